Background: an optimization exercise with open tools, aiming at small area, a short achievable clock period and few clock cycles. Do not read the settings as production practice. The RTL was checked by simulation tests, not by an equivalence proof against the original design. The runs stand in the order in which they began. Some may have run side by side, so a run need not build on the results above it, and the first need not be the original design. The series may have gaps, and a smaller design here may also do less where the tests do not look. No activity file was given, so power comes from the tool's default toggle rates.

==> flow/design.v <==
module nbc_stream_enc (
    input  wire        clk,
    input  wire        rst,
    input  wire        cmd_valid,
    output wire        cmd_ready,
    input  wire [31:0] cmd_count,
    input  wire [1:0]  cmd_mode,
    input  wire [63:0] cmd_acc,
    input  wire        in_valid,
    output wire        in_ready,
    input  wire [63:0] in_data,
    output reg         out_valid,
    input  wire        out_ready,
    output reg  [63:0] out_data,
    output reg  [3:0]  out_nbytes,
    output reg         out_last
);
    localparam MODE_RAW   = 2'd0;
    localparam MODE_DELTA = 2'd1;
    localparam MODE_XOR   = 2'd2;
    localparam S_IDLE    = 3'd0;
    localparam S_COUNT   = 3'd1;
    localparam S_COLLECT = 3'd2;
    localparam S_HDR     = 3'd3;
    localparam S_SLOT    = 3'd4;
    localparam S_PAD     = 3'd5;
    localparam S_FLUSH   = 3'd6;
    reg [2:0]   state;
    reg [31:0]  count;       
    reg [1:0]   mode;
    reg [63:0]  acc;         
    reg [63:0]  slot [0:7];
    reg [2:0]   idx;         
    reg [4:0]   blk_n;       
    reg [7:0]   blk_m;       
    reg [127:0] nib_acc;
    reg [4:0]   nib_cnt;
    assign cmd_ready = (state == S_IDLE);
    assign in_ready  = (state == S_COLLECT);
    wire out_free = !out_valid || out_ready;
    reg [63:0] t_val;
    always @(*) begin
        case (mode)
            MODE_DELTA: t_val = in_data - acc;
            MODE_XOR:   t_val = in_data ^ acc;
            default:    t_val = in_data;
        endcase
    end
    reg [7:0]  zmask;
    reg [63:0] or_all;
    reg [4:0]  width_n;
    integer j;
    always @(*) begin
        or_all = 64'd0;
        for (j = 0; j < 8; j = j + 1) begin
            zmask[j] = (slot[j] == 64'd0);
            or_all   = or_all | slot[j];
        end
        width_n = 5'd0;
        for (j = 0; j < 16; j = j + 1)
            if (or_all[4*j +: 4] != 4'd0)
                width_n = j + 1;
    end
    reg [63:0] app_val;
    reg [4:0]  app_nibs;
    always @(*) begin
        app_val  = 64'd0;
        app_nibs = 5'd0;
        case (state)
            S_COUNT: begin
                app_val  = {32'd0, count};
                app_nibs = 5'd8;
            end
            S_HDR: begin
                app_val  = {48'd0, zmask, 3'd0, width_n};
                app_nibs = 5'd4;
            end
            S_SLOT: begin
                app_val  = slot[idx];
                app_nibs = blk_m[idx] ? 5'd0 : blk_n;
            end
            S_PAD: begin
                app_val  = 64'd0;
                app_nibs = {4'd0, nib_cnt[0]};
            end
            default: ;
        endcase
    end
    wire [127:0] merged    = nib_acc | ({64'd0, app_val} << {nib_cnt, 2'b00});
    wire [5:0]   merged_nc = {1'b0, nib_cnt} + {1'b0, app_nibs};
    wire         emit_full = (merged_nc > 6'd16);
    wire appending = (state == S_COUNT) || (state == S_HDR) ||
                     (state == S_SLOT)  || (state == S_PAD);
    always @(posedge clk) begin
        if (rst) begin
            state     <= S_IDLE;
            count     <= 32'd0;
            mode      <= MODE_RAW;
            acc       <= 64'd0;
            idx       <= 3'd0;
            blk_n     <= 5'd0;
            blk_m     <= 8'd0;
            nib_acc   <= 128'd0;
            nib_cnt   <= 5'd0;
            out_valid <= 1'b0;
            out_data  <= 64'd0;
            out_nbytes <= 4'd0;
            out_last  <= 1'b0;
            for (j = 0; j < 8; j = j + 1)
                slot[j] <= 64'd0;
        end else begin
            if (out_valid && out_ready)
                out_valid <= 1'b0;
            case (state)
                S_IDLE: begin
                    if (cmd_valid) begin
                        count <= cmd_count;
                        mode  <= cmd_mode;
                        acc   <= cmd_acc;
                        state <= S_COUNT;
                    end
                end
                S_COLLECT: begin
                    if (in_valid) begin
                        slot[idx] <= t_val;
                        if (mode != MODE_RAW)
                            acc <= in_data;
                        count <= count - 32'd1;
                        if (count == 32'd1) begin
                            for (j = 0; j < 8; j = j + 1)
                                if (j > idx)
                                    slot[j] <= 64'd0;
                            state <= S_HDR;
                        end else if (idx == 3'd7) begin
                            state <= S_HDR;
                        end
                        idx <= idx + 3'd1;
                    end
                end
                S_FLUSH: begin
                    if (out_free) begin
                        out_valid  <= 1'b1;
                        out_data   <= nib_acc[63:0];
                        out_nbytes <= nib_cnt[4:1];
                        out_last   <= 1'b1;
                        nib_acc    <= 128'd0;
                        nib_cnt    <= 5'd0;
                        state      <= S_IDLE;
                    end
                end
                default: begin
                    if (appending && out_free) begin
                        if (emit_full) begin
                            out_valid  <= 1'b1;
                            out_data   <= merged[63:0];
                            out_nbytes <= 4'd8;
                            out_last   <= 1'b0;
                            nib_acc    <= merged >> 64;
                            nib_cnt    <= merged_nc[4:0] - 5'd16;
                        end else begin
                            nib_acc    <= merged;
                            nib_cnt    <= merged_nc[4:0];
                        end
                        case (state)
                            S_COUNT: begin
                                idx   <= 3'd0;
                                state <= (count == 32'd0) ? S_FLUSH : S_COLLECT;
                            end
                            S_HDR: begin
                                blk_n <= width_n;
                                blk_m <= zmask;
                                idx   <= 3'd0;
                                state <= S_SLOT;
                            end
                            S_SLOT: begin
                                idx <= idx + 3'd1;
                                if (idx == 3'd7)
                                    state <= S_PAD;
                            end
                            S_PAD: begin
                                idx   <= 3'd0;
                                state <= (count == 32'd0) ? S_FLUSH : S_COLLECT;
                            end
                            default: ;
                        endcase
                    end
                end
            endcase
        end
    end
endmodule
==> flow/run.sh <==
#!/bin/bash
# synth_recipe.tcl (not shown) runs the flow's synth.tcl, then flattens the netlist and writes it again
# the make line also repeats each setting of config.mk as NAME=value (left out here)
make -C /OpenROAD-flow-scripts/flow DESIGN_CONFIG=/design/flow/config.mk WORK_HOME=/design/flow/orfs CLKGATE_MAP_FILE= SYNTH_SCRIPT=/design/flow/synth_recipe.tcl finish
==> flow/config.mk <==
export PLATFORM = sky130hd
export DESIGN_NAME = nbc_stream_enc
export DESIGN_NICKNAME = nbc_stream_enc
export VERILOG_FILES = /design/flow/design.v
export SDC_FILE = /design/flow/constraint.sdc
export NUM_CORES = 4
export LEC_CHECK = 0
export CAP_MARGIN = 20
export CORE_MARGIN = 2
export CORE_UTILIZATION = 40
export SLEW_MARGIN = 20
==> flow/constraint.sdc <==
create_clock -name core_clock -period 8.0 [get_ports {clk}]
set_input_delay 1.6000 -clock core_clock [delete_from_list [all_inputs] [get_ports {clk}]]
set_output_delay 1.6000 -clock core_clock [all_outputs]
set_load 0.01 [all_outputs]
==> run notes, run 1 <==
The warning count from the yosys run is 1, and the maximum fanout encountered on the critical timing path is 39. The slew at the pin closest to its max-slew limit was 1.28 ns; the maximum cell stage delay along the critical path was 0.95 ns. After detailed routing, the number of remaining DRC violations is 0. Summed over all cells, the static leakage comes to 18.8 nW. The max-slew headroom at the worst pin was 0.136. STA classifies the critical path startpoint as a flop. After clock tree synthesis, the setup repair step added 0 buffers. Entering global routing, the biggest net connects 129 pins. The post-layout instance count excluding filler cells was 6566; the number of nets in the final layout was 5210.

The minimum clock period was 5.94 ns. The power per standard cell area was 327 nW/um^2; the boundary pin count was 239. Clock tree synthesis inserted a total of 93 buffers. The run gives 0 as the aggregate global routing overflow. The wire length reported by the detailed router was 179 mm.

The die covers 119000 sq um. The run gives 4886 as the synthesized instance count. Largest area contributor in the synthesized netlist: sky130_fd_sc_hd__edfxtp_1. Synthesized flop and latch total: 835. At the worst endpoint, the arrival time is 6.53 ns.

The y dimension of the die is 345 microns, and the number of enable-type register cells in the synthesized netlist is 512. Measured along the x axis, the die boundary spans 345 microns. The layout cell share with drive strength beyond 1 came out at 0.104.

The run gives 129 mm as the total half-perimeter wirelength after legalization and detailed placement. The detail route stage leaves a number of antenna-violating nets equal to 0. The number of buffers and inverters on the critical path is 1, and the number of gates resized after CTS is 0. The tools report the global router's overall resource usage as 0.290. Share of the clock period used by the worst path: 0.743. The class of the most critical setup path was reg -> reg. VDD sags by at most 0.000219 V. The simple logic cell fraction of the synthesized area works out to 0.189.

For the fmax, the log shows 168 MHz. The number of antenna violations at the first check in global routing came out at 0. The slowest stage of the critical path belongs to the cell sky130_fd_sc_hd__nor2_2.

The logs give 53600 sq um for the area of all placed cells without fillers and 0.450 ns for the final worst hold slack. The CTS root buffer was sky130_fd_sc_hd__clkbuf_16. Synthesis produced a netlist with a net count of 5131. For the proportion of synthesized chip area in sequential cells, the log shows 0.468.

The parity-gate share of the synthesized area counting xor and xnor cells works out to 0.00714. Across all register-to-register paths, the minimum setup slack is 2.06 ns. The post-synthesis compound-gate area fraction works out to 0.177. Across the routed clock network, the largest skew measured is 0.0623 ns.

The post-detailed-placement cell area was 50400 sq um. The tools report the maximum clock path buffer count as 3. The tools report the final number of setup-violating endpoints as 0.

After synthesis, the largest family of logic cells by area is simple AND/OR/NAND/NOR gates. The run gives 1.01 as the placer congestion estimate. The clock latency on the worst-skew pair is 0.72 ns.

The initialized floorplan defines 125 standard-cell rows. The first global-routing pass estimated 262 mm of wire. Synthesis instantiated 95 different standard cells from the library. The area share of the largest cell type after synthesis was 0.330.

The sum of negative setup slack is 0 ns, and the layout-stage area growth over the synthesis result is 15.0%. The via-per-instance ratio was 6.34. Setup repair after global routing left no endpoint under its margin. In this run the number of H-tree levels came out at 3. The TritonCTS sink count was 835. The final max-slew violation count came out at 0.

The run finished with no timing, DRC or antenna violations. The top cell family by delay on the critical path was simple AND/OR/NAND/NOR gates. The clock-pin slew of the registers on the worst-case setup and hold paths was 0.06 ns. Sorting the synthesized cells by area gives the leading types as sky130_fd_sc_hd__edfxtp_1 (33%), sky130_fd_sc_hd__dfxtp_1 (14%), sky130_fd_sc_hd__nor2_1 (7.2%). The per-instance average area after synthesis was 9.55 sq um; the count of maximum capacitance violations was 0.

The total of buffers placed on input and output ports works out to 238. The critical path goes through or3b_2 -> buf_4 -> a211oi_1 -> and2_1 -> ha_1 -> a21o_1 -> a21oi_1 -> xnor2_1 -> o41ai_1 -> nand2_1 -> nor2_2 -> nor2_1 -> o21ai_0. Number of global-route vias before repair: 39200.

The required time of the critical path is 8.58 ns, and the area of the mapped netlist is 46600 sq um. The kind of path behind the tightest hold check was reg -> reg. The routed layout has 41700 vias.

The nature of the critical path endpoint is a flop. Initial core utilization: 0.402. The run gives 0 as the number of antenna diodes.

The adder-cell area share of the yosys netlist is 0.0212, and the number of buffers inserted by hold repair at cts is 0. The overall power of the completed layout is 17.6 mW, and the mux contribution to synthesized area is 0.0959. Among all flip-flop cells after synthesis, the most frequent one is sky130_fd_sc_hd__edfxtp_1. TritonCTS built the clock tree. The share of flip-flops with an asynchronous set or reset came out at 0. The mean routed wirelength per cell was 27.3 microns; the number of instances in the placed design was 6392.

The run gives 0 as the number of hold violations in the final report. The core region is 116000 sq um. The iteration count of the initial detailed-routing pass came out at 8. In this run, the number of DRC markers left after iteration 0 of detailed routing was 4970.
[power breakdown]
part	internal, mW	switching (mW)
clock network	2.62	1.91
logic	2.52	4.87
registers	5.12	0.532
total	10.3	7.31
[state kept, by name, summed over array words and instances, names as in the netlist, 3 cells and up, named ones only]
signal      cells
out_data       64
slot          512
blk_n           5
state           3
out_nbytes      4
nib_acc       128
count          32
acc            64
blk_m           8
nib_cnt         5
idx             3
[layout by cell type (no fill, tap or decap), types with 88 or more instances in the layout]
cell type	count
sky130_fd_sc_hd__nor2_1	888
sky130_fd_sc_hd__edfxtp_1	512
sky130_fd_sc_hd__nand2_1	462
sky130_fd_sc_hd__dfxtp_1	315
sky130_fd_sc_hd__a21oi_1	259
sky130_fd_sc_hd__clkdlybuf4s50_1	237
sky130_fd_sc_hd__o21ai_0	212
sky130_fd_sc_hd__nor3_1	168
sky130_fd_sc_hd__nor4_1	140
sky130_fd_sc_hd__mux4_2	131
sky130_fd_sc_hd__inv_1	111
sky130_fd_sc_hd__clkbuf_16	94
sky130_fd_sc_hd__mux2i_1	90
sky130_fd_sc_hd__buf_4	88
[cells by family (layout without fill, tap and decap cells)]
group | after synthesis | after routing
xor gates and xnor gates | 38 | 38
DFF | 835 | 835
buffers and inverters | 463 | 619
AOI/OAI and AO/OA | 1209 | 1209
and+or+nand+nor | 1987 | 1987
adders and majority gates | 78 | 78
muxes | 276 | 276
[worst paths after layout]
| path | from | end | cells after the start |
|---|---|---|---|
| setup / recovery | state[1] | nib_acc[18] | 13 |
| hold / removal | nib_acc[90] | nib_acc[90] | 2 |
| setup reg to reg | state[1] | nib_acc[18] | 13 |
| hold reg to reg | nib_acc[90] | nib_acc[90] | 2 |
[stage by stage]
stage / utilization / worst slack [ns]
after CTS: 0.462 / 2.27
after global placement: 0.435 / 1.68
after global routing: 0.463 / 1.81
after detailed placement: 0.435 / 1.53
final: 0.463 / 2.06
after floorplan: - / 2.63
[cell usage after synthesis (33+ instances only)]
| library cell | count |
|---|---|
| sky130_fd_sc_hd__a211oi_1 | 80 |
| sky130_fd_sc_hd__ha_1 | 76 |
| sky130_fd_sc_hd__a21oi_1 | 260 |
| sky130_fd_sc_hd__nand3_1 | 66 |
| sky130_fd_sc_hd__mux4_2 | 131 |
| sky130_fd_sc_hd__inv_1 | 111 |
| sky130_fd_sc_hd__clkbuf_1 | 276 |
| sky130_fd_sc_hd__a31oi_1 | 52 |
| sky130_fd_sc_hd__a311oi_1 | 71 |
| sky130_fd_sc_hd__o211ai_1 | 35 |
| sky130_fd_sc_hd__o221ai_1 | 42 |
| sky130_fd_sc_hd__o21ai_0 | 213 |
| sky130_fd_sc_hd__nand4_1 | 86 |
| sky130_fd_sc_hd__nor2_1 | 895 |
| sky130_fd_sc_hd__a22oi_1 | 47 |
| sky130_fd_sc_hd__edfxtp_1 | 512 |
| sky130_fd_sc_hd__nor4_1 | 146 |
| sky130_fd_sc_hd__dfxtp_1 | 323 |
| sky130_fd_sc_hd__o21ai_1 | 33 |
| sky130_fd_sc_hd__a21o_1 | 60 |
| sky130_fd_sc_hd__nor3_1 | 169 |
| sky130_fd_sc_hd__mux2i_1 | 90 |
| sky130_fd_sc_hd__nand2_1 | 469 |
| sky130_fd_sc_hd__o22ai_1 | 33 |
| sky130_fd_sc_hd__mux2_2 | 55 |
[routing by layer]
metal	vias to the layer above	share of wire	global-route usage
met3	431	0.088	0.0501
met2	2298	0.46	0.466
met5	-	0	0
li1	18600	-	-
met1	20400	0.39	0.375
met4	0	0.058	0.154
[worst reg2reg max path: cells and delay by family, from the launching register on]
kind / cells / cell delay (ns)
flops: 1 / 0.57
xor+xnor: 1 / 0.12
simple gates: 5 / 2.94
compound gates: 5 / 1.66
buf+inv: 1 / 0.29
fa+ha+maj: 1 / 0.26
[cell type report]
type                       count  area, sq um
sequential                   835        21900
fill                       11000        62300
clock inverter                50          652
multi-input combinational   3588        23100
inverter                     115          434
timing repair buffer         332         3160
tap                         1524         1910
clock buffer                 122         2550
Testbench counts, summed over its fixed seeds: cycles 34,553.
==> run 2: changes to the inputs <==
==> flow/design.v (replaced) <==
module nbc_stream_enc (
    input  wire        clk,
    input  wire        rst,
    input  wire        cmd_valid,
    output wire        cmd_ready,
    input  wire [31:0] cmd_count,
    input  wire [1:0]  cmd_mode,
    input  wire [63:0] cmd_acc,
    input  wire        in_valid,
    output wire        in_ready,
    input  wire [63:0] in_data,
    output wire        out_valid,
    input  wire        out_ready,
    output wire [63:0] out_data,
    output wire [3:0]  out_nbytes,
    output wire        out_last
);
    localparam MODE_DELTA = 2'd1;
    localparam MODE_XOR   = 2'd2;
    integer j, i;
    reg [63:0] sd [0:7];
    reg [7:0]  tv, tc, tf, te, tl;
    reg        active;       
    reg [31:0] rem;          
    reg [1:0]  mode;
    reg [63:0] acc;          
    reg [2:0]  gpos;         
    reg [135:0] nbuf;        
    reg [5:0]   cnt;         
    reg         fin;         
    reg [3:0]   lnb;         
    reg [4:0]   blk_n;       
    reg [6:0]   bm;          
    reg         blk_last;    
    reg [15:0] nzn [0:7];
    reg [7:0]  zz, ing, mk;
    reg [15:0] nor_n;
    reg [4:0]  n_c;
    reg        lastgrp;
    always @(*) begin
        for (j = 0; j < 8; j = j + 1) begin
            for (i = 0; i < 16; i = i + 1)
                nzn[j][i] = |sd[j][4*i +: 4];
            zz[j] = ~|nzn[j];
        end
        ing[0] = 1'b1;
        for (j = 1; j < 8; j = j + 1)
            ing[j] = ing[j-1] & ~te[j-1];
        mk = ~ing | zz;
        nor_n = 16'd0;
        lastgrp = 1'b0;
        for (j = 0; j < 8; j = j + 1) begin
            nor_n = nor_n | (nzn[j] & {16{ing[j]}});
            lastgrp = lastgrp | (ing[j] & tl[j]);
        end
        n_c = 5'd0;
        for (i = 0; i < 16; i = i + 1)
            if (nor_n[i]) n_c = i + 1;
    end
    wire v0 = tv[0];
    wire c0 = tc[0];
    wire f0 = tf[0];
    wire l0 = tl[0];
    wire head_noop = ~v0 | (~c0 & ~f0 & bm[0]);
    assign out_valid  = cnt[5] | cnt[4] | fin;
    assign out_last   = fin & (cnt == 6'd16);
    assign out_data   = nbuf[63:0];
    assign out_nbytes = lnb;
    wire xfer = out_valid & out_ready;
    wire ok2    = fin ? (cnt == 6'd16) : ~cnt[5];
    wire out_ok = (~cnt[5] & ~cnt[4]) | (out_ready & ok2);
    wire head_go = head_noop | out_ok;
    assign cmd_ready = ~active & head_go;
    assign in_ready  = active & head_go;
    wire cmd_fire = cmd_valid & cmd_ready;
    wire in_fire  = in_valid & in_ready;
    wire step = head_go & (~active | in_valid | (gpos == 3'd0));
    wire pk   = step & ~head_noop;
    reg [63:0] t_val;
    always @(*) begin
        case (mode)
            MODE_DELTA: t_val = in_data - acc;
            MODE_XOR:   t_val = in_data ^ acc;
            default:    t_val = in_data;
        endcase
    end
    wire        last_v  = (rem == 32'd1);
    wire [63:0] ins_d   = active ? t_val : {32'd0, cmd_count};
    wire        ins_v   = in_fire | cmd_fire;
    wire        ins_c   = ~active;
    wire        ins_f   = active & (gpos == 3'd0);
    wire        ins_e   = active & ((gpos == 3'd7) | last_v);
    wire        ins_l   = active ? last_v : (cmd_count == 32'd0);
    wire [4:0] n_use = f0 ? n_c : blk_n;
    wire       z0    = f0 ? mk[0] : bm[0];
    wire       more  = f0 ? ~&mk[7:1] : ~&bm[6:1];
    wire [5:0] len   = c0 ? 6'd8 : ({1'b0, f0, 2'b00} + {1'b0, (z0 ? 5'd0 : n_use)});
    wire [3:0] q     = cnt[3:0];
    wire [5:0] tot0  = {2'b00, q} + len;
    wire       pad   = ~c0 & ~more & tot0[0];
    wire [5:0] tot   = tot0 + {5'd0, pad};
    wire       fin_set = c0 ? l0 : ((f0 ? lastgrp : blk_last) & ~more);
    wire [79:0]  app   = f0 ? {sd[0], mk, 3'b000, n_c} : {16'd0, sd[0]};
    wire [135:0] app_s = {56'd0, app} << {q, 2'b00};
    wire [135:0] base  = xfer ? {64'd0, nbuf[135:64]} : nbuf;
    wire [5:0]   bcnt  = xfer ? cnt - 6'd16 : cnt;
    wire         bfin  = fin & ~(xfer & out_last);
    wire [5:0]   tot_r = (tot[3:0] == 4'd0) ? tot : {tot[5:4] + 2'd1, 4'd0};
    always @(posedge clk) begin
        if (step) begin
            for (j = 0; j < 7; j = j + 1)
                sd[j] <= sd[j+1];
            sd[7] <= ins_d;
        end
        if (in_fire)
            acc <= in_data;
        else if (cmd_fire)
            acc <= cmd_acc;
        if (cmd_fire) begin
            mode <= cmd_mode;
        end
        if (step & v0 & ~c0) begin
            if (f0) begin
                bm       <= mk[7:1];
                blk_n    <= n_c;
                blk_last <= lastgrp;
            end else begin
                bm <= {1'b1, bm[6:1]};
            end
        end
        if (pk & fin_set)
            lnb <= (tot[3:0] == 4'd0) ? 4'd8 : {1'b0, tot[3:1]};
        if (rst) begin
            tv     <= 8'd0;
            active <= 1'b0;
            nbuf   <= 136'd0;
            cnt    <= 6'd0;
            fin    <= 1'b0;
        end else begin
            if (step) begin
                tv <= {ins_v, tv[7:1]};
                tc <= {ins_c, tc[7:1]};
                tf <= {ins_f, tf[7:1]};
                te <= {ins_e, te[7:1]};
                tl <= {ins_l, tl[7:1]};
            end
            if (cmd_fire) begin
                rem    <= cmd_count;
                gpos   <= 3'd0;
                active <= (cmd_count != 32'd0);
            end else if (in_fire) begin
                rem  <= rem - 32'd1;
                gpos <= ins_e ? 3'd0 : gpos + 3'd1;
                if (last_v)
                    active <= 1'b0;
            end
            if (pk) begin
                nbuf <= base | app_s;
                cnt  <= fin_set ? tot_r : tot;
                fin  <= fin_set;
            end else begin
                nbuf <= base;
                cnt  <= bcnt;
                fin  <= bfin;
            end
        end
    end
endmodule
==> run 2 against run 1 <==
Still clean on timing, DRC and antenna. Flip-flop and latch count decreased by 21. First-iteration DRC count decreased by 32%. Non-clock buffer count decreased by 44. Core utilization increased by 0.12 points. Global-route usage decreased by 6.1 points. Clock power decreased by 9.7%. Sequential power increased by 0.9%. Wire length decreased by 33%. Worst hold slack got worse by 0.033 ns. Register-to-register slack got worse by 0.15 ns. Cell count decreased by 23%. Critical endpoint is now cnt[5]. Largest cell class is now flip-flops and latches.
==> run notes, run 2 <==
The flow ran to the end and the layout has no timing, DRC or antenna violations. The cell sitting at the root of the clock tree is a sky130_fd_sc_hd__clkbuf_16. The tools report the placement row count as 116 (-7.2%).

The internal power contribution is 8.27 mW (-19%), and the total half-perimeter wirelength after legalization and detailed placement is 88.5 mm (-31%). For the switching component of the power, the log shows 3.22 mW (-56%). Last element of the critical path: cnt[5].

Area of the mapped netlist: 40100 sq um (-14%). In this design, the critical path's most frequently occurring cell is sky130_fd_sc_hd__nor2_1. The tools report the reg-to-reg endpoint as cnt[5]. The instance count along the most critical hold path was 0 (-2); the boundary pin count was 239 (unchanged). Worst ir drop on vdd: 0.000159 V (-28%). The area share of the largest cell type after synthesis came out at 0.495 (+0.166). The via count is 29900 (-28%). The post-CTS repair timing setup buffer count is 0 (unchanged). For the TritonCTS sink count, the log shows 814 (-2.5%). The warning count from the yosys run is 3 (+2), and the number of flip-flops under the largest register name is 512 (unchanged). The layout cell share with drive strength beyond 1 was 0.0978 (-0.00570); the DRC violations left was 0 (unchanged). The post-layout instance count excluding filler cells was 5081 (-23%). The run gives 0.571 (+0.103) as the proportion of synthesized chip area in sequential cells. The number of buffers inserted by hold repair at cts was 0 (unchanged). The number of enable-type register cells in the synthesized netlist was 662 (+29%). The iteration-0 DRC count of the detailed router is 3399 (-32%). Overall power of the completed layout: 11.5 mW (-35%).

The worst setup path is captured at a flop. The per-instance average area after synthesis was 11.2 sq um (+17%); the total of buffers placed on input and output ports was 238 (unchanged). For the fmax, the log shows 164 MHz (-2.4%). The number of nets in the final layout came out at 3957 (-24%).

The maximum fanout encountered on the critical timing path came out at 20 (-49%). The CTS H-tree depth is 3 (unchanged). The tools report the hold path startpoint as tc[4]. The count of maximum capacitance violations is 0 (unchanged), and the total core area is 99900 sq um (-14%). The worst setup path is launched from a flop.

The maximum cell stage delay along the critical path is 0.81 ns (-0.14 ns). The share of flip-flops with an asynchronous set or reset works out to 0 (unchanged). For the required time of the critical path, the log shows 8.53 ns (-0.05 ns). For this run, the leading register cell type out of synthesis is sky130_fd_sc_hd__edfxtp_1. The slack of the worst reg-to-reg path was 1.91 ns (-0.15 ns). The via-per-instance ratio is 5.89 (-7.1%).

In the final layout, the registers with the most flip-flops are sd x512, nbuf x136, acc x64. TritonCTS built the clock tree. The library cell used most frequently in the layout, excluding fill and tap cells, is sky130_fd_sc_hd__edfxtp_1. For the wire length of the first global-routing pass, the log shows 180 mm (-31%). The cell with the most instances after synthesis was sky130_fd_sc_hd__edfxtp_1. In this run the critical register-to-register path is launched from te[2]. Switching share of power: 0.280 (-0.136). Minimum clock period: 6.09 ns (+0.148 ns). The logs give 209 (+62%) for the largest net degree at the start of global routing and 4916 (-23%) for the number of instances in the placed design. The aggregate global routing overflow was 0 (unchanged); the global router's overall resource usage was 0.230 (-0.0608).

The run gives 28800 (-27%) as the number of global-route vias before repair. For the post-placement worst setup slack, the log shows 2.00 ns (+0.463 ns). Residual antenna-violating net count after detailed routing: 0 (unchanged).

The leakage dissipation came out at 16.8 nW (-11%). The mean routed wirelength per cell is 23.6 microns (-13%), and the final number of setup-violating endpoints is 0 (unchanged). The share of the clock period used by the worst path came out at 0.762 (+0.0185). Setup repair after global routing left no endpoint under its margin. The y dimension of the die came out at 321 microns (-7.1%). The proportion of power drawn by the clock network came out at 0.356 (+0.098). The sum of negative setup slack is 0 ns (unchanged), and the iteration count of the initial detailed-routing pass is 6 (-2). For the die footprint, the log shows 103000 sq um (-14%). Clock tree skew after final layout: 0.0426 ns (-0.0197 ns). The power per standard cell area works out to 248 nW/um^2 (-24%). For the number of hold violations in the final report, the log shows 0 (unchanged). The final max-slew violation count came out at 0 (unchanged). Counting flops per register, the top entry is sd.

Sorting the synthesized cells by area gives the leading types as sky130_fd_sc_hd__edfxtp_1 (50%), sky130_fd_sc_hd__dfxtp_1 (7.6%), sky130_fd_sc_hd__nand2_1 (3.6%). The portion of total power attributed to combinational logic is 0.148 (-0.273). The largest area contributor in the synthesized netlist is sky130_fd_sc_hd__edfxtp_1. For the wire length reported by the detailed router, the log shows 120 mm (-33%). Walking the worst path, the cells encountered are or4_1 -> or4_1 -> o21ai_1 -> a221oi_1 -> nor4b_1 -> nand4_1 -> o21ai_1 -> a21oi_1 -> ha_1 -> or2_2 -> ha_1 -> inv_1 -> nor2_1 -> nor2_1 -> or3_1 -> nor4_1 -> a221oi_1 -> o2111ai_1 -> xnor2_1 -> xnor2_1 -> a21oi_1 -> nor2_1. The fraction of power consumed by sequential logic is 0.496 (+0.174).

The horizontal die dimension is 321 microns (-7.1%). The logs give 97 (+2.1%) for the number of library cell types mapped by synthesis and 3836 (-25%) for the post-synth net total. The tools report the synthesized instance count as 3588 (-27%).

The initial core utilization is 0.402 (-0.000441), and the TritonCTS buffer count is 88 (-5.4%). The run gives 1 (+1) as the number of antenna violations at the first check in global routing. The tools report the number of gates resized after CTS as 0 (unchanged).

The worst hold path belongs to the class reg -> reg. The synthesized flop and latch total came out at 814 (-2.5%). In the synthesized netlist, the cells that appear most often are sky130_fd_sc_hd__edfxtp_1 (662), sky130_fd_sc_hd__nand2_1 (389), sky130_fd_sc_hd__nor2_1 (349).

For the critical path data arrival time, the log shows 6.62 ns (+0.09 ns). The slew at the pin closest to its max-slew limit was 1.19 ns (-0.0932 ns); the maximum clock path buffer count was 3 (unchanged). The clock-pin slew of the registers on the worst-case setup and hold paths was 0.06 ns (about the same).

The cell with the largest stage delay on the worst path was sky130_fd_sc_hd__edfxtp_1. The class of the most critical setup path is reg -> reg. The placer congestion estimate came out at 0.948 (-6.5%). The number of cell instances on the worst register-to-register path is 22 (+9). The tools report the final worst setup slack as 1.91 ns (-0.148 ns). The critical path starts at te[2]. Relative to the synthesized area, the layout overhead comes to 15.4%. The clock latency on the worst-skew pair came out at 0.67 ns (-0.05 ns). For the max-slew headroom at the worst pin, the log shows 0.199 (+0.0627). In the layout the commonest cells are sky130_fd_sc_hd__edfxtp_1 (662), sky130_fd_sc_hd__nand2_1 (386), sky130_fd_sc_hd__nor2_1 (346), sky130_fd_sc_hd__clkdlybuf4s50_1 (237), sky130_fd_sc_hd__o21ai_0 (222).
[run 2: changes by cell type after synthesis, moves of 65 or more]
cell / delta
sky130_fd_sc_hd__edfxtp_1: +150
sky130_fd_sc_hd__clkbuf_1: -120
sky130_fd_sc_hd__mux4_2: -94
sky130_fd_sc_hd__dfxtp_1: -171
sky130_fd_sc_hd__nor3_1: -124
sky130_fd_sc_hd__a311oi_1: -65
sky130_fd_sc_hd__nand2_1: -80
sky130_fd_sc_hd__nor2_1: -546
[run 2: power by group through the flow]
| stage | sequential, mW | combinational, mW | clock (mW) |
|---|---|---|---|
| 2_1_floorplan | 5.58 | 1.07 | 0 |
| 3_3_place_gp | 5.77 | 1.66 | 0 |
| 5_1_grt | 5.76 | 1.83 | 4.33 |
| 4_1_cts | 5.70 | 1.67 | 4.17 |
| 6_report | 5.70 | 1.70 | 4.09 |
| 3_5_place_dp | 5.79 | 1.66 | 0 |
[run 2: cells by family (layout without fill, tap and decap cells)]
kind of cell,after synthesis,count (layout),synth area share
and+or+nand+nor,1139,1139,0.131
buffers and inverters,374,568,0.0416
DFF,814,814,0.571
xor gates and xnor gates,56,56,0.0122
AOI/OAI and AO/OA,906,906,0.150
adders and majority gates,81,81,0.0256
other,0,1,0
muxes,218,218,0.0686
[run 2: through the flow]
step	util	cell area (sq um)	hold slack, ns
2_1_floorplan	-	40100	0.400
3_3_place_gp	0.434	43400	0.401
3_5_place_dp	0.435	43400	0.405
4_1_cts	0.464	46300	0.418
5_1_grt	0.464	46300	0.428
6_report	0.464	46300	0.416
[run 2: worst min path at each step]
stage / endpoint / slack, ns
final: tc[3] / 0.42
after global routing: tc[1] / 0.43
after CTS: tc[3] / 0.42
after detailed placement: tf[5] / 0.40
after global placement: tc[6] / 0.40
after floorplan: tc[0] / 0.40
[run 2: critical path: cells and delay by family, from the launching register on]
family,cells,cell delay [ns]
AO/OA/AOI/OAI,7,1.96
XOR/XNOR,2,0.34
adder cells (fa/ha/maj),2,0.58
buffers and inverters,1,0.08
flip-flops,1,0.81
AND/OR/NAND/NOR,10,2.16
[run 2: final cells by class]
class / instances / area [sq um]
fill: 9206 / 53500
sequential: 814 / 22900
multi-input combinational: 2400 / 15600
timing repair buffer: 288 / 2810
clock buffer: 108 / 2350
tap: 1298 / 1620
clock inverter: 55 / 549
inverter: 117 / 465
antenna: 1 / 2.50
[run 2: layer usage]
metal / wire length, microns / track usage
met5: 0 / 0
met4: 5380 / 0.0979
met1: 49000 / 0.299
met2: 56900 / 0.382
met3: 8620 / 0.0352
Testbench counts for the RTL of run 2, summed over its fixed seeds: cycles 15,185.
==> run 3: changes to the inputs <==
--- a/flow/config.mk
+++ b/flow/config.mk
@@ -7,2 +7,3 @@
 export LEC_CHECK = 0
+export ABC_CLOCK_PERIOD_IN_PS = 4000
 export CAP_MARGIN = 20
@@ -10,2 +11,3 @@
 export CORE_UTILIZATION = 40
+export SETUP_SLACK_MARGIN = 3.5
 export SLEW_MARGIN = 20
==> run 3 against run 2 <==
Design area increased by 3.8%. Clock power is 7.8% higher. Sequential power is 1% higher. Worst setup slack improved by 1.1 ns. Largest power group unchanged. Global-route usage rose by 0.59 points. Synthesized cell count unchanged. Cell count is 0.91% higher. Sequential share of layout area shrank 1.8 points. Worst hold slack about the same. Count of clock-buffer cells in the layout decreased by 1.
==> run notes, run 3 <==
STA classifies the critical path startpoint as a flop. The via-per-instance ratio works out to 5.90 (about the same). The switching component of the power was 3.37 mW (+4.5%); the area share of the largest cell type after synthesis was 0.495 (unchanged). The area of the mapped netlist is 40100 sq um (unchanged), and the count of filler cells inserted in the layout is 9000 (-2.2%). DRC violations left: 0 (unchanged).

The total half-perimeter wirelength after legalization and detailed placement is 90.6 mm (+2.3%), and the number of flip-flops under the largest register name is 512 (unchanged). The number of antenna violations at the first check in global routing is 1 (unchanged). The number of enable-type register cells in the synthesized netlist is 662 (unchanged). The run gives 0 (unchanged) as the final max-slew violation count. The instance count along the most critical hold path works out to 0 (unchanged).

The largest net degree at the start of global routing is 269 (+29%). The proportion of power drawn by the clock network is 0.367 (+0.011), and the placer congestion estimate is 0.934 (-1.5%). After synthesis, the most frequently instantiated cells are sky130_fd_sc_hd__edfxtp_1 (662), sky130_fd_sc_hd__nand2_1 (389), sky130_fd_sc_hd__nor2_1 (349).

The number of cell instances on the worst register-to-register path was 22 (unchanged); the CTS H-tree depth was 3 (unchanged). The fraction of power consumed by sequential logic was 0.479 (-0.017). The mean routed wirelength per cell is 24.1 microns (+2.3%). Power per standard cell area: 250 nW/um^2 (+0.70%). Aggregate global routing overflow: 0 (unchanged).

Share of the clock period used by the worst path: 0.627 (-0.134). The layout cell share with drive strength beyond 1 is 0.150 (+0.0518). The total of buffers placed on input and output ports was 238 (unchanged); the horizontal die dimension was 321 microns (unchanged). The critical path data arrival time came out at 5.53 ns (-1.09 ns). Kind of path behind the tightest hold check: reg -> reg. The residual antenna-violating net count after detailed routing came out at 0 (unchanged). The share of flip-flops with an asynchronous set or reset works out to 0 (unchanged). The nature of the critical path endpoint is a flop.

The clock tree skew after final layout is 0.0394 ns (-0.00316 ns), and the wire length of the first global-routing pass is 184 mm (+2.3%). The initial core utilization is 0.402 (unchanged). For the via count, the log shows 30200 (+0.98%). The clock latency on the worst-skew pair came out at 0.68 ns (about the same). Leakage dissipation: 17.3 nW (+3.1%). The tools report the CTS root buffer as sky130_fd_sc_hd__clkbuf_16.

Boundary pin count: 239 (unchanged). The iteration-0 DRC count of the detailed router is 3342 (-1.7%). Clock-pin slew of the registers on the worst-case setup and hold paths: 0.06 ns (about the same). For the number of global-route vias before repair, the log shows 29100 (+1.0%).

The minimum clock period is 5.02 ns (-1.07 ns). The library cell used most frequently in the layout, excluding fill and tap cells, is sky130_fd_sc_hd__edfxtp_1. The final worst hold slack came out at 0.416 ns (+0.000240 ns). The logs give 199 MHz (+21%) for the fmax and 0.252 (+0.0523) for the max-slew headroom at the worst pin. The global router's overall resource usage was 0.236 (+0.00589); the warning count from the yosys run was 3 (unchanged). The y dimension of the die works out to 321 microns (unchanged).

The switching share of power works out to 0.280 (about the same). The flow ran to the end and the layout has no timing, DRC or antenna violations. The slew at the pin closest to its max-slew limit works out to 1.11 ns (-0.0761 ns). The class of the most critical setup path was reg -> reg.

The portion of total power attributed to combinational logic is 0.154 (+0.006). In the post-synthesis netlist, the biggest area contributors are sky130_fd_sc_hd__edfxtp_1 (50%), sky130_fd_sc_hd__dfxtp_1 (7.6%), sky130_fd_sc_hd__nand2_1 (3.6%). The placement row count is 116 (unchanged). The tools report the worst ir drop on vdd as 0.000175 V (+10%). The maximum fanout encountered on the critical timing path was 10 (-50%). Setup repair after global routing could not meet its margin everywhere. The largest total area in the synthesized netlist belongs to sky130_fd_sc_hd__edfxtp_1.

The register containing the most flip-flops in the final layout is sd. Post-synth net total: 3836 (unchanged). The run gives 3588 (unchanged) as the synthesized instance count.

The TritonCTS sink count is 814 (unchanged), and the number of antenna diodes is 0 (-1). The required time of the critical path was 8.51 ns (-0.02 ns); the proportion of synthesized chip area in sequential cells was 0.571 (unchanged). Maximum clock path buffer count: 3 (unchanged). The iteration count of the initial detailed-routing pass is 6 (unchanged), and the number of library cell types mapped by synthesis is 97 (unchanged). The logs give 0 (unchanged) for the number of hold violations in the final report and 103000 sq um (unchanged) for the die footprint. By instance count, the leading cell after synthesis is sky130_fd_sc_hd__edfxtp_1. Count of maximum capacitance violations: 0 (unchanged). The final number of setup-violating endpoints is 0 (unchanged).

In the final layout, the registers with the most flip-flops are sd x512, nbuf x136, acc x64. In the synthesized netlist the dominant register cell turns out to be sky130_fd_sc_hd__edfxtp_1. The layout-stage area growth over the synthesis result is 19.9%. The per-instance average area after synthesis is 11.2 sq um (unchanged). For the total core area, the log shows 99900 sq um (unchanged). TritonCTS built the clock tree. The internal power contribution is 8.66 mW (+4.6%). The library cells used most frequently in the layout, excluding fill and tap cells, are sky130_fd_sc_hd__edfxtp_1 (662), sky130_fd_sc_hd__nand2_1 (385), sky130_fd_sc_hd__nor2_1 (342), sky130_fd_sc_hd__clkdlybuf4s50_1 (227), sky130_fd_sc_hd__o21ai_0 (215). The logs give 0 ns (unchanged) for the sum of negative setup slack and 4001 (+1.1%) for the number of nets in the final layout.

The TritonCTS buffer count is 90 (+2.3%). The wire length reported by the detailed router came out at 124 mm (+3.3%). Synthesized flop and latch total: 814 (unchanged).
## run 3: final cells by class
cell class                      instances  area [sq um]  share of cell area
Clock buffer                          107          2340              0.0486
Clock inverter                         61           846              0.0176
Inverter                              117           469             0.00975
Multi-Input combinational cell       2401         16800               0.348
Sequential cell                       814         22900               0.477
Tap cell                             1298          1620              0.0338
Timing Repair Buffer                  329          3140              0.0653
## run 3: worst max-delay path: stages (launching register included)
cell and delay, ns:
sky130_fd_sc_hd__edfxtp_1 0.43, sky130_fd_sc_hd__buf_4 0.19, sky130_fd_sc_hd__nor4_4 0.75, sky130_fd_sc_hd__a22oi_1 0.24
sky130_fd_sc_hd__o211a_1 0.22, sky130_fd_sc_hd__and4_4 0.19, sky130_fd_sc_hd__o2111a_2 0.27, sky130_fd_sc_hd__nor4_4 0.17
sky130_fd_sc_hd__ha_2 0.26, sky130_fd_sc_hd__ha_4 0.21, sky130_fd_sc_hd__or2_4 0.23, sky130_fd_sc_hd__ha_4 0.28
sky130_fd_sc_hd__inv_4 0.04, sky130_fd_sc_hd__nor2_4 0.10, sky130_fd_sc_hd__nor2_4 0.06, sky130_fd_sc_hd__or3_4 0.34
sky130_fd_sc_hd__nor4_4 0.15, sky130_fd_sc_hd__a221oi_2 0.08, sky130_fd_sc_hd__xor2_1 0.20, sky130_fd_sc_hd__a221oi_2 0.21
sky130_fd_sc_hd__xnor2_1 0.09, sky130_fd_sc_hd__a21oi_1 0.12, sky130_fd_sc_hd__nor2_1 0.05
## run 3: per-layer routing
metal | wire length, microns | GRT usage
met2 | 58700 | 0.396
met3 | 8770 | 0.0368
met4 | 6040 | 0.0996
met5 | 0 | 0
met1 | 50300 | 0.303
## run 3: worst paths after layout
check             start      to  slack (ns)
hold reg to reg   tc[3]   tc[2]        0.42
setup / recovery  te[1]  cnt[5]        2.98
hold / removal    tc[3]   tc[2]        0.42
setup reg to reg  te[1]  cnt[5]        2.98
## run 3: through the flow
step,setup WS [ns],utilization,instances,instance area (sq um),power [mW]
finish,2.98,0.482,5127,48100,12.0
global route,2.79,0.482,5127,48100,12.4
CTS,3.03,0.476,5118,47500,12.0
detailed placement,2.17,0.436,4920,43500,7.49
global placement,2.20,0.435,4919,43500,7.47
floorplan,2.85,-,3588,40300,6.65
## run 3: kinds of logic (layout without fill, tap and decap cells)
logic type | Yosys count | in the layout | share of synthesized area
adders and majority gates | 81 | 81 | 0.0256
and+or+nand+nor | 1139 | 1140 | 0.131
AOI/OAI and AO/OA | 906 | 906 | 0.150
buffers and inverters | 374 | 614 | 0.0416
xor gates and xnor gates | 56 | 56 | 0.0122
muxes | 218 | 218 | 0.0686
DFF | 814 | 814 | 0.571
## run 3: power groups by stage
stage | clock, mW | combinational, mW | sequential, mW
finish | 4.41 | 1.85 | 5.76
global route | 4.65 | 1.97 | 5.82
CTS | 4.49 | 1.77 | 5.74
detailed placement | 0 | 1.69 | 5.80
global placement | 0 | 1.69 | 5.78
floorplan | 0 | 1.08 | 5.57
## run 3: timing repair
| action | 4_1_cts | 5_1_grt |
|---|---|---|
| gates cloned | 1 | 0 |
| setup endpoints to repair | 358 | 36 |
| pin swaps | 24 | 16 |
| setup buffers | 29 | 9 |
| resized for setup | 113 | 90 |
| hold buffers | 0 | 0 |
| endpoints found under the hold margin | 0 | 0 |
==> run 4: changes to the inputs <==
==> flow/design.v (replaced) <==
module nbc_stream_enc (
    input  wire        clk,
    input  wire        rst,
    input  wire        cmd_valid,
    output wire        cmd_ready,
    input  wire [31:0] cmd_count,
    input  wire [1:0]  cmd_mode,
    input  wire [63:0] cmd_acc,
    input  wire        in_valid,
    output wire        in_ready,
    input  wire [63:0] in_data,
    output wire        out_valid,
    input  wire        out_ready,
    output wire [63:0] out_data,
    output wire [3:0]  out_nbytes,
    output wire        out_last
);
    localparam MODE_DELTA = 2'd1;
    localparam MODE_XOR   = 2'd2;
    integer j, i;
    reg [63:0] sd [0:7];
    reg [7:0]  tv, tc, tx;
    reg        active;       
    reg [31:0] rem;          
    reg [1:0]  mode;
    reg [63:0] acc;          
    reg [2:0]  gpos;         
    reg [15:0] nz_acc;       
    reg [6:0]  m_acc;        
    reg        pend_full;
    reg [15:0] pend_nz;
    reg [7:0]  pend_m;
    reg        pend_last;    
    reg [135:0] nbuf;        
    reg [5:0]   cnt;         
    reg         fin;         
    reg [3:0]   lnb;         
    reg [4:0]   blk_n;       
    reg [6:0]   bm;          
    reg         blk_last;    
    wire v0 = tv[0];
    wire c0 = tc[0];
    wire f0 = ~c0 & tx[0];
    wire head_noop = ~v0 | (~c0 & ~tx[0] & bm[0]);
    assign out_valid  = cnt[5] | cnt[4] | fin;
    assign out_last   = fin & (cnt == 6'd16);
    assign out_data   = nbuf[63:0];
    assign out_nbytes = lnb;
    wire xfer = out_valid & out_ready;
    wire ok2     = fin ? (cnt == 6'd16) : ~cnt[5];
    wire out_ok  = (~cnt[5] & ~cnt[4]) | (out_ready & ok2);
    wire head_go = head_noop | out_ok;
    reg [63:0] t_val;
    always @(*) begin
        case (mode)
            MODE_DELTA: t_val = in_data - acc;
            MODE_XOR:   t_val = in_data ^ acc;
            default:    t_val = in_data;
        endcase
    end
    reg [15:0] nzt;
    always @(*)
        for (i = 0; i < 16; i = i + 1)
            nzt[i] = |t_val[4*i +: 4];
    wire zt = ~|nzt;
    wire last_v  = (rem == 32'd1);
    wire ins_e   = (gpos == 3'd7) | last_v;
    wire e_ok    = ~pend_full | (v0 & f0);
    wire blocked = active & ins_e & ~e_ok;
    assign cmd_ready = ~active & head_go;
    assign in_ready  = active & head_go & ~blocked;
    wire cmd_fire = cmd_valid & cmd_ready;
    wire in_fire  = in_valid & in_ready;
    wire step = head_go & (~active | in_valid | (gpos == 3'd0) | blocked);
    wire [63:0] ins_d = active ? t_val : {32'd0, cmd_count};
    wire        ins_v = in_fire | cmd_fire;
    wire        ins_x = active ? (gpos == 3'd0) : (cmd_count == 32'd0);
    wire [15:0] nz_new = ((gpos == 3'd0) ? 16'd0 : nz_acc) | nzt;
    reg  [7:0]  m_full;
    always @(*)
        for (j = 0; j < 8; j = j + 1)
            m_full[j] = (j < gpos) ? m_acc[j] : ((j == gpos) ? zt : 1'b1);
    reg [4:0] n_h;
    always @(*) begin
        n_h = 5'd0;
        for (i = 0; i < 16; i = i + 1)
            if (pend_nz[i]) n_h = i + 1;
    end
    wire       pk    = step & ~head_noop;
    wire [4:0] n_use = f0 ? n_h : blk_n;
    wire       z0    = f0 ? pend_m[0] : bm[0];
    wire       more  = f0 ? ~&pend_m[7:1] : ~&bm[6:1];
    wire [5:0] len   = c0 ? 6'd8 : ({1'b0, f0, 2'b00} + {1'b0, (z0 ? 5'd0 : n_use)});
    wire [3:0] q     = cnt[3:0];
    wire [5:0] tot0  = {2'b00, q} + len;
    wire       pad   = ~c0 & ~more & tot0[0];
    wire [5:0] tot   = tot0 + {5'd0, pad};
    wire       fin_set = c0 ? tx[0] : ((f0 ? pend_last : blk_last) & ~more);
    wire [79:0]  app   = f0 ? {sd[0], pend_m, 3'b000, n_h} : {16'd0, sd[0]};
    wire [135:0] app_s = {56'd0, app} << {q, 2'b00};
    wire [135:0] base  = xfer ? {64'd0, nbuf[135:64]} : nbuf;
    wire [5:0]   bcnt  = xfer ? cnt - 6'd16 : cnt;
    wire         bfin  = fin & ~(xfer & out_last);
    wire [5:0]   tot_r = (tot[3:0] == 4'd0) ? tot : {tot[5:4] + 2'd1, 4'd0};
    always @(posedge clk) begin
        if (step) begin
            for (j = 0; j < 7; j = j + 1)
                sd[j] <= sd[j+1];
            sd[7] <= ins_d;
            tc <= {~active, tc[7:1]};
            tx <= {ins_x, tx[7:1]};
        end
        if (in_fire)
            acc <= in_data;
        else if (cmd_fire)
            acc <= cmd_acc;
        if (cmd_fire) begin
            mode <= cmd_mode;
            rem  <= cmd_count;
            gpos <= 3'd0;
        end else if (in_fire) begin
            rem  <= rem - 32'd1;
            gpos <= ins_e ? 3'd0 : gpos + 3'd1;
            if (ins_e) begin
                pend_nz   <= nz_new;
                pend_m    <= m_full;
                pend_last <= last_v;
            end else begin
                nz_acc       <= nz_new;
                m_acc[gpos]  <= zt;
            end
        end
        if (step & v0 & ~c0) begin
            if (f0) begin
                bm       <= pend_m[7:1];
                blk_n    <= n_h;
                blk_last <= pend_last;
            end else begin
                bm <= {1'b1, bm[6:1]};
            end
        end
        if (pk & fin_set)
            lnb <= (tot[3:0] == 4'd0) ? 4'd8 : {1'b0, tot[3:1]};
        if (pk)
            nbuf <= (c0 ? 136'd0 : base) | app_s;
        else
            nbuf <= base;
        if (rst) begin
            tv        <= 8'd0;
            active    <= 1'b0;
            pend_full <= 1'b0;
            cnt       <= 6'd0;
            fin       <= 1'b0;
        end else begin
            if (step)
                tv <= {ins_v, tv[7:1]};
            if (cmd_fire)
                active <= (cmd_count != 32'd0);
            else if (in_fire & last_v)
                active <= 1'b0;
            if (in_fire & ins_e)
                pend_full <= 1'b1;
            else if (step & v0 & f0)
                pend_full <= 1'b0;
            if (pk) begin
                cnt <= fin_set ? tot_r : tot;
                fin <= fin_set;
            end else begin
                cnt <= bcnt;
                fin <= bfin;
            end
        end
    end
endmodule
--- a/flow/config.mk
+++ b/flow/config.mk
@@ -7,3 +7,2 @@
 export LEC_CHECK = 0
-export ABC_CLOCK_PERIOD_IN_PS = 4000
 export CAP_MARGIN = 20
@@ -11,3 +10,2 @@
 export CORE_UTILIZATION = 40
-export SETUP_SLACK_MARGIN = 3.5
 export SLEW_MARGIN = 20
==> run 4 against run 3 <==
Cell count shrank 5.7%. Still clean on timing, DRC and antenna. Synthesized area is essentially flat. Worst hold slack lost 0.0069 ns.
==> run notes, run 4 <==
The flow ran to the end and the layout has no timing, DRC or antenna violations. The via count is 26700 (-12%), and the wire length of the first global-routing pass is 158 mm (-14%). The tools report the number of buffers inserted by hold repair at cts as 0 (unchanged). The number of nets in the final layout came out at 3726 (-6.9%). For the post-synth net total, the log shows 3616 (-5.7%). The run gives 0.0345 ns (-0.00487 ns) as the clock tree skew after final layout. The clock-pin slew of the registers on the worst-case setup and hold paths is 0.06 ns (about the same). Leaving out fill and tap cells, the most frequent cell in the layout is sky130_fd_sc_hd__edfxtp_1.

For the max-slew headroom at the worst pin, the log shows 0.244 (-0.00772). The busiest layer in global routing is met2. The largest registers in the layout are sd x512, nbuf x136, acc x64.

The mux contribution to synthesized area was 0.107 (+0.0380). The run gives 0 ns (unchanged) as the sum of negative setup slack. The maximum clock path buffer count came out at 3 (unchanged). Nature of the critical path endpoint: a flop. The number of flip-flops under the largest register name is 512 (unchanged), and the switching share of power is 0.271 (-0.00950). Die footprint: 103000 sq um (about the same). The tools report the synthesized instance count as 3364 (-6.2%). The CTS H-tree depth is 3 (unchanged), and the area of all placed cells without fillers is 46000 sq um (-4.4%). The overall power of the completed layout is 11.5 mW (-4.2%).

Compared with the post-synthesis result, the final layout area differs by 14.6%. The leakage dissipation is 16.8 nW (-2.8%), and the number of enable-type register cells in the synthesized netlist is 691 (+4.4%). Proportion of synthesized chip area in sequential cells: 0.595 (+0.0238). The post-layout instance count excluding filler cells was 4837 (-5.7%).

The run gives 25700 (-12%) as the number of global-route vias before repair. Share of flip-flops with an asynchronous set or reset: 0 (unchanged). The tools report the worst ir drop on vdd as 0.000171 V (-2.1%).

Largest net degree at the start of global routing: 193 (-28%). The per-instance average area after synthesis works out to 11.9 sq um (+6.6%). For the post-CTS repair timing setup buffer count, the log shows 0 (-100%).

The run gives 88 (-2.2%) as the TritonCTS buffer count. The type of element launching the critical path was an input pin. TritonCTS built the clock tree. The run gives 0.953 (+2.0%) as the placer congestion estimate. The slack of the worst reg-to-reg path is 2.66 ns (-0.32 ns), and the maximum cell stage delay along the critical path is 0.71 ns (-0.04 ns). The count of maximum capacitance violations came out at 0 (unchanged).

The critical path data arrival time was 6.88 ns (+1.35 ns). By area, the combinational part of the netlist is dominated by compound AO/OA/AOI/OAI gates. The met3 routing resource usage after global routing is 0.0256 (-0.0113), and the wire length reported by the detailed router is 105 mm (-15%). The placement row count is 116 (unchanged), and the number of library cell types mapped by synthesis is 97 (unchanged). The slew at the pin closest to its max-slew limit came out at 1.13 ns (+0.0202 ns). In the layout the commonest cells are sky130_fd_sc_hd__edfxtp_1 (691), sky130_fd_sc_hd__mux2i_1 (332), sky130_fd_sc_hd__nand2_1 (327), sky130_fd_sc_hd__clkdlybuf4s50_1 (238), sky130_fd_sc_hd__o21ai_0 (204).

The tools report the count of filler cells inserted in the layout as 9079 (+0.88%). The class of the most critical setup path was in -> reg. The run gives 3 (unchanged) as the warning count from the yosys run.

The required time of the critical path was 8.51 ns (about the same). The met2 track demand over resource in global routing is 0.330 (-0.0659). The power per standard cell area is 250 nW/um^2 (+0.21%). The CTS root buffer was sky130_fd_sc_hd__clkbuf_16. Maximum fanout encountered on the critical timing path: 15 (+5). The y dimension of the die works out to 321 microns (about the same). The largest area contributor in the synthesized netlist is sky130_fd_sc_hd__edfxtp_1. The tools report the TritonCTS sink count as 847 (+4.1%). The share of the clock period used by the worst path works out to 0.797 (+0.170).

The met1 capacity usage during global routing was 0.273 (-0.0300); the total half-perimeter wirelength after legalization and detailed placement was 76.6 mm (-15%). The tools report the proportion of power drawn by the clock network as 0.338 (-0.029). The final max-slew violation count was 0 (unchanged). The area of the mapped netlist was 40100 sq um (about the same); the minimum clock period was 6.38 ns (+1.36 ns). The tools report the total core area as 99700 sq um (-0.15%). The horizontal die dimension was 321 microns (about the same).

The logs give 0.157 (+0.003) for the portion of total power attributed to combinational logic and 43300 sq um (-0.58%) for the post-detailed-placement cell area. The mean routed wirelength per cell came out at 21.7 microns (-10%). The logs give 8.40 mW (-2.9%) for the internal power contribution and 0 (unchanged) for the aggregate global routing overflow.

In the synthesized netlist, the cells that appear most often are sky130_fd_sc_hd__edfxtp_1 (691), sky130_fd_sc_hd__mux2i_1 (332), sky130_fd_sc_hd__nand2_1 (330). The number of antenna violations at the first check in global routing was 1 (unchanged); the via-per-instance ratio was 5.52 (-6.5%). The kind of path behind the tightest hold check was reg -> reg. The fmax was 157 MHz (-21%). The switching component of the power is 3.12 mW (-7.4%). For the iteration count of the initial detailed-routing pass, the log shows 7 (+1).

More flip-flops sit in one register than any other, and that register is sd. The tools report the initial core utilization as 0.402 (+0.000510). The area share of the largest cell type after synthesis was 0.517 (+0.0218); the fraction of power consumed by sequential logic was 0.505 (+0.026). The run gives 0.65 ns (-0.03 ns) as the clock latency on the worst-skew pair. The synthesized flop and latch total works out to 847 (+4.1%). The iteration-0 DRC count of the detailed router was 2314 (-31%); the final number of setup-violating endpoints was 0 (unchanged). The cell with the largest stage delay on the worst path was sky130_fd_sc_hd__a2111oi_0. Global router's overall resource usage: 0.200 (-0.0357). The most numerous cell type found on the critical path is sky130_fd_sc_hd__inv_1. The simple logic cell fraction of the synthesized area was 0.0935 (-0.0372); the boundary pin count was 239 (unchanged). The total of buffers placed on input and output ports works out to 238 (unchanged). In the synthesized netlist the dominant register cell turns out to be sky130_fd_sc_hd__edfxtp_1. The parity-gate share of the synthesized area counting xor and xnor cells is 0.0124 (+0.000221), and the number of gates resized after CTS is 0 (-100%). Among all cell types in the netlist, the one instantiated most often is sky130_fd_sc_hd__edfxtp_1.

Final core utilization: 0.461 (-0.0204). The adder-cell area share of the yosys netlist was 0.0269 (+0.00125); the number of instances in the placed design was 4682 (-4.8%). The post-synthesis compound-gate area fraction is 0.124 (-0.0264). The number of hold violations in the final report is 0 (unchanged). For the number of antenna diodes, the log shows 0 (unchanged). The DRC violations left came out at 0 (unchanged). By area the synthesized netlist is led by sky130_fd_sc_hd__edfxtp_1 (52%), sky130_fd_sc_hd__mux2i_1 (8.3%), sky130_fd_sc_hd__dfxtp_1 (7.8%). The residual antenna-violating net count after detailed routing was 0 (unchanged). The critical path goes through clkdlybuf4s50_1 -> inv_1 -> ha_1 -> inv_1 -> fa_1 -> a211oi_2 -> o21ai_1 -> a21oi_1 -> nor3_1 -> o41a_1 -> a2111oi_0 -> nand4_1 -> nor4_1 -> and4_1 -> nand3_1 -> nor3_4 -> mux2_2. Setup repair after global routing left no endpoint under its margin.

The layout cell share with drive strength beyond 1 came out at 0.0834 (-0.0663).
==> run 4: changes by cell type after synthesis, sizes merged, moves of 19 or more <==
cell and change:
mux2i +235, nor2 -152, nor4 -129, nand2 -59, mux4 -36, a21oi -31
edfxtp +29, a22oi -25, nor3 +20, clkbuf -19
==> run 4: power groups by stage <==
| stage | Combinational, mW | Sequential [mW] | Clock [mW] |
|---|---|---|---|
| after floorplan | 1.19 | 5.78 | 0 |
| after global placement | 1.79 | 5.90 | 0 |
| after detailed placement | 1.78 | 5.92 | 0 |
| after CTS | 1.79 | 5.83 | 3.99 |
| after global routing | 1.96 | 5.89 | 4.16 |
| final | 1.81 | 5.82 | 3.89 |
==> run 4: metal layers <==
metal / wire [microns] / share of wire / up-vias
met2: 49600 / 0.47 / 848
met4: 3370 / 0.032 / 0
met5: 0 / 0 / -
met3: 4760 / 0.045 / 179
li1: - / - / 12800
met1: 47200 / 0.45 / 12900
==> run 4: kinds of logic (layout without fill, tap and decap cells) <==
group | count (synthesis) | count (layout)
flops | 847 | 847
compound gates | 766 | 766
fa+ha+maj | 85 | 85
mux | 416 | 416
buf+inv | 371 | 546
simple gates | 822 | 822
xor+xnor | 57 | 57
==> run 4: worst paths after layout <==
check / start / to / depth (start not counted)
worst max-delay path: in_data[0] / m_acc[0] / 17
worst min-delay path: sd[2][19] / sd[1][19] / 0
worst max register to register: rem[2] / nbuf[9] / 14
worst min register to register: sd[2][19] / sd[1][19] / 0
==> run 4: layout make-up <==
type,count,area [sq um],share of cell area
Multi-Input combinational cell,2146,14600,0.318
Clock inverter,42,358,0.00778
Tap cell,1298,1620,0.0353
Sequential cell,847,23900,0.519
Inverter,117,448,0.00974
Clock buffer,113,2390,0.0519
Timing Repair Buffer,274,2670,0.0579
==> run 4: worst max-delay path: cells and delay by family <==
kind | cells | cell delay, ns
buffers and inverters | 3 | 0.58
muxes | 1 | 0.28
adders and majority gates | 2 | 0.64
and+or+nand+nor | 6 | 1.86
AOI/OAI and AO/OA | 5 | 1.91
==> run 4: stage by stage <==
step	worst slack, ns	hold WS (ns)
after global placement	1.00	0.401
after global routing	1.48	0.420
after floorplan	0.960	0.400
after detailed placement	1.04	0.405
after CTS	1.71	0.413
final	1.62	0.409
Testbench counts for the RTL of run 4, summed over its fixed seeds: cycles 15,202.
==> run 5: changes to the inputs <==
--- a/flow/config.mk
+++ b/flow/config.mk
@@ -7,2 +7,3 @@
 export LEC_CHECK = 0
+export ABC_CLOCK_PERIOD_IN_PS = 3500
 export CAP_MARGIN = 20
@@ -10,2 +11,3 @@
 export CORE_UTILIZATION = 40
+export SETUP_SLACK_MARGIN = 4.5
 export SLEW_MARGIN = 20
==> run 5 against run 4 <==
Wire length up 11%. Flip-flop and latch count unchanged. Critical endpoint is now pend_m[1]. Sequential share of layout area down 5.6 points. Global-route usage up 1.6 points. Clock skew up 0.011 ns. Highest routed layer unchanged.
==> run notes, run 5 <==
The proportion of synthesized chip area in sequential cells was 0.595 (unchanged); the number of library cell types mapped by synthesis was 97 (unchanged). The tools report the nature of the critical path endpoint as a flop. The fmax is 202 MHz (+29%).

The most common cell after layout, fill and taps aside was sky130_fd_sc_hd__edfxtp_1. The flow ran to the end and the layout has no timing, DRC or antenna violations. The overall power of the completed layout is 12.3 mW (+6.9%), and the maximum clock path buffer count is 3 (unchanged). Traced cell by cell, the critical path runs through buf_8 -> inv_12 -> ha_4 -> inv_2 -> fa_2 -> a211oi_4 -> o211ai_2 -> a31oi_4 -> a211oi_4 -> o311a_1 -> o2111ai_2 -> o211ai_1 -> a2111oi_2 -> o211ai_1 -> or4_4 -> nor3_4 -> buf_12 -> o22a_1. The parity-gate share of the synthesized area counting xor and xnor cells works out to 0.0124 (unchanged).

The number of buffers and inverters on the critical path was 4 (+1); the boundary pin count was 239 (unchanged). Sorting the synthesized cells by area gives the leading types as sky130_fd_sc_hd__edfxtp_1 (52%), sky130_fd_sc_hd__mux2i_1 (8.3%), sky130_fd_sc_hd__dfxtp_1 (7.8%). The combinational family with the most area after synthesis is compound AO/OA/AOI/OAI gates.

The via-per-instance ratio came out at 5.60 (+1.6%). TritonCTS built the clock tree. The iteration-0 DRC count of the detailed router is 2571 (+11%). The tools report the clock latency on the worst-skew pair as 0.67 ns (+0.02 ns).

After synthesis, the most frequently instantiated cells are sky130_fd_sc_hd__edfxtp_1 (691), sky130_fd_sc_hd__mux2i_1 (332), sky130_fd_sc_hd__nand2_1 (330). The aggregate global routing overflow is 0 (unchanged). The mux contribution to synthesized area works out to 0.107 (unchanged).

For the DRC violations left, the log shows 0 (unchanged). The run gives 43300 sq um (+0.20%) as the post-detailed-placement cell area. For the placer congestion estimate, the log shows 1.00 (+5.1%).

The area of all placed cells without fillers was 51600 sq um (+12%). sd holds more flip-flops than any other register. The wire length reported by the detailed router was 116 mm (+11%). The area share of the largest cell type after synthesis works out to 0.517 (unchanged). The run gives 8585 (-5.4%) as the count of filler cells inserted in the layout. The clock-pin slew of the registers on the worst-case setup and hold paths was 0.06 ns (about the same). Total of buffers placed on input and output ports: 238 (unchanged). The via count came out at 28700 (+7.6%). The post-synthesis compound-gate area fraction is 0.124 (unchanged). The tools report the type of element launching the critical path as an input pin. The run gives 3 (unchanged) as the warning count from the yosys run.

The simple logic cell fraction of the synthesized area came out at 0.0935 (unchanged). sky130_fd_sc_hd__edfxtp_1 takes more of the synthesized area than any other cell. The number of buffers inserted by hold repair at cts is 0 (unchanged), and the number of nets in the final layout is 4006 (+7.5%). The total half-perimeter wirelength after legalization and detailed placement was 75.5 mm (-1.4%). The number of antenna violations at the first check in global routing was 0 (-1); the share of flip-flops with an asynchronous set or reset was 0 (unchanged). The TritonCTS sink count is 847 (unchanged). The maximum fanout encountered on the critical timing path works out to 15 (unchanged). The run gives 0.402 (unchanged) as the initial core utilization. The synthesized flop and latch total was 847 (unchanged). The sequential standard cell area is 23900 sq um (about the same).

The critical path data arrival time was 5.46 ns (-1.42 ns); the share of the clock period used by the worst path was 0.620 (-0.177). Flip-flop cell with the highest count after synthesis: sky130_fd_sc_hd__edfxtp_1. The per-instance average area after synthesis was 11.9 sq um (unchanged). The run gives 0 (unchanged) as the count of maximum capacitance violations. The iteration count of the initial detailed-routing pass came out at 9 (+2).

The wire length of the first global-routing pass was 170 mm (+7.5%). The slew at the pin closest to its max-slew limit was 1.12 ns (-0.0165 ns). The largest net degree at the start of global routing was 94 (-51%); the sum of negative setup slack was 0 ns (unchanged).

For the final max-slew violation count, the log shows 0 (unchanged). Maximum cell stage delay along the critical path: 0.55 ns (-0.16 ns). The logs give 17300 sq um (+18%) for the area of the multi-input gates and 0.216 (+0.0158) for the global router's overall resource usage. Setup repair after global routing could not meet its margin everywhere. The number of hold violations in the final report came out at 0 (unchanged).

The adder-cell area share of the yosys netlist is 0.0269 (unchanged). The worst hold path belongs to the class reg -> reg. The tools report the worst ir drop on vdd as 0.000209 V (+22%).

The required time of the critical path is 8.50 ns (about the same). The y dimension of the die is 321 microns (unchanged), and the post-synth net total is 3616 (unchanged). The horizontal die dimension is 321 microns (unchanged), and the mean routed wirelength per cell is 22.7 microns (+4.6%). For the synthesized instance count, the log shows 3364 (unchanged). The largest registers in the layout are sd x512, nbuf x136, acc x64. The TritonCTS buffer count was 88 (unchanged). The clock tree skew after final layout was 0.0453 ns (+0.0108 ns); the number of flip-flops under the largest register name was 512 (unchanged).

For the CTS H-tree depth, the log shows 3 (unchanged). The number of enable-type register cells in the synthesized netlist was 691 (unchanged); the area of the mapped netlist was 40100 sq um (unchanged). For the die footprint, the log shows 103000 sq um (unchanged). In the post-synthesis netlist, the cell with the most instances is sky130_fd_sc_hd__edfxtp_1. For the placement row count, the log shows 116 (unchanged).

The slowest stage of the critical path is the sky130_fd_sc_hd__or4_4 cell. The power per standard cell area is 239 nW/um^2 (-4.7%). The total core area was 99700 sq um (unchanged). The final number of setup-violating endpoints came out at 0 (unchanged). CTS root buffer: sky130_fd_sc_hd__clkbuf_16. In the layout the commonest cells are sky130_fd_sc_hd__edfxtp_1 (691), sky130_fd_sc_hd__mux2i_1 (331), sky130_fd_sc_hd__nand2_1 (305), sky130_fd_sc_hd__buf_4 (224), sky130_fd_sc_hd__clkdlybuf4s50_1 (174).

The number of global-route vias before repair came out at 27500 (+7.1%). Top cell family by delay on the critical path: compound AO/OA/AOI/OAI gates. Class of the most critical setup path: in -> reg. The number of antenna diodes was 0 (unchanged); the minimum clock period was 4.96 ns (-1.42 ns). The layout cell share with drive strength beyond 1 is 0.251 (+0.167), and the layout-stage area growth over the synthesis result is 28.6%. The logs give 0 (unchanged) for the residual antenna-violating net count after detailed routing and 19.0 nW (+13%) for the leakage dissipation. The max-slew headroom at the worst pin is 0.255 (+0.0110).
-- run 5: cell count changes in the layout (fill, tap and decap cells not counted), moves of 25 or more --
cell	before	now
sky130_fd_sc_hd__buf_4	35	224
sky130_fd_sc_hd__clkdlybuf4s50_1	238	174
sky130_fd_sc_hd__ha_1	82	22
sky130_fd_sc_hd__buf_6	0	59
sky130_fd_sc_hd__ha_4	0	56
sky130_fd_sc_hd__o21ai_0	204	156
sky130_fd_sc_hd__a21oi_1	177	133
sky130_fd_sc_hd__a21oi_2	6	37
sky130_fd_sc_hd__nor3_1	64	39
-- run 5: worst paths after layout --
path | startpoint | end | slack [ns] | cells past startpoint
max | in_data[0] | pend_m[1] | 3.04 | 18
min | sd[6][29] | sd[5][29] | 0.40 | 0
max reg2reg | mode[1] | pend_m[1] | 3.64 | 12
min reg2reg | sd[6][29] | sd[5][29] | 0.40 | 0
-- run 5: worst register-to-register path: cells and delay by family, from the launching register on --
family,cells,cell delay (ns)
flip-flops,1,0.39
adder cells (fa/ha/maj),1,0.83
AO/OA/AOI/OAI,2,1.06
buffers and inverters,3,0.55
AND/OR/NAND/NOR,6,1.37
-- run 5: report_power, final --
part / switching (mW) / internal (mW) / leakage, nW / total (mW)
registers: 0.279 / 5.54 / 8.66 / 5.82
logic: 1.41 / 0.982 / 8.93 / 2.39
clock network: 1.72 / 2.39 / 1.40 / 4.11
total: 3.41 / 8.91 / 19.0 / 12.3
-- run 5: cell type report --
type	instances	area share
inverter	117	0.00936
sequential	847	0.463
clock inverter	51	0.0115
tap	1298	0.0315
multi-input combinational	2146	0.336
clock buffer	109	0.0446
timing repair inverter	2	0.000339
timing repair buffer	552	0.104
-- run 5: timing repair --
item,CTS,global route
endpoints found under the hold margin,0,0
setup buffers,203,61
pin swaps,127,101
resized for setup,566,238
cloned,8,11
setup endpoints to repair,925,729
-- run 5: kinds of logic (layout without fill, tap and decap cells) --
family / after synthesis / in the layout
and+or+nand+nor: 822 / 822
xor gates and xnor gates: 57 / 57
DFF: 847 / 847
muxes: 416 / 416
buffers and inverters: 371 / 831
adders and majority gates: 85 / 85
AOI/OAI and AO/OA: 766 / 766
-- run 5: stage by stage --
stage          std cells  setup WS [ns]  hold WS [ns]  utilization
4_1_cts             5050           3.13         0.406        0.503
3_5_place_dp        4679           1.17         0.405        0.435
6_report            5122           3.04         0.402        0.518
2_1_floorplan       3364           2.92         0.400            -
3_3_place_gp        4679           1.22         0.400        0.435
5_1_grt             5122           2.95         0.416        0.518
-- run 5: routing by layer --
layer  track usage  wire length (microns)  vias up
met5             0                      0        -
met4        0.0990                   5830        0
met3        0.0302                   6400      302
met2         0.352                  55200     1181
met1         0.285                  48700    13900
li1              -                      -    13300
==> run 6: changes to the inputs <==
==> flow/design.v (replaced) <==
module nbc_stream_enc (
    input  wire        clk,
    input  wire        rst,
    input  wire        cmd_valid,
    output wire        cmd_ready,
    input  wire [31:0] cmd_count,
    input  wire [1:0]  cmd_mode,
    input  wire [63:0] cmd_acc,
    input  wire        in_valid,
    output wire        in_ready,
    input  wire [63:0] in_data,
    output wire        out_valid,
    input  wire        out_ready,
    output wire [63:0] out_data,
    output wire [3:0]  out_nbytes,
    output wire        out_last
);
    localparam MODE_DELTA = 2'd1;
    localparam MODE_XOR   = 2'd2;
    integer j, i;
    reg        active;       
    reg [31:0] rem;          
    reg [2:0]  gpos;         
    reg        i_v, i_c, i_x, i_e, i_l;
    reg [2:0]  i_pos;
    reg [63:0] i_d;
    reg [1:0]  mode;
    reg [63:0] acc;          
    reg        gopen;        
    reg [15:0] nz_acc;
    reg [6:0]  m_acc;
    reg        pend_full;
    reg [4:0]  pend_n;
    reg [7:0]  pend_m;
    reg        pend_last;    
    reg [63:0] sd [0:7];
    reg [7:0]  tv, tc, tx;
    reg [71:0] nb;           
    reg [4:0]  ncnt;         
    reg        nfin;         
    reg [4:0]  blk_n;        
    reg [6:0]  bm;           
    reg        blk_last;     
    reg        q0v, q1v, q0l, q1l;
    reg [63:0] q0d, q1d;
    reg [3:0]  q0n, q1n;
    assign out_valid  = q0v;
    assign out_data   = q0d;
    assign out_last   = q0l;
    assign out_nbytes = q0n;
    wire v0 = tv[0];
    wire c0 = tc[0];
    wire f0 = ~c0 & tx[0];
    wire head_noop = ~v0 | (~c0 & ~tx[0] & bm[0]);
    wire pk_ok     = ~q1v & ~ncnt[4] & ~nfin;
    wire head_go   = head_noop | pk_ok;
    wire blocked = i_v & ~i_c & i_e & pend_full & ~(v0 & f0);
    wire step    = head_go & (i_v | ~gopen);
    wire mv      = step & i_v & ~blocked;
    wire pk      = step & ~head_noop;
    wire s8_free = ~i_v | mv;
    assign cmd_ready = ~active & s8_free;
    assign in_ready  = active & s8_free;
    wire cmd_fire = cmd_valid & cmd_ready;
    wire in_fire  = in_valid & in_ready;
    wire last_v   = (rem == 32'd1);
    reg [63:0] t_val;
    always @(*) begin
        if (i_c)
            t_val = i_d;
        else case (mode)
            MODE_DELTA: t_val = i_d - acc;
            MODE_XOR:   t_val = i_d ^ acc;
            default:    t_val = i_d;
        endcase
    end
    reg [15:0] nzt;
    always @(*)
        for (i = 0; i < 16; i = i + 1)
            nzt[i] = |t_val[4*i +: 4];
    wire zt = ~|nzt;
    wire [15:0] nz_new = (i_x ? 16'd0 : nz_acc) | nzt;
    reg  [4:0]  n_new;
    always @(*) begin
        n_new = 5'd0;
        for (i = 0; i < 16; i = i + 1)
            if (nz_new[i]) n_new = i + 1;
    end
    reg  [7:0]  m_full;
    always @(*)
        for (j = 0; j < 8; j = j + 1)
            m_full[j] = (j < i_pos) ? m_acc[j] : ((j == i_pos) ? zt : 1'b1);
    wire [4:0] n_use = f0 ? pend_n : blk_n;
    wire       z0    = f0 ? pend_m[0] : bm[0];
    wire       more  = f0 ? ~&pend_m[7:1] : ~&bm[6:1];
    wire [5:0] len   = c0 ? 6'd8 : ({1'b0, f0, 2'b00} + {1'b0, (z0 ? 5'd0 : n_use)});
    wire [3:0] q     = ncnt[3:0];
    wire [5:0] tot0  = {2'b00, q} + len;
    wire       pad   = ~c0 & ~more & tot0[0];
    wire [5:0] tot   = tot0 + {5'd0, pad};
    wire       fin_set = c0 ? tx[0] : ((f0 ? pend_last : blk_last) & ~more);
    wire [79:0]  app   = f0 ? {sd[0], pend_m, 3'b000, pend_n} : {16'd0, sd[0]};
    wire [135:0] comb  = ((c0 ? 136'd0 : {64'd0, nb}) | ({56'd0, app} << {q, 2'b00}));
    wire         tot_hi = tot[5] | tot[4];
    wire         tot_le16 = ~tot[5] & (~tot[4] | (tot[3:0] == 4'd0));
    wire drain = ~pk & (ncnt[4] | nfin) & ~q1v;
    wire pk_w  = pk & (tot_hi | fin_set);
    wire push  = pk_w | drain;
    wire [63:0] w_d  = pk ? comb[63:0] : nb[63:0];
    wire        w_l  = pk ? (fin_set & tot_le16) : (nfin & ~ncnt[4] | nfin & (ncnt == 5'd16));
    wire [3:0]  w_n  = pk ? tot[4:1] : ncnt[4:1];
    wire pop = q0v & out_ready;
    always @(posedge clk) begin
        if (cmd_fire) begin
            rem  <= cmd_count;
            gpos <= 3'd0;
            mode <= cmd_mode;
        end else if (in_fire) begin
            rem  <= rem - 32'd1;
            gpos <= ((gpos == 3'd7) | last_v) ? 3'd0 : gpos + 3'd1;
        end
        if (cmd_fire | in_fire) begin
            i_d   <= cmd_fire ? {32'd0, cmd_count} : in_data;
            i_c   <= cmd_fire;
            i_x   <= cmd_fire ? (cmd_count == 32'd0) : (gpos == 3'd0);
            i_e   <= (gpos == 3'd7) | last_v;
            i_l   <= last_v;
            i_pos <= gpos;
        end
        if (cmd_fire)
            acc <= cmd_acc;
        else if (mv & ~i_c)
            acc <= i_d;
        if (mv & ~i_c) begin
            if (i_e) begin
                pend_n    <= n_new;
                pend_m    <= m_full;
                pend_last <= i_l;
            end else begin
                nz_acc       <= nz_new;
                m_acc[i_pos] <= zt;
            end
        end
        if (step) begin
            for (j = 0; j < 7; j = j + 1)
                sd[j] <= sd[j+1];
            sd[7] <= t_val;
            tc <= {i_c, tc[7:1]};
            tx <= {i_x, tx[7:1]};
        end
        if (step & v0 & ~c0) begin
            if (f0) begin
                bm       <= pend_m[7:1];
                blk_n    <= pend_n;
                blk_last <= pend_last;
            end else begin
                bm <= {1'b1, bm[6:1]};
            end
        end
        if (pk)
            nb <= pk_w ? comb[135:64] : comb[71:0];
        else if (drain)
            nb <= {64'd0, nb[71:64]};
        if (push & (~q0v | (pop & ~q1v))) begin
            q0d <= w_d; q0l <= w_l; q0n <= w_n;
        end else if (pop & q1v) begin
            q0d <= q1d; q0l <= q1l; q0n <= q1n;
        end
        if (push & q0v & ~pop) begin
            q1d <= w_d; q1l <= w_l; q1n <= w_n;
        end
        if (rst) begin
            active    <= 1'b0;
            i_v       <= 1'b0;
            gopen     <= 1'b0;
            pend_full <= 1'b0;
            tv        <= 8'd0;
            ncnt      <= 5'd0;
            nfin      <= 1'b0;
            q0v       <= 1'b0;
            q1v       <= 1'b0;
        end else begin
            if (cmd_fire)
                active <= (cmd_count != 32'd0);
            else if (in_fire & last_v)
                active <= 1'b0;
            i_v <= cmd_fire | in_fire | (i_v & ~mv);
            if (mv & ~i_c)
                gopen <= ~i_e;
            if (mv & ~i_c & i_e)
                pend_full <= 1'b1;
            else if (step & v0 & f0)
                pend_full <= 1'b0;
            if (step)
                tv <= {mv, tv[7:1]};
            if (pk) begin
                if (pk_w) begin
                    ncnt <= (fin_set & tot_le16) ? 5'd0 : tot[4:0] - 5'd16;
                    nfin <= fin_set & ~tot_le16;
                end else begin
                    ncnt <= tot[4:0];
                    nfin <= 1'b0;
                end
            end else if (drain) begin
                if (w_l) begin
                    ncnt <= 5'd0;
                    nfin <= 1'b0;
                end else
                    ncnt <= ncnt - 5'd16;
            end
            if (~q0v)
                q0v <= push;
            else if (pop & ~q1v)
                q0v <= push;
            if (push & q0v & ~pop)
                q1v <= 1'b1;
            else if (pop)
                q1v <= 1'b0;
        end
    end
endmodule
--- a/flow/config.mk
+++ b/flow/config.mk
@@ -7,3 +7,3 @@
 export LEC_CHECK = 0
-export ABC_CLOCK_PERIOD_IN_PS = 3500
+export ABC_CLOCK_PERIOD_IN_PS = 3300
 export CAP_MARGIN = 20
@@ -11,3 +11,3 @@
 export CORE_UTILIZATION = 40
-export SETUP_SLACK_MARGIN = 4.5
+export SETUP_SLACK_MARGIN = 4.7
 export SLEW_MARGIN = 20
==> run 6 against run 5 <==
First-iteration DRC count grew 14%. Fmax grew 15%. Worst setup slack gained 0.64 ns. Largest power group unchanged. Highest routed layer is now met5.
==> run notes, run 6 <==
The logs give 4.74 ns (-0.72 ns) for the critical path data arrival time and 6 (-3) for the iteration count of the initial detailed-routing pass. The post-synth net total was 4227 (+17%); the number of antenna violations at the first check in global routing was 1 (+1). The clock latency on the worst-skew pair is 0.69 ns (+0.02 ns). Power per standard cell area: 303 nW/um^2 (+27%). Walking the worst path, the cells encountered are buf_12 -> nand2b_4 -> buf_8 -> a21oi_4 -> and2_4 -> ha_4 -> ha_4 -> or2_4 -> ha_4 -> nor2b_4 -> o211a_1 -> xor2_1 -> o22ai_2 -> xnor2_4 -> nor3_4 -> o22ai_4 -> buf_12 -> nand2_8 -> buf_12 -> clkbuf_16 -> mux2_2. The share of the clock period used by the worst path was 0.540 (-0.0802); the number of enable-type register cells in the synthesized netlist was 957 (+38%).

For the number of nets in the final layout, the log shows 4661 (+16%). The path class of the tightest hold or removal check is reg -> reg. The tools report the hold path startpoint as sd[6][39]. The logs give 0.264 (-0.069) for the proportion of power drawn by the clock network and 8.42 ns (-0.08 ns) for the required time of the critical path.

Setup repair after global routing could not meet its margin everywhere. Largest area contributor in the synthesized netlist: sky130_fd_sc_hd__edfxtp_1. Total of buffers placed on input and output ports: 238 (unchanged).

Number of global-route vias before repair: 32400 (+17%). The leakage dissipation is 22.6 nW (+19%). The TritonCTS buffer count is 102 (+16%). The residual antenna-violating net count after detailed routing came out at 0 (unchanged). The y dimension of the die works out to 347 microns (+8.1%). The largest net degree at the start of global routing was 96 (+2.1%).

The layout cell share with drive strength beyond 1 is 0.212 (-0.0391). The library cell used most frequently in the layout, excluding fill and tap cells, is sky130_fd_sc_hd__edfxtp_1. The number of buffers inserted by hold repair at cts came out at 0 (unchanged). The area of the mapped netlist is 47000 sq um (+17%), and the minimum clock period is 4.32 ns (-0.641 ns). The slack of the worst reg-to-reg path was 3.68 ns (+0.04 ns); the slew at the pin closest to its max-slew limit was 1.30 ns (+0.187 ns). For the global router's overall resource usage, the log shows 0.218 (+0.00219). The maximum clock path buffer count is 3 (unchanged). Placer congestion estimate: 0.948 (-5.4%). Total core area: 116000 sq um (+17%). On the critical path, the stage with the largest delay is an instance of sky130_fd_sc_hd__edfxtp_1. The iteration-0 DRC count of the detailed router is 2940 (+14%), and the clock-pin slew of the registers on the worst-case setup and hold paths is 0.06 ns (about the same).

The aggregate global routing overflow is 0 (unchanged). The tools report the internal power contribution as 12.2 mW (+37%). The wire length reported by the detailed router was 139 mm (+19%). The switching share of power came out at 0.330 (+0.0530). The run gives 980 (+16%) as the TritonCTS sink count.

Among all flip-flop cells after synthesis, the most frequent one is sky130_fd_sc_hd__edfxtp_1. The proportion of synthesized chip area in sequential cells is 0.621 (+0.0261). Yosys attributes the largest share of cell area to sky130_fd_sc_hd__edfxtp_1 (61%), sky130_fd_sc_hd__nand2_1 (5.2%), sky130_fd_sc_hd__mux2i_1 (5.0%). CTS placed an instance of sky130_fd_sc_hd__clkbuf_16 at the clock tree root. The number of cell instances on the worst register-to-register path was 21 (+9); the final max-slew violation count was 0 (unchanged). In the synthesized netlist, the cells that appear most often are sky130_fd_sc_hd__edfxtp_1 (957), sky130_fd_sc_hd__nand2_1 (648), sky130_fd_sc_hd__nor2_1 (283). The path with the worst hold slack has its endpoint at sd[5][39]. The CTS H-tree depth was 3 (unchanged); the synthesized instance count was 3974 (+18%).

The worst ir drop on vdd is 0.000195 V (-6.5%), and the via count is 33700 (+17%). The final number of setup-violating endpoints came out at 0 (unchanged). The synthesized flop and latch total was 980 (+16%). The max-slew headroom at the worst pin was 0.121 (-0.134). In the final layout, the registers with the most flip-flops are sd x512, nb x72. The switching component of the power is 6.02 mW (+77%), and the number of hold violations in the final report is 0 (unchanged).

Among all cell types in the netlist, the one instantiated most often is sky130_fd_sc_hd__edfxtp_1. The placement row count is 125 (+7.8%). For the portion of total power attributed to combinational logic, the log shows 0.310 (+0.116).

The per-instance average area after synthesis came out at 11.8 sq um (-0.81%). Instance count along the most critical hold path: 0 (unchanged). The top cell family by delay on the critical path is simple AND/OR/NAND/NOR gates. The warning count from the yosys run is 3 (unchanged). For the boundary pin count, the log shows 239 (unchanged). STA classifies the critical path endpoint as a flop. The horizontal die dimension came out at 347 microns (+8.1%). The sum of negative setup slack was 0 ns (unchanged); the initial core utilization was 0.404 (+0.00163). The overall power of the completed layout was 18.3 mW (+48%). The top cell types in the final layout, fill and taps aside, are sky130_fd_sc_hd__edfxtp_1 (957), sky130_fd_sc_hd__nand2_1 (632), sky130_fd_sc_hd__nor2_1 (262), sky130_fd_sc_hd__clkdlybuf4s50_1 (234), sky130_fd_sc_hd__mux2i_1 (220). The maximum cell stage delay along the critical path came out at 0.43 ns (-0.12 ns).

The mean routed wirelength per cell is 23.1 microns (+1.7%), and the area share of the largest cell type after synthesis is 0.611 (+0.0941). The tools report the final core utilization as 0.517 (about the same). Type of element launching the critical path: a flop. The wire length of the first global-routing pass was 201 mm (+18%); the fmax was 232 MHz (+15%). The via-per-instance ratio came out at 5.61 (about the same). The number of flip-flops under the largest register name is 512 (unchanged), and the fraction of power consumed by sequential logic is 0.426 (-0.046). Start of the worst register-to-register path: tc[0].

The register containing the most flip-flops in the final layout is sd. Total half-perimeter wirelength after legalization and detailed placement: 88.6 mm (+17%). Class of the most critical setup path: reg -> reg. The tools report the final worst hold slack as 0.392 ns (-0.0102 ns). The share of flip-flops with an asynchronous set or reset is 0 (unchanged). The tools report the number of antenna diodes as 0 (unchanged).

TritonCTS built the clock tree. The area growth from synthesis to layout is 28.0%. The clock tree skew after final layout was 0.0407 ns (-0.00464 ns); the number of library cell types mapped by synthesis was 99 (+2.1%). The number of buffers and inverters on the critical path came out at 5 (+1).

The maximum fanout encountered on the critical timing path came out at 5 (-10). The reg-to-reg endpoint was q0d[37]. Count of maximum capacitance violations: 0 (unchanged).

The logs give 120000 sq um (+17%) for the die footprint and 0 (unchanged) for the DRC violations left. The run finished with no timing, DRC or antenna violations.
[run 6: cell types whose count changed in the layout (fill, tap and decap cells not counted), sizes merged, moves of 19 or more]
cell	previous run	this run
o22ai	47	9
dlygate4sd2	21	2
nor2	198	283
and2	19	63
clkdlybuf4s50	174	234
a211oi	16	39
a21oi	184	216
a221oi	11	31
dfxtp	156	23
mux2i	332	236
nand2	330	652
edfxtp	691	957
buf	321	281
inv	123	143
[run 6: power groups by stage]
stage | sequential [mW] | clock, mW | combinational [mW]
global placement | 7.85 | 0 | 4.15
CTS | 7.79 | 4.92 | 5.06
global route | 7.91 | 5.12 | 6.02
detailed placement | 7.89 | 0 | 4.15
floorplan | 7.62 | 0 | 2.91
finish | 7.79 | 4.82 | 5.65
[run 6: how the worst max path moves through the flow]
stage               cells after the start  endpoint  slack [ns]  startpoint
global placement                       20    q0d[9]        2.36       tc[0]
detailed placement                     20    q0d[4]        2.20       tc[0]
finish                                 21   q0d[37]        3.68       tc[0]
global route                           16   q0d[37]        3.55       tx[0]
CTS                                    10  in_ready        3.72       tc[0]
floorplan                              20    q0d[0]        2.92       tx[0]
[run 6: cell families after synthesis]
logic type,synth area share
and+or+nand+nor,0.131
DFF,0.621
AOI/OAI and AO/OA,0.113
buffers and inverters,0.0315
muxes,0.0730
adders and majority gates,0.0232
xor gates and xnor gates,0.00782
[run 6: area by class of cell]
class                      count  area (sq um)
sequential                   980         29200
multi-input combinational   2644         19200
tap                         1524          1910
timing repair inverter         5          56.3
inverter                     140           623
fill                       10000         56200
clock inverter                66           788
clock buffer                 123          2640
timing repair buffer         535          5830
[run 6: routing by layer]
layer | GRT usage | up-vias | share of wire
met2 | 0.361 | 1269 | 0.48
met3 | 0.0325 | 331 | 0.057
met5 | 0 | - | 0.000094
met1 | 0.282 | 16400 | 0.41
met4 | 0.101 | 2 | 0.053
li1 | - | 15700 | -
[run 6: what timing repair did]
item                                    CTS  global route
setup buffers                           139            77
setup endpoints to repair              1051           592
endpoints found under the hold margin     0             0
pin swaps                               130           118
cloned                                   31            21
resized for setup                       482           214
[run 6: stage by stage]
| stage | cells | instance area [sq um] | setup WS, ns |
|---|---|---|---|
| 2_1_floorplan | 3974 | 47300 | 2.92 |
| 3_5_place_dp | 5559 | 51000 | 2.20 |
| 4_1_cts | 5918 | 58300 | 3.72 |
| 5_1_grt | 6017 | 60200 | 3.55 |
| 6_report | 6017 | 60200 | 3.68 |
| 3_3_place_gp | 5559 | 51000 | 2.36 |
Testbench counts for the RTL of run 6, summed over its fixed seeds: cycles 15,210.
==> run 7: changes to the inputs <==
--- a/flow/config.mk
+++ b/flow/config.mk
@@ -7,3 +7,3 @@
 export LEC_CHECK = 0
-export ABC_CLOCK_PERIOD_IN_PS = 3300
+export ABC_CLOCK_PERIOD_IN_PS = 4000
 export CAP_MARGIN = 20
@@ -11,3 +11,3 @@
 export CORE_UTILIZATION = 40
-export SETUP_SLACK_MARGIN = 4.7
+export SETUP_SLACK_MARGIN = 4.0
 export SLEW_MARGIN = 20
==> run 7 against run 6 <==
Via count down 1.4%. Largest power group unchanged. Sequential power barely moved. Design area is 1.4% lower. Core utilization decreased by 0.72 points. Total power decreased by 0.66%. Still clean. Worst setup slack improved by 0.033 ns. Synthesized cell count unchanged.
==> run notes, run 7 <==
Synthesized flop and latch total: 980 (unchanged). The run gives 67.2 mm (+0.62%) as the detailed-routed wire length on met2. The logs give 0 (unchanged) for the count of maximum capacitance violations and 0.304 (-0.006) for the portion of total power attributed to combinational logic. Y dimension of the die: 347 microns (unchanged). The sum of negative setup slack came out at 0 ns (unchanged). Share of flip-flops with an asynchronous set or reset: 0 (unchanged).

The per-instance average area after synthesis was 11.8 sq um (unchanged). Instance count along the most critical hold path: 0 (unchanged). The tools report the area of the mapped netlist as 47000 sq um (unchanged). In the post-synthesis netlist, the biggest area contributors are sky130_fd_sc_hd__edfxtp_1 (61%), sky130_fd_sc_hd__nand2_1 (5.2%), sky130_fd_sc_hd__mux2i_1 (5.0%). The post-synthesis compound-gate area fraction is 0.113 (unchanged), and the number of hold violations in the final report is 0 (unchanged). Compared with the post-synthesis result, the final layout area differs by 26.2%.

The final core utilization came out at 0.510 (-0.00725). Kind of path behind the tightest hold check: reg -> reg. The wire length reported by the detailed router is 139 mm (about the same). The CTS H-tree depth is 3 (unchanged). The initial core utilization was 0.404 (unchanged); the via count was 33300 (-1.4%). The area share of the largest cell type after synthesis works out to 0.611 (unchanged). The die footprint came out at 120000 sq um (unchanged).

The maximum fanout encountered on the critical timing path was 8 (+3). Adder-cell area share of the yosys netlist: 0.0232 (unchanged). Proportion of power drawn by the clock network: 0.267 (+0.003). The largest registers in the layout are sd x512, nb x72. For the total half-perimeter wirelength after legalization and detailed placement, the log shows 91.7 mm (+3.6%).

The combinational family with the most area after synthesis was simple AND/OR/NAND/NOR gates. Number of flip-flops under the largest register name: 512 (unchanged). The wire length of the first global-routing pass was 201 mm (-0.11%). The worst setup path is captured at a flop.

The proportion of synthesized chip area in sequential cells was 0.621 (unchanged); the horizontal die dimension was 347 microns (unchanged). The residual antenna-violating net count after detailed routing was 0 (unchanged); the boundary pin count was 239 (unchanged). Largest area contributor in the synthesized netlist: sky130_fd_sc_hd__edfxtp_1. The logs give 103 (+0.98%) for the TritonCTS buffer count and 0.202 (+0.0809) for the max-slew headroom at the worst pin. The number of enable-type register cells in the synthesized netlist came out at 957 (unchanged). The layout cell share with drive strength beyond 1 works out to 0.187 (-0.0247).

The switching share of power works out to 0.335 (+0.00468). The share of the clock period used by the worst path came out at 0.536 (-0.00414). The library cells used most frequently in the layout, excluding fill and tap cells, are sky130_fd_sc_hd__edfxtp_1 (957), sky130_fd_sc_hd__nand2_1 (628), sky130_fd_sc_hd__nor2_1 (265), sky130_fd_sc_hd__mux2i_1 (236), sky130_fd_sc_hd__clkdlybuf4s50_1 (236). For the placement row count, the log shows 125 (unchanged). Warning count from the yosys run: 3 (unchanged).

TritonCTS built the clock tree. The leakage dissipation is 22.5 nW (-0.56%), and the DRC violations left is 0 (unchanged). The placer congestion estimate is 0.942 (-0.60%), and the number of cell instances on the worst register-to-register path is 23 (+9.5%).

For the fraction of power consumed by sequential logic, the log shows 0.429 (+0.003). CTS root buffer: sky130_fd_sc_hd__clkbuf_16. The total of buffers placed on input and output ports works out to 238 (unchanged). The global router's overall resource usage is 0.218 (about the same), and the mean routed wirelength per cell is 23.3 microns (+0.95%). The tools report the clock latency on the worst-skew pair as 0.72 ns (+0.03 ns).

For the wire length on met1, the log shows 57.4 mm (+1.2%). Final max-slew violation count: 0 (unchanged). The run gives 99 (unchanged) as the number of library cell types mapped by synthesis.

Class of the most critical setup path: reg -> reg. The number of nets in the final layout is 4605 (-1.2%). Setup repair after global routing could not meet its margin everywhere. The tools report the aggregate global routing overflow as 0 (unchanged). The worst setup path is launched from a flop. Routed signal wires occupy layers up through met4. The library cell used most frequently in the layout, excluding fill and tap cells, is sky130_fd_sc_hd__edfxtp_1.

The power per standard cell area was 305 nW/um^2 (+0.75%); the simple logic cell fraction of the synthesized area was 0.131 (unchanged). The register containing the most flip-flops in the final layout was sd. Total met3 wirelength after detailed routing: 7.56 mm (-4.5%). The iteration-0 DRC count of the detailed router was 2875 (-2.2%).

The slew at the pin closest to its max-slew limit was 1.19 ns (-0.117 ns); the number of antenna violations at the first check in global routing was 0 (-1). For the iteration count of the initial detailed-routing pass, the log shows 6 (unchanged). The parity-gate share of the synthesized area counting xor and xnor cells was 0.00782 (unchanged). The worst ir drop on vdd came out at 0.000199 V (+2.0%). Yosys instantiated no cell more often than sky130_fd_sc_hd__edfxtp_1. The minimum clock period came out at 4.29 ns (-0.0331 ns).

Sorting the synthesized cells by how often they occur yields sky130_fd_sc_hd__edfxtp_1 (957), sky130_fd_sc_hd__nand2_1 (648), sky130_fd_sc_hd__nor2_1 (283). Required time of the critical path: 8.41 ns (about the same). The clock-pin slew of the registers on the worst-case setup and hold paths is 0.06 ns (about the same). The clock tree skew after final layout came out at 0.0566 ns (+0.0159 ns). The run gives 0 (unchanged) as the number of antenna diodes.

Mux contribution to synthesized area: 0.0730 (unchanged). Internal power contribution: 12.1 mW (-1.4%). Among all flip-flop cells after synthesis, the most frequent one is sky130_fd_sc_hd__edfxtp_1. For the critical path data arrival time, the log shows 4.69 ns (-0.05 ns). The largest net degree at the start of global routing came out at 171 (+78%).

The switching component of the power was 6.07 mW (+0.75%); the via-per-instance ratio was 5.58 (-0.46%). The total core area was 116000 sq um (unchanged); the TritonCTS sink count was 980 (unchanged). For the slack of the worst reg-to-reg path, the log shows 3.71 ns (+0.03 ns). The post-synth net total is 4227 (unchanged). The synthesized instance count is 3974 (unchanged), and the fmax is 233 MHz (+0.77%). The number of global-route vias before repair was 32100 (-0.89%); the maximum clock path buffer count was 3 (unchanged). The logs give 10100 (+0.76%) for the count of filler cells inserted in the layout and 0 (unchanged) for the final number of setup-violating endpoints. The flow ran to the end and the layout has no timing, DRC or antenna violations.
-- run 7: cell counts after synthesis --
Identical to the previous run, type by type.
-- run 7: cells by family after synthesis --
logic type	Yosys count
simple gates	1359
flops	980
compound gates	812
fa+ha+maj	86
mux	331
buf+inv	364
xor+xnor	42
-- run 7: final timing paths --
| path | start | to |
|---|---|---|
| min | sd[3][16] | sd[2][16] |
| max | tx[0] | q1d[40] |
| min reg2reg | sd[3][16] | sd[2][16] |
| max reg2reg | tx[0] | q1d[40] |
-- run 7: power groups by stage --
stage	registers [mW]	logic [mW]	clock network, mW
3_3_place_gp	7.85	4.24	0
3_5_place_dp	7.90	4.23	0
6_report	7.78	5.51	4.84
5_1_grt	7.91	5.86	5.15
4_1_cts	7.79	4.74	4.94
2_1_floorplan	7.62	3.02	0
-- run 7: cell type report --
class / count / area (sq um) / share of cell area
sequential: 980 / 29200 / 0.492
multi-input combinational: 2644 / 18900 / 0.318
timing repair buffer: 483 / 5330 / 0.0897
clock buffer: 126 / 2690 / 0.0454
tap: 1524 / 1910 / 0.0321
clock inverter: 66 / 762 / 0.0128
inverter: 140 / 592 / 0.00997
-- run 7: per-stage QoR --
step	cell area (sq um)	hold WS (ns)	total power, mW	setup WS, ns	cells
detailed placement	51100	0.405	12.1	2.09	5559
finish	59400	0.403	18.1	3.71	5963
CTS	56900	0.401	17.5	3.71	5868
floorplan	47500	0.400	10.6	2.92	3974
global placement	51100	0.400	12.1	2.17	5559
global route	59400	0.401	18.9	3.60	5963
-- run 7: per-layer routing --
metal | global-route usage | vias to the layer above
met1 | 0.283 | 16200
met5 | 0 | -
met4 | 0.0852 | 0
met2 | 0.368 | 1154
met3 | 0.0303 | 317
li1 | - | 15600
-- run 7: timing repair --
| item | CTS | global route |
|---|---|---|
| pin swaps | 54 | 84 |
| setup endpoints to repair | 831 | 466 |
| hold buffers | 0 | 0 |
| setup buffers | 93 | 68 |
| gates cloned | 24 | 26 |
| gates resized for setup | 253 | 293 |
-- run 7: critical path: stages (launching register included) --
cell	delay (ns)
sky130_fd_sc_hd__edfxtp_1	0.41
sky130_fd_sc_hd__buf_6	0.15
sky130_fd_sc_hd__nand2b_4	0.11
sky130_fd_sc_hd__clkinv_8	0.07
sky130_fd_sc_hd__and2_4	0.16
sky130_fd_sc_hd__a21oi_2	0.11
sky130_fd_sc_hd__and2_4	0.16
sky130_fd_sc_hd__ha_4	0.13
sky130_fd_sc_hd__ha_4	0.19
sky130_fd_sc_hd__or2_4	0.23
sky130_fd_sc_hd__ha_4	0.30
sky130_fd_sc_hd__nor2b_4	0.14
sky130_fd_sc_hd__o211a_1	0.15
sky130_fd_sc_hd__xor2_1	0.18
sky130_fd_sc_hd__o22ai_2	0.10
sky130_fd_sc_hd__xnor2_2	0.23
sky130_fd_sc_hd__nor3_4	0.08
sky130_fd_sc_hd__o22ai_4	0.23
sky130_fd_sc_hd__buf_6	0.16
sky130_fd_sc_hd__buf_6	0.09
sky130_fd_sc_hd__and3_4	0.19
sky130_fd_sc_hd__buf_12	0.17
sky130_fd_sc_hd__buf_12	0.13
sky130_fd_sc_hd__buf_16	0.12
==> run 8: changes to the inputs <==
==> flow/design.v: back to that of run 4 <==
--- a/flow/config.mk
+++ b/flow/config.mk
@@ -10,3 +10,4 @@
 export CORE_MARGIN = 2
-export CORE_UTILIZATION = 40
+export CORE_UTILIZATION = 65
+export PLACE_DENSITY = 0.75
 export SETUP_SLACK_MARGIN = 4.0
==> run 8 against run 7 <==
Still clean on timing, DRC and antenna. Cell count is 24% lower. Via count is 3.3% lower. Worst setup slack worse by 1.1 ns. Clock power is 11% lower. First-iteration DRC count is 92% higher. Non-clock buffer count is 20 lower. Flip-flop and latch count is 133 lower. Fmax is 21% lower. Wire length is 1.6% higher. Die area is 47% lower. Critical path depth is 1 lower. Largest cell class unchanged. Largest power group unchanged.
==> run notes, run 8 <==
STA classifies the critical path startpoint as an input pin. Wire length reported by the detailed router: 141 mm (+1.6%). The horizontal die dimension was 252 microns (-27%). The number of enable-type register cells in the synthesized netlist works out to 691 (-28%).

The tools report the number of nets in the final layout as 3914 (-15%). The top cell family by delay on the critical path is compound AO/OA/AOI/OAI gates. The run gives 81.4 mm (-11%) as the total half-perimeter wirelength after legalization and detailed placement. The clock latency on the worst-skew pair is 0.69 ns (-0.03 ns), and the DRC violations left is 0 (unchanged).

For the final number of setup-violating endpoints, the log shows 0 (unchanged). The die footprint was 63700 sq um (-47%); the number of cell instances on the worst register-to-register path was 19 (-17%). In this run the worst hold path is classified as reg -> reg. The residual antenna-violating net count after detailed routing came out at 0 (unchanged). The logs give 9 (+3) for the iteration count of the initial detailed-routing pass and 3364 (-15%) for the synthesized instance count. The number of library cell types mapped by synthesis is 97 (-2.0%), and the area share of the largest cell type after synthesis is 0.517 (-0.0941). The mux contribution to synthesized area came out at 0.107 (+0.0337). The parity-gate share of the synthesized area counting xor and xnor cells was 0.0124 (+0.00462).

The run gives 3 (unchanged) as the maximum clock path buffer count. Traced cell by cell, the critical path runs through buf_12 -> inv_12 -> ha_4 -> inv_2 -> fa_2 -> a211oi_4 -> o211ai_2 -> a31oi_4 -> buf_6 -> buf_6 -> xor2_1 -> o221ai_1 -> nor3b_2 -> o211ai_1 -> nor4_2 -> and4_4 -> nand3_4 -> nor3_4 -> buf_12 -> buf_12 -> buf_16 -> o22a_1. The placer congestion estimate was 0.973 (+3.2%); the number of hold violations in the final report was 0 (unchanged). Clock-pin slew of the registers on the worst-case setup and hold paths: 0.07 ns (about the same). Number of instances in the placed design: 4172 (-25%). The initial core utilization is 0.654 (+0.250), and the power per standard cell area is 256 nW/um^2 (-16%). Fmax: 185 MHz (-21%). Slew at the pin closest to its max-slew limit: 1.26 ns (+0.0710 ns). Leaving out fill and tap cells, the most frequent cells in the layout are sky130_fd_sc_hd__edfxtp_1 (691), sky130_fd_sc_hd__mux2i_1 (330), sky130_fd_sc_hd__nand2_1 (316), sky130_fd_sc_hd__clkdlybuf4s50_1 (183), sky130_fd_sc_hd__nor2_1 (178). The number of buffers inserted by hold repair at cts is 0 (unchanged), and the share of flip-flops with an asynchronous set or reset is 0 (unchanged).

The warning count from the yosys run is 3 (unchanged). The flow ran to the end and the layout has no timing, DRC or antenna violations. The path length in cells of the critical path is 22 (-4.3%), and the total core area is 61400 sq um (-47%). The y dimension of the die is 252 microns (-27%). The overall power of the completed layout is 12.7 mW (-30%). The number of buffers and inverters on the critical path was 8 (+1); the max-slew headroom at the worst pin was 0.137 (-0.0653). The wire length of the first global-routing pass is 195 mm (-3.0%). TritonCTS built the clock tree.

For the post-placement worst setup slack, the log shows 1.02 ns (-1.08 ns). The share of the clock period used by the worst path was 0.676 (+0.141). The hold path startpoint was sd[5][14]. Layout-stage area growth over the synthesis result: 24.0%. The largest net degree at the start of global routing is 100 (-42%), and the post-synth net total is 3616 (-14%).

The TritonCTS sink count is 847 (-14%), and the count of filler cells inserted in the layout is 3173 (-69%). The post-synthesis compound-gate area fraction was 0.124 (+0.0108). By area the synthesized netlist is led by sky130_fd_sc_hd__edfxtp_1 (52%), sky130_fd_sc_hd__mux2i_1 (8.3%), sky130_fd_sc_hd__dfxtp_1 (7.8%).

The cell with the largest stage delay on the worst path is sky130_fd_sc_hd__nor4_2. The run gives 0 (unchanged) as the count of maximum capacitance violations. Critical path data arrival time: 5.94 ns (+1.25 ns). Required time of the critical path: 8.53 ns (+0.12 ns). The maximum cell stage delay along the critical path is 0.43 ns (+0.02 ns), and the aggregate global routing overflow is 0 (unchanged). The number of antenna violations at the first check in global routing is 6 (+6). Post-layout instance count excluding filler cells: 4528 (-24%).

The area of the mapped netlist came out at 40100 sq um (-15%). The TritonCTS buffer count was 83 (-19%); the simple logic cell fraction of the synthesized area was 0.0935 (-0.0371). The tools report the worst ir drop on vdd as 0.000198 V (-0.85%).

The tools report the nature of the critical path endpoint as a flop. The proportion of synthesized chip area in sequential cells was 0.595 (-0.0261); the area of all placed cells without fillers was 49800 sq um (-16%). The adder-cell area share of the yosys netlist is 0.0269 (+0.00367), and the sum of negative setup slack is 0 ns (unchanged). The mean routed wirelength per cell was 31.2 microns (+34%). The tools report the via count as 32200 (-3.3%). The logs give 5525 (+92%) for the iteration-0 DRC count of the detailed router and 0.397 ns (-0.00577 ns) for the final worst hold slack. The clock tree skew after final layout is 0.0548 ns (-0.00184 ns). The run gives 18.4 nW (-18%) as the leakage dissipation.

The number of global-route vias before repair came out at 30700 (-4.2%). For the CTS H-tree depth, the log shows 3 (unchanged). The cell repeated most along the worst path is sky130_fd_sc_hd__buf_12. The tools report the final core utilization as 0.811 (+0.301). Register containing the most flip-flops in the final layout: sd.

The placement row count was 91 (-27%); the global router's overall resource usage was 0.414 (+0.197). Start point of the critical path: in_data[0]. Boundary pin count: 239 (unchanged). By area, the combinational part of the netlist is dominated by compound AO/OA/AOI/OAI gates. The number of flip-flops under the largest register name was 512 (unchanged). The largest area contributor in the synthesized netlist is sky130_fd_sc_hd__edfxtp_1. In the final layout, the registers with the most flip-flops are sd x512, nbuf x136, acc x64.

The setup path with the least slack is of type in -> reg. The library cell used most frequently in the layout, excluding fill and tap cells, is sky130_fd_sc_hd__edfxtp_1. The tools report the final worst setup slack as 2.59 ns (-1.12 ns). Synthesized flop and latch total: 847 (-14%). The layout cell share with drive strength beyond 1 is 0.216 (+0.0286), and the final max-slew violation count is 0 (unchanged). Flip-flop cell with the highest count after synthesis: sky130_fd_sc_hd__edfxtp_1. The instance count along the most critical hold path came out at 0 (unchanged).

Sorting the synthesized cells by how often they occur yields sky130_fd_sc_hd__edfxtp_1 (691), sky130_fd_sc_hd__mux2i_1 (332), sky130_fd_sc_hd__nand2_1 (330). Per-instance average area after synthesis: 11.9 sq um (+0.82%). The root buffer cell chosen for the clock tree is sky130_fd_sc_hd__clkbuf_16.

In this run the critical register-to-register path is launched from mode[0]. Setup repair after global routing could not meet its margin everywhere. The post-detailed-placement cell area is 42800 sq um (-16%), and the minimum clock period is 5.41 ns (+1.12 ns). The via-per-instance ratio works out to 7.11 (+27%).

The total of buffers placed on input and output ports works out to 238 (unchanged). The most common cell in the synthesized netlist is sky130_fd_sc_hd__edfxtp_1. Maximum fanout encountered on the critical timing path: 7 (-1).
-- run 8: cells by family (layout without fill, tap and decap cells) --
family / Yosys count / count (layout)
buf+inv: 371 / 735
compound gates: 766 / 766
mux: 416 / 416
flops: 847 / 847
simple gates: 822 / 824
other cells: 0 / 8
fa+ha+maj: 85 / 85
xor+xnor: 57 / 57
-- run 8: repair_timing --
item | CTS | global route
pin swaps | 114 | 112
setup buffers | 109 | 75
gates cloned | 9 | 2
gates resized for setup | 427 | 162
endpoints found under the setup margin | 811 | 94
-- run 8: routing by layer --
layer	wire, microns	vias to the layer above	global-route usage
met2	64900	2927	0.665
li1	-	13200	-
met1	47600	15200	0.500
met5	96	-	0
met3	16400	851	0.0925
met4	12100	6	0.289
-- run 8: path summary, 6_finish.rpt --
path | to | slack [ns]
setup / recovery | pend_m[1] | 2.59
hold / removal | sd[4][14] | 0.40
setup reg to reg | pend_m[1] | 2.82
hold reg to reg | sd[4][14] | 0.40
-- run 8: power breakdown --
part	total [mW]	internal (mW)	switching (mW)	leakage [nW]
combinational	2.48	0.932	1.55	8.35
sequential	5.93	5.55	0.378	8.66
clock	4.31	2.41	1.91	1.41
-- run 8: cell type report --
type                            instances  area, sq um  share of cell area
Antenna cell                            8         20.0            0.000402
Clock buffer                          100         2210              0.0444
Clock inverter                         53          746              0.0150
Inverter                              117          488             0.00981
Multi-Input combinational cell       2148        17000               0.341
Sequential cell                       847        23900               0.480
Tap cell                              790          988              0.0199
Timing Repair Buffer                  463         4420              0.0888
Timing Repair inverter                  2         17.5            0.000352
Testbench counts for the RTL of run 8, summed over its fixed seeds: cycles 15,202.
==> run 9: changes to the inputs <==
==> flow/design.v (replaced) <==
module nbc_stream_enc (
    input  wire        clk,
    input  wire        rst,
    input  wire        cmd_valid,
    output wire        cmd_ready,
    input  wire [31:0] cmd_count,
    input  wire [1:0]  cmd_mode,
    input  wire [63:0] cmd_acc,
    input  wire        in_valid,
    output wire        in_ready,
    input  wire [63:0] in_data,
    output wire        out_valid,
    input  wire        out_ready,
    output wire [63:0] out_data,
    output wire [3:0]  out_nbytes,
    output wire        out_last
);
    localparam MODE_DELTA = 2'd1;
    localparam MODE_XOR   = 2'd2;
    integer j, i;
    reg        active;       
    reg [31:0] rem;          
    reg [2:0]  gpos;         
    reg        i_v, i_c, i_x, i_e, i_l;
    reg [2:0]  i_pos;
    reg [63:0] i_d;
    reg [1:0]  mode;
    reg [63:0] acc;          
    reg        gopen;        
    reg [15:0] nz_acc;
    reg [6:0]  m_acc;
    reg        pend_full;
    reg [4:0]  pend_n;
    reg [7:0]  pend_m;
    reg        pend_last;    
    reg [63:0] sd [0:7];
    reg [7:0]  tv, tc, tx;
    reg [135:0] nbuf;        
    reg [5:0]   cnt;         
    reg         fin;         
    reg [3:0]   lnb;         
    reg [4:0]   blk_n;       
    reg [6:0]   bm;          
    reg         blk_last;    
    assign out_valid  = cnt[5] | cnt[4] | fin;
    assign out_last   = fin & (cnt == 6'd16);
    assign out_data   = nbuf[63:0];
    assign out_nbytes = lnb;
    wire xfer = out_valid & out_ready;
    wire v0 = tv[0];
    wire c0 = tc[0];
    wire f0 = ~c0 & tx[0];
    wire head_noop = ~v0 | (~c0 & ~tx[0] & bm[0]);
    wire lt16    = ~cnt[5] & ~cnt[4];
    wire ok2     = fin ? (cnt == 6'd16) : ~cnt[5];
    wire head_go = head_noop | lt16 | (out_ready & ok2);
    wire blocked = i_v & ~i_c & i_e & pend_full & ~(v0 & f0);
    wire step    = head_go & (i_v | ~gopen);
    wire mv      = step & i_v & ~blocked;
    wire pk      = step & ~head_noop;
    wire rdy_a   = ~i_v | (~blocked & (head_noop | lt16));
    wire rdy_b   = ~blocked & ok2;
    wire s8_free = rdy_a | (rdy_b & out_ready);
    assign cmd_ready = ~active & s8_free;
    assign in_ready  = active & s8_free;
    wire cmd_fire = cmd_valid & cmd_ready;
    wire in_fire  = in_valid & in_ready;
    wire last_v   = (rem == 32'd1);
    reg [63:0] t_val;
    always @(*) begin
        if (i_c)
            t_val = i_d;
        else case (mode)
            MODE_DELTA: t_val = i_d - acc;
            MODE_XOR:   t_val = i_d ^ acc;
            default:    t_val = i_d;
        endcase
    end
    reg [15:0] nzt;
    always @(*)
        for (i = 0; i < 16; i = i + 1)
            nzt[i] = |t_val[4*i +: 4];
    wire zt = ~|nzt;
    wire [15:0] nz_new = (i_x ? 16'd0 : nz_acc) | nzt;
    reg  [4:0]  n_new;
    always @(*) begin
        n_new = 5'd0;
        for (i = 0; i < 16; i = i + 1)
            if (nz_new[i]) n_new = i + 1;
    end
    reg  [7:0]  m_full;
    always @(*)
        for (j = 0; j < 8; j = j + 1)
            m_full[j] = (j < i_pos) ? m_acc[j] : ((j == i_pos) ? zt : 1'b1);
    wire [4:0] n_use = f0 ? pend_n : blk_n;
    wire       z0    = f0 ? pend_m[0] : bm[0];
    wire       more  = f0 ? ~&pend_m[7:1] : ~&bm[6:1];
    wire [5:0] len   = c0 ? 6'd8 : ({1'b0, f0, 2'b00} + {1'b0, (z0 ? 5'd0 : n_use)});
    wire [3:0] q     = cnt[3:0];
    wire [5:0] tot0  = {2'b00, q} + len;
    wire       pad   = ~c0 & ~more & tot0[0];
    wire [5:0] tot   = tot0 + {5'd0, pad};
    wire       fin_set = c0 ? tx[0] : ((f0 ? pend_last : blk_last) & ~more);
    wire [79:0]  app   = f0 ? {sd[0], pend_m, 3'b000, pend_n} : {16'd0, sd[0]};
    wire [135:0] app_s = {56'd0, app} << {q, 2'b00};
    wire [135:0] base  = xfer ? {64'd0, nbuf[135:64]} : nbuf;
    wire [5:0]   bcnt  = xfer ? cnt - 6'd16 : cnt;
    wire         bfin  = fin & ~(xfer & out_last);
    wire [5:0]   tot_r = (tot[3:0] == 4'd0) ? tot : {tot[5:4] + 2'd1, 4'd0};
    always @(posedge clk) begin
        if (cmd_fire) begin
            rem  <= cmd_count;
            gpos <= 3'd0;
            mode <= cmd_mode;
        end else if (in_fire) begin
            rem  <= rem - 32'd1;
            gpos <= ((gpos == 3'd7) | last_v) ? 3'd0 : gpos + 3'd1;
        end
        if (cmd_fire | in_fire) begin
            i_d   <= cmd_fire ? {32'd0, cmd_count} : in_data;
            i_c   <= cmd_fire;
            i_x   <= cmd_fire ? (cmd_count == 32'd0) : (gpos == 3'd0);
            i_e   <= (gpos == 3'd7) | last_v;
            i_l   <= last_v;
            i_pos <= gpos;
        end
        if (cmd_fire)
            acc <= cmd_acc;
        else if (mv & ~i_c)
            acc <= i_d;
        if (mv & ~i_c) begin
            if (i_e) begin
                pend_n    <= n_new;
                pend_m    <= m_full;
                pend_last <= i_l;
            end else begin
                nz_acc       <= nz_new;
                m_acc[i_pos] <= zt;
            end
        end
        if (step) begin
            for (j = 0; j < 7; j = j + 1)
                sd[j] <= sd[j+1];
            sd[7] <= t_val;
            tc <= {i_c, tc[7:1]};
            tx <= {i_x, tx[7:1]};
        end
        if (step & v0 & ~c0) begin
            if (f0) begin
                bm       <= pend_m[7:1];
                blk_n    <= pend_n;
                blk_last <= pend_last;
            end else begin
                bm <= {1'b1, bm[6:1]};
            end
        end
        if (pk & fin_set)
            lnb <= (tot[3:0] == 4'd0) ? 4'd8 : {1'b0, tot[3:1]};
        if (pk)
            nbuf <= (c0 ? 136'd0 : base) | app_s;
        else
            nbuf <= base;
        if (rst) begin
            active    <= 1'b0;
            i_v       <= 1'b0;
            gopen     <= 1'b0;
            pend_full <= 1'b0;
            tv        <= 8'd0;
            cnt       <= 6'd0;
            fin       <= 1'b0;
        end else begin
            if (cmd_fire)
                active <= (cmd_count != 32'd0);
            else if (in_fire & last_v)
                active <= 1'b0;
            i_v <= cmd_fire | in_fire | (i_v & ~mv);
            if (mv & ~i_c)
                gopen <= ~i_e;
            if (mv & ~i_c & i_e)
                pend_full <= 1'b1;
            else if (step & v0 & f0)
                pend_full <= 1'b0;
            if (step)
                tv <= {mv, tv[7:1]};
            if (pk) begin
                cnt <= fin_set ? tot_r : tot;
                fin <= fin_set;
            end else begin
                cnt <= bcnt;
                fin <= bfin;
            end
        end
    end
endmodule
==> run 9 against run 8 <==
Still clean. Synthesized cell count grew 9.9%. Register-to-register slack gained 0.15 ns. Clock power is essentially flat. Worst hold slack lost 0.0060 ns. First-iteration DRC count shrank 8.3%. Fmax grew 7.7%. Clock skew shrank 0.019 ns. Total power grew 8.9%. Cell count grew 6.3%. Sequential power grew 12%. Die area grew 6.2%. Worst setup slack gained 0.39 ns. Critical path type is now reg -> reg. Critical endpoint is now m_acc[5].
==> run notes, run 9 <==
For the number of antenna violations at the first check in global routing, the log shows 4 (-2). Cell with the most instances after synthesis: sky130_fd_sc_hd__edfxtp_1. The share of the clock period used by the worst path came out at 0.628 (-0.0482). By area the synthesized netlist is led by sky130_fd_sc_hd__edfxtp_1 (53%), sky130_fd_sc_hd__mux2i_1 (7.9%), sky130_fd_sc_hd__dfxtp_1 (7.4%).

Post-synth net total: 3953 (+9.3%). The logs give 3 (unchanged) for the CTS H-tree depth and 13.9 mW (+8.9%) for the overall power of the completed layout. The tree is rooted in a sky130_fd_sc_hd__clkbuf_16. The aggregate global routing overflow was 0 (unchanged); the DRC violations left was 0 (unchanged).

The total of buffers placed on input and output ports was 238 (unchanged); the maximum clock path buffer count was 3 (unchanged). For the area of all placed cells without fillers, the log shows 50100 sq um (+0.68%). For the iteration count of the initial detailed-routing pass, the log shows 8 (-1). Synthesized flop and latch total: 909 (+7.3%). The required time of the critical path is 8.47 ns (-0.06 ns). The worst ir drop on vdd came out at 0.000212 V (+7.0%). The slowest stage of the critical path belongs to the cell sky130_fd_sc_hd__or4b_4. Die footprint: 67700 sq um (+6.2%).

For the count of filler cells inserted in the layout, the log shows 3809 (+20%). The wire length of the first global-routing pass was 196 mm (+0.50%); the residual antenna-violating net count after detailed routing was 0 (unchanged). STA classifies the critical path startpoint as a flop. The run gives 86.0 mm (+5.6%) as the total half-perimeter wirelength after legalization and detailed placement.

The boundary pin count was 239 (unchanged). STA classifies the critical path endpoint as a flop. The critical path data arrival time was 5.50 ns (-0.44 ns). By startpoint and endpoint, the worst setup path is classified as reg -> reg. The per-instance average area after synthesis is 11.5 sq um (-3.3%). TritonCTS sink count: 909 (+7.3%).

The area share of the largest cell type after synthesis is 0.529 (+0.0117), and the path length in cells of the critical path is 19 (-14%). Y dimension of the die: 260 microns (+3.0%). The instance count along the most critical hold path came out at 0 (unchanged).

Among the stages of the critical path, the cell type that occurs most often is sky130_fd_sc_hd__buf_4. The leakage dissipation is 18.5 nW (+0.50%), and the initial core utilization is 0.659 (+0.00536). Top cell family by delay on the critical path: simple AND/OR/NAND/NOR gates. The logs give 45300 sq um (+5.8%) for the post-detailed-placement cell area and 99 (+2.1%) for the number of library cell types mapped by synthesis. Slew at the pin closest to its max-slew limit: 1.27 ns (+0.00748 ns). The power per standard cell area came out at 277 nW/um^2 (+8.2%). The tools report the via count as 33300 (+3.5%). The layout-stage area growth over the synthesis result was 17.4%; the number of global-route vias before repair was 31500 (+2.5%). The total core area is 64700 sq um (+5.4%), and the clock latency on the worst-skew pair is 0.67 ns (-0.02 ns). The warning count from the yosys run is 3 (unchanged), and the slack of the worst reg-to-reg path is 2.97 ns (+0.15 ns). The wire length reported by the detailed router was 141 mm (+0.11%); the minimum clock period was 5.03 ns (-0.386 ns). The clock tree skew after final layout was 0.0359 ns (-0.0189 ns). For the global router's overall resource usage, the log shows 0.389 (-0.0250).

TritonCTS built the clock tree. The number of cell instances on the worst register-to-register path is 19 (unchanged), and the sum of negative setup slack is 0 ns (unchanged). The signal on the critical path passes through ha_4 -> fa_2 -> nand3b_1 -> buf_4 -> a32oi_4 -> buf_12 -> buf_4 -> nand3b_1 -> o211a_1 -> nand2_1 -> nor3b_1 -> and3_4 -> nand4_1 -> or4b_4 -> nor4_4 -> buf_6 -> buf_4 -> nand3_4 -> o31ai_2. The run finished with no timing, DRC or antenna violations. The most used flip-flop cell after synthesis is sky130_fd_sc_hd__edfxtp_1. The fmax was 199 MHz (+7.7%); the number of enable-type register cells in the synthesized netlist was 751 (+8.7%).

The final max-slew violation count was 0 (unchanged); the maximum cell stage delay along the critical path was 0.60 ns (+0.17 ns). The final worst setup slack came out at 2.97 ns (+0.386 ns). Setup repair after global routing could not meet its margin everywhere. Number of buffers and inverters on the critical path: 5 (-3). The library cell used most frequently in the layout, excluding fill and tap cells, is sky130_fd_sc_hd__edfxtp_1. The TritonCTS buffer count came out at 88 (+6.0%).

The tools report the number of hold violations in the final report as 0 (unchanged). By count the netlist is led by sky130_fd_sc_hd__edfxtp_1 (751), sky130_fd_sc_hd__nand2_1 (582), sky130_fd_sc_hd__mux2i_1 (335). The largest net degree at the start of global routing is 218 (+120%), and the final worst hold slack is 0.391 ns (-0.00603 ns). The horizontal die dimension was 260 microns (+3.0%); the number of nets in the final layout was 4135 (+5.6%). The proportion of synthesized chip area in sequential cells was 0.603 (+0.00800). The area of the mapped netlist was 42700 sq um (+6.3%). The number of flip-flops under the largest register name is 512 (unchanged), and the maximum fanout encountered on the critical timing path is 7 (unchanged). The register containing the most flip-flops in the final layout is sd. The largest area contributor in the synthesized netlist is sky130_fd_sc_hd__edfxtp_1. The placement row count was 93 (+2.2%); the layout cell share with drive strength beyond 1 was 0.117 (-0.0987). In this run the worst hold path is classified as reg -> reg. The top cell types in the final layout, fill and taps aside, are sky130_fd_sc_hd__edfxtp_1 (751), sky130_fd_sc_hd__nand2_1 (577), sky130_fd_sc_hd__mux2i_1 (333), sky130_fd_sc_hd__clkdlybuf4s50_1 (235), sky130_fd_sc_hd__o21ai_0 (207). Via-per-instance ratio: 6.92 (-2.6%). The placer congestion estimate came out at 0.978 (+0.57%). The largest registers in the layout are sd x512, nbuf x136.

The share of flip-flops with an asynchronous set or reset came out at 0 (unchanged). The count of maximum capacitance violations is 0 (unchanged). Clock-pin slew of the registers on the worst-case setup and hold paths: 0.07 ns (about the same). The mean routed wirelength per cell is 29.3 microns (-5.8%), and the post-placement worst setup slack is 2.43 ns (+1.41 ns). Iteration-0 DRC count of the detailed router: 5069 (-8.3%).

The tools report the final number of setup-violating endpoints as 0 (unchanged). The synthesized instance count is 3698 (+9.9%). The max-slew headroom at the worst pin was 0.147 (+0.0101).
-- run 9: cell types whose count changed after synthesis, moves of 17 or more --
cell,before,now
sky130_fd_sc_hd__a21oi_1,178,206
sky130_fd_sc_hd__o21ai_0,204,224
sky130_fd_sc_hd__edfxtp_1,691,751
sky130_fd_sc_hd__nand2_1,330,582
sky130_fd_sc_hd__o221ai_1,28,7
sky130_fd_sc_hd__mux2_2,82,11
sky130_fd_sc_hd__and2_1,19,45
sky130_fd_sc_hd__nor2_1,198,181
-- run 9: kinds of logic (layout without fill, tap and decap cells) --
| kind of cell | count (synthesis) | after routing | synth area share |
|---|---|---|---|
| AND/OR/NAND/NOR | 1107 | 1108 | 0.118 |
| flip-flops | 909 | 909 | 0.603 |
| AO/OA/AOI/OAI | 804 | 804 | 0.120 |
| buffers and inverters | 393 | 647 | 0.0412 |
| multiplexers | 347 | 347 | 0.0818 |
| adder cells (fa/ha/maj) | 88 | 88 | 0.0262 |
| XOR/XNOR | 50 | 50 | 0.0103 |
| other | 0 | 5 | 0 |
-- run 9: path summary, 6_finish.rpt --
| kind | startpoint | endpoint |
|---|---|---|
| max | acc[0] | m_acc[5] |
| min | sd[7][36] | sd[6][36] |
| max reg2reg | acc[0] | m_acc[5] |
| min reg2reg | sd[7][36] | sd[6][36] |
-- run 9: stage by stage --
stage,instances,util
final,4813,0.774
after global routing,4808,0.774
after CTS,4770,0.760
after detailed placement,4566,0.699
after global placement,4566,0.699
after floorplan,3698,-
-- run 9: repair_timing --
item	in CTS	in global routing
pin swaps	44	39
gates resized for setup	134	117
endpoints found under the setup margin	713	182
gates cloned	1	3
hold buffers	0	0
setup buffers	40	32
-- run 9: worst register-to-register path, stage by stage (launching register included) --
cell and delay [ns]:
sky130_fd_sc_hd__edfxtp_1 0.44, sky130_fd_sc_hd__ha_4 0.20, sky130_fd_sc_hd__fa_2 0.36, sky130_fd_sc_hd__nand3b_1 0.26, sky130_fd_sc_hd__buf_4 0.22, sky130_fd_sc_hd__a32oi_4 0.25
sky130_fd_sc_hd__buf_12 0.16, sky130_fd_sc_hd__buf_4 0.12, sky130_fd_sc_hd__nand3b_1 0.14, sky130_fd_sc_hd__o211a_1 0.26, sky130_fd_sc_hd__nand2_1 0.14, sky130_fd_sc_hd__nor3b_1 0.30
sky130_fd_sc_hd__and3_4 0.24, sky130_fd_sc_hd__nand4_1 0.19, sky130_fd_sc_hd__or4b_4 0.60, sky130_fd_sc_hd__nor4_4 0.18, sky130_fd_sc_hd__buf_6 0.17, sky130_fd_sc_hd__buf_4 0.13
sky130_fd_sc_hd__nand3_4 0.19, sky130_fd_sc_hd__o31ai_2 0.29
-- run 9: per-layer routing --
layer | up-vias | track usage | wire length (microns)
met5 | - | 0 | 7
li1 | 14000 | - | -
met3 | 742 | 0.0725 | 14200
met2 | 2663 | 0.639 | 67100
met1 | 15900 | 0.478 | 48500
met4 | 2 | 0.245 | 11300
-- run 9: layout make-up --
type	instances	area (sq um)	share of cell area
Clock inverter	59	658	0.0131
Timing Repair Buffer	355	3500	0.0699
Tap cell	855	1070	0.0214
Multi-Input combinational cell	2397	16300	0.326
Sequential cell	909	25700	0.514
Inverter	129	489	0.00977
Antenna cell	5	12.5	0.000250
Clock buffer	104	2320	0.0464
-- run 9: power by group --
part           switching (mW)  internal (mW)  leakage (nW)
Combinational            1.91          0.936          8.04
Clock                    1.94           2.40          1.43
Sequential              0.509           6.16          9.05
Total                    4.36           9.50          18.5
Testbench counts for the RTL of run 9, summed over its fixed seeds: cycles 15,210.
==> run 10: changes to the inputs <==
--- a/flow/design.v
+++ b/flow/design.v
@@ -32,3 +32,3 @@
     reg        pend_full;
-    reg [4:0]  pend_n;
+    reg [15:0] pend_nz;
     reg [7:0]  pend_m;
@@ -36,3 +36,4 @@
     reg [63:0] sd [0:7];
-    reg [7:0]  tv, tc, tx;
+    reg [7:0]  tv, tc, tf, tz;
+    reg        noop;         
     reg [135:0] nbuf;        
@@ -51,4 +52,4 @@
     wire c0 = tc[0];
-    wire f0 = ~c0 & tx[0];
-    wire head_noop = ~v0 | (~c0 & ~tx[0] & bm[0]);
+    wire f0 = tf[0];
+    wire head_noop = noop;
     wire lt16    = ~cnt[5] & ~cnt[4];
@@ -82,10 +83,5 @@
             nzt[i] = |t_val[4*i +: 4];
-    wire zt = ~|nzt;
+    wire [63:0] acc_m = (mode == MODE_DELTA || mode == MODE_XOR) ? acc : 64'd0;
+    wire zt = (i_d == acc_m);
     wire [15:0] nz_new = (i_x ? 16'd0 : nz_acc) | nzt;
-    reg  [4:0]  n_new;
-    always @(*) begin
-        n_new = 5'd0;
-        for (i = 0; i < 16; i = i + 1)
-            if (nz_new[i]) n_new = i + 1;
-    end
     reg  [7:0]  m_full;
@@ -94,2 +90,8 @@
             m_full[j] = (j < i_pos) ? m_acc[j] : ((j == i_pos) ? zt : 1'b1);
+    reg [4:0] pend_n;
+    always @(*) begin
+        pend_n = 5'd0;
+        for (i = 0; i < 16; i = i + 1)
+            if (pend_nz[i]) pend_n = i + 1;
+    end
     wire [4:0] n_use = f0 ? pend_n : blk_n;
@@ -102,4 +104,5 @@
     wire [5:0] tot   = tot0 + {5'd0, pad};
-    wire       fin_set = c0 ? tx[0] : ((f0 ? pend_last : blk_last) & ~more);
+    wire       fin_set = c0 ? tz[0] : ((f0 ? pend_last : blk_last) & ~more);
     wire [79:0]  app   = f0 ? {sd[0], pend_m, 3'b000, pend_n} : {16'd0, sd[0]};
+    wire       bm_n0 = (v0 & ~c0) ? (f0 ? pend_m[1] : bm[1]) : bm[0];
     wire [135:0] app_s = {56'd0, app} << {q, 2'b00};
@@ -132,3 +135,3 @@
             if (i_e) begin
-                pend_n    <= n_new;
+                pend_nz   <= nz_new;
                 pend_m    <= m_full;
@@ -145,3 +148,4 @@
             tc <= {i_c, tc[7:1]};
-            tx <= {i_x, tx[7:1]};
+            tf <= {~i_c & i_x, tf[7:1]};
+            tz <= {i_c & i_x, tz[7:1]};
         end
@@ -168,2 +172,3 @@
             tv        <= 8'd0;
+            noop      <= 1'b1;
             cnt       <= 6'd0;
@@ -182,4 +187,6 @@
                 pend_full <= 1'b0;
-            if (step)
-                tv <= {mv, tv[7:1]};
+            if (step) begin
+                tv   <= {mv, tv[7:1]};
+                noop <= ~tv[1] | (~tc[1] & ~tf[1] & bm_n0);
+            end
             if (pk) begin
--- a/flow/config.mk
+++ b/flow/config.mk
@@ -7,8 +7,7 @@
 export LEC_CHECK = 0
-export ABC_CLOCK_PERIOD_IN_PS = 4000
+export ABC_CLOCK_PERIOD_IN_PS = 3700
 export CAP_MARGIN = 20
 export CORE_MARGIN = 2
-export CORE_UTILIZATION = 65
-export PLACE_DENSITY = 0.75
-export SETUP_SLACK_MARGIN = 4.0
+export CORE_UTILIZATION = 40
+export SETUP_SLACK_MARGIN = 4.3
 export SLEW_MARGIN = 20
==> run 10 against run 9 <==
Core utilization down 29 points. Cell count is 14% higher. Clock power about the same. Critical path depth shrank 3. Wire length shrank 9.5%. Total power grew 9.4%. Register-to-register slack improved by 0.82 ns. Die area up 65%. Non-clock buffer count up 50. Count of clock-buffer cells in the layout rose by 12. First-iteration DRC count fell by 42%. Critical path type unchanged.
==> run notes, run 10 <==
The share of the clock period used by the worst path is 0.526 (-0.102), and the slack of the worst reg-to-reg path is 3.79 ns (+0.82 ns). The adder-cell area share of the yosys netlist is 0.0255 (-0.000626), and the layout cell share with drive strength beyond 1 is 0.147 (+0.0304). The final number of setup-violating endpoints was 0 (unchanged). The tools report the type of element launching the critical path as a flop. The library cells used most frequently in the layout, excluding fill and tap cells, are sky130_fd_sc_hd__edfxtp_1 (770), sky130_fd_sc_hd__nand2_1 (636), sky130_fd_sc_hd__clkdlybuf4s50_1 (233), sky130_fd_sc_hd__a21oi_1 (195), sky130_fd_sc_hd__o21ai_0 (194).

Number of global-route vias before repair: 29600 (-6.1%). Maximum fanout encountered on the critical timing path: 3 (-4). The synthesized flop and latch total works out to 929 (+2.2%). Simple logic cell fraction of the synthesized area: 0.119 (+0.00180).

The run gives 0.242 (+0.037) as the portion of total power attributed to combinational logic. The largest area contributor in the synthesized netlist is sky130_fd_sc_hd__edfxtp_1. The instance count along the most critical hold path was 0 (unchanged); the maximum clock path buffer count was 3 (unchanged). The tools report the via count as 30900 (-7.4%).

Among all flip-flop cells after synthesis, the most frequent one is sky130_fd_sc_hd__edfxtp_1. The run finished with no timing, DRC or antenna violations. The number of nets in the final layout was 4268 (+3.2%); the final max-slew violation count was 0 (unchanged).

The internal power contribution was 10.6 mW (+11%). The per-instance average area after synthesis was 11.6 sq um (+0.49%). The slew at the pin closest to its max-slew limit is 1.17 ns (-0.0937 ns). Final core utilization: 0.480 (-0.294).

The via-per-instance ratio came out at 5.61 (-19%). The kind of path behind the tightest hold check was reg -> reg. Power per standard cell area: 291 nW/um^2 (+5.1%).

The mean routed wirelength per cell is 23.2 microns (-21%), and the sum of negative setup slack is 0 ns (unchanged). STA classifies the critical path endpoint as a flop. Tracing the worst setup path back leads to its startpoint at i_d[0]. The leakage dissipation was 19.5 nW (+5.6%). Register containing the most flip-flops in the final layout: sd. For the proportion of synthesized chip area in sequential cells, the log shows 0.602 (-0.000899).

The worst hold path begins at sd[1][63]. The final worst hold slack was 0.405 ns (+0.0145 ns). The number of library cell types mapped by synthesis is 99 (unchanged).

The clock tree skew after final layout came out at 0.0293 ns (-0.00653 ns). In the post-synthesis netlist, the biggest area contributors are sky130_fd_sc_hd__edfxtp_1 (53%), sky130_fd_sc_hd__dfxtp_1 (7.3%), sky130_fd_sc_hd__nand2_1 (5.5%). The minimum clock period is 4.21 ns (-0.816 ns). The reg-to-reg endpoint was pend_nz[15].

The clock latency on the worst-skew pair is 0.68 ns (about the same). The logs give 0.286 (-0.027) for the proportion of power drawn by the clock network and 112000 sq um (+65%) for the die footprint. CTS root buffer: sky130_fd_sc_hd__clkbuf_16. sky130_fd_sc_hd__edfxtp_1 is the most common cell in the netlist. Number of antenna diodes: 0 (-5). Sorting the synthesized cells by how often they occur yields sky130_fd_sc_hd__edfxtp_1 (770), sky130_fd_sc_hd__nand2_1 (646), sky130_fd_sc_hd__a21oi_1 (223). The area share of the largest cell type after synthesis is 0.529 (about the same), and the layout-stage area growth over the synthesis result is 19.3%.

The largest registers in the layout are sd x512, nbuf x136. The mux contribution to synthesized area was 0.0629 (-0.0189); the residual antenna-violating net count after detailed routing was 0 (unchanged). By area, the combinational part of the netlist is dominated by compound AO/OA/AOI/OAI gates. The fmax is 238 MHz (+19%). Switching component of the power: 4.59 mW (+5.2%). TritonCTS buffer count: 96 (+9.1%). The total half-perimeter wirelength after legalization and detailed placement was 89.5 mm (+4.1%). The warning count from the yosys run came out at 3 (unchanged). The tools report the iteration count of the initial detailed-routing pass as 6 (-2). Setup repair after global routing could not meet its margin everywhere. Number of antenna violations at the first check in global routing: 4 (unchanged). The run gives 0 (unchanged) as the count of maximum capacitance violations. The class of the most critical setup path was reg -> reg. The count of filler cells inserted in the layout was 9739 (+160%). Share of flip-flops with an asynchronous set or reset: 0 (unchanged). The number of flip-flops under the largest register name is 512 (unchanged).

The number of cell instances on the worst register-to-register path was 16 (-3). The area of the mapped netlist was 43700 sq um (+2.4%). The post-synth net total is 4025 (+1.8%). The tools report the CTS H-tree depth as 3 (unchanged). The total of buffers placed on input and output ports is 238 (unchanged), and the synthesized instance count is 3770 (+1.9%). The run gives 121 (+30%) as the placement row count. The TritonCTS sink count is 929 (+2.2%), and the number of hold violations in the final report is 0 (unchanged). The max-slew headroom at the worst pin is 0.218 (+0.0714), and the wire length of the first global-routing pass is 187 mm (-4.7%). The placer congestion estimate is 0.969 (-0.95%), and the critical path data arrival time is 4.60 ns (-0.90 ns). The iteration-0 DRC count of the detailed router is 2925 (-42%). The worst hold path terminates at sd[0][63]. The aggregate global routing overflow is 0 (unchanged), and the total core area is 109000 sq um (+68%). The most common cell after layout, fill and taps aside was sky130_fd_sc_hd__edfxtp_1. The boundary pin count is 239 (unchanged), and the number of enable-type register cells in the synthesized netlist is 770 (+2.5%). Wire length reported by the detailed router: 128 mm (-9.5%). The run gives 0.472 (-0.009) as the fraction of power consumed by sequential logic. The startpoint identified for the worst register-to-register timing path is i_d[0]. The tools report the required time of the critical path as 8.39 ns (-0.08 ns).

For the initial core utilization, the log shows 0.403 (-0.257). The worst ir drop on vdd is 0.000146 V (-31%), and the largest net degree at the start of global routing is 278 (+28%). The y dimension of the die is 335 microns (+29%), and the global router's overall resource usage is 0.223 (-0.167).

The clock-pin slew of the registers on the worst-case setup and hold paths came out at 0.06 ns (about the same). TritonCTS built the clock tree. The horizontal die dimension came out at 335 microns (+29%). The parity-gate share of the synthesized area counting xor and xnor cells came out at 0.0142 (+0.00396). The run gives 0 (unchanged) as the DRC violations left. The post-synthesis compound-gate area fraction works out to 0.133 (+0.0126).

The switching share of power came out at 0.303 (-0.0119).
-- run 10: layout make-up --
type	instances	area (sq um)	area share
Clock buffer	116	2490	0.0477
Timing Repair Buffer	405	3760	0.0722
Tap cell	1414	1770	0.0339
Timing Repair inverter	1	11.3	0.000216
Clock inverter	58	520	0.00999
Multi-Input combinational cell	2450	16700	0.321
Sequential cell	929	26300	0.505
Inverter	130	524	0.0101
-- run 10: power groups by stage --
stage	logic (mW)	clock network, mW	registers (mW)
2_1_floorplan	2.35	0	6.92
3_3_place_gp	3.20	0	7.27
3_5_place_dp	3.22	0	7.31
4_1_cts	3.47	4.42	7.18
5_1_grt	3.94	4.61	7.26
6_report	3.67	4.33	7.16
-- run 10: logic make-up after synthesis --
kind of cell,count (synthesis)
simple gates,1156
flops,929
compound gates,896
buf+inv,392
mux,238
fa+ha+maj,88
xor+xnor,71
-- run 10: per-layer routing --
layer	track usage	vias to the layer above	wire length (microns)	part of all wire
met5	0	-	27	0.00021
met4	0.0979	4	5590	0.044
met3	0.0333	242	7870	0.062
met2	0.369	1172	60600	0.47
met1	0.290	15000	53700	0.42
li1	-	14400	-	-
-- run 10: through the flow --
stage	std cells	instance area, sq um	total power, mW	setup slack, ns
5_1_grt	5503	52100	15.8	3.52
3_5_place_dp	5200	47000	10.5	2.64
2_1_floorplan	3770	43900	9.28	4.20
4_1_cts	5457	51200	15.1	3.79
3_3_place_gp	5200	47000	10.5	2.66
6_report	5503	52100	15.2	3.79
-- run 10: how the worst max path moves through the flow --
| stage | end | slack (ns) | depth (start not counted) |
|---|---|---|---|
| after global routing | cnt[5] | 3.52 | 23 |
| after CTS | in_ready | 3.79 | 6 |
| after detailed placement | cmd_ready | 2.64 | 5 |
| final | pend_nz[15] | 3.79 | 16 |
| after global placement | cmd_ready | 2.66 | 5 |
| after floorplan | in_ready | 4.20 | 4 |
-- run 10: critical path, stage by stage, from the launching register on --
cell,delay (ns)
sky130_fd_sc_hd__edfxtp_1,0.48
sky130_fd_sc_hd__inv_4,0.13
sky130_fd_sc_hd__ha_4,0.14
sky130_fd_sc_hd__inv_2,0.04
sky130_fd_sc_hd__fa_2,0.34
sky130_fd_sc_hd__a21o_1,0.19
sky130_fd_sc_hd__a221o_1,0.40
sky130_fd_sc_hd__a32oi_2,0.24
sky130_fd_sc_hd__o2111ai_2,0.22
sky130_fd_sc_hd__nand2_2,0.20
sky130_fd_sc_hd__buf_6,0.13
sky130_fd_sc_hd__o21ai_4,0.07
sky130_fd_sc_hd__o21a_1,0.21
sky130_fd_sc_hd__mux2i_1,0.17
sky130_fd_sc_hd__nor2_1,0.06
sky130_fd_sc_hd__o32a_1,0.35
sky130_fd_sc_hd__or4b_4,0.56
-- run 10: repair_timing --
action	in CTS	in global routing
gates cloned	1	1
hold buffers	0	0
setup buffers	82	45
setup endpoints to repair	802	397
hold endpoints to repair	0	0
pin swaps	53	64
resized for setup	168	113
Testbench counts for the RTL of run 10, summed over its fixed seeds: cycles 15,210.
==> run 11: changes to the inputs <==
--- a/flow/config.mk
+++ b/flow/config.mk
@@ -7,3 +7,3 @@
 export LEC_CHECK = 0
-export ABC_CLOCK_PERIOD_IN_PS = 3700
+export ABC_CLOCK_PERIOD_IN_PS = 4500
 export CAP_MARGIN = 20
@@ -11,3 +11,3 @@
 export CORE_UTILIZATION = 40
-export SETUP_SLACK_MARGIN = 4.3
+export SETUP_SLACK_MARGIN = 3.8
 export SLEW_MARGIN = 20
==> run 11 against run 10 <==
Clock power increased by 3%. Sequential power about the same. Global-route usage decreased by 0.13 points. First-iteration DRC count decreased by 8.9%. Largest power group unchanged. Highest routed layer unchanged. Via count decreased by 1.5%. Count of clock-buffer cells in the layout unchanged. Cell count decreased by 1.1%. Wire length decreased by 1.4%. Combinational power decreased by 6.0%.
==> run notes, run 11 <==
The slew at the pin closest to its max-slew limit is 1.14 ns (-0.0371 ns). The tools report the number of buffers inserted by hold repair at cts as 0 (unchanged). Internal power contribution: 10.5 mW (-0.41%).

The count of filler cells inserted in the layout came out at 9745 (+0.062%). The number of cell instances on the worst register-to-register path was 16 (unchanged); the wire length reported by the detailed router was 126 mm (-1.4%). The TritonCTS buffer count was 96 (unchanged); the number of antenna violations at the first check in global routing was 1 (-3).

The run gives 0 (unchanged) as the count of maximum capacitance violations. The share of the clock period used by the worst path is 0.529 (+0.00289), and the CTS H-tree depth is 3 (unchanged). The DRC violations left is 0 (unchanged), and the via count is 30400 (-1.5%). Clock-pin slew of the registers on the worst-case setup and hold paths: 0.06 ns (about the same). The commonest cells after synthesis are sky130_fd_sc_hd__edfxtp_1 (770), sky130_fd_sc_hd__nand2_1 (646), sky130_fd_sc_hd__a21oi_1 (223).

The slack of the worst reg-to-reg path is 3.81 ns (+0.02 ns), and the warning count from the yosys run is 3 (unchanged). The required time of the critical path came out at 6.40 ns (-1.99 ns). The sum of negative setup slack was 0 ns (unchanged); the synthesized instance count was 3770 (unchanged).

The portion of total power attributed to combinational logic was 0.229 (-0.013); the total of buffers placed on input and output ports was 238 (unchanged). For the aggregate global routing overflow, the log shows 0 (unchanged). The number of enable-type register cells in the synthesized netlist was 770 (unchanged). The start of the worst register-to-register path was i_d[0].

The total half-perimeter wirelength after legalization and detailed placement is 90.7 mm (+1.3%), and the minimum clock period is 4.23 ns (+0.0231 ns). STA classifies the critical path endpoint as an output port. The number of library cell types mapped by synthesis came out at 99 (unchanged). The boundary pin count came out at 239 (unchanged). The final core utilization is 0.471 (-0.00896). In this run the critical register-to-register path is captured at pend_nz[11]. Last element of the critical path: in_ready. The total core area was 109000 sq um (unchanged). The run gives 0.221 (-0.00127) as the global router's overall resource usage. The tools report the switching component of the power as 4.53 mW (-1.1%). By instance count, the leading cell after synthesis is sky130_fd_sc_hd__edfxtp_1. The synthesized flop and latch total was 929 (unchanged).

The horizontal die dimension works out to 335 microns (unchanged). The worst setup path is launched from an input pin. The run gives 0 (unchanged) as the final number of setup-violating endpoints.

Grouping stages by cell kind, the critical path spends the most delay in compound AO/OA/AOI/OAI gates. The signal on the critical path passes through buf_12 -> a211oi_4 -> a41o_4 -> nand2_2 -> and2_4 -> buf_6. In the layout the commonest cells are sky130_fd_sc_hd__edfxtp_1 (770), sky130_fd_sc_hd__nand2_1 (640), sky130_fd_sc_hd__clkdlybuf4s50_1 (235), sky130_fd_sc_hd__a21oi_1 (212), sky130_fd_sc_hd__o21ai_0 (204).

The tightest min-delay check is of the reg -> reg type. The flow ran to the end and the layout has no timing, DRC or antenna violations. Y dimension of the die: 335 microns (unchanged). The critical path data arrival time came out at 2.63 ns (-1.97 ns). TritonCTS sink count: 929 (unchanged). TritonCTS built the clock tree. Start point of the critical path: out_ready. The max-slew headroom at the worst pin is 0.240 (+0.0219).

The number of nets in the final layout is 4213 (-1.3%), and the wire length of the first global-routing pass is 187 mm (-0.19%). The hold path startpoint is sd[4][5]. Mean routed wirelength per cell: 23.1 microns (-0.31%). The register with the most flip-flops in the final layout is sd. Setup repair after global routing could not meet its margin everywhere. The number of hold violations in the final report is 0 (unchanged), and the clock latency on the worst-skew pair is 0.69 ns (about the same).

The via-per-instance ratio works out to 5.59 (-0.43%). The final max-slew violation count is 0 (unchanged). In the final layout, the registers with the most flip-flops are sd x512, nbuf x136. Sorting the synthesized cells by area gives the leading types as sky130_fd_sc_hd__edfxtp_1 (53%), sky130_fd_sc_hd__dfxtp_1 (7.3%), sky130_fd_sc_hd__nand2_1 (5.5%).

The maximum cell stage delay along the critical path is 0.33 ns (-0.23 ns), and the area of the multi-input gates is 16100 sq um (-3.7%). For the largest net degree at the start of global routing, the log shows 193 (-31%). The flip-flop cell with the highest count after synthesis was sky130_fd_sc_hd__edfxtp_1.

For the iteration count of the initial detailed-routing pass, the log shows 8 (+2). The run gives 4025 (unchanged) as the post-synth net total. The share of flip-flops with an asynchronous set or reset was 0 (unchanged). The logs give 0.403 (unchanged) for the initial core utilization and 0 (unchanged) for the number of antenna diodes.

Maximum fanout encountered on the critical timing path: 4 (+1). The layout cell share with drive strength beyond 1 was 0.120 (-0.0269); the number of global-route vias before repair was 29200 (-1.3%). Compared with the post-synthesis result, the final layout area differs by 17.1%.

The clock tree skew after final layout was 0.0332 ns (+0.00384 ns); the iteration-0 DRC count of the detailed router was 2664 (-8.9%). The tree is rooted in a sky130_fd_sc_hd__clkbuf_16. Leakage dissipation: 19.1 nW (-2.1%). Placer congestion estimate: 0.968 (about the same). The number of buffers and inverters on the critical path came out at 2 (-1). The synthesized design spends more area on one cell type than any other, namely sky130_fd_sc_hd__edfxtp_1.

On the critical path, the stage with the largest delay is an instance of sky130_fd_sc_hd__a211oi_4. Per-instance average area after synthesis: 11.6 sq um (unchanged). The fmax is 236 MHz (-0.55%).

The worst ir drop on vdd was 0.000160 V (+9.3%). Die footprint: 112000 sq um (unchanged). The number of flip-flops under the largest register name was 512 (unchanged). Leaving out fill and tap cells, the most frequent cell in the layout is sky130_fd_sc_hd__edfxtp_1. The logs give 0.476 (+0.004) for the fraction of power consumed by sequential logic and 0.602 (unchanged) for the proportion of synthesized chip area in sequential cells. The path length in cells of the critical path was 6 (-10); the power per standard cell area was 294 nW/um^2 (+1.3%). The class of the most critical setup path is in -> out. The run gives 26300 sq um (unchanged) as the sequential standard cell area. Placement row count: 121 (unchanged). The proportion of power drawn by the clock network came out at 0.295 (+0.009). The residual antenna-violating net count after detailed routing is 0 (unchanged). The area share of the largest cell type after synthesis is 0.529 (unchanged), and the area of the mapped netlist is 43700 sq um (unchanged).

The switching share of power was 0.301 (-0.00156); the maximum clock path buffer count was 3 (unchanged).
run 11: logic make-up (layout without fill, tap and decap cells):
| logic type | count (synthesis) | in the layout | synth area share |
|---|---|---|---|
| DFF | 929 | 929 | 0.602 |
| and+or+nand+nor | 1156 | 1156 | 0.119 |
| buffers and inverters | 392 | 653 | 0.0433 |
| AOI/OAI and AO/OA | 896 | 896 | 0.133 |
| muxes | 238 | 238 | 0.0629 |
| adders and majority gates | 88 | 88 | 0.0255 |
| xor gates and xnor gates | 71 | 71 | 0.0142 |
run 11: through the flow:
stage | power, mW | hold slack [ns] | instance area (sq um) | worst slack [ns] | cells
2_1_floorplan | 9.25 | 0.400 | 43800 | 3.84 | 3770
3_3_place_gp | 10.5 | 0.400 | 46800 | 2.28 | 5194
3_5_place_dp | 10.5 | 0.405 | 46800 | 2.20 | 5194
4_1_cts | 15.1 | 0.399 | 50600 | 3.73 | 5401
5_1_grt | 15.7 | 0.405 | 51200 | 3.57 | 5445
6_report | 15.1 | 0.397 | 51200 | 3.77 | 5445
run 11: how the worst min path moves through the flow:
stage                            to  depth (start not counted)
final                      sd[3][5]                          0
after global placement    sd[1][56]                          0
after CTS                 sd[6][48]                          0
after global routing      sd[6][20]                          0
after detailed placement  sd[0][14]                          0
after floorplan           pend_last                          0
run 11: cell type report:
| class | count | area share |
|---|---|---|
| clock buffer | 116 | 0.0500 |
| clock inverter | 55 | 0.0116 |
| sequential | 929 | 0.515 |
| tap | 1414 | 0.0346 |
| timing repair buffer | 352 | 0.0642 |
| multi-input combinational | 2449 | 0.315 |
| inverter | 130 | 0.0102 |
run 11: power groups by stage:
stage	Combinational, mW	Clock, mW	Sequential, mW
2_1_floorplan	2.32	0	6.92
3_3_place_gp	3.17	0	7.28
3_5_place_dp	3.19	0	7.32
4_1_cts	3.33	4.56	7.20
5_1_grt	3.73	4.74	7.27
6_report	3.45	4.44	7.17
run 11: worst reg2reg max path: stages, from the launching register on:
cell	delay, ns
sky130_fd_sc_hd__edfxtp_1	0.45
sky130_fd_sc_hd__inv_2	0.15
sky130_fd_sc_hd__ha_4	0.15
sky130_fd_sc_hd__inv_2	0.03
sky130_fd_sc_hd__fa_2	0.33
sky130_fd_sc_hd__a21o_1	0.20
sky130_fd_sc_hd__a221o_2	0.42
sky130_fd_sc_hd__a32oi_4	0.23
sky130_fd_sc_hd__o2111ai_4	0.20
sky130_fd_sc_hd__a31oi_4	0.34
sky130_fd_sc_hd__buf_6	0.17
sky130_fd_sc_hd__nor2b_4	0.04
sky130_fd_sc_hd__nor2_4	0.13
sky130_fd_sc_hd__o21a_1	0.15
sky130_fd_sc_hd__o21ai_1	0.06
sky130_fd_sc_hd__mux2_4	0.28
sky130_fd_sc_hd__or4b_4	0.56
run 11: what timing repair did:
| item | CTS | global route |
|---|---|---|
| setup endpoints to repair | 388 | 109 |
| cloned | 0 | 0 |
| pin swaps | 27 | 20 |
| setup buffers | 36 | 43 |
| gates resized for setup | 94 | 61 |
run 11: layer usage:
metal | track usage | part of all wire | up-vias
met5 | 0 | 0.00010 | -
met4 | 0.0928 | 0.042 | 2
met3 | 0.0295 | 0.063 | 228
met2 | 0.364 | 0.47 | 1132
met1 | 0.295 | 0.42 | 14700
li1 | - | - | 14300
==> run 12: changes to the inputs <==
--- a/flow/design.v
+++ b/flow/design.v
@@ -28,2 +28,4 @@
     reg [63:0] acc;          
+    reg        i_sub;        
+    reg        i_xor;        
     reg        gopen;        
@@ -54,6 +56,7 @@
     wire head_noop = noop;
-    wire lt16    = ~cnt[5] & ~cnt[4];
-    wire ok2     = fin ? (cnt == 6'd16) : ~cnt[5];
+    reg  lt16;               
+    reg  ok2;                
+    reg  blk_pre;            
     wire head_go = head_noop | lt16 | (out_ready & ok2);
-    wire blocked = i_v & ~i_c & i_e & pend_full & ~(v0 & f0);
+    wire blocked = blk_pre & ~(v0 & f0);
     wire step    = head_go & (i_v | ~gopen);
@@ -69,12 +72,6 @@
     wire last_v   = (rem == 32'd1);
-    reg [63:0] t_val;
-    always @(*) begin
-        if (i_c)
-            t_val = i_d;
-        else case (mode)
-            MODE_DELTA: t_val = i_d - acc;
-            MODE_XOR:   t_val = i_d ^ acc;
-            default:    t_val = i_d;
-        endcase
-    end
+    wire [63:0] acc_m = acc & {64{i_sub | i_xor}};
+    wire [63:0] dif   = i_d - acc;
+    wire [63:0] t_val = i_sub ? dif : (i_d ^ acc_m);
+    wire [63:0] bw    = dif ^ i_d ^ acc;
     reg [15:0] nzt;
@@ -82,4 +79,6 @@
         for (i = 0; i < 16; i = i + 1)
-            nzt[i] = |t_val[4*i +: 4];
-    wire [63:0] acc_m = (mode == MODE_DELTA || mode == MODE_XOR) ? acc : 64'd0;
+            if (i_sub && i > 0 && bw[4*i])
+                nzt[i] = (i_d[4*i +: 4] != acc[4*i +: 4] + 4'd1);
+            else
+                nzt[i] = (i_d[4*i +: 4] != acc_m[4*i +: 4]);
     wire zt = (i_d == acc_m);
@@ -90,7 +89,10 @@
             m_full[j] = (j < i_pos) ? m_acc[j] : ((j == i_pos) ? zt : 1'b1);
-    reg [4:0] pend_n;
+    reg [15:0] hi1;
+    reg [4:0]  pend_n;
     always @(*) begin
+        for (i = 0; i < 16; i = i + 1)
+            hi1[i] = pend_nz[i] & ~|(pend_nz >> (i + 1));
         pend_n = 5'd0;
         for (i = 0; i < 16; i = i + 1)
-            if (pend_nz[i]) pend_n = i + 1;
+            pend_n = pend_n | ({5{hi1[i]}} & (i + 1));
     end
@@ -112,2 +114,18 @@
     wire [5:0]   tot_r = (tot[3:0] == 4'd0) ? tot : {tot[5:4] + 2'd1, 4'd0};
+    reg [5:0] cnt_n;
+    reg       fin_n;
+    always @(*) begin
+        if (pk) begin
+            cnt_n = fin_set ? tot_r : tot;
+            fin_n = fin_set;
+        end else begin
+            cnt_n = bcnt;
+            fin_n = bfin;
+        end
+    end
+    wire take   = cmd_fire | in_fire;
+    wire i_v_n  = take | (i_v & ~mv);
+    wire i_c_n  = take ? cmd_fire : i_c;
+    wire i_e_n  = take ? ((gpos == 3'd7) | last_v) : i_e;
+    wire pf_n   = (mv & ~i_c & i_e) | (pend_full & ~(step & v0 & f0));
     always @(posedge clk) begin
@@ -128,2 +146,4 @@
             i_pos <= gpos;
+            i_sub <= ~cmd_fire & (mode == MODE_DELTA);
+            i_xor <= ~cmd_fire & (mode == MODE_XOR);
         end
@@ -175,2 +195,5 @@
             fin       <= 1'b0;
+            lt16      <= 1'b1;
+            ok2       <= 1'b1;
+            blk_pre   <= 1'b0;
         end else begin
@@ -191,9 +214,7 @@
             end
-            if (pk) begin
-                cnt <= fin_set ? tot_r : tot;
-                fin <= fin_set;
-            end else begin
-                cnt <= bcnt;
-                fin <= bfin;
-            end
+            cnt     <= cnt_n;
+            fin     <= fin_n;
+            lt16    <= ~cnt_n[5] & ~cnt_n[4];
+            ok2     <= fin_n ? (cnt_n == 6'd16) : ~cnt_n[5];
+            blk_pre <= i_v_n & ~i_c_n & i_e_n & pf_n;
         end
--- a/flow/config.mk
+++ b/flow/config.mk
@@ -7,3 +7,3 @@
 export LEC_CHECK = 0
-export ABC_CLOCK_PERIOD_IN_PS = 4500
+export ABC_CLOCK_PERIOD_IN_PS = 4000
 export CAP_MARGIN = 20
@@ -11,3 +11,3 @@
 export CORE_UTILIZATION = 40
-export SETUP_SLACK_MARGIN = 3.8
+export SETUP_SLACK_MARGIN = 4.2
 export SLEW_MARGIN = 20
==> run 12 against run 11 <==
Sequential share of layout area is 1.5 points lower. Via count is 0.37% higher. Critical path type unchanged. Largest power group unchanged. Synthesized area is 3.3% higher.
==> run notes, run 12 <==
The total half-perimeter wirelength after legalization and detailed placement is 78.9 mm (-13%), and the placer congestion estimate is 0.923 (-4.6%). The mux contribution to synthesized area was 0.0577 (-0.00522). The warning count from the yosys run came out at 3 (unchanged). For the via count, the log shows 30500 (+0.37%). The number of flip-flops under the largest register name was 512 (unchanged).

Wire length of the first global-routing pass: 171 mm (-8.2%). The leakage dissipation is 19.6 nW (+2.4%), and the clock latency on the worst-skew pair is 0.68 ns (about the same). The proportion of synthesized chip area in sequential cells is 0.585 (-0.0172), and the mean routed wirelength per cell is 19.5 microns (-16%). The total core area came out at 112000 sq um (+3.4%). Minimum clock period: 4.18 ns (-0.0548 ns). STA classifies the critical path endpoint as an output port. Clock-pin slew of the registers on the worst-case setup and hold paths: 0.06 ns (about the same). Simple logic cell fraction of the synthesized area: 0.117 (-0.00186). Combinational family with the most area after synthesis: compound AO/OA/AOI/OAI gates. The sum of negative setup slack was 0 ns (unchanged). The run gives 0 (unchanged) as the aggregate global routing overflow.

The area share of the largest cell type after synthesis was 0.512 (-0.0171); the overall power of the completed layout was 14.9 mW (-1.4%). The number of antenna violations at the first check in global routing is 0 (-1). The TritonCTS buffer count was 98 (+2.1%). In the layout the commonest cells are sky130_fd_sc_hd__edfxtp_1 (770), sky130_fd_sc_hd__nand2_1 (675), sky130_fd_sc_hd__clkdlybuf4s50_1 (234), sky130_fd_sc_hd__o21ai_0 (225), sky130_fd_sc_hd__a21oi_1 (209). The worst ir drop on vdd was 0.000170 V (+6.5%); the max-slew headroom at the worst pin was 0.320 (+0.0798).

The post-synthesis compound-gate area fraction works out to 0.121 (-0.0117). In the synthesized netlist the dominant register cell turns out to be sky130_fd_sc_hd__edfxtp_1. The critical path data arrival time is 2.58 ns (-0.05 ns), and the layout cell share with drive strength beyond 1 is 0.105 (-0.0157). The maximum fanout encountered on the critical timing path works out to 3 (-1). The most common cell in the synthesized netlist is sky130_fd_sc_hd__edfxtp_1.

The number of buffers inserted by hold repair at cts is 0 (unchanged). The share of the clock period used by the worst path works out to 0.522 (-0.00685). The class of the most critical setup path is in -> out. The run gives 934 (+0.54%) as the TritonCTS sink count.

The iteration-0 DRC count of the detailed router was 2458 (-7.7%). Power per standard cell area: 281 nW/um^2 (-4.7%). For the clock tree skew after final layout, the log shows 0.0428 ns (+0.00969 ns).

Setup repair after global routing could not meet its margin everywhere. The initial core utilization was 0.403 (about the same). The final number of setup-violating endpoints came out at 0 (unchanged). The logs give 3 (unchanged) for the CTS H-tree depth and 0 (unchanged) for the number of antenna diodes. The per-instance average area after synthesis was 11.3 sq um (-2.7%); the synthesized instance count was 4004 (+6.2%). The wire length reported by the detailed router is 112 mm (-11%), and the via-per-instance ratio is 5.32 (-4.7%). The layout-stage area growth over the synthesis result is 17.2%. The number of library cell types mapped by synthesis was 84 (-15%); the y dimension of the die was 340 microns (+1.6%). TritonCTS built the clock tree.

The total of buffers placed on input and output ports was 238 (unchanged). The number of global-route vias before repair was 29100 (-0.46%). Ranked by total cell area, the synthesized netlist is headed by sky130_fd_sc_hd__edfxtp_1 (51%), sky130_fd_sc_hd__dfxtp_1 (7.3%), sky130_fd_sc_hd__nand2_1 (5.7%). Slew at the pin closest to its max-slew limit: 1.02 ns (-0.116 ns). The parity-gate share of the synthesized area counting xor and xnor cells is 0.0506 (+0.0364), and the die footprint is 116000 sq um (+3.3%). The run gives 0 (unchanged) as the residual antenna-violating net count after detailed routing. In this run the worst hold path is classified as reg -> reg.

The commonest cells after synthesis are sky130_fd_sc_hd__edfxtp_1 (770), sky130_fd_sc_hd__nand2_1 (682), sky130_fd_sc_hd__o21ai_0 (233). Maximum clock path buffer count: 3 (unchanged). The count of maximum capacitance violations came out at 0 (unchanged). sd holds more flip-flops than any other register.

CTS placed an instance of sky130_fd_sc_hd__clkbuf_16 at the clock tree root. The number of enable-type register cells in the synthesized netlist works out to 770 (unchanged). The area of the mapped netlist is 45200 sq um (+3.3%), and the iteration count of the initial detailed-routing pass is 5 (-3). Of all cell types, the one taking the most synthesized area is sky130_fd_sc_hd__edfxtp_1. The largest registers in the layout are sd x512, nbuf x136.

The synthesized flop and latch total is 934 (+0.54%), and the boundary pin count is 239 (unchanged). The most common cell after layout, fill and taps aside is sky130_fd_sc_hd__edfxtp_1. The run finished with no timing, DRC or antenna violations. The final max-slew violation count is 0 (unchanged), and the horizontal die dimension is 340 microns (+1.6%).

The adder-cell area share of the yosys netlist works out to 0.0283 (+0.00278). Global router's overall resource usage: 0.189 (-0.0328). The number of hold violations in the final report is 0 (unchanged). Largest net degree at the start of global routing: 117 (-39%).

STA classifies the critical path startpoint as an input pin. The share of flip-flops with an asynchronous set or reset was 0 (unchanged); the required time of the critical path was 6.40 ns (about the same). The run gives 4272 (+6.1%) as the post-synth net total.

The logs give 123 (+1.7%) for the placement row count and 4421 (+4.9%) for the number of nets in the final layout. For the fmax, the log shows 239 MHz (+1.3%). DRC violations left: 0 (unchanged).
## run 12: routing by layer
metal | up-vias | GRT usage | wire, microns
met2 | 953 | 0.296 | 50600
met3 | 216 | 0.0309 | 6110
li1 | 14800 | - | -
met5 | - | 0 | 0
met1 | 14500 | 0.259 | 50200
met4 | 0 | 0.0808 | 4970
## run 12: cell type report
| cell class | instances | area, sq um |
|---|---|---|
| multi-input cells | 2664 | 17600 |
| flip-flops and latches | 934 | 26400 |
| fillers | 10100 | 59300 |
| clock inverters | 59 | 709 |
| repair buffers | 343 | 3290 |
| clock buffers | 123 | 2600 |
| well taps | 1500 | 1880 |
| inverters | 112 | 444 |
## run 12: repair_timing
| item | 4_1_cts | 5_1_grt |
|---|---|---|
| setup buffers | 36 | 32 |
| gates cloned | 2 | 0 |
| gates resized for setup | 87 | 46 |
| endpoints found under the setup margin | 862 | 190 |
| pin swaps | 28 | 26 |
## run 12: per-stage QoR
stage / worst slack, ns / cell area [sq um] / utilization / hold WS (ns) / cells
after floorplan: 3.90 / 45300 / - / 0.400 / 4004
after global placement: 2.36 / 48500 / 0.432 / 0.401 / 5483
after detailed placement: 2.28 / 48500 / 0.432 / 0.405 / 5483
after CTS: 3.81 / 52400 / 0.467 / 0.406 / 5703
after global routing: 3.72 / 52900 / 0.472 / 0.417 / 5735
final: 3.82 / 52900 / 0.472 / 0.409 / 5735
## run 12: final timing paths
check	from	endpoint	slack, ns	cells past startpoint
max	out_ready	in_ready	3.82	6
min	sd[7][46]	sd[6][46]	0.41	0
max reg2reg	pend_nz[7]	lt16	3.91	18
min reg2reg	sd[7][46]	sd[6][46]	0.41	0
## run 12: cell families after synthesis
family / after synthesis
simple gates: 1200
flops: 934
compound gates: 861
buf+inv: 407
xor+xnor: 261
mux: 240
fa+ha+maj: 101
## run 12: report_power, final
group	switching, mW	leakage [nW]	total (mW)	internal (mW)
combinational	1.81	8.77	3.07	1.26
sequential	0.572	9.26	7.21	6.64
clock	1.92	1.58	4.57	2.66
total	4.30	19.6	14.9	10.6
## run 12: worst max-delay path: stages
cell and delay (ns):
sky130_fd_sc_hd__buf_12 0.11, sky130_fd_sc_hd__a211oi_4 0.30, sky130_fd_sc_hd__a21oi_2 0.09, sky130_fd_sc_hd__nand2b_4 0.20, sky130_fd_sc_hd__and2_4 0.16, sky130_fd_sc_hd__buf_6 0.11
Testbench counts for the RTL of run 12, summed over its fixed seeds: cycles 15,210.
==> run 13: changes to the inputs <==
--- a/flow/config.mk
+++ b/flow/config.mk
@@ -7,3 +7,3 @@
 export LEC_CHECK = 0
-export ABC_CLOCK_PERIOD_IN_PS = 4000
+export ABC_CLOCK_PERIOD_IN_PS = 3500
 export CAP_MARGIN = 20
@@ -11,3 +11,3 @@
 export CORE_UTILIZATION = 40
-export SETUP_SLACK_MARGIN = 4.2
+export SETUP_SLACK_MARGIN = 4.5
 export SLEW_MARGIN = 20
==> run 13 against run 12 <==
Count of clock-buffer cells in the layout decreased by 1. Critical path type unchanged. Register-to-register slack improved by 0.05 ns. Clock skew decreased by 0.019 ns. Via count increased by 1.8%. Total power increased by 1.9%. Sequential share of layout area decreased by 1.2 points. Core utilization increased by 1.1 points. Flip-flop and latch count unchanged. Largest cell class unchanged. First-iteration DRC count increased by 5.1%. Worst setup slack got worse by 0.028 ns.
==> run notes, run 13 <==
Ranked by instance count, the synthesized netlist is headed by sky130_fd_sc_hd__edfxtp_1 (770), sky130_fd_sc_hd__nand2_1 (682), sky130_fd_sc_hd__o21ai_0 (233). The adder-cell area share of the yosys netlist was 0.0283 (unchanged); the area of the mapped netlist was 45200 sq um (unchanged). Among cell families on the critical path, the largest total delay comes from compound AO/OA/AOI/OAI gates. The sum of negative setup slack was 0 ns (unchanged); the CTS H-tree depth was 3 (unchanged). Setup repair after global routing could not meet its margin everywhere. The final worst setup slack was 3.79 ns (-0.0285 ns); the die footprint was 116000 sq um (unchanged). The cell with the largest stage delay on the worst path was sky130_fd_sc_hd__a211oi_4.

The parity-gate share of the synthesized area counting xor and xnor cells is 0.0506 (unchanged), and the slew at the pin closest to its max-slew limit is 1.01 ns (-0.0108 ns). The logs give 29600 (+1.7%) for the number of global-route vias before repair and 0 (unchanged) for the aggregate global routing overflow. By area, the combinational part of the netlist is dominated by compound AO/OA/AOI/OAI gates. The layout-stage area growth over the synthesis result was 20.0%; the minimum clock period was 4.21 ns (+0.0285 ns). For the final number of setup-violating endpoints, the log shows 0 (unchanged). The run gives 3 (unchanged) as the warning count from the yosys run. The mean routed wirelength per cell works out to 19.8 microns (+1.7%).

The post-detailed-placement cell area was 48600 sq um (+0.25%). The logs give 2.61 ns (+0.03 ns) for the critical path data arrival time and 152 (+30%) for the largest net degree at the start of global routing. The horizontal die dimension works out to 340 microns (unchanged). The run gives 6.40 ns (about the same) as the required time of the critical path. STA classifies the critical path endpoint as an output port.

Post-synthesis compound-gate area fraction: 0.121 (unchanged). The run gives 0 (unchanged) as the number of buffers inserted by hold repair at cts. By instance count, the leading cell after synthesis is sky130_fd_sc_hd__edfxtp_1. The clock tree skew after final layout is 0.0241 ns (-0.0188 ns), and the clock-pin slew of the registers on the worst-case setup and hold paths is 0.06 ns (about the same). The worst ir drop on vdd came out at 0.000177 V (+3.6%).

The cell sitting at the root of the clock tree is a sky130_fd_sc_hd__clkbuf_16. The most used flip-flop cell after synthesis is sky130_fd_sc_hd__edfxtp_1. For the number of instances in the placed design, the log shows 5479 (-0.073%). The run gives 0 (unchanged) as the final max-slew violation count. The post-synth net total is 4272 (unchanged). The number of cell instances on the worst register-to-register path is 20 (+2), and the y dimension of the die is 340 microns (unchanged). The number of buffers and inverters on the critical path is 2 (unchanged), and the via count is 31100 (+1.8%). Yosys attributes the largest share of cell area to sky130_fd_sc_hd__edfxtp_1 (51%), sky130_fd_sc_hd__dfxtp_1 (7.3%), sky130_fd_sc_hd__nand2_1 (5.7%).

The number of flip-flops under the largest register name was 512 (unchanged). The TritonCTS sink count was 934 (unchanged). The logs give 2584 (+5.1%) for the iteration-0 DRC count of the detailed router and 0 (unchanged) for the number of antenna violations at the first check in global routing. The mux contribution to synthesized area is 0.0577 (unchanged), and the maximum fanout encountered on the critical timing path is 3 (unchanged). The maximum cell stage delay along the critical path is 0.35 ns (+0.05 ns), and the fmax is 238 MHz (-0.68%). The wire length of the first global-routing pass is 177 mm (+3.4%).

The run gives 0.403 (unchanged) as the initial core utilization. The share of flip-flops with an asynchronous set or reset works out to 0 (unchanged). The total of buffers placed on input and output ports is 238 (unchanged). The maximum clock path buffer count is 3 (unchanged), and the power per standard cell area is 279 nW/um^2 (-0.56%). The library cells used most frequently in the layout, excluding fill and tap cells, are sky130_fd_sc_hd__edfxtp_1 (770), sky130_fd_sc_hd__nand2_1 (673), sky130_fd_sc_hd__clkdlybuf4s50_1 (233), sky130_fd_sc_hd__o21ai_0 (218), sky130_fd_sc_hd__a21oi_1 (205). The number of antenna diodes was 0 (unchanged); the global router's overall resource usage was 0.195 (+0.00683). The max-slew headroom at the worst pin was 0.327 (+0.00713); the clock latency on the worst-skew pair was 0.68 ns (about the same). Number of enable-type register cells in the synthesized netlist: 770 (unchanged). For the leakage dissipation, the log shows 20.1 nW (+2.5%). The area share of the largest cell type after synthesis came out at 0.512 (unchanged).

The DRC violations left is 0 (unchanged), and the post-placement worst setup slack is 2.36 ns (+0.0777 ns). The tools report the residual antenna-violating net count after detailed routing as 0 (unchanged). The total half-perimeter wirelength after legalization and detailed placement was 79.0 mm (+0.19%). The register with the most flip-flops in the final layout is sd. The placer congestion estimate came out at 0.943 (+2.2%).

The per-instance average area after synthesis was 11.3 sq um (unchanged). The total core area came out at 112000 sq um (unchanged). For the final core utilization, the log shows 0.483 (+0.0115). The run finished with no timing, DRC or antenna violations. The largest registers in the layout are sd x512, nbuf x136.

The synthesized flop and latch total was 934 (unchanged). The area of all placed cells without fillers was 54200 sq um (+2.4%); the share of the clock period used by the worst path was 0.526 (+0.00356). The post-layout instance count excluding filler cells is 5822 (+1.5%), and the proportion of synthesized chip area in sequential cells is 0.585 (unchanged).

The layout cell share with drive strength beyond 1 works out to 0.136 (+0.0310). The path class of the tightest hold or removal check is reg -> reg. For the number of hold violations in the final report, the log shows 0 (unchanged). The tools report the synthesized instance count as 4004 (unchanged). The number of library cell types mapped by synthesis is 84 (unchanged). The overall power of the completed layout was 15.1 mW (+1.9%). The final worst hold slack came out at 0.403 ns (-0.00626 ns). The most common cell after layout, fill and taps aside is sky130_fd_sc_hd__edfxtp_1. The biggest area contributor in the post-synthesis netlist is sky130_fd_sc_hd__edfxtp_1. TritonCTS built the clock tree. The boundary pin count was 239 (unchanged).

The via-per-instance ratio works out to 5.34 (+0.25%). The instance count along the most critical hold path came out at 0 (unchanged). The number of nets in the final layout came out at 4507 (+1.9%). The count of maximum capacitance violations is 0 (unchanged), and the path length in cells of the critical path is 6 (unchanged). The iteration count of the initial detailed-routing pass is 7 (+2), and the wire length reported by the detailed router is 115 mm (+3.2%). Class of the most critical setup path: in -> out. The TritonCTS buffer count was 97 (-1.0%). Placement row count: 123 (unchanged). The worst setup path is launched from an input pin.

The simple logic cell fraction of the synthesized area is 0.117 (unchanged). The critical path goes through buf_8 -> a211oi_4 -> a21oi_2 -> nand2b_4 -> and2_4 -> buf_6.
## run 13: cell types whose count changed in the layout (fill, tap and decap cells not counted), sizes merged, moves of 2 or more
cell | previous run | this run
buf | 107 | 188
nor2 | 195 | 197
bufinv | 10 | 13
clkinv | 36 | 40
clkinvlp | 8 | 3
## run 13: final cells by class
cell class,count,area (sq um)
fillers,9970,58000
flip-flops and latches,934,26400
multi-input cells,2668,18200
repair buffers,425,3970
clock buffers,122,2600
well taps,1500,1880
clock inverters,60,709
inverters,112,450
repair inverters,1,8.76
## run 13: kinds of logic after synthesis
| group | Yosys count |
|---|---|
| xor+xnor | 261 |
| flops | 934 |
| buf+inv | 407 |
| mux | 240 |
| compound gates | 861 |
| simple gates | 1200 |
| fa+ha+maj | 101 |
## run 13: path summary, 6_finish.rpt
kind | from | endpoint | slack (ns)
worst min-delay path | sd[2][28] | sd[1][28] | 0.40
worst max-delay path | out_ready | in_ready | 3.79
worst min register to register | sd[2][28] | sd[1][28] | 0.40
worst max register to register | pend_nz[2] | lt16 | 3.96
## run 13: repair_timing
action	CTS	global route
resized for setup	145	73
setup buffers	88	66
setup endpoints to repair	895	284
gates cloned	7	0
endpoints found under the hold margin	0	0
pin swaps	53	51
## run 13: power breakdown
part	total (mW)	switching [mW]	leakage (nW)	internal (mW)
sequential	7.20	0.561	9.26	6.64
combinational	3.29	1.90	9.23	1.38
clock	4.65	1.90	1.61	2.75
## run 13: routing by layer
layer  track usage  wire length [microns]  part of all wire  vias up
met2         0.311                  53100              0.46     1021
li1              -                      -                 -    15000
met3        0.0264                   6390             0.055      194
met1         0.273                  52000              0.45    14800
met4        0.0717                   3910             0.034        0
met5             0                      0                 0        -
## run 13: worst reg2reg max path, cell delays in order (launching register included)
cell	delay (ns)
sky130_fd_sc_hd__edfxtp_1	0.42
sky130_fd_sc_hd__buf_4	0.17
sky130_fd_sc_hd__buf_4	0.12
sky130_fd_sc_hd__inv_1	0.09
sky130_fd_sc_hd__a31oi_4	0.10
sky130_fd_sc_hd__o41ai_4	0.42
sky130_fd_sc_hd__a211oi_4	0.15
sky130_fd_sc_hd__o21ai_2	0.18
sky130_fd_sc_hd__o21a_1	0.17
sky130_fd_sc_hd__and2_4	0.16
sky130_fd_sc_hd__ha_1	0.22
sky130_fd_sc_hd__a21o_1	0.18
sky130_fd_sc_hd__a21oi_4	0.20
sky130_fd_sc_hd__xnor2_4	0.14
sky130_fd_sc_hd__mux2i_2	0.18
sky130_fd_sc_hd__a211oi_2	0.33
sky130_fd_sc_hd__o21ai_1	0.15
sky130_fd_sc_hd__o31ai_2	0.09
sky130_fd_sc_hd__xnor2_1	0.12
sky130_fd_sc_hd__a211oi_2	0.25
sky130_fd_sc_hd__nor2_1	0.08
==> run 14: changes to the inputs <==
--- a/flow/design.v
+++ b/flow/design.v
@@ -31,6 +31,6 @@
     reg        gopen;        
-    reg [15:0] nz_acc;
+    reg [15:0] nz_acc;       
     reg [6:0]  m_acc;
     reg        pend_full;
-    reg [15:0] pend_nz;
+    reg [15:0] pend_nz;      
     reg [7:0]  pend_m;
@@ -64,7 +64,5 @@
     wire pk      = step & ~head_noop;
-    wire rdy_a   = ~i_v | (~blocked & (head_noop | lt16));
-    wire rdy_b   = ~blocked & ok2;
-    wire s8_free = rdy_a | (rdy_b & out_ready);
-    assign cmd_ready = ~active & s8_free;
-    assign in_ready  = active & s8_free;
+    reg  in_ra, in_rb, cmd_ra, cmd_rb;
+    assign cmd_ready = cmd_ra | (cmd_rb & out_ready);
+    assign in_ready  = in_ra | (in_rb & out_ready);
     wire cmd_fire = cmd_valid & cmd_ready;
@@ -84,3 +82,7 @@
     wire zt = (i_d == acc_m);
-    wire [15:0] nz_new = (i_x ? 16'd0 : nz_acc) | nzt;
+    reg [15:0] tht;
+    always @(*)
+        for (i = 0; i < 16; i = i + 1)
+            tht[i] = |(nzt >> i);
+    wire [15:0] nz_new = (i_x ? 16'd0 : nz_acc) | tht;
     reg  [7:0]  m_full;
@@ -89,11 +91,10 @@
             m_full[j] = (j < i_pos) ? m_acc[j] : ((j == i_pos) ? zt : 1'b1);
-    reg [15:0] hi1;
-    reg [4:0]  pend_n;
-    always @(*) begin
-        for (i = 0; i < 16; i = i + 1)
-            hi1[i] = pend_nz[i] & ~|(pend_nz >> (i + 1));
-        pend_n = 5'd0;
-        for (i = 0; i < 16; i = i + 1)
-            pend_n = pend_n | ({5{hi1[i]}} & (i + 1));
-    end
+    wire [15:0] th = pend_nz;
+    wire [4:0]  pend_n;
+    assign pend_n[4] = th[15];
+    assign pend_n[3] = th[7] & ~th[15];
+    assign pend_n[2] = (th[3] & ~th[7]) | (th[11] & ~th[15]);
+    assign pend_n[1] = (th[1] & ~th[3]) | (th[5] & ~th[7]) | (th[9] & ~th[11]) | (th[13] & ~th[15]);
+    assign pend_n[0] = (th[0] & ~th[1]) | (th[2] & ~th[3]) | (th[4] & ~th[5]) | (th[6] & ~th[7]) |
+                       (th[8] & ~th[9]) | (th[10] & ~th[11]) | (th[12] & ~th[13]) | (th[14] & ~th[15]);
     wire [4:0] n_use = f0 ? pend_n : blk_n;
@@ -130,2 +131,12 @@
     wire pf_n   = (mv & ~i_c & i_e) | (pend_full & ~(step & v0 & f0));
+    wire act_n  = cmd_fire ? (cmd_count != 32'd0) : (active & ~(in_fire & last_v));
+    wire v0_n   = step ? tv[1] : tv[0];
+    wire f0_n   = step ? tf[1] : tf[0];
+    wire noop_n = step ? (~tv[1] | (~tc[1] & ~tf[1] & bm_n0)) : noop;
+    wire lt16_n = ~cnt_n[5] & ~cnt_n[4];
+    wire ok2_n  = fin_n ? (cnt_n == 6'd16) : ~cnt_n[5];
+    wire bpre_n = i_v_n & ~i_c_n & i_e_n & pf_n;
+    wire blk_n_ = bpre_n & ~(v0_n & f0_n);
+    wire ra_n   = ~i_v_n | (~blk_n_ & (noop_n | lt16_n));
+    wire rb_n   = ~blk_n_ & ok2_n;
     always @(posedge clk) begin
@@ -193,2 +204,6 @@
             noop      <= 1'b1;
+            in_ra     <= 1'b0;
+            in_rb     <= 1'b0;
+            cmd_ra    <= 1'b1;
+            cmd_rb    <= 1'b0;
             cnt       <= 6'd0;
@@ -199,6 +214,7 @@
         end else begin
-            if (cmd_fire)
-                active <= (cmd_count != 32'd0);
-            else if (in_fire & last_v)
-                active <= 1'b0;
+            active <= act_n;
+            in_ra  <= act_n & ra_n;
+            in_rb  <= act_n & rb_n;
+            cmd_ra <= ~act_n & ra_n;
+            cmd_rb <= ~act_n & rb_n;
             i_v <= cmd_fire | in_fire | (i_v & ~mv);
@@ -212,3 +228,3 @@
                 tv   <= {mv, tv[7:1]};
-                noop <= ~tv[1] | (~tc[1] & ~tf[1] & bm_n0);
+                noop <= noop_n;
             end
@@ -216,5 +232,5 @@
             fin     <= fin_n;
-            lt16    <= ~cnt_n[5] & ~cnt_n[4];
-            ok2     <= fin_n ? (cnt_n == 6'd16) : ~cnt_n[5];
-            blk_pre <= i_v_n & ~i_c_n & i_e_n & pf_n;
+            lt16    <= lt16_n;
+            ok2     <= ok2_n;
+            blk_pre <= bpre_n;
         end
--- a/flow/config.mk
+++ b/flow/config.mk
@@ -7,3 +7,3 @@
 export LEC_CHECK = 0
-export ABC_CLOCK_PERIOD_IN_PS = 3500
+export ABC_CLOCK_PERIOD_IN_PS = 3600
 export CAP_MARGIN = 20
@@ -11,3 +11,3 @@
 export CORE_UTILIZATION = 40
-export SETUP_SLACK_MARGIN = 4.5
+export SETUP_SLACK_MARGIN = 4.4
 export SLEW_MARGIN = 20
==> run 14 against run 13 <==
Synthesized area up 2.1%. Worst hold slack better by 0.0021 ns. Critical path depth up 12. Still clean. Fmax decreased by 2.7%. Sequential share of layout area shrank 0.76 points. Combinational power increased by 23%. Clock power fell by 4%. Largest cell class unchanged. Die area increased by 2.0%. Synthesized cell count increased by 4.7%.
==> run notes, run 14 <==
The tools report the iteration-0 DRC count of the detailed router as 2589 (+0.19%). For the switching component of the power, the log shows 4.94 mW (+13%). The tools report the reg-to-reg endpoint as cmd_ra. The mean routed wirelength per cell was 20.1 microns (+1.6%). Number of flip-flops under the largest register name: 512 (unchanged). The horizontal die dimension was 343 microns (+1.0%); the total half-perimeter wirelength after legalization and detailed placement was 85.8 mm (+8.5%). The fmax is 231 MHz (-2.7%), and the post-layout instance count excluding filler cells is 6025 (+3.5%). The TritonCTS buffer count was 96 (-1.0%).

The clock-pin slew of the registers on the worst-case setup and hold paths came out at 0.06 ns (about the same). The wire length reported by the detailed router was 121 mm (+5.1%). For the final core utilization, the log shows 0.483 (about the same). The portion of total power attributed to combinational logic is 0.253 (+0.036). For the final worst setup slack, the log shows 3.68 ns (-0.115 ns). The aggregate global routing overflow was 0 (unchanged); the post-placement worst setup slack was 2.42 ns (+0.0577 ns). The area of the mapped netlist was 46100 sq um (+2.1%). The warning count from the yosys run came out at 3 (unchanged). The proportion of power drawn by the clock network came out at 0.278 (-0.029). Global router's overall resource usage: 0.201 (+0.00522). Flip-flop cell with the highest count after synthesis: sky130_fd_sc_hd__edfxtp_1. For the initial core utilization, the log shows 0.403 (+0.000561).

The commonest cells after synthesis are sky130_fd_sc_hd__edfxtp_1 (770), sky130_fd_sc_hd__nand2_1 (725), sky130_fd_sc_hd__o21ai_0 (245). The run gives 183 mm (+3.4%) as the wire length of the first global-routing pass. Setup repair after global routing could not meet its margin everywhere.

The leakage dissipation was 20.5 nW (+1.9%); the total core area was 114000 sq um (+1.9%). The number of cell instances on the worst register-to-register path is 18 (-10%), and the proportion of synthesized chip area in sequential cells is 0.575 (-0.0101). The per-instance average area after synthesis was 11.0 sq um (-2.5%); the share of flip-flops with an asynchronous set or reset was 0 (unchanged).

The number of buffers inserted by hold repair at cts was 0 (unchanged). The run gives 4708 (+4.5%) as the number of nets in the final layout. The slew at the pin closest to its max-slew limit came out at 1.21 ns (+0.196 ns). The residual antenna-violating net count after detailed routing was 0 (unchanged); the y dimension of the die was 343 microns (+1.0%). For the number of library cell types mapped by synthesis, the log shows 94 (+12%).

The slack of the worst reg-to-reg path is 3.68 ns (-0.28 ns), and the number of enable-type register cells in the synthesized netlist is 770 (unchanged). After synthesis, the cell types taking the most area are sky130_fd_sc_hd__edfxtp_1 (50%), sky130_fd_sc_hd__dfxtp_1 (7.3%), sky130_fd_sc_hd__nand2_1 (5.9%). In the layout the commonest cells are sky130_fd_sc_hd__edfxtp_1 (770), sky130_fd_sc_hd__nand2_1 (719), sky130_fd_sc_hd__clkdlybuf4s50_1 (233), sky130_fd_sc_hd__o21ai_0 (232). The largest net degree at the start of global routing was 136 (-11%); the maximum fanout encountered on the critical timing path was 3 (unchanged).

The number of antenna diodes was 0 (unchanged); the number of global-route vias before repair was 30800 (+4.0%). The final max-slew violation count was 0 (unchanged); the power per standard cell area was 290 nW/um^2 (+3.9%). The setup path with the least slack is of type reg -> reg.

The fraction of power consumed by sequential logic is 0.469 (-0.007). The worst hold path begins at sd[5][50]. The via count was 32300 (+3.9%); the synthesized flop and latch total was 938 (+0.43%). For hold timing, the worst endpoint is sd[4][50]. The number of instances in the placed design is 5678 (+3.6%), and the layout-stage area growth over the synthesis result is 19.8%.

The run finished with no timing, DRC or antenna violations. The TritonCTS sink count came out at 938 (+0.43%). Instance count along the most critical hold path: 0 (unchanged). The tools report the count of filler cells inserted in the layout as 10300 (+2.9%). The switching share of power was 0.308 (+0.0195); the clock tree skew after final layout was 0.0463 ns (+0.0222 ns). The via-per-instance ratio was 5.36 (+0.40%); the worst ir drop on vdd was 0.000170 V (-3.9%).

The internal power contribution was 11.1 mW (+3.0%). The number of hold violations in the final report was 0 (unchanged); the number of antenna violations at the first check in global routing was 1 (+1). Leaving out fill and tap cells, the most frequent cell in the layout is sky130_fd_sc_hd__edfxtp_1. Kind of path behind the tightest hold check: reg -> reg. The register with the most flip-flops in the final layout is sd. The logs give 6 (-1) for the iteration count of the initial detailed-routing pass and 0 (unchanged) for the final number of setup-violating endpoints. The layout cell share with drive strength beyond 1 is 0.135 (-0.000863), and the area share of the largest cell type after synthesis is 0.502 (-0.0103). The critical path data arrival time was 4.91 ns (+2.30 ns); the total of buffers placed on input and output ports was 238 (unchanged). The placement row count is 124 (+0.81%), and the max-slew headroom at the worst pin is 0.188 (-0.139). The minimum clock period was 4.32 ns (+0.115 ns). The sequential standard cell area came out at 26500 sq um (+0.32%). Placer congestion estimate: 0.950 (+0.67%). The largest registers in the layout are sd x512, nbuf x136. The DRC violations left came out at 0 (unchanged). Nature of the critical path endpoint: a flop. The area of all placed cells without fillers is 55200 sq um (+1.9%). The tools report the area of the multi-input gates as 18900 sq um (+4.2%). The synthesized instance count is 4192 (+4.7%), and the post-detailed-placement cell area is 49500 sq um (+1.8%).

The sum of negative setup slack was 0 ns (unchanged); the required time of the critical path was 8.59 ns (+2.19 ns). Type of element launching the critical path: a flop. The cell with the most instances after synthesis is sky130_fd_sc_hd__edfxtp_1. For the die footprint, the log shows 118000 sq um (+2.0%). The largest area contributor in the synthesized netlist was sky130_fd_sc_hd__edfxtp_1. Start of the worst register-to-register path: pend_nz[3]. The boundary pin count is 239 (unchanged), and the CTS H-tree depth is 3 (unchanged). The count of maximum capacitance violations came out at 0 (unchanged). The CTS root buffer was sky130_fd_sc_hd__clkbuf_16. Share of the clock period used by the worst path: 0.540 (+0.0144). TritonCTS built the clock tree.

The clock latency on the worst-skew pair is 0.69 ns (about the same). For the maximum clock path buffer count, the log shows 3 (unchanged). The tools report the post-synth net total as 4460 (+4.4%).
## run 14: cell count changes after synthesis, sizes merged, moves of 8 or more
cell	previous run	this run
o22a	18	5
nand2	683	725
nor2b	30	38
nor2	194	234
o21ai	239	259
inv	111	127
xor2	94	79
nand3	48	67
clkbuf	173	195
a21oi	219	236
buf	122	114
## run 14: timing repair
action                                  4_1_cts  5_1_grt
setup buffers                                66      107
pin swaps                                    36       38
endpoints found under the setup margin      776      152
endpoints found under the hold margin         0        0
gates cloned                                  2        1
resized for setup                           145      111
## run 14: metal layers
| metal | track usage | vias up | part of all wire |
|---|---|---|---|
| met1 | 0.272 | 15500 | 0.44 |
| met3 | 0.0243 | 219 | 0.048 |
| met4 | 0.0711 | 0 | 0.038 |
| li1 | - | 15700 | - |
| met2 | 0.333 | 910 | 0.47 |
| met5 | 0 | - | 0 |
## run 14: per-stage QoR
| stage | hold WS (ns) | total power, mW |
|---|---|---|
| after global routing | 0.410 | 16.8 |
| after CTS | 0.406 | 15.9 |
| after detailed placement | 0.405 | 11.2 |
| after floorplan | 0.400 | 9.85 |
| after global placement | 0.400 | 11.2 |
| final | 0.405 | 16.0 |
## run 14: area by class of cell
class,instances,share of cell area
Clock buffer,121,0.0456
Clock inverter,50,0.0115
Multi-Input combinational cell,2817,0.343
Inverter,129,0.00929
Sequential cell,938,0.480
Tap cell,1512,0.0343
Timing Repair Buffer,457,0.0769
Timing Repair inverter,1,0.000159
## run 14: logic make-up after synthesis
family,after synthesis,share of synthesized area
xor gates and xnor gates,249,0.0476
buffers and inverters,438,0.0419
AOI/OAI and AO/OA,906,0.124
muxes,243,0.0573
DFF,938,0.575
and+or+nand+nor,1317,0.127
adders and majority gates,101,0.0277
## run 14: power by group through the flow
stage / Sequential (mW) / Clock [mW] / Combinational (mW)
floorplan: 7.26 / 0 / 2.59
global placement: 7.62 / 0 / 3.56
detailed placement: 7.66 / 0 / 3.57
CTS: 7.54 / 4.56 / 3.78
global route: 7.64 / 4.75 / 4.39
finish: 7.51 / 4.45 / 4.06
## run 14: critical path, stage by stage, from the launching register on
cell and delay [ns]:
sky130_fd_sc_hd__edfxtp_1 0.36, sky130_fd_sc_hd__inv_2 0.04, sky130_fd_sc_hd__a222oi_1 0.45, sky130_fd_sc_hd__o2111ai_4 0.29, sky130_fd_sc_hd__o21a_1 0.19, sky130_fd_sc_hd__nor3b_1 0.14
sky130_fd_sc_hd__ha_2 0.21, sky130_fd_sc_hd__fa_2 0.38, sky130_fd_sc_hd__xor2_2 0.16, sky130_fd_sc_hd__and2_4 0.17, sky130_fd_sc_hd__nand2_1 0.05, sky130_fd_sc_hd__mux2_4 0.25
sky130_fd_sc_hd__o22a_1 0.23, sky130_fd_sc_hd__o31ai_4 0.23, sky130_fd_sc_hd__mux2_4 0.34, sky130_fd_sc_hd__xor2_2 0.15, sky130_fd_sc_hd__a21oi_2 0.19, sky130_fd_sc_hd__nand2b_1 0.13
sky130_fd_sc_hd__a311oi_2 0.27
## run 14: worst max path at each step
| stage | start | end | slack (ns) | cells after the start |
|---|---|---|---|---|
| floorplan | tf[0] | cmd_ra | 3.54 | 20 |
| global placement | out_ready | sd[7][14] | 2.47 | 6 |
| detailed placement | out_ready | sd[7][15] | 2.42 | 6 |
| CTS | pend_nz[2] | cmd_ra | 3.64 | 16 |
| global route | pend_nz[3] | cmd_ra | 3.46 | 18 |
| finish | pend_nz[3] | cmd_ra | 3.68 | 18 |
Testbench counts for the RTL of run 14, summed over its fixed seeds: cycles 15,210.
==> run 15: changes to the inputs <==
--- a/flow/config.mk
+++ b/flow/config.mk
@@ -7,3 +7,3 @@
 export LEC_CHECK = 0
-export ABC_CLOCK_PERIOD_IN_PS = 3600
+export ABC_CLOCK_PERIOD_IN_PS = 4000
 export CAP_MARGIN = 20
@@ -11,3 +11,3 @@
 export CORE_UTILIZATION = 40
-export SETUP_SLACK_MARGIN = 4.4
+export SETUP_SLACK_MARGIN = 4.0
 export SLEW_MARGIN = 20
==> run 15 against run 14 <==
Via count shrank 1.3%. Register-to-register slack lost 0.02 ns. Critical path type unchanged. Still clean on timing, DRC and antenna. Core utilization down 0.84 points.
==> run notes, run 15 <==
By area the synthesized netlist is led by sky130_fd_sc_hd__edfxtp_1 (50%), sky130_fd_sc_hd__dfxtp_1 (7.3%), sky130_fd_sc_hd__nand2_1 (5.9%). Placement row count: 124 (unchanged). Number of library cell types mapped by synthesis: 94 (unchanged). The tools report the proportion of synthesized chip area in sequential cells as 0.575 (unchanged). The global router's overall resource usage was 0.197 (-0.00377). The library cells used most frequently in the layout, excluding fill and tap cells, are sky130_fd_sc_hd__edfxtp_1 (770), sky130_fd_sc_hd__nand2_1 (718), sky130_fd_sc_hd__o21ai_0 (236), sky130_fd_sc_hd__clkdlybuf4s50_1 (235), sky130_fd_sc_hd__a21oi_1 (223). The via-per-instance ratio came out at 5.34 (-0.38%). The type of element launching the critical path was a flop. The tools report the portion of total power attributed to combinational logic as 0.241 (-0.012).

Maximum fanout encountered on the critical timing path: 3 (unchanged). For the post-synth net total, the log shows 4460 (unchanged). The clock latency on the worst-skew pair is 0.69 ns (about the same).

Area share of the largest cell type after synthesis: 0.502 (unchanged). The share of flip-flops with an asynchronous set or reset works out to 0 (unchanged). The layout cell share with drive strength beyond 1 is 0.114 (-0.0206). After synthesis, the most frequently instantiated cells are sky130_fd_sc_hd__edfxtp_1 (770), sky130_fd_sc_hd__nand2_1 (725), sky130_fd_sc_hd__o21ai_0 (245). The hold path startpoint is sd[3][54].

Number of flip-flops under the largest register name: 512 (unchanged). The required time of the critical path was 8.59 ns (about the same). For the final number of setup-violating endpoints, the log shows 0 (unchanged). The switching share of power works out to 0.305 (-0.00304). The number of hold violations in the final report came out at 0 (unchanged).

The run finished with no timing, DRC or antenna violations. The internal power contribution is 11.1 mW (+0.32%), and the TritonCTS sink count is 938 (unchanged). The run gives 0 (unchanged) as the final max-slew violation count. The tools report the boundary pin count as 239 (unchanged). The largest registers in the layout are sd x512, nbuf x136. Iteration count of the initial detailed-routing pass: 6 (unchanged). The count of maximum capacitance violations came out at 0 (unchanged).

The tools report the proportion of power drawn by the clock network as 0.290 (+0.012). The run gives 0.205 (+0.0169) as the max-slew headroom at the worst pin. The tools report the fraction of power consumed by sequential logic as 0.470 (about the same).

TritonCTS built the clock tree. The number of global-route vias before repair is 30300 (-1.5%), and the total core area is 114000 sq um (unchanged). The number of cell instances on the worst register-to-register path is 17 (-1), and the clock-pin slew of the registers on the worst-case setup and hold paths is 0.06 ns (about the same). In this run the critical register-to-register path is launched from pend_nz[2]. Die footprint: 118000 sq um (unchanged). The run gives 0.960 (+1.1%) as the placer congestion estimate. Minimum clock period: 4.34 ns (+0.0183 ns). The top cell family by delay on the critical path is compound AO/OA/AOI/OAI gates. The run gives 0 (unchanged) as the residual antenna-violating net count after detailed routing. The worst ir drop on vdd was 0.000190 V (+12%). Wire length reported by the detailed router: 119 mm (-2.2%).

The cell repeated most along the worst path was sky130_fd_sc_hd__mux2_4. The clock tree skew after final layout was 0.0301 ns (-0.0162 ns). The via count came out at 31900 (-1.3%).

Kind of path behind the tightest hold check: reg -> reg. The power per standard cell area is 295 nW/um^2 (+1.7%). The count of filler cells inserted in the layout was 10500 (+2.0%); the number of buffers inserted by hold repair at cts was 0 (unchanged). The CTS root buffer was sky130_fd_sc_hd__clkbuf_16.

The initial core utilization is 0.403 (unchanged). Setup repair after global routing could not meet its margin everywhere. By instance count, the leading cell after synthesis is sky130_fd_sc_hd__edfxtp_1. The wire length of the first global-routing pass is 180 mm (-1.8%), and the instance count along the most critical hold path is 0 (unchanged).

The largest net degree at the start of global routing is 182 (+34%). Total half-perimeter wirelength after legalization and detailed placement: 84.4 mm (-1.6%). The number of enable-type register cells in the synthesized netlist came out at 770 (unchanged). The y dimension of the die was 343 microns (unchanged). The iteration-0 DRC count of the detailed router is 2529 (-2.3%). The maximum cell stage delay along the critical path is 0.44 ns (about the same), and the fmax is 230 MHz (-0.42%). Horizontal die dimension: 343 microns (unchanged). Traced cell by cell, the critical path runs through a222oi_1 -> o2111ai_2 -> o21a_1 -> nor3b_1 -> ha_2 -> fa_2 -> xor2_2 -> and2_4 -> nand2_1 -> mux2_4 -> o22a_1 -> o31ai_4 -> mux2_4 -> xor2_1 -> a21oi_2 -> nand2b_1 -> a311oi_1. Warning count from the yosys run: 3 (unchanged). For the critical path data arrival time, the log shows 4.93 ns (+0.02 ns). The critical path starts at pend_nz[2]. The tools report the switching component of the power as 4.88 mW (-1.1%). The library cell used most frequently in the layout, excluding fill and tap cells, is sky130_fd_sc_hd__edfxtp_1. The mean routed wirelength per cell is 19.9 microns (-1.3%). The CTS H-tree depth is 3 (unchanged), and the slew at the pin closest to its max-slew limit is 1.18 ns (-0.0250 ns).

The sum of negative setup slack was 0 ns (unchanged). STA classifies the critical path endpoint as a flop. The run gives 0 (unchanged) as the number of antenna diodes.

The share of the clock period used by the worst path is 0.542 (+0.00228). The number of antenna violations at the first check in global routing was 3 (+2); the number of buffers and inverters on the critical path was 0 (-1). In the synthesized netlist the dominant register cell turns out to be sky130_fd_sc_hd__edfxtp_1. The area growth from synthesis to layout is 17.7%. The DRC violations left was 0 (unchanged); the aggregate global routing overflow was 0 (unchanged). The per-instance average area after synthesis was 11.0 sq um (unchanged); the TritonCTS buffer count was 98 (+2.1%). The maximum clock path buffer count was 3 (unchanged).

The logs give 4643 (-1.4%) for the number of nets in the final layout and 4192 (unchanged) for the synthesized instance count. The path length in cells of the critical path is 17 (-1). The leakage dissipation is 20.1 nW (-1.7%).

The class of the most critical setup path is reg -> reg. sd holds more flip-flops than any other register. The synthesized design spends more area on one cell type than any other, namely sky130_fd_sc_hd__edfxtp_1.

The tools report the final core utilization as 0.475 (-0.00844). The total of buffers placed on input and output ports came out at 238 (unchanged). Area of the mapped netlist: 46100 sq um (unchanged). Cell with the largest stage delay on the worst path: sky130_fd_sc_hd__a222oi_1.

The synthesized flop and latch total is 938 (unchanged).
run 15: layout make-up:
| class | count | area, sq um | area share |
|---|---|---|---|
| repair buffers | 390 | 3610 | 0.0666 |
| repair inverters | 1 | 8.76 | 0.000161 |
| clock inverters | 61 | 741 | 0.0136 |
| clock buffers | 123 | 2580 | 0.0475 |
| well taps | 1512 | 1890 | 0.0349 |
| inverters | 129 | 513 | 0.00945 |
| multi-input cells | 2817 | 18400 | 0.340 |
| flip-flops and latches | 938 | 26500 | 0.488 |
run 15: logic make-up after synthesis:
kind of cell | count (synthesis) | synth area share
and+or+nand+nor | 1317 | 0.127
DFF | 938 | 0.575
AOI/OAI and AO/OA | 906 | 0.124
buffers and inverters | 438 | 0.0419
xor gates and xnor gates | 249 | 0.0476
muxes | 243 | 0.0573
adders and majority gates | 101 | 0.0277
run 15: final timing paths:
path	end	slack (ns)
max	cmd_ra	3.66
min	sd[2][54]	0.40
max reg2reg	cmd_ra	3.66
min reg2reg	sd[2][54]	0.40
run 15: power by group through the flow:
stage | Clock (mW) | Sequential (mW) | Combinational, mW
5_1_grt | 4.93 | 7.66 | 4.18
3_3_place_gp | 0 | 7.62 | 3.53
6_report | 4.64 | 7.52 | 3.85
3_5_place_dp | 0 | 7.66 | 3.54
2_1_floorplan | 0 | 7.26 | 2.58
4_1_cts | 4.74 | 7.54 | 3.67
run 15: repair_timing:
action                     CTS  global route
cloned                       3             0
resized for setup           74            72
setup buffers               38            69
setup endpoints to repair  335           145
pin swaps                   20            26
run 15: routing by layer:
layer	global-route usage	vias to the layer above	wire (microns)
met2	0.321	944	55200
met4	0.0806	4	4810
met1	0.264	15100	52600
li1	-	15600	-
met3	0.0287	221	5990
met5	0	-	18
run 15: per-stage QoR:
stage | worst slack, ns | instance area (sq um) | hold slack, ns | std cells | power (mW)
3_5_place_dp | 2.25 | 49400 | 0.405 | 5676 | 11.2
5_1_grt | 3.42 | 54300 | 0.414 | 5971 | 16.8
4_1_cts | 3.67 | 53400 | 0.403 | 5901 | 16.0
3_3_place_gp | 2.34 | 49400 | 0.401 | 5676 | 11.1
6_report | 3.66 | 54300 | 0.399 | 5971 | 16.0
2_1_floorplan | 3.54 | 46300 | 0.400 | 4192 | 9.84
==> run 16: changes to the inputs <==
==> flow/design.v: back to that of run 10 <==
--- a/flow/config.mk
+++ b/flow/config.mk
@@ -7,3 +7,3 @@
 export LEC_CHECK = 0
-export ABC_CLOCK_PERIOD_IN_PS = 4000
+export ABC_AREA = 1
 export CAP_MARGIN = 20
@@ -11,3 +11,3 @@
 export CORE_UTILIZATION = 40
-export SETUP_SLACK_MARGIN = 4.0
+export SETUP_SLACK_MARGIN = 3.8
 export SLEW_MARGIN = 20
==> run 16 against run 15 <==
Clock skew up 0.010 ns. Core utilization down 1.4 points. First-iteration DRC count up 0.32%. Sequential power up 3.3%. Worst hold slack worse by 0.0034 ns. Synthesized area down 2.5%. Combinational power up 18%. Fmax up 3.8%. Register-to-register slack better by 0.54 ns. Critical path type is now in -> out. Wire length down 2.3%. Highest routed layer is now met4.
==> run notes, run 16 <==
The initial core utilization was 0.404 (+0.00132); the total of buffers placed on input and output ports was 238 (unchanged). The share of flip-flops with an asynchronous set or reset is 0 (unchanged). The logs give 1.01 (+5.5%) for the placer congestion estimate and 85.6 mm (+1.5%) for the total half-perimeter wirelength after legalization and detailed placement.

The tools report the wire length of the first global-routing pass as 180 mm (about the same). The number of global-route vias before repair is 31400 (+3.7%). Busiest layer in global routing: met2. The iteration-0 DRC count of the detailed router is 2537 (+0.32%), and the clock-pin slew of the registers on the worst-case setup and hold paths is 0.06 ns (about the same). For the warning count from the yosys run, the log shows 3 (unchanged).

The number of cell instances on the worst register-to-register path was 20 (+3); the maximum fanout encountered on the critical timing path was 4 (+1). Largest area contributor in the synthesized netlist: sky130_fd_sc_hd__edfxtp_1. Among all cell types in the netlist, the one instantiated most often is sky130_fd_sc_hd__nand2_1. The synthesized flop and latch total was 929 (-0.96%). Count of filler cells inserted in the layout: 10800 (+3.1%). The CTS root buffer was sky130_fd_sc_hd__clkbuf_16. The slew at the pin closest to its max-slew limit was 0.890 ns (-0.291 ns); the horizontal die dimension was 339 microns (-1.2%).

Maximum clock path buffer count: 3 (unchanged). In the synthesized netlist the dominant register cell turns out to be sky130_fd_sc_hd__edfxtp_1. The via-per-instance ratio works out to 5.10 (-4.5%). The worst register-to-register path ends at cnt[5]. Power per standard cell area: 322 nW/um^2 (+9.4%).

The run gives 0 (unchanged) as the residual antenna-violating net count after detailed routing. The met1 capacity usage during global routing came out at 0.272 (+0.00777). The y dimension of the die was 339 microns (-1.2%). The register containing the most flip-flops in the final layout is sd. The type of element launching the critical path was an input pin. The met2 track demand over resource in global routing was 0.323 (+0.00212); the iteration count of the initial detailed-routing pass was 6 (unchanged). The final number of setup-violating endpoints is 0 (unchanged). The minimum clock period was 4.18 ns (-0.158 ns). The number of antenna violations at the first check in global routing is 1 (-2). The logs give 5112 (+10%) for the number of nets in the final layout and 0.198 (+0.00145) for the global router's overall resource usage. The logs give 929 (-0.96%) for the TritonCTS sink count and 44900 sq um (-2.5%) for the area of the mapped netlist. The tools report the critical path data arrival time as 2.58 ns (-2.35 ns). The leakage dissipation is 20.5 nW (+1.6%). The post-placement worst setup slack is 2.68 ns (+0.433 ns). The largest registers in the layout are sd x512, nbuf x136.

The max-slew headroom at the worst pin was 0.407 (+0.202). The run gives 0 (unchanged) as the aggregate global routing overflow. Mean routed wirelength per cell: 18.0 microns (-9.2%). The run gives 67 (-29%) as the number of library cell types mapped by synthesis. Following the worst setup path forward leads to its endpoint at cmd_ready. For the final core utilization, the log shows 0.461 (-0.0135). The number of hold violations in the final report was 0 (unchanged); the boundary pin count was 239 (unchanged). The worst hold path belongs to the class reg -> reg. The sum of negative setup slack is 0 ns (unchanged), and the final max-slew violation count is 0 (unchanged). Per-instance average area after synthesis: 9.47 sq um (-14%). The final worst hold slack was 0.395 ns (-0.00337 ns); the total core area was 111000 sq um (-2.8%). The share of the clock period used by the worst path is 0.523 (-0.0197), and the CTS H-tree depth is 3 (unchanged). The overall power of the completed layout is 16.5 mW (+3.3%). The number of flip-flops under the largest register name is 512 (unchanged), and the placement row count is 122 (-1.6%). The tools report the start point of the critical path as out_ready. TritonCTS built the clock tree. Clock tree skew after final layout: 0.0401 ns (+0.00999 ns). Worst ir drop on vdd: 0.000175 V (-8.2%).

The number of enable-type register cells in the synthesized netlist works out to 770 (unchanged). For the proportion of synthesized chip area in sequential cells, the log shows 0.585 (+0.0107). The tools report the via count as 32700 (+2.7%).

The layout cell share with drive strength beyond 1 was 0.0545 (-0.0597). After synthesis, the most frequently instantiated cells are sky130_fd_sc_hd__nand2_1 (1240), sky130_fd_sc_hd__edfxtp_1 (770), sky130_fd_sc_hd__inv_1 (499). By area the synthesized netlist is led by sky130_fd_sc_hd__edfxtp_1 (51%), sky130_fd_sc_hd__nand2_1 (10%), sky130_fd_sc_hd__dfxtp_1 (7.1%). The clock latency on the worst-skew pair is 0.69 ns (about the same), and the number of buffers inserted by hold repair at cts is 0 (unchanged).

Instance count along the most critical hold path: 0 (unchanged). Setup repair after global routing could not meet its margin everywhere. The slack of the worst reg-to-reg path was 4.20 ns (+0.54 ns).

The die footprint is 115000 sq um (-2.5%). The met3 routing resource usage after global routing came out at 0.0231 (-0.00566). Leaving out fill and tap cells, the most frequent cell in the layout is sky130_fd_sc_hd__nand2_1.

The post-synth net total is 4999 (+12%). The library cells used most frequently in the layout, excluding fill and tap cells, are sky130_fd_sc_hd__nand2_1 (1234), sky130_fd_sc_hd__edfxtp_1 (770), sky130_fd_sc_hd__inv_1 (496), sky130_fd_sc_hd__o21ai_0 (373), sky130_fd_sc_hd__nor2_1 (329). The count of maximum capacitance violations is 0 (unchanged), and the TritonCTS buffer count is 94 (-4.1%). The start of the worst register-to-register path was pend_nz[9].

Compared with the post-synthesis result, the final layout area differs by 14.0%. The critical path is of the in -> out type. The area share of the largest cell type after synthesis was 0.515 (+0.0128); the fmax was 239 MHz (+3.8%). The synthesized instance count was 4744 (+13%). The largest net degree at the start of global routing came out at 164 (-9.9%).

The logs give 0 (unchanged) for the DRC violations left and 116 mm (-2.3%) for the wire length reported by the detailed router. The run gives 6.40 ns (-2.19 ns) as the required time of the critical path. The nature of the critical path endpoint was an output port. The flow ran to the end and the layout has no timing, DRC or antenna violations. For the final worst setup slack, the log shows 3.82 ns (+0.158 ns).
-- run 16: through the flow --
stage	std cells	area, sq um
detailed placement	6244	48100
finish	6425	51200
global route	6424	51200
floorplan	4744	45000
CTS	6424	51200
global placement	6244	48100
-- run 16: critical path: stages --
cell and delay, ns:
sky130_fd_sc_hd__buf_8 0.10, sky130_fd_sc_hd__a311oi_2 0.25, sky130_fd_sc_hd__nand2_2 0.16, sky130_fd_sc_hd__nand3_4 0.12, sky130_fd_sc_hd__nand2_4 0.08, sky130_fd_sc_hd__inv_8 0.10
sky130_fd_sc_hd__nor2_4 0.05, sky130_fd_sc_hd__buf_6 0.12
-- run 16: logic make-up after synthesis --
group / after synthesis / synth area share
compound gates: 823 / 0.107
xor+xnor: 83 / 0.0163
fa+ha+maj: 88 / 0.0248
buf+inv: 779 / 0.0747
flops: 929 / 0.585
mux: 27 / 0.00601
simple gates: 2015 / 0.186
-- run 16: routing by layer --
layer / up-vias / part of all wire
li1: 16300 / -
met1: 15300 / 0.45
met2: 923 / 0.46
met3: 191 / 0.048
met4: 0 / 0.039
met5: - / 0
-- run 16: cell type report --
type / count / area (sq um) / area share
antenna: 1 / 2.50 / 0.0000488
clock buffer: 129 / 2540 / 0.0497
clock inverter: 46 / 438 / 0.00855
inverter: 516 / 1970 / 0.0384
multi-input combinational: 3036 / 15400 / 0.300
sequential: 929 / 26300 / 0.513
tap: 1488 / 1860 / 0.0363
timing repair buffer: 280 / 2740 / 0.0534
-- run 16: power by group --
part           internal [mW]  switching (mW)  total (mW)
registers               7.10           0.669        7.77
logic                   1.54            3.01        4.55
clock network           2.35            1.85        4.20
total                   11.0            5.53        16.5
-- run 16: timing repair --
action                                  CTS  global route
resized for setup                        29            10
pin swaps                                 4             4
endpoints found under the setup margin  174            58
gates cloned                              0             0
setup buffers                             5             0
-- run 16: worst min-delay path by stage --
stage,startpoint,to,slack [ns]
finish,sd[7][46],sd[6][46],0.40
global route,sd[7][57],sd[6][57],0.39
global placement,tf[2],tf[1],0.40
floorplan,i_l,pend_last,0.40
detailed placement,sd[1][38],sd[0][38],0.40
CTS,sd[7][46],sd[6][46],0.39
Testbench counts for the RTL of run 16, summed over its fixed seeds: cycles 15,210.
==> run 17: changes to the inputs <==
--- a/flow/config.mk
+++ b/flow/config.mk
@@ -7,3 +7,3 @@
 export LEC_CHECK = 0
-export ABC_AREA = 1
+export ABC_CLOCK_PERIOD_IN_PS = 4500
 export CAP_MARGIN = 20
@@ -11,2 +11,3 @@
 export CORE_UTILIZATION = 40
+export CTS_BUF_LIST = sky130_fd_sc_hd__clkbuf_4 sky130_fd_sc_hd__clkbuf_8
 export SETUP_SLACK_MARGIN = 3.8
==> run 17 against run 16 <==
Flip-flop and latch count unchanged. Synthesized area down 2.8%. Clock skew up 0.019 ns. Largest power group unchanged. First-iteration DRC count up 19%. Worst setup slack worse by 0.023 ns. Still clean on timing, DRC and antenna.
==> run notes, run 17 <==
The run finished with no timing, DRC or antenna violations. In the post-synthesis netlist, the biggest area contributors are sky130_fd_sc_hd__edfxtp_1 (53%), sky130_fd_sc_hd__dfxtp_1 (7.3%), sky130_fd_sc_hd__nand2_1 (5.5%). The clock tree skew after final layout is 0.0596 ns (+0.0195 ns), and the max-slew headroom at the worst pin is 0.198 (-0.208).

The area of the mapped netlist came out at 43700 sq um (-2.8%). The number of nets in the final layout is 4277 (-16%). The residual antenna-violating net count after detailed routing came out at 0 (unchanged). The total of buffers placed on input and output ports works out to 238 (unchanged). Count of maximum capacitance violations: 0 (unchanged). The run gives 46800 sq um (-2.7%) as the post-detailed-placement cell area. The most common cell after layout, fill and taps aside is sky130_fd_sc_hd__edfxtp_1. Global router's overall resource usage: 0.223 (+0.0252).

The total half-perimeter wirelength after legalization and detailed placement came out at 90.7 mm (+5.9%). The final max-slew violation count came out at 0 (unchanged). The run gives 0 ns (unchanged) as the sum of negative setup slack.

The iteration count of the initial detailed-routing pass was 5 (-1). The number of hold violations in the final report is 0 (unchanged). Total core area: 109000 sq um (-2.3%). The required time of the critical path came out at 6.40 ns (about the same). The number of enable-type register cells in the synthesized netlist works out to 770 (unchanged). The tools report the critical path data arrival time as 2.60 ns (+0.02 ns). The largest total area in the synthesized netlist belongs to sky130_fd_sc_hd__edfxtp_1. The cell with the largest stage delay on the worst path was sky130_fd_sc_hd__a211oi_4. The share of the clock period used by the worst path works out to 0.526 (+0.00291).

Hold path endpoint: sd[3][10]. The run gives 3 (unchanged) as the maximum clock path buffer count. The worst setup path is launched from an input pin. Area share of the largest cell type after synthesis: 0.529 (+0.0146). The wire length reported by the detailed router is 127 mm (+9.4%), and the die footprint is 112000 sq um (-2.7%). The clock latency on the worst-skew pair was 0.86 ns (+0.17 ns); the horizontal die dimension was 335 microns (-1.4%).

The hold path startpoint was sd[4][10]. The placement row count was 121 (-0.82%). Kind of path behind the tightest hold check: reg -> reg. Synthesized flop and latch total: 929 (unchanged). The wire length of the first global-routing pass is 187 mm (+4.1%). The slew at the pin closest to its max-slew limit is 1.20 ns (+0.308 ns), and the number of antenna violations at the first check in global routing is 2 (+1). The final number of setup-violating endpoints was 0 (unchanged); the mean routed wirelength per cell was 22.9 microns (+27%).

In the layout the commonest cells are sky130_fd_sc_hd__edfxtp_1 (770), sky130_fd_sc_hd__nand2_1 (640), sky130_fd_sc_hd__clkdlybuf4s50_1 (235), sky130_fd_sc_hd__a21oi_1 (210), sky130_fd_sc_hd__o21ai_0 (204). The fmax is 238 MHz (-0.55%), and the largest net degree at the start of global routing is 193 (+18%). The logs give 3024 (+19%) for the iteration-0 DRC count of the detailed router and 3770 (-21%) for the synthesized instance count. The per-instance average area after synthesis is 11.6 sq um (+22%), and the TritonCTS buffer count is 153 (+63%). From synthesis to final layout, the design area changed by 17.0%. The maximum fanout encountered on the critical timing path is 4 (unchanged).

Clock-pin slew of the registers on the worst-case setup and hold paths: 0.06 ns (about the same). The y dimension of the die came out at 335 microns (-1.4%). The critical path is of the in -> out type.

The register containing the most flip-flops in the final layout was sd. In this run the critical register-to-register path is captured at pend_nz[8]. Cell with the most instances after synthesis: sky130_fd_sc_hd__edfxtp_1. The area of all placed cells without fillers came out at 51100 sq um (-0.25%). TritonCTS built the clock tree. The number of cell instances on the worst register-to-register path was 15 (-25%). The CTS H-tree depth is 4 (+1), and the post-placement worst setup slack is 2.20 ns (-0.488 ns). The boundary pin count is 239 (unchanged), and the initial core utilization is 0.403 (-0.00181). The share of flip-flops with an asynchronous set or reset was 0 (unchanged).

In this run the critical register-to-register path is launched from i_d[0]. In the synthesized netlist, the cells that appear most often are sky130_fd_sc_hd__edfxtp_1 (770), sky130_fd_sc_hd__nand2_1 (646), sky130_fd_sc_hd__a21oi_1 (223). The tools report the number of global-route vias before repair as 29600 (-5.9%). The maximum cell stage delay along the critical path was 0.33 ns (+0.08 ns). Flip-flop cell with the highest count after synthesis: sky130_fd_sc_hd__edfxtp_1. For the final worst setup slack, the log shows 3.80 ns (-0.0232 ns).

The instance count along the most critical hold path is 0 (unchanged), and the via count is 30800 (-5.9%). The run gives 4025 (-19%) as the post-synth net total. The warning count from the yosys run was 3 (unchanged). The leakage dissipation was 19.2 nW (-5.9%); the number of library cell types mapped by synthesis was 99 (+48%).

TritonCTS sink count: 929 (unchanged). The largest registers in the layout are sd x512, nbuf x136. Setup repair after global routing could not meet its margin everywhere. The tools report the DRC violations left as 0 (unchanged).

Walking the worst path, the cells encountered are buf_12 -> a211oi_4 -> a41o_4 -> nand2_2 -> and2_4 -> buf_6. The nature of the critical path endpoint was an output port. The placer congestion estimate is 0.968 (-4.4%).

The worst ir drop on vdd was 0.000146 V (-17%); the slack of the worst reg-to-reg path was 3.86 ns (-0.34 ns). The tree is rooted in a sky130_fd_sc_hd__clkbuf_8. The layout cell share with drive strength beyond 1 came out at 0.143 (+0.0884).

The aggregate global routing overflow was 0 (unchanged); the minimum clock period was 4.20 ns (+0.0232 ns). The proportion of synthesized chip area in sequential cells came out at 0.602 (+0.0166). The power per standard cell area came out at 289 nW/um^2 (-10%). The via-per-instance ratio is 5.56 (+9.0%), and the count of filler cells inserted in the layout is 9792 (-9.2%).

The number of flip-flops under the largest register name was 512 (unchanged).
run 17: cell types whose count changed after synthesis, sizes merged, moves of 68 or more:
| cell | previous run | this run |
|---|---|---|
| inv | 516 | 125 |
| o21ai | 419 | 231 |
| nor2 | 350 | 191 |
| nand3 | 283 | 39 |
| nand2 | 1243 | 646 |
| mux2i | 27 | 170 |
| o22ai | 0 | 68 |
run 17: worst max-delay path, delay by kind of cell:
kind | cells | cell delay [ns]
AO/OA/AOI/OAI | 2 | 0.54
buffers and inverters | 2 | 0.23
AND/OR/NAND/NOR | 2 | 0.24
run 17: cell type report:
class	instances	area, sq um	area share
clock buffer	210	2600	0.0508
antenna	1	2.50	0.0000490
sequential	929	26300	0.515
inverter	130	523	0.0102
multi-input combinational	2449	16100	0.316
timing repair buffer	359	3330	0.0651
clock inverter	53	447	0.00874
tap	1414	1770	0.0346
run 17: power breakdown:
part | leakage (nW) | internal (mW) | switching (mW) | total, mW
Clock | 1.61 | 2.23 | 1.92 | 4.14
Combinational | 8.39 | 1.43 | 2.04 | 3.47
Sequential | 9.25 | 6.55 | 0.616 | 7.17
run 17: routing by layer:
layer,up-vias,wire (microns),GRT usage
met4,0,5180,0.0942
met5,-,0,0
li1,14400,-,-
met2,1202,59600,0.364
met3,247,8110,0.0374
met1,14900,53900,0.296
run 17: repair_timing:
action | 4_1_cts | 5_1_grt
setup buffers | 40 | 47
hold buffers | 0 | 0
pin swaps | 24 | 35
gates resized for setup | 94 | 66
endpoints found under the setup margin | 257 | 38
run 17: per-stage QoR:
stage | utilization | hold slack [ns] | power (mW) | instances
floorplan | - | 0.400 | 9.25 | 3770
global placement | 0.431 | 0.400 | 10.5 | 5194
detailed placement | 0.431 | 0.405 | 10.5 | 5194
CTS | 0.465 | 0.397 | 14.8 | 5497
global route | 0.471 | 0.405 | 15.5 | 5545
finish | 0.471 | 0.402 | 14.8 | 5545
run 17: cell families (layout without fill, tap and decap cells):
| group | Yosys count | after routing | synth area share |
|---|---|---|---|
| other | 0 | 1 | 0 |
| muxes | 238 | 238 | 0.0629 |
| xor gates and xnor gates | 71 | 71 | 0.0142 |
| AOI/OAI and AO/OA | 896 | 896 | 0.133 |
| and+or+nand+nor | 1156 | 1156 | 0.119 |
| adders and majority gates | 88 | 88 | 0.0255 |
| buffers and inverters | 392 | 752 | 0.0433 |
| DFF | 929 | 929 | 0.602 |
run 17: worst max-delay path by stage:
| stage | startpoint | to | slack [ns] | cells after the start |
|---|---|---|---|---|
| after CTS | i_d[0] | pend_nz[11] | 3.75 | 16 |
| after global placement | out_ready | rem[3] | 2.28 | 9 |
| final | out_ready | in_ready | 3.80 | 6 |
| after detailed placement | out_ready | rem[31] | 2.20 | 9 |
| after floorplan | tf[0] | cnt[5] | 3.84 | 21 |
| after global routing | pend_nz[0] | cnt[5] | 3.68 | 23 |
==> run 18: changes to the inputs <==
--- a/flow/design.v
+++ b/flow/design.v
@@ -28,11 +28,14 @@
     reg [63:0] acc;          
+    reg        i_sub;        
+    reg        i_xor;        
     reg        gopen;        
-    reg [15:0] nz_acc;
+    reg [15:0] nz_acc;       
     reg [6:0]  m_acc;
     reg        pend_full;
-    reg [15:0] pend_nz;
+    reg [15:0] pend_nz;      
+    reg [4:0]  pend_n;       
     reg [7:0]  pend_m;
     reg        pend_last;    
-    reg [63:0] sd [0:7];
-    reg [7:0]  tv, tc, tf, tz;
+    reg [63:0] sd [0:8];
+    reg [8:0]  tv, tc, tf, tz;
     reg        noop;         
@@ -54,6 +57,7 @@
     wire head_noop = noop;
-    wire lt16    = ~cnt[5] & ~cnt[4];
-    wire ok2     = fin ? (cnt == 6'd16) : ~cnt[5];
+    reg  lt16;               
+    reg  ok2;                
+    reg  blk_pre;            
     wire head_go = head_noop | lt16 | (out_ready & ok2);
-    wire blocked = i_v & ~i_c & i_e & pend_full & ~(v0 & f0);
+    wire blocked = blk_pre & ~(v0 & f0);
     wire step    = head_go & (i_v | ~gopen);
@@ -61,7 +65,5 @@
     wire pk      = step & ~head_noop;
-    wire rdy_a   = ~i_v | (~blocked & (head_noop | lt16));
-    wire rdy_b   = ~blocked & ok2;
-    wire s8_free = rdy_a | (rdy_b & out_ready);
-    assign cmd_ready = ~active & s8_free;
-    assign in_ready  = active & s8_free;
+    reg  in_ra, in_rb, cmd_ra, cmd_rb;
+    assign cmd_ready = cmd_ra | (cmd_rb & out_ready);
+    assign in_ready  = in_ra | (in_rb & out_ready);
     wire cmd_fire = cmd_valid & cmd_ready;
@@ -69,12 +71,6 @@
     wire last_v   = (rem == 32'd1);
-    reg [63:0] t_val;
-    always @(*) begin
-        if (i_c)
-            t_val = i_d;
-        else case (mode)
-            MODE_DELTA: t_val = i_d - acc;
-            MODE_XOR:   t_val = i_d ^ acc;
-            default:    t_val = i_d;
-        endcase
-    end
+    wire [63:0] acc_m = acc & {64{i_sub | i_xor}};
+    wire [63:0] dif   = i_d - acc;
+    wire [63:0] t_val = i_sub ? dif : (i_d ^ acc_m);
+    wire [63:0] bw    = dif ^ i_d ^ acc;
     reg [15:0] nzt;
@@ -82,4 +78,6 @@
         for (i = 0; i < 16; i = i + 1)
-            nzt[i] = |t_val[4*i +: 4];
-    wire [63:0] acc_m = (mode == MODE_DELTA || mode == MODE_XOR) ? acc : 64'd0;
+            if (i_sub && i > 0 && bw[4*i])
+                nzt[i] = (i_d[4*i +: 4] != acc[4*i +: 4] + 4'd1);
+            else
+                nzt[i] = (i_d[4*i +: 4] != acc_m[4*i +: 4]);
     wire zt = (i_d == acc_m);
@@ -90,7 +88,7 @@
             m_full[j] = (j < i_pos) ? m_acc[j] : ((j == i_pos) ? zt : 1'b1);
-    reg [4:0] pend_n;
+    reg [4:0] n_enc;
     always @(*) begin
-        pend_n = 5'd0;
+        n_enc = 5'd0;
         for (i = 0; i < 16; i = i + 1)
-            if (pend_nz[i]) pend_n = i + 1;
+            if (pend_nz[i]) n_enc = i + 1;
     end
@@ -112,2 +110,28 @@
     wire [5:0]   tot_r = (tot[3:0] == 4'd0) ? tot : {tot[5:4] + 2'd1, 4'd0};
+    reg [5:0] cnt_n;
+    reg       fin_n;
+    always @(*) begin
+        if (pk) begin
+            cnt_n = fin_set ? tot_r : tot;
+            fin_n = fin_set;
+        end else begin
+            cnt_n = bcnt;
+            fin_n = bfin;
+        end
+    end
+    wire take   = cmd_fire | in_fire;
+    wire i_v_n  = take | (i_v & ~mv);
+    wire i_c_n  = take ? cmd_fire : i_c;
+    wire i_e_n  = take ? ((gpos == 3'd7) | last_v) : i_e;
+    wire pf_n   = (mv & ~i_c & i_e) | (pend_full & ~(step & v0 & f0));
+    wire act_n  = cmd_fire ? (cmd_count != 32'd0) : (active & ~(in_fire & last_v));
+    wire v0_n   = step ? tv[1] : tv[0];
+    wire f0_n   = step ? tf[1] : tf[0];
+    wire noop_n = step ? (~tv[1] | (~tc[1] & ~tf[1] & bm_n0)) : noop;
+    wire lt16_n = ~cnt_n[5] & ~cnt_n[4];
+    wire ok2_n  = fin_n ? (cnt_n == 6'd16) : ~cnt_n[5];
+    wire bpre_n = i_v_n & ~i_c_n & i_e_n & pf_n;
+    wire blk_n_ = bpre_n & ~(v0_n & f0_n);
+    wire ra_n   = ~i_v_n | (~blk_n_ & (noop_n | lt16_n));
+    wire rb_n   = ~blk_n_ & ok2_n;
     always @(posedge clk) begin
@@ -128,2 +152,4 @@
             i_pos <= gpos;
+            i_sub <= ~cmd_fire & (mode == MODE_DELTA);
+            i_xor <= ~cmd_fire & (mode == MODE_XOR);
         end
@@ -133,2 +159,3 @@
             acc <= i_d;
+        pend_n <= n_enc;
         if (mv & ~i_c) begin
@@ -144,8 +171,8 @@
         if (step) begin
-            for (j = 0; j < 7; j = j + 1)
+            for (j = 0; j < 8; j = j + 1)
                 sd[j] <= sd[j+1];
-            sd[7] <= t_val;
-            tc <= {i_c, tc[7:1]};
-            tf <= {~i_c & i_x, tf[7:1]};
-            tz <= {i_c & i_x, tz[7:1]};
+            sd[8] <= t_val;
+            tc <= {i_c, tc[8:1]};
+            tf <= {~i_c & i_x, tf[8:1]};
+            tz <= {i_c & i_x, tz[8:1]};
         end
@@ -171,11 +198,19 @@
             pend_full <= 1'b0;
-            tv        <= 8'd0;
+            tv        <= 9'd0;
             noop      <= 1'b1;
+            in_ra     <= 1'b0;
+            in_rb     <= 1'b0;
+            cmd_ra    <= 1'b1;
+            cmd_rb    <= 1'b0;
             cnt       <= 6'd0;
             fin       <= 1'b0;
+            lt16      <= 1'b1;
+            ok2       <= 1'b1;
+            blk_pre   <= 1'b0;
         end else begin
-            if (cmd_fire)
-                active <= (cmd_count != 32'd0);
-            else if (in_fire & last_v)
-                active <= 1'b0;
+            active <= act_n;
+            in_ra  <= act_n & ra_n;
+            in_rb  <= act_n & rb_n;
+            cmd_ra <= ~act_n & ra_n;
+            cmd_rb <= ~act_n & rb_n;
             i_v <= cmd_fire | in_fire | (i_v & ~mv);
@@ -188,12 +223,10 @@
             if (step) begin
-                tv   <= {mv, tv[7:1]};
-                noop <= ~tv[1] | (~tc[1] & ~tf[1] & bm_n0);
+                tv   <= {mv, tv[8:1]};
+                noop <= noop_n;
             end
-            if (pk) begin
-                cnt <= fin_set ? tot_r : tot;
-                fin <= fin_set;
-            end else begin
-                cnt <= bcnt;
-                fin <= bfin;
-            end
+            cnt     <= cnt_n;
+            fin     <= fin_n;
+            lt16    <= lt16_n;
+            ok2     <= ok2_n;
+            blk_pre <= bpre_n;
         end
--- a/flow/config.mk
+++ b/flow/config.mk
@@ -7,3 +7,3 @@
 export LEC_CHECK = 0
-export ABC_CLOCK_PERIOD_IN_PS = 4500
+export ABC_CLOCK_PERIOD_IN_PS = 3600
 export CAP_MARGIN = 20
@@ -11,4 +11,3 @@
 export CORE_UTILIZATION = 40
-export CTS_BUF_LIST = sky130_fd_sc_hd__clkbuf_4 sky130_fd_sc_hd__clkbuf_8
-export SETUP_SLACK_MARGIN = 3.8
+export SETUP_SLACK_MARGIN = 4.4
 export SLEW_MARGIN = 20
==> run 18 against run 17 <==
Still clean. Critical path depth up 10. Synthesized cell count up 8.3%. Wire length down 7.7%. Total power up 13%. Die area up 8.7%. Via count up 1.0%. Sequential power up 14%. Fmax up 13%. Flip-flop and latch count up 82. First-iteration DRC count down 22%. Non-clock buffer count up 10. Count of clock-buffer cells in the layout down 75. Largest cell class unchanged.
==> run notes, run 18 <==
The run finished with no timing, DRC or antenna violations. The most common cell in the synthesized netlist is sky130_fd_sc_hd__edfxtp_1. The run gives 81.0 mm (-11%) as the total half-perimeter wirelength after legalization and detailed placement. The number of flip-flops under the largest register name was 576 (+13%). The post-layout instance count excluding filler cells is 5880 (+6.0%). The power per standard cell area came out at 299 nW/um^2 (+3.5%). The clock-pin slew of the registers on the worst-case setup and hold paths came out at 0.07 ns (about the same). The global router's overall resource usage was 0.188 (-0.0358); the aggregate global routing overflow was 0 (unchanged). The clock latency on the worst-skew pair was 0.69 ns (-0.17 ns); the layout-stage area growth over the synthesis result was 17.7%. The type of element launching the critical path is a flop.

The number of antenna violations at the first check in global routing was 1 (-1). Max-slew headroom at the worst pin: 0.254 (+0.0552). For the count of maximum capacitance violations, the log shows 0 (unchanged). The CTS H-tree depth was 3 (-1); the mux contribution to synthesized area was 0.0636 (+0.000659). The area share of the largest cell type after synthesis was 0.529 (-0.000612). By count the netlist is led by sky130_fd_sc_hd__edfxtp_1 (837), sky130_fd_sc_hd__nand2_1 (666), sky130_fd_sc_hd__mux2i_1 (230). The count of filler cells inserted in the layout was 10600 (+8.1%); the total core area was 118000 sq um (+8.6%).

The critical path data arrival time is 4.34 ns (+1.74 ns), and the instance count along the most critical hold path is 0 (unchanged). The run gives 239 (unchanged) as the boundary pin count. The share of the clock period used by the worst path is 0.466 (-0.0592), and the TritonCTS buffer count is 103 (-33%). The number of library cell types mapped by synthesis was 92 (-7.1%); the required time of the critical path was 8.61 ns (+2.21 ns). The sum of negative setup slack is 0 ns (unchanged). The area of all placed cells without fillers is 56000 sq um (+9.5%).

TritonCTS built the clock tree. Leaving out fill and tap cells, the most frequent cells in the layout are sky130_fd_sc_hd__edfxtp_1 (837), sky130_fd_sc_hd__nand2_1 (659), sky130_fd_sc_hd__clkdlybuf4s50_1 (233), sky130_fd_sc_hd__mux2i_1 (225), sky130_fd_sc_hd__o21ai_0 (209). The nature of the critical path endpoint was a flop.

The tools report the clock tree skew after final layout as 0.0380 ns (-0.0216 ns). Ranked by flip-flop count, first place goes to sd. The worst hold path belongs to the class reg -> reg.

The DRC violations left was 0 (unchanged); the warning count from the yosys run was 3 (unchanged). The via count is 31100 (+1.0%). The final number of setup-violating endpoints came out at 0 (unchanged).

The share of flip-flops with an asynchronous set or reset was 0 (unchanged); the number of global-route vias before repair was 29400 (-0.61%). The tools report the synthesized instance count as 4084 (+8.3%). In the final layout, the registers with the most flip-flops are sd x576, nbuf x136. The per-instance average area after synthesis was 11.6 sq um (+0.46%); the parity-gate share of the synthesized area counting xor and xnor cells was 0.0488 (+0.0346). The final core utilization was 0.475 (+0.00369). The fmax came out at 268 MHz (+13%). CTS root buffer: sky130_fd_sc_hd__clkbuf_16. The tools report the worst ir drop on vdd as 0.000187 V (+28%).

Of all cell types, the one taking the most synthesized area is sky130_fd_sc_hd__edfxtp_1. The TritonCTS sink count is 1011 (+8.8%), and the final worst hold slack is 0.401 ns (-0.000716 ns). The tools report the iteration count of the initial detailed-routing pass as 5 (unchanged).

Leakage dissipation: 20.8 nW (+8.3%). The area of the mapped netlist is 47600 sq um (+8.8%), and the post-synthesis compound-gate area fraction is 0.109 (-0.0234). The adder-cell area share of the yosys netlist is 0.0269 (+0.00135), and the post-synth net total is 4352 (+8.1%). The via-per-instance ratio is 5.29 (-4.7%), and the placer congestion estimate is 0.918 (-5.2%). Among all flip-flop cells after synthesis, the most frequent one is sky130_fd_sc_hd__edfxtp_1. The minimum clock period was 3.73 ns (-0.474 ns); the proportion of synthesized chip area in sequential cells was 0.602 (about the same). The number of instances in the placed design is 5591 (+7.6%), and the final max-slew violation count is 0 (unchanged). Number of enable-type register cells in the synthesized netlist: 837 (+8.7%).

The mean routed wirelength per cell was 19.9 microns (-13%). Number of hold violations in the final report: 0 (unchanged). Leaving out fill and tap cells, the most frequent cell in the layout is sky130_fd_sc_hd__edfxtp_1.

The slew at the pin closest to its max-slew limit is 1.12 ns (-0.0796 ns), and the initial core utilization is 0.403 (+0.000714). The number of antenna diodes was 0 (-1); the largest net degree at the start of global routing was 192 (-0.52%). The layout cell share with drive strength beyond 1 works out to 0.117 (-0.0261). The y dimension of the die works out to 349 microns (+4.3%). Combinational family with the most area after synthesis: simple AND/OR/NAND/NOR gates.

The number of nets in the final layout came out at 4531 (+5.9%). The wire length of the first global-routing pass came out at 178 mm (-5.1%). By area the synthesized netlist is led by sky130_fd_sc_hd__edfxtp_1 (53%), sky130_fd_sc_hd__dfxtp_1 (7.3%), sky130_fd_sc_hd__nand2_1 (5.3%).

The logs give 117 mm (-7.7%) for the wire length reported by the detailed router and 50900 sq um (+8.8%) for the post-detailed-placement cell area. Setup repair after global routing could not meet its margin everywhere. The iteration-0 DRC count of the detailed router is 2355 (-22%), and the synthesized flop and latch total is 1011 (+8.8%). The maximum clock path buffer count is 3 (unchanged), and the number of cell instances on the worst register-to-register path is 16 (+1).

The simple logic cell fraction of the synthesized area is 0.111 (-0.00852). The horizontal die dimension is 349 microns (+4.3%), and the total of buffers placed on input and output ports is 238 (unchanged). The die footprint was 122000 sq um (+8.7%). By startpoint and endpoint, the worst setup path is classified as reg -> reg. The maximum fanout encountered on the critical timing path was 4 (unchanged); the placement row count was 126 (+4.1%).

The residual antenna-violating net count after detailed routing came out at 0 (unchanged).
[run 18: metrics by stage]
stage | worst slack [ns] | power [mW]
finish | 4.27 | 16.8
global route | 4.09 | 17.5
CTS | 4.13 | 16.7
detailed placement | 2.37 | 11.8
global placement | 2.42 | 11.7
floorplan | 3.82 | 10.5
[run 18: layout make-up]
type	instances	area [sq um]	share of cell area
repair inverters	1	8.76	0.000157
inverters	122	487	0.00870
clock inverters	51	578	0.0103
clock buffers	135	2800	0.0500
repair buffers	369	3630	0.0649
multi-input cells	2655	17900	0.320
flip-flops and latches	1011	28600	0.512
well taps	1536	1920	0.0343
[run 18: per-layer routing]
layer | global-route usage | wire (microns) | up-vias
li1 | - | - | 15200
met1 | 0.263 | 53500 | 14800
met2 | 0.303 | 54200 | 902
met3 | 0.0250 | 5860 | 209
met4 | 0.0576 | 3420 | 2
met5 | 0 | 11 | -
[run 18: cells by family (layout without fill, tap and decap cells)]
group                    Yosys count  count (layout)
multiplexers                     294             294
buffers and inverters            420             678
adder cells (fa/ha/maj)          101             101
XOR/XNOR                         265             265
AND/OR/NAND/NOR                 1166            1168
AO/OA/AOI/OAI                    827             827
flip-flops                      1011            1011
[run 18: where the power goes]
part	switching (mW)	internal, mW
Sequential	0.674	7.51
Clock	2.02	2.77
Combinational	2.24	1.54
[run 18: repair_timing]
action,4_1_cts,5_1_grt
setup endpoints to repair,1008,236
gates cloned,6,1
hold buffers,0,0
pin swaps,21,32
setup buffers,41,55
resized for setup,88,95
[run 18: critical path, stage by stage (launching register included)]
cell                       delay [ns]
sky130_fd_sc_hd__edfxtp_1        0.43
sky130_fd_sc_hd__buf_6           0.16
sky130_fd_sc_hd__mux2_4          0.33
sky130_fd_sc_hd__nor2b_4         0.14
sky130_fd_sc_hd__ha_4            0.15
sky130_fd_sc_hd__ha_4            0.18
sky130_fd_sc_hd__or2_4           0.25
sky130_fd_sc_hd__ha_4            0.28
sky130_fd_sc_hd__a21oi_2         0.06
sky130_fd_sc_hd__or4_4           0.46
sky130_fd_sc_hd__nand2_4         0.13
sky130_fd_sc_hd__xor2_4          0.08
sky130_fd_sc_hd__nor4_4          0.36
sky130_fd_sc_hd__nor3_4          0.10
sky130_fd_sc_hd__o31ai_4         0.31
sky130_fd_sc_hd__nand2_2         0.10
sky130_fd_sc_hd__a21boi_1        0.14
[run 18: worst paths after layout]
path              slack, ns        end  startpoint
setup / recovery       4.27      in_ra       tf[0]
setup reg to reg       4.27      in_ra       tf[0]
hold reg to reg        0.40  sd[1][39]   sd[2][39]
hold / removal         0.40  sd[1][39]   sd[2][39]
Testbench counts for the RTL of run 18, summed over its fixed seeds: cycles 15,253.
==> run 19: changes to the inputs <==
--- a/flow/config.mk
+++ b/flow/config.mk
@@ -7,3 +7,3 @@
 export LEC_CHECK = 0
-export ABC_CLOCK_PERIOD_IN_PS = 3600
+export ABC_CLOCK_PERIOD_IN_PS = 4000
 export CAP_MARGIN = 20
@@ -11,3 +11,3 @@
 export CORE_UTILIZATION = 40
-export SETUP_SLACK_MARGIN = 4.4
+export SETUP_SLACK_MARGIN = 4.1
 export SLEW_MARGIN = 20
==> run 19 against run 18 <==
Still clean on timing, DRC and antenna. Wire length shrank 1.3%. Count of clock-buffer cells in the layout rose by 2. Clock power up 2%. Non-clock buffer count shrank 65. Combinational power shrank 4%. Synthesized cell count is the same. Synthesized area is the same. Largest cell class unchanged.
==> run notes, run 19 <==
The flow ran to the end and the layout has no timing, DRC or antenna violations. The CTS H-tree depth came out at 3 (unchanged). Area of the mapped netlist: 47600 sq um (unchanged). The tools report the initial core utilization as 0.403 (unchanged). By count the netlist is led by sky130_fd_sc_hd__edfxtp_1 (837), sky130_fd_sc_hd__nand2_1 (666), sky130_fd_sc_hd__mux2i_1 (230). The warning count from the yosys run was 3 (unchanged). The total of buffers placed on input and output ports is 238 (unchanged), and the clock latency on the worst-skew pair is 0.71 ns (+0.02 ns).

TritonCTS built the clock tree. Aggregate global routing overflow: 0 (unchanged). The most critical setup path has its endpoint at ok2.

In the layout the commonest cells are sky130_fd_sc_hd__edfxtp_1 (837), sky130_fd_sc_hd__nand2_1 (660), sky130_fd_sc_hd__clkdlybuf4s50_1 (234), sky130_fd_sc_hd__mux2i_1 (230), sky130_fd_sc_hd__o21ai_0 (214). The number of buffers inserted by hold repair at cts is 0 (unchanged). The maximum fanout encountered on the critical timing path is 8 (+4), and the sum of negative setup slack is 0 ns (unchanged). The run gives 4.46 ns (+0.12 ns) as the critical path data arrival time. The run gives 4.10 ns (-0.17 ns) as the slack of the worst reg-to-reg path. The y dimension of the die works out to 349 microns (unchanged). The tools report the start point of the critical path as tf[0]. The number of enable-type register cells in the synthesized netlist works out to 837 (unchanged). Power per standard cell area: 303 nW/um^2 (+1.2%). sky130_fd_sc_hd__edfxtp_1 takes more of the synthesized area than any other cell.

The via-per-instance ratio was 5.28 (-0.25%). The tools report the iteration count of the initial detailed-routing pass as 8 (+3). The placement row count was 126 (unchanged); the worst ir drop on vdd was 0.000194 V (+3.4%). The tools report the boundary pin count as 239 (unchanged). Slew at the pin closest to its max-slew limit: 1.05 ns (-0.0648 ns). The worst hold path belongs to the class reg -> reg. The largest registers in the layout are sd x576, nbuf x136. The number of cell instances on the worst register-to-register path is 16 (unchanged), and the TritonCTS buffer count is 105 (+1.9%). The horizontal die dimension is 349 microns (unchanged).

The TritonCTS sink count was 1011 (unchanged). The total half-perimeter wirelength after legalization and detailed placement was 81.7 mm (+0.80%). The final core utilization is 0.467 (-0.00730), and the maximum clock path buffer count is 3 (unchanged). The number of hold violations in the final report was 0 (unchanged).

The leakage dissipation was 20.5 nW (-1.6%). Placer congestion estimate: 0.926 (+0.85%). Setup repair after global routing could not meet its margin everywhere.

The share of flip-flops with an asynchronous set or reset was 0 (unchanged); the area share of the largest cell type after synthesis was 0.529 (unchanged). The total core area came out at 118000 sq um (unchanged). STA classifies the critical path endpoint as a flop. The register containing the most flip-flops in the final layout is sd. The root buffer cell chosen for the clock tree is sky130_fd_sc_hd__clkbuf_16. Final max-slew violation count: 0 (unchanged).

Most common cell after layout, fill and taps aside: sky130_fd_sc_hd__edfxtp_1. The run gives 0 (unchanged) as the DRC violations left. The number of flip-flops under the largest register name was 576 (unchanged). The area of all placed cells without fillers was 55100 sq um (-1.5%). For the max-slew headroom at the worst pin, the log shows 0.298 (+0.0439). Compared with the post-synthesis result, the final layout area differs by 15.9%. The tools report the type of element launching the critical path as a flop.

The count of maximum capacitance violations came out at 0 (unchanged). The endpoint identified for the worst register-to-register timing path is ok2. The hold path startpoint was sd[1][54]. The run gives 1 (unchanged) as the number of antenna violations at the first check in global routing.

The tools report the iteration-0 DRC count of the detailed router as 2293 (-2.6%). Yosys attributes the largest share of cell area to sky130_fd_sc_hd__edfxtp_1 (53%), sky130_fd_sc_hd__dfxtp_1 (7.3%), sky130_fd_sc_hd__nand2_1 (5.3%). The post-detailed-placement cell area was 50900 sq um (about the same).

The flip-flop cell with the highest count after synthesis was sky130_fd_sc_hd__edfxtp_1. The number of global-route vias before repair is 29100 (-1.1%), and the layout cell share with drive strength beyond 1 is 0.0869 (-0.0298). For the number of antenna diodes, the log shows 0 (unchanged). For the post-synth net total, the log shows 4352 (unchanged).

Synthesized flop and latch total: 1011 (unchanged). The run gives 120 (-38%) as the largest net degree at the start of global routing. The logs give 0.408 ns (+0.00682 ns) for the final worst hold slack and 0.602 (unchanged) for the proportion of synthesized chip area in sequential cells. The per-instance average area after synthesis works out to 11.6 sq um (unchanged).

The global router's overall resource usage is 0.186 (-0.00204), and the synthesized instance count is 4084 (unchanged). The tools report the start of the worst register-to-register path as tf[0]. The clock-pin slew of the registers on the worst-case setup and hold paths is 0.07 ns (about the same), and the required time of the critical path is 8.56 ns (-0.05 ns). The minimum clock period was 3.90 ns (+0.169 ns).

The share of the clock period used by the worst path works out to 0.488 (+0.0211). The run gives 30800 (-1.2%) as the via count. The fmax is 256 MHz (-4.3%).

The residual antenna-violating net count after detailed routing came out at 0 (unchanged). The mean routed wirelength per cell works out to 19.8 microns (-0.43%). The run gives 0 (unchanged) as the final number of setup-violating endpoints. The worst setup path is of the reg -> reg kind. The cell with the most instances after synthesis is sky130_fd_sc_hd__edfxtp_1.

The logs give 122000 sq um (unchanged) for the die footprint and 4468 (-1.4%) for the number of nets in the final layout. The logs give 0.0780 ns (+0.0400 ns) for the clock tree skew after final layout and 175 mm (-1.4%) for the wire length of the first global-routing pass. The tools report the number of library cell types mapped by synthesis as 92 (unchanged). The wire length reported by the detailed router came out at 115 mm (-1.3%). The count of filler cells inserted in the layout is 10700 (+0.88%).
==> run 19: how the worst min path moves through the flow <==
stage | cells past startpoint | slack (ns) | to
3_3_place_gp | 0 | 0.40 | sd[4][8]
4_1_cts | 0 | 0.41 | sd[0][54]
2_1_floorplan | 0 | 0.40 | pend_last
5_1_grt | 0 | 0.42 | sd[6][46]
6_report | 0 | 0.41 | sd[0][54]
3_5_place_dp | 0 | 0.40 | sd[0][1]
==> run 19: worst max-delay path, cell delays in order, from the launching register on <==
cell	delay [ns]
sky130_fd_sc_hd__edfxtp_1	0.46
sky130_fd_sc_hd__buf_12	0.18
sky130_fd_sc_hd__mux2_4	0.30
sky130_fd_sc_hd__nor2b_1	0.13
sky130_fd_sc_hd__ha_2	0.28
sky130_fd_sc_hd__nor2b_1	0.13
sky130_fd_sc_hd__ha_1	0.37
sky130_fd_sc_hd__a21o_1	0.16
sky130_fd_sc_hd__a21oi_2	0.06
sky130_fd_sc_hd__or4_4	0.44
sky130_fd_sc_hd__a311o_1	0.36
sky130_fd_sc_hd__o21ai_1	0.07
sky130_fd_sc_hd__a31oi_1	0.10
sky130_fd_sc_hd__mux2i_1	0.25
sky130_fd_sc_hd__nor2_1	0.11
sky130_fd_sc_hd__a21boi_4	0.16
sky130_fd_sc_hd__or2_1	0.21
==> run 19: cell families (layout without fill, tap and decap cells) <==
family / after synthesis / after routing / synth area share
AND/OR/NAND/NOR: 1166 / 1166 / 0.111
flip-flops: 1011 / 1011 / 0.602
AO/OA/AOI/OAI: 827 / 828 / 0.109
buffers and inverters: 420 / 625 / 0.0388
multiplexers: 294 / 294 / 0.0636
XOR/XNOR: 265 / 265 / 0.0488
adder cells (fa/ha/maj): 101 / 101 / 0.0269
==> run 19: through the flow <==
stage / setup slack (ns) / cells / power, mW
after global placement: 2.31 / 5592 / 11.7
final: 4.10 / 5826 / 16.7
after CTS: 3.85 / 5802 / 16.7
after floorplan: 3.82 / 4084 / 10.5
after detailed placement: 2.24 / 5593 / 11.8
after global routing: 3.97 / 5826 / 17.5
==> run 19: where the power goes <==
| group | leakage (nW) | internal [mW] | switching (mW) |
|---|---|---|---|
| sequential | 10.0 | 7.51 | 0.690 |
| clock | 1.69 | 2.79 | 2.09 |
| combinational | 8.79 | 1.45 | 2.18 |
| total | 20.5 | 11.7 | 4.95 |
==> run 19: routing by layer <==
metal	up-vias	part of all wire	GRT usage
met5	-	0	0
met4	0	0.030	0.0575
met3	169	0.049	0.0252
met2	853	0.47	0.304
met1	14700	0.45	0.256
li1	15100	-	-
==> run 19: area by class of cell <==
cell class,instances,area [sq um],share of cell area
Sequential cell,1011,28600,0.520
Multi-Input combinational cell,2654,17500,0.317
Timing Repair Buffer,304,3030,0.0551
Clock buffer,137,2820,0.0512
Tap cell,1536,1920,0.0349
Clock inverter,60,702,0.0127
Inverter,122,487,0.00883
Timing Repair inverter,2,17.5,0.000318
==> run 19: what timing repair did <==
action | in CTS | in global routing
setup buffers | 10 | 21
endpoints found under the setup margin | 744 | 94
pin swaps | 7 | 13
gates resized for setup | 32 | 29
cloned | 2 | 2
==> run 20: changes to the inputs <==
--- a/flow/config.mk
+++ b/flow/config.mk
@@ -7,3 +7,3 @@
 export LEC_CHECK = 0
-export ABC_CLOCK_PERIOD_IN_PS = 4000
+export ABC_CLOCK_PERIOD_IN_PS = 3300
 export CAP_MARGIN = 20
@@ -11,3 +11,3 @@
 export CORE_UTILIZATION = 40
-export SETUP_SLACK_MARGIN = 4.1
+export SETUP_SLACK_MARGIN = 4.8
 export SLEW_MARGIN = 20
==> run 20 against run 19 <==
Design area increased by 5.2%. Combinational power is 15% higher. Fmax is 4.2% higher. Total power increased by 3.3%. Core utilization rose by 2.4 points. Critical path type unchanged. Largest cell class unchanged.
==> run notes, run 20 <==
The number of nets in the final layout was 4648 (+4.0%). The CTS H-tree depth came out at 3 (unchanged). The y dimension of the die works out to 349 microns (unchanged).

The area share of the largest cell type after synthesis is 0.529 (unchanged). The logs give 6 (-2) for the iteration count of the initial detailed-routing pass and 0.491 (+0.0241) for the final core utilization. Wire length reported by the detailed router: 121 mm (+5.2%). The tools report the number of antenna violations at the first check in global routing as 0 (-1).

The share of the clock period used by the worst path was 0.468 (-0.0198). Number of library cell types mapped by synthesis: 92 (unchanged). The total of buffers placed on input and output ports is 238 (unchanged).

The run gives 106 (+0.95%) as the TritonCTS buffer count. For the count of maximum capacitance violations, the log shows 0 (unchanged). The largest registers in the layout are sd x576, nbuf x136. The run gives 0 (unchanged) as the number of hold violations in the final report. Among all flip-flop cells after synthesis, the most frequent one is sky130_fd_sc_hd__edfxtp_1. For the maximum clock path buffer count, the log shows 3 (unchanged).

The aggregate global routing overflow was 0 (unchanged). By area the synthesized netlist is led by sky130_fd_sc_hd__edfxtp_1 (53%), sky130_fd_sc_hd__dfxtp_1 (7.3%), sky130_fd_sc_hd__nand2_1 (5.3%). The leakage dissipation is 22.0 nW (+7.5%), and the mean routed wirelength per cell is 20.2 microns (+2.0%). The tree is rooted in a sky130_fd_sc_hd__clkbuf_16. In this design, the largest share of critical-path delay is due to simple AND/OR/NAND/NOR gates. The run gives 0 (unchanged) as the residual antenna-violating net count after detailed routing. The placement row count was 126 (unchanged). The kind of path behind the tightest hold check was reg -> reg. The number of buffers and inverters on the critical path works out to 1 (unchanged).

The total half-perimeter wirelength after legalization and detailed placement came out at 81.6 mm (about the same). For the post-placement worst setup slack, the log shows 2.57 ns (+0.324 ns). The horizontal die dimension was 349 microns (unchanged); the clock tree skew after final layout was 0.0328 ns (-0.0452 ns).

The maximum fanout encountered on the critical timing path is 4 (-4), and the placer congestion estimate is 0.924 (-0.18%). The number of enable-type register cells in the synthesized netlist came out at 837 (unchanged). The minimum clock period was 3.74 ns (-0.159 ns); the slew at the pin closest to its max-slew limit was 1.04 ns (-0.0179 ns). For the max-slew headroom at the worst pin, the log shows 0.308 (+0.0104). The boundary pin count came out at 239 (unchanged). The final max-slew violation count came out at 0 (unchanged). The power per standard cell area is 298 nW/um^2 (-1.8%). For the fmax, the log shows 267 MHz (+4.2%).

The sum of negative setup slack is 0 ns (unchanged). The run gives 8.58 ns (+0.02 ns) as the required time of the critical path. For this design, the slowest cell found on the critical path is sky130_fd_sc_hd__or4_4.

The clock latency on the worst-skew pair is 0.69 ns (-0.02 ns), and the die footprint is 122000 sq um (unchanged). The final number of setup-violating endpoints is 0 (unchanged). The tools report the area of the mapped netlist as 47600 sq um (unchanged). TritonCTS built the clock tree.

Setup repair after global routing could not meet its margin everywhere. The proportion of synthesized chip area in sequential cells was 0.602 (unchanged); the number of flip-flops under the largest register name was 576 (unchanged). Largest net degree at the start of global routing: 192 (+60%). The run gives 3 (unchanged) as the warning count from the yosys run.

Of all cell types, the one taking the most synthesized area is sky130_fd_sc_hd__edfxtp_1. The total core area is 118000 sq um (unchanged), and the synthesized flop and latch total is 1011 (unchanged). Among the stages of the critical path, the cell type that occurs most often is sky130_fd_sc_hd__ha_4. For the global router's overall resource usage, the log shows 0.193 (+0.00737). The run finished with no timing, DRC or antenna violations.

The final worst setup slack was 4.26 ns (+0.159 ns). The via-per-instance ratio is 5.33 (+0.87%). The logs give 182 mm (+3.9%) for the wire length of the first global-routing pass and 0 (unchanged) for the number of buffers inserted by hold repair at cts. The post-synth net total is 4352 (unchanged), and the DRC violations left is 0 (unchanged). The number of cell instances on the worst register-to-register path was 16 (unchanged). The layout-stage area growth over the synthesis result was 21.8%. The signal on the critical path passes through buf_6 -> mux2_4 -> nor2b_4 -> ha_4 -> ha_4 -> or2_4 -> ha_4 -> a21oi_2 -> or4_4 -> a311o_1 -> o21ai_1 -> a31oi_1 -> mux2i_1 -> nor2_1 -> a21boi_4 -> or2_1. The instance count along the most critical hold path came out at 0 (unchanged). The register containing the most flip-flops in the final layout was sd. The number of antenna diodes came out at 0 (unchanged). The most common cell in the synthesized netlist is sky130_fd_sc_hd__edfxtp_1. The type of element launching the critical path was a flop. The library cells used most frequently in the layout, excluding fill and tap cells, are sky130_fd_sc_hd__edfxtp_1 (837), sky130_fd_sc_hd__nand2_1 (654), sky130_fd_sc_hd__mux2i_1 (226), sky130_fd_sc_hd__buf_4 (210), sky130_fd_sc_hd__o21ai_0 (193). The library cell used most frequently in the layout, excluding fill and tap cells, is sky130_fd_sc_hd__edfxtp_1.

The clock-pin slew of the registers on the worst-case setup and hold paths is 0.06 ns (about the same), and the via count is 32000 (+4.0%). The critical path in this run is classified as reg -> reg. The final worst hold slack was 0.385 ns (-0.0237 ns).

The layout cell share with drive strength beyond 1 came out at 0.167 (+0.0803). The maximum cell stage delay along the critical path works out to 0.45 ns (about the same). The logs give 0.403 (unchanged) for the initial core utilization and 4084 (unchanged) for the synthesized instance count. In the synthesized netlist, the cells that appear most often are sky130_fd_sc_hd__edfxtp_1 (837), sky130_fd_sc_hd__nand2_1 (666), sky130_fd_sc_hd__mux2i_1 (230). Path length in cells of the critical path: 16 (unchanged). STA classifies the critical path endpoint as a flop. The per-instance average area after synthesis works out to 11.6 sq um (unchanged). The logs give 30400 (+4.5%) for the number of global-route vias before repair and 4.32 ns (-0.14 ns) for the critical path data arrival time.

The share of flip-flops with an asynchronous set or reset was 0 (unchanged); the TritonCTS sink count was 1011 (unchanged). The worst ir drop on vdd is 0.000210 V (+8.6%), and the count of filler cells inserted in the layout is 10400 (-2.5%). The tools report the iteration-0 DRC count of the detailed router as 2540 (+11%).
[run 20: worst paths after layout]
| check | slack, ns | startpoint | end |
|---|---|---|---|
| max | 4.26 | tf[0] | ok2 |
| min | 0.38 | sd[1][9] | sd[0][9] |
| max reg2reg | 4.26 | tf[0] | ok2 |
| min reg2reg | 0.38 | sd[1][9] | sd[0][9] |
[run 20: layout make-up]
| cell class | instances | area, sq um | share of cell area |
|---|---|---|---|
| Tap cell | 1536 | 1920 | 0.0332 |
| Multi-Input combinational cell | 2654 | 18900 | 0.326 |
| Clock inverter | 75 | 771 | 0.0133 |
| Inverter | 122 | 489 | 0.00844 |
| Clock buffer | 126 | 2800 | 0.0483 |
| Timing Repair inverter | 2 | 17.5 | 0.000302 |
| Timing Repair Buffer | 483 | 4450 | 0.0767 |
| Sequential cell | 1011 | 28600 | 0.494 |
[run 20: kinds of logic (layout without fill, tap and decap cells)]
group,after synthesis,after routing,synth area share
adders and majority gates,101,101,0.0269
DFF,1011,1011,0.602
buffers and inverters,420,808,0.0388
and+or+nand+nor,1166,1167,0.111
xor gates and xnor gates,265,265,0.0488
muxes,294,294,0.0636
AOI/OAI and AO/OA,827,827,0.109
[run 20: stage by stage]
stage               power, mW  cells  area, sq um
floorplan                10.5   4084        47800
global placement         11.7   5596        51000
detailed placement       11.8   5596        51000
CTS                      17.1   5952        56800
global route             18.1   6009        57900
finish                   17.2   6009        57900
[run 20: power breakdown]
part | internal (mW) | leakage [nW] | switching, mW
Combinational | 1.74 | 10.3 | 2.43
Clock | 2.85 | 1.74 | 2.07
Sequential | 7.51 | 10.0 | 0.634
[run 20: worst register-to-register path: stages (launching register included)]
cell	delay (ns)
sky130_fd_sc_hd__edfxtp_1	0.42
sky130_fd_sc_hd__buf_6	0.16
sky130_fd_sc_hd__mux2_4	0.33
sky130_fd_sc_hd__nor2b_4	0.14
sky130_fd_sc_hd__ha_4	0.16
sky130_fd_sc_hd__ha_4	0.19
sky130_fd_sc_hd__or2_4	0.25
sky130_fd_sc_hd__ha_4	0.28
sky130_fd_sc_hd__a21oi_2	0.05
sky130_fd_sc_hd__or4_4	0.45
sky130_fd_sc_hd__a311o_1	0.29
sky130_fd_sc_hd__o21ai_1	0.07
sky130_fd_sc_hd__a31oi_1	0.11
sky130_fd_sc_hd__mux2i_1	0.28
sky130_fd_sc_hd__nor2_1	0.09
sky130_fd_sc_hd__a21boi_4	0.15
sky130_fd_sc_hd__or2_1	0.21
[run 20: metal layers]
| metal | share of wire | vias up | GRT usage |
|---|---|---|---|
| met4 | 0.030 | 0 | 0.0632 |
| met3 | 0.053 | 216 | 0.0262 |
| li1 | - | 15400 | - |
| met2 | 0.47 | 995 | 0.317 |
| met1 | 0.45 | 15400 | 0.264 |
| met5 | 0 | - | 0 |
[run 20: repair_timing]
action,in CTS,in global routing
pin swaps,69,81
setup buffers,150,56
gates cloned,5,1
gates resized for setup,298,151
setup endpoints to repair,1073,148
==> run 21: changes to the inputs <==
==> flow/flow/run.sh (new file) <==
#!/bin/bash
# The standard layout, except that the I/O ports are buffered with
# sky130_fd_sc_hd__buf_2 cells instead of the delay buffers that buffer_ports
# picks by default. Every port still gets its own buffer.
set -euo pipefail
export BUFFER_PORTS_ARGS="-buffer_cell sky130_fd_sc_hd__buf_2"
bash standard.sh > standard_flow.log 2>&1
==> flow/standard.sh (new file) <==
#!/bin/bash
# synth_recipe.tcl (not shown) runs the flow's synth.tcl, then flattens the netlist and writes it again
# the make line also repeats each setting of config.mk as NAME=value (left out here)
make -C /OpenROAD-flow-scripts/flow DESIGN_CONFIG=/design/flow/config.mk WORK_HOME=/design/flow/orfs CLKGATE_MAP_FILE= SYNTH_SCRIPT=/design/flow/synth_recipe.tcl "${@:-finish}"
--- a/flow/config.mk
+++ b/flow/config.mk
@@ -7,3 +7,3 @@
 export LEC_CHECK = 0
-export ABC_CLOCK_PERIOD_IN_PS = 3300
+export ABC_CLOCK_PERIOD_IN_PS = 3600
 export CAP_MARGIN = 20
@@ -11,3 +11,3 @@
 export CORE_UTILIZATION = 40
-export SETUP_SLACK_MARGIN = 4.8
+export SETUP_SLACK_MARGIN = 4.4
 export SLEW_MARGIN = 20
removed: flow/run.sh
==> run 21 against run 20 <==
Via count is 2.7% lower. Sequential power is 0.5% higher. Non-clock buffer count is 116 lower. Global-route usage is 0.59 points lower. Critical path type unchanged. Wire length is 3.6% lower. Register-to-register slack worse by 0.02 ns. Clock power is 3% lower. Cell count is 2.1% lower. Largest power group unchanged. Worst setup slack worse by 0.021 ns. Flip-flop and latch count stayed put. Total power is 3.6% lower.
==> run notes, run 21 <==
The flow ran to the end and the layout has no timing, DRC or antenna violations. Flip-flop cell with the highest count after synthesis: sky130_fd_sc_hd__edfxtp_1. For the switching component of the power, the log shows 4.98 mW (-3.1%). The number of global-route vias before repair was 29800 (-1.9%). The synthesized flop and latch total was 1011 (unchanged); the area share of the largest cell type after synthesis was 0.529 (unchanged). For the sum of negative setup slack, the log shows 0 ns (unchanged). The critical path goes through buf_12 -> buf_4 -> mux2_2 -> nor2b_2 -> ha_4 -> or2_4 -> ha_4 -> a21oi_2 -> or4_4 -> a311o_1 -> o21ai_1 -> a31oi_1 -> mux2i_1 -> nor2_1 -> a21boi_2 -> or2_1. The logs give 0 (unchanged) for the number of hold violations in the final report and 4352 (unchanged) for the post-synth net total. By instance count, the cell type seen most on the critical path is sky130_fd_sc_hd__ha_4. The number of antenna violations at the first check in global routing is 1 (+1), and the critical path data arrival time is 4.34 ns (+0.02 ns). The slew at the pin closest to its max-slew limit is 1.03 ns (-0.00882 ns), and the fmax is 266 MHz (-0.56%).

The synthesized instance count was 4084 (unchanged). The via count was 31200 (-2.7%); the number of flip-flops under the largest register name was 576 (unchanged). For the largest net degree at the start of global routing, the log shows 189 (-1.6%). The tools report the proportion of synthesized chip area in sequential cells as 0.602 (unchanged).

sky130_fd_sc_hd__edfxtp_1 takes more of the synthesized area than any other cell. Sorting the synthesized cells by how often they occur yields sky130_fd_sc_hd__edfxtp_1 (837), sky130_fd_sc_hd__nand2_1 (666), sky130_fd_sc_hd__mux2i_1 (230). The global router's overall resource usage was 0.187 (-0.00586). The tools report the wire length of the first global-routing pass as 178 mm (-2.5%). The mean routed wirelength per cell works out to 19.9 microns (-1.5%). The CTS H-tree depth is 3 (unchanged). The critical path is of the reg -> reg type. Counting flops per register, the top entry is sd. Minimum clock period: 3.76 ns (+0.0212 ns). The maximum cell stage delay along the critical path was 0.45 ns (about the same); the die footprint was 122000 sq um (unchanged).

The proportion of power drawn by the clock network was 0.287 (+0.002). The CTS root buffer is sky130_fd_sc_hd__clkbuf_16. The leakage dissipation came out at 20.9 nW (-5.1%). The total core area was 118000 sq um (unchanged).

The switching share of power was 0.300 (+0.00155). The tools report the nature of the critical path endpoint as a flop. Sorting the synthesized cells by area gives the leading types as sky130_fd_sc_hd__edfxtp_1 (53%), sky130_fd_sc_hd__dfxtp_1 (7.3%), sky130_fd_sc_hd__nand2_1 (5.3%). The run gives 126 (unchanged) as the placement row count. The warning count from the yosys run was 3 (unchanged). Number of antenna diodes: 0 (unchanged).

Setup repair after global routing could not meet its margin everywhere. The run gives 92 (unchanged) as the number of library cell types mapped by synthesis. The tools report the iteration-0 DRC count of the detailed router as 2460 (-3.1%).

The TritonCTS sink count is 1011 (unchanged). The cell family contributing the most delay on the critical path is simple AND/OR/NAND/NOR gates. The clock tree skew after final layout was 0.0466 ns (+0.0138 ns); the final core utilization was 0.464 (-0.0279). The logs give 0.403 (unchanged) for the initial core utilization and 105 (-0.94%) for the TritonCTS buffer count. The layout cell share with drive strength beyond 1 was 0.166 (-0.000904). The wire length reported by the detailed router is 117 mm (-3.6%), and the placer congestion estimate is 0.921 (-0.29%). The required time of the critical path is 8.57 ns (about the same), and the aggregate global routing overflow is 0 (unchanged).

The largest registers in the layout are sd x576, nbuf x136. The kind of path behind the tightest hold check was reg -> reg. The tools report the portion of total power attributed to combinational logic as 0.221 (-0.021). TritonCTS built the clock tree. Maximum fanout encountered on the critical timing path: 6 (+2).

Internal power contribution: 11.6 mW (-3.8%). The most common cell after layout, fill and taps aside was sky130_fd_sc_hd__edfxtp_1. The share of flip-flops with an asynchronous set or reset works out to 0 (unchanged). In the layout the commonest cells are sky130_fd_sc_hd__edfxtp_1 (837), sky130_fd_sc_hd__nand2_1 (660), sky130_fd_sc_hd__buf_2 (235), sky130_fd_sc_hd__mux2i_1 (228), sky130_fd_sc_hd__o21ai_0 (209).

The maximum clock path buffer count came out at 3 (unchanged). The horizontal die dimension was 349 microns (unchanged); the clock latency on the worst-skew pair was 0.69 ns (about the same). The total half-perimeter wirelength after legalization and detailed placement is 81.9 mm (+0.30%). The per-instance average area after synthesis is 11.6 sq um (unchanged), and the count of maximum capacitance violations is 0 (unchanged). The fraction of power consumed by sequential logic was 0.492 (+0.020); the boundary pin count was 239 (unchanged). The cell with the most instances after synthesis is sky130_fd_sc_hd__edfxtp_1. The clock-pin slew of the registers on the worst-case setup and hold paths works out to 0.06 ns (about the same). Area of the mapped netlist: 47600 sq um (unchanged). The final number of setup-violating endpoints is 0 (unchanged), and the worst ir drop on vdd is 0.000197 V (-6.4%).

From synthesis to final layout, the design area changed by 14.9%. Cell with the largest stage delay on the worst path: sky130_fd_sc_hd__or4_4. The iteration count of the initial detailed-routing pass was 6 (unchanged); the number of nets in the final layout was 4530 (-2.5%). The total of buffers placed on input and output ports came out at 238 (unchanged). The via-per-instance ratio was 5.30 (-0.59%). The number of enable-type register cells in the synthesized netlist is 837 (unchanged), and the max-slew headroom at the worst pin is 0.315 (+0.00676). The power per standard cell area was 304 nW/um^2 (+2.2%); the DRC violations left was 0 (unchanged). The final max-slew violation count came out at 0 (unchanged).

The type of element launching the critical path was a flop. Y dimension of the die: 349 microns (unchanged). The share of the clock period used by the worst path was 0.470 (+0.00265); the number of buffers and inverters on the critical path was 2 (+1). The residual antenna-violating net count after detailed routing was 0 (unchanged).
==> run 21: changes by cell type in the layout (fill, tap and decap cells not counted), moves of 9 or more <==
cell,change
sky130_fd_sc_hd__ha_1,+27
sky130_fd_sc_hd__buf_4,-97
sky130_fd_sc_hd__o21ai_0,+16
sky130_fd_sc_hd__ha_4,-28
sky130_fd_sc_hd__inv_1,+13
sky130_fd_sc_hd__clkdlybuf4s50_1,-167
sky130_fd_sc_hd__inv_2,-13
sky130_fd_sc_hd__clkinv_2,-11
sky130_fd_sc_hd__dlymetal6s2s_1,-9
sky130_fd_sc_hd__a21oi_1,+15
sky130_fd_sc_hd__dlygate4sd2_1,-57
sky130_fd_sc_hd__buf_2,+234
sky130_fd_sc_hd__buf_6,-19
==> run 21: layer usage <==
metal  routed length, microns  GRT usage  vias up  part of all wire
met3                     5540     0.0255      206             0.047
met2                    54400      0.304      830              0.46
li1                         -          -    15200                 -
met4                     3560     0.0588        2             0.030
met5                       13          0        -           0.00011
met1                    53600      0.260    14900              0.46
==> run 21: area by class of cell <==
class	instances	area (sq um)
fill	10800	63300
sequential	1011	28600
multi-input combinational	2653	17800
clock buffer	133	2800
timing repair buffer	367	2390
tap	1536	1920
clock inverter	59	619
inverter	122	487
timing repair inverter	2	17.5
==> run 21: repair_timing <==
action / 4_1_cts / 5_1_grt
setup buffers: 27 / 69
hold buffers: 0 / 0
setup endpoints to repair: 501 / 56
cloned: 5 / 0
pin swaps: 16 / 18
gates resized for setup: 73 / 58
==> run 21: cell families (layout without fill, tap and decap cells) <==
group,count (synthesis),count (layout),synth area share
AND/OR/NAND/NOR,1166,1166,0.111
flip-flops,1011,1011,0.602
AO/OA/AOI/OAI,827,827,0.109
buffers and inverters,420,683,0.0388
multiplexers,294,294,0.0636
XOR/XNOR,265,265,0.0488
adder cells (fa/ha/maj),101,101,0.0269
==> run 21: per-stage QoR <==
stage | hold slack [ns] | setup WS (ns) | total power [mW] | area [sq um] | std cells
detailed placement | 0.405 | 2.69 | 11.7 | 49700 | 5590
floorplan | 0.400 | 3.82 | 10.5 | 47700 | 4084
global route | 0.413 | 4.13 | 17.4 | 54700 | 5883
global placement | 0.401 | 2.73 | 11.6 | 49700 | 5590
finish | 0.404 | 4.24 | 16.6 | 54700 | 5883
CTS | 0.401 | 4.25 | 16.6 | 53900 | 5814
==> run 21: worst paths after layout <==
check	from	end	slack, ns	depth (start not counted)
worst min register to register	sd[7][52]	sd[6][52]	0.40	0
worst min-delay path	sd[7][52]	sd[6][52]	0.40	0
worst max register to register	tf[0]	ok2	4.24	16
worst max-delay path	tf[0]	ok2	4.24	16
==> run 21: power groups by stage <==
stage,Combinational [mW],Clock [mW],Sequential (mW)
after global routing,3.99,5.08,8.34
after CTS,3.51,4.88,8.21
after detailed placement,3.35,0,8.33
after global placement,3.35,0,8.28
final,3.67,4.77,8.18
after floorplan,2.53,0,7.94
==> run 22: changes to the inputs <==
--- a/flow/design.v
+++ b/flow/design.v
@@ -82,3 +82,3 @@
                 nzt[i] = (i_d[4*i +: 4] != acc_m[4*i +: 4]);
-    wire zt = (i_d == acc_m);
+    wire zt = ~|nzt;
     wire [15:0] nz_new = (i_x ? 16'd0 : nz_acc) | nzt;
==> run 22 against run 21 <==
Worst hold slack improved by 0.0084 ns. Total power grew 5.6%. Synthesized area grew 1.1%. Clock skew fell by 0.0060 ns. Core utilization increased by 1.2 points. Global-route usage rose by 0.47 points. Sequential power rose by 1%. Count of clock-buffer cells in the layout rose by 3. Critical endpoint is now m_acc[6].
==> run notes, run 22 <==
The final max-slew violation count is 0 (unchanged), and the total half-perimeter wirelength after legalization and detailed placement is 82.6 mm (+0.83%). The kind of path behind the tightest hold check was reg -> reg. Number of buffers inserted by hold repair at cts: 0 (unchanged). The tools report the number of antenna violations at the first check in global routing as 1 (unchanged).

The hold path endpoint is sd[0][43]. The number of flip-flops under the largest register name is 576 (unchanged). The total core area came out at 119000 sq um (+1.3%). The TritonCTS sink count is 1011 (unchanged), and the post-synth net total is 4460 (+2.5%). The number of instances in the placed design is 5794 (+3.6%). The logs give 2783 (+13%) for the iteration-0 DRC count of the detailed router and 105 (-44%) for the largest net degree at the start of global routing. Area share of the largest cell type after synthesis: 0.523 (-0.00559). The wire length reported by the detailed router was 121 mm (+3.1%).

The share of the clock period used by the worst path came out at 0.626 (+0.156). sd holds more flip-flops than any other register. The number of hold violations in the final report was 0 (unchanged). The run gives 0.402 (-0.00105) as the initial core utilization. The iteration count of the initial detailed-routing pass came out at 5 (-1). Setup repair after global routing could not meet its margin everywhere.

For the max-slew headroom at the worst pin, the log shows 0.298 (-0.0165). The endpoint identified for the worst register-to-register timing path is m_acc[6]. Share of flip-flops with an asynchronous set or reset: 0 (unchanged). For the area of the mapped netlist, the log shows 48100 sq um (+1.1%). Class of the most critical setup path: reg -> reg. The power per standard cell area came out at 309 nW/um^2 (+1.5%).

The layout-stage area growth over the synthesis result is 18.3%, and the die footprint is 123000 sq um (+1.1%). The number of enable-type register cells in the synthesized netlist was 837 (unchanged). For the worst ir drop on vdd, the log shows 0.000172 V (-12%).

The post-layout instance count excluding filler cells is 6156 (+4.6%), and the synthesized instance count is 4192 (+2.6%). Instance count along the most critical hold path: 0 (unchanged). The aggregate global routing overflow is 0 (unchanged), and the per-instance average area after synthesis is 11.5 sq um (-1.5%). The clock-pin slew of the registers on the worst-case setup and hold paths is 0.06 ns (about the same), and the global router's overall resource usage is 0.192 (+0.00468). The run finished with no timing, DRC or antenna violations.

By area the synthesized netlist is led by sky130_fd_sc_hd__edfxtp_1 (52%), sky130_fd_sc_hd__dfxtp_1 (7.2%), sky130_fd_sc_hd__nand2_1 (5.2%). The wire length of the first global-routing pass is 183 mm (+3.1%), and the total of buffers placed on input and output ports is 238 (unchanged). The logs give 127 (+0.79%) for the placement row count and 17.5 mW (+5.6%) for the overall power of the completed layout.

The top cell types in the final layout, fill and taps aside, are sky130_fd_sc_hd__edfxtp_1 (837), sky130_fd_sc_hd__nand2_1 (661), sky130_fd_sc_hd__mux2i_1 (238), sky130_fd_sc_hd__buf_2 (235), sky130_fd_sc_hd__o21ai_0 (227). The mean routed wirelength per cell is 19.6 microns (-1.4%). The DRC violations left is 0 (unchanged), and the number of antenna diodes is 0 (unchanged). The horizontal die dimension was 351 microns (+0.53%). STA classifies the critical path startpoint as a flop. The number of library cell types mapped by synthesis is 98 (+6.5%), and the post-placement worst setup slack is 2.48 ns (-0.210 ns). The CTS H-tree depth is 3 (unchanged), and the required time of the critical path is 8.53 ns (-0.04 ns). Slew at the pin closest to its max-slew limit: 1.02 ns (-0.00335 ns). Ranked by instance count, the synthesized netlist is headed by sky130_fd_sc_hd__edfxtp_1 (837), sky130_fd_sc_hd__nand2_1 (670), sky130_fd_sc_hd__o21ai_0 (260). The placer congestion estimate is 0.943 (+2.4%), and the slack of the worst reg-to-reg path is 2.99 ns (-1.25 ns).

The largest total area in the synthesized netlist belongs to sky130_fd_sc_hd__edfxtp_1. The boundary pin count was 239 (unchanged). The library cell used most frequently in the layout, excluding fill and tap cells, is sky130_fd_sc_hd__edfxtp_1. The number of global-route vias before repair is 31000 (+3.8%), and the TritonCTS buffer count is 104 (-0.95%).

The warning count from the yosys run was 3 (unchanged); the critical path data arrival time was 5.54 ns (+1.20 ns). Number of cell instances on the worst register-to-register path: 16 (unchanged). The worst setup path is captured at a flop. The tools report the count of maximum capacitance violations as 0 (unchanged). The startpoint identified for the worst register-to-register timing path is acc[0]. The minimum clock period is 5.01 ns (+1.25 ns). The maximum fanout encountered on the critical timing path is 6 (unchanged). The cell with the most instances after synthesis is sky130_fd_sc_hd__edfxtp_1. The sum of negative setup slack is 0 ns (unchanged). The tree is rooted in a sky130_fd_sc_hd__clkbuf_16.

Final number of setup-violating endpoints: 0 (unchanged). The run gives 200 MHz (-25%) as the fmax. The hold path startpoint was sd[1][43]. Clock latency on the worst-skew pair: 0.70 ns (about the same). Number of nets in the final layout: 4722 (+4.2%). The via-per-instance ratio works out to 5.29 (-0.14%). The largest registers in the layout are sd x576, nbuf x136. The logs give 3 (unchanged) for the maximum clock path buffer count and 2.99 ns (-1.25 ns) for the final worst setup slack. The y dimension of the die came out at 351 microns (+0.53%).

The final core utilization was 0.476 (+0.0124); the sequential standard cell area was 28600 sq um (about the same). The run gives 19200 sq um (+7.6%) as the area of the multi-input gates. The run gives 0 (unchanged) as the residual antenna-violating net count after detailed routing.

Flip-flop cell with the highest count after synthesis: sky130_fd_sc_hd__edfxtp_1. For the clock tree skew after final layout, the log shows 0.0406 ns (-0.00597 ns). The count of filler cells inserted in the layout is 10900 (+1.0%), and the via count is 32600 (+4.5%).

The layout cell share with drive strength beyond 1 was 0.200 (+0.0339); the synthesized flop and latch total was 1011 (unchanged). The proportion of synthesized chip area in sequential cells was 0.595 (-0.00636); the leakage dissipation was 21.8 nW (+4.0%). TritonCTS built the clock tree.
-- run 22: final cells by class --
class	count	area share
inverter	134	0.00964
tap	1612	0.0355
timing repair inverter	3	0.000462
timing repair buffer	434	0.0515
multi-input combinational	2766	0.337
clock inverter	60	0.0130
sequential	1011	0.503
clock buffer	136	0.0497
-- run 22: how the worst max path moves through the flow --
stage	startpoint	to	slack, ns
floorplan	out_ready	in_ra	3.41
global placement	i_d[27]	m_acc[6]	2.57
detailed placement	i_d[15]	m_acc[6]	2.48
CTS	i_d[0]	m_acc[6]	3.01
global route	i_d[0]	m_acc[6]	2.90
finish	acc[0]	m_acc[6]	2.99
-- run 22: routing by layer --
layer  GRT usage  routed length [microns]  vias to the layer above
met3      0.0257                     6460                      212
met4      0.0667                     4140                        0
li1            -                        -                    15800
met2       0.308                    55900                      980
met5           0                        0                        -
met1       0.267                    54300                    15600
-- run 22: power by group --
group	switching (mW)	internal (mW)	leakage, nW	total [mW]
combinational	2.60	1.71	9.97	4.31
clock	2.05	2.93	1.73	4.98
sequential	0.679	7.59	10.1	8.26
-- run 22: through the flow --
stage / cell area [sq um] / hold slack (ns)
after detailed placement: 50600 / 0.405
final: 56900 / 0.413
after floorplan: 48500 / 0.400
after global placement: 50600 / 0.400
after CTS: 55800 / 0.412
after global routing: 56900 / 0.421
-- run 22: timing repair --
item / in CTS / in global routing
resized for setup: 195 / 118
pin swaps: 67 / 42
setup buffers: 90 / 68
gates cloned: 7 / 1
endpoints found under the setup margin: 759 / 111
-- run 22: cells by family after synthesis --
family / Yosys count / share of synthesized area
flip-flops: 1011 / 0.595
multiplexers: 308 / 0.0658
adder cells (fa/ha/maj): 101 / 0.0266
AO/OA/AOI/OAI: 844 / 0.111
XOR/XNOR: 233 / 0.0440
AND/OR/NAND/NOR: 1278 / 0.119
buffers and inverters: 417 / 0.0381
-- run 22: worst max-delay path: stages (launching register included) --
cell and delay, ns:
sky130_fd_sc_hd__edfxtp_1 0.42, sky130_fd_sc_hd__ha_4 0.19, sky130_fd_sc_hd__fa_2 0.40, sky130_fd_sc_hd__nor2b_2 0.14
sky130_fd_sc_hd__o31a_1 0.27, sky130_fd_sc_hd__o21ai_1 0.17, sky130_fd_sc_hd__xnor2_2 0.27, sky130_fd_sc_hd__buf_4 0.18
sky130_fd_sc_hd__xnor2_1 0.12, sky130_fd_sc_hd__a22oi_1 0.11, sky130_fd_sc_hd__o311a_1 0.34, sky130_fd_sc_hd__or3_1 0.40
sky130_fd_sc_hd__nor4_4 0.22, sky130_fd_sc_hd__nand4_1 0.21, sky130_fd_sc_hd__or4_4 0.61, sky130_fd_sc_hd__or4b_4 0.59
sky130_fd_sc_hd__o31ai_2 0.20
Testbench counts for the RTL of run 22, summed over its fixed seeds: cycles 15,253.
==> run 23: changes to the inputs <==
--- a/flow/config.mk
+++ b/flow/config.mk
@@ -7,3 +7,3 @@
 export LEC_CHECK = 0
-export ABC_CLOCK_PERIOD_IN_PS = 3600
+export ABC_AREA = 1
 export CAP_MARGIN = 20
==> run 23 against run 22 <==
Worst setup slack improved by 1.3 ns. Fmax rose by 36%. Cell count rose by 12%. Critical path type unchanged.
==> run notes, run 23 <==
The number of flip-flops under the largest register name works out to 576 (unchanged). The area of the mapped netlist came out at 48200 sq um (+0.29%). Total core area: 120000 sq um (+0.27%).

The iteration-0 DRC count of the detailed router came out at 2804 (+0.75%). The wire length reported by the detailed router was 126 mm (+4.7%). The CTS root buffer was sky130_fd_sc_hd__clkbuf_16.

Setup repair after global routing could not meet its margin everywhere. Number of antenna diodes: 0 (unchanged). The most common cell in the synthesized netlist is sky130_fd_sc_hd__nand2_1.

Final number of setup-violating endpoints: 0 (unchanged). The run gives 11200 (+3.3%) as the count of filler cells inserted in the layout. The synthesized flop and latch total is 1011 (unchanged). The DRC violations left came out at 0 (unchanged).

Largest area contributor in the synthesized netlist: sky130_fd_sc_hd__edfxtp_1. STA classifies the critical path endpoint as a flop. The die footprint was 123000 sq um (+0.29%); the number of global-route vias before repair was 32900 (+6.2%). The clock-pin slew of the registers on the worst-case setup and hold paths was 0.06 ns (about the same). The final worst setup slack is 4.33 ns (+1.33 ns). The cell repeated most along the worst path was sky130_fd_sc_hd__nand2_1. The iteration count of the initial detailed-routing pass was 7 (+2).

The worst setup path is of the reg -> reg kind. The run gives 0 (unchanged) as the final max-slew violation count. The post-synth net total is 5208 (+17%), and the met1 capacity usage during global routing is 0.267 (about the same). The tools report the worst ir drop on vdd as 0.000175 V (+1.6%). The placement row count is 127 (unchanged), and the boundary pin count is 239 (unchanged). The tools report the largest net degree at the start of global routing as 192 (+83%). The run gives 1 (unchanged) as the number of antenna violations at the first check in global routing. The top cell family by delay on the critical path was simple AND/OR/NAND/NOR gates. The aggregate global routing overflow is 0 (unchanged). The tools report the placer congestion estimate as 0.959 (+1.7%). Via-per-instance ratio: 5.12 (-3.2%). CTS H-tree depth: 3 (unchanged). The run gives 190 mm (+3.6%) as the wire length of the first global-routing pass. By count the netlist is led by sky130_fd_sc_hd__nand2_1 (1163), sky130_fd_sc_hd__edfxtp_1 (837), sky130_fd_sc_hd__inv_1 (512). The slowest stage of the critical path belongs to the cell sky130_fd_sc_hd__edfxtp_1.

The number of buffers inserted by hold repair at cts came out at 0 (unchanged). STA classifies the critical path startpoint as a flop. The flip-flop cell with the highest count after synthesis is sky130_fd_sc_hd__edfxtp_1. For the overall power of the completed layout, the log shows 18.5 mW (+5.4%).

The area of all placed cells without fillers is 57000 sq um (+0.19%), and the max-slew headroom at the worst pin is 0.300 (+0.00189). For the residual antenna-violating net count after detailed routing, the log shows 0 (unchanged). For the global router's overall resource usage, the log shows 0.198 (+0.00655).

The tools report the slack of the worst reg-to-reg path as 4.33 ns (+1.33 ns). The maximum fanout encountered on the critical timing path is 6 (unchanged). The total of buffers placed on input and output ports came out at 238 (unchanged). The number of hold violations in the final report is 0 (unchanged), and the TritonCTS buffer count is 103 (-0.96%). For the met3 routing resource usage after global routing, the log shows 0.0281 (+0.00247).

The y dimension of the die is 351 microns (+0.14%). In the layout the commonest cells are sky130_fd_sc_hd__nand2_1 (1077), sky130_fd_sc_hd__edfxtp_1 (837), sky130_fd_sc_hd__inv_1 (488), sky130_fd_sc_hd__o21ai_0 (391), sky130_fd_sc_hd__nor2_1 (346). The share of the clock period used by the worst path is 0.459 (-0.167). The number of library cell types mapped by synthesis was 60 (-39%); the maximum cell stage delay along the critical path was 0.47 ns (-0.14 ns). The final core utilization came out at 0.476 (about the same). The library cell used most frequently in the layout, excluding fill and tap cells, is sky130_fd_sc_hd__nand2_1. Area share of the largest cell type after synthesis: 0.521 (-0.00152). The layout cell share with drive strength beyond 1 is 0.179 (-0.0217), and the share of flip-flops with an asynchronous set or reset is 0 (unchanged). For the critical path data arrival time, the log shows 4.21 ns (-1.33 ns). The maximum clock path buffer count is 3 (unchanged), and the horizontal die dimension is 351 microns (+0.14%).

The largest registers in the layout are sd x576, nbuf x136. Slew at the pin closest to its max-slew limit: 1.05 ns (+0.0264 ns). The sum of negative setup slack is 0 ns (unchanged). The run gives 87.8 mm (+6.4%) as the total half-perimeter wirelength after legalization and detailed placement. The run gives 28600 sq um (about the same) as the sequential standard cell area. Sorting the synthesized cells by area gives the leading types as sky130_fd_sc_hd__edfxtp_1 (52%), sky130_fd_sc_hd__nand2_1 (9.1%), sky130_fd_sc_hd__dfxtp_1 (7.2%). In this run the worst hold path is classified as reg -> reg. The post-placement worst setup slack is 2.88 ns (+0.402 ns), and the warning count from the yosys run is 3 (unchanged). The leakage dissipation was 24.0 nW (+10%); the post-detailed-placement cell area was 50600 sq um (about the same). The minimum clock period is 3.67 ns (-1.33 ns), and the number of enable-type register cells in the synthesized netlist is 837 (unchanged). The run gives 0.0532 ns (+0.0125 ns) as the clock tree skew after final layout. For the clock latency on the worst-skew pair, the log shows 0.72 ns (+0.02 ns). Layout-stage area growth over the synthesis result: 18.2%. Via count: 35300 (+8.4%). The run gives 0.402 (about the same) as the initial core utilization.

The flow ran to the end and the layout has no timing, DRC or antenna violations. The met2 track demand over resource in global routing is 0.321 (+0.0131). The layer flagged by global routing as most heavily used is met2. The number of buffers and inverters on the critical path works out to 2 (+1). The required time of the critical path is 8.54 ns (about the same). The tools report the number of nets in the final layout as 5458 (+16%). The area of the multi-input gates was 18200 sq um (-5.2%); the power per standard cell area was 325 nW/um^2 (+5.2%). TritonCTS built the clock tree.

The tools report the synthesized instance count as 4940 (+18%). The fmax was 272 MHz (+36%). The run gives 0 (unchanged) as the count of maximum capacitance violations.

Ranked by flip-flop count, first place goes to sd. The mean routed wirelength per cell came out at 18.4 microns (-6.4%). The TritonCTS sink count came out at 1011 (unchanged). The per-instance average area after synthesis was 9.76 sq um (-15%); the proportion of synthesized chip area in sequential cells was 0.594 (-0.00173).
## run 23: cell types whose count changed after synthesis, moves of 39 or more
cell                       previous run  this run
sky130_fd_sc_hd__and2_1              49         2
sky130_fd_sc_hd__inv_1              132       512
sky130_fd_sc_hd__a21o_1              48         9
sky130_fd_sc_hd__nand3_1             67       333
sky130_fd_sc_hd__mux2_2              62        22
sky130_fd_sc_hd__xnor2_1            146        42
sky130_fd_sc_hd__nand2_1            670      1163
sky130_fd_sc_hd__o21ai_0            260       397
sky130_fd_sc_hd__nor2_1             225       377
sky130_fd_sc_hd__mux2i_1            245        48
sky130_fd_sc_hd__o221ai_1            20        71
## run 23: kinds of logic (layout without fill, tap and decap cells)
family	after synthesis	count (layout)	synth area share
AOI/OAI and AO/OA	798	798	0.0948
xor gates and xnor gates	141	141	0.0263
adders and majority gates	101	101	0.0265
buffers and inverters	773	1108	0.0655
DFF	1011	1011	0.594
muxes	70	70	0.0151
and+or+nand+nor	2046	2047	0.178
## run 23: metal layers
metal  vias up  routed length, microns
met5         -                      13
met4         2                    5560
li1      17400                       -
met1     16700                   55800
met2       998                   58600
met3       241                    6450
## run 23: path summary, 6_finish.rpt
kind	startpoint	end	cells past startpoint
setup / recovery	i_d[1]	pend_m[1]	25
hold / removal	sd[5][18]	sd[4][18]	0
setup reg to reg	i_d[1]	pend_m[1]	25
hold reg to reg	sd[5][18]	sd[4][18]	0
## run 23: worst reg2reg max path, delay by kind of cell (launching register included)
family / cells / cell delay [ns]
flip-flops: 1 / 0.47
AND/OR/NAND/NOR: 22 / 2.42
buffers and inverters: 2 / 0.21
adder cells (fa/ha/maj): 1 / 0.39
## run 23: report_power, final
part           leakage, nW  internal (mW)  total (mW)  switching, mW
Clock                 1.67           2.77        4.83           2.06
Combinational         12.2           1.78        5.13           3.35
Sequential            10.1           7.79        8.54          0.748
## run 23: through the flow
step                      hold WS, ns  std cells
after floorplan                 0.400       4940
after global placement          0.400       6572
after detailed placement        0.405       6573
after CTS                       0.395       6817
after global routing            0.415       6888
final                           0.403       6888
## run 23: cell type report
| class | instances | area share |
|---|---|---|
| Sequential cell | 1011 | 0.502 |
| Multi-Input combinational cell | 3157 | 0.319 |
| Clock buffer | 128 | 0.0479 |
| Timing Repair Buffer | 393 | 0.0474 |
| Inverter | 523 | 0.0355 |
| Tap cell | 1612 | 0.0354 |
| Clock inverter | 63 | 0.0125 |
| Timing Repair inverter | 1 | 0.000154 |
## run 23: timing repair
action | CTS | global route
setup buffers | 50 | 65
pin swaps | 40 | 81
cloned | 3 | 6
endpoints found under the setup margin | 283 | 244
gates resized for setup | 202 | 222
==> run 24: changes to the inputs <==
--- a/flow/design.v
+++ b/flow/design.v
@@ -82,3 +82,3 @@
                 nzt[i] = (i_d[4*i +: 4] != acc_m[4*i +: 4]);
-    wire zt = ~|nzt;
+    wire zt = (i_d == acc_m);
     wire [15:0] nz_new = (i_x ? 16'd0 : nz_acc) | nzt;
--- a/flow/config.mk
+++ b/flow/config.mk
@@ -7,3 +7,3 @@
 export LEC_CHECK = 0
-export ABC_AREA = 1
+export ABC_CLOCK_PERIOD_IN_PS = 3600
 export CAP_MARGIN = 20
@@ -13 +13,2 @@
 export SLEW_MARGIN = 20
+export TNS_END_PERCENT = 10
==> run 24 against run 23 <==
Non-clock buffer count is 40 lower. Sequential share of layout area is 2.3 points higher. Global-route usage fell by 1.4 points. Critical path depth fell by 22. Synthesized cell count decreased by 17%. Worst setup slack worse by 0.029 ns. Critical path type is now in -> out. Largest cell class unchanged.
==> run notes, run 24 <==
The fmax is 270 MHz (-0.80%), and the TritonCTS buffer count is 104 (+0.97%). Area of the mapped netlist: 47600 sq um (-1.3%). The largest net degree at the start of global routing is 218 (+14%), and the final core utilization is 0.462 (-0.0133).

The power per standard cell area is 308 nW/um^2 (-5.0%), and the simple logic cell fraction of the synthesized area is 0.111 (-0.0673). The mux contribution to synthesized area came out at 0.0636 (+0.0485). The via count was 31100 (-12%); the global router's overall resource usage was 0.185 (-0.0137). Relative to the synthesized area, the layout overhead comes to 14.6%. For the slack of the worst reg-to-reg path, the log shows 4.30 ns (-0.03 ns). The number of hold violations in the final report was 0 (unchanged); the instance count along the most critical hold path was 0 (unchanged).

The tools report the number of antenna diodes as 0 (unchanged). The tools report the placement row count as 126 (-0.79%). The initial core utilization was 0.403 (+0.000950). More flip-flops sit in one register than any other, and that register is sd. Synthesized instance count: 4084 (-17%).

The per-instance average area after synthesis is 11.6 sq um (+19%), and the mean routed wirelength per cell is 19.6 microns (+7.0%). The slew at the pin closest to its max-slew limit was 1.04 ns (-0.00600 ns); the total core area was 118000 sq um (-1.6%). The minimum clock period came out at 3.70 ns (+0.0295 ns). The run gives 92 (+53%) as the number of library cell types mapped by synthesis.

By count the netlist is led by sky130_fd_sc_hd__edfxtp_1 (837), sky130_fd_sc_hd__nand2_1 (666), sky130_fd_sc_hd__mux2i_1 (230). The largest area contributor in the synthesized netlist was sky130_fd_sc_hd__edfxtp_1. The tools report the number of nets in the final layout as 4514 (-17%). The count of filler cells inserted in the layout is 10700 (-4.5%). Sum of negative setup slack: 0 ns (unchanged). The worst setup path is of the in -> out kind. The area share of the largest cell type after synthesis was 0.529 (+0.00711).

The share of the clock period used by the worst path came out at 0.463 (+0.00369). The worst setup path is captured at an output port. The y dimension of the die was 349 microns (-0.67%); the number of cell instances on the worst register-to-register path was 16 (-36%).

The logs give 0 (unchanged) for the final max-slew violation count and 20.9 nW (-13%) for the leakage dissipation. Iteration-0 DRC count of the detailed router: 2682 (-4.4%). The worst ir drop on vdd was 0.000180 V (+2.9%). The tools report the total half-perimeter wirelength after legalization and detailed placement as 81.8 mm (-6.8%).

The library cell used most frequently in the layout, excluding fill and tap cells, is sky130_fd_sc_hd__edfxtp_1. The number of global-route vias before repair came out at 29100 (-12%). Flip-flop cell with the highest count after synthesis: sky130_fd_sc_hd__edfxtp_1. Layout cell share with drive strength beyond 1: 0.157 (-0.0211). The run gives 0.0659 ns (+0.0127 ns) as the clock tree skew after final layout. Setup repair after global routing could not meet its margin everywhere. The aggregate global routing overflow is 0 (unchanged), and the boundary pin count is 239 (unchanged). The logs give 1011 (unchanged) for the TritonCTS sink count and 0 (unchanged) for the DRC violations left. The number of enable-type register cells in the synthesized netlist came out at 837 (unchanged).

The wire length reported by the detailed router came out at 115 mm (-8.8%). The critical path data arrival time was 2.10 ns (-2.11 ns). The total of buffers placed on input and output ports is 238 (unchanged), and the clock latency on the worst-skew pair is 0.72 ns (about the same).

The clock-pin slew of the registers on the worst-case setup and hold paths is 0.06 ns (about the same), and the required time of the critical path is 6.40 ns (-2.14 ns). The count of maximum capacitance violations was 0 (unchanged). The parity-gate share of the synthesized area counting xor and xnor cells works out to 0.0488 (+0.0225).

Warning count from the yosys run: 3 (unchanged). The post-synthesis compound-gate area fraction was 0.109 (+0.0146). The run gives 174 mm (-8.2%) as the wire length of the first global-routing pass. The hold path startpoint is sd[1][60].

The path class of the tightest hold or removal check is reg -> reg. The number of antenna violations at the first check in global routing is 1 (unchanged). For the post-synth net total, the log shows 4352 (-16%). The path with the worst hold slack has its endpoint at sd[0][60].

The overall power of the completed layout is 16.8 mW (-9.1%). The synthesized flop and latch total is 1011 (unchanged), and the horizontal die dimension is 349 microns (-0.67%). The via-per-instance ratio is 5.30 (+3.5%), and the proportion of synthesized chip area in sequential cells is 0.602 (+0.00809).

The share of flip-flops with an asynchronous set or reset is 0 (unchanged). The start of the worst register-to-register path is tf[0]. The type of element launching the critical path was an input pin.

The adder-cell area share of the yosys netlist was 0.0269 (+0.000362). By area, the combinational part of the netlist is dominated by simple AND/OR/NAND/NOR gates. The number of flip-flops under the largest register name was 576 (unchanged). CTS H-tree depth: 3 (unchanged).

The cell sitting at the root of the clock tree is a sky130_fd_sc_hd__clkbuf_16. The cell with the most instances after synthesis is sky130_fd_sc_hd__edfxtp_1. Die footprint: 122000 sq um (-1.3%).

The maximum fanout encountered on the critical timing path works out to 3 (-3). Maximum clock path buffer count: 3 (unchanged). The tools report the placer congestion estimate as 0.914 (-4.7%). The reg-to-reg endpoint was in_ra.

The post-placement worst setup slack is 3.19 ns (+0.307 ns). The final number of setup-violating endpoints was 0 (unchanged). The flow ran to the end and the layout has no timing, DRC or antenna violations. The largest registers in the layout are sd x576, nbuf x136.

In the layout the commonest cells are sky130_fd_sc_hd__edfxtp_1 (837), sky130_fd_sc_hd__nand2_1 (660), sky130_fd_sc_hd__buf_2 (235), sky130_fd_sc_hd__mux2i_1 (228), sky130_fd_sc_hd__o21ai_0 (210). The max-slew headroom at the worst pin was 0.302 (+0.00234). After synthesis, the cell types taking the most area are sky130_fd_sc_hd__edfxtp_1 (53%), sky130_fd_sc_hd__dfxtp_1 (7.3%), sky130_fd_sc_hd__nand2_1 (5.3%). Iteration count of the initial detailed-routing pass: 7 (unchanged). TritonCTS built the clock tree.

The logs give 0 (unchanged) for the residual antenna-violating net count after detailed routing and 4.30 ns (-0.0295 ns) for the final worst setup slack.
-- run 24: cell types whose count changed after synthesis, sizes merged, moves of 49 or more --
cell | previous run | this run
nand2 | 1188 | 666
inv | 521 | 121
nand3 | 344 | 57
nor2 | 402 | 177
mux2i | 48 | 230
o21ai | 410 | 235
xnor2 | 42 | 189
o221ai | 71 | 16
a21o | 9 | 62
a21oi | 159 | 210
clkbuf | 140 | 189
-- run 24: what timing repair did --
| item | in CTS | in global routing |
|---|---|---|
| resized for setup | 67 | 47 |
| endpoints found under the hold margin | 0 | 0 |
| setup buffers | 22 | 56 |
| endpoints found under the setup margin | 497 | 148 |
| cloned | 3 | 0 |
| hold buffers | 0 | 0 |
| pin swaps | 14 | 20 |
-- run 24: layout make-up --
class / count / area, sq um / area share
sequential: 1011 / 28600 / 0.525
multi-input combinational: 2653 / 17700 / 0.324
clock buffer: 127 / 2740 / 0.0503
timing repair buffer: 353 / 2220 / 0.0408
tap: 1536 / 1920 / 0.0353
clock inverter: 64 / 837 / 0.0154
inverter: 122 / 487 / 0.00893
timing repair inverter: 1 / 8.76 / 0.000161
-- run 24: critical path: stages --
cell and delay [ns]:
sky130_fd_sc_hd__buf_12 0.11, sky130_fd_sc_hd__a21o_4 0.25, sky130_fd_sc_hd__buf_6 0.14
-- run 24: how the worst max path moves through the flow --
| stage | from | to | slack, ns | depth (start not counted) |
|---|---|---|---|---|
| 4_1_cts | cnt[2] | out_last | 4.18 | 3 |
| 3_3_place_gp | out_ready | nbuf[38] | 3.25 | 10 |
| 6_report | out_ready | in_ready | 4.30 | 3 |
| 2_1_floorplan | out_ready | blk_last | 3.82 | 5 |
| 3_5_place_dp | out_ready | nbuf[36] | 3.19 | 10 |
| 5_1_grt | tf[0] | in_ra | 4.18 | 16 |
-- run 24: through the flow --
stage	instance area (sq um)	instances	hold slack, ns
after floorplan	47600	4084	0.400
after global placement	49700	5594	0.401
after detailed placement	49700	5594	0.405
after CTS	53800	5810	0.374
after global routing	54500	5867	0.386
final	54500	5867	0.379
-- run 24: cell families (layout without fill, tap and decap cells) --
family,after synthesis,in the layout
buf+inv,420,667
mux,294,294
fa+ha+maj,101,101
flops,1011,1011
compound gates,827,827
simple gates,1166,1166
xor+xnor,265,265
-- run 24: power by group --
part           internal, mW  total [mW]  switching (mW)
logic                  1.40        3.63            2.23
clock network          2.92        4.99            2.08
registers              7.51        8.18           0.673
total                  11.8        16.8            4.98
-- run 24: per-layer routing --
layer  track usage  vias to the layer above  wire length [microns]
li1              -                    15200                      -
met1         0.256                    14700                  52200
met2         0.290                      997                  52300
met3        0.0293                      217                   6230
met4        0.0726                        2                   4510
met5             0                        -                     13
Testbench counts for the RTL of run 24, summed over its fixed seeds: cycles 15,253.
==> run 25: changes to the inputs <==
--- a/flow/config.mk
+++ b/flow/config.mk
@@ -11,4 +11,4 @@
 export CORE_UTILIZATION = 40
-export SETUP_SLACK_MARGIN = 4.4
+export SETUP_SLACK_MARGIN = 4.6
 export SLEW_MARGIN = 20
-export TNS_END_PERCENT = 10
+export TNS_END_PERCENT = 5
==> run 25 against run 24 <==
Non-clock buffer count rose by 19. Largest cell class unchanged. Synthesized area unchanged. Still clean. Wire length rose by 0.83%. Highest routed layer unchanged. Worst hold slack improved by 0.0017 ns.
==> run notes, run 25 <==
The horizontal die dimension was 349 microns (unchanged); the minimum clock period was 3.71 ns (+0.00444 ns). On the critical path the largest part of the delay comes from buffers and inverters. The maximum clock path buffer count came out at 3 (unchanged).

The required time of the critical path was 6.40 ns (about the same). For the TritonCTS buffer count, the log shows 104 (unchanged). The final worst hold slack came out at 0.380 ns (+0.00171 ns).

TritonCTS built the clock tree. The run gives 239 (unchanged) as the boundary pin count. The critical path goes through buf_12 -> a21o_4 -> buf_6.

For the TritonCTS sink count, the log shows 1011 (unchanged). The largest registers in the layout are sd x576, nbuf x136. The slew at the pin closest to its max-slew limit is 1.02 ns (-0.0190 ns). The maximum cell stage delay along the critical path is 0.25 ns (about the same). The synthesized instance count was 4084 (unchanged).

STA classifies the critical path endpoint as an output port. STA classifies the critical path startpoint as an input pin. Leaving out fill and tap cells, the most frequent cell in the layout is sky130_fd_sc_hd__edfxtp_1. The run gives 81.8 mm (unchanged) as the total half-perimeter wirelength after legalization and detailed placement.

The final max-slew violation count was 0 (unchanged); the overall power of the completed layout was 16.9 mW (+0.35%). The largest net degree at the start of global routing is 218 (unchanged). The power per standard cell area is 308 nW/um^2 (-0.23%), and the via count is 31200 (+0.28%). The iteration count of the initial detailed-routing pass came out at 6 (-1). The logs give 0.186 (+0.000969) for the global router's overall resource usage and 0.000180 V (about the same) for the worst ir drop on vdd. The aggregate global routing overflow was 0 (unchanged). The final core utilization is 0.465 (+0.00268), and the total of buffers placed on input and output ports is 238 (unchanged). Leaving out fill and tap cells, the most frequent cells in the layout are sky130_fd_sc_hd__edfxtp_1 (837), sky130_fd_sc_hd__nand2_1 (658), sky130_fd_sc_hd__buf_2 (235), sky130_fd_sc_hd__mux2i_1 (228), sky130_fd_sc_hd__o21ai_0 (208). The count of filler cells inserted in the layout was 10700 (-0.32%). The number of flip-flops under the largest register name came out at 576 (unchanged). The run gives 4352 (unchanged) as the post-synth net total. The fmax was 270 MHz (-0.12%). Warning count from the yosys run: 3 (unchanged).

On the critical path, the stage with the largest delay is an instance of sky130_fd_sc_hd__a21o_4. Number of nets in the final layout: 4533 (+0.42%). For the number of antenna diodes, the log shows 0 (unchanged). The layout-stage area growth over the synthesis result works out to 15.3%. The run gives 0.0611 ns (-0.00484 ns) as the clock tree skew after final layout. The register containing the most flip-flops in the final layout was sd. The initial core utilization came out at 0.403 (unchanged). Kind of path behind the tightest hold check: reg -> reg.

By count the netlist is led by sky130_fd_sc_hd__edfxtp_1 (837), sky130_fd_sc_hd__nand2_1 (666), sky130_fd_sc_hd__mux2i_1 (230). The cell sitting at the root of the clock tree is a sky130_fd_sc_hd__clkbuf_16. For the iteration-0 DRC count of the detailed router, the log shows 2574 (-4.0%). The y dimension of the die works out to 349 microns (unchanged). The wire length reported by the detailed router is 116 mm (+0.83%). The logs give 0.602 (unchanged) for the proportion of synthesized chip area in sequential cells and 0 (unchanged) for the residual antenna-violating net count after detailed routing. Ranked by total cell area, the synthesized netlist is headed by sky130_fd_sc_hd__edfxtp_1 (53%), sky130_fd_sc_hd__dfxtp_1 (7.3%), sky130_fd_sc_hd__nand2_1 (5.3%). The number of enable-type register cells in the synthesized netlist works out to 837 (unchanged). The die footprint is 122000 sq um (unchanged).

The placer congestion estimate is 0.914 (unchanged). Setup repair after global routing could not meet its margin everywhere. The cell with the most instances after synthesis is sky130_fd_sc_hd__edfxtp_1. The via-per-instance ratio works out to 5.30 (about the same). The number of buffers and inverters on the critical path works out to 2 (unchanged). For the area of the mapped netlist, the log shows 47600 sq um (unchanged). Total core area: 118000 sq um (unchanged). The number of buffers inserted by hold repair at cts was 0 (unchanged); the final worst setup slack was 4.29 ns (-0.00444 ns). The per-instance average area after synthesis works out to 11.6 sq um (unchanged).

The maximum fanout encountered on the critical timing path was 3 (unchanged); the post-placement worst setup slack was 3.19 ns (unchanged). The share of flip-flops with an asynchronous set or reset works out to 0 (unchanged). For the number of hold violations in the final report, the log shows 0 (unchanged). Largest area contributor in the synthesized netlist: sky130_fd_sc_hd__edfxtp_1. The tools report the CTS H-tree depth as 3 (unchanged).

Number of global-route vias before repair: 29200 (+0.50%). The class of the most critical setup path is in -> out. The wire length of the first global-routing pass is 175 mm (+0.41%), and the sum of negative setup slack is 0 ns (unchanged).

The final number of setup-violating endpoints came out at 0 (unchanged). The DRC violations left is 0 (unchanged). For the placement row count, the log shows 126 (unchanged). The mean routed wirelength per cell is 19.7 microns (+0.51%), and the max-slew headroom at the worst pin is 0.297 (-0.00523). The run gives 21.0 nW (+0.54%) as the leakage dissipation. The flip-flop cell with the highest count after synthesis is sky130_fd_sc_hd__edfxtp_1. Share of the clock period used by the worst path: 0.463 (+0.000555).

The count of maximum capacitance violations was 0 (unchanged). Number of antenna violations at the first check in global routing: 2 (+1). The flow ran to the end and the layout has no timing, DRC or antenna violations. The clock-pin slew of the registers on the worst-case setup and hold paths is 0.06 ns (about the same), and the number of library cell types mapped by synthesis is 92 (unchanged). The synthesized flop and latch total came out at 1011 (unchanged). The tools report the clock latency on the worst-skew pair as 0.71 ns (about the same). The layout cell share with drive strength beyond 1 is 0.169 (+0.0117).

Area share of the largest cell type after synthesis: 0.529 (unchanged). Critical path data arrival time: 2.11 ns (about the same).
run 25: layout make-up:
class / count / area [sq um] / share of cell area
flip-flops and latches: 1011 / 28600 / 0.522
multi-input cells: 2653 / 17800 / 0.325
clock buffers: 127 / 2740 / 0.0500
repair buffers: 372 / 2400 / 0.0437
well taps: 1536 / 1920 / 0.0351
clock inverters: 64 / 837 / 0.0153
inverters: 122 / 487 / 0.00888
repair inverters: 1 / 8.76 / 0.000160
run 25: repair_timing:
| item | in CTS | in global routing |
|---|---|---|
| cloned | 3 | 1 |
| setup buffers | 48 | 48 |
| gates resized for setup | 96 | 64 |
| pin swaps | 21 | 27 |
| endpoints found under the setup margin | 705 | 379 |
run 25: power breakdown:
part	switching (mW)	internal, mW
clock	2.08	2.92
sequential	0.660	7.51
combinational	2.27	1.43
run 25: logic make-up (layout without fill, tap and decap cells):
logic type                 Yosys count  count (layout)  synth area share
DFF                               1011            1011             0.602
and+or+nand+nor                   1166            1166             0.111
buffers and inverters              420             686            0.0388
AOI/OAI and AO/OA                  827             827             0.109
muxes                              294             294            0.0636
xor gates and xnor gates           265             265            0.0488
adders and majority gates          101             101            0.0269
run 25: worst paths after layout:
path         slack [ns]      start   endpoint  cells past startpoint
max                4.29  out_ready   in_ready                      3
min                0.38  sd[1][60]  sd[0][60]                      0
max reg2reg        4.31      tf[0]      in_ra                     16
min reg2reg        0.38  sd[1][60]  sd[0][60]                      0
run 25: routing by layer:
| layer | GRT usage | wire (microns) | vias up |
|---|---|---|---|
| met2 | 0.289 | 52600 | 948 |
| met5 | 0 | 23 | - |
| met3 | 0.0305 | 6120 | 213 |
| met4 | 0.0790 | 4470 | 4 |
| li1 | - | - | 15200 |
| met1 | 0.257 | 52900 | 14800 |
run 25: per-stage QoR:
stage | instance area [sq um] | std cells
detailed placement | 49700 | 5594
global placement | 49700 | 5594
floorplan | 47600 | 4084
finish | 54800 | 5886
global route | 54800 | 5886
CTS | 54200 | 5836
==> run 26: changes to the inputs <==
==> flow/flow/run.sh (replaced) <==
#!/bin/bash
# The standard layout, except that the I/O ports are buffered with
# sky130_fd_sc_hd__buf_1 cells instead of the delay buffers that buffer_ports
# picks by default. Every port still gets its own buffer.
set -euo pipefail
export BUFFER_PORTS_ARGS="-buffer_cell sky130_fd_sc_hd__buf_1"
bash standard.sh > standard_flow.log 2>&1
--- a/flow/config.mk
+++ b/flow/config.mk
@@ -11,4 +11,4 @@
 export CORE_UTILIZATION = 40
-export SETUP_SLACK_MARGIN = 4.6
+export SETUP_SLACK_MARGIN = 4.4
 export SLEW_MARGIN = 20
-export TNS_END_PERCENT = 5
+export TNS_END_PERCENT = 10
==> run 26 against run 25 <==
Via count is 0.61% lower. Sequential share of layout area rose by 0.56 points. Highest routed layer unchanged. First-iteration DRC count decreased by 11%. Still clean. Critical path depth is the same. Worst hold slack improved by 0.018 ns. Synthesized area unchanged. Fmax decreased by 4.0%. Clock skew down 0.030 ns. Die area is the same. Largest power group unchanged.
==> run notes, run 26 <==
Setup repair after global routing could not meet its margin everywhere. The logs give 54200 sq um (-1.1%) for the area of all placed cells without fillers and 0 (unchanged) for the number of hold violations in the final report. Number of antenna diodes: 0 (unchanged). The logs give 92 (unchanged) for the number of library cell types mapped by synthesis and 0 (unchanged) for the residual antenna-violating net count after detailed routing. The tools report the max-slew headroom at the worst pin as 0.276 (-0.0216). The TritonCTS buffer count is 104 (unchanged). Mean routed wirelength per cell: 19.4 microns (-1.7%).

For the internal power contribution, the log shows 11.6 mW (-1.9%). The run gives 0.288 (-0.008) as the proportion of power drawn by the clock network. The maximum clock path buffer count came out at 3 (unchanged).

For the clock tree skew after final layout, the log shows 0.0314 ns (-0.0297 ns). The tools report the wire length reported by the detailed router as 114 mm (-1.9%). The run gives 4.94 mW (-1.4%) as the switching component of the power. The slew at the pin closest to its max-slew limit works out to 1.09 ns (+0.0617 ns). The run gives 0.403 (unchanged) as the initial core utilization. The proportion of synthesized chip area in sequential cells is 0.602 (unchanged).

STA classifies the critical path startpoint as an input pin. The largest registers in the layout are sd x576, nbuf x136. For the required time of the critical path, the log shows 6.40 ns (about the same). The tools report the worst ir drop on vdd as 0.000187 V (+3.9%). The wire length of the first global-routing pass was 173 mm (-0.98%). Iteration-0 DRC count of the detailed router: 2303 (-11%). The start point of the critical path is out_ready. For the via count, the log shows 31000 (-0.61%). The layout cell share with drive strength beyond 1 works out to 0.105 (-0.0638).

The synthesized flop and latch total is 1011 (unchanged). Hold path startpoint: sd[8][49]. For the warning count from the yosys run, the log shows 3 (unchanged). The critical path data arrival time came out at 2.26 ns (+0.15 ns). The fmax was 259 MHz (-4.0%).

The tools report the CTS H-tree depth as 3 (unchanged). In the synthesized netlist the dominant register cell turns out to be sky130_fd_sc_hd__edfxtp_1. The placer congestion estimate came out at 0.932 (+1.9%).

Clock tree synthesis selected as its root buffer the cell sky130_fd_sc_hd__clkbuf_16. Clock-pin slew of the registers on the worst-case setup and hold paths: 0.06 ns (about the same). The synthesized instance count was 4084 (unchanged); the per-instance average area after synthesis was 11.6 sq um (unchanged). The most common cell after layout, fill and taps aside is sky130_fd_sc_hd__edfxtp_1. The iteration count of the initial detailed-routing pass came out at 6 (unchanged).

The power per standard cell area was 306 nW/um^2 (-0.69%); the post-synth net total was 4352 (unchanged). The total half-perimeter wirelength after legalization and detailed placement was 80.3 mm (-1.8%). DRC violations left: 0 (unchanged). The number of buffers inserted by hold repair at cts was 0 (unchanged); the met1 capacity usage during global routing was 0.255 (-0.00259).

The minimum clock period is 3.86 ns (+0.154 ns). The via-per-instance ratio is 5.28 (-0.41%). The number of enable-type register cells in the synthesized netlist is 837 (unchanged). The number of flip-flops under the largest register name is 576 (unchanged). met2 is the most crowded layer. The leakage dissipation is 20.1 nW (-4.3%), and the switching share of power is 0.298 (+0.00121). The number of nets in the final layout was 4517 (-0.35%).

The maximum fanout encountered on the critical timing path is 7 (+4). The placement row count was 126 (unchanged). Total core area: 118000 sq um (unchanged). Yosys attributes the largest share of cell area to sky130_fd_sc_hd__edfxtp_1 (53%), sky130_fd_sc_hd__dfxtp_1 (7.3%), sky130_fd_sc_hd__nand2_1 (5.3%). The horizontal die dimension was 349 microns (unchanged); the largest net degree at the start of global routing was 119 (-45%). The tools report the met3 routing resource usage after global routing as 0.0284 (-0.00213). The top cell types in the final layout, fill and taps aside, are sky130_fd_sc_hd__edfxtp_1 (837), sky130_fd_sc_hd__nand2_1 (660), sky130_fd_sc_hd__buf_1 (237), sky130_fd_sc_hd__mux2i_1 (225), sky130_fd_sc_hd__o21ai_0 (211).

The clock latency on the worst-skew pair was 0.69 ns (-0.02 ns). For the portion of total power attributed to combinational logic, the log shows 0.218 (about the same). After synthesis, the most frequently instantiated cells are sky130_fd_sc_hd__edfxtp_1 (837), sky130_fd_sc_hd__nand2_1 (666), sky130_fd_sc_hd__mux2i_1 (230). The post-detailed-placement cell area is 49400 sq um (-0.57%), and the sum of negative setup slack is 0 ns (unchanged).

The logs give 239 (unchanged) for the boundary pin count and 0 (unchanged) for the count of maximum capacitance violations. The fraction of power consumed by sequential logic was 0.495 (+0.011). sd holds more flip-flops than any other register. The logs give 122000 sq um (unchanged) for the die footprint and 0 (unchanged) for the aggregate global routing overflow.

The most common cell in the synthesized netlist is sky130_fd_sc_hd__edfxtp_1. The count of filler cells inserted in the layout was 10800 (+0.94%). The flow ran to the end and the layout has no timing, DRC or antenna violations. The worst setup path is captured at an output port.

The tools report the number of global-route vias before repair as 29000 (-0.66%). The share of the clock period used by the worst path is 0.483 (+0.0193), and the total of buffers placed on input and output ports is 238 (unchanged). The layout-stage area growth over the synthesis result works out to 14.1%. The overall power of the completed layout came out at 16.6 mW (-1.8%).

The final number of setup-violating endpoints is 0 (unchanged). For the number of antenna violations at the first check in global routing, the log shows 4 (+2). Summed over all instances, the cell type with the most area after synthesis is sky130_fd_sc_hd__edfxtp_1.

The area share of the largest cell type after synthesis was 0.529 (unchanged). The setup path with the least slack is of type in -> out. The area of the mapped netlist is 47600 sq um (unchanged), and the final max-slew violation count is 0 (unchanged). The kind of path behind the tightest hold check was reg -> reg.

The sequential standard cell area is 28600 sq um (unchanged), and the share of flip-flops with an asynchronous set or reset is 0 (unchanged). The y dimension of the die works out to 349 microns (unchanged). The start of the worst register-to-register path is tf[0]. The tools report the TritonCTS sink count as 1011 (unchanged).

The met2 track demand over resource in global routing is 0.290 (+0.00142), and the final worst hold slack is 0.398 ns (+0.0179 ns). TritonCTS built the clock tree. The area of the multi-input gates is 17800 sq um (-0.11%), and the global router's overall resource usage is 0.182 (-0.00330).
-- run 26: area by class of cell --
cell class              count  area share
multi-input cells        2654       0.328
clock buffers             135      0.0513
repair buffers            354      0.0364
clock inverters            60      0.0119
inverters                 122     0.00897
repair inverters            2    0.000323
well taps                1536      0.0354
flip-flops and latches   1011       0.528
-- run 26: metal layers --
| metal | up-vias | wire (microns) |
|---|---|---|
| met1 | 14700 | 51800 |
| met5 | - | 11 |
| met2 | 884 | 52300 |
| met4 | 2 | 3600 |
| met3 | 195 | 6350 |
| li1 | 15200 | - |
-- run 26: path summary, 6_finish.rpt --
check        cells after the start         to  slack (ns)
max                              3  cmd_ready        4.14
min                              0  sd[7][49]        0.40
max reg2reg                     17        ok2        4.15
min reg2reg                      0  sd[7][49]        0.40
-- run 26: logic make-up after synthesis --
logic type,synth area share
adder cells (fa/ha/maj),0.0269
AND/OR/NAND/NOR,0.111
multiplexers,0.0636
buffers and inverters,0.0388
AO/OA/AOI/OAI,0.109
XOR/XNOR,0.0488
flip-flops,0.602
-- run 26: timing repair --
action,4_1_cts,5_1_grt
setup buffers,6,73
pin swaps,9,22
gates cloned,5,1
endpoints found under the hold margin,0,0
resized for setup,36,100
setup endpoints to repair,884,365
-- run 26: per-stage QoR --
stage / cells / util / setup WS [ns]
2_1_floorplan: 4084 / - / 3.82
3_3_place_gp: 5594 / 0.419 / 2.44
3_5_place_dp: 5594 / 0.419 / 2.41
4_1_cts: 5800 / 0.451 / 4.13
5_1_grt: 5874 / 0.460 / 3.99
6_report: 5874 / 0.460 / 4.14
-- run 26: power by group through the flow --
stage                     Sequential (mW)  Clock [mW]  Combinational, mW
after global placement               8.29           0               3.27
after CTS                            8.22        4.91               3.39
after detailed placement             8.33           0               3.29
final                                8.20        4.77               3.61
after floorplan                      7.95           0               2.52
after global routing                 8.36        5.11               3.93
-- run 26: critical path, stage by stage --
cell	delay (ns)
sky130_fd_sc_hd__buf_4	0.23
sky130_fd_sc_hd__a21o_4	0.23
sky130_fd_sc_hd__buf_1	0.17
==> run 27: changes to the inputs <==
==> flow/flow/run.sh (replaced) <==
#!/bin/bash
# The standard layout, except that the I/O ports are buffered with
# sky130_fd_sc_hd__buf_2 cells instead of the delay buffers that buffer_ports
# picks by default. Every port still gets its own buffer.
set -euo pipefail
export BUFFER_PORTS_ARGS="-buffer_cell sky130_fd_sc_hd__buf_2"
bash standard.sh > standard_flow.log 2>&1
--- a/flow/config.mk
+++ b/flow/config.mk
@@ -10,3 +10,4 @@
 export CORE_MARGIN = 2
-export CORE_UTILIZATION = 40
+export CORE_UTILIZATION = 55
+export PLACE_DENSITY = 0.7
 export SETUP_SLACK_MARGIN = 4.4
==> run 27 against run 26 <==
Sequential power about the same. Total power shrank 0.67%. Largest cell class unchanged. Register-to-register slack gained 0.04 ns. Global-route usage up 6.1 points. Still clean on timing, DRC and antenna. Die area decreased by 27%. Critical path depth unchanged.
==> run notes, run 27 <==
The run finished with no timing, DRC or antenna violations. For the final worst setup slack, the log shows 4.18 ns (+0.0390 ns). For the number of antenna violations at the first check in global routing, the log shows 0 (-4). The placer congestion estimate was 0.953 (+2.3%). The iteration count of the initial detailed-routing pass is 5 (-1). The total of buffers placed on input and output ports works out to 238 (unchanged).

In the final layout, the registers with the most flip-flops are sd x576, nbuf x136. Number of hold violations in the final report: 0 (unchanged). Setup repair after global routing could not meet its margin everywhere. The cell with the largest stage delay on the worst path was sky130_fd_sc_hd__a21o_4. The run gives 85400 sq um (-28%) as the total core area. sky130_fd_sc_hd__edfxtp_1 takes more of the synthesized area than any other cell. The area growth from synthesis to layout is 13.1%. The flip-flop cell with the highest count after synthesis is sky130_fd_sc_hd__edfxtp_1. For the total half-perimeter wirelength after legalization and detailed placement, the log shows 78.5 mm (-2.3%).

Cell repeated most along the worst path: sky130_fd_sc_hd__buf_2. The area share of the largest cell type after synthesis came out at 0.529 (unchanged). The maximum cell stage delay along the critical path was 0.22 ns (about the same).

The TritonCTS sink count was 1011 (unchanged); the synthesized flop and latch total was 1011 (unchanged). For the critical path data arrival time, the log shows 2.22 ns (-0.04 ns). The iteration-0 DRC count of the detailed router is 2285 (-0.78%). The clock tree skew after final layout was 0.0331 ns (+0.00168 ns); the y dimension of the die was 298 microns (-15%).

For the worst ir drop on vdd, the log shows 0.000197 V (+5.1%). The share of flip-flops with an asynchronous set or reset works out to 0 (unchanged). The number of library cell types mapped by synthesis is 92 (unchanged).

Post-synthesis compound-gate area fraction: 0.109 (unchanged). For the sum of negative setup slack, the log shows 0 ns (unchanged). The overall power of the completed layout was 16.5 mW (-0.67%); the count of filler cells inserted in the layout was 6727 (-38%).

The logs give 31100 (+0.28%) for the via count and 3 (unchanged) for the maximum clock path buffer count. For the CTS H-tree depth, the log shows 3 (unchanged). The share of the clock period used by the worst path works out to 0.478 (-0.00488).

The mux contribution to synthesized area works out to 0.0636 (unchanged). For the DRC violations left, the log shows 0 (unchanged). The per-instance average area after synthesis came out at 11.6 sq um (unchanged).

The run gives 0.274 (-0.00148) as the max-slew headroom at the worst pin. The top cell types in the final layout, fill and taps aside, are sky130_fd_sc_hd__edfxtp_1 (837), sky130_fd_sc_hd__nand2_1 (660), sky130_fd_sc_hd__buf_2 (238), sky130_fd_sc_hd__mux2i_1 (230), sky130_fd_sc_hd__o21ai_0 (211). The final number of setup-violating endpoints is 0 (unchanged). Minimum clock period: 3.82 ns (-0.0390 ns). Leaving out fill and tap cells, the most frequent cell in the layout is sky130_fd_sc_hd__edfxtp_1. Walking the worst path, the cells encountered are buf_2 -> a21o_4 -> buf_2.

The sequential standard cell area is 28600 sq um (unchanged), and the number of enable-type register cells in the synthesized netlist is 837 (unchanged). The global router's overall resource usage was 0.244 (+0.0612); the placement row count was 107 (-15%). The combinational family with the most area after synthesis is simple AND/OR/NAND/NOR gates. The die footprint was 88800 sq um (-27%).

The count of maximum capacitance violations was 0 (unchanged); the synthesized instance count was 4084 (unchanged). The wire length reported by the detailed router came out at 112 mm (-2.0%). Final max-slew violation count: 0 (unchanged). STA classifies the critical path startpoint as an input pin. The logs give 3 (unchanged) for the warning count from the yosys run and 2.94 ns (+0.523 ns) for the post-placement worst setup slack. The wire length of the first global-routing pass was 169 mm (-2.3%); the simple logic cell fraction of the synthesized area was 0.111 (unchanged). The register containing the most flip-flops in the final layout is sd.

The clock-pin slew of the registers on the worst-case setup and hold paths is 0.06 ns (about the same). The worst setup path is of the in -> out kind. The final core utilization was 0.629 (+0.169). The number of flip-flops under the largest register name came out at 576 (unchanged). The cell with the most instances after synthesis is sky130_fd_sc_hd__edfxtp_1.

The worst hold path belongs to the class reg -> reg. The logs give 0 (unchanged) for the residual antenna-violating net count after detailed routing and 17700 sq um (-0.77%) for the area of the multi-input gates. The tools report the required time of the critical path as 6.40 ns (about the same).

TritonCTS built the clock tree. Clock tree synthesis selected as its root buffer the cell sky130_fd_sc_hd__clkbuf_16. The internal power contribution was 11.6 mW (-0.22%); the clock latency on the worst-skew pair was 0.68 ns (about the same).

The aggregate global routing overflow was 0 (unchanged); the fmax was 262 MHz (+1.0%). For the number of antenna diodes, the log shows 0 (unchanged). The initial core utilization is 0.557 (+0.153). The run gives 29200 (+0.50%) as the number of global-route vias before repair. The parity-gate share of the synthesized area counting xor and xnor cells was 0.0488 (unchanged).

The layout cell share with drive strength beyond 1 is 0.159 (+0.0534). The mean routed wirelength per cell works out to 20.4 microns (+5.2%). The fraction of power consumed by sequential logic was 0.497 (+0.002). The tools report the leakage dissipation as 20.8 nW (+3.5%). The nature of the critical path endpoint was an output port. By count the netlist is led by sky130_fd_sc_hd__edfxtp_1 (837), sky130_fd_sc_hd__nand2_1 (666), sky130_fd_sc_hd__mux2i_1 (230).

The boundary pin count was 239 (unchanged); the switching component of the power was 4.85 mW (-1.7%). The via-per-instance ratio came out at 5.68 (+7.7%). The logs give 4511 (-0.13%) for the number of nets in the final layout and 121 (+1.7%) for the largest net degree at the start of global routing. The tools report the area of the mapped netlist as 47600 sq um (unchanged). The slack of the worst reg-to-reg path is 4.19 ns (+0.04 ns), and the adder-cell area share of the yosys netlist is 0.0269 (unchanged).

Sorting the synthesized cells by area gives the leading types as sky130_fd_sc_hd__edfxtp_1 (53%), sky130_fd_sc_hd__dfxtp_1 (7.3%), sky130_fd_sc_hd__nand2_1 (5.3%). The horizontal die dimension was 298 microns (-15%). The maximum fanout encountered on the critical timing path is 6 (-1), and the switching share of power is 0.295 (-0.00318). For the proportion of synthesized chip area in sequential cells, the log shows 0.602 (unchanged). The run gives 0.219 (about the same) as the portion of total power attributed to combinational logic.

The post-synth net total was 4352 (unchanged); the slew at the pin closest to its max-slew limit was 1.08 ns (-0.00677 ns). The power per standard cell area is 306 nW/um^2 (+0.22%), and the TritonCTS buffer count is 99 (-4.8%). The tools report the proportion of power drawn by the clock network as 0.284 (-0.004).
[run 27: cell counts after synthesis]
Identical to the previous run, type by type.
[run 27: timing repair]
action,in CTS,in global routing
pin swaps,3,23
setup endpoints to repair,605,601
hold buffers,0,0
setup buffers,8,68
resized for setup,23,88
cloned,2,4
[run 27: final timing paths]
path,from,cells after the start,to
min reg2reg,sd[4][56],0,sd[3][56]
min,sd[4][56],0,sd[3][56]
max reg2reg,i_d[7],11,sd[8][63]
max,out_ready,3,cmd_ready
[run 27: cell families (layout without fill, tap and decap cells)]
| logic type | after synthesis | after routing |
|---|---|---|
| DFF | 1011 | 1011 |
| AOI/OAI and AO/OA | 827 | 827 |
| adders and majority gates | 101 | 101 |
| buffers and inverters | 420 | 663 |
| and+or+nand+nor | 1166 | 1166 |
| xor gates and xnor gates | 265 | 265 |
| muxes | 294 | 294 |
[run 27: routing by layer]
| layer | wire length [microns] | GRT usage | vias up | share of wire |
|---|---|---|---|---|
| met5 | 0 | 0 | - | 0 |
| met4 | 4670 | 0.103 | 0 | 0.042 |
| met3 | 5530 | 0.0292 | 206 | 0.049 |
| met2 | 52700 | 0.397 | 936 | 0.47 |
| met1 | 48800 | 0.332 | 14800 | 0.44 |
| li1 | - | - | 15200 | - |
[run 27: metrics by stage]
stage	std cells	instance area (sq um)	hold slack, ns
final	5471	53800	0.392
after global routing	5471	53800	0.407
after CTS	5399	52800	0.397
after detailed placement	5204	49200	0.405
after global placement	5204	49200	0.400
after floorplan	4084	47600	0.400
[run 27: power groups by stage]
stage | Clock [mW] | Combinational, mW | Sequential, mW
2_1_floorplan | 0 | 2.52 | 7.95
3_3_place_gp | 0 | 3.33 | 8.23
3_5_place_dp | 0 | 3.34 | 8.30
4_1_cts | 4.78 | 3.41 | 8.20
5_1_grt | 4.97 | 3.91 | 8.33
6_report | 4.68 | 3.61 | 8.18
[run 27: layout make-up]
cell class,count,share of cell area
sequential,1011,0.532
tap,1144,0.0266
clock buffer,131,0.0515
timing repair inverter,3,0.000489
multi-input combinational,2653,0.328
clock inverter,54,0.0105
inverter,122,0.00905
timing repair buffer,353,0.0411
[run 27: worst max-delay path, delay by kind of cell]
| kind | cells | cell delay, ns |
|---|---|---|
| AO/OA/AOI/OAI | 1 | 0.22 |
| buffers and inverters | 2 | 0.38 |
==> run 28: changes to the inputs <==
--- a/flow/config.mk
+++ b/flow/config.mk
@@ -10,4 +10,5 @@
 export CORE_MARGIN = 2
-export CORE_UTILIZATION = 55
-export PLACE_DENSITY = 0.7
+export CORE_UTILIZATION = 40
+export CTS_CLUSTER_DIAMETER = 80
+export CTS_CLUSTER_SIZE = 25
 export SETUP_SLACK_MARGIN = 4.4
==> run 28 against run 27 <==
Sequential power hardly changed. Still clean on timing, DRC and antenna. Clock power fell by 29%. Flip-flop and latch count unchanged. First-iteration DRC count grew 16%. Die area up 37%. Core utilization decreased by 18 points. Worst hold slack improved by 0.016 ns. Total power is 8.3% lower. Cell count is 5.2% higher. Highest routed layer is now met5. Worst setup slack better by 0.098 ns.
==> run notes, run 28 <==
The maximum fanout encountered on the critical timing path was 5 (-1). The met3 routing resource usage after global routing is 0.0274 (-0.00183). The busiest layer in global routing is met2. The power per standard cell area was 286 nW/um^2 (-6.5%); the area of the mapped netlist was 47600 sq um (unchanged). The sum of negative setup slack is 0 ns (unchanged), and the count of filler cells inserted in the layout is 10900 (+61%). The most common cell in the synthesized netlist is sky130_fd_sc_hd__edfxtp_1. The run gives 92 (unchanged) as the number of library cell types mapped by synthesis. The run gives 0.000182 V (-7.3%) as the worst ir drop on vdd.

The largest net degree at the start of global routing came out at 218 (+80%). The TritonCTS sink count was 1011 (unchanged). Ranked by instance count, the synthesized netlist is headed by sky130_fd_sc_hd__edfxtp_1 (837), sky130_fd_sc_hd__nand2_1 (666), sky130_fd_sc_hd__mux2i_1 (230). The run gives 4084 (unchanged) as the synthesized instance count.

The number of instances in the placed design was 5594 (+7.5%); the total of buffers placed on input and output ports was 238 (unchanged). The tightest min-delay check is of the reg -> reg type. The cell repeated most along the worst path is sky130_fd_sc_hd__ha_4. The placement row count is 126 (+18%), and the via-per-instance ratio is 5.32 (-6.4%). The share of flip-flops with an asynchronous set or reset was 0 (unchanged); the count of maximum capacitance violations was 0 (unchanged). The most common cell after layout, fill and taps aside was sky130_fd_sc_hd__edfxtp_1. For the die footprint, the log shows 122000 sq um (+37%). The number of buffers and inverters on the critical path came out at 2 (unchanged). The DRC violations left is 0 (unchanged). The run gives 57 (-42%) as the TritonCTS buffer count. In the final layout, the registers with the most flip-flops are sd x576, nbuf x136.

The number of flip-flops under the largest register name is 576 (unchanged), and the met2 track demand over resource in global routing is 0.283 (-0.113). More flip-flops sit in one register than any other, and that register is sd. Number of hold violations in the final report: 0 (unchanged). The warning count from the yosys run came out at 3 (unchanged). The iteration count of the initial detailed-routing pass is 5 (unchanged), and the post-layout instance count excluding filler cells is 5755 (+5.2%). The logs give 0.68 ns (about the same) for the clock latency on the worst-skew pair and 0.0483 ns (+0.0152 ns) for the clock tree skew after final layout. The iteration-0 DRC count of the detailed router is 2645 (+16%), and the proportion of synthesized chip area in sequential cells is 0.602 (unchanged).

The number of buffers inserted by hold repair at cts came out at 0 (unchanged). The type of element launching the critical path is a flop. The most used flip-flop cell after synthesis is sky130_fd_sc_hd__edfxtp_1.

The initial core utilization was 0.403 (-0.153). The number of antenna violations at the first check in global routing is 2 (+2). The tools report the final number of setup-violating endpoints as 0 (unchanged). The run gives 0.255 (-0.0775) as the met1 capacity usage during global routing.

Compared with the post-synthesis result, the final layout area differs by 10.9%. The signal on the critical path passes through buf_12 -> buf_4 -> mux2_2 -> nor2b_2 -> ha_4 -> or2_4 -> ha_4 -> a21oi_2 -> or4_4 -> a311o_1 -> o21ai_1 -> a31oi_2 -> mux2i_2 -> nor2_2 -> a21boi_4 -> or2_1. The tools report the number of antenna diodes as 0 (unchanged).

The synthesized flop and latch total is 1011 (unchanged), and the wire length of the first global-routing pass is 172 mm (+1.7%). The share of the clock period used by the worst path works out to 0.466 (-0.0122). The global router's overall resource usage came out at 0.182 (-0.0619). Per-instance average area after synthesis: 11.6 sq um (unchanged). The root buffer cell chosen for the clock tree is sky130_fd_sc_hd__clkbuf_16.

The flow ran to the end and the layout has no timing, DRC or antenna violations. The required time of the critical path is 8.58 ns (+2.18 ns). The cell with the largest stage delay on the worst path was sky130_fd_sc_hd__edfxtp_1. The library cells used most frequently in the layout, excluding fill and tap cells, are sky130_fd_sc_hd__edfxtp_1 (837), sky130_fd_sc_hd__nand2_1 (660), sky130_fd_sc_hd__buf_2 (235), sky130_fd_sc_hd__mux2i_1 (228), sky130_fd_sc_hd__o21ai_0 (211).

TritonCTS built the clock tree. The placer congestion estimate was 0.914 (-4.0%). The clock-pin slew of the registers on the worst-case setup and hold paths was 0.09 ns (+0.03 ns); the boundary pin count was 239 (unchanged).

The tools report the via count as 30600 (-1.5%). The kind of cell with the highest combined delay along the critical path is simple AND/OR/NAND/NOR gates. The run gives 81.8 mm (+4.3%) as the total half-perimeter wirelength after legalization and detailed placement. The y dimension of the die came out at 349 microns (+17%). The layout cell share with drive strength beyond 1 came out at 0.141 (-0.0175).

The horizontal die dimension was 349 microns (+17%). For the fmax, the log shows 268 MHz (+2.6%). The mean routed wirelength per cell was 19.8 microns (-3.2%). Slew at the pin closest to its max-slew limit: 1.05 ns (-0.0308 ns). The maximum cell stage delay along the critical path came out at 0.44 ns (+0.22 ns). The residual antenna-violating net count after detailed routing is 0 (unchanged). The number of nets in the final layout came out at 4451 (-1.3%).

Setup repair after global routing could not meet its margin everywhere. The minimum clock period works out to 3.73 ns (-0.0976 ns). In the post-synthesis netlist, the biggest area contributors are sky130_fd_sc_hd__edfxtp_1 (53%), sky130_fd_sc_hd__dfxtp_1 (7.3%), sky130_fd_sc_hd__nand2_1 (5.3%). The wire length reported by the detailed router was 114 mm (+1.8%). The maximum clock path buffer count is 3 (unchanged). The number of enable-type register cells in the synthesized netlist was 837 (unchanged). The largest total area in the synthesized netlist belongs to sky130_fd_sc_hd__edfxtp_1. The area share of the largest cell type after synthesis is 0.529 (unchanged), and the post-synth net total is 4352 (unchanged).

The tools report the leakage dissipation as 20.0 nW (-3.8%). The max-slew headroom at the worst pin is 0.299 (+0.0249), and the total core area is 118000 sq um (+38%). The number of global-route vias before repair is 28600 (-2.0%), and the final max-slew violation count is 0 (unchanged).

The tools report the nature of the critical path endpoint as a flop. The tools report the CTS H-tree depth as 2 (-1). The run gives 4.30 ns (+2.08 ns) as the critical path data arrival time. The critical path in this run is classified as reg -> reg. The run gives 15.1 mW (-8.3%) as the overall power of the completed layout. The aggregate global routing overflow came out at 0 (unchanged).
run 28: routing by layer:
metal,part of all wire,vias up
li1,-,15000
met1,0.46,14500
met2,0.45,862
met3,0.053,197
met4,0.040,4
met5,0.00020,-
run 28: timing repair:
item                                    CTS  global route
pin swaps                                15            15
setup buffers                            28            34
endpoints found under the setup margin  497           142
gates resized for setup                  65            50
gates cloned                              3             0
run 28: cell type report:
type                       count  area (sq um)  area share
inverter                     122           487     0.00923
timing repair buffer         337          2110      0.0400
sequential                  1011         28600       0.543
timing repair inverter         1          8.76    0.000166
clock buffer                  70          1490      0.0282
tap                         1536          1920      0.0364
clock inverter                25           467     0.00885
multi-input combinational   2653         17600       0.335
run 28: cells by family after synthesis:
kind of cell	count (synthesis)	synth area share
and+or+nand+nor	1166	0.111
DFF	1011	0.602
AOI/OAI and AO/OA	827	0.109
buffers and inverters	420	0.0388
muxes	294	0.0636
xor gates and xnor gates	265	0.0488
adders and majority gates	101	0.0269
run 28: worst reg2reg max path, cell delays in order, from the launching register on:
cell and delay, ns:
sky130_fd_sc_hd__edfxtp_1 0.44, sky130_fd_sc_hd__buf_12 0.16, sky130_fd_sc_hd__buf_4 0.15, sky130_fd_sc_hd__mux2_2 0.30, sky130_fd_sc_hd__nor2b_2 0.17, sky130_fd_sc_hd__ha_4 0.20
sky130_fd_sc_hd__or2_4 0.23, sky130_fd_sc_hd__ha_4 0.28, sky130_fd_sc_hd__a21oi_2 0.05, sky130_fd_sc_hd__or4_4 0.44, sky130_fd_sc_hd__a311o_1 0.27, sky130_fd_sc_hd__o21ai_1 0.09
sky130_fd_sc_hd__a31oi_2 0.12, sky130_fd_sc_hd__mux2i_2 0.29, sky130_fd_sc_hd__nor2_2 0.08, sky130_fd_sc_hd__a21boi_4 0.16, sky130_fd_sc_hd__or2_1 0.21
run 28: path summary, 6_finish.rpt:
check            start         to  slack (ns)  cells after the start
min          sd[5][36]  sd[4][36]        0.41                      0
min reg2reg  sd[5][36]  sd[4][36]        0.41                      0
max reg2reg      tf[0]        ok2        4.27                     16
max              tf[0]        ok2        4.27                     16
run 28: power by group:
part / internal [mW] / switching, mW
Clock: 1.51 / 1.82
Combinational: 1.38 / 2.23
Sequential: 7.49 / 0.664
run 28: through the flow:
stage | setup WS [ns] | instance area [sq um] | utilization | hold WS (ns)
global route | 4.10 | 52800 | 0.447 | 0.409
floorplan | 3.82 | 47600 | - | 0.400
CTS | 4.16 | 52200 | 0.443 | 0.409
detailed placement | 3.19 | 49700 | 0.421 | 0.405
global placement | 3.25 | 49700 | 0.421 | 0.401
finish | 4.27 | 52800 | 0.447 | 0.408
==> run 29: changes to the inputs <==
--- a/flow/config.mk
+++ b/flow/config.mk
@@ -11,4 +11,4 @@
 export CORE_UTILIZATION = 40
-export CTS_CLUSTER_DIAMETER = 80
-export CTS_CLUSTER_SIZE = 25
+export CTS_CLUSTER_DIAMETER = 90
+export CTS_CLUSTER_SIZE = 30
 export SETUP_SLACK_MARGIN = 4.4
==> run 29 against run 28 <==
Synthesized area unchanged. First-iteration DRC count grew 3.6%. Total power fell by 1.2%. Core utilization decreased by 0.14 points. Non-clock buffer count is the same. Worst setup slack got worse by 0.023 ns. Largest cell class unchanged. Critical path type is now in -> reg. Die area did not move. Via count decreased by 0.52%. Wire length shrank 0.22%. Flip-flop and latch count stayed put. Still clean on timing, DRC and antenna.
==> run notes, run 29 <==
The flow ran to the end and the layout has no timing, DRC or antenna violations. The path with the worst hold slack has its endpoint at sd[7][43]. CTS H-tree depth: 2 (unchanged). The leakage dissipation was 19.9 nW (-0.48%); the wire length of the first global-routing pass was 172 mm (-0.24%). The tools report the post-synth net total as 4352 (unchanged).

The area of the mapped netlist was 47600 sq um (unchanged). Setup repair after global routing could not meet its margin everywhere. The iteration count of the initial detailed-routing pass is 6 (+1). The share of the clock period used by the worst path is 0.469 (+0.00292), and the TritonCTS buffer count is 50 (-12%). The run gives 4.25 ns (-0.0233 ns) as the final worst setup slack. The logs give 52600 sq um (-0.32%) for the area of all placed cells without fillers and 218 (unchanged) for the largest net degree at the start of global routing. The run gives 2741 (+3.6%) as the iteration-0 DRC count of the detailed router. Kind of path behind the tightest hold check: reg -> reg. The number of flip-flops under the largest register name works out to 576 (unchanged). The maximum fanout encountered on the critical timing path is 69 (+64), and the count of maximum capacitance violations is 0 (unchanged). The worst setup path is launched from an input pin. The logs give 0.0553 ns (+0.00703 ns) for the clock tree skew after final layout and 4.72 mW (about the same) for the switching component of the power. CTS placed an instance of sky130_fd_sc_hd__clkbuf_16 at the clock tree root.

The total core area came out at 118000 sq um (unchanged). The worst hold path begins at sd[8][43]. The TritonCTS sink count came out at 1011 (unchanged).

The proportion of power drawn by the clock network is 0.211 (-0.010), and the total met3 wirelength after detailed routing is 5.71 mm (-5.8%). Y dimension of the die: 349 microns (unchanged). By startpoint and endpoint, the worst setup path is classified as in -> reg.

The highest layer touched by signal routing is met5. The warning count from the yosys run is 3 (unchanged). The tools report the overall power of the completed layout as 14.9 mW (-1.2%). For the boundary pin count, the log shows 239 (unchanged). Instance count along the most critical hold path: 0 (unchanged). The mean routed wirelength per cell works out to 19.8 microns (about the same). The run gives 28500 (-0.28%) as the number of global-route vias before repair. The clock latency on the worst-skew pair is 0.67 ns (about the same). The max-slew headroom at the worst pin is 0.299 (+0.000414), and the detailed-routed wire length on met2 is 50.8 mm (-0.44%).

The tools report the fraction of power consumed by sequential logic as 0.547 (+0.007). The critical path data arrival time is 4.24 ns (-0.06 ns). In the layout the commonest cells are sky130_fd_sc_hd__edfxtp_1 (837), sky130_fd_sc_hd__nand2_1 (660), sky130_fd_sc_hd__buf_2 (235), sky130_fd_sc_hd__mux2i_1 (228), sky130_fd_sc_hd__o21ai_0 (210).

Number of hold violations in the final report: 0 (unchanged). Number of cell instances on the worst register-to-register path: 16 (unchanged). The layout cell share with drive strength beyond 1 was 0.141 (-0.000615); the clock-pin slew of the registers on the worst-case setup and hold paths was 0.11 ns (+0.02 ns). The worst setup path is captured at a flop.

TritonCTS built the clock tree. The residual antenna-violating net count after detailed routing is 0 (unchanged). The via count is 30400 (-0.52%), and the minimum clock period is 3.75 ns (+0.0233 ns). The total of buffers placed on input and output ports is 238 (unchanged). The worst register-to-register path begins at tf[0]. The portion of total power attributed to combinational logic was 0.242 (+0.003); the power per standard cell area was 284 nW/um^2 (-0.92%). The horizontal die dimension is 349 microns (unchanged).

The internal power contribution is 10.2 mW (-1.8%). The synthesized instance count was 4084 (unchanged); the slack of the worst reg-to-reg path was 4.30 ns (+0.03 ns). The post-detailed-placement cell area is 49700 sq um (unchanged), and the DRC violations left is 0 (unchanged). The logs give 92 (unchanged) for the number of library cell types mapped by synthesis and 4444 (-0.16%) for the number of nets in the final layout.

Register containing the most flip-flops in the final layout: sd. For the fmax, the log shows 267 MHz (-0.62%). The proportion of synthesized chip area in sequential cells is 0.602 (unchanged), and the final max-slew violation count is 0 (unchanged).

For the sum of negative setup slack, the log shows 0 ns (unchanged). Compared with the post-synthesis result, the final layout area differs by 10.6%. The reg-to-reg endpoint is ok2. The tools report the number of antenna diodes as 0 (unchanged).

The initial core utilization is 0.403 (unchanged). The logs give 0.000162 V (-11%) for the worst ir drop on vdd and 8.49 ns (-0.09 ns) for the required time of the critical path. The library cell used most frequently in the layout, excluding fill and tap cells, is sky130_fd_sc_hd__edfxtp_1. For the number of antenna violations at the first check in global routing, the log shows 2 (unchanged). The final number of setup-violating endpoints is 0 (unchanged), and the switching share of power is 0.316 (+0.00409). Share of flip-flops with an asynchronous set or reset: 0 (unchanged). The total half-perimeter wirelength after legalization and detailed placement is 81.8 mm (unchanged), and the number of enable-type register cells in the synthesized netlist is 837 (unchanged). Die footprint: 122000 sq um (unchanged). The wire length reported by the detailed router was 113 mm (-0.22%). The maximum clock path buffer count came out at 3 (unchanged). The via-per-instance ratio came out at 5.30 (-0.35%). For the post-placement worst setup slack, the log shows 3.19 ns (unchanged).

The run gives 52.4 mm (+0.79%) as the wire length on met1. Ranked by total cell area, the synthesized netlist is headed by sky130_fd_sc_hd__edfxtp_1 (53%), sky130_fd_sc_hd__dfxtp_1 (7.3%), sky130_fd_sc_hd__nand2_1 (5.3%). Slew at the pin closest to its max-slew limit: 1.05 ns (-0.000620 ns).

The cell with the most instances after synthesis was sky130_fd_sc_hd__edfxtp_1. The largest registers in the layout are sd x576, nbuf x136. The run gives 0.914 (unchanged) as the placer congestion estimate.

Flip-flop cell with the highest count after synthesis: sky130_fd_sc_hd__edfxtp_1. The largest total area in the synthesized netlist belongs to sky130_fd_sc_hd__edfxtp_1. The synthesized flop and latch total is 1011 (unchanged), and the placement row count is 126 (unchanged). Global router's overall resource usage: 0.181 (-0.000411). The area share of the largest cell type after synthesis came out at 0.529 (unchanged).

The aggregate global routing overflow came out at 0 (unchanged). After synthesis, the most frequently instantiated cells are sky130_fd_sc_hd__edfxtp_1 (837), sky130_fd_sc_hd__nand2_1 (666), sky130_fd_sc_hd__mux2i_1 (230). The per-instance average area after synthesis works out to 11.6 sq um (unchanged).
[run 29: cell counts after synthesis]
Identical to the previous run, type by type.
[run 29: final cells by class]
class                           count  area, sq um
Clock buffer                       59         1310
Clock inverter                     26          447
Fill cell                       10900        65300
Inverter                          122          487
Multi-Input combinational cell   2653        17700
Sequential cell                  1011        28600
Tap cell                         1536         1920
Timing Repair Buffer              337         2110
Timing Repair inverter              1         8.76
[run 29: worst max path at each step]
stage | start | to | slack (ns) | cells after the start
after floorplan | out_ready | blk_last | 3.82 | 5
after global placement | out_ready | nbuf[38] | 3.25 | 10
after detailed placement | out_ready | nbuf[36] | 3.19 | 10
after CTS | cnt[2] | out_last | 4.17 | 3
after global routing | out_ready | nbuf[104] | 4.15 | 12
final | out_ready | nbuf[13] | 4.25 | 11
[run 29: routing by layer]
| layer | vias up | global-route usage |
|---|---|---|
| li1 | 15000 | - |
| met1 | 14400 | 0.255 |
| met2 | 852 | 0.284 |
| met3 | 190 | 0.0261 |
| met4 | 4 | 0.0689 |
| met5 | - | 0 |
[run 29: worst max-delay path, stage by stage]
cell and delay [ns]:
sky130_fd_sc_hd__buf_12 0.11, sky130_fd_sc_hd__buf_4 0.13, sky130_fd_sc_hd__a211o_1 0.29, sky130_fd_sc_hd__o21ai_2 0.32, sky130_fd_sc_hd__bufinv_16 0.33, sky130_fd_sc_hd__nand2b_1 0.11, sky130_fd_sc_hd__buf_4 0.41, sky130_fd_sc_hd__nor2_1 0.13
sky130_fd_sc_hd__buf_4 0.26, sky130_fd_sc_hd__nand2_1 0.37, sky130_fd_sc_hd__o22ai_1 0.12
[run 29: metrics by stage]
step                       util  hold slack, ns  instances
after floorplan               -           0.400       4084
after global placement    0.421           0.401       5594
after detailed placement  0.421           0.405       5594
after CTS                 0.441           0.408       5712
after global routing      0.446           0.409       5745
final                     0.446           0.409       5745
[run 29: cells by family (layout without fill, tap and decap cells)]
kind of cell	after synthesis	after routing	share of synthesized area
buffers and inverters	420	545	0.0388
multiplexers	294	294	0.0636
flip-flops	1011	1011	0.602
AO/OA/AOI/OAI	827	827	0.109
adder cells (fa/ha/maj)	101	101	0.0269
XOR/XNOR	265	265	0.0488
AND/OR/NAND/NOR	1166	1166	0.111
[run 29: power groups by stage]
stage	clock network [mW]	logic, mW	registers [mW]
after floorplan	0	2.52	7.95
after global placement	0	3.34	8.27
after detailed placement	0	3.35	8.32
after CTS	3.26	3.50	8.18
after global routing	3.41	3.93	8.32
final	3.14	3.61	8.16
[run 29: timing repair]
| action | 4_1_cts | 5_1_grt |
|---|---|---|
| cloned | 3 | 0 |
| resized for setup | 66 | 53 |
| setup buffers | 30 | 32 |
| hold buffers | 0 | 0 |
| setup endpoints to repair | 498 | 144 |
| pin swaps | 16 | 14 |
==> run 30: changes to the inputs <==
--- a/flow/config.mk
+++ b/flow/config.mk
@@ -11,4 +11,4 @@
 export CORE_UTILIZATION = 40
-export CTS_CLUSTER_DIAMETER = 90
-export CTS_CLUSTER_SIZE = 30
+export CTS_CLUSTER_DIAMETER = 110
+export CTS_CLUSTER_SIZE = 25
 export SETUP_SLACK_MARGIN = 4.4
==> run 30 against run 29 <==
Still clean on timing, DRC and antenna. Synthesized area unchanged. Cell count increased by 0.16%. Combinational power about the same. Worst hold slack improved by 0.0088 ns. Fmax increased by 0.57%. Wire length increased by 0.18%. Via count increased by 0.30%. Critical path type is now reg -> reg. Critical endpoint is now cmd_rb. Largest power group unchanged.
==> run notes, run 30 <==
The run finished with no timing, DRC or antenna violations. The run gives 0.000148 V (-8.6%) as the worst ir drop on vdd. The run gives 0 (unchanged) as the aggregate global routing overflow. The via-per-instance ratio was 5.31 (+0.14%); the die footprint was 122000 sq um (unchanged).

Type of element launching the critical path: a flop. Setup repair after global routing could not meet its margin everywhere. For the fraction of power consumed by sequential logic, the log shows 0.559 (+0.012). For the warning count from the yosys run, the log shows 3 (unchanged).

The tools report the nature of the critical path endpoint as a flop. The iteration count of the initial detailed-routing pass was 7 (+1); the proportion of power drawn by the clock network was 0.193 (-0.018). For the number of buffers inserted by hold repair at cts, the log shows 0 (unchanged).

The area share of the largest cell type after synthesis is 0.529 (unchanged). The kind of path behind the tightest hold check was reg -> reg. The global router's overall resource usage is 0.181 (about the same). The post-synth net total is 4352 (unchanged). The clock latency on the worst-skew pair is 0.65 ns (-0.02 ns), and the number of instances in the placed design is 5594 (unchanged). The DRC violations left was 0 (unchanged); the CTS H-tree depth was 2 (unchanged). The total core area was 118000 sq um (unchanged).

The tools report the TritonCTS sink count as 1011 (unchanged). The commonest cells after synthesis are sky130_fd_sc_hd__edfxtp_1 (837), sky130_fd_sc_hd__nand2_1 (666), sky130_fd_sc_hd__mux2i_1 (230). The top cell types in the final layout, fill and taps aside, are sky130_fd_sc_hd__edfxtp_1 (837), sky130_fd_sc_hd__nand2_1 (660), sky130_fd_sc_hd__buf_2 (235), sky130_fd_sc_hd__mux2i_1 (227), sky130_fd_sc_hd__o21ai_0 (210).

The number of enable-type register cells in the synthesized netlist is 837 (unchanged), and the number of cell instances on the worst register-to-register path is 16 (unchanged). The register containing the most flip-flops in the final layout is sd. For the boundary pin count, the log shows 239 (unchanged). The CTS root buffer is sky130_fd_sc_hd__clkbuf_16.

For hold timing, the worst endpoint is sd[2][62]. The share of flip-flops with an asynchronous set or reset is 0 (unchanged). The share of the clock period used by the worst path works out to 0.466 (-0.00266). The final core utilization came out at 0.444 (-0.00166). The run gives 0.418 ns (+0.00879 ns) as the final worst hold slack. Leaving out fill and tap cells, the most frequent cell in the layout is sky130_fd_sc_hd__edfxtp_1.

The maximum fanout encountered on the critical timing path was 5 (-93%); the area of the mapped netlist was 47600 sq um (unchanged). For the internal power contribution, the log shows 10.1 mW (-1.1%). The total of buffers placed on input and output ports came out at 238 (unchanged). The tools report the largest net degree at the start of global routing as 218 (unchanged).

Horizontal die dimension: 349 microns (unchanged). The maximum clock path buffer count was 3 (unchanged). The run gives 4.53 mW (-3.9%) as the switching component of the power. The placer congestion estimate was 0.914 (unchanged).

The cell repeated most along the worst path was sky130_fd_sc_hd__ha_4. The signal on the critical path passes through buf_12 -> mux2_4 -> nor2b_4 -> ha_4 -> ha_4 -> or2_4 -> ha_4 -> a21oi_4 -> or4_4 -> nand2_2 -> xor2_1 -> nor4_4 -> nor3_2 -> o21ai_1 -> a21boi_4 -> and3_4. The tools report the number of global-route vias before repair as 28400 (-0.21%). The logs give 4.32 ns (+0.08 ns) for the critical path data arrival time and 0.283 (-0.0168) for the max-slew headroom at the worst pin.

For this run, the leading register cell type out of synthesis is sky130_fd_sc_hd__edfxtp_1. The run gives 126 (unchanged) as the placement row count. Ranked by total cell area, the synthesized netlist is headed by sky130_fd_sc_hd__edfxtp_1 (53%), sky130_fd_sc_hd__dfxtp_1 (7.3%), sky130_fd_sc_hd__nand2_1 (5.3%).

The number of nets in the final layout is 4465 (+0.47%). The minimum clock period is 3.73 ns (-0.0213 ns), and the per-instance average area after synthesis is 11.6 sq um (unchanged). The largest individual stage delay along the critical path comes from the cell sky130_fd_sc_hd__edfxtp_1. The run gives 0 (unchanged) as the final max-slew violation count.

The number of flip-flops under the largest register name was 576 (unchanged). The power per standard cell area is 279 nW/um^2 (-1.6%). Yosys instantiated no cell more often than sky130_fd_sc_hd__edfxtp_1. The synthesized instance count was 4084 (unchanged); the proportion of synthesized chip area in sequential cells was 0.602 (unchanged).

The largest area contributor in the synthesized netlist is sky130_fd_sc_hd__edfxtp_1. Number of hold violations in the final report: 0 (unchanged). The count of maximum capacitance violations came out at 0 (unchanged). For the portion of total power attributed to combinational logic, the log shows 0.249 (+0.007).

The layout cell share with drive strength beyond 1 came out at 0.141 (+0.000648). Leakage dissipation: 19.9 nW (-0.28%). The reg-to-reg endpoint was cmd_rb. For the wire length reported by the detailed router, the log shows 114 mm (+0.18%). The fmax came out at 268 MHz (+0.57%). The TritonCTS buffer count was 49 (-2.0%). The number of antenna violations at the first check in global routing was 2 (unchanged). The largest registers in the layout are sd x576, nbuf x136. Overall power of the completed layout: 14.6 mW (-2.0%). The total half-perimeter wirelength after legalization and detailed placement was 81.8 mm (unchanged). The post-layout instance count excluding filler cells is 5754 (+0.16%). The mean routed wirelength per cell is 19.8 microns (about the same). The run gives 0 ns (unchanged) as the sum of negative setup slack. The maximum cell stage delay along the critical path was 0.44 ns (+0.03 ns); the instance count along the most critical hold path was 0 (unchanged). Slack of the worst reg-to-reg path: 4.27 ns (-0.03 ns). The slew at the pin closest to its max-slew limit was 1.05 ns (-0.00222 ns); the switching share of power was 0.310 (-0.00621). By startpoint and endpoint, the worst setup path is classified as reg -> reg.

TritonCTS built the clock tree. The synthesized flop and latch total is 1011 (unchanged), and the iteration-0 DRC count of the detailed router is 2657 (-3.1%). The y dimension of the die was 349 microns (unchanged); the wire length of the first global-routing pass was 172 mm (about the same). The residual antenna-violating net count after detailed routing was 0 (unchanged); the via count was 30500 (+0.30%). The clock tree skew after final layout was 0.0387 ns (-0.0166 ns); the number of library cell types mapped by synthesis was 92 (unchanged). From synthesis to final layout, the design area changed by 10.2%. Start point of the critical path: tf[0]. The run gives 0.403 (unchanged) as the initial core utilization.

The number of antenna diodes came out at 0 (unchanged). The clock-pin slew of the registers on the worst-case setup and hold paths came out at 0.10 ns (about the same). The startpoint identified for the worst register-to-register timing path is tf[0]. Required time of the critical path: 8.60 ns (+0.11 ns). The startpoint identified for the worst hold timing path is sd[3][62]. The final number of setup-violating endpoints came out at 0 (unchanged).
run 30: cell count changes in the layout (fill, tap and decap cells not counted), sizes merged:
| cell | delta |
|---|---|
| buf | +22 |
| inv | -8 |
| clkinv | -7 |
| clkbuf | +1 |
| clkinvlp | +1 |
run 30: how the worst max path moves through the flow:
stage / endpoint / slack [ns] / depth (start not counted)
after floorplan: blk_last / 3.82 / 5
after global placement: nbuf[38] / 3.25 / 10
after detailed placement: nbuf[36] / 3.19 / 10
after CTS: sd[8][61] / 4.27 / 11
after global routing: cmd_rb / 4.13 / 16
final: cmd_rb / 4.27 / 16
run 30: power by group through the flow:
stage | Clock, mW | Sequential (mW) | Combinational, mW
CTS | 2.93 | 8.20 | 3.48
global placement | 0 | 8.27 | 3.34
finish | 2.82 | 8.16 | 3.63
floorplan | 0 | 7.95 | 2.52
detailed placement | 0 | 8.32 | 3.35
global route | 3.09 | 8.32 | 3.95
run 30: what timing repair did:
| action | 4_1_cts | 5_1_grt |
|---|---|---|
| gates resized for setup | 66 | 49 |
| cloned | 3 | 0 |
| setup buffers | 20 | 64 |
| pin swaps | 15 | 20 |
| endpoints found under the setup margin | 498 | 106 |
run 30: layout make-up:
| type | count | area, sq um |
|---|---|---|
| inverters | 122 | 487 |
| fillers | 10900 | 65500 |
| repair inverters | 1 | 8.76 |
| repair buffers | 359 | 2270 |
| clock inverters | 12 | 148 |
| clock buffers | 60 | 1270 |
| multi-input cells | 2653 | 17700 |
| well taps | 1536 | 1920 |
| flip-flops and latches | 1011 | 28600 |
run 30: per-stage QoR:
stage          setup slack [ns]  instance area [sq um]
2_1_floorplan              3.82                  47600
3_3_place_gp               3.25                  49700
3_5_place_dp               3.19                  49700
4_1_cts                    4.27                  51600
5_1_grt                    4.13                  52400
6_report                   4.27                  52400
run 30: kinds of logic after synthesis:
kind of cell             count (synthesis)  share of synthesized area
flip-flops                            1011                      0.602
buffers and inverters                  420                     0.0388
AO/OA/AOI/OAI                          827                      0.109
XOR/XNOR                               265                     0.0488
AND/OR/NAND/NOR                       1166                      0.111
multiplexers                           294                     0.0636
adder cells (fa/ha/maj)                101                     0.0269
run 30: layer usage:
| layer | track usage | wire length (microns) | vias to the layer above |
|---|---|---|---|
| li1 | - | - | 15000 |
| met1 | 0.256 | 52400 | 14500 |
| met2 | 0.284 | 51200 | 855 |
| met3 | 0.0244 | 5820 | 168 |
| met4 | 0.0677 | 4260 | 4 |
| met5 | 0 | 23 | - |
run 30: worst max-delay path: cells and delay by family (launching register included):
family	cells	cell delay, ns
compound gates	3	0.41
simple gates	7	1.41
xor+xnor	1	0.29
mux	1	0.30
buf+inv	1	0.16
flops	1	0.44
fa+ha+maj	3	0.66
==> run 31: changes to the inputs <==
--- a/flow/config.mk
+++ b/flow/config.mk
@@ -8,3 +8,3 @@
 export ABC_CLOCK_PERIOD_IN_PS = 3600
-export CAP_MARGIN = 20
+export CAP_MARGIN = 5
 export CORE_MARGIN = 2
@@ -14,3 +14,3 @@
 export SETUP_SLACK_MARGIN = 4.4
-export SLEW_MARGIN = 20
+export SLEW_MARGIN = 5
 export TNS_END_PERCENT = 10
==> run 31 against run 30 <==
Sequential power barely moved. Via count fell by 0.10%. Clock skew fell by 0.0024 ns. Total power barely moved. Highest routed layer unchanged. Design area barely moved. Sequential share of layout area barely moved. Clock power barely moved. Largest power group unchanged. Non-clock buffer count fell by 1.
==> run notes, run 31 <==
The flow ran to the end and the layout has no timing, DRC or antenna violations. The switching share of power came out at 0.311 (+0.000321). The number of nets in the final layout is 4464 (-0.022%), and the number of cell instances on the worst register-to-register path is 16 (unchanged).

The global router's overall resource usage is 0.181 (unchanged), and the initial core utilization is 0.403 (unchanged). Leaving out fill and tap cells, the most frequent cell in the layout is sky130_fd_sc_hd__edfxtp_1. Sorting the synthesized cells by area gives the leading types as sky130_fd_sc_hd__edfxtp_1 (53%), sky130_fd_sc_hd__dfxtp_1 (7.3%), sky130_fd_sc_hd__nand2_1 (5.3%). The count of filler cells inserted in the layout was 10900 (+0.028%).

The tools report the final worst hold slack as 0.422 ns (+0.00361 ns). Share of flip-flops with an asynchronous set or reset: 0 (unchanged). Max-slew headroom at the worst pin: 0.232 (-0.0501).

The area of the mapped netlist was 47600 sq um (unchanged); the number of library cell types mapped by synthesis was 92 (unchanged). The warning count from the yosys run is 3 (unchanged), and the largest net degree at the start of global routing is 218 (unchanged). The top cell types in the final layout, fill and taps aside, are sky130_fd_sc_hd__edfxtp_1 (837), sky130_fd_sc_hd__nand2_1 (660), sky130_fd_sc_hd__buf_2 (235), sky130_fd_sc_hd__mux2i_1 (227), sky130_fd_sc_hd__o21ai_0 (210).

For the number of instances in the placed design, the log shows 5594 (unchanged). Ranked by flip-flop count, first place goes to sd. CTS root buffer: sky130_fd_sc_hd__clkbuf_16.

TritonCTS sink count: 1011 (unchanged). The number of hold violations in the final report was 0 (unchanged); the layout cell share with drive strength beyond 1 was 0.141 (-0.000204). The logs give 0 ns (unchanged) for the sum of negative setup slack and 2 (unchanged) for the number of antenna violations at the first check in global routing. The slack of the worst reg-to-reg path is 4.28 ns (about the same). The required time of the critical path is 8.58 ns (-0.02 ns), and the instance count along the most critical hold path is 0 (unchanged). Via count: 30500 (-0.10%).

Via-per-instance ratio: 5.30 (about the same). The tightest min-delay check is of the reg -> reg type. For the die footprint, the log shows 122000 sq um (unchanged). The post-layout instance count excluding filler cells is 5753 (-0.017%). The minimum clock period was 3.72 ns (-0.00960 ns).

The worst setup path is captured at a flop. The number of buffers inserted by hold repair at cts is 0 (unchanged). The post-detailed-placement cell area is 49700 sq um (unchanged), and the layout-stage area growth over the synthesis result is 10.1% (about the same). The maximum clock path buffer count was 3 (unchanged). The clock-pin slew of the registers on the worst-case setup and hold paths was 0.10 ns (about the same); the number of flip-flops under the largest register name was 576 (unchanged). The TritonCTS buffer count was 49 (unchanged); the count of maximum capacitance violations was 0 (unchanged). The fraction of power consumed by sequential logic was 0.559 (about the same).

The horizontal die dimension is 349 microns (unchanged). The number of antenna diodes is 0 (unchanged), and the maximum fanout encountered on the critical timing path is 5 (unchanged). The synthesized instance count was 4084 (unchanged).

The leakage dissipation is 19.9 nW (about the same). The area of all placed cells without fillers was 52400 sq um (about the same). The synthesized flop and latch total was 1011 (unchanged); the CTS H-tree depth was 2 (unchanged). Per-instance average area after synthesis: 11.6 sq um (unchanged).

The fmax is 269 MHz (+0.26%). The proportion of power drawn by the clock network is 0.193 (about the same), and the number of enable-type register cells in the synthesized netlist is 837 (unchanged). The final max-slew violation count is 0 (unchanged).

Critical path data arrival time: 4.30 ns (-0.02 ns). The commonest cells after synthesis are sky130_fd_sc_hd__edfxtp_1 (837), sky130_fd_sc_hd__nand2_1 (666), sky130_fd_sc_hd__mux2i_1 (230). In the final layout, the registers with the most flip-flops are sd x576, nbuf x136. Among all cell types in the netlist, the one instantiated most often is sky130_fd_sc_hd__edfxtp_1. For the DRC violations left, the log shows 0 (unchanged). Setup repair after global routing could not meet its margin everywhere. The total of buffers placed on input and output ports works out to 238 (unchanged).

The tools report the boundary pin count as 239 (unchanged). TritonCTS built the clock tree. The run gives 0.65 ns (about the same) as the clock latency on the worst-skew pair. The worst register-to-register path ends at in_ra. The worst setup path is launched from a flop. The tools report the overall power of the completed layout as 14.6 mW (about the same).

For the total core area, the log shows 118000 sq um (unchanged). The tools report the placer congestion estimate as 0.914 (unchanged). The run gives 6 (-1) as the iteration count of the initial detailed-routing pass. The placement row count was 126 (unchanged).

For the final number of setup-violating endpoints, the log shows 0 (unchanged). Class of the most critical setup path: reg -> reg. The slew at the pin closest to its max-slew limit works out to 1.15 ns (+0.105 ns).

The post-synth net total is 4352 (unchanged). The tools report the iteration-0 DRC count of the detailed router as 2704 (+1.8%). For the clock tree skew after final layout, the log shows 0.0363 ns (-0.00245 ns). The switching component of the power was 4.54 mW (+0.15%). Area share of the largest cell type after synthesis: 0.529 (unchanged).

The share of the clock period used by the worst path came out at 0.465 (-0.00120). The wire length reported by the detailed router is 114 mm (about the same), and the total half-perimeter wirelength after legalization and detailed placement is 81.8 mm (unchanged). The worst hold path terminates at sd[4][33]. The number of global-route vias before repair was 28400 (unchanged); the mean routed wirelength per cell was 19.8 microns (about the same).

The flip-flop cell with the highest count after synthesis is sky130_fd_sc_hd__edfxtp_1. The power per standard cell area was 279 nW/um^2 (about the same). The portion of total power attributed to combinational logic was 0.249 (about the same); the proportion of synthesized chip area in sequential cells was 0.602 (unchanged). The largest total area in the synthesized netlist belongs to sky130_fd_sc_hd__edfxtp_1. In this run the critical register-to-register path is launched from tf[0]. The y dimension of the die is 349 microns (unchanged). The run gives 0 (unchanged) as the aggregate global routing overflow.

The run gives 172 mm (unchanged) as the wire length of the first global-routing pass. The residual antenna-violating net count after detailed routing came out at 0 (unchanged). The hold path startpoint is sd[5][33]. The worst ir drop on vdd came out at 0.000147 V (-0.56%). The run gives 10.1 mW (about the same) as the internal power contribution.
==> run 31: stage by stage <==
step                      setup WS, ns  utilization
after floorplan                   3.82            -
after global placement            3.25        0.421
after detailed placement          3.19        0.421
after CTS                         4.27        0.438
after global routing              4.13        0.444
final                             4.28        0.444
==> run 31: worst max-delay path by stage <==
stage	from	to	slack, ns
after floorplan	out_ready	blk_last	3.82
after global placement	out_ready	nbuf[38]	3.25
after detailed placement	out_ready	nbuf[36]	3.19
after CTS	i_d[8]	sd[8][61]	4.27
after global routing	tf[0]	cmd_rb	4.13
final	tf[0]	in_ra	4.28
==> run 31: critical path, cell delays in order, from the launching register on <==
cell and delay [ns]:
sky130_fd_sc_hd__edfxtp_1 0.44, sky130_fd_sc_hd__buf_12 0.16, sky130_fd_sc_hd__mux2_4 0.30, sky130_fd_sc_hd__nor2b_4 0.13, sky130_fd_sc_hd__ha_4 0.16, sky130_fd_sc_hd__ha_4 0.22
sky130_fd_sc_hd__or2_4 0.23, sky130_fd_sc_hd__ha_4 0.28, sky130_fd_sc_hd__a21oi_4 0.05, sky130_fd_sc_hd__or4_4 0.44, sky130_fd_sc_hd__nand2_2 0.10, sky130_fd_sc_hd__xor2_1 0.29
sky130_fd_sc_hd__o211a_1 0.24, sky130_fd_sc_hd__nor3_2 0.06, sky130_fd_sc_hd__o31ai_2 0.28, sky130_fd_sc_hd__nand2_1 0.10, sky130_fd_sc_hd__a21boi_1 0.16
==> run 31: cells by family (layout without fill, tap and decap cells) <==
| kind of cell | Yosys count | after routing | synth area share |
|---|---|---|---|
| AO/OA/AOI/OAI | 827 | 827 | 0.109 |
| adder cells (fa/ha/maj) | 101 | 101 | 0.0269 |
| buffers and inverters | 420 | 553 | 0.0388 |
| XOR/XNOR | 265 | 265 | 0.0488 |
| AND/OR/NAND/NOR | 1166 | 1166 | 0.111 |
| flip-flops | 1011 | 1011 | 0.602 |
| multiplexers | 294 | 294 | 0.0636 |
==> run 31: repair_timing <==
action,4_1_cts,5_1_grt
cloned,3,0
setup buffers,20,64
endpoints found under the setup margin,498,106
pin swaps,15,20
gates resized for setup,66,49
==> run 31: cell type report <==
type / count / area, sq um / share of cell area
flip-flops and latches: 1011 / 28600 / 0.547
multi-input cells: 2653 / 17700 / 0.337
repair buffers: 358 / 2240 / 0.0427
well taps: 1536 / 1920 / 0.0367
clock buffers: 60 / 1270 / 0.0242
inverters: 122 / 487 / 0.00929
clock inverters: 12 / 148 / 0.00282
repair inverters: 1 / 8.76 / 0.000167
==> run 31: power groups by stage <==
stage | sequential (mW) | combinational [mW] | clock [mW]
2_1_floorplan | 7.95 | 2.52 | 0
3_3_place_gp | 8.27 | 3.34 | 0
3_5_place_dp | 8.32 | 3.35 | 0
4_1_cts | 8.20 | 3.48 | 2.93
5_1_grt | 8.32 | 3.95 | 3.09
6_report | 8.17 | 3.63 | 2.82
==> run 31: routing by layer <==
metal	track usage	share of wire	up-vias
li1	-	-	15000
met1	0.256	0.46	14500
met2	0.284	0.45	862
met3	0.0244	0.051	174
met4	0.0677	0.038	4
met5	0	0.00020	-
==> run 32: changes to the inputs <==
--- a/flow/config.mk
+++ b/flow/config.mk
@@ -8,3 +8,3 @@
 export ABC_CLOCK_PERIOD_IN_PS = 3600
-export CAP_MARGIN = 5
+export CAP_MARGIN = 20
 export CORE_MARGIN = 2
@@ -13,4 +13,4 @@
 export CTS_CLUSTER_SIZE = 25
-export SETUP_SLACK_MARGIN = 4.4
-export SLEW_MARGIN = 5
-export TNS_END_PERCENT = 10
+export SETUP_SLACK_MARGIN = 4.5
+export SLEW_MARGIN = 20
+export TNS_END_PERCENT = 5
==> run 32 against run 31 <==
Worst hold slack worse by 0.00054 ns. Total power grew 0.23%. Via count grew 0.45%. Critical path type unchanged. Highest routed layer unchanged.
==> run notes, run 32 <==
The flow ran to the end and the layout has no timing, DRC or antenna violations. The number of enable-type register cells in the synthesized netlist is 837 (unchanged). In this run the most used layer during global routing was met2.

For the met1 capacity usage during global routing, the log shows 0.257 (+0.000870). The horizontal die dimension was 349 microns (unchanged). The run gives 49 (unchanged) as the TritonCTS buffer count. The fmax was 269 MHz (-0.16%). Power per standard cell area: 279 nW/um^2 (-0.17%). The worst register-to-register path ends at in_ra. The slew at the pin closest to its max-slew limit was 1.01 ns (-0.142 ns); the switching component of the power was 4.55 mW (+0.21%).

The maximum fanout encountered on the critical timing path works out to 5 (unchanged). The mean routed wirelength per cell is 19.8 microns (+0.14%), and the critical path data arrival time is 4.30 ns (about the same). The DRC violations left was 0 (unchanged); the share of the clock period used by the worst path was 0.465 (+0.000740).

The per-instance average area after synthesis came out at 11.6 sq um (unchanged). sd holds more flip-flops than any other register. The total of buffers placed on input and output ports came out at 238 (unchanged). The run gives 0 (unchanged) as the final number of setup-violating endpoints. The fraction of power consumed by sequential logic was 0.556 (-0.003); the maximum clock path buffer count was 3 (unchanged). Total core area: 118000 sq um (unchanged).

Most common cell after layout, fill and taps aside: sky130_fd_sc_hd__edfxtp_1. Wire length of the first global-routing pass: 172 mm (+0.35%). The count of maximum capacitance violations is 0 (unchanged), and the path length in cells of the critical path is 16 (unchanged). The CTS H-tree depth was 2 (unchanged). The portion of total power attributed to combinational logic was 0.251 (+0.002); the y dimension of the die was 349 microns (unchanged). Placer congestion estimate: 0.914 (unchanged). The iteration-0 DRC count of the detailed router is 2593 (-4.1%). The number of nets in the final layout was 4479 (+0.34%). STA classifies the critical path startpoint as a flop. The minimum clock period was 3.72 ns (+0.00592 ns); the number of library cell types mapped by synthesis was 92 (unchanged). For the synthesized instance count, the log shows 4084 (unchanged). The logs give 6 (unchanged) for the iteration count of the initial detailed-routing pass and 49700 sq um (unchanged) for the post-detailed-placement cell area.

The residual antenna-violating net count after detailed routing was 0 (unchanged); the initial core utilization was 0.403 (unchanged). The tools report the required time of the critical path as 8.58 ns (about the same). Setup repair after global routing could not meet its margin everywhere. The start of the worst register-to-register path was tf[0]. The largest area contributor in the synthesized netlist is sky130_fd_sc_hd__edfxtp_1. Walking the worst path, the cells encountered are buf_12 -> mux2_4 -> nor2b_4 -> ha_4 -> ha_4 -> or2_4 -> ha_4 -> a21oi_4 -> or4_4 -> nand2_2 -> xor2_1 -> o211a_1 -> nor3_2 -> o31ai_2 -> nand2_1 -> a21boi_1. Sum of negative setup slack: 0 ns (unchanged).

Last element of the critical path: in_ra. The number of flip-flops under the largest register name works out to 576 (unchanged). The clock latency on the worst-skew pair came out at 0.65 ns (about the same).

The aggregate global routing overflow was 0 (unchanged). The area of the mapped netlist came out at 47600 sq um (unchanged). The CTS root buffer was sky130_fd_sc_hd__clkbuf_16. The run gives 239 (unchanged) as the boundary pin count. By instance count, the cell type seen most on the critical path is sky130_fd_sc_hd__ha_4.

For the max-slew headroom at the worst pin, the log shows 0.308 (+0.0755). The largest registers in the layout are sd x576, nbuf x136. For the area of all placed cells without fillers, the log shows 52600 sq um (+0.40%). The slowest stage of the critical path is the sky130_fd_sc_hd__edfxtp_1 cell. The area share of the largest cell type after synthesis is 0.529 (unchanged).

In this run the worst setup path begins at tf[0]. The placement row count is 126 (unchanged). Nature of the critical path endpoint: a flop. The slack of the worst reg-to-reg path is 4.28 ns (about the same), and the synthesized flop and latch total is 1011 (unchanged). Flip-flop cell with the highest count after synthesis: sky130_fd_sc_hd__edfxtp_1. Top cell family by delay on the critical path: simple AND/OR/NAND/NOR gates. The TritonCTS sink count was 1011 (unchanged). The proportion of power drawn by the clock network came out at 0.192 (about the same). The number of buffers and inverters on the critical path is 1 (unchanged), and the global router's overall resource usage is 0.182 (+0.000674). The run gives 19.9 nW (+0.36%) as the leakage dissipation. The via-per-instance ratio is 5.31 (+0.18%), and the number of antenna diodes is 0 (unchanged).

The tools report the met3 routing resource usage after global routing as 0.0250 (+0.000532). Kind of path behind the tightest hold check: reg -> reg. The final max-slew violation count was 0 (unchanged).

The run gives 10.1 mW (+0.24%) as the internal power contribution. The tools report the number of global-route vias before repair as 28500 (+0.36%). The post-synth net total is 4352 (unchanged), and the switching share of power is 0.310 (about the same). Layout cell share with drive strength beyond 1: 0.147 (+0.00635). The total half-perimeter wirelength after legalization and detailed placement came out at 81.8 mm (unchanged). The wire length reported by the detailed router was 114 mm (+0.40%); the share of flip-flops with an asynchronous set or reset was 0 (unchanged).

Compared with the post-synthesis result, the final layout area differs by 10.6%. The warning count from the yosys run came out at 3 (unchanged). The run gives 2 (unchanged) as the number of antenna violations at the first check in global routing. The logs give 0.0379 ns (+0.00159 ns) for the clock tree skew after final layout and 0.602 (unchanged) for the proportion of synthesized chip area in sequential cells. Die footprint: 122000 sq um (unchanged). In the layout the commonest cells are sky130_fd_sc_hd__edfxtp_1 (837), sky130_fd_sc_hd__nand2_1 (660), sky130_fd_sc_hd__buf_2 (236), sky130_fd_sc_hd__mux2i_1 (227), sky130_fd_sc_hd__o21ai_0 (207). The maximum cell stage delay along the critical path is 0.44 ns (about the same), and the via count is 30600 (+0.45%).

Class of the most critical setup path: reg -> reg. The tools report the number of hold violations in the final report as 0 (unchanged). For the final core utilization, the log shows 0.446 (+0.00178). The run gives 0.285 (+0.00122) as the met2 track demand over resource in global routing. By count the netlist is led by sky130_fd_sc_hd__edfxtp_1 (837), sky130_fd_sc_hd__nand2_1 (666), sky130_fd_sc_hd__mux2i_1 (230). Yosys instantiated no cell more often than sky130_fd_sc_hd__edfxtp_1. TritonCTS built the clock tree. The largest net degree at the start of global routing was 218 (unchanged). The number of cell instances on the worst register-to-register path is 16 (unchanged). By area the synthesized netlist is led by sky130_fd_sc_hd__edfxtp_1 (53%), sky130_fd_sc_hd__dfxtp_1 (7.3%), sky130_fd_sc_hd__nand2_1 (5.3%).

The clock-pin slew of the registers on the worst-case setup and hold paths was 0.10 ns (about the same); the worst ir drop on vdd was 0.000149 V (+0.96%). The tools report the final worst hold slack as 0.421 ns (-0.000536 ns).
run 32: worst register-to-register path: cells and delay by family (launching register included):
family	cells	cell delay, ns
AO/OA/AOI/OAI	4	0.73
XOR/XNOR	1	0.29
adder cells (fa/ha/maj)	3	0.66
buffers and inverters	1	0.16
flip-flops	1	0.44
multiplexers	1	0.30
AND/OR/NAND/NOR	6	1.06
run 32: final cells by class:
class	instances	area, sq um
clock buffers	60	1270
clock inverters	12	148
fillers	10900	65300
inverters	122	487
multi-input cells	2653	17700
flip-flops and latches	1011	28600
well taps	1536	1920
repair buffers	373	2380
repair inverters	1	8.76
run 32: worst min-delay path by stage:
stage,start,cells past startpoint,slack (ns),to
3_5_place_dp,sd[1][12],0,0.40,sd[0][12]
2_1_floorplan,i_l,0,0.40,pend_last
4_1_cts,sd[2][57],0,0.42,sd[1][57]
5_1_grt,sd[4][36],0,0.43,sd[3][36]
3_3_place_gp,tz[3],0,0.40,tz[2]
6_report,sd[7][55],0,0.42,sd[6][55]
run 32: timing repair:
action                                  4_1_cts  5_1_grt
pin swaps                                    19       21
endpoints found under the setup margin      694      316
cloned                                        3        0
hold endpoints to repair                      0        0
hold buffers                                  0        0
setup buffers                                40       58
resized for setup                            79       58
run 32: cell families after synthesis:
group | after synthesis | synth area share
simple gates | 1166 | 0.111
flops | 1011 | 0.602
compound gates | 827 | 0.109
buf+inv | 420 | 0.0388
mux | 294 | 0.0636
xor+xnor | 265 | 0.0488
fa+ha+maj | 101 | 0.0269
run 32: per-layer routing:
layer	up-vias	share of wire
met2	887	0.45
met3	164	0.051
li1	15000	-
met1	14600	0.46
met5	-	0.00020
met4	4	0.036
run 32: power groups by stage:
stage                     Clock [mW]  Sequential [mW]  Combinational (mW)
after floorplan                    0             7.95                2.52
after global placement             0             8.27                3.34
after detailed placement           0             8.32                3.35
after CTS                       2.93             8.18                3.52
after global routing            3.09             8.31                3.99
final                           2.82             8.16                3.68
run 32: through the flow:
| stage | instances | setup WS [ns] | power (mW) |
|---|---|---|---|
| floorplan | 4084 | 3.82 | 10.5 |
| global placement | 5594 | 3.25 | 11.6 |
| detailed placement | 5594 | 3.19 | 11.7 |
| CTS | 5709 | 4.28 | 14.6 |
| global route | 5768 | 4.13 | 15.4 |
| finish | 5768 | 4.28 | 14.7 |
==> run 33: changes to the inputs <==
==> flow/flow/run.sh (replaced) <==
#!/bin/bash
# The standard layout with two changes:
#  - synthesis runs the standard synthesis script (synth_recipe.tcl), except
#    that ABC maps the logic with its default script instead of ORFS's speed
#    script (no gate up-sizing or buffering during synthesis; the layout's
#    timing repair sizes what the timing needs). Registers are not touched by
#    ABC, so they are the standard synthesis's, with the same names and cells.
#  - the I/O ports are buffered with sky130_fd_sc_hd__buf_2 cells instead of
#    the delay buffers buffer_ports picks by default. Every port still gets
#    its own buffer.
# All tool output goes to standard_flow.log here and to ORFS's per-step logs
# under orfs/logs.
set -euo pipefail
W=$(pwd)
export BUFFER_PORTS_ARGS="-buffer_cell sky130_fd_sc_hd__buf_2"
{
  echo 'proc abc {args} { set i [lsearch -exact $args -script]; if {$i >= 0} { set args [lreplace $args $i [expr {$i + 1}]] }; yosys abc {*}$args }'
  cat synth_recipe.tcl
} > my_synth.tcl
sed "s#SYNTH_SCRIPT=[^ ]*#SYNTH_SCRIPT=$W/my_synth.tcl#" standard.sh > my_standard.sh
grep -q "SYNTH_SCRIPT=$W/my_synth.tcl" my_standard.sh
bash my_standard.sh > standard_flow.log 2>&1
--- a/flow/config.mk
+++ b/flow/config.mk
@@ -8,3 +8,3 @@
 export ABC_CLOCK_PERIOD_IN_PS = 3600
-export CAP_MARGIN = 20
+export CAP_MARGIN = 5
 export CORE_MARGIN = 2
@@ -13,4 +13,4 @@
 export CTS_CLUSTER_SIZE = 25
-export SETUP_SLACK_MARGIN = 4.5
-export SLEW_MARGIN = 20
-export TNS_END_PERCENT = 5
+export SETUP_SLACK_MARGIN = 4.4
+export SLEW_MARGIN = 5
+export TNS_END_PERCENT = 10
==> run 33 against run 32 <==
Still clean on timing, DRC and antenna. Critical path depth increased by 12. Core utilization rose by 0.17 points. Count of clock-buffer cells in the layout increased by 6. Sequential share of layout area grew 2.5 points. Global-route usage decreased by 0.57 points. Worst setup slack worse by 2.1 ns. Sequential power rose by 5.5%. Synthesized cell count is 5.9% lower. Synthesized area shrank 4.8%. First-iteration DRC count decreased by 13%. Wire length fell by 8.3%.
==> run notes, run 33 <==
Count of maximum capacitance violations: 0 (unchanged). The largest registers in the layout are sd x576, nbuf x136. The largest area contributor in the synthesized netlist is sky130_fd_sc_hd__edfxtp_1. The tools report the start point of the critical path as acc[0]. The number of antenna violations at the first check in global routing came out at 1 (-1). The logs give 0.299 (-0.00930) for the max-slew headroom at the worst pin and 45300 sq um (-4.8%) for the area of the mapped netlist.

The aggregate global routing overflow was 0 (unchanged); the maximum clock path buffer count was 3 (unchanged). The number of cell instances on the worst register-to-register path is 28 (+12). The final max-slew violation count came out at 0 (unchanged).

In the layout the commonest cells are sky130_fd_sc_hd__edfxtp_1 (837), sky130_fd_sc_hd__nand2_1 (600), sky130_fd_sc_hd__o21ai_0 (306), sky130_fd_sc_hd__nor2_1 (250), sky130_fd_sc_hd__buf_2 (238). The tools report the required time of the critical path as 8.41 ns (-0.17 ns). The tools report the total half-perimeter wirelength after legalization and detailed placement as 74.7 mm (-8.7%).

The clock latency on the worst-skew pair came out at 0.67 ns (+0.02 ns). The share of the clock period used by the worst path was 0.732 (+0.267). The tools report the fmax as 171 MHz (-36%).

The logs give 0 ns (unchanged) for the sum of negative setup slack and 26700 (-6.3%) for the number of global-route vias before repair. The logs give 0 (unchanged) for the residual antenna-violating net count after detailed routing and 18.7 nW (-6.1%) for the leakage dissipation. The TritonCTS buffer count came out at 48 (-2.0%). The tools report the worst ir drop on vdd as 0.000178 V (+20%). The flip-flop cell with the highest count after synthesis was sky130_fd_sc_hd__edfxtp_1. The tools report the reg-to-reg endpoint as nz_acc[15]. The number of instances in the placed design came out at 5373 (-4.0%). The post-layout instance count excluding filler cells is 5511 (-4.5%). The iteration-0 DRC count of the detailed router is 2259 (-13%), and the maximum fanout encountered on the critical timing path is 3 (-2). The critical path is of the reg -> reg type. The TritonCTS sink count was 1011 (unchanged). The run gives 0.403 (-0.000492) as the initial core utilization. The run gives 6.27 ns (+1.97 ns) as the critical path data arrival time.

The run finished with no timing, DRC or antenna violations. Count of filler cells inserted in the layout: 10400 (-4.2%). For the placer congestion estimate, the log shows 0.884 (-3.3%).

The clock tree skew after final layout was 0.0510 ns (+0.0131 ns). The kind of path behind the tightest hold check is reg -> reg. The via count is 28300 (-7.7%). The slew at the pin closest to its max-slew limit is 1.05 ns (+0.0428 ns), and the portion of total power attributed to combinational logic is 0.258 (+0.007). The number of nets in the final layout is 4255 (-5.0%).

The CTS H-tree depth is 2 (unchanged), and the number of enable-type register cells in the synthesized netlist is 837 (unchanged). By area the synthesized netlist is led by sky130_fd_sc_hd__edfxtp_1 (56%), sky130_fd_sc_hd__dfxtp_1 (7.7%), sky130_fd_sc_hd__nand2_1 (5.1%). Setup repair after global routing could not meet its margin everywhere.

The number of flip-flops under the largest register name is 576 (unchanged). The layout cell share with drive strength beyond 1 came out at 0.156 (+0.00812). Mean routed wirelength per cell: 19.0 microns (-4.0%).

The placement row count is 123 (-2.4%). The most common cell after layout, fill and taps aside was sky130_fd_sc_hd__edfxtp_1. The wire length reported by the detailed router is 105 mm (-8.3%). The maximum cell stage delay along the critical path came out at 0.43 ns (about the same).

Following the worst setup path forward leads to its endpoint at nz_acc[15]. The slack of the worst reg-to-reg path was 2.14 ns (-2.14 ns); the post-synth net total was 4111 (-5.5%). The switching share of power was 0.313 (+0.00234). On the critical path, the stage with the largest delay is an instance of sky130_fd_sc_hd__edfxtp_1. The tools report the number of library cell types mapped by synthesis as 71 (-23%). The run gives 239 (unchanged) as the boundary pin count. The power per standard cell area was 306 nW/um^2 (+9.6%). The total of buffers placed on input and output ports works out to 238 (unchanged).

The share of flip-flops with an asynchronous set or reset works out to 0 (unchanged). Nature of the critical path endpoint: a flop. The run gives 0 (unchanged) as the number of buffers inserted by hold repair at cts. For the proportion of synthesized chip area in sequential cells, the log shows 0.632 (+0.0306). The y dimension of the die came out at 340 microns (-2.4%). The tools report the iteration count of the initial detailed-routing pass as 6 (unchanged).

CTS root buffer: sky130_fd_sc_hd__clkbuf_16. For the DRC violations left, the log shows 0 (unchanged). The worst hold path begins at sd[2][38]. The horizontal die dimension was 340 microns (-2.4%). Ranked by flip-flop count, first place goes to sd.

For the final number of setup-violating endpoints, the log shows 0 (unchanged). The switching component of the power is 4.81 mW (+5.6%). The minimum clock period is 5.86 ns (+2.14 ns), and the fraction of power consumed by sequential logic is 0.561 (+0.005). For the total core area, the log shows 112000 sq um (-4.7%). For the number of antenna diodes, the log shows 0 (unchanged). The clock-pin slew of the registers on the worst-case setup and hold paths works out to 0.11 ns (about the same).

The area share of the largest cell type after synthesis was 0.555 (+0.0269); the proportion of power drawn by the clock network was 0.181 (-0.011). The per-instance average area after synthesis was 11.8 sq um (+1.1%); the global router's overall resource usage was 0.176 (-0.00573). Relative to the synthesized area, the layout overhead comes to 11.1%.

The worst setup path is launched from a flop. The run gives 10.6 mW (+4.5%) as the internal power contribution. Yosys instantiated no cell more often than sky130_fd_sc_hd__edfxtp_1.

The start of the worst register-to-register path is acc[0]. Cell repeated most along the worst path: sky130_fd_sc_hd__o21ai_2. The synthesized flop and latch total works out to 1011 (unchanged). The die footprint was 116000 sq um (-4.8%); the synthesized instance count was 3843 (-5.9%). Ranked by instance count, the synthesized netlist is headed by sky130_fd_sc_hd__edfxtp_1 (837), sky130_fd_sc_hd__nand2_1 (613), sky130_fd_sc_hd__o21ai_0 (337). TritonCTS built the clock tree. The number of hold violations in the final report is 0 (unchanged), and the via-per-instance ratio is 5.13 (-3.4%). Wire length of the first global-routing pass: 159 mm (-7.5%). The run gives 3 (unchanged) as the warning count from the yosys run.

The run gives 180 (-17%) as the largest net degree at the start of global routing.
==> run 33: stage by stage <==
step / hold slack (ns) / util / power [mW] / area [sq um] / setup WS (ns)
2_1_floorplan: 0.400 / - / 11.1 / 45400 / 2.70
3_3_place_gp: 0.401 / 0.424 / 12.3 / 47600 / 2.01
3_5_place_dp: 0.405 / 0.424 / 12.4 / 47600 / 1.94
4_1_cts: 0.385 / 0.441 / 15.3 / 49500 / 2.14
5_1_grt: 0.401 / 0.448 / 16.2 / 50300 / 1.90
6_report: 0.380 / 0.448 / 15.4 / 50300 / 2.14
==> run 33: kinds of logic after synthesis <==
family | share of synthesized area
xor+xnor | 0.0445
buf+inv | 0.0340
flops | 0.632
fa+ha+maj | 0.0283
compound gates | 0.108
mux | 0.0437
simple gates | 0.110
==> run 33: worst min-delay path by stage <==
stage                            to  slack, ns  cells after the start
after detailed placement  sd[0][44]       0.40                      0
after CTS                 sd[1][38]       0.39                      0
after global placement        tc[4]       0.40                      0
after floorplan           pend_last       0.40                      0
final                     sd[1][38]       0.38                      0
after global routing      sd[1][32]       0.40                      0
==> run 33: repair_timing <==
item / 4_1_cts / 5_1_grt
endpoints found under the setup margin: 544 / 583
resized for setup: 79 / 109
setup buffers: 31 / 29
cloned: 1 / 3
endpoints found under the hold margin: 0 / 0
pin swaps: 23 / 56
==> run 33: metal layers <==
layer	vias to the layer above	global-route usage	part of all wire	wire (microns)
met5	-	0	0	0
met4	0	0.0549	0.030	3110
met3	124	0.0170	0.043	4500
met2	690	0.287	0.47	48700
met1	13400	0.249	0.46	48300
li1	14100	-	-	-
==> run 33: final cells by class <==
cell class              count  area, sq um  area share
inverters                 109          438     0.00871
clock buffers              66         1300      0.0259
clock inverters             8         98.8     0.00197
multi-input cells        2487        15900       0.316
repair buffers            329         2040      0.0405
flip-flops and latches   1011        28600       0.569
repair inverters            1         8.76    0.000174
well taps                1500         1880      0.0373
==> run 33: power by group through the flow <==
stage	Sequential, mW	Clock (mW)	Combinational, mW
after global placement	8.72	0	3.57
after detailed placement	8.77	0	3.59
after floorplan	8.31	0	2.80
after CTS	8.64	2.88	3.75
final	8.61	2.78	3.97
after global routing	8.80	3.03	4.38
==> run 33: worst max-delay path, delay by kind of cell, from the launching register on <==
kind	cells	cell delay, ns
AO/OA/AOI/OAI	22	3.97
XOR/XNOR	2	0.36
adder cells (fa/ha/maj)	2	0.56
flip-flops	1	0.43
AND/OR/NAND/NOR	2	0.27
==> run 34: changes to the inputs <==
--- a/flow/config.mk
+++ b/flow/config.mk
@@ -13,3 +13,3 @@
 export CTS_CLUSTER_SIZE = 25
-export SETUP_SLACK_MARGIN = 4.4
+export SETUP_SLACK_MARGIN = 4.6
 export SLEW_MARGIN = 5
==> run 34 against run 33 <==
Synthesized area stayed put. Total power is 0.14% higher. Clock skew hardly changed. Still clean on timing, DRC and antenna. Clock power hardly changed. Fmax is 0.46% higher. Die area stayed put. Sequential share of layout area is 0.15 points lower. Non-clock buffer count is 4 higher. First-iteration DRC count is 3.9% higher.
==> run notes, run 34 <==
The startpoint identified for the worst hold timing path is sd[2][38]. The run gives 0 (unchanged) as the final number of setup-violating endpoints. The worst ir drop on vdd is 0.000179 V (+0.33%).

The post-synthesis compound-gate area fraction came out at 0.108 (unchanged). By area, the combinational part of the netlist is dominated by simple AND/OR/NAND/NOR gates. In this design, the critical path's most frequently occurring cell is sky130_fd_sc_hd__o21ai_2. The per-instance average area after synthesis is 11.8 sq um (unchanged), and the final core utilization is 0.449 (+0.00115). The total of buffers placed on input and output ports works out to 238 (unchanged).

DRC violations left: 0 (unchanged). Simple logic cell fraction of the synthesized area: 0.110 (unchanged). The run finished with no timing, DRC or antenna violations.

The share of flip-flops with an asynchronous set or reset came out at 0 (unchanged). The sum of negative setup slack was 0 ns (unchanged). The power per standard cell area was 305 nW/um^2 (-0.11%); the TritonCTS buffer count was 48 (unchanged). For the proportion of synthesized chip area in sequential cells, the log shows 0.632 (unchanged). The count of filler cells inserted in the layout is 10400 (-0.096%). The logs give 6.24 ns (-0.03 ns) for the critical path data arrival time and 8.41 ns (about the same) for the required time of the critical path. The total core area is 112000 sq um (unchanged), and the number of antenna diodes is 0 (unchanged). The final max-slew violation count is 0 (unchanged). Wire length reported by the detailed router: 104 mm (-0.19%). The worst setup path is launched from a flop.

The number of nets in the final layout is 4259 (+0.094%), and the parity-gate share of the synthesized area counting xor and xnor cells is 0.0445 (unchanged). The clock tree skew after final layout is 0.0508 ns (-0.000229 ns). The layout-stage area growth over the synthesis result was 11.4%; the post-synth net total was 4111 (unchanged). The minimum clock period is 5.83 ns (-0.0269 ns), and the horizontal die dimension is 340 microns (unchanged). The worst setup path is captured at a flop. The largest net degree at the start of global routing is 180 (unchanged), and the synthesized flop and latch total is 1011 (unchanged). The tools report the clock latency on the worst-skew pair as 0.67 ns (about the same). For the total half-perimeter wirelength after legalization and detailed placement, the log shows 74.7 mm (unchanged).

For the area of the mapped netlist, the log shows 45300 sq um (unchanged). The worst hold path belongs to the class reg -> reg. The largest registers in the layout are sd x576, nbuf x136. The mux contribution to synthesized area came out at 0.0437 (unchanged). The fmax was 171 MHz (+0.46%). The overall power of the completed layout was 15.4 mW (+0.14%); the clock-pin slew of the registers on the worst-case setup and hold paths was 0.10 ns (about the same).

The tools report the number of global-route vias before repair as 26800 (+0.33%). The maximum clock path buffer count was 3 (unchanged). The number of flip-flops under the largest register name came out at 576 (unchanged). The most used flip-flop cell after synthesis is sky130_fd_sc_hd__edfxtp_1. The number of hold violations in the final report came out at 0 (unchanged). The y dimension of the die works out to 340 microns (unchanged).

The count of maximum capacitance violations came out at 0 (unchanged). The run gives 0 (unchanged) as the number of buffers inserted by hold repair at cts. The leakage dissipation is 18.8 nW (+0.27%), and the post-detailed-placement cell area is 47600 sq um (unchanged). The most critical setup path has its startpoint at acc[0]. The slowest stage of the critical path belongs to the cell sky130_fd_sc_hd__edfxtp_1. The placer congestion estimate is 0.884 (unchanged), and the placement row count is 123 (unchanged). The CTS root buffer is sky130_fd_sc_hd__clkbuf_16. Setup repair after global routing could not meet its margin everywhere. The run gives 2348 (+3.9%) as the iteration-0 DRC count of the detailed router. The area share of the largest cell type after synthesis is 0.555 (unchanged), and the via-per-instance ratio is 5.11 (-0.34%). The residual antenna-violating net count after detailed routing came out at 0 (unchanged). The via count is 28200 (-0.27%), and the number of enable-type register cells in the synthesized netlist is 837 (unchanged). The TritonCTS sink count was 1011 (unchanged); the share of the clock period used by the worst path was 0.729 (-0.00337).

The number of library cell types mapped by synthesis came out at 71 (unchanged). TritonCTS built the clock tree. The initial core utilization was 0.403 (unchanged). Leaving out fill and tap cells, the most frequent cell in the layout is sky130_fd_sc_hd__edfxtp_1. Ranked by instance count, the synthesized netlist is headed by sky130_fd_sc_hd__edfxtp_1 (837), sky130_fd_sc_hd__nand2_1 (613), sky130_fd_sc_hd__o21ai_0 (337). The aggregate global routing overflow was 0 (unchanged); the adder-cell area share of the yosys netlist was 0.0283 (unchanged).

The warning count from the yosys run is 3 (unchanged), and the layout cell share with drive strength beyond 1 is 0.161 (+0.00532). The start of the worst register-to-register path was acc[0]. The die footprint came out at 116000 sq um (unchanged). In the post-synthesis netlist, the biggest area contributors are sky130_fd_sc_hd__edfxtp_1 (56%), sky130_fd_sc_hd__dfxtp_1 (7.7%), sky130_fd_sc_hd__nand2_1 (5.1%). The class of the most critical setup path is reg -> reg. The logs give 5 (-1) for the iteration count of the initial detailed-routing pass and 160 mm (+0.33%) for the wire length of the first global-routing pass.

For the CTS H-tree depth, the log shows 2 (unchanged). The boundary pin count was 239 (unchanged). The cell with the most instances after synthesis is sky130_fd_sc_hd__edfxtp_1. Mean routed wirelength per cell: 18.9 microns (-0.26%). The slew at the pin closest to its max-slew limit came out at 1.07 ns (+0.0138 ns). The run gives 50400 sq um (+0.26%) as the area of all placed cells without fillers.

sky130_fd_sc_hd__edfxtp_1 takes more of the synthesized area than any other cell. The synthesized instance count was 3843 (unchanged). The number of antenna violations at the first check in global routing came out at 1 (unchanged). In the layout the commonest cells are sky130_fd_sc_hd__edfxtp_1 (837), sky130_fd_sc_hd__nand2_1 (598), sky130_fd_sc_hd__o21ai_0 (304), sky130_fd_sc_hd__nor2_1 (248), sky130_fd_sc_hd__buf_2 (239). The tools report the max-slew headroom at the worst pin as 0.289 (-0.00921). The register with the most flip-flops in the final layout is sd. The global router's overall resource usage is 0.177 (+0.000651), and the maximum fanout encountered on the critical timing path is 3 (unchanged).

The maximum cell stage delay along the critical path works out to 0.43 ns (about the same).
-- run 34: routing by layer --
layer | share of wire | global-route usage
met3 | 0.043 | 0.0171
met4 | 0.028 | 0.0537
met2 | 0.47 | 0.290
met1 | 0.46 | 0.249
met5 | 0 | 0
-- run 34: cells by family (layout without fill, tap and decap cells) --
group / Yosys count / count (layout)
XOR/XNOR: 230 / 230
adder cells (fa/ha/maj): 101 / 101
flip-flops: 1011 / 1011
buffers and inverters: 346 / 517
multiplexers: 187 / 187
AO/OA/AOI/OAI: 811 / 811
AND/OR/NAND/NOR: 1157 / 1158
-- run 34: area by class of cell --
| type | instances | area (sq um) | share of cell area |
|---|---|---|---|
| Inverter | 109 | 438 | 0.00869 |
| Clock buffer | 66 | 1300 | 0.0258 |
| Sequential cell | 1011 | 28600 | 0.568 |
| Clock inverter | 8 | 98.8 | 0.00196 |
| Tap cell | 1500 | 1880 | 0.0372 |
| Multi-Input combinational cell | 2487 | 16000 | 0.317 |
| Timing Repair inverter | 1 | 8.76 | 0.000174 |
| Timing Repair Buffer | 333 | 2060 | 0.0409 |
-- run 34: critical path: cells and delay by family, from the launching register on --
kind / cells / cell delay (ns)
XOR/XNOR: 2 / 0.36
AO/OA/AOI/OAI: 22 / 3.94
flip-flops: 1 / 0.43
adder cells (fa/ha/maj): 2 / 0.56
AND/OR/NAND/NOR: 2 / 0.27
-- run 34: what timing repair did --
item | in CTS | in global routing
setup buffers | 36 | 28
resized for setup | 101 | 115
endpoints found under the setup margin | 626 | 680
cloned | 3 | 1
pin swaps | 28 | 70
-- run 34: through the flow --
| step | cells | setup slack (ns) | hold slack (ns) |
|---|---|---|---|
| 2_1_floorplan | 3843 | 2.70 | 0.400 |
| 3_3_place_gp | 5373 | 2.01 | 0.401 |
| 3_5_place_dp | 5373 | 1.94 | 0.405 |
| 4_1_cts | 5486 | 2.14 | 0.385 |
| 5_1_grt | 5515 | 1.90 | 0.401 |
| 6_report | 5515 | 2.17 | 0.378 |
-- run 34: where the power goes --
group / internal (mW) / switching, mW
clock network: 1.16 / 1.62
logic: 1.61 / 2.38
registers: 7.80 / 0.815
total: 10.6 / 4.81
-- run 34: path summary, 6_finish.rpt --
check | slack, ns | cells after the start | endpoint
worst min-delay path | 0.38 | 0 | sd[1][38]
worst max register to register | 2.17 | 28 | nz_acc[15]
worst max-delay path | 2.17 | 28 | nz_acc[15]
worst min register to register | 0.38 | 0 | sd[1][38]
==> run 35: changes to the inputs <==
==> flow/flow/run.sh (replaced) <==
#!/bin/bash
# The standard layout with two changes:
#  - synthesis runs the standard synthesis script (synth_recipe.tcl), except
#    that ABC maps the logic with flow/abc_speed_nosz.script: ORFS's speed
#    script without its final buffer/upsize/dnsize passes (the layout's timing
#    repair sizes what the timing needs). ABC does not touch registers, so
#    they are the standard synthesis's, with the same names and cells.
#  - the I/O ports are buffered with sky130_fd_sc_hd__buf_2 cells instead of
#    the delay buffers buffer_ports picks by default. Every port still gets
#    its own buffer.
# All tool output goes to standard_flow.log here and to ORFS's per-step logs
# under orfs/logs.
set -euo pipefail
W=$(pwd)
export BUFFER_PORTS_ARGS="-buffer_cell sky130_fd_sc_hd__buf_2"
{
  echo "proc abc {args} { set i [lsearch -exact \$args -script]; if {\$i >= 0} { lset args [expr {\$i + 1}] $W/flow/abc_speed_nosz.script }; yosys abc {*}\$args }"
  cat synth_recipe.tcl
} > my_synth.tcl
sed "s#SYNTH_SCRIPT=[^ ]*#SYNTH_SCRIPT=$W/my_synth.tcl#" standard.sh > my_standard.sh
grep -q "SYNTH_SCRIPT=$W/my_synth.tcl" my_standard.sh
bash my_standard.sh > standard_flow.log 2>&1
==> flow/flow/abc_speed_nosz.script (new file) <==
&get -n
&st
&dch
&nf
&st
&syn2
&if -g -K 6
&synch2
&nf
&st
&syn2
&if -g -K 6
&synch2
&nf
&st
&syn2
&if -g -K 6
&synch2
&nf
&st
&syn2
&if -g -K 6
&synch2
&nf
&st
&syn2
&if -g -K 6
&synch2
&nf
&put
topo
stime -c
--- a/flow/config.mk
+++ b/flow/config.mk
@@ -13,3 +13,3 @@
 export CTS_CLUSTER_SIZE = 25
-export SETUP_SLACK_MARGIN = 4.6
+export SETUP_SLACK_MARGIN = 4.4
 export SLEW_MARGIN = 5
==> run 35 against run 34 <==
Still clean. Combinational power shrank 12%. Via count rose by 8.8%. Design area grew 4.8%. Die area rose by 2.8%. Non-clock buffer count increased by 56. Clock power is 4% higher. Wire length grew 5.5%. Flip-flop and latch count unchanged. Worst setup slack better by 2.0 ns. Count of clock-buffer cells in the layout grew 15. Sequential share of layout area fell by 2.6 points. Register-to-register slack improved by 2.1 ns. Largest cell class unchanged. Largest power group unchanged.
==> run notes, run 35 <==
The flow ran to the end and the layout has no timing, DRC or antenna violations. The slew at the pin closest to its max-slew limit is 1.19 ns (+0.124 ns). The clock tree skew after final layout is 0.0367 ns (-0.0140 ns).

The number of cell instances on the worst register-to-register path works out to 15 (-46%). The kind of path behind the tightest hold check is reg -> reg. The final core utilization came out at 0.456 (+0.00755).

Cell with the largest stage delay on the worst path: sky130_fd_sc_hd__a21o_1. The tools report the CTS root buffer as sky130_fd_sc_hd__clkbuf_16. The placement row count was 125 (+1.6%).

The number of nets in the final layout is 4497 (+5.6%), and the global router's overall resource usage is 0.176 (-0.000341). The overall power of the completed layout is 14.6 mW (-5.4%). Sorting the synthesized cells by area gives the leading types as sky130_fd_sc_hd__edfxtp_1 (54%), sky130_fd_sc_hd__dfxtp_1 (7.5%), sky130_fd_sc_hd__nand2_1 (5.4%). The tools report the placer congestion estimate as 0.902 (+2.1%).

Traced cell by cell, the critical path runs through buf_4 -> a21o_1 -> buf_2. The run gives 0 (-1) as the number of antenna violations at the first check in global routing. The kind of cell with the highest combined delay along the critical path is buffers and inverters. For the largest net degree at the start of global routing, the log shows 206 (+14%). The tools report the nature of the critical path endpoint as an output port.

The register containing the most flip-flops in the final layout was sd. Proportion of synthesized chip area in sequential cells: 0.615 (-0.0173). The logs give 239 (unchanged) for the boundary pin count and 2 (unchanged) for the CTS H-tree depth. From synthesis to final layout, the design area changed by 13.5%. The path length in cells of the critical path was 3 (-89%); the fraction of power consumed by sequential logic was 0.559 (about the same). The minimum clock period came out at 3.82 ns (-2.01 ns). sky130_fd_sc_hd__edfxtp_1 takes more of the synthesized area than any other cell. The tools report the synthesized instance count as 3851 (+0.21%). The DRC violations left came out at 0 (unchanged). The area share of the largest cell type after synthesis was 0.540 (-0.0152).

For the total core area, the log shows 116000 sq um (+3.0%). The fmax came out at 262 MHz (+53%). The largest registers in the layout are sd x576, nbuf x136. For the via count, the log shows 30700 (+8.8%). The synthesized flop and latch total works out to 1011 (unchanged). The per-instance average area after synthesis was 12.1 sq um (+2.6%); the number of flip-flops under the largest register name was 576 (unchanged).

The power per standard cell area is 276 nW/um^2 (-9.7%), and the number of global-route vias before repair is 28900 (+7.6%). The logs give 46500 sq um (+2.8%) for the area of the mapped netlist and 0 (unchanged) for the number of hold violations in the final report. The die footprint was 119000 sq um (+2.8%); the number of buffers and inverters on the critical path was 2 (+2). The tools report the slack of the worst reg-to-reg path as 4.28 ns (+2.11 ns).

The switching share of power came out at 0.305 (-0.00792). Switching component of the power: 4.44 mW (-7.8%). The residual antenna-violating net count after detailed routing came out at 0 (unchanged). The tools report the proportion of power drawn by the clock network as 0.199 (+0.018). The horizontal die dimension was 345 microns (+1.4%); the worst ir drop on vdd was 0.000177 V (-1.2%). The TritonCTS buffer count was 49 (+2.1%); the share of flip-flops with an asynchronous set or reset was 0 (unchanged). The clock latency on the worst-skew pair is 0.67 ns (about the same). The share of the clock period used by the worst path is 0.477 (-0.252). The maximum clock path buffer count is 3 (unchanged).

Setup repair after global routing could not meet its margin everywhere. After synthesis, the most frequently instantiated cells are sky130_fd_sc_hd__edfxtp_1 (837), sky130_fd_sc_hd__nand2_1 (666), sky130_fd_sc_hd__o21ai_0 (235). The count of filler cells inserted in the layout was 10700 (+2.8%); the aggregate global routing overflow was 0 (unchanged). Post-detailed-placement cell area: 49600 sq um (+4.1%).

The cell with the most instances after synthesis is sky130_fd_sc_hd__edfxtp_1. For the count of maximum capacitance violations, the log shows 0 (unchanged). The run gives 6.40 ns (-2.01 ns) as the required time of the critical path. The tools report the start of the worst register-to-register path as tf[0]. The number of enable-type register cells in the synthesized netlist is 837 (unchanged), and the post-synth net total is 4119 (+0.19%). In the synthesized netlist the dominant register cell turns out to be sky130_fd_sc_hd__edfxtp_1. The logs give 2.22 ns (-4.02 ns) for the critical path data arrival time and 0.242 (-0.017) for the portion of total power attributed to combinational logic.

For the post-layout instance count excluding filler cells, the log shows 5792 (+5.0%). The maximum fanout encountered on the critical timing path is 7 (+4). Final max-slew violation count: 0 (unchanged). The run gives 167 mm (+4.7%) as the wire length of the first global-routing pass. The critical path in this run is classified as in -> out. The hold path startpoint was sd[5][6]. TritonCTS built the clock tree. The total half-perimeter wirelength after legalization and detailed placement came out at 77.0 mm (+3.0%). The leakage dissipation is 19.6 nW (+4.5%).

The type of element launching the critical path was an input pin. The most common cell after layout, fill and taps aside was sky130_fd_sc_hd__edfxtp_1. Area of all placed cells without fillers: 52800 sq um (+4.8%). The layout cell share with drive strength beyond 1 is 0.138 (-0.0229). In this run the worst setup path terminates at in_ready.

The maximum cell stage delay along the critical path was 0.24 ns (-0.19 ns). The number of library cell types mapped by synthesis came out at 66 (-7.0%). The tools report the reg-to-reg endpoint as ok2.

The iteration-0 DRC count of the detailed router is 2262 (-3.7%), and the area of the multi-input gates is 17800 sq um (+11%). The clock-pin slew of the registers on the worst-case setup and hold paths was 0.09 ns (about the same). For the number of antenna diodes, the log shows 0 (unchanged).

The tools report the max-slew headroom at the worst pin as 0.202 (-0.0873). Total of buffers placed on input and output ports: 238 (unchanged). The wire length reported by the detailed router was 110 mm (+5.5%); the sum of negative setup slack was 0 ns (unchanged). The y dimension of the die was 345 microns (+1.4%).

The sequential standard cell area was 28600 sq um (about the same); the internal power contribution was 10.1 mW (-4.3%). Initial core utilization: 0.402 (-0.000828). The TritonCTS sink count was 1011 (unchanged).

For the iteration count of the initial detailed-routing pass, the log shows 6 (+1). Leaving out fill and tap cells, the most frequent cells in the layout are sky130_fd_sc_hd__edfxtp_1 (837), sky130_fd_sc_hd__nand2_1 (659), sky130_fd_sc_hd__buf_2 (237), sky130_fd_sc_hd__mux2i_1 (229), sky130_fd_sc_hd__o21ai_0 (219). The run gives 0 (unchanged) as the final number of setup-violating endpoints. Warning count from the yosys run: 3 (unchanged). In this run the worst setup path begins at out_ready. The number of instances in the placed design was 5583 (+3.9%); the mean routed wirelength per cell was 19.0 microns (+0.47%). The via-per-instance ratio is 5.30 (+3.6%).
-- run 35: layer usage --
layer / track usage / vias to the layer above / routed length [microns]
li1: - / 15100 / -
met1: 0.247 / 14700 / 50200
met2: 0.293 / 755 / 52200
met3: 0.0165 / 139 / 5020
met4: 0.0496 / 0 / 2720
met5: 0 / - / 0
-- run 35: repair_timing --
action | CTS | global route
hold buffers | 0 | 0
pin swaps | 14 | 23
setup endpoints to repair | 369 | 271
setup buffers | 31 | 85
gates resized for setup | 66 | 107
cloned | 3 | 0
-- run 35: worst min path at each step --
stage                end  slack, ns  cells past startpoint
3_3_place_gp   sd[6][39]       0.40                      0
2_1_floorplan  pend_last       0.40                      0
5_1_grt        sd[7][18]       0.42                      0
6_report        sd[4][6]       0.42                      0
3_5_place_dp    sd[0][1]       0.40                      0
4_1_cts         sd[4][6]       0.42                      0
-- run 35: final cells by class --
class                      instances  share of cell area
timing repair inverter             2            0.000616
clock buffer                      81              0.0263
clock inverter                     9             0.00261
multi-input combinational       2654               0.337
sequential                      1011               0.542
tap                             1524              0.0361
timing repair buffer             389              0.0455
inverter                         122             0.00926
-- run 35: power groups by stage --
stage	registers [mW]	logic (mW)	clock network, mW
after floorplan	8.05	2.34	0
after CTS	8.17	3.30	2.99
final	8.14	3.52	2.89
after global placement	8.26	3.16	0
after global routing	8.31	3.86	3.16
after detailed placement	8.31	3.17	0
-- run 35: kinds of logic after synthesis --
family / after synthesis / synth area share
compound gates: 827 / 0.111
simple gates: 1166 / 0.111
fa+ha+maj: 101 / 0.0275
xor+xnor: 265 / 0.0499
flops: 1011 / 0.615
mux: 294 / 0.0650
buf+inv: 187 / 0.0203
-- run 35: through the flow --
step	setup WS [ns]	hold slack, ns
finish	4.18	0.420
global route	4.12	0.421
CTS	4.15	0.421
detailed placement	2.89	0.405
global placement	2.98	0.400
floorplan	2.30	0.400
==> run 36: changes to the inputs <==
--- a/flow/config.mk
+++ b/flow/config.mk
@@ -13,3 +13,3 @@
 export CTS_CLUSTER_SIZE = 25
-export SETUP_SLACK_MARGIN = 4.4
+export SETUP_SLACK_MARGIN = 4.6
 export SLEW_MARGIN = 5
==> run 36 against run 35 <==
Critical path depth is 12 higher. Largest power group unchanged. Clock power hardly changed. Synthesized area stayed put. Cell count is 1.4% higher. Sequential share of layout area is 1.1 points lower. Register-to-register slack better by 0.02 ns. Total power is 1.1% higher. Count of clock-buffer cells in the layout is 10 lower. Global-route usage is 0.16 points lower. Fmax is 3.3% higher. Flip-flop and latch count stayed put. Worst setup slack better by 0.12 ns.
==> run notes, run 36 <==
The flip-flop cell with the highest count after synthesis is sky130_fd_sc_hd__edfxtp_1. In the final layout, the registers with the most flip-flops are sd x576, nbuf x136. The post-synth net total is 4119 (unchanged). The total core area is 116000 sq um (unchanged). The clock-pin slew of the registers on the worst-case setup and hold paths was 0.10 ns (about the same).

The logs give 5873 (+1.4%) for the post-layout instance count excluding filler cells and 5581 (-0.036%) for the number of instances in the placed design. Synthesized instance count: 3851 (unchanged). The number of enable-type register cells in the synthesized netlist is 837 (unchanged), and the number of antenna diodes is 0 (unchanged). The tools report the iteration count of the initial detailed-routing pass as 7 (+1). The tools report the final worst hold slack as 0.419 ns (-0.000749 ns). The number of buffers inserted by hold repair at cts is 0 (unchanged), and the DRC violations left is 0 (unchanged). The logs give 0 (unchanged) for the final max-slew violation count and 239 (unchanged) for the boundary pin count. The share of the clock period used by the worst path was 0.462 (-0.0152). For the clock tree skew after final layout, the log shows 0.0354 ns (-0.00130 ns). The cell repeated most along the worst path is sky130_fd_sc_hd__ha_4. The run gives 20.1 nW (+2.5%) as the leakage dissipation. For the proportion of synthesized chip area in sequential cells, the log shows 0.615 (unchanged). By area the synthesized netlist is led by sky130_fd_sc_hd__edfxtp_1 (54%), sky130_fd_sc_hd__dfxtp_1 (7.5%), sky130_fd_sc_hd__nand2_1 (5.4%). The number of buffers and inverters on the critical path is 1 (-1), and the via-per-instance ratio is 5.25 (-0.86%). The total of buffers placed on input and output ports was 238 (unchanged); the residual antenna-violating net count after detailed routing was 0 (unchanged).

After synthesis, the most frequently instantiated cells are sky130_fd_sc_hd__edfxtp_1 (837), sky130_fd_sc_hd__nand2_1 (666), sky130_fd_sc_hd__o21ai_0 (235). The aggregate global routing overflow is 0 (unchanged), and the TritonCTS sink count is 1011 (unchanged). Via count: 30800 (+0.52%).

Cell with the largest stage delay on the worst path: sky130_fd_sc_hd__edfxtp_1. The nature of the critical path endpoint was a flop. The wire length reported by the detailed router came out at 110 mm (about the same). For the final core utilization, the log shows 0.465 (+0.00917). Among cell families on the critical path, the largest total delay comes from simple AND/OR/NAND/NOR gates. The area share of the largest cell type after synthesis was 0.540 (unchanged). The number of library cell types mapped by synthesis is 66 (unchanged), and the number of flip-flops under the largest register name is 576 (unchanged). The placer congestion estimate was 0.900 (-0.28%); the sequential standard cell area was 28600 sq um (unchanged). The run gives 1 (+1) as the number of antenna violations at the first check in global routing. The synthesized flop and latch total was 1011 (unchanged); the initial core utilization was 0.402 (unchanged). Layout cell share with drive strength beyond 1: 0.168 (+0.0299). By instance count, the leading cell after synthesis is sky130_fd_sc_hd__edfxtp_1. The global router's overall resource usage is 0.175 (-0.00161), and the area of the mapped netlist is 46500 sq um (unchanged).

The die footprint was 119000 sq um (unchanged). The library cell used most frequently in the layout, excluding fill and tap cells, is sky130_fd_sc_hd__edfxtp_1. The mean routed wirelength per cell works out to 18.8 microns (-1.3%). The logs give 4.25 ns (+2.03 ns) for the critical path data arrival time and 0.193 (-0.00906) for the max-slew headroom at the worst pin.

The required time of the critical path was 8.55 ns (+2.15 ns); the minimum clock period was 3.70 ns (-0.122 ns). The worst setup path is of the reg -> reg kind. The flow ran to the end and the layout has no timing, DRC or antenna violations.

TritonCTS built the clock tree. Ranked by flip-flop count, first place goes to sd. The y dimension of the die works out to 345 microns (unchanged). The signal on the critical path passes through mux2_4 -> buf_4 -> nor2b_4 -> ha_4 -> or2_4 -> ha_4 -> a21oi_2 -> or4_4 -> a311o_1 -> o21ai_1 -> a31oi_1 -> mux2i_1 -> nor2_1 -> a21boi_2 -> or2_0.

The slew at the pin closest to its max-slew limit was 1.20 ns (+0.0135 ns). The placement row count is 125 (unchanged), and the TritonCTS buffer count is 49 (unchanged). Final number of setup-violating endpoints: 0 (unchanged).

The iteration-0 DRC count of the detailed router came out at 2156 (-4.7%). The largest area contributor in the synthesized netlist is sky130_fd_sc_hd__edfxtp_1. Compared with the post-synthesis result, the final layout area differs by 15.8%. For the CTS H-tree depth, the log shows 2 (unchanged).

The fmax was 270 MHz (+3.3%); the clock latency on the worst-skew pair was 0.67 ns (about the same). Per-instance average area after synthesis: 12.1 sq um (unchanged). For the area of the multi-input gates, the log shows 18200 sq um (+2.0%).

The largest net degree at the start of global routing was 199 (-3.4%). The maximum clock path buffer count is 3 (unchanged). The horizontal die dimension came out at 345 microns (unchanged). The run gives 28300 (-2.1%) as the number of global-route vias before repair.

Type of element launching the critical path: a flop. In the layout the commonest cells are sky130_fd_sc_hd__edfxtp_1 (837), sky130_fd_sc_hd__nand2_1 (658), sky130_fd_sc_hd__buf_2 (235), sky130_fd_sc_hd__buf_4 (231), sky130_fd_sc_hd__mux2i_1 (229). The tools report the number of nets in the final layout as 4587 (+2.0%). For the wire length of the first global-routing pass, the log shows 165 mm (-1.2%). Setup repair after global routing could not meet its margin everywhere. The worst ir drop on vdd came out at 0.000156 V (-12%). The maximum fanout encountered on the critical timing path is 6 (-1). Clock tree synthesis selected as its root buffer the cell sky130_fd_sc_hd__clkbuf_16. The warning count from the yosys run came out at 3 (unchanged). The maximum cell stage delay along the critical path is 0.53 ns (+0.29 ns), and the total half-perimeter wirelength after legalization and detailed placement is 76.2 mm (-1.1%). The sum of negative setup slack was 0 ns (unchanged). Power per standard cell area: 273 nW/um^2 (-0.93%). The logs give 0 (unchanged) for the number of hold violations in the final report and 10600 (-1.1%) for the count of filler cells inserted in the layout. Count of maximum capacitance violations: 0 (unchanged). The share of flip-flops with an asynchronous set or reset works out to 0 (unchanged). The kind of path behind the tightest hold check was reg -> reg.
[run 36: layer usage]
metal / part of all wire / GRT usage / vias up / routed length (microns)
met5: 0.000063 / 0 / - / 7
met4: 0.030 / 0.0546 / 2 / 3330
met3: 0.047 / 0.0218 / 129 / 5160
met2: 0.46 / 0.281 / 774 / 51000
met1: 0.46 / 0.247 / 14700 / 50700
li1: - / - / 15200 / -
[run 36: cell type report]
cell class / count / area share
repair buffers: 479 / 0.0576
clock inverters: 10 / 0.00358
well taps: 1524 / 0.0354
inverters: 122 / 0.00906
clock buffers: 71 / 0.0247
multi-input cells: 2654 / 0.338
repair inverters: 2 / 0.000604
flip-flops and latches: 1011 / 0.531
[run 36: path summary, 6_finish.rpt]
kind	from	slack [ns]	end	cells past startpoint
hold reg to reg	sd[3][61]	0.42	sd[2][61]	0
setup / recovery	tf[0]	4.30	ok2	15
hold / removal	sd[3][61]	0.42	sd[2][61]	0
setup reg to reg	tf[0]	4.30	ok2	15
[run 36: metrics by stage]
step                      instance area [sq um]  total power, mW  setup WS [ns]
after floorplan                           46600             10.4           2.30
after global routing                      53900             15.5           4.15
after CTS                                 51600             14.4           4.19
after global placement                    49500             11.4           2.87
after detailed placement                  49500             11.5           2.81
final                                     53900             14.7           4.30
[run 36: logic make-up after synthesis]
kind of cell,count (synthesis),synth area share
adders and majority gates,101,0.0275
muxes,294,0.0650
buffers and inverters,187,0.0203
and+or+nand+nor,1166,0.111
xor gates and xnor gates,265,0.0499
AOI/OAI and AO/OA,827,0.111
DFF,1011,0.615
[run 36: where the power goes]
group          leakage [nW]  switching (mW)  internal [mW]
combinational          9.35            2.19           1.49
sequential             10.0           0.644           7.49
clock                 0.731            1.65           1.25
total                  20.1            4.48           10.2
[run 36: what timing repair did]
action,4_1_cts,5_1_grt
hold endpoints to repair,0,0
pin swaps,12,55
setup buffers,19,188
gates cloned,3,1
resized for setup,70,195
setup endpoints to repair,340,383
==> run 37: changes to the inputs <==
==> flow/flow/run.sh (replaced) <==
#!/bin/bash
# The standard layout, except that the I/O ports are buffered with
# sky130_fd_sc_hd__buf_2 cells instead of the delay buffers that buffer_ports
# picks by default. Every port still gets its own buffer.
set -euo pipefail
export BUFFER_PORTS_ARGS="-buffer_cell sky130_fd_sc_hd__buf_2"
bash standard.sh > standard_flow.log 2>&1
--- a/flow/config.mk
+++ b/flow/config.mk
@@ -13,3 +13,3 @@
 export CTS_CLUSTER_SIZE = 25
-export SETUP_SLACK_MARGIN = 4.6
+export SETUP_SLACK_MARGIN = 4.7
 export SLEW_MARGIN = 5
removed: flow/flow/abc_speed_nosz.script
==> run 37 against run 36 <==
Fmax shrank 0.47%. Non-clock buffer count decreased by 83. Die area grew 2.2%. Wire length increased by 5.1%. Via count hardly changed. Largest power group unchanged. Clock power fell by 3%. First-iteration DRC count increased by 23%. Clock skew rose by 0.00088 ns. Still clean on timing, DRC and antenna.
==> run notes, run 37 <==
The flow ran to the end and the layout has no timing, DRC or antenna violations. The fraction of power consumed by sequential logic was 0.552 (about the same). The kind of path behind the tightest hold check is reg -> reg.

The run gives 3 (unchanged) as the maximum clock path buffer count. Class of the most critical setup path: reg -> reg. TritonCTS built the clock tree. The via-per-instance ratio works out to 5.33 (+1.4%).

The number of antenna violations at the first check in global routing is 1 (unchanged). Number of global-route vias before repair: 28800 (+2.0%). The switching component of the power is 4.59 mW (+2.5%). Setup repair after global routing could not meet its margin everywhere.

The number of buffers inserted by hold repair at cts is 0 (unchanged), and the DRC violations left is 0 (unchanged). The flip-flop cell with the highest count after synthesis was sky130_fd_sc_hd__edfxtp_1. The per-instance average area after synthesis is 11.6 sq um (-3.6%). Ranked by instance count, the synthesized netlist is headed by sky130_fd_sc_hd__edfxtp_1 (837), sky130_fd_sc_hd__nand2_1 (666), sky130_fd_sc_hd__mux2i_1 (230). For the placer congestion estimate, the log shows 0.914 (+1.6%). The final number of setup-violating endpoints is 0 (unchanged). Register containing the most flip-flops in the final layout: sd.

The maximum fanout encountered on the critical timing path was 5 (-1); the proportion of synthesized chip area in sequential cells was 0.602 (-0.0134). The largest registers in the layout are sd x576, nbuf x136. The critical path data arrival time is 4.27 ns (+0.02 ns). The clock tree skew after final layout was 0.0363 ns (+0.000884 ns); the boundary pin count was 239 (unchanged).

The y dimension of the die was 349 microns (+1.1%); the fmax was 269 MHz (-0.47%). The most common cell in the synthesized netlist is sky130_fd_sc_hd__edfxtp_1. The mean routed wirelength per cell works out to 20.0 microns (+6.6%). The run gives 0.231 (+0.0382) as the max-slew headroom at the worst pin. Share of the clock period used by the worst path: 0.464 (+0.00216). The total of buffers placed on input and output ports was 238 (unchanged); the area share of the largest cell type after synthesis was 0.529 (-0.0118). For the worst ir drop on vdd, the log shows 0.000147 V (-6.0%). Synthesized flop and latch total: 1011 (unchanged). The horizontal die dimension is 349 microns (+1.1%). The clock-pin slew of the registers on the worst-case setup and hold paths was 0.10 ns (about the same); the required time of the critical path was 8.55 ns (about the same). The placement row count is 126 (+0.80%), and the switching share of power is 0.311 (+0.00682).

For the CTS H-tree depth, the log shows 2 (unchanged). The worst setup path is launched from a flop. The logs give 49 (unchanged) for the TritonCTS buffer count and 118000 sq um (+1.9%) for the total core area.

The library cells used most frequently in the layout, excluding fill and tap cells, are sky130_fd_sc_hd__edfxtp_1 (837), sky130_fd_sc_hd__nand2_1 (657), sky130_fd_sc_hd__buf_2 (234), sky130_fd_sc_hd__mux2i_1 (228), sky130_fd_sc_hd__o21ai_0 (206). The logs give 1011 (unchanged) for the TritonCTS sink count and 0.65 ns (-0.02 ns) for the clock latency on the worst-skew pair. The die footprint is 122000 sq um (+2.2%). The largest area contributor in the synthesized netlist is sky130_fd_sc_hd__edfxtp_1. The minimum clock period was 3.71 ns (+0.0173 ns). Sorting the synthesized cells by area gives the leading types as sky130_fd_sc_hd__edfxtp_1 (53%), sky130_fd_sc_hd__dfxtp_1 (7.3%), sky130_fd_sc_hd__nand2_1 (5.3%). The sum of negative setup slack was 0 ns (unchanged). The logs give 2643 (+23%) for the iteration-0 DRC count of the detailed router and 5 (-2) for the iteration count of the initial detailed-routing pass. The tools report the area of the mapped netlist as 47600 sq um (+2.2%). The wire length of the first global-routing pass was 175 mm (+5.5%); the via count was 30900 (+0.052%). For the number of nets in the final layout, the log shows 4504 (-1.8%). The logs give 92 (+39%) for the number of library cell types mapped by synthesis and 218 (+9.5%) for the largest net degree at the start of global routing. The tools report the post-layout instance count excluding filler cells as 5793 (-1.4%). The proportion of power drawn by the clock network was 0.191 (-0.006); the layout cell share with drive strength beyond 1 was 0.164 (-0.00389). The number of flip-flops under the largest register name came out at 576 (unchanged). The warning count from the yosys run came out at 3 (unchanged).

The share of flip-flops with an asynchronous set or reset is 0 (unchanged), and the count of maximum capacitance violations is 0 (unchanged). STA classifies the critical path endpoint as a flop. Compared with the post-synthesis result, the final layout area differs by 11.8%. For the count of filler cells inserted in the layout, the log shows 10800 (+2.0%). The slew at the pin closest to its max-slew limit came out at 1.15 ns (-0.0499 ns). The final core utilization came out at 0.451 (-0.0147). The tools report the portion of total power attributed to combinational logic as 0.257 (+0.007). The aggregate global routing overflow is 0 (unchanged). The final max-slew violation count is 0 (unchanged), and the residual antenna-violating net count after detailed routing is 0 (unchanged). The total half-perimeter wirelength after legalization and detailed placement was 81.8 mm (+7.4%). The library cell used most frequently in the layout, excluding fill and tap cells, is sky130_fd_sc_hd__edfxtp_1.

In this run the clock root is driven by a sky130_fd_sc_hd__clkbuf_16. The logs give 0 (unchanged) for the number of antenna diodes and 4084 (+6.1%) for the synthesized instance count. The leakage dissipation was 20.1 nW (about the same); the number of enable-type register cells in the synthesized netlist was 837 (unchanged). The tools report the wire length reported by the detailed router as 116 mm (+5.1%). The post-synth net total is 4352 (+5.7%), and the power per standard cell area is 278 nW/um^2 (+1.6%).

The internal power contribution is 10.2 mW (-0.70%). The number of instances in the placed design came out at 5594 (+0.23%). The number of hold violations in the final report is 0 (unchanged), and the global router's overall resource usage is 0.185 (+0.00976).

For the initial core utilization, the log shows 0.403 (+0.00132).
==> run 37: metrics by stage <==
| step | power (mW) | worst slack (ns) | area, sq um | hold WS (ns) |
|---|---|---|---|---|
| detailed placement | 11.7 | 3.19 | 49700 | 0.405 |
| floorplan | 10.5 | 3.82 | 47600 | 0.400 |
| finish | 14.8 | 4.29 | 53100 | 0.419 |
| CTS | 14.7 | 4.29 | 52500 | 0.422 |
| global route | 15.5 | 4.14 | 53100 | 0.427 |
| global placement | 11.6 | 3.25 | 49700 | 0.401 |
==> run 37: layer usage <==
metal  vias up  global-route usage  wire length [microns]
li1      15100                   -                      -
met4         2              0.0644                   4130
met1     14700               0.261                  53500
met5         -                   0                     13
met2       880               0.292                  52500
met3       171              0.0249                   5810
==> run 37: power by group through the flow <==
stage	combinational (mW)	sequential (mW)	clock, mW
6_report	3.79	8.14	2.82
5_1_grt	4.11	8.29	3.09
4_1_cts	3.66	8.16	2.93
3_5_place_dp	3.35	8.32	0
3_3_place_gp	3.34	8.27	0
2_1_floorplan	2.52	7.95	0
==> run 37: critical path: stages, from the launching register on <==
cell and delay [ns]:
sky130_fd_sc_hd__edfxtp_1 0.44, sky130_fd_sc_hd__buf_12 0.16, sky130_fd_sc_hd__mux2_4 0.22, sky130_fd_sc_hd__inv_1 0.07, sky130_fd_sc_hd__and3_1 0.19, sky130_fd_sc_hd__ha_1 0.21, sky130_fd_sc_hd__fa_2 0.58, sky130_fd_sc_hd__ha_2 0.25
sky130_fd_sc_hd__xor2_4 0.21, sky130_fd_sc_hd__nor2_1 0.09, sky130_fd_sc_hd__o2111a_1 0.27, sky130_fd_sc_hd__a31oi_2 0.18, sky130_fd_sc_hd__mux2i_2 0.33, sky130_fd_sc_hd__nor2_2 0.06, sky130_fd_sc_hd__a21boi_4 0.15, sky130_fd_sc_hd__or2_1 0.21
==> run 37: cells by family after synthesis <==
family / count (synthesis) / synth area share
xor gates and xnor gates: 265 / 0.0488
and+or+nand+nor: 1166 / 0.111
muxes: 294 / 0.0636
AOI/OAI and AO/OA: 827 / 0.109
buffers and inverters: 420 / 0.0388
DFF: 1011 / 0.602
adders and majority gates: 101 / 0.0269
==> run 37: final timing paths <==
path / from / to / slack, ns / cells past startpoint
setup / recovery: tf[0] / ok2 / 4.29 / 15
setup reg to reg: tf[0] / ok2 / 4.29 / 15
hold / removal: sd[2][57] / sd[1][57] / 0.42 / 0
hold reg to reg: sd[2][57] / sd[1][57] / 0.42 / 0
==> run 37: final cells by class <==
class                      instances  area (sq um)  area share
sequential                      1011         28600       0.539
multi-input combinational       2653         18100       0.340
timing repair buffer             396          2580      0.0485
tap                             1536          1920      0.0362
clock buffer                      60          1270      0.0238
inverter                         122           487     0.00916
clock inverter                    12           148     0.00278
timing repair inverter             3          26.3    0.000494
==> run 37: what timing repair did <==
item	4_1_cts	5_1_grt
gates cloned	5	0
endpoints found under the setup margin	747	169
pin swaps	33	37
setup buffers	82	40
resized for setup	141	69
==> run 38: changes to the inputs <==
--- a/flow/config.mk
+++ b/flow/config.mk
@@ -13,3 +13,4 @@
 export CTS_CLUSTER_SIZE = 25
-export SETUP_SLACK_MARGIN = 4.7
+export GPL_ROUTABILITY_DRIVEN = 0
+export SETUP_SLACK_MARGIN = 4.4
 export SLEW_MARGIN = 5
==> run 38 against run 37 <==
Still clean. Non-clock buffer count down 30. Total power down 0.76%. Cell count down 0.41%. Design area is 1.1% lower. Global-route usage fell by 0.71 points. Count of clock-buffer cells in the layout grew 10. Die area did not move. Via count shrank 0.56%. Core utilization is 0.51 points lower. Synthesized area unchanged. Sequential share of layout area increased by 0.62 points.
==> run notes, run 38 <==
For the warning count from the yosys run, the log shows 3 (unchanged). The area share of the largest cell type after synthesis is 0.529 (unchanged), and the iteration count of the initial detailed-routing pass is 5 (unchanged). The clock-pin slew of the registers on the worst-case setup and hold paths is 0.10 ns (about the same). The largest registers in the layout are sd x576, nbuf x136.

In the layout the commonest cells are sky130_fd_sc_hd__edfxtp_1 (837), sky130_fd_sc_hd__nand2_1 (659), sky130_fd_sc_hd__buf_2 (237), sky130_fd_sc_hd__mux2i_1 (229), sky130_fd_sc_hd__o21ai_0 (214). The tools report the clock latency on the worst-skew pair as 0.67 ns (+0.02 ns). TritonCTS built the clock tree.

The number of library cell types mapped by synthesis is 92 (unchanged). The max-slew headroom at the worst pin is 0.293 (+0.0619). The CTS H-tree depth came out at 2 (unchanged). The CTS root buffer is sky130_fd_sc_hd__clkbuf_16. The worst setup path is captured at an output port. In this run the critical register-to-register path is launched from tf[0]. Largest area contributor in the synthesized netlist: sky130_fd_sc_hd__edfxtp_1. TritonCTS sink count: 1011 (unchanged). The tools report the number of antenna diodes as 0 (unchanged).

The tools report the required time of the critical path as 6.40 ns (-2.15 ns). The tools report the leakage dissipation as 20.0 nW (-0.66%). The synthesized flop and latch total is 1011 (unchanged). The fmax is 258 MHz (-4.1%). The via-per-instance ratio was 5.32 (-0.15%). The instance count along the most critical hold path is 0 (unchanged). The logs give 49 (unchanged) for the TritonCTS buffer count and 2620 (-0.87%) for the iteration-0 DRC count of the detailed router. The number of enable-type register cells in the synthesized netlist is 837 (unchanged). The tools report the residual antenna-violating net count after detailed routing as 0 (unchanged).

The startpoint identified for the worst hold timing path is sd[1][23]. The number of antenna violations at the first check in global routing came out at 2 (+1). Number of global-route vias before repair: 28500 (-1.0%). The run gives 111 mm (-3.9%) as the wire length reported by the detailed router. The tools report the count of maximum capacitance violations as 0 (unchanged). In this run the worst hold path is classified as reg -> reg. The sum of negative setup slack came out at 0 ns (unchanged). For the final max-slew violation count, the log shows 0 (unchanged). The logs give 169 mm (-3.0%) for the wire length of the first global-routing pass and 0.403 (unchanged) for the initial core utilization.

Compared with the post-synthesis result, the final layout area differs by 10.5%. In the synthesized netlist, the cells that appear most often are sky130_fd_sc_hd__edfxtp_1 (837), sky130_fd_sc_hd__nand2_1 (666), sky130_fd_sc_hd__mux2i_1 (230). The aggregate global routing overflow is 0 (unchanged). Hold path endpoint: sd[0][23]. The final number of setup-violating endpoints was 0 (unchanged). The logs give 0.252 (-0.00896) for the met1 capacity usage during global routing and 0 (unchanged) for the number of buffers inserted by hold repair at cts. met2 is the most crowded layer.

The DRC violations left is 0 (unchanged). The proportion of synthesized chip area in sequential cells is 0.602 (unchanged), and the horizontal die dimension is 349 microns (unchanged). The library cell used most frequently in the layout, excluding fill and tap cells, is sky130_fd_sc_hd__edfxtp_1. The flow ran to the end and the layout has no timing, DRC or antenna violations. The logs give 14.6 mW (-0.76%) for the overall power of the completed layout and 122000 sq um (unchanged) for the die footprint. The total half-perimeter wirelength after legalization and detailed placement is 79.9 mm (-2.4%), and the number of flip-flops under the largest register name is 576 (unchanged). The critical path data arrival time was 2.27 ns (-2.00 ns).

sd holds more flip-flops than any other register. The maximum clock path buffer count was 3 (unchanged); the area of the mapped netlist was 47600 sq um (unchanged). The share of the clock period used by the worst path was 0.484 (+0.0199). The run gives 0.000168 V (+14%) as the worst ir drop on vdd.

The reg-to-reg endpoint is nbuf[60]. Among all cell types in the netlist, the one instantiated most often is sky130_fd_sc_hd__edfxtp_1. For the synthesized instance count, the log shows 4084 (unchanged).

Class of the most critical setup path: in -> out. The run gives 0.178 (-0.00710) as the global router's overall resource usage. The layout cell share with drive strength beyond 1 is 0.142 (-0.0217), and the share of flip-flops with an asynchronous set or reset is 0 (unchanged). The power per standard cell area was 279 nW/um^2 (+0.39%); the number of cell instances on the worst register-to-register path was 11 (-4). The flip-flop cell with the highest count after synthesis was sky130_fd_sc_hd__edfxtp_1. Boundary pin count: 239 (unchanged). By area the synthesized netlist is led by sky130_fd_sc_hd__edfxtp_1 (53%), sky130_fd_sc_hd__dfxtp_1 (7.3%), sky130_fd_sc_hd__nand2_1 (5.3%). The y dimension of the die was 349 microns (unchanged); the maximum fanout encountered on the critical timing path was 6 (+1). The logs give 0.0468 ns (+0.0105 ns) for the clock tree skew after final layout and 118000 sq um (unchanged) for the total core area.

Number of nets in the final layout: 4472 (-0.71%). For the post-synth net total, the log shows 4352 (unchanged). Per-instance average area after synthesis: 11.6 sq um (unchanged).

The logs give 0.0195 (-0.00543) for the met3 routing resource usage after global routing and 126 (unchanged) for the placement row count. The count of filler cells inserted in the layout came out at 10900 (+1.2%). Setup repair after global routing could not meet its margin everywhere. The largest net degree at the start of global routing came out at 188 (-14%).

The run gives 0 (unchanged) as the number of hold violations in the final report. The slew at the pin closest to its max-slew limit was 1.03 ns (-0.122 ns); the met2 track demand over resource in global routing was 0.284 (-0.00742). The minimum clock period is 3.87 ns (+0.159 ns). The total of buffers placed on input and output ports is 238 (unchanged), and the via count is 30700 (-0.56%).

The mean routed wirelength per cell was 19.3 microns (-3.5%); the slack of the worst reg-to-reg path was 4.18 ns (-0.11 ns). STA classifies the critical path startpoint as an input pin.
## run 38: cell counts after synthesis
Identical to the previous run, type by type.
## run 38: cells by family after synthesis
group / after synthesis / share of synthesized area
and+or+nand+nor: 1166 / 0.111
DFF: 1011 / 0.602
AOI/OAI and AO/OA: 827 / 0.109
buffers and inverters: 420 / 0.0388
muxes: 294 / 0.0636
xor gates and xnor gates: 265 / 0.0488
adders and majority gates: 101 / 0.0269
## run 38: per-layer routing
layer  wire length, microns  share of wire
met1                  51100           0.46
met2                  51200           0.46
met3                   5780          0.052
met4                   3440          0.031
met5                      9       0.000081
## run 38: layout make-up
| cell class | instances | area, sq um | share of cell area |
|---|---|---|---|
| clock buffer | 70 | 1330 | 0.0252 |
| inverter | 122 | 487 | 0.00926 |
| tap | 1536 | 1920 | 0.0366 |
| timing repair inverter | 1 | 8.76 | 0.000167 |
| timing repair buffer | 366 | 2340 | 0.0445 |
| multi-input combinational | 2653 | 17700 | 0.337 |
| sequential | 1011 | 28600 | 0.545 |
| clock inverter | 10 | 140 | 0.00267 |
## run 38: stage by stage
stage,cells,utilization,setup slack (ns),instance area [sq um],hold slack (ns)
floorplan,4084,-,3.82,47600,0.400
global placement,5591,0.421,3.03,49700,0.401
detailed placement,5591,0.421,2.98,49700,0.405
CTS,5684,0.437,3.96,51500,0.410
global route,5769,0.446,4.05,52500,0.411
finish,5769,0.446,4.13,52500,0.408
## run 38: worst max-delay path by stage
stage                         start         to  slack (ns)  depth (start not counted)
final                     out_ready  cmd_ready        4.13                          3
after floorplan           out_ready   blk_last        3.82                          5
after global placement    out_ready   sd[7][1]        3.03                          6
after global routing          tf[0]        ok2        4.05                         16
after CTS                    i_d[0]  sd[8][62]        3.96                         13
after detailed placement  out_ready   sd[7][9]        2.98                          6
## run 38: critical path, cell delays in order
cell                       delay [ns]
sky130_fd_sc_hd__clkbuf_4        0.21
sky130_fd_sc_hd__a21o_1          0.21
sky130_fd_sc_hd__buf_2           0.24
## run 38: timing repair
action | in CTS | in global routing
setup buffers | 9 | 85
cloned | 4 | 0
setup endpoints to repair | 278 | 285
pin swaps | 13 | 15
gates resized for setup | 29 | 79
## run 38: report_power, final
part	internal [mW]	switching (mW)
logic	1.41	2.22
clock network	1.20	1.65
registers	7.49	0.662
total	10.1	4.54
==> run 39: changes to the inputs <==
--- a/flow/design.v
+++ b/flow/design.v
@@ -68,4 +68,5 @@
     assign in_ready  = in_ra | (in_rb & out_ready);
-    wire cmd_fire = cmd_valid & cmd_ready;
-    wire in_fire  = in_valid & in_ready;
+    wire s8_free  = ~i_v | mv;
+    wire cmd_fire = cmd_valid & ~active & s8_free;
+    wire in_fire  = in_valid & active & s8_free;
     wire last_v   = (rem == 32'd1);
--- a/flow/config.mk
+++ b/flow/config.mk
@@ -13,3 +13,2 @@
 export CTS_CLUSTER_SIZE = 25
-export GPL_ROUTABILITY_DRIVEN = 0
 export SETUP_SLACK_MARGIN = 4.4
==> run 39 against run 38 <==
Critical endpoint is now nz_acc[12]. Critical path type is now reg -> reg. Cell count grew 0.52%. Design area is 0.67% higher. Wire length up 2.8%. Count of clock-buffer cells in the layout increased by 10. Combinational power down 13%. Non-clock buffer count is 31 higher. Register-to-register slack improved by 0.06 ns.
==> run notes, run 39 <==
The logs give 49500 sq um (-0.26%) for the post-detailed-placement cell area and 79.9 mm (about the same) for the total half-perimeter wirelength after legalization and detailed placement. Number of buffers and inverters on the critical path: 3 (+1). In the final layout, the registers with the most flip-flops are sd x576, nbuf x136.

The critical path goes through inv_1 -> ha_2 -> fa_2 -> nor2b_1 -> o21ai_1 -> a21oi_2 -> o211ai_1 -> buf_4 -> o2111a_2 -> o211ai_4 -> a21oi_4 -> buf_4 -> nor4b_4 -> or3_1 -> nand3_1 -> a21oi_1 -> a21oi_2. The tools report the final worst hold slack as 0.415 ns (+0.00728 ns). The instance count along the most critical hold path came out at 0 (unchanged).

Number of library cell types mapped by synthesis: 92 (unchanged). TritonCTS built the clock tree. The run gives 2 (unchanged) as the CTS H-tree depth. The total of buffers placed on input and output ports is 238 (unchanged).

The share of the clock period used by the worst path works out to 0.469 (-0.0148). Top cell family by delay on the critical path: compound AO/OA/AOI/OAI gates. The kind of path behind the tightest hold check is reg -> reg. The minimum clock period is 3.76 ns (-0.118 ns).

The portion of total power attributed to combinational logic is 0.229 (-0.019). The per-instance average area after synthesis was 11.7 sq um (+0.11%). Sum of negative setup slack: 0 ns (unchanged).

The slack of the worst reg-to-reg path is 4.24 ns (+0.06 ns), and the placement row count is 126 (unchanged). The maximum cell stage delay along the critical path is 0.37 ns (+0.13 ns), and the initial core utilization is 0.403 (-0.000714). The mean routed wirelength per cell works out to 19.7 microns (+2.2%). The maximum fanout encountered on the critical timing path is 3 (-3). The max-slew headroom at the worst pin was 0.218 (-0.0753); the number of global-route vias before repair was 29000 (+1.6%).

Among all flip-flop cells after synthesis, the most frequent one is sky130_fd_sc_hd__edfxtp_1. The type of element launching the critical path was a flop. The run gives 3.03 ns (+0.0524 ns) as the post-placement worst setup slack. sky130_fd_sc_hd__edfxtp_1 takes more of the synthesized area than any other cell.

The run gives 0.184 (+0.00690) as the global router's overall resource usage. The tools report the number of instances in the placed design as 5582 (-0.16%). The run gives 4493 (+0.47%) as the number of nets in the final layout. The share of flip-flops with an asynchronous set or reset was 0 (unchanged).

The run gives 13.8 mW (-5.5%) as the overall power of the completed layout. The worst setup path is captured at a flop. Count of maximum capacitance violations: 0 (unchanged). The cell with the largest stage delay on the worst path is sky130_fd_sc_hd__nor4b_4. Cell with the most instances after synthesis: sky130_fd_sc_hd__edfxtp_1.

The post-synth net total was 4335 (-0.39%). The run gives 0.449 (+0.00359) as the final core utilization. The class of the most critical setup path is reg -> reg. The TritonCTS sink count is 1011 (unchanged), and the warning count from the yosys run is 3 (unchanged). The y dimension of the die works out to 348 microns (-0.15%). The synthesized flop and latch total is 1011 (unchanged), and the number of flip-flops under the largest register name is 576 (unchanged). The proportion of synthesized chip area in sequential cells came out at 0.604 (+0.00187). The iteration-0 DRC count of the detailed router came out at 2313 (-12%). Setup repair after global routing could not meet its margin everywhere. The internal power contribution came out at 9.71 mW (-3.9%).

The tools report the fmax as 266 MHz (+3.1%). The boundary pin count is 239 (unchanged). The tools report the fraction of power consumed by sequential logic as 0.562 (+0.005).

The placer congestion estimate is 0.895, and the wire length reported by the detailed router is 115 mm (+2.8%). The proportion of power drawn by the clock network was 0.209 (+0.014); the clock latency on the worst-skew pair was 0.66 ns (about the same). Final max-slew violation count: 0 (unchanged). For the maximum clock path buffer count, the log shows 3 (unchanged).

Register containing the most flip-flops in the final layout: sd. For the number of antenna violations at the first check in global routing, the log shows 0 (-2). The power per standard cell area was 262 nW/um^2 (-6.1%); the area of the mapped netlist was 47400 sq um (-0.31%). For the via count, the log shows 30600 (-0.44%). The number of enable-type register cells in the synthesized netlist is 837 (unchanged). The hold path startpoint was sd[1][15].

Synthesized instance count: 4067 (-0.42%). In the post-synthesis netlist, the biggest area contributors are sky130_fd_sc_hd__edfxtp_1 (53%), sky130_fd_sc_hd__dfxtp_1 (7.3%), sky130_fd_sc_hd__nand2_1 (4.9%). The worst ir drop on vdd came out at 0.000167 V (-0.74%). The startpoint identified for the worst register-to-register timing path is i_d[0].

The aggregate global routing overflow is 0 (unchanged), and the slew at the pin closest to its max-slew limit is 1.16 ns (+0.130 ns). The clock tree skew after final layout is 0.0409 ns (-0.00591 ns), and the DRC violations left is 0 (unchanged). The TritonCTS buffer count is 49 (unchanged). The required time of the critical path came out at 8.43 ns (+2.03 ns). The worst register-to-register path ends at nz_acc[12]. The wire length of the first global-routing pass is 174 mm (+3.0%), and the horizontal die dimension is 348 microns (-0.15%). The clock-pin slew of the registers on the worst-case setup and hold paths came out at 0.11 ns (about the same). The via-per-instance ratio was 5.27 (-0.95%); the residual antenna-violating net count after detailed routing was 0 (unchanged).

The run gives 0 (unchanged) as the final number of setup-violating endpoints. CTS root buffer: sky130_fd_sc_hd__clkbuf_16. The hold path endpoint was sd[0][15]. The run gives 4.18 ns (+1.91 ns) as the critical path data arrival time. The logs give 4.24 ns (+0.118 ns) for the final worst setup slack and 0 (unchanged) for the number of hold violations in the final report.

The logs give 121000 sq um (-0.31%) for the die footprint and 5799 (+0.52%) for the post-layout instance count excluding filler cells. The run gives 20.1 nW (+0.63%) as the leakage dissipation. Sorting the synthesized cells by how often they occur yields sky130_fd_sc_hd__edfxtp_1 (837), sky130_fd_sc_hd__nand2_1 (625), sky130_fd_sc_hd__o21ai_0 (264). The area share of the largest cell type after synthesis was 0.530 (+0.00165).

Leaving out fill and tap cells, the most frequent cell in the layout is sky130_fd_sc_hd__edfxtp_1. The number of antenna diodes was 0 (unchanged); the largest net degree at the start of global routing was 171 (-9.0%). The total core area was 118000 sq um (-0.13%).

The layout cell share with drive strength beyond 1 is 0.159 (+0.0171). For the switching component of the power, the log shows 4.13 mW (-9.0%). Leaving out fill and tap cells, the most frequent cells in the layout are sky130_fd_sc_hd__edfxtp_1 (837), sky130_fd_sc_hd__nand2_1 (620), sky130_fd_sc_hd__o21ai_0 (253), sky130_fd_sc_hd__buf_2 (238), sky130_fd_sc_hd__nor2_1 (210). From synthesis to final layout, the design area changed by 11.6%.

The switching share of power is 0.298 (-0.0116), and the area of all placed cells without fillers is 52900 sq um (+0.67%). The run finished with no timing, DRC or antenna violations. The number of cell instances on the worst register-to-register path is 17 (+6), and the iteration count of the initial detailed-routing pass is 5 (unchanged).
-- run 39: worst max path at each step --
stage                     startpoint    endpoint  slack, ns  depth (start not counted)
after CTS                  out_ready    nbuf[36]       4.17                          9
after floorplan            out_ready    blk_last       3.71                          4
after global placement     out_ready       in_ra       3.04                         12
final                         i_d[0]  nz_acc[12]       4.24                         17
after global routing          i_d[0]  nz_acc[13]       4.15                         16
after detailed placement   out_ready       in_ra       3.03                         12
-- run 39: kinds of logic (layout without fill, tap and decap cells) --
group,count (synthesis),count (layout),share of synthesized area
simple gates,1173,1175,0.110
flops,1011,1011,0.604
compound gates,830,831,0.108
buf+inv,405,598,0.0380
mux,280,280,0.0633
xor+xnor,267,267,0.0493
fa+ha+maj,101,101,0.0270
-- run 39: power by group through the flow --
stage | logic, mW | registers, mW | clock network (mW)
finish | 3.17 | 7.77 | 2.89
global route | 3.45 | 7.90 | 3.15
CTS | 3.09 | 7.79 | 2.99
detailed placement | 2.79 | 7.94 | 0
global placement | 2.78 | 7.91 | 0
floorplan | 2.13 | 7.61 | 0
-- run 39: final cells by class --
class | instances | area (sq um)
clock buffer | 80 | 1400
tap | 1536 | 1920
timing repair buffer | 397 | 2550
multi-input combinational | 2654 | 17900
sequential | 1011 | 28600
fill | 10800 | 64900
clock inverter | 9 | 113
inverter | 112 | 425
-- run 39: timing repair --
action,CTS,global route
gates resized for setup,124,42
setup buffers,108,15
hold buffers,0,0
pin swaps,49,31
gates cloned,4,1
endpoints found under the setup margin,706,711
-- run 39: layer usage --
metal / track usage / share of wire / up-vias
li1: - / - / 15000
met3: 0.0219 / 0.053 / 158
met2: 0.301 / 0.46 / 871
met5: 0 / 0 / -
met1: 0.256 / 0.45 / 14500
met4: 0.0616 / 0.033 / 0
Testbench counts for the RTL of run 39, summed over its fixed seeds: cycles 15,253.
==> run 40: changes to the inputs <==
--- a/flow/config.mk
+++ b/flow/config.mk
@@ -13,3 +13,3 @@
 export CTS_CLUSTER_SIZE = 25
-export SETUP_SLACK_MARGIN = 4.4
+export SETUP_SLACK_MARGIN = 4.6
 export SLEW_MARGIN = 5
==> run 40 against run 39 <==
Register-to-register slack improved by 0.10 ns. Core utilization is 0.74 points higher. Largest cell class unchanged. Sequential power barely moved. Still clean. Count of clock-buffer cells in the layout unchanged. Worst setup slack improved by 0.10 ns. Fmax increased by 2.7%.
==> run notes, run 40 <==
The largest registers in the layout are sd x576, nbuf x136. The number of hold violations in the final report was 0 (unchanged); the placement row count was 126 (unchanged). The clock-pin slew of the registers on the worst-case setup and hold paths is 0.11 ns (about the same), and the aggregate global routing overflow is 0 (unchanged).

The final number of setup-violating endpoints came out at 0 (unchanged). The power per standard cell area came out at 260 nW/um^2 (-0.52%). The number of flip-flops under the largest register name is 576 (unchanged). The worst register-to-register path ends at nz_acc[13]. The tools report the post-layout instance count excluding filler cells as 5852 (+0.91%).

For the via count, the log shows 30800 (+0.96%). The share of flip-flops with an asynchronous set or reset came out at 0 (unchanged). The minimum clock period works out to 3.66 ns (-0.100 ns). The switching share of power works out to 0.299 (+0.00108).

The CTS H-tree depth was 2 (unchanged); the layout cell share with drive strength beyond 1 was 0.185 (+0.0258). The placer congestion estimate came out at 0.895 (unchanged). The portion of total power attributed to combinational logic was 0.238 (+0.009); the proportion of synthesized chip area in sequential cells was 0.604 (unchanged). The post-detailed-placement cell area came out at 49500 sq um (unchanged). For the number of nets in the final layout, the log shows 4546 (+1.2%). The class of the most critical setup path is reg -> reg. For the sum of negative setup slack, the log shows 0 ns (unchanged).

The library cells used most frequently in the layout, excluding fill and tap cells, are sky130_fd_sc_hd__edfxtp_1 (837), sky130_fd_sc_hd__nand2_1 (619), sky130_fd_sc_hd__o21ai_0 (243), sky130_fd_sc_hd__buf_2 (237), sky130_fd_sc_hd__nor2_1 (209). The logs give 9.80 mW (+0.96%) for the internal power contribution and 0.403 (unchanged) for the initial core utilization. The tools report the iteration-0 DRC count of the detailed router as 2376 (+2.7%).

The residual antenna-violating net count after detailed routing was 0 (unchanged). The met2 track demand over resource in global routing was 0.304 (+0.00329). The cell that appears most often on the critical path is sky130_fd_sc_hd__a21oi_4.

The logs give 4.34 ns (+0.10 ns) for the slack of the worst reg-to-reg path and 5582 (unchanged) for the number of instances in the placed design. TritonCTS built the clock tree. The TritonCTS sink count is 1011 (unchanged).

The most common cell after layout, fill and taps aside is sky130_fd_sc_hd__edfxtp_1. The synthesized instance count is 4067 (unchanged). The logs give 49 (unchanged) for the TritonCTS buffer count and 79.9 mm (unchanged) for the total half-perimeter wirelength after legalization and detailed placement.

The area of the mapped netlist is 47400 sq um (unchanged), and the number of global-route vias before repair is 29200 (+0.81%). Fmax: 274 MHz (+2.7%). The maximum fanout encountered on the critical timing path is 3 (unchanged), and the number of antenna violations at the first check in global routing is 0 (unchanged).

The horizontal die dimension works out to 348 microns (unchanged). Start of the worst register-to-register path: acc[0]. The run finished with no timing, DRC or antenna violations. The most used flip-flop cell after synthesis is sky130_fd_sc_hd__edfxtp_1.

The boundary pin count was 239 (unchanged). sky130_fd_sc_hd__edfxtp_1 takes more of the synthesized area than any other cell. The y dimension of the die came out at 348 microns (unchanged). The hold path endpoint is sd[0][15].

Die footprint: 121000 sq um (unchanged). The required time of the critical path was 8.43 ns (about the same). The cell with the largest stage delay on the worst path is sky130_fd_sc_hd__edfxtp_1. The run gives 0.0423 ns (+0.00135 ns) as the clock tree skew after final layout.

Per-instance average area after synthesis: 11.7 sq um (unchanged). The area growth from synthesis to layout is 13.4%. Worst ir drop on vdd: 0.000167 V (+0.11%).

The area share of the largest cell type after synthesis came out at 0.530 (unchanged). Switching component of the power: 4.19 mW (+1.5%). The startpoint identified for the worst hold timing path is sd[1][15]. The cell family contributing the most delay on the critical path is compound AO/OA/AOI/OAI gates.

The count of maximum capacitance violations came out at 0 (unchanged). The iteration count of the initial detailed-routing pass was 7 (+2); the maximum cell stage delay along the critical path was 0.42 ns (+0.05 ns). Counting instances in the post-synthesis netlist gives the leading cell types as sky130_fd_sc_hd__edfxtp_1 (837), sky130_fd_sc_hd__nand2_1 (625), sky130_fd_sc_hd__o21ai_0 (264).

Warning count from the yosys run: 3 (unchanged). The number of antenna diodes is 0 (unchanged). The total core area was 118000 sq um (unchanged); the synthesized flop and latch total was 1011 (unchanged). The tools report the final max-slew violation count as 0 (unchanged).

Traced cell by cell, the critical path runs through ha_2 -> fa_2 -> nor2b_1 -> o21ai_1 -> a21oi_2 -> o211ai_1 -> buf_4 -> o2111a_2 -> o211ai_4 -> a21oi_4 -> nor2_4 -> a21oi_4 -> xor2_2 -> mux2_4 -> o22a_1. Via-per-instance ratio: 5.27 (about the same). The global router's overall resource usage came out at 0.185 (+0.000913).

The met3 routing resource usage after global routing came out at 0.0233 (+0.00144). For the met1 capacity usage during global routing, the log shows 0.256 (+0.000332). After global routing, the most crowded layer is met2. The worst setup path is launched from a flop.

By area the synthesized netlist is led by sky130_fd_sc_hd__edfxtp_1 (53%), sky130_fd_sc_hd__dfxtp_1 (7.3%), sky130_fd_sc_hd__nand2_1 (4.9%). The slew at the pin closest to its max-slew limit was 1.16 ns (-0.00225 ns); the leakage dissipation was 20.4 nW (+1.7%). The worst setup path is captured at a flop. The instance count along the most critical hold path is 0 (unchanged), and the wire length of the first global-routing pass is 175 mm (+0.52%). The start point of the critical path was acc[0].

The number of library cell types mapped by synthesis is 92 (unchanged). Share of the clock period used by the worst path: 0.457 (-0.0125). By instance count, the leading cell after synthesis is sky130_fd_sc_hd__edfxtp_1. The maximum clock path buffer count was 3 (unchanged); the number of buffers inserted by hold repair at cts was 0 (unchanged). The logs give 4335 (unchanged) for the post-synth net total and 0.207 (-0.002) for the proportion of power drawn by the clock network.

The wire length reported by the detailed router is 117 mm (+1.9%), and the number of buffers and inverters on the critical path is 1 (-2). The min-delay analysis places its worst path in the category reg -> reg. The mean routed wirelength per cell is 19.9 microns (+1.0%).

sd holds more flip-flops than any other register. The area of all placed cells without fillers is 53800 sq um (+1.7%), and the number of cell instances on the worst register-to-register path is 15 (-2). The critical path data arrival time is 4.08 ns (-0.10 ns), and the number of enable-type register cells in the synthesized netlist is 837 (unchanged). CTS root buffer: sky130_fd_sc_hd__clkbuf_16. The largest net degree at the start of global routing was 171 (unchanged). Fraction of power consumed by sequential logic: 0.556 (-0.006). The total of buffers placed on input and output ports is 238 (unchanged), and the clock latency on the worst-skew pair is 0.66 ns (about the same). Setup repair after global routing could not meet its margin everywhere. The DRC violations left was 0 (unchanged).

The run gives 0.219 (+0.00151) as the max-slew headroom at the worst pin.
run 40: layout make-up:
class                      instances  area, sq um
timing repair buffer             450         3030
tap                             1536         1920
clock inverter                     9          113
sequential                      1011        28600
clock buffer                      80         1400
inverter                         112          428
multi-input combinational       2654        18300
fill                           10700        64000
run 40: cell families after synthesis:
logic type / count (synthesis) / share of synthesized area
AO/OA/AOI/OAI: 830 / 0.108
XOR/XNOR: 267 / 0.0493
adder cells (fa/ha/maj): 101 / 0.0270
buffers and inverters: 405 / 0.0380
flip-flops: 1011 / 0.604
multiplexers: 280 / 0.0633
AND/OR/NAND/NOR: 1173 / 0.110
run 40: worst register-to-register path, cell delays in order (launching register included):
cell and delay [ns]:
sky130_fd_sc_hd__edfxtp_1 0.42, sky130_fd_sc_hd__ha_2 0.21, sky130_fd_sc_hd__fa_2 0.34, sky130_fd_sc_hd__nor2b_1 0.12, sky130_fd_sc_hd__o21ai_1 0.09, sky130_fd_sc_hd__a21oi_2 0.21
sky130_fd_sc_hd__o211ai_1 0.11, sky130_fd_sc_hd__buf_4 0.17, sky130_fd_sc_hd__o2111a_2 0.29, sky130_fd_sc_hd__o211ai_4 0.29, sky130_fd_sc_hd__a21oi_4 0.15, sky130_fd_sc_hd__nor2_4 0.23
sky130_fd_sc_hd__a21oi_4 0.12, sky130_fd_sc_hd__xor2_2 0.18, sky130_fd_sc_hd__mux2_4 0.31, sky130_fd_sc_hd__o22a_1 0.21
run 40: what timing repair did:
item,CTS,global route
endpoints found under the setup margin,886,589
gates resized for setup,183,89
hold endpoints to repair,0,0
pin swaps,80,80
gates cloned,5,1
setup buffers,126,49
run 40: how the worst max path moves through the flow:
stage / depth (start not counted) / end
finish: 15 / nz_acc[13]
global route: 17 / in_ra
CTS: 3 / in_ready
detailed placement: 12 / in_ra
global placement: 12 / in_ra
floorplan: 4 / blk_last
run 40: power groups by stage:
stage | combinational (mW) | clock, mW | sequential [mW]
6_report | 3.33 | 2.89 | 7.77
5_1_grt | 3.60 | 3.15 | 7.90
4_1_cts | 3.16 | 2.99 | 7.78
3_5_place_dp | 2.79 | 0 | 7.94
3_3_place_gp | 2.78 | 0 | 7.91
2_1_floorplan | 2.13 | 0 | 7.61
run 40: metrics by stage:
stage / util / total power, mW / hold WS (ns) / setup slack, ns
after global placement: 0.421 / 10.7 / 0.401 / 3.04
after detailed placement: 0.421 / 10.7 / 0.405 / 3.03
final: 0.457 / 14.0 / 0.415 / 4.34
after CTS: 0.450 / 13.9 / 0.422 / 4.35
after global routing: 0.457 / 14.7 / 0.425 / 4.18
after floorplan: - / 9.74 / 0.400 / 3.71
run 40: routing by layer:
metal,vias up,wire length [microns]
met3,152,5890
met5,-,0
met2,848,54600
met4,0,3660
met1,14700,52600
li1,15100,-
==> run 41: changes to the inputs <==
--- a/flow/design.v
+++ b/flow/design.v
@@ -48,2 +48,3 @@
     reg         blk_last;    
+    reg  [5:0]  hl;          
     assign out_valid  = cnt[5] | cnt[4] | fin;
@@ -98,3 +99,3 @@
     wire       more  = f0 ? ~&pend_m[7:1] : ~&bm[6:1];
-    wire [5:0] len   = c0 ? 6'd8 : ({1'b0, f0, 2'b00} + {1'b0, (z0 ? 5'd0 : n_use)});
+    wire [5:0] len   = f0 ? (6'd4 + {1'b0, (pend_m[0] ? 5'd0 : pend_n)}) : hl;
     wire [3:0] q     = cnt[3:0];
@@ -106,2 +107,4 @@
     wire       bm_n0 = (v0 & ~c0) ? (f0 ? pend_m[1] : bm[1]) : bm[0];
+    wire [4:0] bn_n  = (v0 & f0) ? pend_n : blk_n;
+    wire [5:0] hl_n  = tc[1] ? 6'd8 : (bm_n0 ? 6'd0 : {1'b0, bn_n});
     wire [135:0] app_s = {56'd0, app} << {q, 2'b00};
@@ -201,2 +204,3 @@
             noop      <= 1'b1;
+            hl        <= 6'd0;
             in_ra     <= 1'b0;
@@ -226,2 +230,3 @@
                 noop <= noop_n;
+                hl   <= hl_n;
             end
==> run 41 against run 40 <==
Critical path type is now in -> out. Critical path depth shrank 12. Still clean. Largest power group unchanged. Wire length shrank 0.59%. Via count grew 1.5%. Worst hold slack gained 0.0016 ns. Critical endpoint is now in_ready.
==> run notes, run 41 <==
For the proportion of synthesized chip area in sequential cells, the log shows 0.605 (+0.000915). The share of flip-flops with an asynchronous set or reset works out to 0 (unchanged). The class of the most critical setup path was in -> out.

The logs give 4.39 mW (+4.9%) for the switching component of the power and 0 (unchanged) for the number of buffers inserted by hold repair at cts. Iteration count of the initial detailed-routing pass: 6 (-1). The leakage dissipation came out at 20.0 nW (-2.4%). Setup repair after global routing could not meet its margin everywhere. The mean routed wirelength per cell came out at 19.8 microns (-0.86%). The wire length of the first global-routing pass came out at 173 mm (-1.3%). The slew at the pin closest to its max-slew limit works out to 1.19 ns (+0.0295 ns). Count of maximum capacitance violations: 0 (unchanged).

The placer congestion estimate was 0.901 (+0.66%). The y dimension of the die was 349 microns (about the same); the aggregate global routing overflow was 0 (unchanged). Flip-flop cell with the highest count after synthesis: sky130_fd_sc_hd__edfxtp_1. The run gives 2.07 ns (-2.01 ns) as the critical path data arrival time. Sum of negative setup slack: 0 ns (unchanged). The type of element launching the critical path is an input pin. The clock latency on the worst-skew pair was 0.68 ns (+0.02 ns); the initial core utilization was 0.403 (about the same).

The max-slew headroom at the worst pin was 0.206 (-0.0132). The logs give 0.0486 ns (+0.00635 ns) for the clock tree skew after final layout and 31300 (+1.5%) for the via count. The tools report the CTS root buffer as sky130_fd_sc_hd__clkbuf_16. The switching share of power is 0.307 (+0.00775), and the boundary pin count is 239 (unchanged). TritonCTS built the clock tree. The minimum clock period was 3.67 ns (+0.0198 ns); the TritonCTS sink count was 1016 (+0.49%). The overall power of the completed layout was 14.3 mW (+2.3%). The largest registers in the layout are sd x576, nbuf x136. The number of enable-type register cells in the synthesized netlist was 837 (unchanged). The logs give 4405 (+1.6%) for the post-synth net total and 48 (-2.0%) for the TritonCTS buffer count.

The number of global-route vias before repair is 28900 (-1.1%). Ranked by flip-flop count, first place goes to sd. The share of the clock period used by the worst path is 0.459 (+0.00247), and the largest net degree at the start of global routing is 168 (-1.8%). The number of flip-flops under the largest register name is 576 (unchanged). The fraction of power consumed by sequential logic is 0.555 (about the same), and the total half-perimeter wirelength after legalization and detailed placement is 80.3 mm (+0.54%).

The required time of the critical path was 6.40 ns (-2.03 ns); the fmax was 272 MHz (-0.54%). The warning count from the yosys run is 3 (unchanged), and the wire length reported by the detailed router is 116 mm (-0.59%). The synthesized instance count came out at 4138 (+1.7%). The worst hold path belongs to the class reg -> reg.

The worst ir drop on vdd was 0.000146 V (-12%); the layout-stage area growth over the synthesis result was 11.6%. The nature of the critical path endpoint is an output port. sky130_fd_sc_hd__edfxtp_1 takes more of the synthesized area than any other cell. The number of library cell types mapped by synthesis is 88 (-4.3%), and the placement row count is 126 (unchanged). The DRC violations left was 0 (unchanged). The run gives 0 (unchanged) as the final number of setup-violating endpoints.

By instance count, the leading cell after synthesis is sky130_fd_sc_hd__edfxtp_1. The via-per-instance ratio works out to 5.34 (+1.3%). The clock-pin slew of the registers on the worst-case setup and hold paths works out to 0.09 ns (-0.02 ns). Total core area: 118000 sq um (+0.13%). The run gives 0.199 (-0.008) as the proportion of power drawn by the clock network. The most common cell after layout, fill and taps aside was sky130_fd_sc_hd__edfxtp_1. The instance count along the most critical hold path is 0 (unchanged), and the number of antenna diodes is 0 (unchanged). The layout cell share with drive strength beyond 1 came out at 0.153 (-0.0325). The maximum fanout encountered on the critical timing path was 4 (+1).

For the portion of total power attributed to combinational logic, the log shows 0.246 (+0.008). CTS H-tree depth: 2 (unchanged). The number of nets in the final layout is 4572 (+0.57%). Die footprint: 122000 sq um (+0.20%). Yosys attributes the largest share of cell area to sky130_fd_sc_hd__edfxtp_1 (53%), sky130_fd_sc_hd__dfxtp_1 (7.5%), sky130_fd_sc_hd__nand2_1 (5.2%).

The residual antenna-violating net count after detailed routing came out at 0 (unchanged). By count the netlist is led by sky130_fd_sc_hd__edfxtp_1 (837), sky130_fd_sc_hd__nand2_1 (662), sky130_fd_sc_hd__a21oi_1 (258). The power per standard cell area works out to 270 nW/um^2 (+3.7%). Leaving out fill and tap cells, the most frequent cells in the layout are sky130_fd_sc_hd__edfxtp_1 (837), sky130_fd_sc_hd__nand2_1 (657), sky130_fd_sc_hd__a21oi_1 (247), sky130_fd_sc_hd__buf_2 (236), sky130_fd_sc_hd__nor2_1 (232). The synthesized flop and latch total was 1016 (+0.49%); the area of the mapped netlist was 47500 sq um (+0.20%).

The flow ran to the end and the layout has no timing, DRC or antenna violations. Internal power contribution: 9.91 mW (+1.1%). The area share of the largest cell type after synthesis works out to 0.529 (-0.00105). The total of buffers placed on input and output ports was 238 (unchanged); the number of antenna violations at the first check in global routing was 2 (+2). The global router's overall resource usage was 0.182 (-0.00331); the maximum clock path buffer count was 3 (unchanged). The number of cell instances on the worst register-to-register path is 16 (+1). The iteration-0 DRC count of the detailed router is 2739 (+15%), and the per-instance average area after synthesis is 11.5 sq um (-1.5%).

The horizontal die dimension was 349 microns (about the same). The logs give 0 (unchanged) for the final max-slew violation count and 0 (unchanged) for the number of hold violations in the final report.
[run 41: routing by layer]
layer / vias up / track usage / part of all wire
li1: 15200 / - / -
met2: 951 / 0.292 / 0.46
met5: - / 0 / 0.00011
met4: 2 / 0.0633 / 0.035
met1: 15000 / 0.256 / 0.45
met3: 179 / 0.0212 / 0.055
[run 41: what timing repair did]
item / 4_1_cts / 5_1_grt
setup buffers: 19 / 125
gates cloned: 5 / 3
pin swaps: 17 / 44
resized for setup: 49 / 137
endpoints found under the setup margin: 719 / 599
[run 41: worst paths after layout]
check,to,slack [ns],startpoint
min reg2reg,sd[4][34],0.42,sd[5][34]
max reg2reg,sd[8][62],4.39,i_d[0]
min,sd[4][34],0.42,sd[5][34]
max,in_ready,4.33,out_ready
[run 41: critical path: stages]
cell and delay [ns]:
sky130_fd_sc_hd__buf_12 0.11, sky130_fd_sc_hd__a21o_4 0.22, sky130_fd_sc_hd__buf_2 0.14
[run 41: power groups by stage]
| stage | Clock, mW | Combinational (mW) | Sequential [mW] |
|---|---|---|---|
| floorplan | 0 | 2.40 | 7.74 |
| global placement | 0 | 3.10 | 8.07 |
| detailed placement | 0 | 3.12 | 8.10 |
| CTS | 2.93 | 3.25 | 7.98 |
| global route | 3.10 | 3.82 | 8.09 |
| finish | 2.85 | 3.51 | 7.95 |
[run 41: metrics by stage]
step,hold WS (ns),cell area (sq um),util,setup WS (ns),cells
5_1_grt,0.419,53000,0.449,4.27,5868
2_1_floorplan,0.400,47600,-,3.98,4138
3_5_place_dp,0.405,49500,0.420,3.03,5639
4_1_cts,0.406,51400,0.436,4.22,5740
3_3_place_gp,0.400,49500,0.420,3.10,5639
6_report,0.417,53000,0.449,4.33,5868
[run 41: cells by family after synthesis]
logic type,after synthesis,synth area share
flip-flops,1016,0.605
buffers and inverters,414,0.0384
AND/OR/NAND/NOR,1226,0.113
XOR/XNOR,263,0.0485
adder cells (fa/ha/maj),100,0.0267
multiplexers,267,0.0577
AO/OA/AOI/OAI,852,0.111
[run 41: layout make-up]
class / instances / area, sq um
Tap cell: 1536 / 1920
Multi-Input combinational cell: 2712 / 17700
Timing Repair Buffer: 415 / 2780
Clock buffer: 68 / 1280
Clock inverter: 9 / 151
Timing Repair inverter: 1 / 11.3
Fill cell: 10900 / 64900
Sequential cell: 1016 / 28700
Inverter: 111 / 454
Testbench counts for the RTL of run 41, summed over its fixed seeds: cycles 15,253.
==> run 42: changes to the inputs <==
--- a/flow/config.mk
+++ b/flow/config.mk
@@ -13,3 +13,3 @@
 export CTS_CLUSTER_SIZE = 25
-export SETUP_SLACK_MARGIN = 4.6
+export SETUP_SLACK_MARGIN = 4.4
 export SLEW_MARGIN = 5
==> run 42 against run 41 <==
Die area did not move. Wire length is 0.79% lower. Core utilization down 0.47 points. Largest power group unchanged. Combinational power shrank 2%. Cell count is 0.68% lower.
==> run notes, run 42 <==
The flow ran to the end and the layout has no timing, DRC or antenna violations. The area of the mapped netlist is 47500 sq um (unchanged), and the DRC violations left is 0 (unchanged). Relative to the synthesized area, the layout overhead comes to 10.4%. The slew at the pin closest to its max-slew limit works out to 1.19 ns (+0.00103 ns).

The fraction of power consumed by sequential logic was 0.559 (+0.004). The aggregate global routing overflow is 0 (unchanged). The logs give 28800 (-0.24%) for the number of global-route vias before repair and 266 MHz (-2.2%) for the fmax. The tools report the number of nets in the final layout as 4532 (-0.87%). Largest area contributor in the synthesized netlist: sky130_fd_sc_hd__edfxtp_1.

Maximum fanout encountered on the critical timing path: 6 (+2). The switching share of power is 0.307 (-0.000538). The number of buffers inserted by hold repair at cts is 0 (unchanged).

The top cell types in the final layout, fill and taps aside, are sky130_fd_sc_hd__edfxtp_1 (837), sky130_fd_sc_hd__nand2_1 (657), sky130_fd_sc_hd__a21oi_1 (249), sky130_fd_sc_hd__buf_2 (237), sky130_fd_sc_hd__nor2_1 (232). The required time of the critical path was 6.40 ns (about the same). The worst ir drop on vdd came out at 0.000146 V (-0.29%). The register with the most flip-flops in the final layout is sd. The warning count from the yosys run was 3 (unchanged).

In the final layout, the registers with the most flip-flops are sd x576, nbuf x136. The logs give 2.16 ns (+0.09 ns) for the critical path data arrival time and 239 (unchanged) for the boundary pin count. The minimum clock period is 3.76 ns (+0.0822 ns). The synthesized instance count was 4138 (unchanged). The run gives 0.206 (about the same) as the max-slew headroom at the worst pin. The wire length of the first global-routing pass was 173 mm (about the same); the power per standard cell area was 271 nW/um^2 (+0.47%). The via count is 31100 (-0.82%). For the iteration-0 DRC count of the detailed router, the log shows 2783 (+1.6%).

The TritonCTS sink count was 1016 (unchanged); the proportion of synthesized chip area in sequential cells was 0.605 (unchanged). The signal on the critical path passes through buf_4 -> a21o_1 -> buf_2. Per-instance average area after synthesis: 11.5 sq um (unchanged). The tools report the iteration count of the initial detailed-routing pass as 6 (unchanged). Total core area: 118000 sq um (unchanged).

The placer congestion estimate came out at 0.901 (unchanged). The layout cell share with drive strength beyond 1 works out to 0.139 (-0.0135). Final number of setup-violating endpoints: 0 (unchanged). TritonCTS built the clock tree.

The synthesized flop and latch total is 1016 (unchanged), and the final max-slew violation count is 0 (unchanged). The maximum cell stage delay along the critical path came out at 0.24 ns (+0.02 ns). In this run the worst setup path begins at out_ready.

sky130_fd_sc_hd__edfxtp_1 is the most common cell in the netlist. The tools report the count of maximum capacitance violations as 0 (unchanged). The reg-to-reg endpoint is nbuf[62]. The maximum clock path buffer count was 3 (unchanged). The number of antenna diodes is 0 (unchanged), and the number of library cell types mapped by synthesis is 88 (unchanged). The number of flip-flops under the largest register name works out to 576 (unchanged).

The placement row count was 126 (unchanged); the proportion of power drawn by the clock network was 0.200 (about the same). Residual antenna-violating net count after detailed routing: 0 (unchanged). The total of buffers placed on input and output ports works out to 238 (unchanged). The tools report the initial core utilization as 0.403 (unchanged). The slowest stage of the critical path is the sky130_fd_sc_hd__a21o_1 cell.

The wire length reported by the detailed router was 115 mm (-0.79%); the clock-pin slew of the registers on the worst-case setup and hold paths was 0.09 ns (about the same). The clock latency on the worst-skew pair was 0.68 ns (about the same). After synthesis, the most frequently instantiated cells are sky130_fd_sc_hd__edfxtp_1 (837), sky130_fd_sc_hd__nand2_1 (662), sky130_fd_sc_hd__a21oi_1 (258). Last element of the critical path: in_ready.

The number of cell instances on the worst register-to-register path came out at 7 (-9). Post-synth net total: 4405 (unchanged). The area share of the largest cell type after synthesis came out at 0.529 (unchanged). Global router's overall resource usage: 0.182 (-0.000233).

The tools report the die footprint as 122000 sq um (unchanged). The via-per-instance ratio is 5.33 (-0.14%). STA classifies the critical path endpoint as an output port.

The most used flip-flop cell after synthesis is sky130_fd_sc_hd__edfxtp_1. The portion of total power attributed to combinational logic came out at 0.241 (-0.005). The largest net degree at the start of global routing is 168 (unchanged), and the mean routed wirelength per cell is 19.8 microns (-0.11%). For the TritonCTS buffer count, the log shows 48 (unchanged). The cell sitting at the root of the clock tree is a sky130_fd_sc_hd__clkbuf_16.

The internal power contribution was 9.86 mW (-0.50%); the number of antenna violations at the first check in global routing was 1 (-1). Y dimension of the die: 349 microns (unchanged). The tools report the type of element launching the critical path as an input pin. Share of the clock period used by the worst path: 0.470 (+0.0103). Kind of path behind the tightest hold check: reg -> reg. The number of enable-type register cells in the synthesized netlist came out at 837 (unchanged).

The startpoint identified for the worst hold timing path is sd[5][34]. The final worst hold slack was 0.414 ns (-0.00256 ns); the switching component of the power was 4.36 mW (-0.75%). The logs give 0.0485 ns (-0.0000933 ns) for the clock tree skew after final layout and 0 ns (unchanged) for the sum of negative setup slack.

By area the synthesized netlist is led by sky130_fd_sc_hd__edfxtp_1 (53%), sky130_fd_sc_hd__dfxtp_1 (7.5%), sky130_fd_sc_hd__nand2_1 (5.2%). For the total half-perimeter wirelength after legalization and detailed placement, the log shows 80.3 mm (unchanged). The startpoint identified for the worst register-to-register timing path is cnt[0]. The worst setup path is of the in -> out kind. The leakage dissipation was 19.7 nW (-1.1%).

The library cell used most frequently in the layout, excluding fill and tap cells, is sky130_fd_sc_hd__edfxtp_1. Setup repair after global routing could not meet its margin everywhere. The share of flip-flops with an asynchronous set or reset works out to 0 (unchanged).

Slack of the worst reg-to-reg path: 4.36 ns (-0.03 ns). The run gives 0 (unchanged) as the number of hold violations in the final report. Horizontal die dimension: 349 microns (unchanged).

The CTS H-tree depth is 2 (unchanged).
## run 42: layout make-up
| class | instances | area, sq um |
|---|---|---|
| fill | 11000 | 65500 |
| clock inverter | 9 | 151 |
| sequential | 1016 | 28700 |
| timing repair buffer | 375 | 2400 |
| timing repair inverter | 1 | 11.3 |
| inverter | 111 | 452 |
| multi-input combinational | 2712 | 17500 |
| tap | 1536 | 1920 |
| clock buffer | 68 | 1280 |
## run 42: kinds of logic (layout without fill, tap and decap cells)
group	after synthesis	in the layout	share of synthesized area
buf+inv	414	564	0.0384
xor+xnor	263	263	0.0485
compound gates	852	852	0.111
simple gates	1226	1230	0.113
mux	267	267	0.0577
fa+ha+maj	100	100	0.0267
flops	1016	1016	0.605
## run 42: layer usage
layer	vias to the layer above	GRT usage	wire [microns]
met1	14900	0.256	51700
met4	2	0.0599	3670
li1	15100	-	-
met2	889	0.293	53500
met5	-	0	12
met3	159	0.0208	6200
## run 42: worst min path at each step
stage	end	slack (ns)	cells past startpoint
3_3_place_gp	sd[3][11]	0.40	0
6_report	sd[4][34]	0.41	0
5_1_grt	sd[4][34]	0.42	0
4_1_cts	sd[4][34]	0.41	0
2_1_floorplan	pend_last	0.40	0
3_5_place_dp	sd[0][0]	0.40	0
## run 42: power groups by stage
stage / Sequential, mW / Combinational [mW] / Clock, mW
finish: 7.95 / 3.43 / 2.84
global route: 8.10 / 3.73 / 3.10
CTS: 7.98 / 3.23 / 2.93
detailed placement: 8.10 / 3.12 / 0
global placement: 8.07 / 3.10 / 0
floorplan: 7.74 / 2.40 / 0
## run 42: repair_timing
item                       CTS  global route
setup endpoints to repair  491           481
pin swaps                    8            33
setup buffers               14            90
cloned                       5             3
resized for setup           40            90
## run 42: critical path, delay by kind of cell
kind / cells / cell delay [ns]
buffers and inverters: 2 / 0.32
AOI/OAI and AO/OA: 1 / 0.24
## run 42: metrics by stage
stage	area (sq um)	utilization	setup slack (ns)	cells	power, mW
detailed placement	49500	0.420	3.03	5639	11.2
floorplan	47600	-	3.98	4138	10.1
global placement	49500	0.420	3.10	5639	11.2
CTS	51400	0.436	4.22	5735	14.1
global route	52500	0.445	4.21	5828	14.9
finish	52500	0.445	4.24	5828	14.2
==> run 43: changes to the inputs <==
--- a/flow/config.mk
+++ b/flow/config.mk
@@ -13,3 +13,3 @@
 export CTS_CLUSTER_SIZE = 25
-export SETUP_SLACK_MARGIN = 4.4
+export SETUP_SLACK_MARGIN = 4.8
 export SLEW_MARGIN = 5
==> run 43 against run 42 <==
Core utilization up 1.3 points. Flip-flop and latch count unchanged. Critical path type unchanged. Sequential power about the same. Largest power group unchanged. Fmax up 2.4%.
==> run notes, run 43 <==
The per-instance average area after synthesis was 11.5 sq um (unchanged); the adder-cell area share of the yosys netlist was 0.0267 (unchanged). Number of nets in the final layout: 4624 (+2.0%). The clock latency on the worst-skew pair was 0.68 ns (about the same); the number of flip-flops under the largest register name was 576 (unchanged). The mux contribution to synthesized area works out to 0.0577 (unchanged). The maximum cell stage delay along the critical path came out at 0.23 ns (about the same). Clock tree skew after final layout: 0.0517 ns (+0.00318 ns). After synthesis, the largest family of logic cells by area is simple AND/OR/NAND/NOR gates. The proportion of synthesized chip area in sequential cells came out at 0.605 (unchanged). The boundary pin count was 239 (unchanged); the required time of the critical path was 6.40 ns (about the same). The total of buffers placed on input and output ports is 238 (unchanged). The parity-gate share of the synthesized area counting xor and xnor cells is 0.0485 (unchanged), and the final max-slew violation count is 0 (unchanged).

The final core utilization was 0.457 (+0.0126). The tools report the total half-perimeter wirelength after legalization and detailed placement as 80.3 mm (unchanged). The layout cell share with drive strength beyond 1 is 0.174 (+0.0354).

The final number of setup-violating endpoints was 0 (unchanged). Yosys instantiated no cell more often than sky130_fd_sc_hd__edfxtp_1. The fmax came out at 273 MHz (+2.4%). The minimum clock period works out to 3.67 ns (-0.0884 ns).

The run gives 2.07 ns (-0.09 ns) as the critical path data arrival time. The run gives 3 (unchanged) as the warning count from the yosys run. The tools report the iteration count of the initial detailed-routing pass as 6 (unchanged). Setup repair after global routing could not meet its margin everywhere. The via count is 31600 (+1.7%), and the iteration-0 DRC count of the detailed router is 2683 (-3.6%). The largest registers in the layout are sd x576, nbuf x136. The via-per-instance ratio is 5.34 (+0.10%).

The critical path is of the in -> out type. sd holds more flip-flops than any other register. The CTS root buffer is sky130_fd_sc_hd__clkbuf_16. Simple logic cell fraction of the synthesized area: 0.113 (unchanged).

Share of the clock period used by the worst path: 0.459 (-0.0110). The signal on the critical path passes through buf_12 -> a21o_4 -> buf_6. The global router's overall resource usage came out at 0.183 (+0.00127).

The maximum fanout encountered on the critical timing path works out to 4 (-2). The tools report the area of the mapped netlist as 47500 sq um (unchanged). The number of buffers inserted by hold repair at cts is 0 (unchanged), and the max-slew headroom at the worst pin is 0.192 (-0.0138). The synthesized flop and latch total is 1016 (unchanged).

The library cells used most frequently in the layout, excluding fill and tap cells, are sky130_fd_sc_hd__edfxtp_1 (837), sky130_fd_sc_hd__nand2_1 (651), sky130_fd_sc_hd__a21oi_1 (241), sky130_fd_sc_hd__buf_2 (235), sky130_fd_sc_hd__nor2_1 (232). The most common cell after layout, fill and taps aside was sky130_fd_sc_hd__edfxtp_1. The clock-pin slew of the registers on the worst-case setup and hold paths was 0.09 ns (about the same); the DRC violations left was 0 (unchanged). The flow ran to the end and the layout has no timing, DRC or antenna violations.

The y dimension of the die came out at 349 microns (unchanged). The area share of the largest cell type after synthesis is 0.529 (unchanged). The tools report the start point of the critical path as out_ready. Worst ir drop on vdd: 0.000149 V (+2.3%). The tools report the largest net degree at the start of global routing as 136 (-19%).

Among all flip-flop cells after synthesis, the most frequent one is sky130_fd_sc_hd__edfxtp_1. The synthesized instance count is 4138 (unchanged), and the number of antenna violations at the first check in global routing is 1 (unchanged). In the synthesized netlist, the cells that appear most often are sky130_fd_sc_hd__edfxtp_1 (837), sky130_fd_sc_hd__nand2_1 (662), sky130_fd_sc_hd__a21oi_1 (258). Power per standard cell area: 268 nW/um^2 (-1.1%).

Cell with the largest stage delay on the worst path: sky130_fd_sc_hd__a21o_4. The number of enable-type register cells in the synthesized netlist was 837 (unchanged); the placement row count was 126 (unchanged). For the count of maximum capacitance violations, the log shows 0 (unchanged). STA classifies the critical path startpoint as an input pin. The worst register-to-register path ends at sd[8][62]. The logs give 0 (unchanged) for the residual antenna-violating net count after detailed routing and 0.901 (unchanged) for the placer congestion estimate.

The run gives 118 mm (+2.7%) as the wire length reported by the detailed router. Kind of path behind the tightest hold check: reg -> reg. Largest area contributor in the synthesized netlist: sky130_fd_sc_hd__edfxtp_1. Leakage dissipation: 20.3 nW (+3.1%).

Number of hold violations in the final report: 0 (unchanged). The worst setup path is captured at an output port. Maximum clock path buffer count: 3 (unchanged). The run gives 29000 (+0.74%) as the number of global-route vias before repair. The tools report the last element of the critical path as in_ready. The tools report the total core area as 118000 sq um (unchanged).

The CTS H-tree depth was 2 (unchanged); the horizontal die dimension was 349 microns (unchanged). The start of the worst register-to-register path was i_d[1]. TritonCTS built the clock tree. The logs give 4.45 ns (+0.09 ns) for the slack of the worst reg-to-reg path and 88 (unchanged) for the number of library cell types mapped by synthesis. The instance count along the most critical hold path was 0 (unchanged). The layout-stage area growth over the synthesis result is 13.6%, and the mean routed wirelength per cell is 20.0 microns (+1.1%). The slew at the pin closest to its max-slew limit came out at 1.21 ns (+0.0208 ns).

Sorting the synthesized cells by area gives the leading types as sky130_fd_sc_hd__edfxtp_1 (53%), sky130_fd_sc_hd__dfxtp_1 (7.5%), sky130_fd_sc_hd__nand2_1 (5.2%). The tools report the aggregate global routing overflow as 0 (unchanged). Post-synth net total: 4405 (unchanged). The share of flip-flops with an asynchronous set or reset works out to 0 (unchanged). The number of cell instances on the worst register-to-register path is 16 (+9), and the sum of negative setup slack is 0 ns (unchanged).

The TritonCTS sink count came out at 1016 (unchanged). The post-synthesis compound-gate area fraction works out to 0.111 (unchanged). The tools report the initial core utilization as 0.403 (unchanged). The die footprint is 122000 sq um (unchanged), and the wire length of the first global-routing pass is 174 mm (+0.70%). For the TritonCTS buffer count, the log shows 48 (unchanged).
-- run 43: cell counts after synthesis --
Identical to the previous run, type by type.
-- run 43: cell type report --
| class | instances | area (sq um) |
|---|---|---|
| Clock inverter | 9 | 151 |
| Timing Repair inverter | 2 | 22.5 |
| Fill cell | 10900 | 64000 |
| Multi-Input combinational cell | 2712 | 18000 |
| Tap cell | 1536 | 1920 |
| Inverter | 111 | 464 |
| Antenna cell | 1 | 2.50 |
| Sequential cell | 1016 | 28700 |
| Timing Repair Buffer | 466 | 3340 |
| Clock buffer | 68 | 1280 |
-- run 43: worst max-delay path, delay by kind of cell --
kind                   cells  cell delay (ns)
AOI/OAI and AO/OA          1             0.23
buffers and inverters      2             0.23
-- run 43: how the worst min path moves through the flow --
stage                    from         to  slack [ns]
finish              sd[5][34]  sd[4][34]        0.41
global route        sd[5][34]  sd[4][34]        0.42
CTS                 sd[5][34]  sd[4][34]        0.41
detailed placement   sd[1][0]   sd[0][0]        0.40
global placement    sd[4][11]  sd[3][11]        0.40
floorplan                 i_l  pend_last        0.40
-- run 43: what timing repair did --
item	in CTS	in global routing
pin swaps	23	60
resized for setup	78	205
setup buffers	26	164
endpoints found under the setup margin	862	746
cloned	6	8
-- run 43: logic make-up (layout without fill, tap and decap cells) --
family                     after synthesis  in the layout
muxes                                  267            267
xor gates and xnor gates               263            263
adders and majority gates              100            100
buffers and inverters                  414            656
other                                    0              1
AOI/OAI and AO/OA                      852            852
and+or+nand+nor                       1226           1230
DFF                                   1016           1016
-- run 43: power by group --
part	internal, mW	switching [mW]
registers	7.32	0.625
clock network	1.20	1.64
logic	1.49	2.19
total	10.0	4.46
-- run 43: through the flow --
| stage | setup WS [ns] | hold WS, ns | std cells | cell area [sq um] | power (mW) |
|---|---|---|---|---|---|
| after floorplan | 3.98 | 0.400 | 4138 | 47600 | 10.1 |
| after global placement | 3.10 | 0.400 | 5639 | 49500 | 11.2 |
| after detailed placement | 3.03 | 0.405 | 5639 | 49500 | 11.2 |
| after CTS | 4.33 | 0.406 | 5748 | 51700 | 14.2 |
| after global routing | 4.32 | 0.419 | 5920 | 53900 | 15.2 |
| final | 4.33 | 0.412 | 5921 | 53900 | 14.5 |
-- run 43: routing by layer --
layer,routed length (microns),GRT usage,vias up
met1,52900,0.257,15100
met2,55200,0.296,963
li1,-,-,15300
met4,3830,0.0585,2
met5,12,0,-
met3,6270,0.0208,168
==> run 44: changes to the inputs <==
--- a/flow/config.mk
+++ b/flow/config.mk
@@ -13,4 +13,4 @@
 export CTS_CLUSTER_SIZE = 25
-export SETUP_SLACK_MARGIN = 4.8
+export SETUP_SLACK_MARGIN = 4.6
 export SLEW_MARGIN = 5
-export TNS_END_PERCENT = 10
+export TNS_END_PERCENT = 20
==> run 44 against run 43 <==
Still clean on timing, DRC and antenna. Flip-flop and latch count stayed put. Count of clock-buffer cells in the layout stayed put. Register-to-register slack worse by 0.06 ns. Core utilization is 0.40 points lower. Sequential power hardly changed. Worst setup slack better by 0.0057 ns. Cell count is 0.49% lower. Synthesized cell count stayed put. Fmax is 0.16% higher. Critical path type unchanged.
==> run notes, run 44 <==
The via count is 31500 (-0.36%), and the total of buffers placed on input and output ports is 238 (unchanged). The overall power of the completed layout was 14.4 mW (-0.68%). Cell with the most instances after synthesis: sky130_fd_sc_hd__edfxtp_1. The worst ir drop on vdd is 0.000148 V (-1.0%). Wire length reported by the detailed router: 118 mm (-0.33%). The maximum fanout encountered on the critical timing path was 3 (-1).

The tools report the switching component of the power as 4.42 mW (-0.74%). The power per standard cell area is 269 nW/um^2 (+0.18%), and the portion of total power attributed to combinational logic is 0.249 (-0.005). The number of global-route vias before repair is 28900 (-0.34%).

The post-synth net total came out at 4405 (unchanged). The tools report the critical path data arrival time as 2.06 ns (about the same). The die footprint is 122000 sq um (unchanged). The tools report the fmax as 273 MHz (+0.16%). Start of the worst register-to-register path: i_d[0]. The maximum clock path buffer count is 3 (unchanged). Tracing the worst setup path back leads to its startpoint at out_ready. Iteration count of the initial detailed-routing pass: 6 (unchanged).

The number of hold violations in the final report is 0 (unchanged). The number of antenna diodes was 0 (-1); the horizontal die dimension was 349 microns (unchanged). For the aggregate global routing overflow, the log shows 0 (unchanged).

Via-per-instance ratio: 5.34 (+0.13%). The kind of path behind the tightest hold check is reg -> reg. The run gives 48 (unchanged) as the TritonCTS buffer count. The synthesized instance count was 4138 (unchanged); the y dimension of the die was 349 microns (unchanged).

The commonest cells after synthesis are sky130_fd_sc_hd__edfxtp_1 (837), sky130_fd_sc_hd__nand2_1 (662), sky130_fd_sc_hd__a21oi_1 (258). Leaving out fill and tap cells, the most frequent cell in the layout is sky130_fd_sc_hd__edfxtp_1. The run gives 0 (unchanged) as the residual antenna-violating net count after detailed routing. The class of the most critical setup path is in -> out. By area the synthesized netlist is led by sky130_fd_sc_hd__edfxtp_1 (53%), sky130_fd_sc_hd__dfxtp_1 (7.5%), sky130_fd_sc_hd__nand2_1 (5.2%). Leaving out fill and tap cells, the most frequent cells in the layout are sky130_fd_sc_hd__edfxtp_1 (837), sky130_fd_sc_hd__nand2_1 (654), sky130_fd_sc_hd__a21oi_1 (241), sky130_fd_sc_hd__buf_2 (234), sky130_fd_sc_hd__nor2_1 (232). Synthesized flop and latch total: 1016 (unchanged). Total half-perimeter wirelength after legalization and detailed placement: 80.3 mm (unchanged). TritonCTS built the clock tree. In the final layout, the registers with the most flip-flops are sd x576, nbuf x136.

The number of buffers and inverters on the critical path is 2 (unchanged), and the layout cell share with drive strength beyond 1 is 0.163 (-0.0113). Boundary pin count: 239 (unchanged). The tools report the hold path startpoint as sd[5][34]. The leakage dissipation is 20.2 nW (-0.89%).

Among cell families on the critical path, the largest total delay comes from compound AO/OA/AOI/OAI gates. The worst setup path is captured at an output port. The tools report the final worst setup slack as 4.34 ns (+0.00572 ns). The proportion of synthesized chip area in sequential cells was 0.605 (unchanged).

The share of flip-flops with an asynchronous set or reset works out to 0 (unchanged). Register containing the most flip-flops in the final layout: sd. Clock-pin slew of the registers on the worst-case setup and hold paths: 0.09 ns (about the same).

The run finished with no timing, DRC or antenna violations. The logs give 0.198 (about the same) for the proportion of power drawn by the clock network and 136 (unchanged) for the largest net degree at the start of global routing. The slowest stage of the critical path belongs to the cell sky130_fd_sc_hd__a21o_4.

The TritonCTS sink count was 1016 (unchanged); the area of all placed cells without fillers was 53500 sq um (-0.87%). The number of enable-type register cells in the synthesized netlist works out to 837 (unchanged). The type of element launching the critical path was an input pin. The initial core utilization was 0.403 (unchanged).

The slew at the pin closest to its max-slew limit is 1.19 ns (-0.0173 ns). The number of library cell types mapped by synthesis was 88 (unchanged). The logs give 4596 (-0.61%) for the number of nets in the final layout and 126 (unchanged) for the placement row count. The internal power contribution was 9.94 mW (-0.66%). The mean routed wirelength per cell came out at 20.0 microns (+0.16%). The CTS H-tree depth was 2 (unchanged); the layout-stage area growth over the synthesis result was 12.6%. For the clock tree skew after final layout, the log shows 0.0525 ns (+0.000762 ns).

Placer congestion estimate: 0.901 (unchanged). The post-placement worst setup slack is 3.03 ns (unchanged). The DRC violations left is 0 (unchanged), and the share of the clock period used by the worst path is 0.458 (-0.000715). Clock latency on the worst-skew pair: 0.68 ns (about the same).

The wire length of the first global-routing pass is 173 mm (-0.44%), and the warning count from the yosys run is 3 (unchanged). The area share of the largest cell type after synthesis was 0.529 (unchanged); the global router's overall resource usage was 0.182 (-0.000756). The iteration-0 DRC count of the detailed router is 2725 (+1.6%). The total core area was 118000 sq um (unchanged).

The critical path goes through buf_12 -> a21o_4 -> buf_6. The biggest area contributor in the post-synthesis netlist is sky130_fd_sc_hd__edfxtp_1. Setup repair after global routing could not meet its margin everywhere. The per-instance average area after synthesis is 11.5 sq um (unchanged).

Among all flip-flop cells after synthesis, the most frequent one is sky130_fd_sc_hd__edfxtp_1. The run gives 6.40 ns (about the same) as the required time of the critical path. The run gives 0.553 (+0.004) as the fraction of power consumed by sequential logic. Clock tree synthesis selected as its root buffer the cell sky130_fd_sc_hd__clkbuf_16. The final max-slew violation count was 0 (unchanged); the number of flip-flops under the largest register name was 576 (unchanged). The run gives 0.416 ns (+0.00383 ns) as the final worst hold slack.

The post-detailed-placement cell area was 49500 sq um (unchanged). The max-slew headroom at the worst pin was 0.203 (+0.0107); the number of antenna violations at the first check in global routing was 1 (unchanged). The number of buffers inserted by hold repair at cts was 0 (unchanged); the count of maximum capacitance violations was 0 (unchanged). The sum of negative setup slack is 0 ns (unchanged), and the minimum clock period is 3.66 ns (-0.00572 ns).

The maximum cell stage delay along the critical path was 0.23 ns (about the same); the area of the mapped netlist was 47500 sq um (unchanged). The switching share of power is 0.308 (about the same). The tools report the slack of the worst reg-to-reg path as 4.39 ns (-0.06 ns). For the final number of setup-violating endpoints, the log shows 0 (unchanged).
## run 44: cell counts after synthesis
No cell type changed its count.
## run 44: final cells by class
cell class | count | area, sq um
inverters | 111 | 454
flip-flops and latches | 1016 | 28700
well taps | 1536 | 1920
repair buffers | 439 | 3090
multi-input cells | 2712 | 17800
fillers | 10900 | 64400
clock inverters | 9 | 151
clock buffers | 68 | 1280
repair inverters | 1 | 11.3
## run 44: worst paths after layout
kind | to | cells after the start
max | cmd_ready | 3
min | sd[4][34] | 0
max reg2reg | sd[8][62] | 16
min reg2reg | sd[4][34] | 0
## run 44: layer usage
metal / vias to the layer above / share of wire / track usage / wire length, microns
li1: 15300 / - / - / -
met1: 15100 / 0.45 / 0.256 / 52700
met2: 944 / 0.46 / 0.293 / 54700
met3: 187 / 0.053 / 0.0212 / 6280
met4: 2 / 0.035 / 0.0633 / 4180
met5: - / 0.00013 / 0 / 15
## run 44: cell families (layout without fill, tap and decap cells)
group	Yosys count	after routing	share of synthesized area
flip-flops	1016	1016	0.605
adder cells (fa/ha/maj)	100	100	0.0267
AO/OA/AOI/OAI	852	852	0.111
XOR/XNOR	263	263	0.0485
buffers and inverters	414	628	0.0384
AND/OR/NAND/NOR	1226	1230	0.113
multiplexers	267	267	0.0577
## run 44: stage by stage
step,cells,util
finish,5892,0.453
global route,5892,0.453
CTS,5741,0.437
detailed placement,5639,0.420
global placement,5639,0.420
floorplan,4138,-
## run 44: power groups by stage
stage                     sequential, mW  clock (mW)  combinational (mW)
after floorplan                     7.74           0                2.40
after global placement              8.07           0                3.10
after detailed placement            8.10           0                3.12
after CTS                           7.98        2.93                3.25
after global routing                8.09        3.10                3.87
final                               7.94        2.85                3.57
## run 44: timing repair
| item | in CTS | in global routing |
|---|---|---|
| endpoints found under the setup margin | 719 | 599 |
| cloned | 6 | 7 |
| gates resized for setup | 49 | 181 |
| pin swaps | 17 | 63 |
| setup buffers | 19 | 144 |
==> run 45: changes to the inputs <==
==> flow/run.sh (new file) <==
#!/bin/bash
# synth_recipe.tcl (not shown) runs the flow's synth.tcl, then flattens the netlist and writes it again
# the make line also repeats each setting of config.mk as NAME=value (left out here)
make -C /OpenROAD-flow-scripts/flow DESIGN_CONFIG=/design/flow/config.mk WORK_HOME=/design/flow/orfs CLKGATE_MAP_FILE= SYNTH_SCRIPT=/design/flow/synth_recipe.tcl finish
--- a/flow/config.mk
+++ b/flow/config.mk
@@ -15,2 +15,2 @@
 export SLEW_MARGIN = 5
-export TNS_END_PERCENT = 20
+export TNS_END_PERCENT = 10
removed: flow/flow/run.sh
removed: flow/standard.sh
==> run 45 against run 44 <==
Count of clock-buffer cells in the layout grew 6. Wire length grew 0.38%. Synthesized cell count is the same. Sequential power is essentially flat.
==> run notes, run 45 <==
The tools report the area of the multi-input gates as 17700 sq um (-0.76%). The tools report the number of buffers inserted by hold repair at cts as 0 (unchanged). The cell with the most instances after synthesis was sky130_fd_sc_hd__edfxtp_1. The boundary pin count was 239 (unchanged); the number of global-route vias before repair was 28600 (-1.2%).

Setup repair after global routing could not meet its margin everywhere. The via-per-instance ratio came out at 5.36 (+0.38%). Last element of the critical path: sd[8][54]. The layout cell share with drive strength beyond 1 works out to 0.0948 (-0.0684). The top cell family by delay on the critical path is compound AO/OA/AOI/OAI gates.

The run gives 4138 (unchanged) as the synthesized instance count. The max-slew headroom at the worst pin is 0.168 (-0.0350), and the number of flip-flops under the largest register name is 576 (unchanged). The run gives 8.47 ns (+2.07 ns) as the required time of the critical path. The mean routed wirelength per cell is 20.2 microns (+1.1%). Nature of the critical path endpoint: a flop.

The synthesized flop and latch total is 1016 (unchanged). TritonCTS built the clock tree. The logs give 0 (unchanged) for the number of antenna diodes and 4.32 ns (-0.07 ns) for the slack of the worst reg-to-reg path. The initial core utilization was 0.403 (unchanged); the DRC violations left was 0 (unchanged).

The reg-to-reg endpoint was sd[8][54]. The combinational family with the most area after synthesis was simple AND/OR/NAND/NOR gates. CTS root buffer: sky130_fd_sc_hd__clkbuf_16.

Sequential standard cell area: 28700 sq um (about the same). The aggregate global routing overflow was 0 (unchanged). Highest signal layer in the routed design: met4.

For the maximum clock path buffer count, the log shows 3 (unchanged). The final worst hold slack is 0.412 ns (-0.00420 ns). After synthesis, the most frequently instantiated cells are sky130_fd_sc_hd__edfxtp_1 (837), sky130_fd_sc_hd__nand2_1 (662), sky130_fd_sc_hd__a21oi_1 (258).

By area the synthesized netlist is led by sky130_fd_sc_hd__edfxtp_1 (53%), sky130_fd_sc_hd__dfxtp_1 (7.5%), sky130_fd_sc_hd__nand2_1 (5.2%). The worst register-to-register path begins at i_d[7]. The clock-pin slew of the registers on the worst-case setup and hold paths is 0.10 ns (about the same).

The cell with the largest stage delay on the worst path was sky130_fd_sc_hd__edfxtp_1. Path length in cells of the critical path: 13 (+10). The tools report the start point of the critical path as i_d[7]. The post-synth net total was 4405 (unchanged); the minimum clock period was 3.68 ns (+0.0210 ns).

The power per standard cell area is 267 nW/um^2 (-0.57%). The logs give 47500 sq um (unchanged) for the area of the mapped netlist and 118000 sq um (unchanged) for the total core area. The total of buffers placed on input and output ports works out to 238 (unchanged). The placement row count is 126 (unchanged).

The post-synthesis compound-gate area fraction is 0.111 (unchanged). The adder-cell area share of the yosys netlist works out to 0.0267 (unchanged). The worst ir drop on vdd was 0.000156 V (+5.4%); the overall power of the completed layout was 14.5 mW (+0.76%). The run gives 4.15 ns (+2.09 ns) as the critical path data arrival time. The proportion of power drawn by the clock network came out at 0.199 (about the same).

The run gives 49 (+2.1%) as the TritonCTS buffer count. The class of the most critical setup path was reg -> reg. The number of instances in the placed design is 5637 (-0.035%), and the per-instance average area after synthesis is 11.5 sq um (unchanged). The logs give 19.9 nW (-1.5%) for the leakage dissipation and 0.182 (about the same) for the global router's overall resource usage. The flow ran to the end and the layout has no timing, DRC or antenna violations.

The detailed-routed wire length on met2 was 55.3 mm (+1.1%). The post-layout instance count excluding filler cells is 5851 (-0.70%), and the maximum cell stage delay along the critical path is 0.52 ns (+0.29 ns). The number of hold violations in the final report was 0 (unchanged); the final number of setup-violating endpoints was 0 (unchanged). The logs give 79.7 mm (-0.72%) for the total half-perimeter wirelength after legalization and detailed placement and 0.66 ns (-0.02 ns) for the clock latency on the worst-skew pair. Maximum fanout encountered on the critical timing path: 6 (+3).

The min-delay analysis places its worst path in the category reg -> reg. Sum of negative setup slack: 0 ns (unchanged). Leaving out fill and tap cells, the most frequent cell in the layout is sky130_fd_sc_hd__edfxtp_1.

The number of nets in the final layout is 4551 (-0.98%), and the largest net degree at the start of global routing is 209 (+54%). The run gives 4.39 mW (-0.73%) as the switching component of the power. The residual antenna-violating net count after detailed routing came out at 0 (unchanged). For the iteration count of the initial detailed-routing pass, the log shows 6 (unchanged). Portion of total power attributed to combinational logic: 0.251 (+0.002).

The largest registers in the layout are sd x576, nbuf x136. The tools report the TritonCTS sink count as 1016 (unchanged). The number of library cell types mapped by synthesis was 88 (unchanged).

The library cells used most frequently in the layout, excluding fill and tap cells, are sky130_fd_sc_hd__edfxtp_1 (837), sky130_fd_sc_hd__nand2_1 (654), sky130_fd_sc_hd__a21oi_1 (248), sky130_fd_sc_hd__clkdlybuf4s50_1 (233), sky130_fd_sc_hd__nor2_1 (230). Ranked by flip-flop count, first place goes to sd. The tools report the final core utilization as 0.460 (+0.00606).

The number of cell instances on the worst register-to-register path is 13 (-3). The tools report the proportion of synthesized chip area in sequential cells as 0.605 (unchanged). For the iteration-0 DRC count of the detailed router, the log shows 2887 (+5.9%). The internal power contribution was 10.1 mW (+1.4%). The share of flip-flops with an asynchronous set or reset was 0 (unchanged); the fmax was 271 MHz (-0.57%). The tools report the via count as 31400 (-0.32%). Of all cell types, the one taking the most synthesized area is sky130_fd_sc_hd__edfxtp_1.

The tools report the warning count from the yosys run as 3 (unchanged). The count of filler cells inserted in the layout is 10700 (-1.5%), and the placer congestion estimate is 0.881 (-2.3%). The area growth from synthesis to layout is 14.1%. The share of the clock period used by the worst path was 0.460 (+0.00262). The mux contribution to synthesized area works out to 0.0577 (unchanged). The number of antenna violations at the first check in global routing was 0 (-1).

The final max-slew violation count was 0 (unchanged); the slew at the pin closest to its max-slew limit was 1.21 ns (+0.0203 ns). The horizontal die dimension came out at 349 microns (unchanged). The die footprint is 122000 sq um (unchanged).

The tools report the CTS H-tree depth as 2 (unchanged). The clock tree skew after final layout came out at 0.0533 ns (+0.000847 ns). Walking the worst path, the cells encountered are ha_1 -> nand3_1 -> nor3_1 -> o31ai_4 -> buf_4 -> a21oi_2 -> o21ai_4 -> a31oi_4 -> nor2b_1 -> nand2_1 -> o21a_1 -> xor2_1 -> a21oi_1. The y dimension of the die is 349 microns (unchanged). The wire length reported by the detailed router was 118 mm (+0.38%).

The parity-gate share of the synthesized area counting xor and xnor cells is 0.0485 (unchanged), and the number of enable-type register cells in the synthesized netlist is 837 (unchanged). For the count of maximum capacitance violations, the log shows 0 (unchanged). Fraction of power consumed by sequential logic: 0.550 (-0.003). STA classifies the critical path startpoint as a flop. The switching share of power works out to 0.303 (-0.00455). The total met3 wirelength after detailed routing is 6.48 mm (+3.1%). For this run, the leading register cell type out of synthesis is sky130_fd_sc_hd__edfxtp_1.

Wire length of the first global-routing pass: 173 mm (-0.47%). The area share of the largest cell type after synthesis was 0.529 (unchanged). The wire length on met1 is 52.8 mm (+0.32%). The simple logic cell fraction of the synthesized area is 0.113 (unchanged), and the number of buffers and inverters on the critical path is 1 (-1).
## run 45: cell types whose count changed in the layout (fill, tap and decap cells not counted), sizes merged
cell / previous run / this run
bufbuf: 3 / 0
buf: 430 / 156
clkdlybuf4s50: 0 / 233
nor2: 241 / 239
inv: 114 / 115
dlymetal6s2s: 0 / 2
clkbuf: 74 / 78
clkinv: 3 / 4
bufinv: 2 / 0
clkinvlp: 2 / 1
## run 45: what timing repair did
action                     in CTS  in global routing
gates cloned                    2                  7
setup buffers                  17                106
pin swaps                       9                 45
resized for setup              53                141
setup endpoints to repair    1077                241
## run 45: area by class of cell
type | instances | area share
sequential | 1016 | 0.530
multi-input combinational | 2710 | 0.327
timing repair buffer | 395 | 0.0715
tap | 1536 | 0.0355
clock buffer | 74 | 0.0259
inverter | 111 | 0.00815
clock inverter | 8 | 0.00196
timing repair inverter | 1 | 0.000162
## run 45: worst min-delay path by stage
stage,from,endpoint,slack [ns],cells after the start
2_1_floorplan,i_l,pend_last,0.40,0
3_3_place_gp,tc[7],tc[6],0.40,0
3_5_place_dp,sd[1][19],sd[0][19],0.40,0
4_1_cts,sd[4][0],sd[3][0],0.41,0
5_1_grt,sd[4][0],sd[3][0],0.43,0
6_report,sd[4][0],sd[3][0],0.41,0
## run 45: logic make-up after synthesis
logic type / Yosys count
flops: 1016
buf+inv: 414
fa+ha+maj: 100
xor+xnor: 263
compound gates: 852
mux: 267
simple gates: 1226
## run 45: metal layers
layer / up-vias / GRT usage
li1: 15200 / -
met1: 15000 / 0.257
met2: 1033 / 0.297
met3: 157 / 0.0225
met4: 0 / 0.0495
met5: - / 0
## run 45: power groups by stage
stage | Sequential, mW | Clock, mW | Combinational, mW
floorplan | 7.74 | 0 | 2.40
global placement | 8.08 | 0 | 3.27
detailed placement | 8.11 | 0 | 3.29
CTS | 7.98 | 2.99 | 3.34
global route | 8.10 | 3.17 | 3.91
finish | 7.96 | 2.88 | 3.63
## run 45: per-stage QoR
stage / instance area (sq um) / setup WS [ns]
floorplan: 47600 / 3.98
detailed placement: 50700 / 2.34
global route: 54200 / 4.18
CTS: 52600 / 4.05
global placement: 50700 / 2.40
finish: 54200 / 4.32

## separate check: timing with driven ports
No port has a modelled driver above. Below, the same layouts with a new extraction and two added sets of constraints.
Step 1, drivers: a clkbuf_16 drives clk and a buf_2 each remaining input, both assumed.
Step 2 moves the port delays by t, midway between the first and last clock arrival at a register: inputs arrive t later, outputs are due t later. That takes back most of the time a late clock gives input paths.
Slacks: no drivers / after step 1 / after step 2; pairs: no drivers / after step 1.
run	t (ns)	slack for setup (ns)	worst slew at a driven data input, ns
run 1	0.760	2.056 / 2.056 / 1.587	0.06
run 2	0.714	1.908 / 1.908 / 1.908	0.09
run 3	0.733	2.981 / 2.981 / 2.865	0.08
run 4	0.707	1.621 / 1.664 / 0.957	0.06
run 5	0.716	3.039 / 3.067 / 2.351	0.08
run 6	0.746	3.680 / 3.680 / 3.680	0.06
run 7	0.758	3.713 / 3.713 / 3.602	0.07
run 8	0.731	2.589 / 2.605 / 1.874	0.06
run 9	0.714	2.975 / 2.975 / 2.975	0.12
run 10	0.728	3.791 / 3.733 / 3.728	0.08
run 11	0.742	3.767 / 3.711 / 3.375	0.07
run 12	0.732	3.822 / 3.759 / 3.660	0.08
run 13	0.740	3.794 / 3.731 / 3.731	0.08
run 14	0.734	3.679 / 3.679 / 3.679	0.06
run 15	0.738	3.661 / 3.661 / 3.525	0.05
run 16	0.742	3.818 / 3.769 / 3.330	0.06
run 17	0.901	3.795 / 3.739 / 3.131	0.07
run 18	0.746	4.269 / 4.228 / 3.746	0.09
run 19	0.746	4.100 / 4.088 / 3.572	0.06
run 20	0.752	4.258 / 4.237 / 4.146	0.07
run 21	0.745	4.237 / 4.237 / 3.725	0.17
run 22	0.758	2.991 / 2.991 / 2.991	0.08
run 23	0.761	4.326 / 4.283 / 3.838	0.11
run 24	0.756	4.297 / 4.184 / 3.586	0.17
run 25	0.755	4.292 / 4.178 / 3.837	0.17
run 26	0.747	4.138 / 4.108 / 3.690	0.06
run 27	0.726	4.177 / 4.144 / 3.677	0.06
run 28	0.726	4.275 / 4.186 / 3.516	0.16
run 29	0.721	4.252 / 4.185 / 3.494	0.16
run 30	0.711	4.273 / 4.189 / 3.606	0.15
run 31	0.710	4.282 / 4.184 / 3.614	0.16
run 32	0.710	4.276 / 4.185 / 3.617	0.16
run 33	0.718	2.141 / 2.141 / 2.141	0.11
run 34	0.720	2.168 / 2.168 / 2.168	0.11
run 35	0.719	4.181 / 4.156 / 3.668	0.05
run 36	0.722	4.303 / 4.291 / 3.898	0.07
run 37	0.712	4.286 / 4.207 / 3.895	0.15
run 38	0.728	4.127 / 4.015 / 3.696	0.15
run 39	0.719	4.245 / 4.245 / 3.829	0.06
run 40	0.722	4.345 / 4.334 / 3.845	0.07
run 41	0.722	4.325 / 4.234 / 3.832	0.13
run 42	0.722	4.243 / 4.138 / 3.702	0.11
run 43	0.726	4.331 / 4.239 / 3.920	0.13
run 44	0.725	4.337 / 4.242 / 3.808	0.14
run 45	0.711	4.316 / 4.251 / 3.741	0.12
After both steps every run listed still meets setup and hold. For run 28, which loses most, drivers alone change the setup slack by -0.089 ns; drivers and shift together by -0.759 ns.
